This design comes from an exercise in tuning for small area, a short achievable clock period and few clock cycles on the open sky130 flow, not from production work.
Where RTL was checked, it was by simulation tests only, not by an equivalence proof against the original.
The runs stand in the order in which they began. Some may have run side by side, so a run need not build on the results above it, and the first need not be the original design.
Not every run is shown, and edits may drop behaviour that the tests do not exercise.
For runs 5, 6, 12, 14, 17 to 20, 23, 24, 30 and 35, only the layout was checked, not whether the RTL still works.
In runs 25 to 54 the design's own scripts or RTL, not TritonCTS, make the clock network.
The clock port is modelled as an ideal driver, which makes a skipped or thinned clock tree look cheaper than it is; a real chip needs a root buffer or a tree.
Power and IR drop assume default switching activity.

==> design/flow/config.mk <==
export PLATFORM = sky130hd
export DESIGN_NAME = btcp_rx_check
export DESIGN_NICKNAME = btcp_rx_check
export VERILOG_FILES = /design/flow/design.v
export SDC_FILE = /design/flow/constraint.sdc
export NUM_CORES = 4
export LEC_CHECK = 0
export CAP_MARGIN = 20
export CORE_MARGIN = 2
export CORE_UTILIZATION = 40
export SLEW_MARGIN = 20
==> design/flow/design.v <==
module btcp_rx_check (
    input  wire        clk,
    input  wire        rst,
    input  wire        in_valid,
    output wire        in_ready,
    input  wire [31:0] in_data,
    input  wire        in_last,
    input  wire [2:0]  in_nbytes,    
    output wire        res_valid,
    input  wire        res_ready,
    output wire [1:0]  res_status,   
    output wire [15:0] res_seq,
    output wire [15:0] res_ack,
    output wire [7:0]  res_flags,
    output wire [7:0]  res_win,
    output wire [15:0] res_dlen,
    output wire [15:0] res_csum,     
    output wire [15:0] res_calc,     
    output wire        res_csum_ok,
    output wire [2:0]  res_type,
    output wire [9:0]  res_plen
);
    localparam [1:0] S_IDLE  = 2'd0,    
                     S_SHIFT = 2'd1,    
                     S_RES   = 2'd2;    
    localparam [10:0] MAX_IMAGE = 11'd1018;
    localparam [2:0] T_UNCLASSIFIED = 3'd0,
                     T_SYN          = 3'd1,
                     T_ACK          = 3'd2,
                     T_FIN          = 3'd3,
                     T_SYN_ACK      = 3'd4,
                     T_FIN_ACK      = 3'd5,
                     T_DATA         = 3'd6;
    reg [1:0]  state;
    reg [31:0] word;       
    reg [2:0]  nleft;      
    reg        wlast;      
    reg [10:0] count;      
    reg        over;       
    reg [15:0] crc;
    reg [79:0] hdr;        
    wire [7:0] cur_byte = word[31:24];
    wire [7:0] crc_byte = (count == 11'd8 || count == 11'd9) ? 8'h00 : cur_byte;
    reg [15:0] crc_next;
    integer i;
    always @* begin
        crc_next = crc ^ {crc_byte, 8'h00};
        for (i = 0; i < 8; i = i + 1)
            crc_next = crc_next[15] ? ({crc_next[14:0], 1'b0} ^ 16'h1021)
                                    : {crc_next[14:0], 1'b0};
    end
    always @(posedge clk) begin
        if (rst) begin
            state <= S_IDLE;
            nleft <= 3'd0;
            wlast <= 1'b0;
            count <= 11'd0;
            over  <= 1'b0;
            crc   <= 16'h0000;
        end else begin
            case (state)
            S_IDLE: begin
                if (in_valid) begin
                    word  <= in_data;
                    nleft <= in_last ? in_nbytes : 3'd4;
                    wlast <= in_last;
                    state <= S_SHIFT;
                end
            end
            S_SHIFT: begin
                if (!over) begin
                    if (count == MAX_IMAGE) begin
                        over <= 1'b1;
                    end else begin
                        count <= count + 11'd1;
                        crc   <= crc_next;
                        if (count < 11'd10)
                            hdr <= {hdr[71:0], cur_byte};
                    end
                end
                word  <= {word[23:0], 8'h00};
                nleft <= nleft - 3'd1;
                if (nleft == 3'd1)
                    state <= wlast ? S_RES : S_IDLE;
            end
            S_RES: begin
                if (res_ready) begin
                    state <= S_IDLE;
                    count <= 11'd0;
                    over  <= 1'b0;
                    crc   <= 16'h0000;
                end
            end
            default: state <= S_IDLE;
            endcase
        end
    end
    assign in_ready  = (state == S_IDLE);
    assign res_valid = (state == S_RES);
    assign res_status = over               ? 2'd2 :
                        (count < 11'd10)   ? 2'd1 : 2'd0;
    assign res_seq   = hdr[79:64];
    assign res_ack   = hdr[63:48];
    assign res_flags = hdr[47:40];
    assign res_win   = hdr[39:32];
    assign res_dlen  = hdr[31:16];
    assign res_csum  = hdr[15:0];
    assign res_calc  = crc;
    assign res_csum_ok = (crc == hdr[15:0]);
    wire [10:0] plen_full = count - 11'd10;
    assign res_plen = plen_full[9:0];
    reg [2:0] type_r;
    always @* begin
        case (hdr[47:40])
        8'h02:   type_r = T_SYN;
        8'h10:   type_r = T_ACK;
        8'h01:   type_r = T_FIN;
        8'h12:   type_r = T_SYN_ACK;
        8'h11:   type_r = T_FIN_ACK;
        default: type_r = (count != 11'd10) ? T_DATA : T_UNCLASSIFIED;
        endcase
    end
    assign res_type = type_r;
endmodule
==> design/flow/constraint.sdc <==
create_clock -name core_clock -period 6.0 [get_ports {clk}]
set_input_delay 1.2000 -clock core_clock [delete_from_list [all_inputs] [get_ports {clk}]]
set_output_delay 1.2000 -clock core_clock [all_outputs]
set_load 0.01 [all_outputs]
==> design/flow/run.sh <==
#!/bin/bash
# synth_recipe.tcl (not shown) runs the flow's synth.tcl, then flattens the netlist and writes it again
# the make line also repeats each setting of config.mk as NAME=value (left out here)
make -C /OpenROAD-flow-scripts/flow DESIGN_CONFIG=/design/flow/config.mk WORK_HOME=/design/flow/orfs CLKGATE_MAP_FILE= SYNTH_SCRIPT=/design/flow/synth_recipe.tcl finish
==> results.txt, run 1 <==
Synthesis:
- Among all flip-flop cells after synthesis, the most frequent one is edfxtp_1.
- Synthesis produced 467 cells.
- The combined area of all synthesized cells is 5930 µm².
- The number of nets in the synthesized netlist is 515.
- The mean instance size in the synthesized netlist is 12.7 µm².
- The count of unique library cells instantiated by Yosys is 39.
- The synthesized flop and latch total is 146.
- For this run, asynchronously set or reset flops after synthesis account for 0%.
- The number of enable flip-flop cells after synthesis is 112.
- The sequential element share of the synthesized area is 68.2%.
- For this run, the number of Yosys warnings is 1.

Drt:
- The first detailed-routing pass ran for 4 iterations.
- The remaining antenna violation count after routing is 0.
- Across all layers, the routed design uses 3976 vias.
- The post-detailed-route DRC marker count is 0.
- Summed over all nets, wire length on met2 after detailed routing comes to 5850 µm.
- In the routed layout, each cell is associated on average with a via count of 4.85.
- After detailed routing, no signal wire sits above met4.
- The post-detailed-route wirelength per cell is 15.6 µm.
- The detailed router put a total of 5640 µm of wire on met1.
- The detailed router finished its first iteration with 259 violations.
- The met3 routed wirelength is 1040 µm.
- Summed over all layers, the routed wires come to 12800 µm.

Clocking:
- TritonCTS built the clock tree.
- Post-CTS repair changed the size of 0 cells.
- The clock sink count is 146.
- CTS placed an instance of clkbuf_16 at the clock tree root.
- Counting the buffers created by CTS gives 17.
- Hold repair after CTS inserted 0 buffers.
- The number of post-CTS setup repair buffers is 0.
- CTS built an H-tree with a depth of 4.
- The number of buffers on the longest clock path is 2.
- The clock reaches the later pin of the worst-skew pair after 0.42 ns.
- Clock-pin slew was measured on the worst setup and hold paths at 0.05 ns.

STA:
- The number of pins exceeding their max-slew limit in the final report is 0.
- The final period demand of the worst path is 4.47 ns.
- The final worst-path cycle share is 74.5%.
- The worst-case clock skew is 0.00816 ns.
- Setup repair after global routing left no endpoint under its margin.
- Timing would allow up to 224 MHz.
- The sum of negative setup slack is 0 ns.
- The final count of hold timing violations came to 0.
- In this run the tightest slew margin relative to its limit is 32.6%.
- For the pin with the worst max-slew slack, the measured transition is 1.01 ns.
- The final setup violation count is 0.

Global route:
- The first global-routing pass estimated 19600 µm of wire.
- The number of global-route vias before repair is 3825.
- For this run, the total global-route usage over all layers was measured as 16.0%.
- Entering global routing, the biggest net connects 81 pins.
- The initial antenna violation count is 0.
- The global route total overflow is 0.

Place:
- The number of buffers added on ports is 153.
- The post-detailed-placement half-perimeter wirelength is 9070 µm.
- At the end of routability-driven placement, the weighted congestion stood at 0.783.
- The cell area after placement is 7640 µm².
- The total instance count after detailed placement is 787.

Floorplan:
- The horizontal die dimension is 126 µm.
- The starting utilization of the core area is 40.8%.
- The die area is 15800 µm².
- In this run the count of I/O pins placed on the die edge is 154.
- The die outline height is 126 µm.
- The standard cell core area is 14500 µm².
- Row generation in the floorplan step produced 44 rows.

Worst setup path:
- The internal reg-to-reg setup slack is 2.97 ns.
- The worst reg2reg path startpoint is count[4]$_SDFFE_PP0P_.
- The endpoint identified for the worst register-to-register timing path is hdr[0]$_DFFE_PP_.
- For the worst setup path, the data required time is 4.80 ns.
- The worst setup path category is reg2out.
- The worst setup path is launched from a flip-flop.
- For the worst flop-to-flop path, the logic depth is 4.
- The endpoint arrival time on the critical path is 3.27 ns.
- The worst setup path is captured at a primary output.
- Along the worst path, the maximum fanout reaches 11.
- The cell occurring most often along the worst timing path is or4_4.
- On the critical path, the stage with the largest delay is an instance of or4_4.
- The largest single stage delay on the critical path is 0.59 ns.
- The signal on the critical path passes through or4_4, or4_4, or2_1, nand2_1, o21ai_1, a221o_1, clkdlybuf4s50_1.

Min path:
- The endpoint of the worst hold path is hdr[34]$_DFFE_PP_.
- The kind of path behind the tightest hold check is reg2reg.
- The start point of the worst hold path is hdr[26]$_DFFE_PP_.
- The worst hold path stage count is 0.

Power:
- The power density over the cells is 312 nW/µm².
- The highest ir drop seen on vdd is 0.217 mV.
- The leakage power figure is 0.00294 µW.

Finish:
- The growth of design area from synthesis to finish is 38.0%.
- The net count of the finished layout is 670.
- In the layout the commonest cells are clkdlybuf4s50_1 (153), edfxtp_1 (112), nand2_1 (94).
- The number of diodes is 0.
- The finished layout holds 819 standard cells, fillers aside.
- The leading cell type in the layout, fill and taps excluded is clkdlybuf4s50_1.
- The final instance area is 8180 µm².
- The post-route netlist has 5.83% of its cells at a drive strength greater than 1.

Outcome:
- The flow ran to the end and the layout has no timing, DRC or antenna violations.

Run:
- The max capacitance violation total is 0.
## power by group
part	switching (µW)	internal (µW)	total (µW)	leakage, µW
clock network	372	607	979	0.000264
logic	166	183	349	0.00136
registers	57.7	1160	1220	0.00132
## cell type report
type	instances	area [µm²]
Fill cell	1237	6350
Timing Repair Buffer	157	1560
Tap cell	184	230
Clock inverter	7	83.8
Multi-Input combinational cell	291	1770
Inverter	9	33.8
Sequential cell	146	4040
Clock buffer	25	455
## metal layers
| layer | vias up | global-route usage, % |
|---|---|---|
| met2 | 154 | 24.8 |
| met5 | - | 0 |
| met3 | 19 | 5.56 |
| met4 | 0 | 7.50 |
| met1 | 1861 | 20.3 |
| li1 | 1942 | - |
## cell usage after synthesis (4+ instances only)
| library cell | n | share of area, % |
|---|---|---|
| inv_1 | 9 | 0.57 |
| nor2b_1 | 4 | 0.42 |
| clkbuf_1 | 14 | 0.89 |
| and2_1 | 11 | 1.2 |
| o21ai_1 | 4 | 0.34 |
| a22o_1 | 10 | 1.5 |
| a21oi_1 | 18 | 1.5 |
| o21ai_0 | 10 | 0.84 |
| xnor2_1 | 36 | 5.3 |
| nand2b_1 | 6 | 0.63 |
| nor3_1 | 5 | 0.42 |
| nand3_1 | 10 | 0.84 |
| ha_1 | 8 | 1.7 |
| nor2_1 | 20 | 1.3 |
| nand4_1 | 9 | 0.95 |
| edfxtp_1 | 112 | 57 |
| xor2_1 | 21 | 3.1 |
| dfxtp_1 | 34 | 11 |
| nand2_1 | 94 | 6.0 |
## cell families after synthesis
logic type               after synthesis  synth area share [%]
AO/OA/AOI/OAI                         52                  5.55
buffers and inverters                 30                  2.30
AND/OR/NAND/NOR                      172                  13.3
XOR/XNOR                              59                  8.97
flip-flops                           146                  68.2
adder cells (fa/ha/maj)                8                  1.69
## worst max-delay path: cells and delay by family (launching register included)
| kind | cells | cell delay, ns |
|---|---|---|
| simple gates | 4 | 1.58 |
| flops | 1 | 0.41 |
| compound gates | 2 | 0.39 |
| buf+inv | 1 | 0.48 |
## stage by stage
stage	util, %	setup WS, ns	hold slack, ns	power (µW)
floorplan	-	1.44	0.436	1430
global placement	52.6	2.06	0.431	1590
detailed placement	52.6	1.98	0.432	1600
CTS	56.3	1.52	0.443	2580
global route	56.3	1.40	0.456	2650
finish	56.3	1.53	0.445	2550
## flip-flops by register name, indices dropped and copies added, names as in the netlist
name,count
word,32
wlast,1
nleft,3
count,11
over,1
crc,16
hdr,80
state,2
## worst max-delay path by stage
stage	start	end	cells past startpoint
after floorplan	count[4]$_SDFFE_PP0P_	hdr[0]$_DFFE_PP_	5
after global placement	count[4]$_SDFFE_PP0P_	res_type[2]	7
after detailed placement	count[4]$_SDFFE_PP0P_	res_type[2]	7
after CTS	count[4]$_SDFFE_PP0P_	res_type[2]	7
after global routing	count[4]$_SDFFE_PP0P_	res_type[2]	7
final	count[4]$_SDFFE_PP0P_	res_type[2]	7
Testbench counts, summed over its fixed seeds: cycles 138,433.
==> run 2, diff against run 1 <==
==> design/flow/design.v (replaced) <==
module btcp_rx_check (
    input  wire        clk,
    input  wire        rst,
    input  wire        in_valid,
    output wire        in_ready,
    input  wire [31:0] in_data,
    input  wire        in_last,
    input  wire [2:0]  in_nbytes,    
    output wire        res_valid,
    input  wire        res_ready,
    output wire [1:0]  res_status,   
    output wire [15:0] res_seq,
    output wire [15:0] res_ack,
    output wire [7:0]  res_flags,
    output wire [7:0]  res_win,
    output wire [15:0] res_dlen,
    output wire [15:0] res_csum,     
    output wire [15:0] res_calc,     
    output wire        res_csum_ok,
    output wire [2:0]  res_type,
    output wire [9:0]  res_plen
);
    function [15:0] crc_m;
        input [31:0] u;
        reg   [15:0] c;
        integer k;
        begin
            c = 16'h0000;
            for (k = 31; k >= 0; k = k - 1)
                c = (c[15] ^ u[k]) ? ({c[14:0], 1'b0} ^ 16'h1021)
                                   : {c[14:0], 1'b0};
            crc_m = c;
        end
    endfunction
    function [15:0] crc_u;
        input [15:0] c0;
        reg   [15:0] c;
        integer k;
        begin
            c = c0;
            for (k = 0; k < 8; k = k + 1)
                c = c[0] ? ({1'b0, c[15:1]} ^ 16'h8810) : {1'b0, c[15:1]};
            crc_u = c;
        end
    endfunction
    reg        rx;         
    reg        f1;         
    reg        ub;         
    reg        eq;         
    reg        rv;         
    reg [1:0]  uc;         
    reg [1:0]  hp;         
    reg [7:0]  cnt;        
    reg [1:0]  plo;        
    reg        big;        
    reg [31:0] s;
    reg [15:0] seq_r, ack_r, dlen_r, csum_r;
    reg [7:0]  flags_r, win_r;
    reg        ok_r;
    reg [2:0]  type_r;
    reg [1:0]  status_r;
    wire acc  = in_valid & rx;
    wire h0   = (hp == 2'd0);
    wire nb1  = ~in_nbytes[2] & ~in_nbytes[1];
    wire nb12 = ~in_nbytes[2] & ~(in_nbytes[1] & in_nbytes[0]);
    wire nb123 = ~in_nbytes[2];
    wire [15:0] dh = in_data[31:16] & {{8{hp != 2'd2}}, {8{(hp != 2'd2) & ~(in_last & nb1)}}};
    wire [15:0] dl = in_data[15:0]  & {{8{~(in_last & nb12)}}, {8{~(in_last & nb123)}}};
    wire [15:0] ms = crc_m(s);
    wire [7:0] cbase = h0 ? 8'hFD : cnt;
    always @(posedge clk) begin
        if (rst) begin
            rx <= 1'b1;
            f1 <= 1'b0;
            ub <= 1'b0;
            eq <= 1'b0;
            rv <= 1'b0;
            hp <= 2'd0;
        end else begin
            f1 <= acc & in_last;
            if (acc) begin
                if (in_last) begin
                    rx <= 1'b0;
                    hp <= 2'd0;
                end else if (hp != 2'd3) begin
                    hp <= hp + 2'd1;
                end
            end
            if (f1) begin
                ub <= (uc != 2'd0);
                eq <= (uc == 2'd0);
            end else if (ub) begin
                ub <= (uc != 2'd1);
                eq <= (uc == 2'd1);
            end else begin
                eq <= 1'b0;
            end
            if (eq)
                rv <= 1'b1;
            if (rv & res_ready) begin
                rv <= 1'b0;
                rx <= 1'b1;
            end
        end
    end
    always @(posedge clk) begin
        if (acc) begin
            cnt <= cbase + {7'd0, ~in_last | in_nbytes[2] | in_nbytes[1]};
            big <= ~h0 & (big | (cnt == 8'd251 & ~in_last));
            plo <= {~in_nbytes[1], in_nbytes[0]};
            uc  <= 2'd0 - in_nbytes[1:0];
            s[31:16] <= (h0 ? 16'h0000 : ms) ^ dh;
            s[15:0]  <= dl;
        end else if (f1) begin
            s[31:16] <= ms;
        end else if (ub) begin
            s[31:16] <= crc_u(s[31:16]);
            uc <= uc - 2'd1;
        end
        if (rx & (hp == 2'd0)) begin
            seq_r <= in_data[31:16];
            ack_r <= in_data[15:0];
        end
        if (rx & (hp == 2'd1)) begin
            flags_r <= in_data[31:24];
            win_r   <= in_data[23:16];
            dlen_r  <= in_data[15:0];
        end
        if (rx & (hp == 2'd2))
            csum_r <= in_data[31:16];
        ok_r <= (s[31:16] == csum_r);
        case (flags_r)
        8'h02:   type_r <= 3'd1;
        8'h10:   type_r <= 3'd2;
        8'h01:   type_r <= 3'd3;
        8'h12:   type_r <= 3'd4;
        8'h11:   type_r <= 3'd5;
        default: type_r <= ({cnt, plo} != 10'd0) ? 3'd6 : 3'd0;
        endcase
        status_r <= big                           ? 2'd2 :
                    (cnt >= 8'hFD)                ? 2'd1 :
                    (cnt == 8'd252 && plo != 2'd0) ? 2'd2 : 2'd0;
    end
    assign in_ready    = rx;
    assign res_valid   = rv;
    assign res_status  = status_r;
    assign res_seq     = seq_r;
    assign res_ack     = ack_r;
    assign res_flags   = flags_r;
    assign res_win     = win_r;
    assign res_dlen    = dlen_r;
    assign res_csum    = csum_r;
    assign res_calc    = s[31:16];
    assign res_csum_ok = ok_r;
    assign res_type    = type_r;
    assign res_plen    = {cnt, plo};
endmodule
==> results.txt, run 2 <==
Outcome:
- The run finished with no timing, DRC or antenna violations.

Worst setup path:
- The slowest stage of the critical path is the nand2_1 cell.
- The kind of end point of the critical path is a flip-flop.
- The endpoint arrival time on the critical path is 3.81 ns (+0.54 ns).
- The largest fanout on the critical path came to 33 (+22).
- The kind of launch point of the worst setup path is an input pin.
- The data required time of the worst path is 6.30 ns (+1.50 ns).
- The count of buffering cells on the critical path with inverters included came to 3 (+2).
- The kind of cell with the highest combined delay along the critical path is buffers and inverters.
- The critical path in this run is classified as in2reg.
- The critical path's largest stage delay came to 0.60 ns (about the same).
- Traced cell by cell, the critical path runs through clkdlybuf4s50_1, nand2_1, inv_1, buf_4, o21ai_0, a22oi_1, nor2_1.

Clocking:
- The number of hold buffers added after CTS is 0 (unchanged).
- The number of buffers on the longest clock path is 2 (unchanged).
- TritonCTS built the clock tree.
- The count of H-tree levels built during CTS is 4 (unchanged).
- The number of post-CTS setup repair buffers is 0 (unchanged).
- The number of instances resized during post-cts repair was 0 (unchanged).
- The clock network latency to the later pin of the worst-skew pair is 0.42 ns (about the same).
- The clock-pin slew on the worst setup and hold paths was 0.06 ns (about the same).
- The number of buffers created by CTS came to 17 (unchanged).
- The clock sink count came to 138 (-5.5%).
- The buffer type at the clock tree root is clkbuf_16.

Floorplan:
- The standard cell core area is 16700 µm² (+15%).
- The horizontal die dimension is 135 µm (+7.4%).
- The starting utilization of the core area is 41.1% (+0.34 points).
- The die area is 18200 µm² (+15%).
- The number of primary I/O pins came to 154 (unchanged).
- The die outline height was 135 µm (+7.4%).
- The site row count is 47 (+6.8%).

Drt:
- The remaining antenna violation count after routing was 0 (unchanged).
- The average vias per placed instance was 4.90 (+1.0%).
- The wire length reported by the detailed router is 15600 µm (+22%).
- The count of routing violations after the opening detailed-route iteration is 228 (-12%).
- The number of iterations in the first detailed-routing pass came to 5 (+1).
- The total vias in the final route is 4272 (+7.4%).
- The post-detailed-route DRC marker count is 0 (unchanged).
- The post-detailed-route wirelength per cell is 17.9 µm (+14%).

Finish:
- The combined area of the multi-input logic cells is 2610 µm² (+47%).
- The post-layout instance count excluding filler cells is 871 (+6.3%).
- The final instance area was 9100 µm² (+11%).
- Leaving out fill and tap cells, the most frequent cell in the layout is clkdlybuf4s50_1.
- The largest register by flop count is s.
- The library cells used most frequently in the layout, excluding fill and tap cells, are clkdlybuf4s50_1 (153), edfxtp_1 (125), xnor2_1 (58).
- The flip-flop count of the largest register, all copies and words added came to 32 (-60%).
- The count of nets after finishing came to 687 (+2.5%).
- The area growth from synthesis to layout is 32.5%.
- The share of layout cells above drive strength 1 is 8.14% (+2.3 points).
- The number of diodes is 0 (unchanged).
- The total of fill cells in the finished design came to 1422 (+15%).
- The sequential cell area in the final layout is 4010 µm² (-0.74%).

Synthesis:
- The number of enable flip-flop cells after synthesis was 125 (+12%).
- By count the netlist is led by edfxtp_1 (125), xnor2_1 (58), xor2_1 (37).
- The top-area cell type share of the netlist area is 54.6% (-2.1 points).
- The sequential element share of the synthesized area came to 58.4% (-9.8 points).
- The yosys synthesis warning count is 1 (unchanged).
- The number of nets in the synthesized netlist came to 552 (+7.2%).
- The combined area of all synthesized cells is 6870 µm² (+16%).
- The mean instance size in the synthesized netlist is 13.7 µm² (+7.6%).
- By area the synthesized netlist is led by edfxtp_1 (55%), xnor2_1 (7.4%), xor2_1 (4.7%).
- The count of unique library cells instantiated by Yosys was 54 (+38%).
- The most used flip-flop cell after synthesis is edfxtp_1.
- The largest total area in the synthesized netlist belongs to edfxtp_1.
- The leading cell type by number of instances after synthesis is edfxtp_1.
- The share of synthesized registers carrying an async set or reset was 0% (unchanged).
- The synthesized flop and latch total came to 138 (-5.5%).
- The post-synthesis instance total is 503 (+7.7%).

Global route:
- The pin count of the biggest net entering global routing is 34 (-58%).
- The number of global-route vias before repair is 4340 (+13%).
- The total global-route track usage was 17.9% (+1.8 points).
- The initial antenna violation count is 0 (unchanged).
- The global route total overflow was 0 (unchanged).
- The first-pass GRT wire length is 24300 µm (+24%).

STA:
- The maximum clock frequency was 285 MHz (+27%).
- The actual slew at the worst max-slew pin is 1.04 ns (+0.0315 ns).
- The final period demand of the worst path was 3.51 ns (-0.960 ns).
- The final count of hold timing violations is 0 (unchanged).
- The number of pins exceeding their max-slew limit in the final report is 0 (unchanged).
- The final worst-path cycle share is 58.5% (-16 points).
- The final setup violation count was 0 (unchanged).
- Setup repair after global routing left no endpoint under its margin.
- The sum of negative setup slack came to 0 ns (unchanged).
- The worst-case clock skew was 0.00687 ns (-0.00129 ns).
- The worst relative slew slack is 30.3% (-2.3 points).

Place:
- The cell area after placement is 8470 µm² (+11%).
- The total instance count after detailed placement is 839 (+6.6%).
- The number of buffers added on ports was 153 (unchanged).
- The routability congestion estimate from global placement is 0.857 (+9.5%).
- The post-detailed-placement half-perimeter wirelength is 11600 µm (+28%).

Run:
- The max capacitance violation total came to 0 (unchanged).

Min path:
- The min-delay analysis places its worst path in the category reg2reg.
run 2: cell count changes after synthesis, moves of 9 or more:
cell      delta
a22o_1      -10
dfxtp_1     -21
xor2_1      +16
xnor3_1     +11
nor2_1      +15
nor2b_1      +9
buf_4       +14
xnor2_1     +22
nand2_1     -66
edfxtp_1    +13
run 2: worst min-delay path, cell delays in order, from the launching register on:
cell	delay, ns
dfxtp_1	0.29
nor2_1	0.07
a211oi_1	0.05
run 2: per-layer routing:
metal	GRT usage (%)	vias up	wire [µm]
li1	-	2044	-
met1	23.3	2034	6830
met2	29.2	179	7450
met3	4.47	15	1080
met4	6.13	0	189
met5	0	-	0
run 2: path summary, 6_finish.rpt:
check | start | slack (ns) | to | cells after the start
worst max-delay path | in_valid | 2.49 | hp[1]$_SDFFE_PP0P_ | 7
worst max register to register | s[31]$_DFFE_PP_ | 2.88 | s[25]$_DFFE_PP_ | 7
worst min-delay path | eq$_SDFF_PP0_ | 0.47 | rv$_SDFFE_PP0P_ | 2
worst min register to register | eq$_SDFF_PP0_ | 0.47 | rv$_SDFFE_PP0P_ | 2
run 2: kinds of logic after synthesis:
| kind of cell | synth area share, % |
|---|---|
| simple gates | 8.87 |
| mux | 0.437 |
| compound gates | 5.52 |
| xor+xnor | 21.4 |
| buf+inv | 3.73 |
| fa+ha+maj | 1.64 |
| flops | 58.4 |
run 2: metrics by stage:
stage,setup slack (ns),utilization (%),hold WS (ns)
finish,2.49,54.5,0.466
global route,2.26,54.5,0.495
CTS,2.52,54.5,0.467
detailed placement,2.08,50.7,0.462
global placement,2.19,50.7,0.452
floorplan,2.69,-,0.436
run 2: cell type report:
| class | count | area share (%) |
|---|---|---|
| Clock buffer | 18 | 4.82 |
| Clock inverter | 14 | 2.13 |
| Inverter | 10 | 0.412 |
| Multi-Input combinational cell | 317 | 28.6 |
| Sequential cell | 138 | 44.1 |
| Tap cell | 220 | 3.02 |
| Timing Repair Buffer | 154 | 16.9 |
Testbench counts for the RTL of run 2, summed over its fixed seeds: cycles 28,905.
Power of run 2 is not shown: the default activity estimate is doubtful for this run.
==> run 3, diff against run 2 <==
--- a/design/flow/config.mk
+++ b/design/flow/config.mk
@@ -8,4 +8,5 @@
 export CAP_MARGIN = 20
 export CORE_MARGIN = 2
 export CORE_UTILIZATION = 40
+export SETUP_SLACK_MARGIN = 3.5
 export SLEW_MARGIN = 20
==> results.txt, run 3 <==
Finish:
- The growth of design area from synthesis to finish is 48.3%.
- The largest register by flop count is s.
- The final instance area is 10200 µm² (+12%).
- The flip-flop count of the largest register, all copies and words added is 32 (unchanged).
- The number of diodes is 0 (unchanged).
- The count of nets after finishing is 763 (+11%).
- The core occupancy in the finished layout is 61.0% (+6.5 points).
- In the layout the commonest cells are edfxtp_1 (125), dlygate4sd2_1 (68), buf_4 (58).
- The leading cell type in the layout, fill and taps excluded is edfxtp_1.
- The share of layout cells above drive strength 1 is 24.2% (+16 points).
- The post-layout instance count excluding filler cells was 947 (+8.7%).

Global route:
- The number of global-route vias before repair is 4661 (+7.4%).
- The global route total overflow is 0 (unchanged).
- The pin count of the biggest net entering global routing is 34 (unchanged).
- The first-pass GRT wire length is 26700 µm (+10%).
- The initial antenna violation count came to 0 (unchanged).
- The total global-route track usage is 19.7% (+1.8 points).

Clocking:
- The buffer type at the clock tree root is clkbuf_16.
- The number of buffers created by CTS is 17 (unchanged).
- The clock-pin slew on the worst setup and hold paths is 0.06 ns (about the same).
- The number of hold buffers added after CTS is 0 (unchanged).
- TritonCTS built the clock tree.
- The clock network latency to the later pin of the worst-skew pair came to 0.42 ns (about the same).
- The number of buffers on the longest clock path was 2 (unchanged).
- The clock sink count came to 138 (unchanged).
- The count of H-tree levels built during CTS is 4 (unchanged).

Drt:
- The wire length reported by the detailed router is 17700 µm (+14%).
- The average vias per placed instance is 4.96 (+1.1%).
- The number of iterations in the first detailed-routing pass was 4 (-1).
- The total vias in the final route is 4698 (+10%).
- The remaining antenna violation count after routing is 0 (unchanged).
- The post-detailed-route DRC marker count is 0 (unchanged).
- The post-detailed-route wirelength per cell was 18.7 µm (+4.9%).
- The count of routing violations after the opening detailed-route iteration was 259 (+14%).

Synthesis:
- The combined area of all synthesized cells is 6870 µm² (unchanged).
- The top-area cell type share of the netlist area is 54.6% (unchanged).
- The sequential element share of the synthesized area is 58.4% (unchanged).
- The yosys synthesis warning count is 1 (unchanged).
- The count of unique library cells instantiated by Yosys is 54 (unchanged).
- The share of synthesized registers carrying an async set or reset is 0% (unchanged).
- The most common cell in the synthesized netlist is edfxtp_1.
- The most used flip-flop cell after synthesis is edfxtp_1.
- By count the netlist is led by edfxtp_1 (125), xnor2_1 (58), xor2_1 (37).
- The synthesized flop and latch total is 138 (unchanged).
- The number of enable flip-flop cells after synthesis was 125 (unchanged).
- The number of nets in the synthesized netlist is 552 (unchanged).
- The leading area contributor after synthesis is edfxtp_1.
- The mean instance size in the synthesized netlist was 13.7 µm² (unchanged).
- The post-synthesis instance total is 503 (unchanged).
- In the post-synthesis netlist, the biggest area contributors are edfxtp_1 (55%), xnor2_1 (7.4%), xor2_1 (4.7%).

STA:
- The worst setup slack after layout is 3.38 ns (+0.892 ns).
- The final worst-path cycle share came to 43.6% (-15 points).
- The hold slack is 0.471 ns (+0.00481 ns).
- The worst-case clock skew is 0.00797 ns (+0.00110 ns).
- The sum of negative setup slack is 0 ns (unchanged).
- The maximum clock frequency is 382 MHz (+34%).
- The number of pins exceeding their max-slew limit in the final report was 0 (unchanged).
- Setup repair after global routing could not meet its margin everywhere.
- The final period demand of the worst path is 2.62 ns (-0.892 ns).
- The final setup violation count came to 0 (unchanged).
- The actual slew at the worst max-slew pin is 0.905 ns (-0.138 ns).
- The worst relative slew slack is 39.7% (+9.4 points).
- The final count of hold timing violations is 0 (unchanged).

Worst setup path:
- The worst reg2reg path startpoint is s[31]$_DFFE_PP_.
- The number of cells on the worst reg-to-reg path is 9 (+2).
- The largest fanout on the critical path is 4 (-88%).
- The endpoint arrival time on the critical path is 2.78 ns (-1.03 ns).
- The kind of launch point of the worst setup path is a flip-flop.
- The endpoint of the worst register-to-register path is s[28]$_DFFE_PP_.
- The internal reg-to-reg setup slack was 3.38 ns (+0.50 ns).
- The worst setup path category is reg2reg.
- The worst setup path is captured at a flip-flop.
- The data required time of the worst path came to 6.16 ns (-0.14 ns).

Floorplan:
- The die outline height is 135 µm (unchanged).
- The starting utilization of the core area is 41.1% (unchanged).
- The site row count is 47 (unchanged).
- The number of primary I/O pins is 154 (unchanged).
- The horizontal die dimension is 135 µm (unchanged).
- The die area was 18200 µm² (unchanged).
- The standard cell core area was 16700 µm² (unchanged).

Place:
- The minimum setup slack after placement is 2.00 ns (-0.0769 ns).
- The post-detailed-placement half-perimeter wirelength is 11800 µm (+1.7%).
- The cell area after placement was 8520 µm² (+0.61%).
- The routability congestion estimate from global placement is 0.856 (-0.15%).
- The total instance count after detailed placement is 839 (unchanged).
- The number of buffers added on ports is 153 (unchanged).

Min path:
- The worst hold path stage count is 2 (unchanged).
- The endpoint of the worst hold path is rv$_SDFFE_PP0P_.
- In this run the most critical hold path is launched from eq$_SDFF_PP0_.
- The path class of the tightest hold or removal check is reg2reg.

Run:
- The max capacitance violation total is 0 (unchanged).

Outcome:
- The run finished with no timing, DRC or antenna violations.
-- run 3: cell types whose count changed in the layout (fill, tap and decap cells not counted), moves of 9 or more --
cell	before	now
buf_4	1	58
buf_6	0	16
clkdlybuf4s50_1	153	53
dlygate4sd2_1	0	68
dlymetal6s2s_1	0	28
xnor2_1	58	41
xnor2_4	1	10
-- run 3: cell type report --
cell class | count | area, µm²
fillers | 1334 | 6510
flip-flops and latches | 138 | 4020
clock inverters | 11 | 168
well taps | 220 | 275
repair buffers | 229 | 2170
multi-input cells | 318 | 3050
clock buffers | 21 | 460
inverters | 10 | 41.3
-- run 3: what timing repair did --
action                     CTS  global route
setup endpoints to repair  176            73
cloned                       0             1
pin swaps                   30             7
gates resized for setup    140            52
setup buffers               66             9
-- run 3: worst max-delay path, cell delays in order (launching register included) --
cell      delay (ns)
edfxtp_1        0.47
buf_12          0.19
xnor2_4         0.20
xnor3_2         0.42
xor2_4          0.21
buf_12          0.16
xnor2_2         0.20
xnor3_2         0.34
nand2_1         0.09
o211ai_1        0.08
-- run 3: logic make-up (layout without fill, tap and decap cells) --
logic type               count (synthesis)  after routing  share of synthesized area [%]
multiplexers                             3              3                          0.437
AND/OR/NAND/NOR                        124            125                           8.87
AO/OA/AOI/OAI                           56             56                           5.52
XOR/XNOR                               125            125                           21.4
adder cells (fa/ha/maj)                  9              9                           1.64
buffers and inverters                   48            271                           3.73
flip-flops                             138            138                           58.4
-- run 3: how the worst max path moves through the flow --
stage,to,slack [ns],from,depth (start not counted)
global placement,hp[1]$_SDFFE_PP0P_,2.17,in_valid,7
finish,s[28]$_DFFE_PP_,3.38,s[31]$_DFFE_PP_,9
CTS,s[25]$_DFFE_PP_,3.31,in_valid,6
global route,s[30]$_DFFE_PP_,3.32,s[18]$_DFFE_PP_,8
detailed placement,hp[1]$_SDFFE_PP0P_,2.00,in_valid,7
floorplan,s[29]$_DFFE_PP_,3.51,s[29]$_DFFE_PP_,7
-- run 3: per-layer routing --
layer | part of all wire [%] | track usage [%] | up-vias | wire length [µm]
li1 | - | - | 2195 | -
met3 | 6.5 | 4.62 | 15 | 1160
met1 | 43 | 25.9 | 2309 | 7650
met5 | 0 | 0 | - | 0
met4 | 1.1 | 6.60 | 0 | 203
met2 | 49 | 32.3 | 179 | 8730
Power of run 3 is not shown: the default activity estimate is doubtful for this run.
==> run 4, diff against run 3 <==
--- a/design/flow/config.mk
+++ b/design/flow/config.mk
@@ -5,6 +5,7 @@
 export SDC_FILE = /design/flow/constraint.sdc
 export NUM_CORES = 4
 export LEC_CHECK = 0
+export ABC_CLOCK_PERIOD_IN_PS = 2500
 export CAP_MARGIN = 20
 export CORE_MARGIN = 2
 export CORE_UTILIZATION = 40
==> results.txt, run 4 <==
STA:
- The final period demand of the worst path is 2.62 ns (unchanged).
- The sum of negative setup slack was 0 ns (unchanged).
- The worst setup slack after layout is 3.38 ns (unchanged).
- Setup repair after global routing could not meet its margin everywhere.
- The worst-case clock skew came to 0.00797 ns (unchanged).
- The hold slack was 0.471 ns (unchanged).
- The final count of hold timing violations was 0 (unchanged).
- The number of pins exceeding their max-slew limit in the final report is 0 (unchanged).
- The actual slew at the worst max-slew pin is 0.905 ns (unchanged).

Finish:
- The growth of design area from synthesis to finish is 48.3% (unchanged).
- Leaving out fill and tap cells, the most frequent cells in the layout are edfxtp_1 (125), dlygate4sd2_1 (68), buf_4 (58).
- The share of layout cells above drive strength 1 was 24.2% (unchanged).
- The number of diodes is 0 (unchanged).
- The leading cell type in the layout, fill and taps excluded is edfxtp_1.
- The core occupancy in the finished layout is 61.0% (unchanged).

Synthesis:
- The number of nets in the synthesized netlist is 552 (unchanged).
- The leading cell type by number of instances after synthesis is edfxtp_1.
- By area the synthesized netlist is led by edfxtp_1 (55%), xnor2_1 (7.4%), xor2_1 (4.7%).
- The number of enable flip-flop cells after synthesis is 125 (unchanged).
- The combined area of all synthesized cells is 6870 µm² (unchanged).
- The sequential element share of the synthesized area is 58.4% (unchanged).
- The leading area contributor after synthesis is edfxtp_1.
- The share of synthesized registers carrying an async set or reset came to 0% (unchanged).
- The mean instance size in the synthesized netlist is 13.7 µm² (unchanged).
- In the synthesized netlist the dominant register cell turns out to be edfxtp_1.
- The commonest cells after synthesis are edfxtp_1 (125), xnor2_1 (58), xor2_1 (37).
- The yosys synthesis warning count is 1 (unchanged).
- The top-area cell type share of the netlist area is 54.6% (unchanged).
- The post-synthesis instance total came to 503 (unchanged).

Worst setup path:
- Tracing the worst setup path back leads to its startpoint at s[31]$_DFFE_PP_.
- The worst setup path category is reg2reg.
- The internal reg-to-reg setup slack is 3.38 ns (about the same).
- The count of buffering cells on the critical path with inverters included is 2 (unchanged).
- The largest fanout on the critical path came to 4 (unchanged).
- The data required time of the worst path is 6.16 ns (about the same).
- The number of cells on the worst reg-to-reg path is 9 (unchanged).
- The slowest cell on the critical path is edfxtp_1.
- The worst reg2reg path startpoint is s[31]$_DFFE_PP_.
- The category of cells accounting for the largest share of critical-path delay is XOR/XNOR gates.
- Walking the worst path, the cells encountered are buf_12, xnor2_4, xnor3_2, xor2_4, buf_12, xnor2_2, xnor3_2, nand2_1, o211ai_1.
- The critical path's largest stage delay is 0.47 ns (about the same).

Clocking:
- The number of buffers on the longest clock path is 2 (unchanged).
- The clock network latency to the later pin of the worst-skew pair is 0.42 ns (about the same).
- TritonCTS built the clock tree.
- The clock sink count is 138 (unchanged).
- The number of hold buffers added after CTS is 0 (unchanged).
- The count of H-tree levels built during CTS is 4 (unchanged).
- The buffer type at the clock tree root is clkbuf_16.
- The number of buffers created by CTS is 17 (unchanged).

Place:
- The post-detailed-placement half-perimeter wirelength is 11800 µm (unchanged).
- The routability congestion estimate from global placement is 0.856 (unchanged).
- The minimum setup slack after placement is 2.00 ns (unchanged).
- The number of buffers added on ports is 153 (unchanged).

Global route:
- The global route total overflow is 0 (unchanged).
- The pin count of the biggest net entering global routing came to 34 (unchanged).
- The number of global-route vias before repair is 4661 (unchanged).
- The initial antenna violation count is 0 (unchanged).
- The first-pass GRT wire length is 26700 µm (unchanged).

Drt:
- The total vias in the final route was 4698 (unchanged).
- The average vias per placed instance is 4.96 (unchanged).
- The number of iterations in the first detailed-routing pass is 4 (unchanged).
- The wire length reported by the detailed router is 17700 µm (unchanged).
- The post-detailed-route DRC marker count is 0 (unchanged).

Min path:
- For hold timing, the worst endpoint is rv$_SDFFE_PP0P_.
- The worst hold path begins at eq$_SDFF_PP0_.
- The worst hold path stage count is 2 (unchanged).
- The worst hold path belongs to the class reg2reg.

Run:
- The max capacitance violation total came to 0 (unchanged).

Floorplan:
- The horizontal die dimension is 135 µm (unchanged).
- The die area came to 18200 µm² (unchanged).

Outcome:
- The flow ran to the end and the layout has no timing, DRC or antenna violations.
-- run 4: cell counts in the layout (fill, tap and decap cells not counted) --
No cell type changed its count.
-- run 4: layout make-up --
class | count | area (µm²)
inverter | 10 | 41.3
fill | 1334 | 6510
clock inverter | 11 | 168
tap | 220 | 275
sequential | 138 | 4020
timing repair buffer | 229 | 2170
multi-input combinational | 318 | 3050
clock buffer | 21 | 460
-- run 4: through the flow --
stage               area, µm²  std cells
floorplan                6930        503
global placement         8520        839
detailed placement       8520        839
CTS                      9870        937
global route            10200        947
finish                  10200        947
-- run 4: worst register-to-register path, delay by kind of cell, from the launching register on --
kind,cells,cell delay [ns]
DFF,1,0.47
xor gates and xnor gates,5,1.39
buffers and inverters,2,0.35
AOI/OAI and AO/OA,1,0.08
and+or+nand+nor,1,0.09
-- run 4: worst max-delay path by stage --
stage                     slack [ns]                  to  cells past startpoint
after floorplan                 3.51     s[29]$_DFFE_PP_                      7
after global placement          2.17  hp[1]$_SDFFE_PP0P_                      7
after detailed placement        2.00  hp[1]$_SDFFE_PP0P_                      7
after CTS                       3.31     s[25]$_DFFE_PP_                      6
after global routing            3.32     s[30]$_DFFE_PP_                      8
final                           3.38     s[28]$_DFFE_PP_                      9
-- run 4: logic make-up (layout without fill, tap and decap cells) --
group / count (synthesis) / after routing / synth area share [%]
AO/OA/AOI/OAI: 56 / 56 / 5.52
multiplexers: 3 / 3 / 0.437
adder cells (fa/ha/maj): 9 / 9 / 1.64
flip-flops: 138 / 138 / 58.4
XOR/XNOR: 125 / 125 / 21.4
buffers and inverters: 48 / 271 / 3.73
AND/OR/NAND/NOR: 124 / 125 / 8.87
-- run 4: what timing repair did --
item / 4_1_cts / 5_1_grt
pin swaps: 30 / 7
endpoints found under the setup margin: 176 / 73
setup buffers: 66 / 9
resized for setup: 140 / 52
gates cloned: 0 / 1
hold endpoints to repair: 0 / 0
-- run 4: routing by layer --
layer  global-route usage [%]  routed length (µm)  vias up
li1                         -                   -     2195
met1                     25.9                7650     2309
met5                        0                   0        -
met2                     32.3                8730      179
met3                     4.62                1160       15
met4                     6.60                 203        0
Power of run 4 is not shown: the default activity estimate is doubtful for this run.
==> run 5, diff against run 4 <==
--- a/design/flow/design.v
+++ b/design/flow/design.v
@@ -20,16 +20,30 @@
     output wire [2:0]  res_type,
     output wire [9:0]  res_plen
 );
-    function [15:0] crc_m;
-        input [31:0] u;
+    function [15:0] crc_x32;
+        input [15:0] v;
         reg   [15:0] c;
         integer k;
         begin
             c = 16'h0000;
-            for (k = 31; k >= 0; k = k - 1)
-                c = (c[15] ^ u[k]) ? ({c[14:0], 1'b0} ^ 16'h1021)
+            for (k = 15; k >= 0; k = k - 1)
+                c = (c[15] ^ v[k]) ? ({c[14:0], 1'b0} ^ 16'h1021)
                                    : {c[14:0], 1'b0};
-            crc_m = c;
+            for (k = 0; k < 16; k = k + 1)
+                c = c[15] ? ({c[14:0], 1'b0} ^ 16'h1021) : {c[14:0], 1'b0};
+            crc_x32 = c;
+        end
+    endfunction
+    function [15:0] crc_x16;
+        input [15:0] v;
+        reg   [15:0] c;
+        integer k;
+        begin
+            c = 16'h0000;
+            for (k = 15; k >= 0; k = k - 1)
+                c = (c[15] ^ v[k]) ? ({c[14:0], 1'b0} ^ 16'h1021)
+                                   : {c[14:0], 1'b0};
+            crc_x16 = c;
         end
     endfunction
     function [15:0] crc_u;
@@ -53,7 +67,8 @@
     reg [7:0]  cnt;        
     reg [1:0]  plo;        
     reg        big;        
-    reg [31:0] s;
+    reg [15:0] sh;         
+    reg [15:0] t;          
     reg [15:0] seq_r, ack_r, dlen_r, csum_r;
     reg [7:0]  flags_r, win_r;
     reg        ok_r;
@@ -66,7 +81,7 @@
     wire nb123 = ~in_nbytes[2];
     wire [15:0] dh = in_data[31:16] & {{8{hp != 2'd2}}, {8{(hp != 2'd2) & ~(in_last & nb1)}}};
     wire [15:0] dl = in_data[15:0]  & {{8{~(in_last & nb12)}}, {8{~(in_last & nb123)}}};
-    wire [15:0] ms = crc_m(s);
+    wire [15:0] ms = crc_x32(sh) ^ t;
     wire [7:0] cbase = h0 ? 8'hFD : cnt;
     always @(posedge clk) begin
         if (rst) begin
@@ -107,15 +122,18 @@
         if (acc) begin
             cnt <= cbase + {7'd0, ~in_last | in_nbytes[2] | in_nbytes[1]};
             big <= ~h0 & (big | (cnt == 8'd251 & ~in_last));
+            t   <= crc_x16(dl);
+            sh  <= (h0 ? 16'h0000 : ms) ^ dh;
+        end else if (f1) begin
+            sh  <= ms;
+        end else if (ub) begin
+            sh  <= crc_u(sh);
+        end
+        if (rx) begin
             plo <= {~in_nbytes[1], in_nbytes[0]};
             uc  <= 2'd0 - in_nbytes[1:0];
-            s[31:16] <= (h0 ? 16'h0000 : ms) ^ dh;
-            s[15:0]  <= dl;
-        end else if (f1) begin
-            s[31:16] <= ms;
         end else if (ub) begin
-            s[31:16] <= crc_u(s[31:16]);
-            uc <= uc - 2'd1;
+            uc  <= uc - 2'd1;
         end
         if (rx & (hp == 2'd0)) begin
             seq_r <= in_data[31:16];
@@ -128,7 +146,7 @@
         end
         if (rx & (hp == 2'd2))
             csum_r <= in_data[31:16];
-        ok_r <= (s[31:16] == csum_r);
+        ok_r <= (sh == csum_r);
         case (flags_r)
         8'h02:   type_r <= 3'd1;
         8'h10:   type_r <= 3'd2;
@@ -150,7 +168,7 @@
     assign res_win     = win_r;
     assign res_dlen    = dlen_r;
     assign res_csum    = csum_r;
-    assign res_calc    = s[31:16];
+    assign res_calc    = sh;
     assign res_csum_ok = ok_r;
     assign res_type    = type_r;
     assign res_plen    = {cnt, plo};
--- a/design/flow/config.mk
+++ b/design/flow/config.mk
@@ -5,7 +5,6 @@
 export SDC_FILE = /design/flow/constraint.sdc
 export NUM_CORES = 4
 export LEC_CHECK = 0
-export ABC_CLOCK_PERIOD_IN_PS = 2500
 export CAP_MARGIN = 20
 export CORE_MARGIN = 2
 export CORE_UTILIZATION = 40
==> results.txt, run 5 <==
Global route:
- The pin count of the biggest net entering global routing is 35 (+2.9%).
- The initial antenna violation count was 0 (unchanged).
- The number of global-route vias before repair is 5139 (+10%).
- The total global-route track usage is 21.5%.
- The global route total overflow was 0 (unchanged).
- The first-pass GRT wire length is 29200 µm (+9.4%).

Floorplan:
- The number of primary I/O pins is 154.
- In this run the vertical extent of the chip is 136 µm.
- The total area inside the core boundary comes to 17100 µm².
- The starting utilization of the core area is 40.5%.
- The horizontal die dimension is 136 µm (+0.43%).
- In this run the core area contains 48 standard-cell rows.
- The die area is 18400 µm² (+0.85%).

Synthesis:
- The number of nets in the synthesized netlist is 590 (+6.9%).
- Among all flip-flop cells after synthesis, the most frequent one is edfxtp_1.
- The top-area cell type share of the netlist area is 54.2% (-0.47 points).
- The mean instance size in the synthesized netlist is 12.8 µm² (-6.2%).
- The number of enable flip-flop cells after synthesis is 125 (unchanged).
- The share of synthesized registers carrying an async set or reset is 0% (unchanged).
- The sequential element share of the synthesized area is 57.9% (-0.51 points).
- Yosys instantiated no cell more often than edfxtp_1.
- The post-synthesis instance total is 541 (+7.6%).
- Sorting the synthesized cells by area gives the leading types as edfxtp_1 (54%), xnor2_1 (11%), xor2_1 (5.7%).
- Yosys mapped the design onto 50 distinct sky130hd cell types.
- The leading area contributor after synthesis is edfxtp_1.
- In the synthesized netlist, the cells that appear most often are edfxtp_1 (125), xnor2_1 (86), xor2_1 (45).
- The yosys synthesis warning count is 1 (unchanged).
- The combined area of all synthesized cells is 6930 µm² (+0.87%).
- In this run, synthesis produced a sequential element count of 138.

Place:
- The number of buffers added on ports is 153 (unchanged).
- The post-detailed-placement half-perimeter wirelength is 12800 µm (+8.6%).
- The minimum setup slack after placement is 1.74 ns (-0.269 ns).
- The routability congestion estimate from global placement is 0.857 (+0.14%).

Clocking:
- The clock-pin slew on the worst setup and hold paths is 0.06 ns.
- The clock network latency to the later pin of the worst-skew pair is 0.42 ns (about the same).
- TritonCTS built the clock tree.
- The number of buffers on the longest clock path is 2 (unchanged).
- The count of H-tree levels built during CTS was 4 (unchanged).
- The buffer type at the clock tree root is clkbuf_16.
- The clock sink count came to 138 (unchanged).
- The number of buffers created by CTS was 17 (unchanged).

STA:
- Measured against its own limit, the worst slew margin works out to 39.3%.
- The actual slew at the worst max-slew pin came to 0.909 ns (+0.00473 ns).
- Derived from the worst setup path, the maximum achievable clock frequency is 398 MHz.
- The final count of hold timing violations is 0 (unchanged).
- In the finished design, the share of the clock period the worst path needs comes to 41.8%.
- The worst setup slack after layout was 3.49 ns (+0.108 ns).
- The sum of negative setup slack came to 0 ns (unchanged).
- The worst-case clock skew came to 0.00757 ns (-0.000400 ns).
- The hold slack is 0.472 ns (+0.000938 ns).
- Setup violations remaining at the end of the flow were counted as 0.
- The number of pins exceeding their max-slew limit in the final report is 0 (unchanged).
- Setup repair after global routing could not meet its margin everywhere.
- The final period demand of the worst path is 2.51 ns (-0.108 ns).

Worst setup path:
- The largest fanout on the critical path is 3 (-1).
- STA classifies the critical path startpoint as a flip-flop.
- The data required time of the worst path is 6.28 ns (+0.12 ns).
- The endpoint arrival time on the critical path is 2.79 ns.
- STA classifies the critical path endpoint as a flip-flop.
- The worst reg2reg path startpoint is sh[13]$_DFFE_PP_.
- The number of cells on the worst reg-to-reg path came to 8 (-1).
- The internal reg-to-reg setup slack is 3.49 ns (+0.11 ns).
- The endpoint of the worst register-to-register path is sh[14]$_DFFE_PP_.
- The critical path in this run is classified as reg2reg.

Min path:
- The kind of path behind the tightest hold check is reg2reg.
- The worst hold path begins at eq$_SDFF_PP0_.
- The endpoint of the worst hold path is rv$_SDFFE_PP0P_.
- The worst hold path stage count was 2 (unchanged).

Drt:
- The average vias per placed instance was 5.05 (+1.8%).
- The wire length reported by the detailed router is 19300 µm (+9.1%).
- The count of routing violations after the opening detailed-route iteration is 320.
- In this run the remaining antenna-violating nets after routing total 0.
- The post-detailed-route wirelength per cell is 19.5 µm.
- The number of iterations in the first detailed-routing pass is 4 (unchanged).
- The total vias in the final route is 5014 (+6.7%).
- The post-detailed-route DRC marker count is 0 (unchanged).

Finish:
- In the layout the commonest cells are edfxtp_1 (125), dlygate4sd2_1 (80), xnor2_1 (71).
- The number of diodes is 0 (unchanged).
- The growth of design area from synthesis to finish is 48.6%.
- The total of fill cells in the finished design is 1393 (+4.4%).
- The share of layout cells above drive strength 1 is 23.8% (-0.38 points).
- The count of nets after finishing is 804.
- The core occupancy in the finished layout came to 60.2% (-0.84 points).
- The leading cell type in the layout, fill and taps excluded is edfxtp_1.

Outcome:
- The flow ran to the end and the layout has no timing, DRC or antenna violations.

Run:
- The max capacitance violation total came to 0 (unchanged).
==> run 5: worst max path at each step <==
stage,from,endpoint,slack [ns],depth (start not counted)
final,sh[13]$_DFFE_PP_,sh[14]$_DFFE_PP_,3.49,8
after CTS,sh[13]$_DFFE_PP_,sh[14]$_DFFE_PP_,3.50,8
after global placement,in_valid,sh[12]$_DFFE_PP_,1.89,7
after global routing,sh[13]$_DFFE_PP_,sh[14]$_DFFE_PP_,3.40,8
after floorplan,in_valid,sh[4]$_DFFE_PP_,3.45,7
after detailed placement,in_valid,sh[12]$_DFFE_PP_,1.74,7
==> run 5: cells by family after synthesis <==
| group | count (synthesis) | synth area share, % |
|---|---|---|
| and+or+nand+nor | 122 | 8.30 |
| buffers and inverters | 41 | 2.46 |
| adders and majority gates | 9 | 1.62 |
| DFF | 138 | 57.9 |
| xor gates and xnor gates | 145 | 21.2 |
| muxes | 9 | 1.35 |
| AOI/OAI and AO/OA | 77 | 7.19 |
==> run 5: per-layer routing <==
layer / up-vias / GRT usage (%) / share of wire [%]
met5: - / 0 / 0
met3: 28 / 4.86 / 7.3
met1: 2449 / 27.5 / 41
met2: 181 / 36.0 / 50
met4: 0 / 7.81 / 2.0
li1: 2356 / - / -
==> run 5: critical path, cell delays in order, from the launching register on <==
cell,delay [ns]
edfxtp_1,0.44
buf_4,0.19
xnor2_4,0.19
xnor3_2,0.50
buf_4,0.16
xnor2_1,0.23
xnor2_2,0.16
mux2_2,0.36
a21oi_1,0.15
==> run 5: what timing repair did <==
item | CTS | global route
resized for setup | 128 | 71
setup buffers | 58 | 11
pin swaps | 8 | 12
hold endpoints to repair | 0 | 0
setup endpoints to repair | 156 | 64
cloned | 2 | 0
hold buffers | 0 | 0
==> run 5: final cells by class <==
cell class              count  area, µm²  share of cell area (%)
multi-input cells         363       3210                    31.2
well taps                 225        282                    2.73
inverters                  10       41.3                   0.401
clock buffers              20        447                    4.34
repair buffers            224       2100                    20.4
flip-flops and latches    138       4020                    39.0
clock inverters            12        196                    1.91
repair inverters            1       5.00                  0.0486
==> run 5: metrics by stage <==
step,cells,area (µm²)
3_5_place_dp,890,8690
4_1_cts,982,9940
5_1_grt,993,10300
3_3_place_gp,890,8690
6_report,993,10300
2_1_floorplan,541,7010
Power of run 5 is not shown: the default activity estimate is doubtful for this run.
==> run 6, diff against run 5 <==
--- a/design/flow/config.mk
+++ b/design/flow/config.mk
@@ -8,5 +8,5 @@
 export CAP_MARGIN = 20
 export CORE_MARGIN = 2
 export CORE_UTILIZATION = 40
-export SETUP_SLACK_MARGIN = 3.5
+export SETUP_SLACK_MARGIN = 3.8
 export SLEW_MARGIN = 20
==> results.txt, run 6 <==
Finish:
- Leaving out fill and tap cells, the most frequent cells in the layout are edfxtp_1 (125), buf_2 (106), buf_4 (91).
- The number of diodes was 0 (unchanged).
- The count of nets after finishing is 856 (+6.5%).
- The combined area of the multi-input logic cells is 3590 µm² (+12%).
- The growth of design area from synthesis to finish is 52.2%.
- The share of layout cells above drive strength 1 is 46.0% (+22 points).
- The post-layout instance count excluding filler cells is 1045 (+5.2%).
- The sequential cell area in the final layout is 4020 µm² (about the same).
- The total of fill cells in the finished design is 1352 (-2.9%).
- Leaving out fill and tap cells, the most frequent cell in the layout is edfxtp_1.

Global route:
- The total global-route track usage came to 21.5% (about the same).
- The global route total overflow is 0 (unchanged).
- The number of global-route vias before repair is 5158 (+0.37%).
- The first-pass GRT wire length is 29600 µm (+1.4%).
- The pin count of the biggest net entering global routing came to 34 (-2.9%).
- The initial antenna violation count is 0 (unchanged).

Worst setup path:
- The worst setup path category is reg2out.
- The kind of end point of the critical path is a primary output.
- The critical path goes through buf_6, buf_6, buf_6.
- Counting stages on the worst path, the most repeated cell is buf_6.
- The slowest cell on the critical path is edfxtp_1.
- The largest fanout on the critical path was 2 (-1).
- The data required time of the worst path came to 4.80 ns (-1.48 ns).
- The kind of launch point of the worst setup path is a flip-flop.
- Grouping stages by cell kind, the critical path spends the most delay in flip-flops.
- The endpoint arrival time on the critical path is 1.24 ns (-1.55 ns).
- The internal reg-to-reg setup slack came to 3.56 ns (+0.07 ns).
- The count of buffering cells on the critical path with inverters included is 3 (+1).
- The critical path's largest stage delay is 0.45 ns (-0.05 ns).

STA:
- The maximum clock frequency is 410 MHz (+2.8%).
- The final worst-path cycle share is 40.7% (-1.2 points).
- The worst relative slew slack is 36.8% (-2.5 points).
- The final setup violation count is 0 (unchanged).
- The number of pins exceeding their max-slew limit in the final report is 0 (unchanged).
- The worst-case clock skew is 0.00718 ns (-0.000393 ns).
- The final count of hold timing violations is 0 (unchanged).
- The sum of negative setup slack came to 0 ns (unchanged).
- The worst setup slack after layout was 3.56 ns (+0.0693 ns).
- The final period demand of the worst path is 2.44 ns (-0.0693 ns).
- The actual slew at the worst max-slew pin is 0.947 ns (+0.0370 ns).
- Setup repair after global routing could not meet its margin everywhere.

Drt:
- The total vias in the final route is 5268 (+5.1%).
- The wire length reported by the detailed router is 19900 µm (+2.6%).
- The post-detailed-route wirelength per cell is 19.0 µm (-2.5%).
- The remaining antenna violation count after routing is 0 (unchanged).
- The count of routing violations after the opening detailed-route iteration came to 246 (-23%).
- The average vias per placed instance is 5.04 (-0.16%).
- The post-detailed-route DRC marker count came to 0 (unchanged).
- The number of iterations in the first detailed-routing pass is 4 (unchanged).

Clocking:
- CTS placed an instance of clkbuf_16 at the clock tree root.
- The clock-pin slew on the worst setup and hold paths is 0.06 ns (about the same).
- The clock network latency to the later pin of the worst-skew pair is 0.42 ns (about the same).
- The clock tree from TritonCTS is built.
- The number of hold buffers added after CTS came to 0 (unchanged).
- The count of H-tree levels built during CTS is 4 (unchanged).
- The number of buffers created by CTS is 17 (unchanged).
- The clock sink count is 138 (unchanged).
- The number of buffers on the longest clock path is 2 (unchanged).

Synthesis:
- The share of synthesized registers carrying an async set or reset is 0% (unchanged).
- The top-area cell type share of the netlist area is 54.2% (unchanged).
- Ranked by total cell area, the synthesized netlist is headed by edfxtp_1 (54%), xnor2_1 (11%), xor2_1 (5.7%).
- The combined area of all synthesized cells is 6930 µm² (unchanged).
- The post-synthesis instance total is 541 (unchanged).
- The yosys synthesis warning count is 1 (unchanged).
- In the synthesized netlist the dominant register cell turns out to be edfxtp_1.
- The sequential element share of the synthesized area came to 57.9% (unchanged).
- The commonest cells after synthesis are edfxtp_1 (125), xnor2_1 (86), xor2_1 (45).
- The synthesized flop and latch total came to 138 (unchanged).
- Among all cell types in the netlist, the one instantiated most often is edfxtp_1.
- The number of nets in the synthesized netlist was 590 (unchanged).
- The count of unique library cells instantiated by Yosys is 50 (unchanged).
- The mean instance size in the synthesized netlist is 12.8 µm² (unchanged).
- The biggest area contributor in the post-synthesis netlist is edfxtp_1.
- The number of enable flip-flop cells after synthesis is 125 (unchanged).

Place:
- The total instance count after detailed placement was 889 (-0.11%).
- The routability congestion estimate from global placement is 0.831 (-3.0%).
- The minimum setup slack after placement is 2.21 ns (+0.477 ns).
- The post-detailed-placement half-perimeter wirelength is 12500 µm (-2.4%).
- The number of buffers added on ports is 153 (unchanged).

Floorplan:
- The number of primary I/O pins was 154 (unchanged).
- The site row count is 48 (unchanged).
- The die outline height is 136 µm (unchanged).
- The die area is 18400 µm² (unchanged).
- The starting utilization of the core area is 40.5% (unchanged).
- The standard cell core area is 17100 µm² (unchanged).
- The horizontal die dimension came to 136 µm (unchanged).

Run:
- The max capacitance violation total is 0 (unchanged).

Min path:
- The worst hold path belongs to the class reg2reg.

Outcome:
- The run finished with no timing, DRC or antenna violations.
[run 6: cell counts after synthesis]
Identical to the previous run, type by type.
[run 6: kinds of logic after synthesis]
kind of cell               Yosys count  share of synthesized area [%]
AOI/OAI and AO/OA                   77                           7.19
adders and majority gates            9                           1.62
and+or+nand+nor                    122                           8.30
muxes                                9                           1.35
buffers and inverters               41                           2.46
DFF                                138                           57.9
xor gates and xnor gates           145                           21.2
[run 6: per-stage QoR]
stage	hold WS [ns]	utilization (%)	instance area [µm²]
after floorplan	0.436	-	7380
after global placement	0.457	52.4	8970
after detailed placement	0.465	52.4	8970
after CTS	0.453	58.9	10100
after global routing	0.451	61.6	10600
final	0.431	61.6	10600
[run 6: cell type report]
type                       instances  share of cell area, %
clock buffer                      23                   4.44
clock inverter                     9                  0.723
inverter                          10                  0.534
multi-input combinational        364                   34.0
sequential                       138                   38.1
tap                              225                   2.67
timing repair buffer             275                   19.4
timing repair inverter             1                 0.0830
[run 6: per-layer routing]
| metal | track usage (%) | routed length [µm] | share of wire [%] |
|---|---|---|---|
| met3 | 4.94 | 1320 | 6.7 |
| met5 | 0 | 0 | 0 |
| met2 | 36.1 | 9860 | 50 |
| met1 | 27.7 | 8280 | 42 |
| met4 | 6.94 | 395 | 2.0 |
[run 6: final timing paths]
kind | startpoint | to | cells after the start
max | sh[12]$_DFFE_PP_ | res_calc[12] | 3
min | rv$_SDFFE_PP0P_ | rv$_SDFFE_PP0P_ | 1
max reg2reg | sh[8]$_DFFE_PP_ | sh[14]$_DFFE_PP_ | 8
min reg2reg | rv$_SDFFE_PP0P_ | rv$_SDFFE_PP0P_ | 1
[run 6: timing repair]
item                                   in CTS  in global routing
resized for setup                         557                 70
setup endpoints to repair                 197                 84
setup buffers                              87                 34
endpoints found under the hold margin       0                  0
gates cloned                                2                  1
pin swaps                                  47                 39
[run 6: worst reg2reg max path, cell delays in order, from the launching register on]
cell	delay (ns)
edfxtp_1	0.42
buf_6	0.16
buf_4	0.16
xor2_4	0.27
xor2_4	0.22
xnor3_2	0.34
xnor2_2	0.26
mux2_4	0.33
a21oi_2	0.13
Power of run 6 is not shown: the default activity estimate is doubtful for this run.
==> run 7, diff against run 6 <==
--- a/design/flow/design.v
+++ b/design/flow/design.v
@@ -118,16 +118,19 @@
             end
         end
     end
+    wire        e0  = rx & (hp == 2'd0);
+    wire        e1  = rx & (hp == 2'd1);
+    wire        e2  = rx & (hp == 2'd2);
+    wire        keep = ~(acc | f1 | ub);
+    wire        gm  = (acc & ~h0) | f1;
+    wire [7:0]  cnext = cbase + {7'd0, ~in_last | in_nbytes[2] | in_nbytes[1]};
     always @(posedge clk) begin
+        sh <= (sh & {16{keep}}) | ((ms & {16{gm}}) ^ (dh & {16{acc}}))
+            | (crc_u(sh) & {16{ub}});
         if (acc) begin
-            cnt <= cbase + {7'd0, ~in_last | in_nbytes[2] | in_nbytes[1]};
+            cnt <= cnext;
             big <= ~h0 & (big | (cnt == 8'd251 & ~in_last));
             t   <= crc_x16(dl);
-            sh  <= (h0 ? 16'h0000 : ms) ^ dh;
-        end else if (f1) begin
-            sh  <= ms;
-        end else if (ub) begin
-            sh  <= crc_u(sh);
         end
         if (rx) begin
             plo <= {~in_nbytes[1], in_nbytes[0]};
@@ -135,17 +138,12 @@
         end else if (ub) begin
             uc  <= uc - 2'd1;
         end
-        if (rx & (hp == 2'd0)) begin
-            seq_r <= in_data[31:16];
-            ack_r <= in_data[15:0];
-        end
-        if (rx & (hp == 2'd1)) begin
-            flags_r <= in_data[31:24];
-            win_r   <= in_data[23:16];
-            dlen_r  <= in_data[15:0];
-        end
-        if (rx & (hp == 2'd2))
-            csum_r <= in_data[31:16];
+        if (e0) seq_r   <= in_data[31:16];
+        if (e0) ack_r   <= in_data[15:0];
+        if (e1) flags_r <= in_data[31:24];
+        if (e1) win_r   <= in_data[23:16];
+        if (e1) dlen_r  <= in_data[15:0];
+        if (e2) csum_r  <= in_data[31:16];
         ok_r <= (sh == csum_r);
         case (flags_r)
         8'h02:   type_r <= 3'd1;
==> results.txt, run 7 <==
Outcome:
- The flow ran to the end and the layout has no timing, DRC or antenna violations.

Finish:
- The final instance area is 9650 µm² (-8.5%).
- In the layout the commonest cells are edfxtp_1 (109), buf_2 (106), buf_4 (70).
- The count of nets after finishing is 779 (-9.0%).
- From synthesis to final layout, the design area changed by 39.2%.
- The number of diodes is 0 (unchanged).
- The total of fill cells in the finished design came to 1459 (+7.9%).

Synthesis:
- The most used flip-flop cell after synthesis is edfxtp_1.
- The count of unique library cells instantiated by Yosys is 55 (+10%).
- The combined area of all synthesized cells is 6930 µm² (about the same).
- The number of enable flip-flop cells after synthesis came to 109 (-13%).
- The top-area cell type share of the netlist area is 47.2% (-6.9 points).
- The share of synthesized registers carrying an async set or reset is 0% (unchanged).
- The number of nets in the synthesized netlist was 561 (-4.9%).
- Of all cell types, the one taking the most synthesized area is edfxtp_1.
- The sequential element share of the synthesized area came to 55.6% (-2.3 points).
- The post-synthesis instance total is 512 (-5.4%).

STA:
- The worst setup slack after layout is 3.78 ns (+0.218 ns).
- The worst-case clock skew is 0.0124 ns (+0.00520 ns).
- Setup repair after global routing could not meet its margin everywhere.
- The final worst-path cycle share is 37.0% (-3.6 points).
- The maximum clock frequency is 450 MHz (+9.8%).
- The worst relative slew slack came to 37.3% (+0.52 points).
- The number of pins exceeding their max-slew limit in the final report is 0 (unchanged).
- The actual slew at the worst max-slew pin is 0.940 ns (-0.00645 ns).
- The final setup violation count is 0 (unchanged).
- The sum of negative setup slack is 0 ns (unchanged).

Worst setup path:
- The kind of launch point of the worst setup path is a flip-flop.
- The worst register-to-register path ends at ack_r[2]$_DFFE_PP_.
- The critical path's largest stage delay is 0.44 ns (about the same).
- The internal reg-to-reg setup slack came to 3.93 ns (+0.37 ns).
- The count of buffering cells on the critical path with inverters included was 1 (-2).
- The worst reg2reg path startpoint is hp[0]$_SDFFE_PP0P_.
- The largest fanout on the critical path came to 2 (unchanged).
- The data required time of the worst path is 4.80 ns (about the same).
- The number of cells on the worst reg-to-reg path is 3 (-5).
- The signal on the critical path passes through buf_2.
- Among all stages on the critical path, the largest delay is contributed by edfxtp_1.
- The category of cells accounting for the largest share of critical-path delay is flip-flops.
- The endpoint arrival time on the critical path is 1.02 ns (-0.22 ns).

Floorplan:
- The die area is 18400 µm² (about the same).
- The starting utilization of the core area is 40.5% (about the same).
- The horizontal die dimension is 136 µm (about the same).
- The die outline height is 136 µm (about the same).
- The standard cell core area is 17100 µm² (unchanged).
- The number of primary I/O pins is 154 (unchanged).

Clocking:
- The number of post-CTS setup repair buffers was 62 (-29%).
- The number of hold buffers added after CTS is 0 (unchanged).
- The count of H-tree levels built during CTS is 4 (unchanged).
- The number of buffers on the longest clock path is 2 (unchanged).
- The clock tree from TritonCTS is built.
- The number of buffers created by CTS is 17 (unchanged).
- The number of instances resized during post-cts repair is 516 (-7.4%).
- The clock-pin slew on the worst setup and hold paths came to 0.06 ns (about the same).

Place:
- The minimum setup slack after placement came to 2.64 ns (+0.425 ns).
- The routability congestion estimate from global placement came to 0.869 (+4.5%).

Drt:
- The post-detailed-route wirelength per cell came to 18.4 µm (-2.9%).
- The number of iterations in the first detailed-routing pass came to 5 (+1).
- The count of routing violations after the opening detailed-route iteration is 362 (+47%).
- The average vias per placed instance came to 5.09 (+0.91%).
- The total vias in the final route is 4924 (-6.5%).

Min path:
- The start point of the worst hold path is rv$_SDFFE_PP0P_.
- The kind of path behind the tightest hold check is reg2reg.
- For hold timing, the worst endpoint is rv$_SDFFE_PP0P_.
- The worst hold path stage count is 1 (unchanged).

Global route:
- The total global-route track usage is 19.9% (-1.7 points).
- The number of global-route vias before repair is 4888 (-5.2%).
- The first-pass GRT wire length is 27300 µm (-7.9%).
- The initial antenna violation count is 0 (unchanged).
- The pin count of the biggest net entering global routing was 33 (-2.9%).
- The global route total overflow came to 0 (unchanged).
[run 7: logic make-up (layout without fill, tap and decap cells)]
kind of cell             count (synthesis)  count (layout)  share of synthesized area (%)
AO/OA/AOI/OAI                           82              83                           8.39
XOR/XNOR                               131             131                           23.4
adder cells (fa/ha/maj)                  9               9                           1.62
buffers and inverters                   42             272                           3.16
flip-flops                             138             138                           55.6
multiplexers                             1               1                          0.144
AND/OR/NAND/NOR                        109             109                           7.65
[run 7: final cells by class]
cell class / count / area (µm²) / area share, %
Clock buffer: 20 / 447 / 4.63
Inverter: 12 / 52.6 / 0.545
Tap cell: 225 / 282 / 2.92
Clock inverter: 12 / 244 / 2.53
Timing Repair inverter: 1 / 6.26 / 0.0648
Sequential cell: 138 / 3920 / 40.6
Multi-Input combinational cell: 333 / 3140 / 32.6
Timing Repair Buffer: 227 / 1560 / 16.1
[run 7: worst max-delay path by stage]
stage / from / to / depth (start not counted)
final: cnt[2]$_DFFE_PP_ / res_plen[4] / 1
after global routing: cnt[2]$_DFFE_PP_ / res_plen[4] / 1
after CTS: sh[0]$_DFF_P_ / res_calc[0] / 1
after floorplan: in_last / cnt[4]$_DFFE_PP_ / 7
after global placement: in_valid / sh[0]$_DFF_P_ / 7
after detailed placement: in_valid / sh[0]$_DFF_P_ / 7
[run 7: stage by stage]
| step | power (µW) | cells | hold slack, ns |
|---|---|---|---|
| 6_report | 5380 | 968 | 0.459 |
| 4_1_cts | 5420 | 957 | 0.460 |
| 5_1_grt | 5630 | 968 | 0.482 |
| 3_5_place_dp | 4080 | 861 | 0.461 |
| 2_1_floorplan | 3480 | 512 | 0.441 |
| 3_3_place_gp | 4060 | 861 | 0.455 |
[run 7: power groups by stage]
stage / combinational, µW / sequential, µW / clock (µW)
floorplan: 2200 / 1290 / 0
global placement: 2590 / 1470 / 0
detailed placement: 2610 / 1480 / 0
CTS: 2900 / 1270 / 1240
global route: 3060 / 1280 / 1290
finish: 2890 / 1270 / 1220
[run 7: layer usage]
metal  vias to the layer above  share of wire [%]  global-route usage (%)
li1                       2299                  -                       -
met3                        31                6.2                    5.42
met5                         -                  0                       0
met4                         0                1.8                    5.90
met2                       188                 50                    33.4
met1                      2406                 42                    25.2
Testbench counts for the RTL of run 7, summed over its fixed seeds: cycles 28,905.
==> run 8, diff against run 7 <==
--- a/design/flow/config.mk
+++ b/design/flow/config.mk
@@ -8,5 +8,8 @@
 export CAP_MARGIN = 20
 export CORE_MARGIN = 2
 export CORE_UTILIZATION = 40
+export CTS_BUF_LIST = sky130_fd_sc_hd__clkbuf_8
+export CTS_CLUSTER_DIAMETER = 200
+export CTS_CLUSTER_SIZE = 50
 export SETUP_SLACK_MARGIN = 3.8
 export SLEW_MARGIN = 20
==> results.txt, run 8 <==
Run:
- The max capacitance violation total is 0.

Place:
- The total instance count after detailed placement was 861 (unchanged).
- During placement, the flow inserted port buffers numbering 153.
- After legalization and detailed placement, the total HPWL measured 12000 µm.
- The routability congestion estimate from global placement came to 0.869 (unchanged).
- The minimum setup slack after placement is 2.64 ns (unchanged).

Worst setup path:
- The number of cells on the worst reg-to-reg path is 7 (+4).
- The category of cells accounting for the largest share of critical-path delay is flip-flops.
- The count of buffering cells on the critical path with inverters included is 1 (unchanged).
- Walking the worst path, the cells encountered are buf_2.
- The slowest cell on the critical path is edfxtp_1.
- The worst setup path is captured at a primary output.
- The largest fanout on the critical path came to 2 (unchanged).
- The critical path's largest stage delay is 0.44 ns (about the same).
- The data required time of the worst path is 4.80 ns (about the same).
- STA classifies the critical path startpoint as a flip-flop.
- The endpoint arrival time on the critical path is 1.06 ns (+0.04 ns).
- The worst setup path category is reg2out.
- The worst register-to-register path begins at hp[0]$_SDFFE_PP0P_.
- The internal reg-to-reg setup slack was 3.90 ns (-0.03 ns).
- The worst register-to-register path ends at cnt[4]$_DFFE_PP_.

Global route:
- The number of global-route vias before repair is 4894 (+0.12%).
- The pin count of the biggest net entering global routing is 33 (unchanged).
- The first-pass GRT wire length is 27100 µm (-0.61%).
- The total global-route track usage came to 19.7% (-0.15 points).
- The global route total overflow is 0 (unchanged).
- The initial antenna violation count was 0 (unchanged).

Drt:
- The count of routing violations after the opening detailed-route iteration was 275 (-24%).
- The number of iterations in the first detailed-routing pass is 5 (unchanged).
- The wire length reported by the detailed router is 17700 µm.
- The remaining antenna violation count after routing is 0.
- The post-detailed-route wirelength per cell is 18.3 µm (-0.81%).
- In the routed design, unresolved DRC markers number 0.
- The average vias per placed instance is 4.99 (-1.8%).
- The total vias in the final route is 4828 (-1.9%).

Synthesis:
- The leading area contributor after synthesis is edfxtp_1.
- Yosys attributes the largest share of cell area to edfxtp_1 (47%), dfxtp_1 (8.4%), xnor2_1 (8.2%).
- Each instance of the synthesized netlist takes up on average 13.5 µm².
- The most used flip-flop cell after synthesis is edfxtp_1.
- The number of enable flip-flop cells after synthesis is 109 (unchanged).
- The combined area of all synthesized cells is 6930 µm² (unchanged).
- The top-area cell type share of the netlist area is 47.2% (unchanged).
- For this run, the number of Yosys warnings is 1.
- By instance count, the leading cell after synthesis is edfxtp_1.
- The number of nets in the synthesized netlist came to 561 (unchanged).
- The commonest cells after synthesis are edfxtp_1 (109), xnor2_1 (65), xor2_1 (32).
- The sequential element share of the synthesized area is 55.6% (unchanged).
- The share of synthesized registers carrying an async set or reset is 0% (unchanged).
- Counting flops and latches in the post-synthesis netlist gives 138.
- The count of unique library cells instantiated by Yosys came to 55 (unchanged).
- The post-synthesis instance total is 512 (unchanged).

Floorplan:
- The horizontal die dimension is 136 µm (unchanged).
- The number of primary I/O pins is 154 (unchanged).
- The die outline height is 136 µm (unchanged).
- The standard cell core area is 17100 µm² (unchanged).
- The site row count is 48.
- The die area is 18400 µm² (unchanged).
- The starting utilization of the core area was 40.5% (unchanged).

STA:
- The worst relative slew slack is 37.7% (+0.33 points).
- The maximum clock frequency was 443 MHz (-1.6%).
- The number of pins exceeding their max-slew limit in the final report came to 0 (unchanged).
- The final period demand of the worst path is 2.26 ns.
- The worst setup slack after layout was 3.74 ns (-0.0370 ns).
- Setup repair after global routing could not meet its margin everywhere.
- The actual slew at the worst max-slew pin was 0.935 ns (-0.00489 ns).
- The sum of negative setup slack is 0 ns (unchanged).
- The worst-case clock skew was 0.0112 ns (-0.00115 ns).
- The final count of hold timing violations is 0.
- The final setup violation count came to 0 (unchanged).
- The final worst-path cycle share is 37.7% (+0.62 points).

Finish:
- The number of diodes is 0 (unchanged).
- The share of layout cells above drive strength 1 is 40.4%.
- The count of nets after finishing is 778 (-0.13%).
- In the layout the commonest cells are buf_2 (111), edfxtp_1 (109), buf_4 (69).
- The post-layout instance count excluding filler cells is 967 (-0.10%).
- The leading cell type in the layout, fill and taps excluded is buf_2.
- The growth of design area from synthesis to finish is 35.9%.

Power:
- The total power draw is 5090 µW (-5.4%).
- The analysis attributes to cell leakage a power of 0.00383 µW.
- For this design the ratio of total power to cell area is 541 nW/µm².
- The highest ir drop seen on vdd is 0.285 mV.

Clocking:
- The number of hold buffers added after CTS is 0 (unchanged).
- The clock-pin slew on the worst setup and hold paths is 0.08 ns (+0.02 ns).
- TritonCTS built the clock tree.
- The clock reaches the later pin of the worst-skew pair after 0.45 ns.
- For this design, the sink count on the clock tree is 138.
- The count of H-tree levels built during CTS was 4 (unchanged).
- The root buffer cell chosen for the clock tree is clkbuf_8.
- The number of buffers on the longest clock path is 2 (unchanged).
- The number of buffers created by CTS is 17 (unchanged).

Min path:
- The kind of path behind the tightest hold check is reg2reg.
- The endpoint of the worst hold path is rv$_SDFFE_PP0P_.
- The worst hold path stage count is 2 (+1).
- The start point of the worst hold path is eq$_SDFF_PP0_.

Outcome:
- The run finished with no timing, DRC or antenna violations.
[run 8: what timing repair did]
action / CTS / global route
cloned: 2 / 0
setup buffers: 63 / 9
pin swaps: 8 / 2
gates resized for setup: 532 / 25
setup endpoints to repair: 155 / 97
[run 8: layer usage]
metal / routed length [µm] / share of wire [%] / global-route usage [%] / up-vias
met2: 8910 / 50 / 33.2 / 160
met4: 277 / 1.6 / 6.71 / 0
met3: 983 / 5.6 / 4.60 / 25
met5: 0 / 0 / 0 / -
met1: 7520 / 43 / 25.0 / 2347
li1: - / - / - / 2296
[run 8: final cells by class]
| type | count | area (µm²) |
|---|---|---|
| Clock buffer | 18 | 248 |
| Clock inverter | 14 | 251 |
| Fill cell | 1483 | 7700 |
| Inverter | 12 | 52.6 |
| Multi-Input combinational cell | 333 | 3130 |
| Sequential cell | 138 | 3920 |
| Tap cell | 225 | 282 |
| Timing Repair Buffer | 226 | 1530 |
| Timing Repair inverter | 1 | 6.26 |
[run 8: power breakdown]
group / internal [µW] / switching, µW / total, µW
Combinational: 1530 / 1360 / 2880
Clock: 586 / 355 / 941
Sequential: 1200 / 64.5 / 1270
Total: 3320 / 1780 / 5090
[run 8: how the worst max path moves through the flow]
stage                          start          endpoint  depth (start not counted)
floorplan                    in_last  cnt[4]$_DFFE_PP_                          7
global placement            in_valid     sh[0]$_DFF_P_                          7
detailed placement          in_valid     sh[0]$_DFF_P_                          7
CTS                    sh[0]$_DFF_P_       res_calc[0]                          1
global route        cnt[2]$_DFFE_PP_       res_plen[4]                          1
finish              cnt[2]$_DFFE_PP_       res_plen[4]                          1
[run 8: stage by stage]
step | hold slack, ns | utilization [%] | area, µm²
after global routing | 0.516 | 55.0 | 9420
after global placement | 0.455 | 51.3 | 8780
after detailed placement | 0.461 | 51.3 | 8780
after CTS | 0.464 | 54.6 | 9340
after floorplan | 0.441 | - | 7150
final | 0.467 | 55.0 | 9420
[run 8: logic make-up after synthesis]
logic type	Yosys count	share of synthesized area (%)
compound gates	82	8.39
xor+xnor	131	23.4
fa+ha+maj	9	1.62
buf+inv	42	3.16
flops	138	55.6
mux	1	0.144
simple gates	109	7.65
==> run 9, diff against run 8 <==
--- a/design/flow/config.mk
+++ b/design/flow/config.mk
@@ -7,9 +7,10 @@
 export LEC_CHECK = 0
 export CAP_MARGIN = 20
 export CORE_MARGIN = 2
-export CORE_UTILIZATION = 40
+export CORE_UTILIZATION = 65
 export CTS_BUF_LIST = sky130_fd_sc_hd__clkbuf_8
 export CTS_CLUSTER_DIAMETER = 200
 export CTS_CLUSTER_SIZE = 50
+export PLACE_DENSITY = 0.75
 export SETUP_SLACK_MARGIN = 3.8
 export SLEW_MARGIN = 20
==> results.txt, run 9 <==
Clocking:
- The buffer type at the clock tree root is clkbuf_8.
- The count of H-tree levels built during CTS came to 4 (unchanged).
- TritonCTS built the clock tree.
- The clock sink count was 138 (unchanged).
- The clock network latency to the later pin of the worst-skew pair is 0.46 ns (about the same).
- The number of buffers on the longest clock path came to 2 (unchanged).
- The number of hold buffers added after CTS is 0 (unchanged).

Drt:
- The post-detailed-route wirelength per cell is 24.9 µm (+36%).
- The number of iterations in the first detailed-routing pass was 6 (+1).
- The count of routing violations after the opening detailed-route iteration came to 687 (+150%).
- The remaining antenna violation count after routing is 0 (unchanged).
- The wire length reported by the detailed router was 22300 µm (+26%).

Worst setup path:
- The largest fanout on the critical path is 2 (unchanged).
- The count of buffering cells on the critical path with inverters included is 1 (unchanged).
- The category of cells accounting for the largest share of critical-path delay is flip-flops.
- Tracing the worst setup path back leads to its startpoint at plo[0]$_DFFE_PP_.
- The data required time of the worst path came to 4.80 ns (about the same).
- The kind of launch point of the worst setup path is a flip-flop.
- The signal on the critical path passes through buf_2.
- The endpoint of the worst register-to-register path is cnt[5]$_DFFE_PP_.
- The kind of end point of the critical path is a primary output.
- The number of cells on the critical path was 1 (unchanged).
- The endpoint arrival time on the critical path is 1.09 ns (+0.03 ns).
- The number of cells on the worst reg-to-reg path is 8 (+1).
- The critical path in this run is classified as reg2out.
- In this run the critical register-to-register path is launched from hp[1]$_SDFFE_PP0P_.
- The slowest cell on the critical path is edfxtp_1.
- The internal reg-to-reg setup slack is 3.76 ns (-0.14 ns).
- The capture point of the critical path is res_plen[0].

Synthesis:
- Among all cell types in the netlist, the one instantiated most often is edfxtp_1.
- The number of enable flip-flop cells after synthesis was 109 (unchanged).
- The top-area cell type share of the netlist area is 47.2% (unchanged).
- The share of synthesized registers carrying an async set or reset is 0% (unchanged).
- The combined area of all synthesized cells is 6930 µm² (unchanged).
- Yosys attributes the largest share of cell area to edfxtp_1 (47%), dfxtp_1 (8.4%), xnor2_1 (8.2%).
- The count of unique library cells instantiated by Yosys is 55 (unchanged).
- The post-synthesis instance total came to 512 (unchanged).
- Ranked by instance count, the synthesized netlist is headed by edfxtp_1 (109), xnor2_1 (65), xor2_1 (32).
- The number of nets in the synthesized netlist is 561 (unchanged).
- The synthesized flop and latch total was 138 (unchanged).
- The yosys synthesis warning count is 1 (unchanged).
- The leading area contributor after synthesis is edfxtp_1.

Power:
- The leakage power figure came to 0.00385 µW (+0.59%).
- The highest ir drop seen on vdd came to 0.362 mV (+27%).

STA:
- The final period demand of the worst path is 2.29 ns (+0.0354 ns).
- The final worst-path cycle share is 38.2% (+0.59 points).
- The final count of hold timing violations came to 0 (unchanged).
- The actual slew at the worst max-slew pin is 0.917 ns (-0.0179 ns).

Finish:
- Compared with the post-synthesis result, the final layout area differs by 34.2%.
- The share of layout cells above drive strength 1 came to 42.2% (+1.8 points).
- The total of fill cells in the finished design is 360 (-76%).
- The post-layout instance count excluding filler cells was 897 (-7.2%).
- Leaving out fill and tap cells, the most frequent cells in the layout are buf_2 (112), edfxtp_1 (109), buf_4 (89).
- The leading cell type in the layout, fill and taps excluded is buf_2.
- The sequential cell area in the final layout is 3920 µm² (unchanged).
- The number of diodes was 0 (unchanged).
- The combined area of the multi-input logic cells is 3180 µm² (+1.4%).
- The count of nets after finishing is 797 (+2.4%).

Floorplan:
- The horizontal die dimension was 107 µm (-21%).
- The standard cell core area is 10300 µm² (-40%).
- The starting utilization of the core area is 67.1% (+27 points).
- The number of primary I/O pins came to 154 (unchanged).

Global route:
- The initial antenna violation count is 0 (unchanged).
- The first-pass GRT wire length came to 31600 µm (+17%).
- The total global-route track usage is 37.7% (+18 points).
- The number of global-route vias before repair is 5506 (+13%).

Run:
- The max capacitance violation total is 0 (unchanged).

Min path:
- The kind of path behind the tightest hold check is reg2reg.

Outcome:
- The run finished with no timing, DRC or antenna violations.

Place:
- The total instance count after detailed placement is 773 (-10%).
- The routability congestion estimate from global placement came to 0.909 (+4.6%).
-- run 9: area by class of cell --
cell class                 count  share of cell area (%)
sequential                   138                    42.1
timing repair buffer         245                    17.9
timing repair inverter         1                  0.0672
clock buffer                  18                    2.66
clock inverter                14                   0.740
tap                          136                    1.83
multi-input combinational    333                    34.1
inverter                      12                   0.565
-- run 9: what timing repair did --
action,4_1_cts,5_1_grt
gates resized for setup,544,31
endpoints found under the setup margin,156,114
hold endpoints to repair,0,0
pin swaps,11,11
setup buffers,69,21
cloned,2,0
-- run 9: cells by family after synthesis --
family	Yosys count	synth area share [%]
flip-flops	138	55.6
buffers and inverters	42	3.16
multiplexers	1	0.144
AO/OA/AOI/OAI	82	8.39
AND/OR/NAND/NOR	109	7.65
XOR/XNOR	131	23.4
adder cells (fa/ha/maj)	9	1.62
-- run 9: layer usage --
| metal | wire length (µm) | global-route usage [%] | vias up |
|---|---|---|---|
| li1 | - | - | 2339 |
| met1 | 7430 | 45.4 | 2723 |
| met2 | 11200 | 63.3 | 535 |
| met3 | 2460 | 10.4 | 128 |
| met4 | 1270 | 17.9 | 0 |
| met5 | 0 | 0 | - |
-- run 9: how the worst min path moves through the flow --
stage / startpoint / endpoint / depth (start not counted)
finish: eq$_SDFF_PP0_ / rv$_SDFFE_PP0P_ / 2
global route: eq$_SDFF_PP0_ / rv$_SDFFE_PP0P_ / 2
CTS: eq$_SDFF_PP0_ / rv$_SDFFE_PP0P_ / 2
detailed placement: eq$_SDFF_PP0_ / rv$_SDFFE_PP0P_ / 2
global placement: eq$_SDFF_PP0_ / rv$_SDFFE_PP0P_ / 2
floorplan: eq$_SDFF_PP0_ / rv$_SDFFE_PP0P_ / 2
-- run 9: metrics by stage --
step,setup WS [ns],power (µW),cell area (µm²),utilization (%)
floorplan,3.57,3480,7150,-
global placement,2.31,3990,8670,84.0
detailed placement,2.14,4060,8670,84.0
CTS,3.75,4760,9120,88.3
global route,3.69,5130,9300,90.1
finish,3.71,4950,9300,90.1
-- run 9: power breakdown --
group,switching [µW],internal (µW),total [µW],leakage (µW)
clock,356,282,638,0.000184
sequential,69.7,1200,1270,0.00128
combinational,1490,1540,3040,0.00238
total,1920,3030,4950,0.00385
==> run 10, diff against run 9 <==
--- a/design/flow/config.mk
+++ b/design/flow/config.mk
@@ -7,10 +7,9 @@
 export LEC_CHECK = 0
 export CAP_MARGIN = 20
 export CORE_MARGIN = 2
-export CORE_UTILIZATION = 65
+export CORE_UTILIZATION = 40
 export CTS_BUF_LIST = sky130_fd_sc_hd__clkbuf_8
 export CTS_CLUSTER_DIAMETER = 200
 export CTS_CLUSTER_SIZE = 50
-export PLACE_DENSITY = 0.75
-export SETUP_SLACK_MARGIN = 3.8
+export SETUP_SLACK_MARGIN = 3.6
 export SLEW_MARGIN = 20
==> results.txt, run 10 <==
Outcome:
- The run finished with no timing, DRC or antenna violations.

Power:
- The switching component of the power was 1770 µW (-7.6%).
- The fraction of power spent switching nets is 36.2% (-2.6 points).
- The internal power was 3120 µW (+3.1%).
- The leakage power figure came to 0.00382 µW (-0.70%).
- The share of power burned in combinational logic is 58.7% (-2.7 points).
- The share of total power in the clock network is 14.9% (+2.0 points).
- The highest ir drop seen on vdd came to 0.308 mV (-15%).

Worst setup path:
- Tracing the worst setup path back leads to its startpoint at in_valid.
- The endpoint of the worst register-to-register path is cnt[4]$_DFFE_PP_.
- The count of buffering cells on the critical path with inverters included is 3 (+2).
- The kind of launch point of the worst setup path is an input pin.
- The category of cells accounting for the largest share of critical-path delay is buffers and inverters.
- The largest fanout on the critical path is 15 (+13).
- The endpoint arrival time on the critical path is 2.71 ns (+1.62 ns).
- In this run the worst setup path terminates at sh[0]$_DFF_P_.
- The data required time of the worst path came to 6.33 ns (+1.53 ns).
- The internal reg-to-reg setup slack came to 3.93 ns (+0.17 ns).
- In this run the critical register-to-register path is launched from hp[0]$_SDFFE_PP0P_.
- The number of cells on the worst reg-to-reg path was 7 (-1).
- The number of cells on the critical path is 8 (+7).

Synthesis:
- The number of enable flip-flop cells after synthesis came to 109 (unchanged).
- The top-area cell type share of the netlist area is 47.2% (unchanged).
- The share of synthesized registers carrying an async set or reset came to 0% (unchanged).
- The leading area contributor after synthesis is edfxtp_1.
- The synthesized flop and latch total is 138 (unchanged).
- The yosys synthesis warning count was 1 (unchanged).
- The count of unique library cells instantiated by Yosys came to 55 (unchanged).
- The combined area of all synthesized cells came to 6930 µm² (unchanged).
- By count the netlist is led by edfxtp_1 (109), xnor2_1 (65), xor2_1 (32).
- The number of nets in the synthesized netlist is 561 (unchanged).
- Yosys attributes the largest share of cell area to edfxtp_1 (47%), dfxtp_1 (8.4%), xnor2_1 (8.2%).

Min path:
- The worst hold path stage count is 2 (unchanged).
- The path class of the tightest hold or removal check is reg2reg.
- The endpoint of the worst hold path is rv$_SDFFE_PP0P_.
- The start point of the worst hold path is eq$_SDFF_PP0_.

Clocking:
- The buffer type at the clock tree root is clkbuf_8.
- The number of hold buffers added after CTS is 0 (unchanged).
- The count of H-tree levels built during CTS is 4 (unchanged).
- The clock sink count is 138 (unchanged).
- The number of buffers on the longest clock path is 2 (unchanged).
- The clock network latency to the later pin of the worst-skew pair is 0.44 ns (-0.02 ns).
- TritonCTS built the clock tree.

Floorplan:
- The starting utilization of the core area is 40.5% (-27 points).
- The number of primary I/O pins is 154 (unchanged).
- The standard cell core area is 17100 µm² (+66%).

Place:
- The routability congestion estimate from global placement is 0.868 (-4.4%).
- The number of buffers added on ports is 153.

Drt:
- The remaining antenna violation count after routing is 0 (unchanged).
- The wire length reported by the detailed router came to 17100 µm (-23%).
- The count of routing violations after the opening detailed-route iteration was 310 (-55%).
- The post-detailed-route wirelength per cell came to 18.0 µm (-27%).
- The number of iterations in the first detailed-routing pass is 4 (-2).

Finish:
- Leaving out fill and tap cells, the most frequent cells in the layout are edfxtp_1 (109), dlygate4sd2_1 (105), xnor2_1 (64).
- The count of nets after finishing is 761 (-4.5%).
- The share of layout cells above drive strength 1 is 22.1% (-20 points).
- The number of diodes is 0 (unchanged).
- The leading cell type in the layout, fill and taps excluded is edfxtp_1.
- The growth of design area from synthesis to finish is 38.1%.
- The total of fill cells in the finished design is 1437 (+300%).

STA:
- The final period demand of the worst path is 2.38 ns (+0.0900 ns).
- Derived from the worst setup path, the maximum achievable clock frequency is 419 MHz.
- Between clock sinks in the finished design, the worst skew comes to 0.0117 ns.
- The final worst-path cycle share is 39.7% (+1.5 points).
- The final count of hold timing violations was 0 (unchanged).
- The actual slew at the worst max-slew pin is 0.921 ns (+0.00422 ns).

Run:
- The max capacitance violation total is 0 (unchanged).

Global route:
- The first-pass GRT wire length is 26400 µm (-16%).
- The total global-route track usage is 19.1% (-19 points).
- The number of global-route vias before repair came to 4693 (-15%).
- The initial antenna violation count is 0 (unchanged).
run 10: cell counts after synthesis:
Identical to the previous run, type by type.
run 10: final cells by class:
class,instances,area [µm²],share of cell area (%)
Sequential cell,138,3920,40.9
Multi-Input combinational cell,332,3060,32.0
Timing Repair Buffer,210,1840,19.3
Tap cell,225,282,2.94
Clock buffer,19,262,2.73
Clock inverter,13,126,1.32
Inverter,12,71.3,0.745
Timing Repair inverter,1,8.76,0.0915
run 10: power groups by stage:
stage,logic [µW],clock network (µW),registers [µW]
6_report,2870,732,1290
5_1_grt,3070,789,1310
4_1_cts,2870,754,1290
3_5_place_dp,2620,0,1460
3_3_place_gp,2590,0,1460
2_1_floorplan,2180,0,1290
run 10: kinds of logic after synthesis:
kind of cell | after synthesis | synth area share [%]
buf+inv | 42 | 3.16
compound gates | 82 | 8.39
flops | 138 | 55.6
mux | 1 | 0.144
simple gates | 109 | 7.65
xor+xnor | 131 | 23.4
fa+ha+maj | 9 | 1.62
run 10: metrics by stage:
step	std cells	area (µm²)	util [%]	hold slack [ns]	setup WS, ns
finish	950	9570	55.9	0.460	3.62
global route	950	9570	55.9	0.494	3.58
CTS	934	9400	54.9	0.468	3.59
detailed placement	861	8630	50.4	0.460	2.15
global placement	861	8630	50.4	0.453	2.25
floorplan	512	7000	-	0.441	3.55
run 10: worst reg2reg max path: stages, from the launching register on:
cell and delay (ns):
dfxtp_1 0.36, inv_1 0.10, ha_1 0.33, or2_2 0.37, ha_4 0.18, ha_4 0.17, a311oi_1 0.26, a21oi_1 0.07
run 10: per-layer routing:
metal  GRT usage [%]  wire length (µm)  vias up
met4            4.40                55        0
met1            24.0              7350     2328
met2            32.5              8710      145
met5               0                 0        -
li1                -                 -     2258
met3            5.61              1030        4
run 10: repair_timing:
action	4_1_cts	5_1_grt
setup endpoints to repair	153	38
hold endpoints to repair	0	0
resized for setup	189	29
cloned	1	1
pin swaps	7	2
setup buffers	40	15
==> run 11, diff against run 10 <==
==> design/flow/flow/run.sh (new file) <==
#!/bin/bash
# The standard layout (standard.sh), with two changes to the ORFS
# variables: port buffers use a small buffer cell, and after global
# routing's timing repair, cells off the critical paths are downsized
# (RECOVER_POWER). Each step's full log is under orfs/logs; make's own
# output goes to standard.log.
set -euo pipefail
bash standard.sh \
  BUFFER_PORTS_ARGS="-buffer_cell sky130_fd_sc_hd__buf_2" \
  RECOVER_POWER=100 \
  finish > standard.log 2>&1
==> design/flow/standard.sh (new file) <==
#!/bin/bash
# synth_recipe.tcl (not shown) runs the flow's synth.tcl, then flattens the netlist and writes it again
# the make line also repeats each setting of config.mk as NAME=value (left out here)
make -C /OpenROAD-flow-scripts/flow DESIGN_CONFIG=/design/flow/config.mk WORK_HOME=/design/flow/orfs CLKGATE_MAP_FILE= SYNTH_SCRIPT=/design/flow/synth_recipe.tcl "${@:-finish}"
--- a/design/flow/config.mk
+++ b/design/flow/config.mk
@@ -11,5 +11,5 @@
 export CTS_BUF_LIST = sky130_fd_sc_hd__clkbuf_8
 export CTS_CLUSTER_DIAMETER = 200
 export CTS_CLUSTER_SIZE = 50
-export SETUP_SLACK_MARGIN = 3.6
+export SETUP_SLACK_MARGIN = 3.8
 export SLEW_MARGIN = 20
removed: design/flow/run.sh
==> results.txt, run 11 <==
Finish:
- In the layout the commonest cells are clkbuf_1 (146), edfxtp_1 (109), xnor2_1 (63).
- The growth of design area from synthesis to finish is 23.8%.
- The final instance area is 8580 µm² (-10%).
- The number of diodes is 0 (unchanged).
- The count of nets after finishing was 764 (+0.39%).
- The leading cell type in the layout, fill and taps excluded is clkbuf_1.
- The share of layout cells above drive strength 1 is 19.0% (-3.1 points).
- The total of fill cells in the finished design is 1635 (+14%).

Floorplan:
- The number of primary I/O pins was 154 (unchanged).
- After floorplanning, the core was divided into 48 placement rows.
- The die area is 18400 µm².
- The floorplan step set the die width to 136 µm.
- The standard cell core area came to 17100 µm² (unchanged).
- In this run the vertical extent of the chip is 136 µm.
- The starting utilization of the core area is 40.5% (unchanged).

Global route:
- The initial antenna violation count is 0 (unchanged).
- The total global-route track usage is 19.4% (+0.37 points).
- The first-pass GRT wire length came to 26700 µm (+0.99%).
- The number of global-route vias before repair is 4955 (+5.6%).
- The global route total overflow is 0.
- Entering global routing, the biggest net connects 33 pins.

STA:
- The worst relative slew slack is -61.8%.
- The worst-case clock skew is 0.0154 ns (+0.00374 ns).
- For the final routed database, the setup TNS stands at 0 ns.
- Setup violations remaining at the end of the flow were counted as 0.
- The final worst-path cycle share is 60.3% (+21 points).
- The number of pins exceeding their max-slew limit in the final report is 66.
- The final count of hold timing violations was 0 (unchanged).
- The final period demand of the worst path is 3.62 ns (+1.23 ns).
- The maximum clock frequency is 277 MHz (-34%).
- Setup repair after global routing could not meet its margin everywhere.
- The hold slack was 0.473 ns (+0.0137 ns).
- The actual slew at the worst max-slew pin is 2.42 ns (+1.50 ns).

Run:
- The max capacitance violation total was 3 (+3).

Clocking:
- The clock network latency to the later pin of the worst-skew pair is 0.45 ns (about the same).
- The count of H-tree levels built during CTS is 4 (unchanged).
- The number of buffers on the longest clock path was 2 (unchanged).
- The buffer type at the clock tree root is clkbuf_8.
- The number of hold buffers added after CTS was 0 (unchanged).
- In this run, CTS created clock tree buffers numbering 17.
- The clock sink count came to 138 (unchanged).
- The clock tree from TritonCTS is built.
- Clock-pin slew was measured on the worst setup and hold paths at 0.08 ns.

Outcome:
- The layout checks failed on capacitance limit, slew limit.
- The flow ran to the end, but the layout failed its checks.

Power:
- The leakage power figure is 0.00319 µW (-17%).
- The highest ir drop seen on vdd was 0.292 mV (-5.4%).
- The power density over the cells is 555 nW/µm².

Min path:
- The kind of path behind the tightest hold check is reg2reg.
- The endpoint of the worst hold path is rv$_SDFFE_PP0P_.
- The start point of the worst hold path is eq$_SDFF_PP0_.
- The worst hold path stage count is 2 (unchanged).

Place:
- The routability congestion estimate from global placement was 0.847 (-2.5%).
- The cell area after placement is 8010 µm² (-7.2%).
- The post-detailed-placement half-perimeter wirelength is 12000 µm.
- The number of buffers added on ports is 153 (unchanged).

Synthesis:
- Sequential cells were found to cover 55.6% of the synthesized design area.
- The share of synthesized registers carrying an async set or reset is 0% (unchanged).
- In the post-synthesis netlist, the biggest area contributors are edfxtp_1 (47%), dfxtp_1 (8.4%), xnor2_1 (8.2%).
- The mean instance size in the synthesized netlist is 13.5 µm².
- The number of enable flip-flop cells after synthesis came to 109 (unchanged).
- The synthesized flop and latch total is 138 (unchanged).
- The most used flip-flop cell after synthesis is edfxtp_1.
- The commonest cells after synthesis are edfxtp_1 (109), xnor2_1 (65), xor2_1 (32).
- The count of unique library cells instantiated by Yosys came to 55 (unchanged).
- The number of nets in the synthesized netlist came to 561 (unchanged).
- The yosys synthesis warning count is 1 (unchanged).
- The leading cell type by number of instances after synthesis is edfxtp_1.
- The top-area cell type share of the netlist area was 47.2% (unchanged).
- The largest total area in the synthesized netlist belongs to edfxtp_1.
- In the synthesized netlist, the number of instances is 512.
- The combined area of all synthesized cells came to 6930 µm² (unchanged).

Worst setup path:
- The capture point of the critical path is sh[1]$_DFF_P_.
- The worst setup path is captured at a flip-flop.
- The data required time of the worst path was 6.37 ns (+0.04 ns).
- The largest fanout on the critical path is 30 (+15).
- The most critical setup path has its startpoint at in_valid.
- The setup path with the least slack is of type in2reg.
- The number of cells on the worst reg-to-reg path is 6 (-1).
- The internal reg-to-reg setup slack is 2.58 ns (-1.35 ns).
- The kind of launch point of the worst setup path is an input pin.
- In this run the critical register-to-register path is launched from rx$_SDFFE_PP1P_.
- The worst register-to-register path ends at sh[1]$_DFF_P_.
- The endpoint arrival time on the critical path was 3.99 ns (+1.28 ns).

Drt:
- The total vias in the final route is 4799.
- After detailed routing, the number of remaining DRC violations is 0.
- The remaining antenna violation count after routing came to 0 (unchanged).
- The wire length reported by the detailed router is 17400 µm (+1.5%).
- The number of iterations in the first detailed-routing pass is 5 (+1).
- The post-detailed-route wirelength per cell is 18.3 µm (+1.2%).
- The count of routing violations after the opening detailed-route iteration came to 372 (+20%).
- After detailed routing, the number of vias per cell comes to 5.04.
## run 11: changes by cell type in the layout (fill, tap and decap cells not counted), sizes merged
cell	before	now
a21oi	15	16
buf	57	65
bufinv	3	1
clkbuf	21	165
clkdlybuf4s15	18	0
clkdlybuf4s50	25	0
clkinvlp	2	4
dlygate4sd2	105	0
dlymetal6s2s	3	0
inv	12	13
## run 11: layer usage
| metal | vias to the layer above | global-route usage (%) | wire length, µm |
|---|---|---|---|
| li1 | 2270 | - | - |
| met5 | - | 0 | 0 |
| met2 | 167 | 32.9 | 8620 |
| met1 | 2342 | 24.0 | 7280 |
| met4 | 0 | 7.35 | 340 |
| met3 | 20 | 4.86 | 1160 |
## run 11: critical path, cell delays in order
cell        delay [ns]
clkbuf_1          0.10
nand2_1           0.13
clkinvlp_2        1.11
nor3_4            1.11
a22oi_1           0.20
nand3b_1          0.12
## run 11: power breakdown
group | internal (µW) | leakage (µW) | total, µW | switching (µW)
combinational | 1470 | 0.00174 | 2800 | 1330
clock | 326 | 0.000177 | 701 | 375
sequential | 1190 | 0.00127 | 1250 | 66.8
total | 2990 | 0.00319 | 4760 | 1770
## run 11: final cells by class
| type | count | area [µm²] | share of cell area, % |
|---|---|---|---|
| tap | 225 | 282 | 3.28 |
| timing repair buffer | 213 | 1020 | 11.9 |
| clock buffer | 17 | 234 | 2.73 |
| multi-input combinational | 333 | 2990 | 34.8 |
| sequential | 138 | 3880 | 45.2 |
| inverter | 12 | 46.3 | 0.540 |
| clock inverter | 15 | 128 | 1.49 |
## run 11: through the flow
step / setup WS, ns / total power, µW / instances / utilization, %
4_1_cts: 3.71 / 4830 / 942 / 51.5
2_1_floorplan: 3.57 / 3480 / 512 / -
3_5_place_dp: 3.05 / 3980 / 861 / 46.8
5_1_grt: 2.13 / 5010 / 953 / 50.1
6_report: 2.38 / 4760 / 953 / 50.1
3_3_place_gp: 3.10 / 3950 / 861 / 46.8
## run 11: logic make-up after synthesis
kind of cell,synth area share [%]
compound gates,8.39
xor+xnor,23.4
fa+ha+maj,1.62
buf+inv,3.16
flops,55.6
mux,0.144
simple gates,7.65
## run 11: timing repair
action | CTS | global route
endpoints found under the setup margin | 80 | 69
gates resized for setup | 39 | 1
setup buffers | 48 | 11
gates cloned | 1 | 0
pin swaps | 1 | 2
==> run 12, diff against run 11 <==
--- a/design/flow/design.v
+++ b/design/flow/design.v
@@ -20,30 +20,16 @@
     output wire [2:0]  res_type,
     output wire [9:0]  res_plen
 );
-    function [15:0] crc_x32;
-        input [15:0] v;
+    function [15:0] crc_m;
+        input [31:0] u;
         reg   [15:0] c;
         integer k;
         begin
             c = 16'h0000;
-            for (k = 15; k >= 0; k = k - 1)
-                c = (c[15] ^ v[k]) ? ({c[14:0], 1'b0} ^ 16'h1021)
+            for (k = 31; k >= 0; k = k - 1)
+                c = (c[15] ^ u[k]) ? ({c[14:0], 1'b0} ^ 16'h1021)
                                    : {c[14:0], 1'b0};
-            for (k = 0; k < 16; k = k + 1)
-                c = c[15] ? ({c[14:0], 1'b0} ^ 16'h1021) : {c[14:0], 1'b0};
-            crc_x32 = c;
-        end
-    endfunction
-    function [15:0] crc_x16;
-        input [15:0] v;
-        reg   [15:0] c;
-        integer k;
-        begin
-            c = 16'h0000;
-            for (k = 15; k >= 0; k = k - 1)
-                c = (c[15] ^ v[k]) ? ({c[14:0], 1'b0} ^ 16'h1021)
-                                   : {c[14:0], 1'b0};
-            crc_x16 = c;
+            crc_m = c;
         end
     endfunction
     function [15:0] crc_u;
@@ -58,7 +44,6 @@
         end
     endfunction
     reg        rx;         
-    reg        f1;         
     reg        ub;         
     reg        eq;         
     reg        rv;         
@@ -67,8 +52,7 @@
     reg [7:0]  cnt;        
     reg [1:0]  plo;        
     reg        big;        
-    reg [15:0] sh;         
-    reg [15:0] t;          
+    reg [15:0] crc;
     reg [15:0] seq_r, ack_r, dlen_r, csum_r;
     reg [7:0]  flags_r, win_r;
     reg        ok_r;
@@ -81,18 +65,16 @@
     wire nb123 = ~in_nbytes[2];
     wire [15:0] dh = in_data[31:16] & {{8{hp != 2'd2}}, {8{(hp != 2'd2) & ~(in_last & nb1)}}};
     wire [15:0] dl = in_data[15:0]  & {{8{~(in_last & nb12)}}, {8{~(in_last & nb123)}}};
-    wire [15:0] ms = crc_x32(sh) ^ t;
+    wire [15:0] cw = crc_m({(h0 ? 16'h0000 : crc) ^ dh, dl});
     wire [7:0] cbase = h0 ? 8'hFD : cnt;
     always @(posedge clk) begin
         if (rst) begin
             rx <= 1'b1;
-            f1 <= 1'b0;
             ub <= 1'b0;
             eq <= 1'b0;
             rv <= 1'b0;
             hp <= 2'd0;
         end else begin
-            f1 <= acc & in_last;
             if (acc) begin
                 if (in_last) begin
                     rx <= 1'b0;
@@ -101,9 +83,9 @@
                     hp <= hp + 2'd1;
                 end
             end
-            if (f1) begin
-                ub <= (uc != 2'd0);
-                eq <= (uc == 2'd0);
+            if (acc & in_last) begin
+                ub <= (in_nbytes[1:0] != 2'd0);
+                eq <= (in_nbytes[1:0] == 2'd0);
             end else if (ub) begin
                 ub <= (uc != 2'd1);
                 eq <= (uc == 2'd1);
@@ -121,16 +103,13 @@
     wire        e0  = rx & (hp == 2'd0);
     wire        e1  = rx & (hp == 2'd1);
     wire        e2  = rx & (hp == 2'd2);
-    wire        keep = ~(acc | f1 | ub);
-    wire        gm  = (acc & ~h0) | f1;
+    wire        keep = ~(acc | ub);
     wire [7:0]  cnext = cbase + {7'd0, ~in_last | in_nbytes[2] | in_nbytes[1]};
     always @(posedge clk) begin
-        sh <= (sh & {16{keep}}) | ((ms & {16{gm}}) ^ (dh & {16{acc}}))
-            | (crc_u(sh) & {16{ub}});
+        crc <= (crc & {16{keep}}) | (cw & {16{acc}}) | (crc_u(crc) & {16{ub}});
         if (acc) begin
             cnt <= cnext;
             big <= ~h0 & (big | (cnt == 8'd251 & ~in_last));
-            t   <= crc_x16(dl);
         end
         if (rx) begin
             plo <= {~in_nbytes[1], in_nbytes[0]};
@@ -144,7 +123,7 @@
         if (e1) win_r   <= in_data[23:16];
         if (e1) dlen_r  <= in_data[15:0];
         if (e2) csum_r  <= in_data[31:16];
-        ok_r <= (sh == csum_r);
+        ok_r <= (crc == csum_r);
         case (flags_r)
         8'h02:   type_r <= 3'd1;
         8'h10:   type_r <= 3'd2;
@@ -166,7 +145,7 @@
     assign res_win     = win_r;
     assign res_dlen    = dlen_r;
     assign res_csum    = csum_r;
-    assign res_calc    = sh;
+    assign res_calc    = crc;
     assign res_csum_ok = ok_r;
     assign res_type    = type_r;
     assign res_plen    = {cnt, plo};
==> design/flow/run.sh (new file) <==
#!/bin/bash
# synth_recipe.tcl (not shown) runs the flow's synth.tcl, then flattens the netlist and writes it again
# the make line also repeats each setting of config.mk as NAME=value (left out here)
make -C /OpenROAD-flow-scripts/flow DESIGN_CONFIG=/design/flow/config.mk WORK_HOME=/design/flow/orfs CLKGATE_MAP_FILE= SYNTH_SCRIPT=/design/flow/synth_recipe.tcl finish
removed: design/flow/flow/run.sh
removed: design/flow/standard.sh
==> results.txt, run 12 <==
Synthesis:
- The number of enable flip-flop cells after synthesis is 93 (-15%).
- By count the netlist is led by edfxtp_1 (93), xnor2_1 (79), nand2_1 (35).
- By area the synthesized netlist is led by edfxtp_1 (46%), xnor2_1 (11%), dfxtp_1 (9.2%).
- The synthesized flop and latch total is 121 (-12%).
- The sequential element share of the synthesized area was 55.2% (-0.35 points).
- The leading area contributor after synthesis is edfxtp_1.
- The combined area of all synthesized cells is 6070 µm² (-12%).
- The count of unique library cells instantiated by Yosys is 46 (-16%).
- The most common cell in the synthesized netlist is edfxtp_1.
- The post-synthesis instance total is 464 (-9.4%).
- The number of nets in the synthesized netlist came to 513 (-8.6%).
- The yosys synthesis warning count is 1 (unchanged).
- The share of synthesized registers carrying an async set or reset is 0% (unchanged).
- The most used flip-flop cell after synthesis is edfxtp_1.

Floorplan:
- The standard cell core area is 15000 µm² (-12%).
- The die outline height is 127 µm (-6.2%).
- The site row count was 45 (-6.3%).

Drt:
- The met3 routed wirelength came to 1200 µm (+3.9%).
- The post-detailed-route wirelength per cell came to 19.9 µm (+9.3%).
- The total vias in the final route is 4613 (-3.9%).
- The number of iterations in the first detailed-routing pass is 5 (unchanged).
- The remaining antenna violation count after routing is 0 (unchanged).
- The routed length on met1 is 8190 µm (+12%).
- The count of routing violations after the opening detailed-route iteration was 342 (-8.1%).
- The met2 wirelength from detailed routing is 8890 µm (+3.1%).
- The uppermost layer routed is met4.
- The wire length reported by the detailed router is 18700 µm (+7.2%).
- The average vias per placed instance is 4.93 (-2.0%).

Global route:
- The number of global-route vias before repair is 4621 (-6.7%).
- The met2 global-route usage is 35.3% (+2.4 points).
- The global routing's busiest layer is met2.
- The global route total overflow was 0 (unchanged).
- The pin count of the biggest net entering global routing is 33 (unchanged).
- The first-pass GRT wire length is 27200 µm (+2.0%).
- The met1 track demand over resource in global routing is 31.1% (+7.2 points).
- The total global-route track usage is 22.9% (+3.4 points).
- The initial antenna violation count is 0 (unchanged).

STA:
- The maximum clock frequency is 278 MHz (+0.37%).
- The sum of negative setup slack is 0 ns (unchanged).
- The actual slew at the worst max-slew pin is 0.814 ns (-1.61 ns).
- The final period demand of the worst path is 3.60 ns (-0.0133 ns).
- The final count of hold timing violations is 0 (unchanged).
- The number of pins exceeding their max-slew limit in the final report is 0 (-100%).

Clocking:
- The clock network latency to the later pin of the worst-skew pair is 0.44 ns (about the same).
- The clock sink count is 121 (-12%).
- The count of H-tree levels built during CTS is 4 (unchanged).
- The cell sitting at the root of the clock tree is a clkbuf_8.
- The number of buffers created by CTS is 17 (unchanged).
- The number of hold buffers added after CTS was 0 (unchanged).
- The clock-pin slew on the worst setup and hold paths came to 0.07 ns (about the same).

Worst setup path:
- The critical path goes through buf_8, ha_4, or3b_4, buf_6, nand2_4, xnor2_2, xnor3_1, xnor3_2, xor2_4, xnor3_2, xnor2_1, o221ai_1.
- The kind of launch point of the worst setup path is an input pin.
- The worst setup path category is in2reg.
- The largest fanout on the critical path is 5 (-83%).
- STA classifies the critical path endpoint as a flip-flop.
- The endpoint arrival time on the critical path is 3.88 ns (-0.11 ns).
- The count of buffering cells on the critical path with inverters included is 2 (unchanged).
- The cell occurring most often along the worst timing path is xnor3_2.
- The critical path's largest stage delay was 0.43 ns (-0.68 ns).
- The data required time of the worst path is 6.28 ns (-0.09 ns).
- On the critical path the largest part of the delay comes from XOR/XNOR gates.

Outcome:
- The run finished with no timing, DRC or antenna violations.

Finish:
- The count of nets after finishing is 783 (+2.5%).
- The combined area of the multi-input logic cells is 3130 µm² (+4.8%).
- Leaving out fill and tap cells, the most frequent cell in the layout is buf_2.
- In the layout the commonest cells are buf_2 (98), buf_4 (96), edfxtp_1 (93).
- The number of diodes is 0 (unchanged).
- The share of layout cells above drive strength 1 is 49.7% (+31 points).

Place:
- The post-detailed-placement half-perimeter wirelength is 11700 µm (-2.2%).
- The number of buffers added on ports is 153 (unchanged).

Run:
- The max capacitance violation total was 0 (-3).
-- run 12: cell types whose count changed in the layout (fill, tap and decap cells not counted), moves of 16 or more --
cell,change
clkbuf_1,-146
buf_6,+39
buf_2,+86
buf_4,+43
clkdlybuf4s50_1,+24
edfxtp_1,-16
-- run 12: through the flow --
step | area, µm² | hold slack, ns | util [%] | setup slack [ns] | cells
3_3_place_gp | 7920 | 0.435 | 52.7 | 1.40 | 784
2_1_floorplan | 6250 | 0.419 | - | 2.28 | 464
6_report | 9260 | 0.445 | 61.6 | 2.40 | 935
3_5_place_dp | 7920 | 0.431 | 52.7 | 1.27 | 784
4_1_cts | 8880 | 0.442 | 59.0 | 2.49 | 905
5_1_grt | 9260 | 0.476 | 61.6 | 2.34 | 935
-- run 12: worst reg2reg max path, delay by kind of cell (launching register included) --
| family | cells | cell delay, ns |
|---|---|---|
| AO/OA/AOI/OAI | 1 | 0.13 |
| flip-flops | 1 | 0.36 |
| XOR/XNOR | 6 | 2.15 |
| adder cells (fa/ha/maj) | 1 | 0.22 |
| AND/OR/NAND/NOR | 1 | 0.17 |
| buffers and inverters | 2 | 0.30 |
-- run 12: cell type report --
cell class | count | area share [%]
clock inverters | 15 | 1.58
clock buffers | 17 | 2.53
flip-flops and latches | 121 | 36.8
well taps | 188 | 2.54
inverters | 11 | 0.487
multi-input cells | 310 | 33.8
repair buffers | 273 | 22.2
-- run 12: timing repair --
action | CTS | global route
setup buffers | 88 | 30
resized for setup | 583 | 56
endpoints found under the hold margin | 0 | 0
gates cloned | 1 | 0
endpoints found under the setup margin | 152 | 151
pin swaps | 37 | 22
-- run 12: path summary, 6_finish.rpt --
kind	startpoint	to	slack, ns	cells after the start
worst max register to register	hp[0]$_SDFFE_PP0P_	crc[12]$_DFF_P_	2.51	11
worst min-delay path	big$_DFFE_PP_	status_r[0]$_SDFF_PP0_	0.45	1
worst max-delay path	in_nbytes[1]	crc[12]$_DFF_P_	2.40	12
worst min register to register	big$_DFFE_PP_	status_r[0]$_SDFF_PP0_	0.45	1
-- run 12: cell families after synthesis --
family / share of synthesized area [%]
AND/OR/NAND/NOR: 9.15
multiplexers: 0.350
buffers and inverters: 2.29
AO/OA/AOI/OAI: 5.83
flip-flops: 55.2
XOR/XNOR: 25.3
adder cells (fa/ha/maj): 1.86
Power of run 12 is not shown: the default activity estimate is doubtful for this run.
==> run 13, diff against run 12 <==
==> design/flow/design.v: back to that of run 7 <==
==> design/flow/flow/run.sh (new file) <==
#!/bin/bash
# The standard layout (standard.sh), with the port buffers made from a
# small buffer cell. Each step's full log is under orfs/logs; make's own
# output goes to standard.log.
set -euo pipefail
bash standard.sh \
  BUFFER_PORTS_ARGS="-buffer_cell sky130_fd_sc_hd__buf_1" \
  finish > standard.log 2>&1
==> design/flow/standard.sh (new file) <==
#!/bin/bash
# synth_recipe.tcl (not shown) runs the flow's synth.tcl, then flattens the netlist and writes it again
# the make line also repeats each setting of config.mk as NAME=value (left out here)
make -C /OpenROAD-flow-scripts/flow DESIGN_CONFIG=/design/flow/config.mk WORK_HOME=/design/flow/orfs CLKGATE_MAP_FILE= SYNTH_SCRIPT=/design/flow/synth_recipe.tcl "${@:-finish}"
removed: design/flow/run.sh
==> results.txt, run 13 <==
Drt:
- The average vias per placed instance is 5.03 (+1.9%).
- The count of routing violations after the opening detailed-route iteration is 331 (-3.2%).
- The total vias in the final route came to 4814 (+4.4%).
- The wire length reported by the detailed router is 17100 µm (-8.1%).
- The remaining antenna violation count after routing was 0 (unchanged).
- The post-detailed-route wirelength per cell is 17.9 µm (-10%).
- The post-detailed-route DRC marker count is 0.
- The number of iterations in the first detailed-routing pass is 7 (+2).

Clocking:
- Clock tree synthesis selected as its root buffer the cell clkbuf_8.
- The clock network latency to the later pin of the worst-skew pair is 0.44 ns (about the same).
- The clock-pin slew on the worst setup and hold paths came to 0.07 ns (about the same).
- The clock sink count is 138 (+14%).
- The number of buffers created by CTS is 17 (unchanged).
- The count of H-tree levels built during CTS is 4 (unchanged).
- The clock tree from TritonCTS is built.
- The number of buffers on the longest clock path is 2.

Synthesis:
- The post-synthesis instance total is 512 (+10%).
- Ranked by total cell area, the synthesized netlist is headed by edfxtp_1 (47%), dfxtp_1 (8.4%), xnor2_1 (8.2%).
- The yosys synthesis warning count came to 1 (unchanged).
- The most used flip-flop cell after synthesis is edfxtp_1.
- The count of unique library cells instantiated by Yosys is 55 (+20%).
- The sequential element share of the synthesized area is 55.6% (+0.35 points).
- The number of enable flip-flop cells after synthesis is 109 (+17%).
- The synthesized flop and latch total is 138 (+14%).
- The commonest cells after synthesis are edfxtp_1 (109), xnor2_1 (65), xor2_1 (32).
- In the post-synthesis netlist, the cell with the most instances is edfxtp_1.
- The leading area contributor after synthesis is edfxtp_1.
- The combined area of all synthesized cells is 6930 µm² (+14%).
- A synthesized cell averages 13.5 µm².
- The number of nets in the synthesized netlist is 561 (+9.4%).
- The top-area cell type share of the netlist area is 47.2%.
- The share of synthesized registers carrying an async set or reset came to 0% (unchanged).

Outcome:
- The run finished with no timing, DRC or antenna violations.

Worst setup path:
- The slowest cell on the critical path is edfxtp_1.
- The largest fanout on the critical path is 3 (-2).
- The signal on the critical path passes through clkbuf_2.
- The kind of end point of the critical path is a primary output.
- The worst setup path category is reg2out.
- The category of cells accounting for the largest share of critical-path delay is flip-flops.
- STA classifies the critical path startpoint as a flip-flop.
- The critical path's largest stage delay is 0.44 ns (about the same).
- The count of buffering cells on the critical path with inverters included was 1 (-1).
- The endpoint arrival time on the critical path was 1.04 ns (-2.84 ns).
- The data required time of the worst path is 4.80 ns (-1.48 ns).

Power:
- The proportion of power drawn by flip-flops and latches is 26.2%.
- In this run the static leakage power is 0.00345 µW.
- The highest ir drop seen on vdd is 0.335 mV.
- The fraction of power spent switching nets is 36.5%.
- Cell internal power was estimated by the tool at 3080 µW.
- The clock network is responsible for 15.2% of the overall power.
- Summed over all nets, the switching power comes to 1770 µW.
- Power spread over the standard cell area amounts to 546 nW/µm².
- The share of power burned in combinational logic is 58.6%.

Finish:
- In the layout the commonest cells are edfxtp_1 (109), buf_1 (85), buf_4 (66).
- The growth of design area from synthesis to finish is 28.0%.
- The total of fill cells in the finished design is 1527.
- The sequential cell area in the final layout is 3920 µm².
- The share of layout cells above drive strength 1 is 31.2% (-18 points).
- The combined area of the multi-input logic cells is 3080 µm² (-1.5%).
- The final instance area came to 8870 µm² (-4.1%).
- The number of diodes is 0 (unchanged).
- The count of nets after finishing came to 769 (-1.8%).
- The library cell used most frequently in the layout, excluding fill and tap cells, is edfxtp_1.

STA:
- The maximum clock frequency was 447 MHz (+61%).
- The worst pin sits at a relative slew slack of 38.9%.
- The number of pins exceeding their max-slew limit in the final report is 0 (unchanged).
- The actual slew at the worst max-slew pin is 0.917 ns (+0.103 ns).
- The worst-case clock skew is 0.0121 ns.
- The hold slack is 0.455 ns (+0.00962 ns).
- The final setup violation count is 0.
- The sum of negative setup slack is 0 ns (unchanged).
- Setup repair after global routing could not meet its margin everywhere.
- The final count of hold timing violations is 0 (unchanged).
- The final worst-path cycle share is 37.3%.
- The final period demand of the worst path came to 2.24 ns (-1.37 ns).

Global route:
- The total global-route track usage is 18.6% (-4.3 points).
- The first-pass GRT wire length is 25500 µm (-6.4%).
- The number of global-route vias before repair was 4684 (+1.4%).
- The global route total overflow is 0 (unchanged).
- The initial antenna violation count is 0 (unchanged).
- The pin count of the biggest net entering global routing is 33 (unchanged).

Place:
- The number of buffers added on ports is 153 (unchanged).
- The post-detailed-placement half-perimeter wirelength is 11600 µm (-0.53%).
- The cell area after placement is 7810 µm² (-1.4%).
- The congestion estimate from routability-driven global placement came to 0.846.

Floorplan:
- In this run the horizontal extent of the chip is 136 µm.
- Once the floorplan was initialized, standard cells occupied 40.5% of the core.
- The standard cell core area is 17100 µm² (+14%).
- The number of primary I/O pins is 154.
- The site row count is 48 (+6.7%).
- The die outline height is 136 µm (+6.7%).
- The die area is 18400 µm².

Run:
- The max capacitance violation total is 0 (unchanged).

Min path:
- The kind of path behind the tightest hold check is reg2reg.
run 13: final timing paths:
kind                           start               end  slack (ns)  depth (start not counted)
setup / recovery    plo[1]$_DFFE_PP_       res_plen[1]        3.76                          1
hold / removal       rv$_SDFFE_PP0P_   rv$_SDFFE_PP0P_        0.46                          1
setup reg to reg  hp[0]$_SDFFE_PP0P_  cnt[4]$_DFFE_PP_        3.94                          7
hold reg to reg      rv$_SDFFE_PP0P_   rv$_SDFFE_PP0P_        0.46                          1
run 13: layout make-up:
cell class,instances,share of cell area [%]
Clock inverter,13,1.44
Multi-Input combinational cell,333,34.8
Timing Repair Buffer,218,13.0
Inverter,12,0.564
Tap cell,225,3.17
Clock buffer,19,2.95
Sequential cell,138,44.2
run 13: timing repair:
item	CTS	global route
gates resized for setup	52	62
hold buffers	0	0
cloned	0	1
setup buffers	50	15
endpoints found under the setup margin	82	79
pin swaps	0	3
run 13: kinds of logic after synthesis:
logic type | count (synthesis) | share of synthesized area (%)
flip-flops | 138 | 55.6
multiplexers | 1 | 0.144
AND/OR/NAND/NOR | 109 | 7.65
AO/OA/AOI/OAI | 82 | 8.39
XOR/XNOR | 131 | 23.4
adder cells (fa/ha/maj) | 9 | 1.62
buffers and inverters | 42 | 3.16
run 13: routing by layer:
metal / GRT usage [%] / share of wire (%) / up-vias
li1: - / - / 2273
met1: 23.4 / 42 / 2339
met2: 31.4 / 50 / 183
met3: 5.09 / 6.5 / 19
met4: 5.61 / 1.4 / 0
met5: 0 / 0 / -
run 13: metrics by stage:
step | power, µW | util (%) | cells | setup WS [ns]
global placement | 3910 | 45.6 | 860 | 2.57
global route | 5100 | 51.8 | 958 | 3.70
floorplan | 3480 | - | 512 | 3.57
detailed placement | 3930 | 45.6 | 860 | 2.51
finish | 4840 | 51.8 | 958 | 3.76
CTS | 4830 | 50.7 | 942 | 3.66
run 13: power groups by stage:
stage                     clock network [µW]  registers [µW]  logic [µW]
final                                    738            1270        2840
after global routing                     799            1280        3020
after CTS                                763            1270        2800
after detailed placement                   0            1470        2460
after global placement                     0            1470        2440
after floorplan                            0            1290        2200
Testbench counts for the RTL of run 13, summed over its fixed seeds: cycles 28,905.
==> run 14, diff against run 13 <==
--- a/design/flow/design.v
+++ b/design/flow/design.v
@@ -121,12 +121,12 @@
     wire        e0  = rx & (hp == 2'd0);
     wire        e1  = rx & (hp == 2'd1);
     wire        e2  = rx & (hp == 2'd2);
-    wire        keep = ~(acc | f1 | ub);
-    wire        gm  = (acc & ~h0) | f1;
+    wire [15:0] sh_w = (ms & {16{~h0}}) ^ dh;
+    wire [15:0] sh_n = (sh & {16{~(f1 | ub)}}) | (ms & {16{f1}})
+                     | (crc_u(sh) & {16{ub}});
     wire [7:0]  cnext = cbase + {7'd0, ~in_last | in_nbytes[2] | in_nbytes[1]};
     always @(posedge clk) begin
-        sh <= (sh & {16{keep}}) | ((ms & {16{gm}}) ^ (dh & {16{acc}}))
-            | (crc_u(sh) & {16{ub}});
+        sh <= (sh_w & {16{acc}}) | (sh_n & {16{~acc}});
         if (acc) begin
             cnt <= cnext;
             big <= ~h0 & (big | (cnt == 8'd251 & ~in_last));
==> results.txt, run 14 <==
Clocking:
- The clock sink count was 138 (unchanged).
- The number of buffers on the longest clock path is 2 (unchanged).
- The clock tree from TritonCTS is built.
- The clock network latency to the later pin of the worst-skew pair is 0.44 ns (about the same).
- The count of H-tree levels built during CTS is 4 (unchanged).

Power:
- The highest ir drop seen on vdd was 0.367 mV (+9.4%).
- The switching component of the power is 2170 µW (+23%).
- The proportion of power drawn by flip-flops and latches came to 23.0% (-3.2 points).
- The leakage power figure came to 0.00373 µW (+8.2%).
- The share of total power in the clock network is 13.0% (-2.2 points).

Synthesis:
- The count of unique library cells instantiated by Yosys is 57 (+3.6%).
- The number of enable flip-flop cells after synthesis is 109 (unchanged).
- The number of nets in the synthesized netlist is 612 (+9.1%).
- The top-area cell type share of the netlist area is 46.2% (-1.0 points).
- The synthesized-area fraction occupied by ao, oa, aoi and oai cells is 9.61% (+1.2 points).
- The mux share of post-synthesis cell area is 0.706% (+0.56 points).
- The share of synthesized registers carrying an async set or reset is 0% (unchanged).
- The post-synthesis instance total is 563 (+10%).
- The fraction of the mapped netlist area in adder cells is 1.59% (-0.035 points).
- The combined area of all synthesized cells is 7080 µm² (+2.2%).
- The mean instance size in the synthesized netlist is 12.6 µm² (-7.1%).
- By instance count, the leading cell after synthesis is edfxtp_1.
- The synthesized flop and latch total is 138 (unchanged).
- The share of the synthesized netlist area taken by xor and xnor gates is 21.6% (-1.8 points).
- After synthesis, the cell types taking the most area are edfxtp_1 (46%), xnor2_1 (8.5%), dfxtp_1 (8.2%).

Worst setup path:
- The count of buffering cells on the critical path with inverters included is 1 (unchanged).
- The internal reg-to-reg setup slack is 3.84 ns (-0.10 ns).
- The endpoint arrival time on the critical path is 1.02 ns (-0.02 ns).
- The startpoint identified for the worst register-to-register timing path is sh[14]$_DFF_P_.
- The signal on the critical path passes through buf_1.
- The endpoint identified for the worst register-to-register timing path is sh[8]$_DFF_P_.
- The worst setup path is of the reg2out kind.
- The kind of end point of the critical path is a primary output.

STA:
- The hold slack is 0.456 ns (+0.00114 ns).
- The maximum clock frequency came to 450 MHz (+0.63%).
- The final worst-path cycle share came to 37.0% (-0.23 points).
- The worst relative slew slack was 40.8% (+1.9 points).
- The worst-case clock skew was 0.0180 ns (+0.00590 ns).
- The final period demand of the worst path was 2.22 ns (-0.0139 ns).
- The final setup violation count came to 0 (unchanged).
- The sum of negative setup slack is 0 ns (unchanged).
- Setup repair after global routing could not meet its margin everywhere.
- The actual slew at the worst max-slew pin is 0.888 ns (-0.0289 ns).

Global route:
- The first-pass GRT wire length is 28000 µm (+9.8%).
- The met1 track demand over resource in global routing was 24.3% (+0.92 points).
- The pin count of the biggest net entering global routing is 35 (+6.1%).
- The met2 global-route usage came to 34.2% (+2.8 points).
- The number of global-route vias before repair is 5250 (+12%).
- met2 is the most crowded layer.
- The global route total overflow came to 0 (unchanged).

Finish:
- The final instance area was 9390 µm² (+5.8%).
- The count of nets after finishing was 841 (+9.4%).
- The growth of design area from synthesis to finish is 32.6%.
- The number of diodes was 0 (unchanged).

Min path:
- The worst hold path terminates at rv$_SDFFE_PP0P_.
- The worst hold path stage count is 1 (unchanged).
- The start point of the worst hold path is rv$_SDFFE_PP0P_.

Floorplan:
- The starting utilization of the core area is 41.0% (+0.46 points).
- The standard cell core area was 17300 µm² (+1.1%).
- The die outline height was 137 µm (+1.1%).
- The horizontal die dimension is 137 µm (+1.1%).

Drt:
- The post-detailed-route wirelength per cell is 18.4 µm (+2.9%).
- The remaining antenna violation count after routing came to 0 (unchanged).
- The wire length reported by the detailed router is 19000 µm (+11%).
- The post-detailed-route DRC marker count was 0 (unchanged).
- The average vias per placed instance is 5.27 (+5.0%).
- The total vias in the final route is 5433 (+13%).
- The number of iterations in the first detailed-routing pass is 5 (-2).

Outcome:
- The flow ran to the end and the layout has no timing, DRC or antenna violations.

Place:
- The number of buffers added on ports is 153 (unchanged).
- The cell area after placement was 7970 µm² (+2.1%).
## run 14: cell count changes after synthesis, sizes merged, moves of 4 or more
cell / previous run / this run
a22oi: 13 / 8
inv: 12 / 16
and2: 4 / 8
nor2b: 2 / 6
a31oi: 1 / 9
a21oi: 15 / 21
nor2: 25 / 34
mux2i: 1 / 5
clkbuf: 12 / 18
nand3b: 5 / 0
and3: 0 / 8
a211o: 11 / 7
## run 14: power groups by stage
stage / combinational, µW / sequential (µW) / clock [µW]
detailed placement: 2850 / 1470 / 0
global route: 3830 / 1320 / 797
CTS: 3330 / 1300 / 755
floorplan: 2390 / 1290 / 0
global placement: 2830 / 1470 / 0
finish: 3620 / 1300 / 738
## run 14: cell families after synthesis
group	count (synthesis)
AND/OR/NAND/NOR	133
flip-flops	138
multiplexers	5
AO/OA/AOI/OAI	99
XOR/XNOR	130
buffers and inverters	49
adder cells (fa/ha/maj)	9
## run 14: what timing repair did
action	in CTS	in global routing
pin swaps	5	6
setup buffers	65	23
resized for setup	67	87
setup endpoints to repair	146	100
## run 14: how the worst max path moves through the flow
stage                         start               to  cells after the start  slack, ns
6_report       csum_r[11]$_DFFE_PP_     res_csum[11]                      1       3.78
5_1_grt         csum_r[2]$_DFFE_PP_      res_csum[2]                      1       3.72
4_1_cts                    in_valid    sh[0]$_DFF_P_                      7       3.73
3_5_place_dp               in_valid    sh[0]$_DFF_P_                      7       2.24
3_3_place_gp               in_valid   sh[13]$_DFF_P_                      7       2.32
2_1_floorplan               in_last  t[13]$_DFFE_PP_                      7       3.60
## run 14: metrics by stage
| stage | instances | power [µW] | setup WS, ns |
|---|---|---|---|
| floorplan | 563 | 3680 | 3.60 |
| global placement | 910 | 4300 | 2.32 |
| detailed placement | 910 | 4320 | 2.24 |
| CTS | 1007 | 5380 | 3.73 |
| global route | 1030 | 5940 | 3.72 |
| finish | 1030 | 5670 | 3.78 |
## run 14: routing by layer
layer  routed length, µm  up-vias
met5                   0        -
met4                 530        0
met3                1390       37
met2                9350      242
met1                7690     2655
li1                    -     2499
## run 14: layout make-up
| class | count | area [µm²] |
|---|---|---|
| repair buffers | 243 | 1410 |
| fillers | 1494 | 7910 |
| flip-flops and latches | 138 | 3920 |
| multi-input cells | 376 | 3330 |
| clock buffers | 18 | 248 |
| clock inverters | 14 | 133 |
| well taps | 225 | 282 |
| inverters | 16 | 72.6 |
==> run 15, diff against run 14 <==
--- a/design/flow/design.v
+++ b/design/flow/design.v
@@ -121,12 +121,12 @@
     wire        e0  = rx & (hp == 2'd0);
     wire        e1  = rx & (hp == 2'd1);
     wire        e2  = rx & (hp == 2'd2);
-    wire [15:0] sh_w = (ms & {16{~h0}}) ^ dh;
-    wire [15:0] sh_n = (sh & {16{~(f1 | ub)}}) | (ms & {16{f1}})
-                     | (crc_u(sh) & {16{ub}});
+    wire        keep = ~(acc | f1 | ub);
+    wire        gm  = (acc & ~h0) | f1;
     wire [7:0]  cnext = cbase + {7'd0, ~in_last | in_nbytes[2] | in_nbytes[1]};
     always @(posedge clk) begin
-        sh <= (sh_w & {16{acc}}) | (sh_n & {16{~acc}});
+        sh <= (sh & {16{keep}}) | ((ms & {16{gm}}) ^ (dh & {16{acc}}))
+            | (crc_u(sh) & {16{ub}});
         if (acc) begin
             cnt <= cnext;
             big <= ~h0 & (big | (cnt == 8'd251 & ~in_last));
--- a/design/flow/config.mk
+++ b/design/flow/config.mk
@@ -11,5 +11,5 @@
 export CTS_BUF_LIST = sky130_fd_sc_hd__clkbuf_8
 export CTS_CLUSTER_DIAMETER = 200
 export CTS_CLUSTER_SIZE = 50
-export SETUP_SLACK_MARGIN = 3.8
+export SETUP_SLACK_MARGIN = 3.4
 export SLEW_MARGIN = 20
==> results.txt, run 15 <==
Global route:
- The met2 global-route usage is 30.8% (-3.4 points).
- The met3 demand-to-capacity share in global routing is 5.42%.
- The number of global-route vias before repair came to 4438 (-15%).
- The pin count of the biggest net entering global routing is 33 (-5.7%).
- The met1 track demand over resource in global routing came to 22.4% (-1.9 points).
- Across every metal layer, demand over resource in global routing totals 18.0%.
- The initial antenna violation count is 0.
- The global route total overflow is 0 (unchanged).
- The first-pass GRT wire length is 24600 µm (-12%).
- The global routing's busiest layer is met2.

Worst setup path:
- By startpoint and endpoint, the worst setup path is classified as reg2out.
- In this run the worst path has a maximum fanout of 8.
- The kind of end point of the critical path is a primary output.
- The category of cells accounting for the largest share of critical-path delay is flip-flops.
- The slowest stage of the critical path belongs to the cell dfxtp_1.
- The signal on the critical path passes through buf_1.
- On the worst path, the slowest cell contributes a delay of 0.71 ns.
- The endpoint arrival time on the critical path was 1.37 ns (+0.35 ns).
- The data required time of the worst path is 4.80 ns.
- The kind of launch point of the worst setup path is a flip-flop.
- The count of buffering cells on the critical path with inverters included is 1 (unchanged).

Place:
- The routability congestion estimate from global placement is 0.842.
- The minimum setup slack after placement came to 2.53 ns (+0.290 ns).
- Once detailed placement completed, the half-perimeter wirelength came to 11900 µm.
- The number of buffers added on ports is 153 (unchanged).

Clocking:
- The number of buffers on the longest clock path came to 2 (unchanged).
- TritonCTS built the clock tree.
- The root buffer cell chosen for the clock tree is clkbuf_8.
- The number of hold buffers added after CTS is 0.
- The number of buffers created by CTS is 17.
- The count of H-tree levels built during CTS is 4 (unchanged).
- The clock network latency to the later pin of the worst-skew pair is 0.44 ns (about the same).
- The clock-pin slew on the worst setup and hold paths is 0.08 ns.
- The clock sink count is 138 (unchanged).

Finish:
- The leading cell type in the layout, fill and taps excluded is buf_1.
- The count of nets after finishing is 705 (-16%).
- The number of diodes is 0 (unchanged).
- The growth of design area from synthesis to finish is 16.9%.
- The core occupancy in the finished layout is 47.3%.
- Cells with a size suffix above 1 make up 10.3% of the layout.
- The library cells used most frequently in the layout, excluding fill and tap cells, are buf_1 (153), edfxtp_1 (109), xnor2_1 (65).

Min path:
- The kind of path behind the tightest hold check is reg2reg.

STA:
- The worst-case clock skew is 0.0142 ns (-0.00387 ns).
- The maximum clock frequency was 389 MHz (-14%).
- The final worst-path cycle share is 42.8% (+5.8 points).
- The worst setup slack after layout is 3.43 ns (-0.348 ns).
- The worst relative slew slack was 39.0% (-1.8 points).
- The actual slew at the worst max-slew pin was 0.915 ns (+0.0270 ns).
- The sum of negative setup slack is 0 ns (unchanged).
- Setup repair after global routing could not meet its margin everywhere.
- The hold slack was 0.478 ns (+0.0215 ns).
- The final count of hold timing violations is 0.
- The final period demand of the worst path came to 2.57 ns (+0.348 ns).
- The final setup violation count was 0 (unchanged).
- The number of pins exceeding their max-slew limit in the final report came to 0.

Floorplan:
- The die area is 18400 µm².
- The horizontal die dimension was 136 µm (-1.1%).
- The die outline height was 136 µm (-1.1%).
- The standard cell core area was 17100 µm² (-1.0%).
- The starting utilization of the core area came to 40.5% (-0.46 points).
- After floorplanning, the core was divided into 48 placement rows.
- The number of primary I/O pins is 154.

Run:
- The max capacitance violation total is 0.

Power:
- For this design the ratio of total power to cell area is 585 nW/µm².
- The leakage power figure came to 0.00291 µW (-22%).
- The highest ir drop seen on vdd is 0.318 mV (-13%).

Synthesis:
- The number of nets in the synthesized netlist is 561 (-8.3%).
- The combined area of all synthesized cells is 6930 µm² (-2.2%).
- The top-area cell type share of the netlist area came to 47.2% (+1.0 points).
- The synthesized flop and latch total was 138 (unchanged).
- The mean instance size in the synthesized netlist was 13.5 µm² (+7.6%).
- The yosys synthesis warning count is 1.
- The share of synthesized registers carrying an async set or reset was 0% (unchanged).
- The leading area contributor after synthesis is edfxtp_1.
- Yosys instantiated no cell more often than edfxtp_1.
- For this run, the register share of the synthesized area comes to 55.6%.
- The number of enable flip-flop cells after synthesis is 109 (unchanged).
- Sorting the synthesized cells by how often they occur yields edfxtp_1 (109), xnor2_1 (65), xor2_1 (32).
- The post-synthesis instance total is 512 (-9.1%).
- In the post-synthesis netlist, the biggest area contributors are edfxtp_1 (47%), dfxtp_1 (8.4%), xnor2_1 (8.2%).
- The count of unique library cells instantiated by Yosys is 55 (-3.5%).
- The most used flip-flop cell after synthesis is edfxtp_1.

Drt:
- The average vias per placed instance was 5.01 (-5.0%).
- The post-detailed-route wirelength per cell is 17.9 µm (-2.5%).
- The number of iterations in the first detailed-routing pass is 4 (-1).
- The total vias in the final route is 4478 (-18%).
- The count of routing violations after the opening detailed-route iteration is 270.
- The remaining antenna violation count after routing is 0 (unchanged).
- The post-detailed-route DRC marker count is 0 (unchanged).
- The wire length reported by the detailed router came to 16000 µm (-15%).

Outcome:
- The flow ran to the end and the layout has no timing, DRC or antenna violations.
-- run 15: layer usage --
metal / up-vias / wire, µm
li1: 2138 / -
met1: 2185 / 6950
met2: 145 / 8010
met3: 10 / 938
met4: 0 / 142
met5: - / 0
-- run 15: path summary, 6_finish.rpt --
path	start	endpoint	slack, ns	depth (start not counted)
worst max-delay path	sh[0]$_DFF_P_	res_calc[0]	3.43	1
worst min-delay path	eq$_SDFF_PP0_	rv$_SDFFE_PP0P_	0.48	2
worst max register to register	hp[0]$_SDFFE_PP0P_	sh[0]$_DFF_P_	3.66	7
worst min register to register	eq$_SDFF_PP0_	rv$_SDFFE_PP0P_	0.48	2
-- run 15: what timing repair did --
action | CTS | global route
setup endpoints to repair | 19 | 17
gates resized for setup | 6 | 5
pin swaps | 0 | 0
setup buffers | 0 | 1
-- run 15: power breakdown --
part	leakage (µW)	internal [µW]	total, µW	switching, µW
Combinational	0.00142	1380	2440	1070
Clock	0.000216	488	843	355
Sequential	0.00127	1180	1450	275
Total	0.00291	3040	4740	1700
-- run 15: metrics by stage --
stage               total power, µW  instances  cell area [µm²]
finish                         4740        894             8100
global route                   5020        894             8100
CTS                            4770        893             8080
detailed placement             3920        861             7630
global placement               3880        861             7630
floorplan                      3460        512             6940
-- run 15: final cells by class --
cell class                      count  area [µm²]
Clock buffer                       17         234
Multi-Input combinational cell    332        2880
Sequential cell                   138        3860
Timing Repair Buffer              155         589
Clock inverter                     15         208
Fill cell                        1590        9010
Inverter                           12        45.0
Tap cell                          225         282
-- run 15: cells by family after synthesis --
kind of cell / Yosys count / synth area share [%]
AO/OA/AOI/OAI: 82 / 8.39
XOR/XNOR: 131 / 23.4
adder cells (fa/ha/maj): 9 / 1.62
buffers and inverters: 42 / 3.16
flip-flops: 138 / 55.6
multiplexers: 1 / 0.144
AND/OR/NAND/NOR: 109 / 7.65
Testbench counts for the RTL of run 15, summed over its fixed seeds: cycles 28,905.
==> run 16, diff against run 15 <==
--- a/design/flow/config.mk
+++ b/design/flow/config.mk
@@ -11,5 +11,5 @@
 export CTS_BUF_LIST = sky130_fd_sc_hd__clkbuf_8
 export CTS_CLUSTER_DIAMETER = 200
 export CTS_CLUSTER_SIZE = 50
-export SETUP_SLACK_MARGIN = 3.4
+export SETUP_SLACK_MARGIN = 4.0
 export SLEW_MARGIN = 20
==> results.txt, run 16 <==
Outcome:
- The run finished with no timing, DRC or antenna violations.

Global route:
- The first-pass GRT wire length is 26500 µm (+7.7%).
- The initial antenna violation count was 0 (unchanged).
- The global route total overflow is 0 (unchanged).
- The total global-route track usage came to 19.2% (+1.3 points).

Synthesis:
- The most common cell in the synthesized netlist is edfxtp_1.
- The number of nets in the synthesized netlist came to 561 (unchanged).
- The combined area of all synthesized cells is 6930 µm² (unchanged).
- The most used flip-flop cell after synthesis is edfxtp_1.
- The top-area cell type share of the netlist area is 47.2% (unchanged).
- By area the synthesized netlist is led by edfxtp_1 (47%), dfxtp_1 (8.4%), xnor2_1 (8.2%).
- The share of synthesized registers carrying an async set or reset is 0% (unchanged).
- The post-synthesis instance total was 512 (unchanged).
- The sequential element share of the synthesized area is 55.6% (unchanged).
- Summed over all instances, the cell type with the most area after synthesis is edfxtp_1.
- Counting instances in the post-synthesis netlist gives the leading cell types as edfxtp_1 (109), xnor2_1 (65), xor2_1 (32).

Finish:
- Compared with the post-synthesis result, the final layout area differs by 41.0%.
- The total of fill cells in the finished design was 1399 (-12%).
- The count of nets after finishing is 806 (+14%).
- The number of diodes is 0 (unchanged).
- The leading cell type in the layout, fill and taps excluded is edfxtp_1.
- The library cells used most frequently in the layout, excluding fill and tap cells, are edfxtp_1 (109), buf_4 (91), clkbuf_2 (79).

Worst setup path:
- The largest fanout on the critical path came to 3 (-5).
- The endpoint arrival time on the critical path is 1.04 ns (-0.33 ns).
- By startpoint and endpoint, the worst setup path is classified as reg2out.
- The kind of launch point of the worst setup path is a flip-flop.
- The signal on the critical path passes through buf_1.
- The kind of end point of the critical path is a primary output.
- The number of cells on the worst reg-to-reg path is 6 (-1).
- The internal reg-to-reg setup slack is 4.05 ns (+0.39 ns).
- The critical path's largest stage delay is 0.44 ns (-0.27 ns).
- The slowest cell on the critical path is edfxtp_1.
- The data required time of the worst path came to 4.80 ns (about the same).

Drt:
- The total vias in the final route was 4979 (+11%).
- The count of routing violations after the opening detailed-route iteration is 352 (+30%).
- The number of iterations in the first detailed-routing pass is 4 (unchanged).
- The post-detailed-route wirelength per cell came to 17.9 µm (-0.42%).
- The post-detailed-route DRC marker count was 0 (unchanged).
- The average vias per placed instance is 5.00 (about the same).

Clocking:
- The clock-pin slew on the worst setup and hold paths is 0.08 ns (about the same).
- The count of H-tree levels built during CTS is 4 (unchanged).
- The number of buffers created by CTS is 17 (unchanged).
- The clock network latency to the later pin of the worst-skew pair came to 0.44 ns (about the same).
- TritonCTS built the clock tree.
- The clock sink count is 138 (unchanged).
- The buffer type at the clock tree root is clkbuf_8.
- The number of hold buffers added after CTS is 0 (unchanged).

STA:
- The worst relative slew slack is 40.5% (+1.5 points).
- The number of pins exceeding their max-slew limit in the final report was 0 (unchanged).
- The actual slew at the worst max-slew pin is 0.892 ns (-0.0230 ns).
- The sum of negative setup slack is 0 ns (unchanged).
- The final period demand of the worst path is 2.24 ns (-0.327 ns).
- The final setup violation count came to 0 (unchanged).
- Setup repair after global routing could not meet its margin everywhere.
- The final count of hold timing violations is 0 (unchanged).

Power:
- The share of total power in the clock network is 15.7% (-2.1 points).
- The leakage power figure came to 0.00396 µW (+36%).
- The fraction of power spent switching nets came to 35.4% (-0.41 points).
- The switching component of the power is 1970 µW (+16%).
- The highest ir drop seen on vdd came to 0.359 mV (+13%).

Floorplan:
- The horizontal die dimension is 136 µm (unchanged).
- The starting utilization of the core area is 40.5% (unchanged).
- The standard cell core area is 17100 µm² (unchanged).
- The site row count came to 48 (unchanged).
- The number of primary I/O pins came to 154 (unchanged).

Min path:
- The endpoint of the worst hold path is rv$_SDFFE_PP0P_.
- The worst hold path stage count is 2 (unchanged).

Run:
- The max capacitance violation total is 0 (unchanged).

Place:
- The number of buffers added on ports is 153 (unchanged).
- The routability congestion estimate from global placement is 0.851 (+1.2%).
- The post-detailed-placement half-perimeter wirelength is 11600 µm (-2.6%).
==> run 16: stage by stage <==
stage	total power, µW	instances	instance area, µm²	setup WS, ns	hold slack (ns)
final	5550	995	9770	3.76	0.463
after global placement	3940	860	7850	2.43	0.456
after CTS	5180	957	9130	3.69	0.467
after global routing	5820	995	9770	3.72	0.492
after floorplan	3490	512	7230	3.57	0.441
after detailed placement	3990	860	7850	2.32	0.463
==> run 16: how the worst max path moves through the flow <==
stage                                  end  slack [ns]  depth (start not counted)
final                          res_plen[9]        3.76                          1
after floorplan           cnt[4]$_DFFE_PP_        3.57                          7
after global routing           res_plen[7]        3.72                          1
after global placement       sh[0]$_DFF_P_        2.43                          6
after CTS                      res_plen[9]        3.69                          1
after detailed placement     sh[0]$_DFF_P_        2.32                          6
==> run 16: cells by family (layout without fill, tap and decap cells) <==
logic type	count (synthesis)	count (layout)	share of synthesized area (%)
AOI/OAI and AO/OA	82	83	8.39
xor gates and xnor gates	131	131	23.4
adders and majority gates	9	9	1.62
buffers and inverters	42	299	3.16
DFF	138	138	55.6
muxes	1	1	0.144
and+or+nand+nor	109	109	7.65
==> run 16: power groups by stage <==
stage | Sequential, µW | Clock, µW | Combinational, µW
after floorplan | 1290 | 0 | 2200
after global placement | 1460 | 0 | 2480
after detailed placement | 1470 | 0 | 2530
after CTS | 1280 | 891 | 3010
after global routing | 1300 | 927 | 3600
final | 1290 | 870 | 3400
==> run 16: repair_timing <==
| action | 4_1_cts | 5_1_grt |
|---|---|---|
| endpoints found under the setup margin | 185 | 173 |
| setup buffers | 64 | 37 |
| gates resized for setup | 112 | 136 |
| pin swaps | 15 | 43 |
| cloned | 1 | 1 |
==> run 16: cell type report <==
type	count	area, µm²	area share [%]
sequential	138	3920	40.1
multi-input combinational	333	3320	34.0
timing repair buffer	254	1710	17.5
tap	225	282	2.88
clock buffer	19	262	2.68
clock inverter	13	199	2.04
inverter	12	71.3	0.730
timing repair inverter	1	11.3	0.115
==> run 16: layer usage <==
| layer | wire length (µm) | track usage (%) |
|---|---|---|
| met3 | 1030 | 5.01 |
| met5 | 0 | 0 |
| met4 | 187 | 6.02 |
| met2 | 9020 | 32.0 |
| met1 | 7540 | 24.8 |
==> run 17, diff against run 16 <==
--- a/design/flow/design.v
+++ b/design/flow/design.v
@@ -34,16 +34,15 @@
             crc_x32 = c;
         end
     endfunction
-    function [15:0] crc_x16;
+    function [15:0] crc_d16;
         input [15:0] v;
         reg   [15:0] c;
         integer k;
         begin
-            c = 16'h0000;
-            for (k = 15; k >= 0; k = k - 1)
-                c = (c[15] ^ v[k]) ? ({c[14:0], 1'b0} ^ 16'h1021)
-                                   : {c[14:0], 1'b0};
-            crc_x16 = c;
+            c = v;
+            for (k = 0; k < 16; k = k + 1)
+                c = c[0] ? ({1'b0, c[15:1]} ^ 16'h8810) : {1'b0, c[15:1]};
+            crc_d16 = c;
         end
     endfunction
     function [15:0] crc_u;
@@ -68,7 +67,6 @@
     reg [1:0]  plo;        
     reg        big;        
     reg [15:0] sh;         
-    reg [15:0] t;          
     reg [15:0] seq_r, ack_r, dlen_r, csum_r;
     reg [7:0]  flags_r, win_r;
     reg        ok_r;
@@ -81,7 +79,7 @@
     wire nb123 = ~in_nbytes[2];
     wire [15:0] dh = in_data[31:16] & {{8{hp != 2'd2}}, {8{(hp != 2'd2) & ~(in_last & nb1)}}};
     wire [15:0] dl = in_data[15:0]  & {{8{~(in_last & nb12)}}, {8{~(in_last & nb123)}}};
-    wire [15:0] ms = crc_x32(sh) ^ t;
+    wire [15:0] ms = crc_x32(sh);
     wire [7:0] cbase = h0 ? 8'hFD : cnt;
     always @(posedge clk) begin
         if (rst) begin
@@ -125,12 +123,11 @@
     wire        gm  = (acc & ~h0) | f1;
     wire [7:0]  cnext = cbase + {7'd0, ~in_last | in_nbytes[2] | in_nbytes[1]};
     always @(posedge clk) begin
-        sh <= (sh & {16{keep}}) | ((ms & {16{gm}}) ^ (dh & {16{acc}}))
+        sh <= (sh & {16{keep}}) | ((ms & {16{gm}}) ^ ((dh ^ crc_d16(dl)) & {16{acc}}))
             | (crc_u(sh) & {16{ub}});
         if (acc) begin
             cnt <= cnext;
             big <= ~h0 & (big | (cnt == 8'd251 & ~in_last));
-            t   <= crc_x16(dl);
         end
         if (rx) begin
             plo <= {~in_nbytes[1], in_nbytes[0]};
--- a/design/flow/config.mk
+++ b/design/flow/config.mk
@@ -11,5 +11,5 @@
 export CTS_BUF_LIST = sky130_fd_sc_hd__clkbuf_8
 export CTS_CLUSTER_DIAMETER = 200
 export CTS_CLUSTER_SIZE = 50
-export SETUP_SLACK_MARGIN = 4.0
+export SETUP_SLACK_MARGIN = 3.6
 export SLEW_MARGIN = 20
==> results.txt, run 17 <==
Outcome:
- The run finished with no timing, DRC or antenna violations.

Finish:
- The growth of design area from synthesis to finish is 26.1%.
- Leaving out fill and tap cells, the most frequent cell in the layout is buf_1.
- The number of diodes is 0 (unchanged).
- The post-layout instance count excluding filler cells is 896 (-9.9%).
- The total of fill cells in the finished design is 1410 (+0.79%).
- The count of nets after finishing is 716 (-11%).

Worst setup path:
- STA classifies the critical path endpoint as a flip-flop.
- The endpoint identified for the worst register-to-register timing path is sh[13]$_DFF_P_.
- The data required time of the worst path came to 6.33 ns (+1.53 ns).
- The largest fanout on the critical path is 5 (+2).
- The internal reg-to-reg setup slack is 3.64 ns (-0.41 ns).
- The critical path in this run is classified as in2reg.
- The endpoint arrival time on the critical path is 2.84 ns (+1.80 ns).
- The kind of launch point of the worst setup path is an input pin.
- The capture point of the critical path is sh[7]$_DFF_P_.
- The number of cells on the worst reg-to-reg path is 7 (+1).

Clocking:
- The clock sink count was 122 (-12%).
- The count of H-tree levels built during CTS was 4 (unchanged).
- The number of hold buffers added after CTS came to 0 (unchanged).
- The clock tree from TritonCTS is built.
- The number of buffers created by CTS was 17 (unchanged).

Place:
- The routability congestion estimate from global placement is 0.884 (+3.8%).
- The post-detailed-placement half-perimeter wirelength is 12200 µm (+5.1%).
- The total instance count after detailed placement is 843 (-2.0%).
- The number of buffers added on ports was 153 (unchanged).

Drt:
- The average vias per placed instance is 4.96 (-0.97%).
- The post-detailed-route wirelength per cell came to 18.5 µm (+3.3%).
- The number of iterations in the first detailed-routing pass was 5 (+1).
- The post-detailed-route DRC marker count is 0 (unchanged).
- The count of routing violations after the opening detailed-route iteration is 232 (-34%).
- The total vias in the final route was 4440 (-11%).

Global route:
- The met3 demand-to-capacity share in global routing is 5.58% (+0.57 points).
- The global route total overflow is 0 (unchanged).
- The initial antenna violation count is 0 (unchanged).
- The first-pass GRT wire length is 25200 µm (-4.8%).
- The met2 global-route usage was 31.1% (-0.90 points).
- The number of global-route vias before repair is 4480.
- The total global-route track usage is 19.8% (+0.59 points).
- The met1 track demand over resource in global routing is 26.6% (+1.8 points).

Floorplan:
- The standard cell core area came to 15800 µm² (-7.5%).
- The site row count is 46 (-4.2%).
- The number of primary I/O pins is 154 (unchanged).
- The starting utilization of the core area is 40.8% (+0.26 points).
- The horizontal die dimension is 131 µm (-3.4%).

Synthesis:
- The post-synthesis instance total came to 500 (-2.3%).
- Sorting the synthesized cells by area gives the leading types as edfxtp_1 (43%), xnor2_1 (13%), dfxtp_1 (9.0%).
- The simple-gate share of the synthesized area is 9.50% (+1.9 points).
- The top-area cell type share of the netlist area was 43.3% (-3.9 points).
- The fraction of the mapped netlist area in adder cells came to 1.75% (+0.12 points).
- The number of nets in the synthesized netlist was 549 (-2.1%).
- The synthesized-area fraction occupied by ao, oa, aoi and oai cells is 5.41% (-3.0 points).
- The share of synthesized registers carrying an async set or reset is 0% (unchanged).
- By area, the combinational part of the netlist is dominated by XOR/XNOR gates.
- The most used flip-flop cell after synthesis is edfxtp_1.
- The share of the synthesized netlist area taken by xor and xnor gates is 26.5% (+3.1 points).
- The leading cell type by number of instances after synthesis is xnor2_1.
- The sequential element share of the synthesized area came to 52.3% (-3.3 points).

Power:
- The switching component of the power is 1940 µW (-1.2%).
- The share of total power in the clock network came to 14.5% (-1.2 points).
- The leakage power figure is 0.00294 µW (-26%).
- The fraction of power spent switching nets is 37.7% (+2.3 points).
- The highest ir drop seen on vdd is 0.694 mV (+94%).

STA:
- The sum of negative setup slack is 0 ns (unchanged).
- The worst relative slew slack came to 41.4% (+0.90 points).
- The final count of hold timing violations is 0 (unchanged).
- The number of pins exceeding their max-slew limit in the final report was 0 (unchanged).
- The actual slew at the worst max-slew pin is 0.878 ns (-0.0135 ns).
- The final setup violation count was 0 (unchanged).
- Setup repair after global routing could not meet its margin everywhere.

Run:
- The max capacitance violation total came to 0 (unchanged).
[run 17: cell families (layout without fill, tap and decap cells)]
kind of cell	count (synthesis)	after routing
simple gates	125	125
compound gates	44	44
buf+inv	40	220
xor+xnor	153	153
fa+ha+maj	9	9
mux	7	7
flops	122	122
[run 17: metrics by stage]
stage / total power (µW) / hold WS, ns / utilization, % / area (µm²) / setup slack (ns)
2_1_floorplan: 3820 / 0.436 / - / 6610 / 3.28
3_3_place_gp: 4270 / 0.451 / 46.1 / 7290 / 2.77
3_5_place_dp: 4270 / 0.475 / 46.1 / 7290 / 2.72
4_1_cts: 5100 / 0.484 / 50.3 / 7970 / 3.52
5_1_grt: 5480 / 0.505 / 51.4 / 8130 / 3.47
6_report: 5150 / 0.482 / 51.4 / 8130 / 3.49
[run 17: worst max-delay path: stages]
cell and delay, ns:
buf_8 0.10, buf_12 0.12, nor3b_4 0.28, buf_4 0.17
nor3b_1 0.05, xnor2_1 0.16, xor2_1 0.16, nor2_1 0.24
xnor2_1 0.10, a221o_1 0.25
[run 17: power by group through the flow]
stage / Combinational [µW] / Clock, µW / Sequential [µW]
3_3_place_gp: 2970 / 0 / 1290
6_report: 3100 / 746 / 1300
4_1_cts: 3040 / 763 / 1290
2_1_floorplan: 2690 / 0 / 1140
5_1_grt: 3360 / 798 / 1320
3_5_place_dp: 2980 / 0 / 1290
[run 17: area by class of cell]
class / instances / area (µm²) / area share (%)
multi-input combinational: 338 / 3120 / 38.4
timing repair buffer: 176 / 876 / 10.8
sequential: 122 / 3410 / 41.9
clock inverter: 14 / 159 / 1.95
inverter: 12 / 47.5 / 0.585
tap: 216 / 270 / 3.32
clock buffer: 18 / 248 / 3.05
[run 17: timing repair]
item / CTS / global route
gates resized for setup: 58 / 24
pin swaps: 13 / 14
setup endpoints to repair: 38 / 22
setup buffers: 13 / 8
[run 17: layer usage]
layer	vias to the layer above	share of wire [%]
met1	2193	43
met5	-	0
met4	0	1.4
met2	162	48
met3	16	7.2
li1	2069	-
==> run 18, diff against run 17 <==
--- a/design/flow/design.v
+++ b/design/flow/design.v
@@ -34,30 +34,29 @@
             crc_x32 = c;
         end
     endfunction
-    function [15:0] crc_d16;
+    function [15:0] crc_x8;
         input [15:0] v;
         reg   [15:0] c;
         integer k;
         begin
             c = v;
-            for (k = 0; k < 16; k = k + 1)
-                c = c[0] ? ({1'b0, c[15:1]} ^ 16'h8810) : {1'b0, c[15:1]};
-            crc_d16 = c;
+            for (k = 0; k < 8; k = k + 1)
+                c = c[15] ? ({c[14:0], 1'b0} ^ 16'h1021) : {c[14:0], 1'b0};
+            crc_x8 = c;
         end
     endfunction
-    function [15:0] crc_u;
-        input [15:0] c0;
+    function [15:0] crc_d8;
+        input [15:0] v;
         reg   [15:0] c;
         integer k;
         begin
-            c = c0;
+            c = v;
             for (k = 0; k < 8; k = k + 1)
                 c = c[0] ? ({1'b0, c[15:1]} ^ 16'h8810) : {1'b0, c[15:1]};
-            crc_u = c;
+            crc_d8 = c;
         end
     endfunction
     reg        rx;         
-    reg        f1;         
     reg        ub;         
     reg        eq;         
     reg        rv;         
@@ -72,25 +71,24 @@
     reg        ok_r;
     reg [2:0]  type_r;
     reg [1:0]  status_r;
-    wire acc  = in_valid & rx;
-    wire h0   = (hp == 2'd0);
-    wire nb1  = ~in_nbytes[2] & ~in_nbytes[1];
-    wire nb12 = ~in_nbytes[2] & ~(in_nbytes[1] & in_nbytes[0]);
+    wire acc   = in_valid & rx;
+    wire h0    = (hp == 2'd0);
+    wire nb1   = ~in_nbytes[2] & ~in_nbytes[1];
+    wire nb12  = ~in_nbytes[2] & ~(in_nbytes[1] & in_nbytes[0]);
     wire nb123 = ~in_nbytes[2];
     wire [15:0] dh = in_data[31:16] & {{8{hp != 2'd2}}, {8{(hp != 2'd2) & ~(in_last & nb1)}}};
     wire [15:0] dl = in_data[15:0]  & {{8{~(in_last & nb12)}}, {8{~(in_last & nb123)}}};
     wire [15:0] ms = crc_x32(sh);
+    wire [15:0] wd = crc_x8(dh) ^ crc_d8(dl);
     wire [7:0] cbase = h0 ? 8'hFD : cnt;
     always @(posedge clk) begin
         if (rst) begin
             rx <= 1'b1;
-            f1 <= 1'b0;
             ub <= 1'b0;
             eq <= 1'b0;
             rv <= 1'b0;
             hp <= 2'd0;
         end else begin
-            f1 <= acc & in_last;
             if (acc) begin
                 if (in_last) begin
                     rx <= 1'b0;
@@ -99,9 +97,9 @@
                     hp <= hp + 2'd1;
                 end
             end
-            if (f1) begin
-                ub <= (uc != 2'd0);
-                eq <= (uc == 2'd0);
+            if (acc & in_last) begin
+                ub <= ~nb1;
+                eq <= nb1;
             end else if (ub) begin
                 ub <= (uc != 2'd1);
                 eq <= (uc == 2'd1);
@@ -116,22 +114,21 @@
             end
         end
     end
-    wire        e0  = rx & (hp == 2'd0);
-    wire        e1  = rx & (hp == 2'd1);
-    wire        e2  = rx & (hp == 2'd2);
-    wire        keep = ~(acc | f1 | ub);
-    wire        gm  = (acc & ~h0) | f1;
+    wire        e0   = rx & (hp == 2'd0);
+    wire        e1   = rx & (hp == 2'd1);
+    wire        e2   = rx & (hp == 2'd2);
+    wire        keep = ~(acc | ub);
     wire [7:0]  cnext = cbase + {7'd0, ~in_last | in_nbytes[2] | in_nbytes[1]};
     always @(posedge clk) begin
-        sh <= (sh & {16{keep}}) | ((ms & {16{gm}}) ^ ((dh ^ crc_d16(dl)) & {16{acc}}))
-            | (crc_u(sh) & {16{ub}});
+        sh <= (sh & {16{keep}}) | (((ms & {16{~h0}}) ^ wd) & {16{acc}})
+            | (crc_x8(sh) & {16{ub}});
         if (acc) begin
             cnt <= cnext;
             big <= ~h0 & (big | (cnt == 8'd251 & ~in_last));
         end
         if (rx) begin
             plo <= {~in_nbytes[1], in_nbytes[0]};
-            uc  <= 2'd0 - in_nbytes[1:0];
+            uc  <= in_nbytes[1:0] - 2'd1;
         end else if (ub) begin
             uc  <= uc - 2'd1;
         end
--- a/design/flow/config.mk
+++ b/design/flow/config.mk
@@ -11,5 +11,5 @@
 export CTS_BUF_LIST = sky130_fd_sc_hd__clkbuf_8
 export CTS_CLUSTER_DIAMETER = 200
 export CTS_CLUSTER_SIZE = 50
-export SETUP_SLACK_MARGIN = 3.6
+export SETUP_SLACK_MARGIN = 3.5
 export SLEW_MARGIN = 20
==> results.txt, run 18 <==
Place:
- The cell area after placement is 7220 µm² (-1.0%).
- The routability congestion estimate from global placement is 0.866 (-2.0%).
- The number of buffers added on ports is 153 (unchanged).
- The post-detailed-placement half-perimeter wirelength was 12700 µm (+4.3%).

Worst setup path:
- In this run the critical register-to-register path is captured at sh[6]$_DFF_P_.
- The kind of launch point of the worst setup path is an input pin.
- The endpoint arrival time on the critical path is 2.91 ns (+0.07 ns).
- The number of cells on the worst reg-to-reg path is 6 (-1).
- The internal reg-to-reg setup slack is 3.48 ns (-0.16 ns).
- The kind of end point of the critical path is a flip-flop.
- The data required time of the worst path is 6.29 ns (-0.04 ns).
- The largest fanout on the critical path was 7 (+2).
- The critical path in this run is classified as in2reg.

Drt:
- The total vias in the final route is 4591 (+3.4%).
- The average vias per placed instance is 5.13 (+3.5%).
- The count of routing violations after the opening detailed-route iteration came to 222 (-4.3%).
- The remaining antenna violation count after routing is 0.
- The post-detailed-route wirelength per cell came to 19.0 µm (+2.8%).
- The number of iterations in the first detailed-routing pass came to 4 (-1).
- The post-detailed-route DRC marker count is 0 (unchanged).

Synthesis:
- By instance count, the leading cell after synthesis is edfxtp_1.
- The number of nets in the synthesized netlist was 568 (+3.5%).
- Ranked by total cell area, the synthesized netlist is headed by edfxtp_1 (43%), xnor2_1 (11%), dfxtp_1 (8.7%).
- For this run, the number of Yosys warnings is 1.
- The share of synthesized registers carrying an async set or reset is 0% (unchanged).
- The most used flip-flop cell after synthesis is edfxtp_1.
- The post-synthesis instance total is 520 (+4.0%).
- The sequential element share of the synthesized area is 52.0% (-0.31 points).
- The top-area cell type share of the netlist area is 43.3% (unchanged).

Global route:
- The initial antenna violation count is 0 (unchanged).
- The global route total overflow is 0 (unchanged).
- The number of global-route vias before repair is 4596 (+2.6%).
- The first-pass GRT wire length is 25800 µm (+2.3%).
- The total global-route track usage was 20.4% (+0.58 points).

STA:
- The final count of hold timing violations is 0 (unchanged).
- The actual slew at the worst max-slew pin was 0.739 ns (-0.139 ns).
- Setup repair after global routing could not meet its margin everywhere.
- The final setup violation count is 0 (unchanged).
- The hold slack is 0.475 ns (-0.00735 ns).
- The number of pins exceeding their max-slew limit in the final report is 0 (unchanged).
- The worst relative slew slack is 50.7% (+9.3 points).
- The sum of negative setup slack came to 0 ns (unchanged).

Floorplan:
- The starting utilization of the core area was 40.8% (unchanged).
- The number of primary I/O pins came to 154 (unchanged).
- The site row count is 46 (unchanged).
- The horizontal die dimension came to 131 µm (unchanged).
- The standard cell core area is 15800 µm² (unchanged).

Finish:
- The growth of design area from synthesis to finish is 21.1%.
- Leaving out fill and tap cells, the most frequent cell in the layout is buf_1.
- The sequential cell area in the final layout was 3370 µm² (-1.3%).
- The final instance area is 7810 µm² (-4.0%).
- The core occupancy in the finished layout came to 49.3% (-2.0 points).
- The count of nets after finishing came to 714 (-0.28%).
- The number of diodes is 0 (unchanged).
- The combined area of the multi-input logic cells is 3010 µm² (-3.7%).
- The total of fill cells in the finished design is 1444 (+2.4%).

Outcome:
- The flow ran to the end and the layout has no timing, DRC or antenna violations.

Run:
- The max capacitance violation total was 0 (unchanged).

Power:
- The fraction of power spent switching nets is 35.4% (-2.3 points).
- The highest ir drop seen on vdd came to 0.326 mV (-53%).
- The total power draw is 4940 µW (-4.1%).
- The switching component of the power is 1750 µW (-10%).
- The leakage power figure is 0.00281 µW (-4.6%).
- Of the total power, registers draw 25.6%.
- The share of total power in the clock network was 17.7% (+3.2 points).

Clocking:
- The count of H-tree levels built during CTS is 4 (unchanged).
- The clock sink count is 121 (-0.82%).
- The number of buffers created by CTS came to 17 (unchanged).
- The number of hold buffers added after CTS is 0 (unchanged).
- TritonCTS built the clock tree.

Min path:
- The worst hold path belongs to the class reg2reg.
==> run 18: cell types whose count changed after synthesis, moves of 9 or more <==
cell | previous run | this run
xnor2_1 | 98 | 83
a221o_1 | 16 | 1
nand2_1 | 36 | 27
o221ai_1 | 0 | 9
o21ai_0 | 6 | 18
clkbuf_1 | 10 | 22
==> run 18: through the flow <==
stage | worst slack [ns] | std cells
detailed placement | 2.64 | 860
global route | 3.34 | 895
floorplan | 3.40 | 520
CTS | 3.42 | 893
finish | 3.38 | 895
global placement | 2.67 | 860
==> run 18: cells by family after synthesis <==
group	synth area share [%]
flops	52.0
buf+inv	3.03
compound gates	8.67
fa+ha+maj	1.55
simple gates	9.15
mux	0.640
xor+xnor	25.0
==> run 18: timing repair <==
action	CTS	global route
endpoints found under the setup margin	32	21
setup buffers	1	1
pin swaps	1	4
resized for setup	18	16
cloned	0	1
==> run 18: how the worst max path moves through the flow <==
stage,cells after the start,slack (ns),startpoint,endpoint
5_1_grt,7,3.34,in_data[1],sh[9]$_DFF_P_
3_3_place_gp,8,2.67,in_last,sh[9]$_DFF_P_
6_report,7,3.38,in_data[1],sh[9]$_DFF_P_
2_1_floorplan,6,3.40,in_data[6],sh[10]$_DFF_P_
4_1_cts,7,3.42,in_data[1],sh[9]$_DFF_P_
3_5_place_dp,8,2.64,in_last,sh[9]$_DFF_P_
==> run 18: critical path, cell delays in order <==
cell	delay (ns)
buf_2	0.16
xnor3_1	0.49
o211a_1	0.23
o21a_1	0.18
a31oi_1	0.31
xnor2_1	0.20
o221ai_1	0.13
==> run 18: area by class of cell <==
class	instances	area share, %
sequential	121	43.1
multi-input combinational	354	38.5
timing repair buffer	158	8.04
tap	216	3.46
clock buffer	19	3.35
clock inverter	13	2.88
inverter	14	0.673
==> run 18: power groups by stage <==
stage,Combinational (µW),Sequential [µW],Clock (µW)
global placement,2730,1270,0
finish,2800,1260,873
detailed placement,2760,1270,0
global route,3000,1280,926
floorplan,2380,1120,0
CTS,2800,1260,891
==> run 18: routing by layer <==
metal,global-route usage [%],vias up,wire length [µm]
met5,0,-,0
met4,8.07,0,420
met3,5.05,31,1010
met2,33.6,155,8440
met1,26.0,2246,7110
li1,-,2159,-
==> run 19, diff against run 18 <==
==> design/flow/design.v: back to that of run 17 <==
--- a/design/flow/config.mk
+++ b/design/flow/config.mk
@@ -11,5 +11,5 @@
 export CTS_BUF_LIST = sky130_fd_sc_hd__clkbuf_8
 export CTS_CLUSTER_DIAMETER = 200
 export CTS_CLUSTER_SIZE = 50
-export SETUP_SLACK_MARGIN = 3.5
+export SETUP_SLACK_MARGIN = 3.8
 export SLEW_MARGIN = 20
==> results.txt, run 19 <==
Global route:
- The total global-route track usage is 20.6% (+0.22 points).
- The global route total overflow is 0 (unchanged).
- The first-pass GRT wire length was 26100 µm (+1.1%).
- The number of global-route vias before repair is 4782 (+4.0%).
- The initial antenna violation count was 0 (unchanged).

Synthesis:
- By instance count, the leading cell after synthesis is xnor2_1.
- The top-area cell type share of the netlist area is 43.3% (unchanged).
- The most used flip-flop cell after synthesis is edfxtp_1.
- The count of unique library cells instantiated by Yosys is 57.
- The yosys synthesis warning count is 1 (unchanged).
- The sequential element share of the synthesized area is 52.3% (+0.31 points).
- The share of synthesized registers carrying an async set or reset is 0% (unchanged).
- The post-synthesis instance total is 500 (-3.8%).
- The number of nets in the synthesized netlist is 549 (-3.3%).
- A synthesized cell averages 12.9 µm².

Worst setup path:
- In this run the critical register-to-register path is launched from sh[9]$_DFF_P_.
- The endpoint identified for the worst register-to-register timing path is sh[13]$_DFF_P_.
- Among all stages on the critical path, the largest delay is contributed by a221o_1.
- The endpoint arrival time on the critical path is 2.82 ns (-0.09 ns).
- Walking the worst path, the cells encountered are buf_8, nand2b_4, buf_12, buf_12, mux2i_4, xor2_2, buf_4, xnor2_2, nor2_2, xor2_1, a221o_1.
- The number of cells on the worst reg-to-reg path came to 8 (+2).
- The category of cells accounting for the largest share of critical-path delay is buffers and inverters.
- The data required time of the worst path is 6.34 ns (+0.05 ns).
- The internal reg-to-reg setup slack is 3.67 ns (+0.19 ns).
- The count of buffering cells on the critical path with inverters included is 4 (+3).
- The critical path's largest stage delay is 0.25 ns (-0.24 ns).
- The critical path in this run is classified as in2reg.
- The kind of launch point of the worst setup path is an input pin.
- The worst setup path is captured at a flip-flop.
- The largest fanout on the critical path was 4 (-3).
- In this design, the critical path's most frequently occurring cell is buf_12.

STA:
- The final setup violation count is 0 (unchanged).
- The worst relative slew slack is 41.5% (-9.2 points).
- Setup repair after global routing could not meet its margin everywhere.
- The final worst-path cycle share is 41.4%.
- The final count of hold timing violations came to 0 (unchanged).
- The actual slew at the worst max-slew pin is 0.876 ns (+0.137 ns).
- The sum of negative setup slack was 0 ns (unchanged).
- The number of pins exceeding their max-slew limit in the final report was 0 (unchanged).
- The final period demand of the worst path is 2.48 ns.

Floorplan:
- The site row count is 46 (unchanged).
- The starting utilization of the core area is 40.8% (unchanged).
- The number of primary I/O pins is 154 (unchanged).
- The horizontal die dimension came to 131 µm (unchanged).
- The standard cell core area was 15800 µm² (unchanged).

Clocking:
- The count of H-tree levels built during CTS was 4 (unchanged).
- The number of buffers created by CTS is 17 (unchanged).
- The clock sink count came to 122 (+0.83%).
- The clock tree from TritonCTS is built.

Power:
- Dividing total power by cell area gives a power density of 609 nW/µm².
- The total power draw is 5410 µW (+9.6%).
- The highest ir drop seen on vdd is 0.667 mV (+100%).
- The leakage power figure was 0.00351 µW (+25%).

Drt:
- The remaining antenna violation count after routing came to 0 (unchanged).
- The count of routing violations after the opening detailed-route iteration is 351 (+58%).
- The number of iterations in the first detailed-routing pass is 5 (+1).
- The average vias per placed instance is 4.89 (-4.6%).
- The total vias in the final route was 4731 (+3.0%).
- The post-detailed-route DRC marker count is 0 (unchanged).
- The post-detailed-route wirelength per cell is 18.0 µm (-4.9%).

Finish:
- The library cell used most frequently in the layout, excluding fill and tap cells, is edfxtp_1.
- The number of diodes came to 0 (unchanged).
- The count of nets after finishing is 787 (+10%).
- Relative to the synthesized area, the layout overhead comes to 37.8%.

Run:
- The max capacitance violation total was 0 (unchanged).

Min path:
- The kind of path behind the tightest hold check is reg2reg.
- For hold timing, the worst endpoint is rv$_SDFFE_PP0P_.

Outcome:
- The run finished with no timing, DRC or antenna violations.

Place:
- The post-detailed-placement half-perimeter wirelength was 12100 µm (-4.8%).
- The number of buffers added on ports is 153 (unchanged).
- The routability congestion estimate from global placement is 0.820 (-5.3%).
run 19: worst max-delay path by stage:
stage                      to         start  cells past startpoint  slack (ns)
2_1_floorplan  sh[11]$_DFF_P_    in_data[0]                      7        3.28
3_3_place_gp    sh[2]$_DFF_P_  in_nbytes[1]                      9        2.76
3_5_place_dp   sh[11]$_DFF_P_    in_data[0]                      8        2.68
4_1_cts        sh[11]$_DFF_P_    in_data[5]                      8        3.52
5_1_grt        sh[14]$_DFF_P_  in_nbytes[2]                     11        3.46
6_report       sh[14]$_DFF_P_  in_nbytes[2]                     11        3.52
run 19: layer usage:
metal | vias to the layer above | global-route usage, % | share of wire (%)
li1 | 2208 | - | -
met1 | 2341 | 26.0 | 42
met2 | 156 | 34.2 | 50
met3 | 26 | 4.85 | 5.5
met4 | 0 | 8.70 | 2.2
met5 | - | 0 | 0
run 19: worst reg2reg max path, delay by kind of cell (launching register included):
kind,cells,cell delay (ns)
buf+inv,1,0.15
simple gates,1,0.07
xor+xnor,5,1.38
compound gates,1,0.25
flops,1,0.35
run 19: cell families (layout without fill, tap and decap cells):
| logic type | count (synthesis) | count (layout) | share of synthesized area (%) |
|---|---|---|---|
| xor+xnor | 153 | 153 | 26.5 |
| simple gates | 125 | 125 | 9.50 |
| flops | 122 | 122 | 52.3 |
| compound gates | 44 | 44 | 5.41 |
| buf+inv | 40 | 291 | 3.18 |
| fa+ha+maj | 9 | 9 | 1.75 |
| mux | 7 | 7 | 1.34 |
run 19: area by class of cell:
type / count / area (µm²)
clock buffers: 19 / 262
clock inverters: 13 / 92.6
fillers: 1308 / 6940
inverters: 12 / 45.0
flip-flops and latches: 122 / 3440
multi-input cells: 338 / 3180
well taps: 216 / 270
repair buffers: 247 / 1600
run 19: repair_timing:
action,CTS,global route
pin swaps,23,22
setup endpoints to repair,81,97
resized for setup,98,88
hold buffers,0,0
setup buffers,67,25
run 19: where the power goes:
group	internal, µW	switching [µW]	total [µW]
Combinational	1940	1600	3540
Clock	338	319	658
Sequential	1060	151	1210
run 19: through the flow:
step	std cells	util [%]	cell area, µm²	setup WS (ns)	hold slack, ns
2_1_floorplan	500	-	6650	3.28	0.436
3_3_place_gp	843	46.3	7320	2.76	0.455
3_5_place_dp	843	46.3	7320	2.68	0.465
4_1_cts	942	53.5	8470	3.52	0.470
5_1_grt	967	56.2	8890	3.46	0.464
6_report	967	56.2	8890	3.52	0.449
==> run 20, diff against run 19 <==
==> design/flow/design.v: back to that of run 18 <==
==> results.txt, run 20 <==
Outcome:
- The flow ran to the end and the layout has no timing, DRC or antenna violations.

Global route:
- The total global-route track usage is 22.4% (+1.7 points).
- The initial antenna violation count is 0 (unchanged).
- The first-pass GRT wire length is 28100 µm (+7.8%).
- The number of global-route vias before repair is 5031 (+5.2%).
- The global route total overflow was 0 (unchanged).

Clocking:
- The number of buffers created by CTS came to 17 (unchanged).
- The clock tree from TritonCTS is built.
- The clock sink count is 121 (-0.82%).
- The number of hold buffers added after CTS is 0 (unchanged).

Worst setup path:
- The internal reg-to-reg setup slack is 3.78 ns (+0.11 ns).
- The start point of the critical path is in_data[2].
- The slowest cell on the critical path is xnor3_1.
- The kind of launch point of the worst setup path is an input pin.
- The endpoint arrival time on the critical path came to 2.67 ns (-0.15 ns).
- The data required time of the worst path was 6.33 ns (about the same).
- The worst setup path category is in2reg.
- Traced cell by cell, the critical path runs through buf_8, xnor3_1, buf_4, or3_4, a21oi_4, a221oi_4, xnor2_1, o21ai_1.
- The category of cells accounting for the largest share of critical-path delay is XOR/XNOR gates.
- The endpoint of the worst register-to-register path is sh[9]$_DFF_P_.
- Following the worst setup path forward leads to its endpoint at sh[10]$_DFF_P_.
- The number of cells on the worst reg-to-reg path is 7 (-1).
- The kind of end point of the critical path is a flip-flop.
- The number of cells on the critical path is 8 (-3).
- The critical path's largest stage delay is 0.42 ns (+0.17 ns).
- The largest fanout on the critical path is 2 (-2).

Finish:
- The post-layout instance count excluding filler cells is 1000 (+3.4%).
- The count of nets after finishing is 819 (+4.1%).
- Relative to the synthesized area, the layout overhead comes to 43.0%.
- The number of diodes was 0 (unchanged).

Floorplan:
- The number of primary I/O pins is 154 (unchanged).
- The starting utilization of the core area came to 40.8% (unchanged).
- The standard cell core area is 15800 µm² (unchanged).
- The site row count was 46 (unchanged).
- The horizontal die dimension is 131 µm (unchanged).

Synthesis:
- The yosys synthesis warning count is 1 (unchanged).
- The mean instance size in the synthesized netlist is 12.4 µm² (-3.8%).
- The leading cell type by number of instances after synthesis is edfxtp_1.
- The share of synthesized registers carrying an async set or reset is 0% (unchanged).
- The sequential element share of the synthesized area came to 52.0% (-0.31 points).
- The number of nets in the synthesized netlist is 568 (+3.5%).
- The count of unique library cells instantiated by Yosys is 57 (unchanged).
- The top-area cell type share of the netlist area was 43.3% (unchanged).

STA:
- Setup repair after global routing could not meet its margin everywhere.
- The hold slack is 0.453 ns (+0.00436 ns).
- The sum of negative setup slack is 0 ns (unchanged).
- The worst setup slack after layout was 3.66 ns (+0.144 ns).
- The number of pins exceeding their max-slew limit in the final report is 0 (unchanged).
- The actual slew at the worst max-slew pin is 0.748 ns (-0.127 ns).
- The final count of hold timing violations is 0 (unchanged).
- The final period demand of the worst path is 2.34 ns (-0.144 ns).
- The final worst-path cycle share is 39.0% (-2.4 points).

Place:
- The cell area after placement is 7310 µm² (-0.20%).
- The routability congestion estimate from global placement came to 0.891 (+8.6%).
- The number of buffers added on ports was 153 (unchanged).
- The minimum setup slack after placement is 2.64 ns (-0.0444 ns).
- The total instance count after detailed placement is 858 (+1.8%).

Min path:
- The worst hold path belongs to the class reg2reg.

Drt:
- The uppermost layer routed is met4.
- The average vias per placed instance is 5.12 (+4.6%).
- The number of iterations in the first detailed-routing pass is 5 (unchanged).
- The met2 wirelength from detailed routing was 9920 µm (+14%).
- The post-detailed-route wirelength per cell is 19.5 µm (+7.9%).
- The remaining antenna violation count after routing came to 0 (unchanged).
- The post-detailed-route DRC marker count is 0 (unchanged).
- The count of routing violations after the opening detailed-route iteration is 258 (-26%).
- The total vias in the final route is 5119 (+8.2%).

Power:
- The highest ir drop seen on vdd came to 0.455 mV (-32%).
- The power density over the cells was 591 nW/µm² (-3.0%).
- The total power draw is 5450 µW (+0.65%).

Run:
- The max capacitance violation total is 0 (unchanged).
## run 20: changes by cell type after synthesis, sizes merged, moves of 8 or more
cell	change
o221ai	+9
o21ai	+18
nand3	+8
nor2	-10
clkbuf	+11
xnor2	-17
nand2	-9
a221o	-15
## run 20: cell families after synthesis
family                     synth area share [%]
xor gates and xnor gates                   25.0
DFF                                        52.0
and+or+nand+nor                            9.15
AOI/OAI and AO/OA                          8.67
buffers and inverters                      3.03
adders and majority gates                  1.55
muxes                                     0.640
## run 20: final cells by class
type	count	area, µm²
flip-flops and latches	121	3420
clock inverters	15	206
repair buffers	260	1630
well taps	216	270
multi-input cells	356	3390
clock buffers	17	234
repair inverters	1	7.51
fillers	1297	6600
inverters	14	67.6
## run 20: how the worst min path moves through the flow
stage,start,endpoint,slack [ns],cells after the start
floorplan,big$_DFFE_PP_,status_r[0]$_SDFF_PP0_,0.44,1
CTS,eq$_SDFF_PP0_,rv$_SDFFE_PP0P_,0.48,2
detailed placement,eq$_SDFF_PP0_,rv$_SDFFE_PP0P_,0.47,2
global placement,big$_DFFE_PP_,status_r[0]$_SDFF_PP0_,0.47,1
global route,rv$_SDFFE_PP0P_,rv$_SDFFE_PP0P_,0.49,1
finish,rv$_SDFFE_PP0P_,rv$_SDFFE_PP0P_,0.45,1
## run 20: per-layer routing
layer	global-route usage, %	up-vias
li1	-	2380
met3	4.60	30
met5	0	-
met4	6.95	0
met2	38.1	181
met1	28.8	2528
## run 20: what timing repair did
item                       in CTS  in global routing
gates resized for setup       105                 99
cloned                          2                  2
pin swaps                      12                 28
setup endpoints to repair     121                 78
setup buffers                  75                 31
## run 20: power by group
| group | total, µW | internal [µW] | switching (µW) |
|---|---|---|---|
| combinational | 3490 | 2010 | 1480 |
| clock | 814 | 487 | 326 |
| sequential | 1140 | 1050 | 97.2 |
| total | 5450 | 3550 | 1900 |
## run 20: worst register-to-register path, cell delays in order, from the launching register on
cell	delay, ns
dfxtp_1	0.34
inv_1	0.23
ha_4	0.35
clkinvlp_4	0.27
or3_1	0.46
a31oi_4	0.18
xnor2_1	0.14
o221ai_1	0.11
==> run 21, diff against run 20 <==
--- a/design/flow/design.v
+++ b/design/flow/design.v
@@ -71,33 +71,43 @@
     reg        ok_r;
     reg [2:0]  type_r;
     reg [1:0]  status_r;
-    wire acc   = in_valid & rx;
+    reg        iv;
+    reg [31:0] id;
+    reg        il;
+    reg [2:0]  inb;
+    wire acc   = iv;
     wire h0    = (hp == 2'd0);
-    wire nb1   = ~in_nbytes[2] & ~in_nbytes[1];
-    wire nb12  = ~in_nbytes[2] & ~(in_nbytes[1] & in_nbytes[0]);
-    wire nb123 = ~in_nbytes[2];
-    wire [15:0] dh = in_data[31:16] & {{8{hp != 2'd2}}, {8{(hp != 2'd2) & ~(in_last & nb1)}}};
-    wire [15:0] dl = in_data[15:0]  & {{8{~(in_last & nb12)}}, {8{~(in_last & nb123)}}};
+    wire nb1   = ~inb[2] & ~inb[1];
+    wire nb12  = ~inb[2] & ~(inb[1] & inb[0]);
+    wire nb123 = ~inb[2];
+    wire [15:0] dh = id[31:16] & {{8{hp != 2'd2}}, {8{(hp != 2'd2) & ~(il & nb1)}}};
+    wire [15:0] dl = id[15:0]  & {{8{~(il & nb12)}}, {8{~(il & nb123)}}};
     wire [15:0] ms = crc_x32(sh);
     wire [15:0] wd = crc_x8(dh) ^ crc_d8(dl);
     wire [7:0] cbase = h0 ? 8'hFD : cnt;
     always @(posedge clk) begin
+        id  <= in_data;
+        il  <= in_last;
+        inb <= in_nbytes;
         if (rst) begin
+            iv <= 1'b0;
             rx <= 1'b1;
             ub <= 1'b0;
             eq <= 1'b0;
             rv <= 1'b0;
             hp <= 2'd0;
         end else begin
+            iv <= in_valid & rx;
+            if (in_valid & rx & in_last)
+                rx <= 1'b0;
             if (acc) begin
-                if (in_last) begin
-                    rx <= 1'b0;
+                if (il) begin
                     hp <= 2'd0;
                 end else if (hp != 2'd3) begin
                     hp <= hp + 2'd1;
                 end
             end
-            if (acc & in_last) begin
+            if (acc & il) begin
                 ub <= ~nb1;
                 eq <= nb1;
             end else if (ub) begin
@@ -114,30 +124,30 @@
             end
         end
     end
-    wire        e0   = rx & (hp == 2'd0);
-    wire        e1   = rx & (hp == 2'd1);
-    wire        e2   = rx & (hp == 2'd2);
+    wire        e0   = acc & (hp == 2'd0);
+    wire        e1   = acc & (hp == 2'd1);
+    wire        e2   = acc & (hp == 2'd2);
     wire        keep = ~(acc | ub);
-    wire [7:0]  cnext = cbase + {7'd0, ~in_last | in_nbytes[2] | in_nbytes[1]};
+    wire [7:0]  cnext = cbase + {7'd0, ~il | inb[2] | inb[1]};
     always @(posedge clk) begin
         sh <= (sh & {16{keep}}) | (((ms & {16{~h0}}) ^ wd) & {16{acc}})
             | (crc_x8(sh) & {16{ub}});
         if (acc) begin
             cnt <= cnext;
-            big <= ~h0 & (big | (cnt == 8'd251 & ~in_last));
+            big <= ~h0 & (big | (cnt == 8'd251 & ~il));
         end
-        if (rx) begin
-            plo <= {~in_nbytes[1], in_nbytes[0]};
-            uc  <= in_nbytes[1:0] - 2'd1;
+        if (acc) begin
+            plo <= {~inb[1], inb[0]};
+            uc  <= inb[1:0] - 2'd1;
         end else if (ub) begin
             uc  <= uc - 2'd1;
         end
-        if (e0) seq_r   <= in_data[31:16];
-        if (e0) ack_r   <= in_data[15:0];
-        if (e1) flags_r <= in_data[31:24];
-        if (e1) win_r   <= in_data[23:16];
-        if (e1) dlen_r  <= in_data[15:0];
-        if (e2) csum_r  <= in_data[31:16];
+        if (e0) seq_r   <= id[31:16];
+        if (e0) ack_r   <= id[15:0];
+        if (e1) flags_r <= id[31:24];
+        if (e1) win_r   <= id[23:16];
+        if (e1) dlen_r  <= id[15:0];
+        if (e2) csum_r  <= id[31:16];
         ok_r <= (sh == csum_r);
         case (flags_r)
         8'h02:   type_r <= 3'd1;
==> results.txt, run 21 <==
Outcome:
- The run finished with no timing, DRC or antenna violations.

Power:
- The internal power is 3240 µW (-8.6%).
- The switching component of the power was 1670 µW (-12%).
- The share of power burned in combinational logic is 56.5% (-7.6 points).
- The proportion of power drawn by flip-flops and latches came to 27.7% (+6.7 points).
- The share of total power in the clock network came to 15.8% (+0.9 points).
- The highest ir drop seen on vdd is 0.338 mV (-26%).
- The fraction of power spent switching nets is 34.0% (-0.88 points).
- The power density over the cells is 535 nW/µm² (-9.4%).

Clocking:
- TritonCTS built the clock tree.
- The number of buffers created by CTS came to 17 (unchanged).
- The number of hold buffers added after CTS is 0 (unchanged).
- The clock sink count was 158 (+31%).

Finish:
- The count of nets after finishing came to 818 (-0.12%).
- Cells with a size suffix above 1 make up 33.3% of the layout.
- The register with the most flip-flops in the layout has 32 of them.
- The growth of design area from synthesis to finish is 30.7%.
- Leaving out fill and tap cells, the most frequent cells in the layout are edfxtp_1 (93), buf_4 (76), xnor2_1 (75).
- The number of diodes is 0 (unchanged).

Synthesis:
- The sequential element share of the synthesized area is 58.3% (+6.3 points).
- Yosys attributes the largest share of cell area to edfxtp_1 (40%), dfxtp_1 (19%), xnor2_1 (9.7%).
- The share of synthesized registers carrying an async set or reset is 0% (unchanged).
- The top-area cell type share of the netlist area is 39.8% (-3.5 points).
- The count of unique library cells instantiated by Yosys is 55 (-3.5%).
- The yosys synthesis warning count is 1 (unchanged).
- Yosys instantiated no cell more often than edfxtp_1.
- The mean instance size in the synthesized netlist is 12.8 µm² (+3.1%).
- The number of nets in the synthesized netlist is 597 (+5.1%).

Worst setup path:
- The critical path is of the reg2out type.
- On the critical path the largest part of the delay comes from flip-flops.
- Tracing the worst setup path back leads to its startpoint at plo[0]$_DFFE_PP_.
- Walking the worst path, the cells encountered are buf_1.
- The data required time of the worst path is 4.80 ns (-1.53 ns).
- The endpoint arrival time on the critical path was 1.12 ns (-1.55 ns).
- The slowest cell on the critical path is edfxtp_1.
- The largest fanout on the critical path is 2 (unchanged).
- The number of cells on the critical path came to 1 (-7).
- STA classifies the critical path startpoint as a flip-flop.
- The critical path's largest stage delay came to 0.49 ns (+0.07 ns).
- The worst register-to-register path ends at sh[0]$_DFF_P_.
- The capture point of the critical path is res_plen[0].
- The number of cells on the worst reg-to-reg path was 7 (unchanged).
- The worst setup path is captured at a primary output.

STA:
- The final period demand of the worst path is 2.32 ns (-0.0234 ns).
- The sum of negative setup slack is 0 ns (unchanged).
- The number of pins exceeding their max-slew limit in the final report is 0 (unchanged).
- The final count of hold timing violations came to 0 (unchanged).
- The final worst-path cycle share came to 38.6% (-0.39 points).
- The actual slew at the worst max-slew pin came to 0.734 ns (-0.0147 ns).
- The hold slack was 0.456 ns (+0.00287 ns).
- Setup repair after global routing could not meet its margin everywhere.

Drt:
- The wire length reported by the detailed router is 19300 µm.
- The remaining antenna violation count after routing was 0 (unchanged).
- The post-detailed-route wirelength per cell is 19.2 µm (-1.5%).
- The average vias per placed instance came to 5.04 (-1.5%).
- The post-detailed-route DRC marker count was 0 (unchanged).
- The count of routing violations after the opening detailed-route iteration was 376 (+46%).
- The total vias in the final route is 5082 (-0.72%).
- The number of iterations in the first detailed-routing pass is 5 (unchanged).

Floorplan:
- The number of primary I/O pins is 154 (unchanged).
- The horizontal die dimension is 137 µm (+4.2%).
- The site row count was 48 (+4.3%).
- The starting utilization of the core area was 40.8% (about the same).
- The standard cell core area is 17200 µm² (+8.9%).

Global route:
- The number of global-route vias before repair was 5006 (-0.50%).
- The initial antenna violation count came to 0 (unchanged).
- The total global-route track usage is 20.6% (-1.8 points).

Place:
- The routability congestion estimate from global placement came to 0.856 (-3.9%).
- The number of buffers added on ports is 153 (unchanged).

Min path:
- The kind of path behind the tightest hold check is reg2reg.

Run:
- The max capacitance violation total was 0 (unchanged).
run 21: power by group through the flow:
stage                     Sequential [µW]  Clock [µW]  Combinational, µW
after global placement               1480           0               2080
final                                1360         778               2780
after detailed placement             1480           0               2130
after global routing                 1370         846               2930
after floorplan                      1350           0               1880
after CTS                            1360         801               2480
run 21: cell type report:
type,count,area [µm²]
Multi-Input combinational cell,346,2900
Clock buffer,20,275
Tap cell,225,282
Inverter,15,56.3
Clock inverter,12,124
Sequential cell,158,4160
Fill cell,1452,8050
Timing Repair Buffer,232,1380
run 21: metal layers:
metal	share of wire, %	vias to the layer above	wire [µm]	track usage, %
met5	0	-	0	0
met2	50	185	9600	33.8
met1	42	2479	8060	25.7
li1	-	2381	-	-
met3	5.8	37	1130	5.70
met4	2.8	0	539	8.51
run 21: worst min path at each step:
stage / startpoint / to / slack, ns / cells past startpoint
5_1_grt: rv$_SDFFE_PP0P_ / rv$_SDFFE_PP0P_ / 0.48 / 1
2_1_floorplan: big$_DFFE_PP_ / status_r[0]$_SDFF_PP0_ / 0.44 / 1
6_report: rv$_SDFFE_PP0P_ / rv$_SDFFE_PP0P_ / 0.46 / 1
4_1_cts: rv$_SDFFE_PP0P_ / rv$_SDFFE_PP0P_ / 0.46 / 1
3_5_place_dp: eq$_SDFF_PP0_ / rv$_SDFFE_PP0P_ / 0.45 / 2
3_3_place_gp: eq$_SDFF_PP0_ / rv$_SDFFE_PP0P_ / 0.45 / 2
run 21: logic make-up after synthesis:
family                     share of synthesized area, %
AOI/OAI and AO/OA                                  8.58
xor gates and xnor gates                           20.6
adders and majority gates                          1.42
buffers and inverters                              2.64
DFF                                                58.3
muxes                                             0.142
and+or+nand+nor                                    8.32
run 21: through the flow:
stage	area, µm²	power (µW)	cells	setup WS, ns
2_1_floorplan	7040	3230	549	3.83
3_3_place_gp	7790	3570	901	3.41
3_5_place_dp	7790	3620	901	3.26
4_1_cts	8790	4630	989	3.65
5_1_grt	9180	5150	1008	3.64
6_report	9180	4910	1008	3.68
run 21: timing repair:
item	in CTS	in global routing
gates resized for setup	76	100
endpoints found under the setup margin	139	112
pin swaps	0	4
setup buffers	56	19
Testbench counts for the RTL of run 21, summed over its fixed seeds: cycles 28,837.
==> run 22, diff against run 21 <==
--- a/design/flow/config.mk
+++ b/design/flow/config.mk
@@ -11,5 +11,5 @@
 export CTS_BUF_LIST = sky130_fd_sc_hd__clkbuf_8
 export CTS_CLUSTER_DIAMETER = 200
 export CTS_CLUSTER_SIZE = 50
-export SETUP_SLACK_MARGIN = 3.8
+export SETUP_SLACK_MARGIN = 3.6
 export SLEW_MARGIN = 20
==> results.txt, run 22 <==
Synthesis:
- Counting flops with a built-in enable in the synthesized netlist gives 93.
- Counting every instance in the synthesized netlist gives 549.
- The leading cell type by number of instances after synthesis is edfxtp_1.
- The number of nets in the synthesized netlist was 597 (unchanged).
- The count of unique library cells instantiated by Yosys is 55 (unchanged).
- The mean instance size in the synthesized netlist is 12.8 µm² (unchanged).
- The most used flip-flop cell after synthesis is edfxtp_1.
- The combined area of all synthesized cells is 7030 µm².
- The top-area cell type share of the netlist area is 39.8% (unchanged).
- The commonest cells after synthesis are edfxtp_1 (93), xnor2_1 (78), dfxtp_1 (65).
- Ranked by total cell area, the synthesized netlist is headed by edfxtp_1 (40%), dfxtp_1 (19%), xnor2_1 (9.7%).
- The sequential element share of the synthesized area came to 58.3% (unchanged).
- The leading area contributor after synthesis is edfxtp_1.
- The yosys synthesis warning count is 1 (unchanged).
- The share of synthesized registers carrying an async set or reset was 0% (unchanged).
- The synthesized flop and latch total is 158.

Place:
- The cell area after placement is 7770 µm² (-0.23%).
- The post-detailed-placement half-perimeter wirelength is 13000 µm.
- The total instance count after detailed placement is 899 (-0.22%).
- The number of buffers added on ports was 153 (unchanged).
- The routability congestion estimate from global placement came to 0.885 (+3.4%).

STA:
- The final count of hold timing violations came to 0 (unchanged).
- The final worst-path cycle share is 39.2% (+0.59 points).
- For this run, the top clock speed supported by timing is 425 MHz.
- The actual slew at the worst max-slew pin came to 0.848 ns (+0.114 ns).
- The worst-case clock skew is 0.0130 ns.
- The worst relative slew slack is 43.5%.
- The sum of negative setup slack is 0 ns (unchanged).
- The hold slack came to 0.485 ns (+0.0289 ns).
- Setup repair after global routing could not meet its margin everywhere.
- The number of pins exceeding their max-slew limit in the final report was 0 (unchanged).
- Setup violations remaining at the end of the flow were counted as 0.
- The final period demand of the worst path is 2.35 ns (+0.0357 ns).

Power:
- The internal power is 2990 µW (-7.7%).
- The share of power burned in combinational logic was 47.9% (-8.6 points).
- The power density over the cells was 540 nW/µm² (+0.94%).
- The switching component of the power was 1520 µW (-9.3%).
- The highest ir drop seen on vdd is 0.307 mV (-9.2%).
- The total power draw was 4510 µW (-8.2%).
- The analysis attributes to cell leakage a power of 0.00296 µW.
- The proportion of power drawn by flip-flops and latches is 32.6% (+4.9 points).
- The fraction of power spent switching nets came to 33.7% (-0.38 points).
- The share of total power in the clock network is 19.5% (+3.7 points).

Clocking:
- The buffer type at the clock tree root is clkbuf_8.
- The clock network latency to the later pin of the worst-skew pair is 0.45 ns.
- The number of buffers created by CTS is 17 (unchanged).
- The clock sink count came to 158 (unchanged).
- The number of hold buffers added after CTS is 0 (unchanged).
- The clock tree from TritonCTS is built.
- The clock-pin slew on the worst setup and hold paths is 0.09 ns.
- Counting along the longest clock path gives a buffer depth of 2.
- The count of H-tree levels built during CTS is 4.

Finish:
- Leaving out fill and tap cells, the most frequent cell in the layout is buf_1.
- The count of nets after finishing is 749 (-8.4%).
- The flip-flop count of the largest register, all copies and words added came to 32 (unchanged).
- The largest register by flop count is id.
- The growth of design area from synthesis to finish is 18.9%.
- The final instance area is 8350 µm² (-9.1%).
- The post-layout instance count excluding filler cells is 939 (-6.8%).
- The number of diodes came to 0 (unchanged).
- In the layout the commonest cells are buf_1 (153), edfxtp_1 (93), xnor2_1 (78).
- The share of layout cells above drive strength 1 was 10.2% (-23 points).

Worst setup path:
- The data required time of the worst path is 4.80 ns (about the same).
- The count of buffering cells on the critical path with inverters included is 1.
- The largest fanout on the critical path is 9 (+7).
- In this design, the largest share of critical-path delay is due to flip-flops.
- The signal on the critical path passes through buf_1.
- The kind of launch point of the worst setup path is a flip-flop.
- The endpoint arrival time on the critical path is 1.15 ns (+0.03 ns).
- The worst setup path category is reg2out.
- The critical path's largest stage delay was 0.51 ns (+0.02 ns).
- The largest individual stage delay along the critical path comes from the cell dfxtp_2.
- STA classifies the critical path endpoint as a primary output.

Global route:
- Global routing finished with a remaining overflow of 0.
- The number of global-route vias before repair came to 4740 (-5.3%).
- The total global-route track usage is 19.2% (-1.4 points).
- The pin count of the biggest net entering global routing is 34.
- The initial antenna violation count is 0 (unchanged).
- The first global-routing pass estimated 26700 µm of wire.

Drt:
- The total vias in the final route is 4740 (-6.7%).
- The post-detailed-route wirelength per cell is 18.9 µm (-1.5%).
- The average vias per placed instance was 5.05 (+0.12%).
- The wire length reported by the detailed router came to 17700 µm (-8.2%).
- The remaining antenna violation count after routing is 0 (unchanged).
- The post-detailed-route DRC marker count is 0 (unchanged).
- The number of iterations in the first detailed-routing pass came to 5 (unchanged).
- The count of routing violations after the opening detailed-route iteration is 330 (-12%).

Floorplan:
- The floorplan step defined a die boundary enclosing 18600 µm².
- The site row count was 48 (unchanged).
- The starting utilization of the core area is 40.8% (unchanged).
- The horizontal die dimension was 137 µm (unchanged).
- The number of primary I/O pins is 154 (unchanged).
- The die outline height is 137 µm.
- The standard cell core area is 17200 µm² (unchanged).

Run:
- The max capacitance violation total is 0 (unchanged).

Min path:
- The kind of path behind the tightest hold check is reg2reg.

Outcome:
- The run finished with no timing, DRC or antenna violations.
-- run 22: cells by family (layout without fill, tap and decap cells) --
family / count (synthesis) / after routing / share of synthesized area, %
flip-flops: 158 / 158 / 58.3
XOR/XNOR: 128 / 128 / 20.6
adder cells (fa/ha/maj): 8 / 8 / 1.42
AO/OA/AOI/OAI: 96 / 96 / 8.58
AND/OR/NAND/NOR: 113 / 113 / 8.32
multiplexers: 1 / 1 / 0.142
buffers and inverters: 45 / 210 / 2.64
-- run 22: power by group through the flow --
stage | clock, µW | sequential, µW | combinational [µW]
2_1_floorplan | 0 | 1350 | 1870
3_3_place_gp | 0 | 1480 | 2110
3_5_place_dp | 0 | 1480 | 2130
4_1_cts | 905 | 1470 | 2150
5_1_grt | 951 | 1490 | 2320
6_report | 881 | 1470 | 2160
-- run 22: metrics by stage --
stage | setup slack, ns | util (%)
floorplan | 3.70 | -
global placement | 3.48 | 45.1
detailed placement | 3.37 | 45.1
CTS | 3.60 | 47.9
global route | 3.59 | 48.4
finish | 3.65 | 48.4
-- run 22: layout make-up --
class	count	area (µm²)
inverters	15	56.3
flip-flops and latches	158	4120
clock inverters	14	204
well taps	225	282
fillers	1570	8890
multi-input cells	346	2790
repair buffers	163	649
clock buffers	18	248
-- run 22: per-layer routing --
metal  routed length [µm]  up-vias  global-route usage, %  share of wire [%]
li1                     -     2250                      -                  -
met1                 7710     2333                   25.6                 43
met5                    0        -                      0                  0
met3                  861       18                   4.00                4.9
met4                  242        0                   5.56                1.4
met2                 8920      139                   31.8                 50
-- run 22: final timing paths --
path              slack (ns)  depth (start not counted)           from          endpoint
setup / recovery        3.65                          1  sh[9]$_DFF_P_       res_calc[9]
hold reg to reg         0.49                          2  eq$_SDFF_PP0_   rv$_SDFFE_PP0P_
hold / removal          0.49                          2  eq$_SDFF_PP0_   rv$_SDFFE_PP0P_
setup reg to reg        3.71                          6     il$_DFF_P_  cnt[6]$_DFFE_PP_
-- run 22: what timing repair did --
| item | CTS | global route |
|---|---|---|
| setup buffers | 1 | 7 |
| resized for setup | 18 | 9 |
| setup endpoints to repair | 53 | 11 |
==> run 23, diff against run 22 <==
--- a/design/flow/design.v
+++ b/design/flow/design.v
@@ -66,48 +66,40 @@
     reg [1:0]  plo;        
     reg        big;        
     reg [15:0] sh;         
+    reg [15:0] t;          
     reg [15:0] seq_r, ack_r, dlen_r, csum_r;
     reg [7:0]  flags_r, win_r;
     reg        ok_r;
     reg [2:0]  type_r;
     reg [1:0]  status_r;
-    reg        iv;
-    reg [31:0] id;
-    reg        il;
-    reg [2:0]  inb;
-    wire acc   = iv;
+    wire acc   = in_valid & rx;
     wire h0    = (hp == 2'd0);
-    wire nb1   = ~inb[2] & ~inb[1];
-    wire nb12  = ~inb[2] & ~(inb[1] & inb[0]);
-    wire nb123 = ~inb[2];
-    wire [15:0] dh = id[31:16] & {{8{hp != 2'd2}}, {8{(hp != 2'd2) & ~(il & nb1)}}};
-    wire [15:0] dl = id[15:0]  & {{8{~(il & nb12)}}, {8{~(il & nb123)}}};
-    wire [15:0] ms = crc_x32(sh);
-    wire [15:0] wd = crc_x8(dh) ^ crc_d8(dl);
+    wire nb1   = ~in_nbytes[2] & ~in_nbytes[1];
+    wire nb12  = ~in_nbytes[2] & ~(in_nbytes[1] & in_nbytes[0]);
+    wire nb123 = ~in_nbytes[2];
+    wire [15:0] dh = in_data[31:16] & {{8{hp != 2'd2}}, {8{(hp != 2'd2) & ~(in_last & nb1)}}};
+    wire [15:0] dl = in_data[15:0]  & {{8{~(in_last & nb12)}}, {8{~(in_last & nb123)}}};
+    wire [15:0] s  = sh ^ t;
+    wire [15:0] ms = crc_x32(s);
+    wire [15:0] wd = crc_x8(dh);
     wire [7:0] cbase = h0 ? 8'hFD : cnt;
     always @(posedge clk) begin
-        id  <= in_data;
-        il  <= in_last;
-        inb <= in_nbytes;
         if (rst) begin
-            iv <= 1'b0;
             rx <= 1'b1;
             ub <= 1'b0;
             eq <= 1'b0;
             rv <= 1'b0;
             hp <= 2'd0;
         end else begin
-            iv <= in_valid & rx;
-            if (in_valid & rx & in_last)
-                rx <= 1'b0;
             if (acc) begin
-                if (il) begin
+                if (in_last) begin
+                    rx <= 1'b0;
                     hp <= 2'd0;
                 end else if (hp != 2'd3) begin
                     hp <= hp + 2'd1;
                 end
             end
-            if (acc & il) begin
+            if (acc & in_last) begin
                 ub <= ~nb1;
                 eq <= nb1;
             end else if (ub) begin
@@ -124,30 +116,32 @@
             end
         end
     end
-    wire        e0   = acc & (hp == 2'd0);
-    wire        e1   = acc & (hp == 2'd1);
-    wire        e2   = acc & (hp == 2'd2);
+    wire        e0   = rx & (hp == 2'd0);
+    wire        e1   = rx & (hp == 2'd1);
+    wire        e2   = rx & (hp == 2'd2);
     wire        keep = ~(acc | ub);
-    wire [7:0]  cnext = cbase + {7'd0, ~il | inb[2] | inb[1]};
+    wire [7:0]  cnext = cbase + {7'd0, ~in_last | in_nbytes[2] | in_nbytes[1]};
     always @(posedge clk) begin
         sh <= (sh & {16{keep}}) | (((ms & {16{~h0}}) ^ wd) & {16{acc}})
-            | (crc_x8(sh) & {16{ub}});
+            | (crc_x8(s) & {16{ub}});
+        if (acc | ub)
+            t <= crc_d8(dl) & {16{rx}};
         if (acc) begin
             cnt <= cnext;
-            big <= ~h0 & (big | (cnt == 8'd251 & ~il));
+            big <= ~h0 & (big | (cnt == 8'd251 & ~in_last));
         end
-        if (acc) begin
-            plo <= {~inb[1], inb[0]};
-            uc  <= inb[1:0] - 2'd1;
+        if (rx) begin
+            plo <= {~in_nbytes[1], in_nbytes[0]};
+            uc  <= in_nbytes[1:0] - 2'd1;
         end else if (ub) begin
             uc  <= uc - 2'd1;
         end
-        if (e0) seq_r   <= id[31:16];
-        if (e0) ack_r   <= id[15:0];
-        if (e1) flags_r <= id[31:24];
-        if (e1) win_r   <= id[23:16];
-        if (e1) dlen_r  <= id[15:0];
-        if (e2) csum_r  <= id[31:16];
+        if (e0) seq_r   <= in_data[31:16];
+        if (e0) ack_r   <= in_data[15:0];
+        if (e1) flags_r <= in_data[31:24];
+        if (e1) win_r   <= in_data[23:16];
+        if (e1) dlen_r  <= in_data[15:0];
+        if (e2) csum_r  <= in_data[31:16];
         ok_r <= (sh == csum_r);
         case (flags_r)
         8'h02:   type_r <= 3'd1;
--- a/design/flow/config.mk
+++ b/design/flow/config.mk
@@ -11,5 +11,5 @@
 export CTS_BUF_LIST = sky130_fd_sc_hd__clkbuf_8
 export CTS_CLUSTER_DIAMETER = 200
 export CTS_CLUSTER_SIZE = 50
-export SETUP_SLACK_MARGIN = 3.6
+export SETUP_SLACK_MARGIN = 3.8
 export SLEW_MARGIN = 20
==> results.txt, run 23 <==
Outcome:
- The flow ran to the end and the layout has no timing, DRC or antenna violations.

Finish:
- The total of fill cells in the finished design was 1413 (-10%).
- The number of diodes is 0 (unchanged).
- The combined area of the multi-input logic cells was 3240 µm² (+16%).
- The count of nets after finishing is 822 (+9.7%).
- The leading cell type in the layout, fill and taps excluded is edfxtp_1.
- The growth of design area from synthesis to finish is 39.5%.

STA:
- The final period demand of the worst path is 2.38 ns (+0.0306 ns).
- Setup repair after global routing could not meet its margin everywhere.
- The final worst-path cycle share came to 39.7% (+0.51 points).
- The final setup violation count came to 0 (unchanged).
- The sum of negative setup slack is 0 ns (unchanged).
- The number of pins exceeding their max-slew limit in the final report is 0 (unchanged).

Worst setup path:
- The critical path's largest stage delay is 0.46 ns (-0.05 ns).
- The worst reg2reg path startpoint is t[11]$_DFFE_PP_.
- The number of cells on the worst reg-to-reg path is 9 (+3).
- Walking the worst path, the cells encountered are xnor2_4, buf_4, xnor3_2, buf_6, xnor3_1, xnor3_1, nor2_2, xnor2_1, o221ai_1.
- The internal reg-to-reg setup slack came to 3.62 ns (-0.09 ns).
- The slowest cell on the critical path is edfxtp_1.
- STA classifies the critical path startpoint as a flip-flop.
- The kind of end point of the critical path is a flip-flop.
- The largest fanout on the critical path came to 3 (-6).
- The data required time of the worst path is 6.32 ns (+1.52 ns).
- The endpoint identified for the worst register-to-register timing path is sh[9]$_DFF_P_.
- The endpoint arrival time on the critical path is 2.70 ns (+1.55 ns).

Floorplan:
- The die area was 18000 µm² (-3.6%).
- The starting utilization of the core area is 40.8% (+0.043 points).
- The die outline height is 134 µm (-1.8%).
- The standard cell core area was 16600 µm² (-3.8%).
- The number of primary I/O pins is 154 (unchanged).
- The site row count is 47 (-2.1%).
- The horizontal die dimension came to 134 µm (-1.8%).

Synthesis:
- The most used flip-flop cell after synthesis is edfxtp_1.
- The post-synthesis instance total is 513 (-6.6%).
- Of all cell types, the one taking the most synthesized area is edfxtp_1.
- The top-area cell type share of the netlist area is 48.4% (+8.6 points).
- The synthesized flop and latch total is 137 (-13%).
- The share of synthesized registers carrying an async set or reset was 0% (unchanged).
- The leading cell type by number of instances after synthesis is edfxtp_1.
- The sequential element share of the synthesized area was 56.7% (-1.6 points).
- The combined area of all synthesized cells came to 6770 µm² (-3.7%).
- By count the netlist is led by edfxtp_1 (109), xnor2_1 (87), nor2_1 (43).
- The number of enable flip-flop cells after synthesis is 109 (+17%).
- The mean instance size in the synthesized netlist is 13.2 µm² (+3.1%).

Clocking:
- The number of buffers created by CTS is 17 (unchanged).
- The clock-pin slew on the worst setup and hold paths is 0.08 ns (about the same).
- The number of buffers on the longest clock path is 2 (unchanged).
- The buffer type at the clock tree root is clkbuf_8.
- The clock network latency to the later pin of the worst-skew pair is 0.44 ns (about the same).
- The clock sink count is 137 (-13%).
- The number of hold buffers added after CTS is 0 (unchanged).
- The count of H-tree levels built during CTS is 4 (unchanged).
- The clock tree from TritonCTS is built.

Place:
- The number of buffers added on ports is 153 (unchanged).
- The post-detailed-placement half-perimeter wirelength came to 11700 µm (-9.9%).

Min path:
- The worst hold path stage count was 2 (unchanged).
- The start point of the worst hold path is eq$_SDFF_PP0_.
- The kind of path behind the tightest hold check is reg2reg.
- The endpoint of the worst hold path is rv$_SDFFE_PP0P_.

Drt:
- The average vias per placed instance is 4.90 (-2.9%).
- The wire length reported by the detailed router is 17900 µm (+0.77%).
- The count of routing violations after the opening detailed-route iteration is 275 (-17%).
- The remaining antenna violation count after routing is 0 (unchanged).
- The number of iterations in the first detailed-routing pass came to 7 (+2).
- The post-detailed-route DRC marker count is 0 (unchanged).
- The total vias in the final route is 4938 (+4.2%).

Global route:
- The initial antenna violation count is 0 (unchanged).
- The first-pass GRT wire length is 26600 µm (-0.36%).
- The global route total overflow is 0 (unchanged).
- The total global-route track usage is 19.7% (+0.46 points).

Run:
- The max capacitance violation total was 0 (unchanged).
run 23: what timing repair did:
action,CTS,global route
endpoints found under the setup margin,157,78
pin swaps,33,30
endpoints found under the hold margin,0,0
resized for setup,110,67
setup buffers,77,28
run 23: worst max path at each step:
stage | slack [ns] | cells past startpoint | from | endpoint
3_5_place_dp | 2.80 | 7 | in_valid | sh[8]$_DFF_P_
6_report | 3.62 | 9 | t[11]$_DFFE_PP_ | sh[9]$_DFF_P_
3_3_place_gp | 2.86 | 7 | in_valid | sh[15]$_DFF_P_
4_1_cts | 3.64 | 7 | t[10]$_DFFE_PP_ | sh[6]$_DFF_P_
2_1_floorplan | 3.38 | 6 | in_nbytes[2] | cnt[6]$_DFFE_PP_
5_1_grt | 3.55 | 8 | t[7]$_DFFE_PP_ | sh[12]$_DFF_P_
run 23: kinds of logic (layout without fill, tap and decap cells):
logic type | after synthesis | count (layout) | share of synthesized area, %
multiplexers | 8 | 8 | 1.18
buffers and inverters | 27 | 301 | 2.13
adder cells (fa/ha/maj) | 8 | 8 | 1.48
flip-flops | 137 | 137 | 56.7
AND/OR/NAND/NOR | 134 | 134 | 9.32
XOR/XNOR | 144 | 144 | 23.5
AO/OA/AOI/OAI | 55 | 55 | 5.75
run 23: final cells by class:
class,instances,area share (%)
Sequential cell,137,41.3
Clock inverter,14,1.18
Multi-Input combinational cell,349,34.3
Inverter,10,0.424
Clock buffer,18,2.63
Timing Repair Buffer,259,17.2
Tap cell,220,2.92
run 23: per-layer routing:
| metal | GRT usage, % | up-vias | wire [µm] |
|---|---|---|---|
| met3 | 3.51 | 20 | 1050 |
| met1 | 25.7 | 2366 | 7620 |
| met4 | 7.37 | 0 | 380 |
| met5 | 0 | - | 0 |
| met2 | 33.0 | 191 | 8820 |
| li1 | - | 2361 | - |
run 23: critical path, delay by kind of cell, from the launching register on:
kind	cells	cell delay, ns
compound gates	1	0.13
buf+inv	2	0.30
simple gates	1	0.14
flops	1	0.46
xor+xnor	5	1.23
run 23: per-stage QoR:
stage	setup slack, ns	cell area (µm²)	hold WS, ns	instances
5_1_grt	3.55	9440	0.477	1007
6_report	3.62	9440	0.455	1007
3_3_place_gp	2.86	7590	0.459	870
4_1_cts	3.64	9020	0.461	979
2_1_floorplan	3.38	6850	0.436	513
3_5_place_dp	2.80	7590	0.458	870
Power of run 23 is not shown: the default activity estimate is doubtful for this run.
==> run 24, diff against run 23 <==
--- a/design/flow/config.mk
+++ b/design/flow/config.mk
@@ -11,5 +11,5 @@
 export CTS_BUF_LIST = sky130_fd_sc_hd__clkbuf_8
 export CTS_CLUSTER_DIAMETER = 200
 export CTS_CLUSTER_SIZE = 50
-export SETUP_SLACK_MARGIN = 3.8
+export SETUP_SLACK_MARGIN = 3.6
 export SLEW_MARGIN = 20
==> results.txt, run 24 <==
Global route:
- The pin count of the biggest net entering global routing is 33.
- The initial antenna violation count is 0 (unchanged).
- The total global-route track usage is 18.5% (-1.2 points).
- The met2 global-route usage came to 29.6% (-3.4 points).
- The met3 demand-to-capacity share in global routing is 4.65% (+1.1 points).
- The layer flagged by global routing as most heavily used is met2.
- The met1 track demand over resource in global routing is 24.9% (-0.79 points).
- The number of global-route vias before repair came to 4530.
- The first-pass GRT wire length came to 25200 µm (-5.6%).
- The global route total overflow came to 0 (unchanged).

Outcome:
- The run finished with no timing, DRC or antenna violations.

Drt:
- The post-detailed-route DRC marker count is 0 (unchanged).
- The average vias per placed instance is 4.97 (+1.4%).
- The total vias in the final route was 4609 (-6.7%).
- The count of routing violations after the opening detailed-route iteration came to 225 (-18%).
- After detailed routing, the average wire length per cell comes to 18.0 µm.
- The wire length reported by the detailed router is 16700 µm (-6.4%).
- The number of iterations in the first detailed-routing pass came to 5 (-2).
- The remaining antenna violation count after routing was 0 (unchanged).

Finish:
- The final instance area is 8490 µm² (-10%).
- The area growth from synthesis to layout is 25.4%.
- The leading cell type in the layout, fill and taps excluded is buf_1.
- The count of nets after finishing is 742 (-9.7%).
- Leaving out fill and tap cells, the most frequent cells in the layout are buf_1 (150), edfxtp_1 (109), xnor2_1 (73).
- The total of fill cells in the finished design was 1489 (+5.4%).
- The number of diodes is 0 (unchanged).
- The share of layout cells above drive strength 1 is 17.4%.

STA:
- The sum of negative setup slack is 0 ns (unchanged).
- The final worst-path cycle share was 40.0% (+0.33 points).
- For the pin with the worst max-slew slack, the measured transition is 0.951 ns.
- The worst setup slack after layout is 3.60 ns (-0.0196 ns).
- The final period demand of the worst path is 2.40 ns (+0.0196 ns).
- Setup repair after global routing could not meet its margin everywhere.
- For the final database, setup skew stands at 0.0158 ns.
- The number of pins exceeding their max-slew limit in the final report is 0 (unchanged).
- The final setup violation count came to 0 (unchanged).
- The final count of hold timing violations came to 0.
- Measured against its own limit, the worst slew margin works out to 36.5%.
- The maximum clock frequency is 416 MHz.

Worst setup path:
- The data required time of the worst path is 6.29 ns (-0.03 ns).
- The kind of launch point of the worst setup path is a flip-flop.
- The critical path is of the reg2reg type.
- The endpoint arrival time on the critical path is 2.70 ns (about the same).
- The largest fanout on the critical path is 5 (+2).
- STA classifies the critical path endpoint as a flip-flop.

Place:
- The number of buffers added on ports is 153 (unchanged).
- Routability-driven placement finished with a final weighted congestion of 0.859.
- The minimum setup slack after placement is 2.44 ns (-0.359 ns).
- The cell area after placement is 7550 µm² (-0.46%).
- The post-detailed-placement half-perimeter wirelength is 11700 µm (about the same).

Synthesis:
- The leading cell type by number of instances after synthesis is edfxtp_1.
- For this run, the number of Yosys warnings is 1.
- The synthesized flop and latch total was 137 (unchanged).
- The number of nets in the synthesized netlist is 561.
- The commonest cells after synthesis are edfxtp_1 (109), xnor2_1 (87), nor2_1 (43).
- The sequential element share of the synthesized area is 56.7% (unchanged).
- The most used flip-flop cell after synthesis is edfxtp_1.
- The number of enable flip-flop cells after synthesis came to 109 (unchanged).
- The combined area of all synthesized cells was 6770 µm² (unchanged).
- The top-area cell type share of the netlist area is 48.4% (unchanged).
- The mean instance size in the synthesized netlist is 13.2 µm² (unchanged).
- The leading area contributor after synthesis is edfxtp_1.
- The post-synthesis instance total is 513 (unchanged).
- The count of unique library cells instantiated by Yosys is 54.
- Yosys attributes the largest share of cell area to edfxtp_1 (48%), xnor2_1 (11%), dfxtp_1 (8.3%).
- The share of synthesized registers carrying an async set or reset is 0% (unchanged).

Floorplan:
- The die outline height is 134 µm (unchanged).
- The die area is 18000 µm² (unchanged).
- The standard cell core area was 16600 µm² (unchanged).
- The number of primary I/O pins is 154 (unchanged).
- The starting utilization of the core area is 40.8% (unchanged).
- The horizontal die dimension is 134 µm (unchanged).
- The site row count is 47 (unchanged).

Clocking:
- The clock-pin slew on the worst setup and hold paths was 0.08 ns (about the same).
- The number of buffers created by CTS is 17 (unchanged).
- The count of H-tree levels built during CTS is 4 (unchanged).
- The number of buffers on the longest clock path is 2 (unchanged).
- CTS placed an instance of clkbuf_8 at the clock tree root.
- The clock network latency to the later pin of the worst-skew pair is 0.44 ns (about the same).
- TritonCTS built the clock tree.
- The clock sink count is 137 (unchanged).

Run:
- The max capacitance violation total was 0 (unchanged).

Min path:
- The kind of path behind the tightest hold check is reg2reg.
[run 24: timing repair]
action                     4_1_cts  5_1_grt
pin swaps                       15       11
setup endpoints to repair       88       55
hold buffers                     0        0
gates cloned                     0        1
setup buffers                   18        7
gates resized for setup         43       14
[run 24: area by class of cell]
type | instances | area, µm² | share of cell area, %
tap | 220 | 275 | 3.24
inverter | 10 | 37.5 | 0.442
multi-input combinational | 350 | 3090 | 36.4
sequential | 137 | 3860 | 45.4
clock buffer | 18 | 248 | 2.92
timing repair buffer | 178 | 781 | 9.20
clock inverter | 14 | 204 | 2.40
[run 24: cells by family (layout without fill, tap and decap cells)]
kind of cell | Yosys count | after routing | share of synthesized area [%]
muxes | 8 | 8 | 1.18
adders and majority gates | 8 | 8 | 1.48
and+or+nand+nor | 134 | 135 | 9.32
AOI/OAI and AO/OA | 55 | 55 | 5.75
DFF | 137 | 137 | 56.7
xor gates and xnor gates | 144 | 144 | 23.5
buffers and inverters | 27 | 220 | 2.13
[run 24: metal layers]
layer	part of all wire, %	wire length [µm]
met5	0	0
met4	1.5	244
met3	6.3	1050
met2	48	7960
met1	45	7460
[run 24: worst paths after layout]
| check | from | to | slack, ns | cells after the start |
|---|---|---|---|---|
| worst max-delay path | t[12]$_DFFE_PP_ | sh[10]$_DFF_P_ | 3.60 | 8 |
| worst min-delay path | big$_DFFE_PP_ | status_r[0]$_SDFF_PP0_ | 0.48 | 1 |
| worst max register to register | t[12]$_DFFE_PP_ | sh[10]$_DFF_P_ | 3.60 | 8 |
| worst min register to register | big$_DFFE_PP_ | status_r[0]$_SDFF_PP0_ | 0.48 | 1 |
[run 24: stage by stage]
step                      instances  util [%]  hold slack [ns]
after floorplan                 513         -            0.436
after global placement          869      45.5            0.456
after detailed placement        869      45.5            0.465
after CTS                       919      50.4            0.479
after global routing            927      51.2            0.507
final                           927      51.2            0.482
[run 24: critical path: stages (launching register included)]
cell	delay, ns
edfxtp_1	0.47
xor2_4	0.23
buf_12	0.15
xnor2_4	0.29
xnor3_2	0.37
xor3_1	0.39
nor2_2	0.11
xnor2_1	0.13
o221ai_1	0.13
Power of run 24 is not shown: the default activity estimate is doubtful for this run.
==> run 25, diff against run 24 <==
==> design/flow/design.v: back to that of run 21 <==
==> design/flow/flow/run.sh (replaced) <==
#!/bin/bash
# The standard layout (standard.sh) with two changes: port buffers use
# a small buffer cell, and the CTS step is replaced by flow/cts.tcl, which
# builds a two-level clock tree (see flow/clock_tree.tcl) and then repairs
# timing as ORFS's CTS step does. Logs: standard_place.log, cts.log (and
# orfs/logs/.../4_1_cts.log), standard_finish.log, plus ORFS's own logs.
set -euo pipefail
ARGS=(BUFFER_PORTS_ARGS="-buffer_cell sky130_fd_sc_hd__buf_1")
bash standard.sh "${ARGS[@]}" place > standard_place.log 2>&1
FLOW_FLOW_DIR="$PWD/flow" bash standard.sh "${ARGS[@]}" run \
  RUN_SCRIPT="$PWD/flow/cts.tcl" RUN_LOG_NAME_STEM=4_1_cts > cts.log 2>&1
bash standard.sh "${ARGS[@]}" finish > standard_finish.log 2>&1
==> design/flow/flow/clock_tree.tcl (new file) <==
# Clock tree of two levels: the clock port drives nroot root buffers, each
# root drives nleaf leaf buffers, and each leaf drives the clock pins of a
# group of registers near it. The groups come from splitting the registers
# by position into halves, alternately by y and by x, until there are
# nroot*nleaf of them; a root serves nleaf neighbouring groups.
proc my_cts_split { sinks n } {
  set groups [list $sinks]
  set axis 1
  while {[llength $groups] < $n} {
    set ng {}
    foreach g $groups {
      set s [lsort -integer -index [expr {$axis + 1}] $g]
      set h [expr {[llength $s] / 2}]
      lappend ng [lrange $s 0 [expr {$h - 1}]] [lrange $s $h end]
    }
    set groups $ng
    set axis [expr {1 - $axis}]
  }
  return $groups
}

proc my_cts_centre { g } {
  set sx 0; set sy 0
  foreach s $g { incr sx [lindex $s 1]; incr sy [lindex $s 2] }
  return [list [expr {$sx / [llength $g]}] [expr {$sy / [llength $g]}]]
}

proc my_cts_buffer { block master name cx cy in_net out_net } {
  set inst [odb::dbInst_create $block $master $name]
  set w [[$inst getMaster] getWidth]
  set h [[$inst getMaster] getHeight]
  $inst setLocation [expr {$cx - $w / 2}] [expr {$cy - $h / 2}]
  $inst setPlacementStatus PLACED
  [$inst findITerm A] connect $in_net
  [$inst findITerm X] connect $out_net
  return $inst
}

proc my_cts_build { nroot nleaf root_cell leaf_cell } {
  set db [ord::get_db]
  set block [ord::get_db_block]
  set rmaster [$db findMaster $root_cell]
  set lmaster [$db findMaster $leaf_cell]
  set clknet [$block findNet clk]
  set sinks {}
  foreach it [$clknet getITerms] {
    set bb [[$it getInst] getBBox]
    lappend sinks [list $it [expr {([$bb xMin] + [$bb xMax]) / 2}] \
                           [expr {([$bb yMin] + [$bb yMax]) / 2}]]
  }
  puts "my_cts: [llength $sinks] clock sinks"
  set groups [my_cts_split $sinks [expr {$nroot * $nleaf}]]
  for {set r 0} {$r < $nroot} {incr r} {
    set rnet [odb::dbNet_create $block "clknet_root_$r"]
    $rnet setSigType CLOCK
    set leaves [lrange $groups [expr {$r * $nleaf}] [expr {$r * $nleaf + $nleaf - 1}]]
    set all {}
    for {set l 0} {$l < $nleaf} {incr l} {
      set g [lindex $leaves $l]
      set all [concat $all $g]
      lassign [my_cts_centre $g] cx cy
      set lnet [odb::dbNet_create $block "clknet_leaf_${r}_$l"]
      $lnet setSigType CLOCK
      foreach s $g {
        set it [lindex $s 0]
        $it disconnect
        $it connect $lnet
      }
      my_cts_buffer $block $lmaster "clkleaf_${r}_$l" $cx $cy $rnet $lnet
      puts "my_cts: leaf $r/$l at ($cx, $cy) drives [llength $g] sinks"
    }
    lassign [my_cts_centre $all] cx cy
    my_cts_buffer $block $rmaster "clkroot_$r" $cx $cy $clknet $rnet
    puts "my_cts: root $r at ($cx, $cy)"
  }
}
==> design/flow/flow/cts.tcl (new file) <==
# Replaces ORFS's CTS step (scripts/cts.tcl): the same steps, except that
# the clock tree is built by my_cts_build (clock_tree.tcl), two
# levels of buffers, instead of TritonCTS's H-tree.
utl::set_metrics_stage "cts__{}"
source $::env(SCRIPTS_DIR)/load.tcl
erase_non_stage_variables cts
load_design 3_place.odb 3_place.sdc

source $::env(FLOW_FLOW_DIR)/clock_tree.tcl
my_cts_build 4 2 sky130_fd_sc_hd__clkbuf_16 sky130_fd_sc_hd__clkbuf_16
global_connect
set_propagated_clock [all_clocks]

set_placement_padding -global \
  -left $::env(CELL_PAD_IN_SITES_DETAIL_PLACEMENT) \
  -right $::env(CELL_PAD_IN_SITES_DETAIL_PLACEMENT)
detailed_placement
estimate_parasitics -placement
report_clock_latency

repair_timing_helper
detailed_placement
check_placement -verbose

report_metrics 4 "cts final"
orfs_write_db $::env(RESULTS_DIR)/4_1_cts.odb
orfs_write_sdc $::env(RESULTS_DIR)/4_cts.sdc
--- a/design/flow/config.mk
+++ b/design/flow/config.mk
@@ -8,8 +8,5 @@
 export CAP_MARGIN = 20
 export CORE_MARGIN = 2
 export CORE_UTILIZATION = 40
-export CTS_BUF_LIST = sky130_fd_sc_hd__clkbuf_8
-export CTS_CLUSTER_DIAMETER = 200
-export CTS_CLUSTER_SIZE = 50
-export SETUP_SLACK_MARGIN = 3.6
+export SETUP_SLACK_MARGIN = 3.8
 export SLEW_MARGIN = 20
==> results.txt, run 25 <==
Outcome:
- The run finished with no timing, DRC or antenna violations.

Worst setup path:
- The kind of end point of the critical path is a primary output.
- The largest fanout on the critical path is 6 (+1).
- The slowest cell on the critical path is dfxtp_2.
- The internal reg-to-reg setup slack is 3.88 ns (+0.28 ns).
- The endpoint arrival time on the critical path came to 0.98 ns (-1.72 ns).
- The worst setup path is of the reg2out kind.
- The critical path's largest stage delay came to 0.50 ns (+0.03 ns).
- The number of cells on the critical path is 1 (-7).
- Walking the worst path, the cells encountered are buf_1.
- The count of buffering cells on the critical path with inverters included is 1 (unchanged).
- Among cell families on the critical path, the largest total delay comes from flip-flops.
- The number of cells on the worst reg-to-reg path is 7 (-1).
- The worst setup path is launched from a flip-flop.
- The data required time of the worst path is 4.80 ns (-1.49 ns).

Synthesis:
- The sequential element share of the synthesized area was 58.3% (+1.6 points).
- The leading cell type by number of instances after synthesis is edfxtp_1.
- The yosys synthesis warning count is 1 (unchanged).
- By count the netlist is led by edfxtp_1 (93), xnor2_1 (78), dfxtp_1 (65).
- The post-synthesis instance total came to 549 (+7.0%).
- The mean instance size in the synthesized netlist came to 12.8 µm² (-3.0%).
- The leading area contributor after synthesis is edfxtp_1.
- The number of enable flip-flop cells after synthesis is 93 (-15%).
- The top-area cell type share of the netlist area was 39.8% (-8.6 points).
- The count of unique library cells instantiated by Yosys is 55 (+1.9%).
- By area the synthesized netlist is led by edfxtp_1 (40%), dfxtp_1 (19%), xnor2_1 (9.7%).
- The synthesized flop and latch total came to 158 (+15%).
- The number of nets in the synthesized netlist is 597 (+6.4%).
- The combined area of all synthesized cells is 7030 µm² (+3.8%).
- The share of synthesized registers carrying an async set or reset is 0% (unchanged).
- Among all flip-flop cells after synthesis, the most frequent one is edfxtp_1.

STA:
- The final worst-path cycle share is 36.4% (-3.6 points).
- The worst-case clock skew is 0.0268 ns (+0.0110 ns).
- The worst setup slack after layout came to 3.82 ns (+0.218 ns).
- The final setup violation count is 0 (unchanged).
- The sum of negative setup slack was 0 ns (unchanged).
- The maximum clock frequency is 458 MHz (+10%).
- The final period demand of the worst path is 2.18 ns (-0.218 ns).
- The worst relative slew slack is 51.5% (+15 points).
- The final count of hold timing violations is 0 (unchanged).
- Setup repair after global routing could not meet its margin everywhere.
- The actual slew at the worst max-slew pin is 0.728 ns (-0.223 ns).
- The number of pins exceeding their max-slew limit in the final report was 0 (unchanged).

Drt:
- The total vias in the final route is 4779 (+3.7%).
- The average vias per placed instance is 5.18 (+4.3%).
- The count of routing violations after the opening detailed-route iteration is 354 (+57%).
- The post-detailed-route DRC marker count is 0 (unchanged).
- The remaining antenna violation count after routing came to 0 (unchanged).
- The post-detailed-route wirelength per cell is 19.8 µm (+9.5%).
- The number of iterations in the first detailed-routing pass was 4 (-1).
- The wire length reported by the detailed router is 18200 µm (+8.9%).

Power:
- The power density over the cells is 538 nW/µm².
- The leakage power figure is 0.00291 µW.
- Power comes to 4470 µW.
- The highest ir drop seen on vdd is 0.292 mV.

Clocking:
- The number of hold buffers added after CTS came to 0 (unchanged).
- The clock-pin slew on the worst setup and hold paths came to 0.10 ns (+0.02 ns).
- The clock network latency to the later pin of the worst-skew pair is 0.29 ns (-0.15 ns).

Finish:
- Relative to the synthesized area, the layout overhead comes to 18.4%.
- The number of diodes is 0 (unchanged).
- The top cell types in the final layout, fill and taps aside, are buf_1 (152), edfxtp_1 (93), xnor2_1 (78).
- The core occupancy in the finished layout came to 48.2% (-2.9 points).
- Ranked by flip-flop count, first place goes to id.
- The count of nets after finishing is 747 (+0.67%).
- The total of fill cells in the finished design was 1531 (+2.8%).
- The post-layout instance count excluding filler cells was 922 (-0.54%).
- Leaving out fill and tap cells, the most frequent cell in the layout is buf_1.
- The share of layout cells above drive strength 1 was 9.61% (-7.8 points).
- The register with the most flip-flops in the layout has 32 of them.

Run:
- The max capacitance violation total is 0 (unchanged).

Floorplan:
- The horizontal die dimension is 137 µm (+1.8%).
- The starting utilization of the core area was 40.8% (-0.043 points).
- The die outline height is 137 µm (+1.8%).
- The die area is 18600 µm² (+3.7%).
- The site row count is 48 (+2.1%).
- The number of primary I/O pins is 154 (unchanged).
- The standard cell core area is 17200 µm² (+3.9%).

Place:
- The post-detailed-placement half-perimeter wirelength was 13400 µm (+14%).
- The number of buffers added on ports is 153 (unchanged).
- The minimum setup slack after placement is 3.26 ns (+0.823 ns).
- The total instance count after detailed placement is 901 (+3.7%).
- The routability congestion estimate from global placement is 0.856 (-0.28%).

Global route:
- The pin count of the biggest net entering global routing is 29 (-12%).
- The initial antenna violation count was 0 (unchanged).
- The global route total overflow is 0 (unchanged).
- The first-pass GRT wire length was 27100 µm (+7.7%).
- The total global-route track usage is 18.8% (+0.33 points).
- The number of global-route vias before repair is 4629 (+2.2%).

Min path:
- The tightest min-delay check is of the reg2reg type.
- The worst hold path stage count is 2 (+1).
[run 25: cell types whose count changed after synthesis, moves of 7 or more]
cell	before	now
nor2_1	43	35
clkbuf_1	11	20
xnor2_1	87	78
a21oi_1	6	20
edfxtp_1	109	93
a22oi_1	3	15
dfxtp_1	28	65
xor2_1	33	26
nand2_1	31	19
nand3_1	14	6
o21ai_0	6	25
mux2i_1	8	1
[run 25: cells by family after synthesis]
| kind of cell | synth area share [%] |
|---|---|
| buf+inv | 2.64 |
| xor+xnor | 20.6 |
| fa+ha+maj | 1.42 |
| compound gates | 8.58 |
| mux | 0.142 |
| flops | 58.3 |
| simple gates | 8.32 |
[run 25: through the flow]
step	hold slack (ns)	area (µm²)
6_report	0.470	8320
5_1_grt	0.503	8320
3_5_place_dp	0.453	7790
3_3_place_gp	0.453	7790
2_1_floorplan	0.436	7040
[run 25: path summary, 6_finish.rpt]
kind                      startpoint          endpoint
setup / recovery      sh[10]$_DFF_P_      res_calc[10]
hold / removal         eq$_SDFF_PP0_   rv$_SDFFE_PP0P_
setup reg to reg  hp[0]$_SDFFE_PP0P_  cnt[4]$_DFFE_PP_
hold reg to reg        eq$_SDFF_PP0_   rv$_SDFFE_PP0P_
[run 25: timing repair]
action                                  CTS  global route
gates resized for setup                  33            12
endpoints found under the setup margin   61            37
pin swaps                                 2             2
setup buffers                             1             8
[run 25: where the power goes]
part / internal [µW] / total, µW / switching, µW
registers: 1260 / 1490 / 231
logic: 1380 / 2310 / 931
clock network: 356 / 665 / 308
[run 25: area by class of cell]
class	instances	area (µm²)	area share, %
well taps	225	282	3.39
flip-flops and latches	158	4150	49.8
inverters	15	56.3	0.677
multi-input cells	346	2840	34.2
repair buffers	166	689	8.29
plain buffers	12	300	3.61
[run 25: layer usage]
metal / wire, µm / track usage [%] / vias up
met5: 0 / 0 / -
met4: 433 / 4.57 / 0
met3: 1100 / 2.63 / 23
met2: 8890 / 31.6 / 164
met1: 7800 / 25.9 / 2359
li1: - / - / 2233
Testbench counts for the RTL of run 25, summed over its fixed seeds: cycles 28,837.
==> run 26, diff against run 25 <==
--- a/design/flow/config.mk
+++ b/design/flow/config.mk
@@ -8,5 +8,5 @@
 export CAP_MARGIN = 20
 export CORE_MARGIN = 2
 export CORE_UTILIZATION = 40
-export SETUP_SLACK_MARGIN = 3.8
+export SETUP_SLACK_MARGIN = 4.0
 export SLEW_MARGIN = 20
==> results.txt, run 26 <==
Power:
- The total power draw is 5320 µW (+19%).
- The power density over the cells came to 565 nW/µm² (+5.1%).
- The highest ir drop seen on vdd is 0.599 mV (+110%).
- The leakage power figure is 0.00371 µW (+28%).

STA:
- The worst relative slew slack came to 50.7% (-0.72 points).
- The final count of hold timing violations is 0 (unchanged).
- The final period demand of the worst path is 2.15 ns (-0.0304 ns).
- The final worst-path cycle share was 35.9% (-0.51 points).
- The maximum clock frequency is 464 MHz (+1.4%).
- The worst-case clock skew was 0.0285 ns (+0.00173 ns).
- The hold slack is 0.456 ns (-0.0144 ns).
- Setup repair after global routing could not meet its margin everywhere.
- The final setup violation count is 0 (unchanged).
- The actual slew at the worst max-slew pin is 0.738 ns (+0.00976 ns).
- The worst setup slack after layout is 3.85 ns (+0.0304 ns).
- The number of pins exceeding their max-slew limit in the final report came to 0 (unchanged).
- The sum of negative setup slack came to 0 ns (unchanged).

Worst setup path:
- The data required time of the worst path is 4.80 ns (about the same).
- The worst register-to-register path begins at sh[3]$_DFF_P_.
- The kind of end point of the critical path is a primary output.
- The largest fanout on the critical path is 2 (-4).
- The kind of launch point of the worst setup path is a flip-flop.
- The category of cells accounting for the largest share of critical-path delay is flip-flops.
- The count of buffering cells on the critical path with inverters included is 1 (unchanged).
- The endpoint arrival time on the critical path came to 0.95 ns (-0.03 ns).
- The critical path goes through buf_1.
- The start point of the critical path is csum_r[4]$_DFFE_PP_.
- The largest individual stage delay along the critical path comes from the cell edfxtp_1.
- The worst setup path is of the reg2out kind.
- The critical path's largest stage delay is 0.49 ns (about the same).

Min path:
- The kind of path behind the tightest hold check is reg2reg.
- The startpoint identified for the worst hold timing path is rv$_SDFFE_PP0P_.

Floorplan:
- The horizontal die dimension was 137 µm (unchanged).
- The starting utilization of the core area is 40.8% (unchanged).
- The number of primary I/O pins is 154 (unchanged).
- The standard cell core area is 17200 µm² (unchanged).
- The die outline height was 137 µm (unchanged).
- The die area came to 18600 µm² (unchanged).
- The site row count was 48 (unchanged).

Synthesis:
- The leading area contributor after synthesis is edfxtp_1.
- The synthesized flop and latch total is 158 (unchanged).
- The mean instance size in the synthesized netlist is 12.8 µm² (unchanged).
- The sequential element share of the synthesized area is 58.3% (unchanged).
- The number of enable flip-flop cells after synthesis was 93 (unchanged).
- The top-area cell type share of the netlist area came to 39.8% (unchanged).
- The number of nets in the synthesized netlist is 597 (unchanged).
- The post-synthesis instance total is 549 (unchanged).
- For this run, the leading register cell type out of synthesis is edfxtp_1.
- The combined area of all synthesized cells is 7030 µm² (unchanged).
- By area the synthesized netlist is led by edfxtp_1 (40%), dfxtp_1 (19%), xnor2_1 (9.7%).
- The yosys synthesis warning count is 1 (unchanged).
- The count of unique library cells instantiated by Yosys is 55 (unchanged).
- By count the netlist is led by edfxtp_1 (93), xnor2_1 (78), dfxtp_1 (65).
- The share of synthesized registers carrying an async set or reset came to 0% (unchanged).
- Yosys instantiated no cell more often than edfxtp_1.

Run:
- The max capacitance violation total is 0 (unchanged).

Finish:
- The total of fill cells in the finished design is 1463 (-4.4%).
- The count of nets after finishing is 827 (+11%).
- The largest register by flop count is id.
- The number of diodes is 0 (unchanged).
- The share of layout cells above drive strength 1 is 34.7% (+25 points).
- The core occupancy in the finished layout was 54.6% (+6.4 points).
- The growth of design area from synthesis to finish is 34.0%.
- The library cell used most frequently in the layout, excluding fill and tap cells, is edfxtp_1.
- In the layout the commonest cells are edfxtp_1 (93), buf_4 (84), xnor2_1 (67), clkbuf_2 (67), buf_1 (57).
- The flip-flop count of the largest register, all copies and words added is 32 (unchanged).

Clocking:
- The number of hold buffers added after CTS came to 0 (unchanged).
- The clock-pin slew on the worst setup and hold paths is 0.10 ns (about the same).
- The clock network latency to the later pin of the worst-skew pair is 0.29 ns (about the same).

Drt:
- The post-detailed-route wirelength per cell is 19.3 µm (-2.2%).
- The number of iterations in the first detailed-routing pass was 5 (+1).
- The wire length reported by the detailed router is 19400 µm (+6.3%).
- The count of routing violations after the opening detailed-route iteration is 427 (+21%).
- The post-detailed-route DRC marker count came to 0 (unchanged).
- The remaining antenna violation count after routing was 0 (unchanged).
- The total vias in the final route is 5139 (+7.5%).
- The average vias per placed instance came to 5.13 (-1.1%).

Global route:
- The first-pass GRT wire length is 28300 µm (+4.6%).
- The initial antenna violation count is 0 (unchanged).
- The global route total overflow is 0 (unchanged).
- The total global-route track usage is 19.8% (+0.95 points).
- The pin count of the biggest net entering global routing is 34 (+17%).
- The number of global-route vias before repair is 4950 (+6.9%).

Outcome:
- The run finished with no timing, DRC or antenna violations.

Place:
- The minimum setup slack after placement is 3.45 ns (+0.187 ns).
- The post-detailed-placement half-perimeter wirelength was 13000 µm (-2.6%).
- The number of buffers added on ports is 153 (unchanged).
- The routability congestion estimate from global placement is 0.879 (+2.7%).
-- run 26: cell counts after synthesis --
No cell type changed its count.
-- run 26: logic make-up after synthesis --
logic type	share of synthesized area, %
flops	58.3
xor+xnor	20.6
simple gates	8.32
compound gates	8.58
buf+inv	2.64
fa+ha+maj	1.42
mux	0.142
-- run 26: area by class of cell --
type | instances | area (µm²) | area share, %
Inverter | 15 | 56.3 | 0.598
Sequential cell | 158 | 4170 | 44.3
Multi-Input combinational cell | 347 | 3060 | 32.5
Timing Repair Buffer | 245 | 1550 | 16.5
Buffer | 12 | 300 | 3.19
Tap cell | 225 | 282 | 2.99
-- run 26: routing by layer --
metal / global-route usage, % / part of all wire (%)
met1: 26.7 / 42
met2: 33.1 / 49
met4: 4.46 / 2.4
met3: 3.96 / 6.8
met5: 0 / 0
-- run 26: final timing paths --
check / end / slack (ns) / cells past startpoint
max: res_csum[4] / 3.85 / 1
min: rv$_SDFFE_PP0P_ / 0.46 / 1
min reg2reg: rv$_SDFFE_PP0P_ / 0.46 / 1
max reg2reg: sh[12]$_DFF_P_ / 3.86 / 8
-- run 26: timing repair --
item | in CTS | in global routing
cloned | 0 | 1
setup buffers | 60 | 31
endpoints found under the setup margin | 166 | 159
resized for setup | 91 | 109
pin swaps | 11 | 12
-- run 26: stage by stage --
stage | cell area (µm²) | cells
after floorplan | 7130 | 549
after global placement | 7820 | 898
after detailed placement | 7820 | 898
after global routing | 9410 | 1002
final | 9410 | 1002
-- run 26: power breakdown --
part	switching [µW]	internal, µW
sequential	141	1270
combinational	1300	1940
clock	310	357
==> run 27, diff against run 26 <==
--- a/design/flow/config.mk
+++ b/design/flow/config.mk
@@ -8,5 +8,5 @@
 export CAP_MARGIN = 20
 export CORE_MARGIN = 2
 export CORE_UTILIZATION = 40
-export SETUP_SLACK_MARGIN = 4.0
+export SETUP_SLACK_MARGIN = 4.2
 export SLEW_MARGIN = 20
==> results.txt, run 27 <==
Drt:
- The met3 routed wirelength is 1230 µm (-7.4%).
- The highest layer touched by signal routing is met4.
- The total vias in the final route came to 5232 (+1.8%).
- The count of routing violations after the opening detailed-route iteration was 405 (-5.2%).
- The post-detailed-route DRC marker count was 0 (unchanged).
- The remaining antenna violation count after routing is 0 (unchanged).
- The met2 wirelength from detailed routing is 10100 µm (+6.5%).
- The wire length reported by the detailed router is 20400 µm (+5.4%).
- The routed length on met1 is 8670 µm (+6.7%).
- The post-detailed-route wirelength per cell is 20.0 µm (+3.7%).
- The average vias per placed instance is 5.14 (+0.21%).
- The number of iterations in the first detailed-routing pass is 5 (unchanged).

Synthesis:
- The top-area cell type share of the netlist area was 39.8% (unchanged).
- The post-synthesis instance total is 549 (unchanged).
- The share of synthesized registers carrying an async set or reset came to 0% (unchanged).
- The simple-gate share of the synthesized area was 8.32% (unchanged).
- The combined area of all synthesized cells is 7030 µm² (unchanged).
- By count the netlist is led by edfxtp_1 (93), xnor2_1 (78), dfxtp_1 (65).
- After synthesis, the largest family of logic cells by area is XOR/XNOR gates.
- After synthesis, the cell types taking the most area are edfxtp_1 (40%), dfxtp_1 (19%), xnor2_1 (9.7%).
- The sequential element share of the synthesized area is 58.3% (unchanged).
- The synthesized flop and latch total is 158 (unchanged).
- The share of the synthesized netlist area taken by xor and xnor gates is 20.6% (unchanged).
- The fraction of the mapped netlist area in adder cells came to 1.42% (unchanged).
- The most used flip-flop cell after synthesis is edfxtp_1.
- The number of enable flip-flop cells after synthesis came to 93 (unchanged).
- The count of unique library cells instantiated by Yosys was 55 (unchanged).
- The synthesized-area fraction occupied by ao, oa, aoi and oai cells was 8.58% (unchanged).
- The number of nets in the synthesized netlist is 597 (unchanged).
- The mux share of post-synthesis cell area is 0.142% (unchanged).
- The yosys synthesis warning count is 1 (unchanged).
- edfxtp_1 takes more of the synthesized area than any other cell.
- The leading cell type by number of instances after synthesis is edfxtp_1.
- The mean instance size in the synthesized netlist is 12.8 µm² (unchanged).

STA:
- The final setup violation count is 0 (unchanged).
- The sum of negative setup slack came to 0 ns (unchanged).
- The maximum clock frequency was 467 MHz (+0.66%).
- The number of pins exceeding their max-slew limit in the final report is 0 (unchanged).
- The final worst-path cycle share is 35.7% (-0.24 points).
- The worst relative slew slack is 48.3% (-2.5 points).
- The worst setup slack after layout is 3.86 ns (+0.0142 ns).
- The actual slew at the worst max-slew pin is 0.775 ns (+0.0369 ns).
- The final count of hold timing violations was 0 (unchanged).
- Setup repair after global routing could not meet its margin everywhere.
- The final period demand of the worst path is 2.14 ns (-0.0142 ns).
- The hold slack was 0.472 ns (+0.0164 ns).

Finish:
- The leading cell type in the layout, fill and taps excluded is edfxtp_1.
- The number of diodes is 0 (unchanged).
- The growth of design area from synthesis to finish is 39.7%.
- The flip-flop count of the largest register, all copies and words added came to 32 (unchanged).
- The largest register by flop count is id.
- Leaving out fill and tap cells, the most frequent cells in the layout are edfxtp_1 (93), buf_4 (88), xnor2_1 (65).
- The core occupancy in the finished layout is 56.9% (+2.3 points).
- The count of nets after finishing is 843 (+1.9%).
- The final instance area came to 9810 µm² (+4.3%).
- The share of layout cells above drive strength 1 was 40.5% (+5.7 points).

Worst setup path:
- The number of cells on the worst reg-to-reg path is 6 (-2).
- The category of cells accounting for the largest share of critical-path delay is flip-flops.
- The number of cells on the critical path came to 1 (unchanged).
- The slowest cell on the critical path is edfxtp_1.
- The worst reg2reg path startpoint is sh[8]$_DFF_P_.
- The endpoint arrival time on the critical path was 0.94 ns (about the same).
- The count of buffering cells on the critical path with inverters included is 1 (unchanged).
- The start point of the critical path is csum_r[4]$_DFFE_PP_.
- STA classifies the critical path endpoint as a primary output.
- The critical path's largest stage delay is 0.48 ns (about the same).
- The data required time of the worst path is 4.80 ns (about the same).
- The critical path goes through clkbuf_2.
- The kind of launch point of the worst setup path is a flip-flop.
- The internal reg-to-reg setup slack is 3.95 ns (+0.09 ns).
- The largest fanout on the critical path was 2 (unchanged).
- The worst register-to-register path ends at sh[0]$_DFF_P_.
- The critical path is of the reg2out type.

Floorplan:
- The die area is 18600 µm² (unchanged).
- The die outline height was 137 µm (unchanged).
- The starting utilization of the core area was 40.8% (unchanged).
- The horizontal die dimension came to 137 µm (unchanged).
- The number of primary I/O pins is 154 (unchanged).
- The site row count is 48 (unchanged).
- The standard cell core area was 17200 µm² (unchanged).

Run:
- The max capacitance violation total was 0 (unchanged).

Place:
- The routability congestion estimate from global placement came to 0.871 (-0.98%).
- The number of buffers added on ports is 153 (unchanged).
- The post-detailed-placement half-perimeter wirelength is 13600 µm (+4.5%).
- The cell area after placement is 7920 µm² (+1.2%).

Power:
- The leakage power figure is 0.00388 µW (+4.5%).
- The highest ir drop seen on vdd is 0.488 mV (-18%).
- The power density over the cells came to 555 nW/µm² (-1.8%).

Outcome:
- The run finished with no timing, DRC or antenna violations.

Min path:
- The start point of the worst hold path is eq$_SDFF_PP0_.
- The worst hold path stage count came to 2 (+1).
- The endpoint of the worst hold path is rv$_SDFFE_PP0P_.
- The tightest min-delay check is of the reg2reg type.

Global route:
- The global route total overflow is 0 (unchanged).
- The total global-route track usage was 21.3% (+1.5 points).
- The number of global-route vias before repair is 5166 (+4.4%).
- The initial antenna violation count is 0 (unchanged).
- The first-pass GRT wire length came to 30300 µm (+7.0%).
- The pin count of the biggest net entering global routing came to 34 (unchanged).

Clocking:
- The clock-pin slew on the worst setup and hold paths is 0.10 ns (about the same).
- The clock network latency to the later pin of the worst-skew pair is 0.29 ns (about the same).
- The number of hold buffers added after CTS is 0 (unchanged).
run 27: worst max path at each step:
stage	to	slack [ns]
6_report	res_csum[4]	3.86
3_3_place_gp	cnt[6]$_DFFE_PP_	3.51
5_1_grt	res_csum[4]	3.84
2_1_floorplan	sh[12]$_DFF_P_	4.00
3_5_place_dp	cnt[6]$_DFFE_PP_	3.40
4_1_cts	res_csum[4]	3.85
run 27: kinds of logic (layout without fill, tap and decap cells):
family,count (synthesis),in the layout
AOI/OAI and AO/OA,96,96
adders and majority gates,8,8
xor gates and xnor gates,128,128
and+or+nand+nor,113,113
muxes,1,1
DFF,158,158
buffers and inverters,45,289
run 27: report_power, final:
group / switching, µW / internal, µW
Combinational: 1390 / 1990
Clock: 316 / 357
Sequential: 121 / 1270
Total: 1830 / 3620
run 27: timing repair:
item,CTS,global route
cloned,0,0
setup endpoints to repair,217,135
endpoints found under the hold margin,0,0
pin swaps,25,35
gates resized for setup,137,117
setup buffers,81,27
run 27: layer usage:
metal	GRT usage (%)	vias up
li1	-	2419
met1	29.3	2588
met2	35.9	194
met3	3.00	31
met4	4.28	0
met5	0	-
run 27: stage by stage:
stage	power, µW	cells
6_report	5440	1018
5_1_grt	5690	1018
2_1_floorplan	3350	549
3_3_place_gp	3660	898
3_5_place_dp	3690	898
run 27: cell type report:
class                           count  area (µm²)
Buffer                             12         300
Fill cell                        1425        7420
Inverter                           15        58.8
Multi-Input combinational cell    346        3180
Sequential cell                   158        4180
Tap cell                          225         282
Timing Repair Buffer              262        1800
==> run 28, diff against run 27 <==
--- a/design/flow/config.mk
+++ b/design/flow/config.mk
@@ -8,5 +8,5 @@
 export CAP_MARGIN = 20
 export CORE_MARGIN = 2
 export CORE_UTILIZATION = 40
-export SETUP_SLACK_MARGIN = 4.2
+export SETUP_SLACK_MARGIN = 3.7
 export SLEW_MARGIN = 20
==> results.txt, run 28 <==
Place:
- The minimum setup slack after placement is 3.37 ns.
- The number of buffers added on ports was 153 (unchanged).
- The routability congestion estimate from global placement is 0.885 (+1.7%).
- The post-detailed-placement half-perimeter wirelength is 13000 µm (-4.5%).

Worst setup path:
- The internal reg-to-reg setup slack is 3.80 ns (-0.15 ns).
- The number of cells on the critical path is 1 (unchanged).
- The endpoint of the worst register-to-register path is sh[10]$_DFF_P_.
- The most critical setup path has its startpoint at sh[0]$_DFF_P_.
- The worst reg2reg path startpoint is sh[11]$_DFF_P_.
- Among all stages on the critical path, the largest delay is contributed by dfxtp_1.
- The endpoint arrival time on the critical path is 1.05 ns (+0.11 ns).
- The count of buffering cells on the critical path with inverters included came to 1 (unchanged).
- The worst setup path category is reg2out.
- The data required time of the worst path is 4.80 ns (about the same).
- The largest fanout on the critical path is 6 (+4).
- The number of cells on the worst reg-to-reg path came to 6 (unchanged).
- The kind of end point of the critical path is a primary output.
- The kind of launch point of the worst setup path is a flip-flop.
- On the critical path the largest part of the delay comes from flip-flops.
- Traced cell by cell, the critical path runs through buf_1.
- The critical path's largest stage delay is 0.57 ns (+0.09 ns).
- The capture point of the critical path is res_calc[0].

STA:
- The final worst-path cycle share is 37.6% (+1.9 points).
- Setup repair after global routing could not meet its margin everywhere.
- The maximum clock frequency is 444 MHz (-5.0%).
- The worst setup slack after layout is 3.75 ns (-0.113 ns).
- The worst-case clock skew is 0.0207 ns.
- The final period demand of the worst path is 2.25 ns (+0.113 ns).
- The final count of hold timing violations came to 0 (unchanged).
- The worst relative slew slack is 46.4% (-1.9 points).
- The number of pins exceeding their max-slew limit in the final report is 0 (unchanged).
- The sum of negative setup slack is 0 ns (unchanged).
- The final setup violation count was 0 (unchanged).
- The actual slew at the worst max-slew pin came to 0.805 ns (+0.0299 ns).

Synthesis:
- The combined area of all synthesized cells came to 7030 µm² (unchanged).
- The count of unique library cells instantiated by Yosys is 55 (unchanged).
- The leading cell type by number of instances after synthesis is edfxtp_1.
- The yosys synthesis warning count is 1 (unchanged).
- For this run, the leading register cell type out of synthesis is edfxtp_1.
- The number of nets in the synthesized netlist was 597 (unchanged).
- The post-synthesis instance total is 549 (unchanged).
- The synthesized flop and latch total is 158 (unchanged).
- By count the netlist is led by edfxtp_1 (93), xnor2_1 (78), dfxtp_1 (65).
- The number of enable flip-flop cells after synthesis is 93 (unchanged).
- The sequential element share of the synthesized area came to 58.3% (unchanged).
- The leading area contributor after synthesis is edfxtp_1.
- The share of synthesized registers carrying an async set or reset was 0% (unchanged).
- The top-area cell type share of the netlist area is 39.8% (unchanged).
- The mean instance size in the synthesized netlist is 12.8 µm² (unchanged).
- In the post-synthesis netlist, the biggest area contributors are edfxtp_1 (40%), dfxtp_1 (19%), xnor2_1 (9.7%).

Finish:
- The sequential cell area in the final layout came to 4110 µm² (-1.7%).
- The total of fill cells in the finished design is 1573 (+10%).
- More flip-flops sit in one register than any other, and that register is id.
- The share of layout cells above drive strength 1 is 6.82% (-34 points).
- The leading cell type in the layout, fill and taps excluded is buf_1.
- The number of diodes is 0 (unchanged).
- The flip-flop count of the largest register, all copies and words added is 32 (unchanged).
- The combined area of the multi-input logic cells is 2800 µm² (-12%).
- From synthesis to final layout, the design area changed by 16.3%.
- The count of nets after finishing was 739 (-12%).
- In the layout the commonest cells are buf_1 (153), edfxtp_1 (93), xnor2_1 (78).

Drt:
- The total vias in the final route was 4682 (-11%).
- The post-detailed-route DRC marker count is 0 (unchanged).
- The average vias per placed instance is 5.12 (-0.33%).
- The wire length reported by the detailed router is 17600 µm (-14%).
- The remaining antenna violation count after routing was 0 (unchanged).
- The number of iterations in the first detailed-routing pass was 5 (unchanged).
- The post-detailed-route wirelength per cell is 19.3 µm (-3.7%).
- The count of routing violations after the opening detailed-route iteration is 285 (-30%).

Global route:
- The initial antenna violation count is 0 (unchanged).
- The first-pass GRT wire length is 26300 µm (-13%).
- The pin count of the biggest net entering global routing is 34 (unchanged).
- The total global-route track usage is 18.1% (-3.1 points).
- The number of global-route vias before repair was 4652 (-9.9%).
- The global route total overflow was 0 (unchanged).

Power:
- The power density over the cells was 531 nW/µm² (-4.3%).
- The highest ir drop seen on vdd is 0.346 mV (-29%).
- The leakage power figure is 0.00286 µW (-26%).

Clocking:
- The clock-pin slew on the worst setup and hold paths is 0.09 ns (about the same).
- The clock network latency to the later pin of the worst-skew pair is 0.28 ns (about the same).
- The number of hold buffers added after CTS is 0 (unchanged).

Floorplan:
- The standard cell core area is 17200 µm² (unchanged).
- The site row count came to 48 (unchanged).
- The horizontal die dimension is 137 µm (unchanged).
- The die outline height is 137 µm (unchanged).
- The die area is 18600 µm² (unchanged).
- The number of primary I/O pins is 154 (unchanged).
- The starting utilization of the core area came to 40.8% (unchanged).

Outcome:
- The flow ran to the end and the layout has no timing, DRC or antenna violations.

Run:
- The max capacitance violation total came to 0 (unchanged).

Min path:
- The kind of path behind the tightest hold check is reg2reg.
==> run 28: cell counts after synthesis <==
No cell type changed its count.
==> run 28: layer usage <==
layer,vias up,track usage (%),part of all wire [%]
li1,2216,-,-
met1,2313,25.6,43
met2,134,31.1,50
met3,19,1.37,5.3
met4,0,2.95,1.6
met5,-,0,0
==> run 28: worst min path at each step <==
stage | start | endpoint | depth (start not counted)
after floorplan | big$_DFFE_PP_ | status_r[0]$_SDFF_PP0_ | 1
after global routing | id[27]$_DFF_P_ | flags_r[3]$_DFFE_PP_ | 0
final | eq$_SDFF_PP0_ | rv$_SDFFE_PP0P_ | 2
after CTS | eq$_SDFF_PP0_ | rv$_SDFFE_PP0P_ | 2
after detailed placement | eq$_SDFF_PP0_ | rv$_SDFFE_PP0P_ | 2
after global placement | eq$_SDFF_PP0_ | rv$_SDFFE_PP0P_ | 2
==> run 28: where the power goes <==
part / switching, µW / internal (µW)
sequential: 221 / 1250
clock: 305 / 356
combinational: 904 / 1310
total: 1430 / 2910
==> run 28: logic make-up after synthesis <==
family | count (synthesis) | synth area share (%)
muxes | 1 | 0.142
and+or+nand+nor | 113 | 8.32
buffers and inverters | 45 | 2.64
AOI/OAI and AO/OA | 96 | 8.58
adders and majority gates | 8 | 1.42
DFF | 158 | 58.3
xor gates and xnor gates | 128 | 20.6
==> run 28: repair_timing <==
item / 4_1_cts / 5_1_grt
setup buffers: 0 / 3
gates resized for setup: 15 / 9
pin swaps: 0 / 2
gates cloned: 0 / 0
endpoints found under the setup margin: 77 / 30
==> run 28: per-stage QoR <==
step           utilization, %  hold slack (ns)  cell area (µm²)  instances  power (µW)
3_5_place_dp             45.1            0.472             7770        899        3610
3_3_place_gp             45.1            0.470             7770        899        3590
5_1_grt                  47.4            0.525             8170        914        4570
2_1_floorplan               -            0.436             7030        549        3220
6_report                 47.4            0.486             8170        914        4340
==> run 28: worst min-delay path: stages, from the launching register on <==
cell and delay (ns):
dfxtp_1 0.31, nor2_1 0.08, a211oi_1 0.05
==> run 28: final cells by class <==
cell class                      instances  share of cell area, %
Multi-Input combinational cell        346                   34.3
Tap cell                              225                   3.45
Timing Repair Buffer                  158                   7.54
Buffer                                 12                   3.68
Inverter                               15                  0.689
Sequential cell                       158                   50.4
==> run 29, diff against run 28 <==
--- a/design/flow/config.mk
+++ b/design/flow/config.mk
@@ -8,5 +8,5 @@
 export CAP_MARGIN = 20
 export CORE_MARGIN = 2
 export CORE_UTILIZATION = 40
-export SETUP_SLACK_MARGIN = 3.7
+export SETUP_SLACK_MARGIN = 3.6
 export SLEW_MARGIN = 20
==> results.txt, run 29 <==
STA:
- The final setup violation count came to 0 (unchanged).
- The maximum clock frequency was 423 MHz (-4.6%).
- The final worst-path cycle share came to 39.4% (+1.8 points).
- The number of pins exceeding their max-slew limit in the final report is 0 (unchanged).
- The final count of hold timing violations came to 0 (unchanged).
- Setup repair after global routing left no endpoint under its margin.
- The sum of negative setup slack is 0 ns (unchanged).
- The worst setup slack after layout is 3.64 ns (-0.110 ns).
- The worst relative slew slack came to 43.5% (-2.9 points).
- The worst-case clock skew is 0.0208 ns (+0.0000418 ns).
- The final period demand of the worst path came to 2.36 ns (+0.110 ns).

Worst setup path:
- The critical path goes through buf_1.
- For this design, the slowest cell found on the critical path is dfxtp_1.
- The internal reg-to-reg setup slack was 3.72 ns (-0.08 ns).
- The endpoint arrival time on the critical path came to 1.16 ns (+0.11 ns).
- The category of cells accounting for the largest share of critical-path delay is flip-flops.
- The largest fanout on the critical path came to 9 (+3).
- The data required time of the worst path is 4.80 ns (about the same).
- The worst reg2reg path startpoint is il$_DFF_P_.
- The number of cells on the worst reg-to-reg path came to 6 (unchanged).

Drt:
- The post-detailed-route DRC marker count came to 0 (unchanged).
- The wire length reported by the detailed router came to 17500 µm (-0.64%).
- The remaining antenna violation count after routing is 0 (unchanged).
- The number of iterations in the first detailed-routing pass was 4 (-1).
- The total vias in the final route is 4668 (-0.30%).
- The post-detailed-route wirelength per cell was 19.2 µm (-0.31%).
- The average vias per placed instance was 5.12 (about the same).

Synthesis:
- The number of enable flip-flop cells after synthesis is 93 (unchanged).
- The count of unique library cells instantiated by Yosys came to 55 (unchanged).
- The post-synthesis instance total was 549 (unchanged).
- The leading area contributor after synthesis is edfxtp_1.
- The share of synthesized registers carrying an async set or reset is 0% (unchanged).
- The mean instance size in the synthesized netlist is 12.8 µm² (unchanged).
- The top-area cell type share of the netlist area is 39.8% (unchanged).
- For this run, the leading register cell type out of synthesis is edfxtp_1.
- The number of nets in the synthesized netlist is 597 (unchanged).
- The sequential element share of the synthesized area is 58.3% (unchanged).
- After synthesis, the most frequently instantiated cells are edfxtp_1 (93), xnor2_1 (78), dfxtp_1 (65).
- The combined area of all synthesized cells was 7030 µm² (unchanged).
- The yosys synthesis warning count is 1 (unchanged).

Floorplan:
- The site row count is 48 (unchanged).
- The die area is 18600 µm² (unchanged).
- The die outline height is 137 µm (unchanged).
- The number of primary I/O pins was 154 (unchanged).
- The horizontal die dimension is 137 µm (unchanged).
- The standard cell core area is 17200 µm² (unchanged).

Min path:
- For hold timing, the worst endpoint is rv$_SDFFE_PP0P_.
- The worst hold path stage count was 2 (unchanged).
- In this run the most critical hold path is launched from eq$_SDFF_PP0_.
- The worst hold path belongs to the class reg2reg.

Global route:
- The pin count of the biggest net entering global routing came to 34 (unchanged).
- The initial antenna violation count is 0 (unchanged).
- The global route total overflow is 0 (unchanged).
- The total global-route track usage came to 18.1% (about the same).

Power:
- The switching component of the power is 1420 µW (-0.67%).
- The power density over the cells is 527 nW/µm² (-0.70%).
- The highest ir drop seen on vdd is 0.308 mV (-11%).
- The fraction of power spent switching nets is 33.2% (+0.23 points).
- The share of total power in the clock network came to 15.5% (+0.3 points).
- The share of power burned in combinational logic is 50.5% (-0.4 points).

Finish:
- The library cell used most frequently in the layout, excluding fill and tap cells, is buf_1.
- The top cell types in the final layout, fill and taps aside, are buf_1 (153), edfxtp_1 (93), xnor2_1 (78).
- The count of nets after finishing is 736 (-0.41%).
- The share of layout cells above drive strength 1 is 5.54% (-1.3 points).

Outcome:
- The flow ran to the end and the layout has no timing, DRC or antenna violations.

Place:
- The post-detailed-placement half-perimeter wirelength is 13000 µm (unchanged).
- The minimum setup slack after placement was 3.37 ns (unchanged).
- The number of buffers added on ports is 153 (unchanged).

Run:
- The max capacitance violation total is 0 (unchanged).

Clocking:
- The clock network latency to the later pin of the worst-skew pair came to 0.28 ns (about the same).
- The number of post-CTS setup repair buffers is 0 (unchanged).
## run 29: metrics by stage
step | area, µm² | utilization (%) | hold slack, ns | power [µW] | instances
2_1_floorplan | 7030 | - | 0.436 | 3220 | 549
3_3_place_gp | 7770 | 45.1 | 0.470 | 3590 | 899
3_5_place_dp | 7770 | 45.1 | 0.472 | 3610 | 899
5_1_grt | 8120 | 47.1 | 0.525 | 4510 | 911
6_report | 8120 | 47.1 | 0.488 | 4280 | 911
## run 29: what timing repair did
item,in CTS,in global routing
cloned,0,0
setup endpoints to repair,37,16
resized for setup,5,10
## run 29: cell type report
class                           count  area [µm²]  share of cell area (%)
Inverter                           15        56.3                   0.694
Timing Repair Buffer              155         589                    7.26
Tap cell                          225         282                    3.47
Sequential cell                   158        4100                    50.6
Multi-Input combinational cell    346        2790                    34.3
Buffer                             12         300                    3.70
## run 29: logic make-up after synthesis
kind of cell | after synthesis | share of synthesized area (%)
AO/OA/AOI/OAI | 96 | 8.58
XOR/XNOR | 128 | 20.6
adder cells (fa/ha/maj) | 8 | 1.42
buffers and inverters | 45 | 2.64
flip-flops | 158 | 58.3
multiplexers | 1 | 0.142
AND/OR/NAND/NOR | 113 | 8.32
## run 29: power groups by stage
stage | Sequential (µW) | Combinational (µW) | Clock, µW
floorplan | 1350 | 1870 | 0
global placement | 1480 | 2110 | 0
detailed placement | 1480 | 2130 | 0
CTS | 1450 | 2150 | 683
global route | 1470 | 2310 | 719
finish | 1460 | 2160 | 663
## run 29: worst max path at each step
stage,startpoint,end,depth (start not counted)
floorplan,hp[0]$_SDFFE_PP0P_,cnt[4]$_DFFE_PP_,9
global placement,il$_DFF_P_,cnt[6]$_DFFE_PP_,6
detailed placement,il$_DFF_P_,cnt[6]$_DFFE_PP_,6
CTS,sh[11]$_DFF_P_,sh[0]$_DFF_P_,6
global route,iv$_SDFF_PP0_,dlen_r[1]$_DFFE_PP_,2
finish,sh[9]$_DFF_P_,res_calc[9],1
## run 29: layer usage
layer / track usage, % / share of wire, % / vias to the layer above / routed length, µm
met5: 0 / 0 / - / 0
met4: 2.95 / 1.6 / 0 / 276
met3: 1.37 / 4.7 / 19 / 823
met2: 31.1 / 50 / 128 / 8710
met1: 25.6 / 44 / 2311 / 7710
li1: - / - / 2210 / -
==> run 30, diff against run 29 <==
--- a/design/flow/design.v
+++ b/design/flow/design.v
@@ -66,50 +66,49 @@
     reg [1:0]  plo;        
     reg        big;        
     reg [15:0] sh;         
+    reg [15:0] wr;         
+    reg        wv;         
+    reg        wf;         
+    reg        wl;         
     reg [15:0] seq_r, ack_r, dlen_r, csum_r;
     reg [7:0]  flags_r, win_r;
     reg        ok_r;
     reg [2:0]  type_r;
     reg [1:0]  status_r;
-    reg        iv;
-    reg [31:0] id;
-    reg        il;
-    reg [2:0]  inb;
-    wire acc   = iv;
+    wire acc   = in_valid & rx;
     wire h0    = (hp == 2'd0);
-    wire nb1   = ~inb[2] & ~inb[1];
-    wire nb12  = ~inb[2] & ~(inb[1] & inb[0]);
-    wire nb123 = ~inb[2];
-    wire [15:0] dh = id[31:16] & {{8{hp != 2'd2}}, {8{(hp != 2'd2) & ~(il & nb1)}}};
-    wire [15:0] dl = id[15:0]  & {{8{~(il & nb12)}}, {8{~(il & nb123)}}};
+    wire nb1   = ~in_nbytes[2] & ~in_nbytes[1];
+    wire nb12  = ~in_nbytes[2] & ~(in_nbytes[1] & in_nbytes[0]);
+    wire nb123 = ~in_nbytes[2];
+    wire [15:0] dh = in_data[31:16] & {{8{hp != 2'd2}}, {8{(hp != 2'd2) & ~(in_last & nb1)}}};
+    wire [15:0] dl = in_data[15:0]  & {{8{~(in_last & nb12)}}, {8{~(in_last & nb123)}}};
     wire [15:0] ms = crc_x32(sh);
     wire [15:0] wd = crc_x8(dh) ^ crc_d8(dl);
     wire [7:0] cbase = h0 ? 8'hFD : cnt;
     always @(posedge clk) begin
-        id  <= in_data;
-        il  <= in_last;
-        inb <= in_nbytes;
+        wr <= wd;
+        wf <= h0;
+        wl <= in_last;
         if (rst) begin
-            iv <= 1'b0;
+            wv <= 1'b0;
             rx <= 1'b1;
             ub <= 1'b0;
             eq <= 1'b0;
             rv <= 1'b0;
             hp <= 2'd0;
         end else begin
-            iv <= in_valid & rx;
-            if (in_valid & rx & in_last)
-                rx <= 1'b0;
+            wv <= acc;
             if (acc) begin
-                if (il) begin
+                if (in_last) begin
+                    rx <= 1'b0;
                     hp <= 2'd0;
                 end else if (hp != 2'd3) begin
                     hp <= hp + 2'd1;
                 end
             end
-            if (acc & il) begin
-                ub <= ~nb1;
-                eq <= nb1;
+            if (wv & wl) begin
+                ub <= (uc != 2'd0);
+                eq <= (uc == 2'd0);
             end else if (ub) begin
                 ub <= (uc != 2'd1);
                 eq <= (uc == 2'd1);
@@ -124,30 +123,30 @@
             end
         end
     end
-    wire        e0   = acc & (hp == 2'd0);
-    wire        e1   = acc & (hp == 2'd1);
-    wire        e2   = acc & (hp == 2'd2);
-    wire        keep = ~(acc | ub);
-    wire [7:0]  cnext = cbase + {7'd0, ~il | inb[2] | inb[1]};
+    wire        e0   = rx & (hp == 2'd0);
+    wire        e1   = rx & (hp == 2'd1);
+    wire        e2   = rx & (hp == 2'd2);
+    wire        keep = ~(wv | ub);
+    wire [7:0]  cnext = cbase + {7'd0, ~in_last | in_nbytes[2] | in_nbytes[1]};
     always @(posedge clk) begin
-        sh <= (sh & {16{keep}}) | (((ms & {16{~h0}}) ^ wd) & {16{acc}})
+        sh <= (sh & {16{keep}}) | (((ms & {16{~wf}}) ^ wr) & {16{wv}})
             | (crc_x8(sh) & {16{ub}});
         if (acc) begin
             cnt <= cnext;
-            big <= ~h0 & (big | (cnt == 8'd251 & ~il));
+            big <= ~h0 & (big | (cnt == 8'd251 & ~in_last));
         end
-        if (acc) begin
-            plo <= {~inb[1], inb[0]};
-            uc  <= inb[1:0] - 2'd1;
+        if (rx) begin
+            plo <= {~in_nbytes[1], in_nbytes[0]};
+            uc  <= in_nbytes[1:0] - 2'd1;
         end else if (ub) begin
             uc  <= uc - 2'd1;
         end
-        if (e0) seq_r   <= id[31:16];
-        if (e0) ack_r   <= id[15:0];
-        if (e1) flags_r <= id[31:24];
-        if (e1) win_r   <= id[23:16];
-        if (e1) dlen_r  <= id[15:0];
-        if (e2) csum_r  <= id[31:16];
+        if (e0) seq_r   <= in_data[31:16];
+        if (e0) ack_r   <= in_data[15:0];
+        if (e1) flags_r <= in_data[31:24];
+        if (e1) win_r   <= in_data[23:16];
+        if (e1) dlen_r  <= in_data[15:0];
+        if (e2) csum_r  <= in_data[31:16];
         ok_r <= (sh == csum_r);
         case (flags_r)
         8'h02:   type_r <= 3'd1;
--- a/design/flow/config.mk
+++ b/design/flow/config.mk
@@ -8,5 +8,5 @@
 export CAP_MARGIN = 20
 export CORE_MARGIN = 2
 export CORE_UTILIZATION = 40
-export SETUP_SLACK_MARGIN = 3.6
+export SETUP_SLACK_MARGIN = 3.8
 export SLEW_MARGIN = 20
==> results.txt, run 30 <==
Outcome:
- The run finished with no timing, DRC or antenna violations.

STA:
- The final worst-path cycle share is 37.4% (-2.0 points).
- The final period demand of the worst path is 2.24 ns (-0.119 ns).
- The worst relative slew slack is 46.3% (+2.8 points).
- Setup repair after global routing could not meet its margin everywhere.
- The final count of hold timing violations is 0 (unchanged).
- The worst-case clock skew is 0.0149 ns (-0.00584 ns).
- The number of pins exceeding their max-slew limit in the final report is 0 (unchanged).
- The final setup violation count is 0 (unchanged).
- The sum of negative setup slack is 0 ns (unchanged).
- The actual slew at the worst max-slew pin is 0.805 ns.
- The worst setup slack after layout is 3.76 ns (+0.119 ns).
- The maximum clock frequency is 446 MHz (+5.3%).

Synthesis:
- The synthesized-area fraction occupied by ao, oa, aoi and oai cells is 9.41% (+0.82 points).
- The mean instance size in the synthesized netlist is 12.1 µm² (-5.7%).
- The combined area of all synthesized cells was 6600 µm² (-6.1%).
- The synthesized design contains 140 register bits.
- The sequential element share of the synthesized area is 56.6% (-1.7 points).
- The share of synthesized registers carrying an async set or reset came to 0% (unchanged).
- The count of unique library cells instantiated by Yosys is 49 (-11%).
- The yosys synthesis warning count is 1 (unchanged).
- The number of nets in the synthesized netlist is 596 (-0.17%).
- The top-area cell type share of the netlist area was 42.3% (+2.6 points).
- The simple-gate share of the synthesized area was 8.17% (-0.14 points).
- Sorting the synthesized cells by how often they occur yields edfxtp_1 (93), xnor2_1 (83), nor2_1 (49).
- After synthesis, the largest family of logic cells by area is XOR/XNOR gates.
- The mux share of post-synthesis cell area is 1.37% (+1.2 points).
- The number of enable flip-flop cells after synthesis was 93 (unchanged).
- The leading area contributor after synthesis is edfxtp_1.
- The post-synthesis instance total is 547 (-0.36%).
- The most used flip-flop cell after synthesis is edfxtp_1.
- By area the synthesized netlist is led by edfxtp_1 (42%), dfxtp_1 (14%), xnor2_1 (11%).
- The share of the synthesized netlist area taken by xor and xnor gates is 20.0% (-0.65 points).
- edfxtp_1 is the most common cell in the netlist.
- The fraction of the mapped netlist area in adder cells was 1.71% (+0.28 points).

Global route:
- The pin count of the biggest net entering global routing is 33 (-2.9%).
- The global route total overflow is 0 (unchanged).
- The initial antenna violation count is 0 (unchanged).
- The number of global-route vias before repair was 4675.
- The first-pass GRT wire length is 26700 µm.
- The total global-route track usage is 18.9% (+0.76 points).

Finish:
- 0 antenna diodes ended up in the layout.
- The library cells used most frequently in the layout, excluding fill and tap cells, are buf_1 (142), edfxtp_1 (93), xnor2_1 (78).
- The final instance area is 7990 µm² (-1.5%).
- The share of layout cells above drive strength 1 is 13.3% (+7.7 points).
- Relative to the synthesized area, the layout overhead comes to 21.1%.
- The combined area of the multi-input logic cells came to 2860 µm² (+2.7%).
- The core occupancy in the finished layout is 49.9% (+2.9 points).
- The layout has 1493 filler cells.
- The post-layout instance count excluding filler cells is 917 (+0.66%).
- Leaving out fill and tap cells, the most frequent cell in the layout is buf_1.
- The sequential cell area in the final layout was 3770 µm² (-8.2%).
- The count of nets after finishing is 752 (+2.2%).

Floorplan:
- The horizontal die dimension is 132 µm (-3.0%).
- The die outline height is 132 µm (-3.0%).
- The die area is 17500 µm² (-5.9%).
- The site row count was 46 (-4.2%).
- The standard cell core area is 16000 µm² (-7.2%).
- The initial utilization of the core area, before any placement, comes to 41.2%.
- The number of primary I/O pins is 154 (unchanged).

Power:
- The highest ir drop seen on vdd is 0.374 mV (+21%).
- The leakage power figure is 0.00285 µW.
- The power density over the cells came to 556 nW/µm² (+5.4%).

Worst setup path:
- The data required time of the worst path is 6.03 ns (+1.23 ns).
- The internal reg-to-reg setup slack is 3.88 ns (+0.16 ns).
- The worst reg2reg path startpoint is sh[4]$_DFF_P_.
- The worst setup path is launched from an input pin.
- The number of cells on the worst reg-to-reg path is 6 (unchanged).
- The endpoint of the worst register-to-register path is sh[6]$_DFF_P_.
- The endpoint arrival time on the critical path is 2.27 ns (+1.11 ns).
- The largest fanout on the critical path is 3 (-6).
- STA classifies the critical path endpoint as a flip-flop.
- The worst setup path category is in2reg.

Place:
- The post-detailed-placement half-perimeter wirelength is 12300 µm (-5.2%).
- The routability congestion estimate from global placement is 0.849.
- The cell area after placement is 7360 µm² (-5.2%).
- The total instance count after detailed placement is 889 (-1.1%).
- The minimum setup slack after placement was 2.80 ns (-0.563 ns).
- The number of buffers added on ports came to 153 (unchanged).

Drt:
- The average vias per placed instance is 5.14 (+0.39%).
- The post-detailed-route wirelength per cell is 18.7 µm (-2.6%).
- The total vias in the final route is 4717 (+1.0%).
- The post-detailed-route DRC marker count came to 0 (unchanged).
- The remaining antenna violation count after routing came to 0 (unchanged).
- For this block, the initial DRC count from the detailed router was 378.
- The wire length reported by the detailed router is 17200 µm (-2.0%).
- The number of iterations in the first detailed-routing pass is 6 (+2).

Clocking:
- The clock-pin slew on the worst setup and hold paths is 0.07 ns.
- The number of hold buffers added after CTS is 0.
- The clock network latency to the later pin of the worst-skew pair came to 0.28 ns (about the same).

Min path:
- The start point of the worst hold path is eq$_SDFF_PP0_.
- The worst hold path stage count is 2 (unchanged).
- The worst hold path terminates at rv$_SDFFE_PP0P_.
- The kind of path behind the tightest hold check is reg2reg.

Run:
- The max capacitance violation total came to 0 (unchanged).
[run 30: cell families after synthesis]
family	count (synthesis)
buffers and inverters	42
adders and majority gates	9
and+or+nand+nor	114
muxes	9
DFF	140
xor gates and xnor gates	130
AOI/OAI and AO/OA	103
[run 30: worst max path at each step]
stage	from	to	slack, ns	depth (start not counted)
final	in_nbytes[2]	cnt[7]$_DFFE_PP_	3.76	10
after global routing	in_nbytes[2]	cnt[7]$_DFFE_PP_	3.69	10
after CTS	cnt[4]$_DFFE_PP_	res_plen[6]	3.79	1
after detailed placement	in_last	wr[7]$_DFF_P_	2.80	6
after global placement	in_last	wr[7]$_DFF_P_	2.90	6
after floorplan	in_nbytes[2]	cnt[4]$_DFFE_PP_	3.51	8
[run 30: final cells by class]
class / instances / share of cell area (%)
sequential: 140 / 47.1
timing repair buffer: 171 / 9.25
inverter: 13 / 0.642
tap: 216 / 3.38
multi-input combinational: 365 / 35.8
buffer: 12 / 3.76
[run 30: critical path, cell delays in order]
cell      delay [ns]
buf_8           0.10
nand2b_4        0.14
nor2_4          0.13
inv_4           0.05
ha_4            0.18
nand2_4         0.07
nor2_4          0.04
nand4_1         0.11
xor2_1          0.17
nand2b_1        0.09
[run 30: metal layers]
metal	GRT usage, %	vias up	share of wire [%]
met5	0	-	0
met4	2.39	0	1.4
met3	2.64	28	6.4
met2	31.9	170	49
met1	26.7	2303	43
li1	-	2216	-
[run 30: repair_timing]
action                                  in CTS  in global routing
resized for setup                           39                 24
endpoints found under the setup margin      62                 26
setup buffers                                8                  8
pin swaps                                    5                  6
[run 30: metrics by stage]
stage                     hold WS [ns]  total power (µW)
after floorplan                  0.438              3280
after global placement           0.461              3660
after detailed placement         0.470              3660
after global routing             0.504              4700
final                            0.481              4440
[run 30: where the power goes]
group	internal, µW	switching [µW]	total, µW	leakage [µW]
Sequential	1180	236	1420	0.00127
Clock	356	291	647	0.000148
Combinational	1280	1100	2380	0.00143
==> run 31, diff against run 30 <==
--- a/design/flow/design.v
+++ b/design/flow/design.v
@@ -127,7 +127,9 @@
     wire        e1   = rx & (hp == 2'd1);
     wire        e2   = rx & (hp == 2'd2);
     wire        keep = ~(wv | ub);
-    wire [7:0]  cnext = cbase + {7'd0, ~in_last | in_nbytes[2] | in_nbytes[1]};
+    wire [7:0]  cinc  = cbase + 8'd1;
+    wire        inc   = ~in_last | in_nbytes[2] | in_nbytes[1];
+    wire [7:0]  cnext = (cinc & {8{inc}}) | (cbase & {8{~inc}});
     always @(posedge clk) begin
         sh <= (sh & {16{keep}}) | (((ms & {16{~wf}}) ^ wr) & {16{wv}})
             | (crc_x8(sh) & {16{ub}});
==> results.txt, run 31 <==
Drt:
- The number of iterations in the first detailed-routing pass came to 6 (unchanged).
- The wire length reported by the detailed router came to 17200 µm (+0.45%).
- The post-detailed-route DRC marker count is 0 (unchanged).
- The post-detailed-route wirelength per cell is 18.8 µm (+0.24%).
- The count of routing violations after the opening detailed-route iteration was 371 (-1.9%).
- The remaining antenna violation count after routing is 0 (unchanged).
- The total vias in the final route is 4679 (-0.81%).
- The average vias per placed instance is 5.09 (-1.0%).

Power:
- The share of total power in the clock network is 13.3% (-1.3 points).
- The leakage power figure is 0.00285 µW (+0.13%).
- The highest ir drop seen on vdd is 0.403 mV (+7.7%).
- The proportion of power drawn by flip-flops and latches was 29.0% (-2.9 points).
- The share of power burned in combinational logic was 57.7% (+4.2 points).
- The switching component of the power is 1750 µW (+7.9%).
- The internal power is 3120 µW (+11%).
- The power density over the cells is 608 nW/µm² (+9.4%).
- The fraction of power spent switching nets is 36.0% (-0.60 points).

Run:
- The max capacitance violation total came to 0 (unchanged).

Synthesis:
- After synthesis, the most frequently instantiated cells are edfxtp_1 (93), xnor2_1 (87), nor2_1 (49).
- The synthesized flop and latch total came to 140 (unchanged).
- The biggest area contributor in the post-synthesis netlist is edfxtp_1.
- The combined area of all synthesized cells is 6620 µm² (+0.28%).
- The share of synthesized registers carrying an async set or reset is 0% (unchanged).
- The yosys synthesis warning count is 1 (unchanged).
- The number of enable flip-flop cells after synthesis is 93 (unchanged).
- The mean instance size in the synthesized netlist is 12.2 µm² (+0.84%).
- The number of nets in the synthesized netlist came to 592 (-0.67%).
- The count of unique library cells instantiated by Yosys is 53 (+8.2%).
- The top-area cell type share of the netlist area is 42.2% (-0.12 points).
- For this run, the leading register cell type out of synthesis is edfxtp_1.
- The sequential element share of the synthesized area is 56.4% (-0.16 points).
- The leading cell type by number of instances after synthesis is edfxtp_1.
- Ranked by total cell area, the synthesized netlist is headed by edfxtp_1 (42%), dfxtp_1 (14%), xnor2_1 (12%).
- The post-synthesis instance total is 544 (-0.55%).

STA:
- The final worst-path cycle share is 36.6% (-0.76 points).
- The actual slew at the worst max-slew pin came to 0.853 ns (+0.0481 ns).
- The final setup violation count is 0 (unchanged).
- The worst relative slew slack came to 43.1% (-3.2 points).
- The final period demand of the worst path came to 2.20 ns (-0.0459 ns).
- The worst-case clock skew was 0.0108 ns (-0.00415 ns).
- The maximum clock frequency is 455 MHz (+2.1%).
- The sum of negative setup slack is 0 ns (unchanged).
- Setup repair after global routing could not meet its margin everywhere.
- The hold slack is 0.482 ns (+0.00128 ns).
- The number of pins exceeding their max-slew limit in the final report is 0 (unchanged).
- The final count of hold timing violations is 0 (unchanged).

Min path:
- The kind of path behind the tightest hold check is reg2reg.

Worst setup path:
- The critical path goes through buf_1.
- STA classifies the critical path startpoint as a flip-flop.
- The critical path's largest stage delay is 0.52 ns (+0.34 ns).
- The cell family contributing the most delay on the critical path is flip-flops.
- The count of buffering cells on the critical path with inverters included was 1 (-1).
- The data required time of the worst path is 4.80 ns (-1.23 ns).
- The kind of end point of the critical path is a primary output.
- The worst setup path category is reg2out.
- The largest fanout on the critical path came to 5 (+2).
- Among all stages on the critical path, the largest delay is contributed by dfxtp_1.
- The endpoint arrival time on the critical path came to 1.00 ns (-1.27 ns).

Finish:
- The leading cell type in the layout, fill and taps excluded is buf_1.
- The count of nets after finishing came to 749 (-0.40%).
- The share of layout cells above drive strength 1 came to 12.9% (-0.39 points).
- The number of diodes is 0 (unchanged).
- The total of fill cells in the finished design was 1530 (+2.5%).
- The library cells used most frequently in the layout, excluding fill and tap cells, are buf_1 (143), edfxtp_1 (93), xnor2_1 (79).
- The growth of design area from synthesis to finish is 21.1% (about the same).

Global route:
- The initial antenna violation count is 0 (unchanged).
- The number of global-route vias before repair came to 4672 (-0.064%).
- The first-pass GRT wire length is 26300 µm (-1.2%).
- The pin count of the biggest net entering global routing is 23 (-30%).
- The global route total overflow is 0 (unchanged).
- The total global-route track usage is 18.8% (-0.049 points).

Floorplan:
- The standard cell core area came to 16300 µm² (+2.2%).
- The starting utilization of the core area is 40.5% (-0.76 points).
- The horizontal die dimension is 133 µm (+0.14%).
- The die area is 17600 µm² (+0.27%).
- The die outline height was 133 µm (+0.14%).
- The number of primary I/O pins is 154 (unchanged).
- The site row count is 47 (+2.2%).

Outcome:
- The run finished with no timing, DRC or antenna violations.

Clocking:
- The clock-pin slew on the worst setup and hold paths came to 0.08 ns (about the same).
- The clock network latency to the later pin of the worst-skew pair is 0.27 ns (about the same).

Place:
- The number of buffers added on ports is 153 (unchanged).
- The post-detailed-placement half-perimeter wirelength was 12700 µm (+2.8%).
- The routability congestion estimate from global placement was 0.833 (-1.9%).
run 31: cell types whose count changed after synthesis, moves of 3 or more:
| cell | change |
|---|---|
| o21ai_0 | -3 |
| xnor2_1 | +4 |
| nand2_1 | +8 |
| a21oi_1 | -8 |
run 31: path summary, 6_finish.rpt:
| path | cells after the start | start | slack [ns] | endpoint |
|---|---|---|---|---|
| max | 1 | sh[6]$_DFF_P_ | 3.80 | res_calc[6] |
| min | 2 | eq$_SDFF_PP0_ | 0.48 | rv$_SDFFE_PP0P_ |
| max reg2reg | 7 | sh[12]$_DFF_P_ | 3.85 | sh[13]$_DFF_P_ |
| min reg2reg | 2 | eq$_SDFF_PP0_ | 0.48 | rv$_SDFFE_PP0P_ |
run 31: layer usage:
metal	vias to the layer above	share of wire, %	global-route usage [%]	wire [µm]
met2	147	49	32.0	8510
met4	0	1.5	3.35	259
li1	2211	-	-	-
met1	2300	45	26.6	7760
met3	21	4.2	1.69	716
met5	-	0	0	0
run 31: layout make-up:
type                       count  area (µm²)  area share (%)
buffer                        12         300            3.75
sequential                   140        3760            47.0
tap                          220         275            3.44
timing repair buffer         171         739            9.23
inverter                      11        41.3           0.515
multi-input combinational    365        2890            36.1
run 31: per-stage QoR:
| step | setup slack [ns] | total power (µW) | area [µm²] | std cells | util, % |
|---|---|---|---|---|---|
| after floorplan | 3.67 | 3610 | 6660 | 544 | - |
| final | 3.80 | 4870 | 8010 | 919 | 49.0 |
| after global routing | 3.75 | 5140 | 8010 | 919 | 49.0 |
| after detailed placement | 3.10 | 4050 | 7380 | 892 | 45.1 |
| after global placement | 3.14 | 4010 | 7380 | 892 | 45.1 |
run 31: cells by family after synthesis:
| family | share of synthesized area (%) |
|---|---|
| fa+ha+maj | 1.51 |
| simple gates | 8.49 |
| buf+inv | 2.76 |
| compound gates | 8.36 |
| xor+xnor | 20.6 |
| mux | 1.83 |
| flops | 56.4 |
run 31: power by group through the flow:
| stage | sequential, µW | combinational [µW] | clock, µW |
|---|---|---|---|
| finish | 1420 | 2810 | 646 |
| global route | 1430 | 3010 | 693 |
| CTS | 1400 | 2740 | 658 |
| detailed placement | 1400 | 2640 | 0 |
| global placement | 1400 | 2610 | 0 |
| floorplan | 1300 | 2320 | 0 |
run 31: what timing repair did:
action,in CTS,in global routing
setup endpoints to repair,78,45
setup buffers,3,12
resized for setup,29,32
hold buffers,0,0
pin swaps,3,6
Testbench counts for the RTL of run 31, summed over its fixed seeds: cycles 28,837.
==> run 32, diff against run 31 <==
--- a/design/flow/config.mk
+++ b/design/flow/config.mk
@@ -7,6 +7,6 @@
 export LEC_CHECK = 0
 export CAP_MARGIN = 20
 export CORE_MARGIN = 2
-export CORE_UTILIZATION = 40
+export CORE_UTILIZATION = 50
 export SETUP_SLACK_MARGIN = 3.8
 export SLEW_MARGIN = 20
==> results.txt, run 32 <==
Outcome:
- The flow ran to the end and the layout has no timing, DRC or antenna violations.

Synthesis:
- The combined area of all synthesized cells is 6620 µm² (unchanged).
- The number of enable flip-flop cells after synthesis came to 93 (unchanged).
- The top-area cell type share of the netlist area came to 42.2% (unchanged).
- The sequential element share of the synthesized area came to 56.4% (unchanged).
- The mean instance size in the synthesized netlist is 12.2 µm² (unchanged).
- The leading cell type by number of instances after synthesis is edfxtp_1.
- The largest total area in the synthesized netlist belongs to edfxtp_1.
- The share of synthesized registers carrying an async set or reset is 0% (unchanged).
- Counting instances in the post-synthesis netlist gives the leading cell types as edfxtp_1 (93), xnor2_1 (87), nor2_1 (49).
- By area the synthesized netlist is led by edfxtp_1 (42%), dfxtp_1 (14%), xnor2_1 (12%).
- The yosys synthesis warning count is 1 (unchanged).
- The number of nets in the synthesized netlist is 592 (unchanged).

Global route:
- The number of global-route vias before repair is 4421 (-5.4%).
- The pin count of the biggest net entering global routing is 23 (unchanged).
- The initial antenna violation count is 0 (unchanged).
- The total global-route track usage is 21.9% (+3.1 points).
- The first-pass GRT wire length is 24500 µm (-6.9%).
- The global route total overflow was 0 (unchanged).

Floorplan:
- The standard cell core area is 13100 µm² (-20%).
- The starting utilization of the core area came to 50.6% (+10 points).
- The number of primary I/O pins is 154 (unchanged).
- The die outline height is 119 µm (-10%).
- The die area is 14200 µm² (-19%).
- The site row count is 42 (-11%).

Power:
- The power density over the cells was 629 nW/µm² (+3.4%).
- The highest ir drop seen on vdd was 0.386 mV (-4.3%).

Worst setup path:
- Among all stages on the critical path, the largest delay is contributed by or3b_4.
- The number of cells on the worst reg-to-reg path is 7 (unchanged).
- The kind of launch point of the worst setup path is an input pin.
- The number of cells on the critical path was 6 (+5).
- The worst register-to-register path ends at sh[13]$_DFF_P_.
- The data required time of the worst path was 6.02 ns (+1.22 ns).
- The most critical setup path has its startpoint at in_last.
- Walking the worst path, the cells encountered are buf_4, nor2b_4, nand2_4, nand4_1, o21ai_1, or3b_4.
- The critical path's largest stage delay is 0.38 ns (-0.14 ns).
- The startpoint identified for the worst register-to-register timing path is sh[8]$_DFF_P_.
- The internal reg-to-reg setup slack is 3.88 ns (+0.03 ns).
- The largest fanout on the critical path is 7 (+2).

Finish:
- The count of nets after finishing is 746 (-0.40%).
- The growth of design area from synthesis to finish is 19.8%.
- The number of diodes is 0 (unchanged).
- In the layout the commonest cells are buf_1 (145), edfxtp_1 (93), xnor2_1 (75).
- The leading cell type in the layout, fill and taps excluded is buf_1.
- The post-layout instance count excluding filler cells is 872 (-5.1%).
- The share of layout cells above drive strength 1 is 12.5% (-0.38 points).

Place:
- The post-detailed-placement half-perimeter wirelength is 11900 µm (-6.0%).
- The routability congestion estimate from global placement is 0.859 (+3.1%).
- The number of buffers added on ports is 153 (unchanged).

STA:
- The final worst-path cycle share is 37.9% (+1.3 points).
- The actual slew at the worst max-slew pin was 0.810 ns (-0.0427 ns).
- The final count of hold timing violations came to 0 (unchanged).
- The number of pins exceeding their max-slew limit in the final report is 0 (unchanged).
- The final period demand of the worst path came to 2.27 ns (+0.0771 ns).
- The final setup violation count was 0 (unchanged).
- The worst relative slew slack is 45.9% (+2.9 points).
- The maximum clock frequency is 440 MHz (-3.4%).
- Setup repair after global routing could not meet its margin everywhere.
- The worst-case clock skew came to 0.0103 ns (-0.000504 ns).

Drt:
- The remaining antenna violation count after routing is 0 (unchanged).
- The wire length reported by the detailed router was 16000 µm (-7.2%).
- The post-detailed-route wirelength per cell is 18.4 µm (-2.2%).
- The total vias in the final route is 4647 (-0.68%).
- The average vias per placed instance is 5.33 (+4.7%).

Clocking:
- The clock-pin slew on the worst setup and hold paths was 0.08 ns (about the same).
- The clock network latency to the later pin of the worst-skew pair is 0.27 ns (about the same).
- The number of hold buffers added after CTS is 0 (unchanged).

Min path:
- The worst hold path stage count was 2 (unchanged).
- The kind of path behind the tightest hold check is reg2reg.
- The endpoint of the worst hold path is rv$_SDFFE_PP0P_.

Run:
- The max capacitance violation total was 0 (unchanged).
-- run 32: changes by cell type in the layout (fill, tap and decap cells not counted), moves of 2 or more --
cell	previous run	this run
buf_1	143	145
buf_2	4	2
buf_4	18	14
dfxtp_1	32	34
xnor2_1	79	75
xnor2_2	8	14
xnor2_4	3	1
-- run 32: worst reg2reg max path: cells and delay by family (launching register included) --
| family | cells | cell delay [ns] |
|---|---|---|
| AO/OA/AOI/OAI | 1 | 0.09 |
| buffers and inverters | 1 | 0.14 |
| XOR/XNOR | 4 | 1.21 |
| flip-flops | 1 | 0.38 |
| multiplexers | 1 | 0.15 |
-- run 32: layer usage --
layer,routed length (µm),global-route usage [%]
met1,6980,30.8
met2,8160,37.8
met3,693,1.92
met4,174,3.57
met5,0,0
-- run 32: kinds of logic (layout without fill, tap and decap cells) --
| logic type | Yosys count | in the layout | share of synthesized area (%) |
|---|---|---|---|
| DFF | 140 | 140 | 56.4 |
| muxes | 12 | 12 | 1.83 |
| and+or+nand+nor | 122 | 122 | 8.49 |
| xor gates and xnor gates | 133 | 133 | 20.6 |
| buffers and inverters | 39 | 191 | 2.76 |
| adders and majority gates | 8 | 8 | 1.51 |
| AOI/OAI and AO/OA | 90 | 90 | 8.36 |
-- run 32: timing repair --
item                                    CTS  global route
endpoints found under the setup margin   79            45
pin swaps                                 5             3
setup buffers                            10             3
resized for setup                        24            31
-- run 32: per-stage QoR --
| stage | hold WS [ns] | setup slack, ns | utilization [%] | area (µm²) | total power (µW) |
|---|---|---|---|---|---|
| 2_1_floorplan | 0.436 | 3.67 | - | 6660 | 3610 |
| 3_5_place_dp | 0.462 | 3.08 | 55.9 | 7320 | 4050 |
| 5_1_grt | 0.497 | 3.66 | 60.6 | 7920 | 5240 |
| 3_3_place_gp | 0.457 | 3.12 | 55.9 | 7320 | 4030 |
| 6_report | 0.468 | 3.73 | 60.6 | 7920 | 4980 |
-- run 32: cell type report --
cell class	instances	area [µm²]	area share [%]
plain buffers	12	300	3.79
inverters	11	45.0	0.568
multi-input cells	365	2890	36.4
flip-flops and latches	140	3760	47.4
well taps	176	220	2.78
repair buffers	168	716	9.03
-- run 32: power by group --
group          internal [µW]  leakage, µW  switching (µW)
registers               1180      0.00127             208
clock network            355     0.000148             281
logic                   1670      0.00143            1290
==> run 33, diff against run 32 <==
--- a/design/flow/design.v
+++ b/design/flow/design.v
@@ -68,8 +68,8 @@
     reg [15:0] sh;         
     reg [15:0] wr;         
     reg        wv;         
-    reg        wf;         
-    reg        wl;         
+    wire       wf = (hp == 2'd1);
+    wire       wl = ~rx;
     reg [15:0] seq_r, ack_r, dlen_r, csum_r;
     reg [7:0]  flags_r, win_r;
     reg        ok_r;
@@ -87,8 +87,6 @@
     wire [7:0] cbase = h0 ? 8'hFD : cnt;
     always @(posedge clk) begin
         wr <= wd;
-        wf <= h0;
-        wl <= in_last;
         if (rst) begin
             wv <= 1'b0;
             rx <= 1'b1;
--- a/design/flow/config.mk
+++ b/design/flow/config.mk
@@ -7,6 +7,6 @@
 export LEC_CHECK = 0
 export CAP_MARGIN = 20
 export CORE_MARGIN = 2
-export CORE_UTILIZATION = 50
+export CORE_UTILIZATION = 40
 export SETUP_SLACK_MARGIN = 3.8
 export SLEW_MARGIN = 20
==> results.txt, run 33 <==
Power:
- The proportion of power drawn by flip-flops and latches is 27.2% (-0.6 points).
- The switching component of the power is 1830 µW (+3.1%).
- The internal power is 3230 µW (+0.76%).
- The fraction of power spent switching nets is 36.2% (+0.53 points).
- The power density over the cells was 641 nW/µm² (+1.9%).
- The highest ir drop seen on vdd is 0.473 mV (+23%).
- The analysis attributes to cell leakage a power of 0.00283 µW.
- The share of power burned in combinational logic is 60.0% (+0.6 points).
- The share of total power in the clock network is 12.8% (about the same).
- The total power draw came to 5060 µW (+1.6%).

Synthesis:
- The post-synthesis instance total is 540.
- The number of enable flip-flop cells after synthesis is 93 (unchanged).
- The leading cell type by number of instances after synthesis is edfxtp_1.
- The mean instance size in the synthesized netlist is 12.2 µm² (about the same).
- edfxtp_1 takes more of the synthesized area than any other cell.
- Synthesis instantiated 54 different standard cells from the library.
- The combined area of all synthesized cells is 6570 µm² (-0.66%).
- The sequential element share of the synthesized area is 56.2% (-0.23 points).
- The number of nets in the synthesized netlist is 588 (-0.68%).
- The top-area cell type share of the netlist area was 42.5% (+0.28 points).
- Synthesis inferred 138 register bits.
- The most used flip-flop cell after synthesis is edfxtp_1.
- The share of synthesized registers carrying an async set or reset is 0% (unchanged).
- Counting instances in the post-synthesis netlist gives the leading cell types as edfxtp_1 (93), xnor2_1 (87), nor2_1 (51).
- Ranked by total cell area, the synthesized netlist is headed by edfxtp_1 (42%), dfxtp_1 (14%), xnor2_1 (12%).
- The yosys synthesis warning count is 1 (unchanged).

Finish:
- The leading cell type in the layout, fill and taps excluded is buf_1.
- The library cells used most frequently in the layout, excluding fill and tap cells, are buf_1 (145), edfxtp_1 (93), xnor2_1 (80).
- The growth of design area from synthesis to finish is 20.2%.
- The combined area of the multi-input logic cells is 2820 µm² (-2.3%).
- The core occupancy in the finished layout came to 49.4% (-11 points).
- The sequential cell area in the final layout is 3720 µm² (-0.93%).
- The post-layout instance count excluding filler cells is 913 (+4.7%).
- The share of layout cells above drive strength 1 came to 12.4% (-0.14 points).
- The count of nets after finishing was 746 (unchanged).
- The total of fill cells in the finished design is 1508.

STA:
- The actual slew at the worst max-slew pin is 0.772 ns (-0.0382 ns).
- The worst relative slew slack came to 48.5% (+2.5 points).
- The maximum clock frequency is 450 MHz (+2.3%).
- Setup repair after global routing could not meet its margin everywhere.
- In the final timing run, aggregate negative setup slack is 0 ns.
- The final period demand of the worst path came to 2.22 ns (-0.0502 ns).
- The worst-case clock skew is 0.0115 ns (+0.00124 ns).
- The final count of hold timing violations came to 0 (unchanged).
- The final setup violation count was 0 (unchanged).
- The number of pins exceeding their max-slew limit in the final report is 0 (unchanged).
- The final worst-path cycle share came to 37.1% (-0.84 points).

Global route:
- The pin count of the biggest net entering global routing is 33 (+43%).
- The initial antenna violation count is 0 (unchanged).
- The total global-route track usage is 18.6% (-3.3 points).
- The number of global-route vias before repair is 4708 (+6.5%).
- The global route total overflow was 0 (unchanged).
- The first-pass GRT wire length is 26100 µm (+6.6%).

Worst setup path:
- Data arrives at the worst endpoint at 2.25 ns.
- The data required time of the worst path is 6.02 ns (about the same).
- The largest fanout on the critical path came to 7 (unchanged).
- The kind of launch point of the worst setup path is an input pin.
- The worst setup path category is in2reg.
- The kind of end point of the critical path is a flip-flop.

Run:
- The max capacitance violation total is 0 (unchanged).

Drt:
- The remaining antenna violation count after routing is 0 (unchanged).
- After detailed routing, the number of remaining DRC violations is 0.
- The first detailed-routing pass ran for 6 iterations.
- The detailed router finished its first iteration with 232 violations.
- The wire length reported by the detailed router is 17000 µm (+6.2%).
- The average vias per placed instance is 5.08 (-4.6%).
- The total vias in the final route is 4640 (-0.15%).
- The post-detailed-route wirelength per cell came to 18.6 µm (+1.4%).

Floorplan:
- The starting utilization of the core area is 41.1% (-9.5 points).
- The die area was 17500 µm² (+23%).
- The number of primary I/O pins is 154 (unchanged).
- The standard cell core area is 16000 µm² (+22%).
- The site row count is 46 (+9.5%).
- The die outline height is 132 µm (+11%).
- The floorplan step set the die width to 132 µm.

Min path:
- In this run the worst hold path is classified as reg2reg.

Clocking:
- The clock network latency to the later pin of the worst-skew pair was 0.28 ns (about the same).
- The clock-pin slew on the worst setup and hold paths is 0.08 ns (about the same).
- The number of hold buffers added after CTS is 0 (unchanged).

Place:
- The post-detailed-placement half-perimeter wirelength is 12500 µm (+4.7%).
- Including well taps, the total number of placed cells is 884.
- The routability congestion estimate from global placement came to 0.877 (+2.2%).
- The number of buffers added on ports is 153 (unchanged).

Outcome:
- The flow ran to the end and the layout has no timing, DRC or antenna violations.
[run 33: changes by cell type in the layout (fill, tap and decap cells not counted), moves of 4 or more]
cell,change
dfxtp_1,-6
buf_4,+5
xnor2_1,+5
xnor2_2,-5
dfxtp_2,+4
[run 33: stage by stage]
step           setup slack (ns)  hold WS (ns)  instance area, µm²
3_5_place_dp               3.10         0.461                7320
2_1_floorplan              3.68         0.436                6610
5_1_grt                    3.70         0.494                7900
3_3_place_gp               3.15         0.462                7320
6_report                   3.78         0.465                7900
[run 33: cell families after synthesis]
kind of cell               after synthesis  share of synthesized area [%]
muxes                                   11                           1.69
and+or+nand+nor                        123                           8.62
xor gates and xnor gates               134                           20.9
AOI/OAI and AO/OA                       87                           8.15
adders and majority gates                8                           1.52
buffers and inverters                   39                           2.93
DFF                                    138                           56.2
[run 33: final timing paths]
check	slack (ns)	cells after the start	to	from
setup / recovery	3.78	6	cnt[7]$_DFFE_PP_	in_last
hold / removal	0.47	2	rv$_SDFFE_PP0P_	eq$_SDFF_PP0_
setup reg to reg	3.81	8	cnt[6]$_DFFE_PP_	hp[0]$_SDFFE_PP0P_
hold reg to reg	0.47	2	rv$_SDFFE_PP0P_	eq$_SDFF_PP0_
[run 33: what timing repair did]
action | 4_1_cts | 5_1_grt
gates resized for setup | 27 | 22
pin swaps | 1 | 5
setup endpoints to repair | 61 | 52
setup buffers | 4 | 12
[run 33: routing by layer]
layer | vias to the layer above | track usage (%) | wire length (µm)
met1 | 2244 | 24.6 | 7220
met2 | 171 | 32.0 | 8300
met3 | 34 | 2.15 | 939
li1 | 2191 | - | -
met4 | 0 | 5.85 | 532
met5 | - | 0 | 0
[run 33: power groups by stage]
stage          registers (µW)  clock network (µW)  logic, µW
2_1_floorplan            1280                   0       2480
3_3_place_gp             1380                   0       2780
3_5_place_dp             1380                   0       2810
4_1_cts                  1370                 665       2880
5_1_grt                  1400                 697       3270
6_report                 1380                 648       3040
[run 33: critical path, cell delays in order]
cell and delay (ns):
buf_12 0.11, nor2b_4 0.13, nand2_4 0.10, nand4_1 0.16, o21ai_1 0.17, or3b_4 0.38
[run 33: final cells by class]
cell class	instances	share of cell area, %
diodes	1	0.0317
plain buffers	12	3.80
inverters	11	0.523
multi-input cells	363	35.7
flip-flops and latches	138	47.1
well taps	216	3.42
repair buffers	172	9.42
Testbench counts for the RTL of run 33, summed over its fixed seeds: cycles 28,837.
==> run 34, diff against run 33 <==
--- a/design/flow/config.mk
+++ b/design/flow/config.mk
@@ -8,5 +8,5 @@
 export CAP_MARGIN = 20
 export CORE_MARGIN = 2
 export CORE_UTILIZATION = 40
-export SETUP_SLACK_MARGIN = 3.8
+export SETUP_SLACK_MARGIN = 3.9
 export SLEW_MARGIN = 20
==> results.txt, run 34 <==
Worst setup path:
- In this run the critical register-to-register path is launched from sh[8]$_DFF_P_.
- The largest fanout on the critical path was 6 (-1).
- STA classifies the critical path endpoint as a flip-flop.
- In this run the worst setup path begins at in_last.
- The endpoint arrival time on the critical path is 2.21 ns (-0.04 ns).
- The worst setup path category is in2reg.
- The data required time of the worst path is 6.02 ns (about the same).
- The kind of launch point of the worst setup path is an input pin.

Global route:
- The number of global-route vias before repair is 4757 (+1.0%).
- The global routing stage identified its most utilized layer as met2.
- The total global-route track usage is 19.4% (+0.88 points).
- The met2 global-route usage is 33.7% (+1.7 points).
- The initial antenna violation count came to 0 (unchanged).
- The pin count of the biggest net entering global routing was 33 (unchanged).
- The met3 demand-to-capacity share in global routing is 2.54% (+0.38 points).
- The met1 track demand over resource in global routing is 26.3% (+1.7 points).
- The first-pass GRT wire length was 27000 µm (+3.5%).
- The global route total overflow was 0 (unchanged).

Place:
- The routability congestion estimate from global placement is 0.849 (-3.2%).
- The post-detailed-placement half-perimeter wirelength is 12600 µm (+1.1%).
- The number of buffers added on ports is 153 (unchanged).
- The cell area after placement was 7320 µm² (about the same).

Synthesis:
- The leading cell type by number of instances after synthesis is edfxtp_1.
- The share of synthesized registers carrying an async set or reset is 0% (unchanged).
- The yosys synthesis warning count is 1 (unchanged).
- By count the netlist is led by edfxtp_1 (93), xnor2_1 (87), nor2_1 (51).
- The top-area cell type share of the netlist area is 42.5% (unchanged).
- The combined area of all synthesized cells was 6570 µm² (unchanged).
- The most used flip-flop cell after synthesis is edfxtp_1.
- The mean instance size in the synthesized netlist is 12.2 µm² (unchanged).
- The post-synthesis instance total is 540 (unchanged).
- The sequential element share of the synthesized area was 56.2% (unchanged).
- The leading area contributor after synthesis is edfxtp_1.
- The count of unique library cells instantiated by Yosys is 54 (unchanged).
- By area the synthesized netlist is led by edfxtp_1 (42%), dfxtp_1 (14%), xnor2_1 (12%).
- The number of nets in the synthesized netlist came to 588 (unchanged).
- The synthesized flop and latch total is 138 (unchanged).
- The number of enable flip-flop cells after synthesis came to 93 (unchanged).

Power:
- The power density over the cells is 640 nW/µm² (-0.14%).
- The highest ir drop seen on vdd is 0.492 mV (+4.1%).
- The leakage power figure is 0.00311 µW (+9.8%).

Drt:
- The post-detailed-route DRC marker count was 0 (unchanged).
- The total vias in the final route is 4882 (+5.2%).
- The number of iterations in the first detailed-routing pass came to 5 (-1).
- The average vias per placed instance was 5.17 (+1.7%).
- The remaining antenna violation count after routing is 0 (unchanged).
- The count of routing violations after the opening detailed-route iteration was 396 (+71%).
- The wire length reported by the detailed router was 17900 µm (+5.4%).
- The post-detailed-route wirelength per cell came to 18.9 µm (+1.8%).

Run:
- The max capacitance violation total came to 0 (unchanged).

Finish:
- The count of nets after finishing is 779 (+4.4%).
- The final instance area is 8410 µm² (+6.4%).
- In the layout the commonest cells are buf_1 (129), edfxtp_1 (93), xnor2_1 (72).
- The share of layout cells above drive strength 1 is 21.4% (+9.0 points).
- The growth of design area from synthesis to finish is 27.9%.
- The number of diodes is 0 (-1).
- Leaving out fill and tap cells, the most frequent cell in the layout is buf_1.

STA:
- The final setup violation count is 0 (unchanged).
- Setup repair after global routing could not meet its margin everywhere.
- The actual slew at the worst max-slew pin is 0.788 ns (+0.0159 ns).
- The worst-case clock skew is 0.0163 ns (+0.00479 ns).
- The maximum clock frequency is 457 MHz (+1.7%).
- The final period demand of the worst path is 2.19 ns (-0.0378 ns).
- The final count of hold timing violations is 0 (unchanged).
- The number of pins exceeding their max-slew limit in the final report came to 0 (unchanged).
- The final worst-path cycle share is 36.4% (-0.63 points).
- The worst relative slew slack is 47.4% (-1.1 points).
- The sum of negative setup slack is 0 ns (unchanged).

Floorplan:
- The standard cell core area is 16000 µm² (unchanged).
- The site row count was 46 (unchanged).
- The starting utilization of the core area is 41.1% (unchanged).
- The die area is 17500 µm² (unchanged).
- The horizontal die dimension is 132 µm (unchanged).
- The die outline height was 132 µm (unchanged).
- The number of primary I/O pins is 154 (unchanged).

Min path:
- The worst hold path belongs to the class reg2reg.
- The worst hold path begins at eq$_SDFF_PP0_.

Clocking:
- The clock-pin slew on the worst setup and hold paths is 0.08 ns (about the same).
- The clock network latency to the later pin of the worst-skew pair is 0.28 ns (about the same).

Outcome:
- The flow ran to the end and the layout has no timing, DRC or antenna violations.
[run 34: kinds of logic (layout without fill, tap and decap cells)]
logic type / count (synthesis) / after routing / synth area share (%)
xor+xnor: 134 / 134 / 20.9
fa+ha+maj: 8 / 8 / 1.52
simple gates: 123 / 123 / 8.62
mux: 11 / 11 / 1.69
buf+inv: 39 / 228 / 2.93
compound gates: 87 / 87 / 8.15
flops: 138 / 138 / 56.2
[run 34: metal layers]
metal  part of all wire (%)  wire (µm)
met5                      0          0
met3                    5.4        969
met2                     50       8970
met4                    2.1        374
met1                     42       7600
[run 34: cell type report]
type | count | area, µm²
Timing Repair Buffer | 205 | 1040
Sequential cell | 138 | 3750
Multi-Input combinational cell | 363 | 3000
Buffer | 12 | 300
Fill cell | 1433 | 7590
Inverter | 11 | 45.0
Tap cell | 216 | 270
[run 34: per-stage QoR]
step                hold slack [ns]  worst slack, ns  util, %  total power (µW)  cells
global placement              0.458             3.13     45.8              4160    882
detailed placement            0.456             3.09     45.8              4200    882
floorplan                     0.436             3.68        -              3770    540
finish                        0.475             3.81     52.5              5380    945
global route                  0.527             3.80     52.5              5670    945
[run 34: path summary, 6_finish.rpt]
check | slack [ns] | endpoint | depth (start not counted)
worst max-delay path | 3.81 | cnt[7]$_DFFE_PP_ | 6
worst max register to register | 3.96 | sh[6]$_DFF_P_ | 8
worst min register to register | 0.47 | rv$_SDFFE_PP0P_ | 2
worst min-delay path | 0.47 | rv$_SDFFE_PP0P_ | 2
[run 34: timing repair]
item | in CTS | in global routing
setup buffers | 29 | 22
hold buffers | 0 | 0
pin swaps | 7 | 15
gates cloned | 0 | 0
endpoints found under the setup margin | 111 | 74
gates resized for setup | 60 | 53
[run 34: power breakdown]
group          leakage [µW]  internal (µW)  switching [µW]  total, µW
logic               0.00170           1910            1440       3350
registers           0.00126           1180             200       1380
clock network      0.000148            356             294        650
total               0.00311           3450            1930       5380
[run 34: worst max-delay path, stage by stage]
cell and delay, ns:
buf_6 0.11, nor2b_4 0.14, nand2_4 0.08, nand4_1 0.14, o21ai_1 0.16, or3b_4 0.38
==> run 35, diff against run 34 <==
--- a/design/flow/design.v
+++ b/design/flow/design.v
@@ -84,7 +84,7 @@
     wire [15:0] dl = in_data[15:0]  & {{8{~(in_last & nb12)}}, {8{~(in_last & nb123)}}};
     wire [15:0] ms = crc_x32(sh);
     wire [15:0] wd = crc_x8(dh) ^ crc_d8(dl);
-    wire [7:0] cbase = h0 ? 8'hFD : cnt;
+    wire [7:0] cbase = (h0 & rx) ? 8'hFD : cnt;
     always @(posedge clk) begin
         wr <= wd;
         if (rst) begin
@@ -125,14 +125,14 @@
     wire        e1   = rx & (hp == 2'd1);
     wire        e2   = rx & (hp == 2'd2);
     wire        keep = ~(wv | ub);
-    wire [7:0]  cinc  = cbase + 8'd1;
-    wire        inc   = ~in_last | in_nbytes[2] | in_nbytes[1];
-    wire [7:0]  cnext = (cinc & {8{inc}}) | (cbase & {8{~inc}});
+    wire        cdec  = wv & ~rx & plo[1] & plo[0];
+    wire [7:0]  cnext = cbase + {{7{cdec}}, 1'b1};
     always @(posedge clk) begin
         sh <= (sh & {16{keep}}) | (((ms & {16{~wf}}) ^ wr) & {16{wv}})
             | (crc_x8(sh) & {16{ub}});
+        if (acc | cdec)
+            cnt <= cnext;
         if (acc) begin
-            cnt <= cnext;
             big <= ~h0 & (big | (cnt == 8'd251 & ~in_last));
         end
         if (rx) begin
--- a/design/flow/config.mk
+++ b/design/flow/config.mk
@@ -8,5 +8,5 @@
 export CAP_MARGIN = 20
 export CORE_MARGIN = 2
 export CORE_UTILIZATION = 40
-export SETUP_SLACK_MARGIN = 3.9
+export SETUP_SLACK_MARGIN = 3.8
 export SLEW_MARGIN = 20
==> results.txt, run 35 <==
Synthesis:
- The synthesized flop and latch total is 138 (unchanged).
- The yosys synthesis warning count is 1 (unchanged).
- The count of unique library cells instantiated by Yosys is 54 (unchanged).
- The share of synthesized registers carrying an async set or reset is 0% (unchanged).
- The mean instance size in the synthesized netlist is 12.0 µm² (-1.1%).
- The combined area of all synthesized cells is 6730 µm² (+2.3%).
- For this run, the leading register cell type out of synthesis is edfxtp_1.
- The number of enable flip-flop cells after synthesis is 93 (unchanged).
- The sequential element share of the synthesized area is 54.9% (-1.3 points).
- By instance count, the leading cell after synthesis is edfxtp_1.
- Counting instances in the post-synthesis netlist gives the leading cell types as edfxtp_1 (93), xnor2_1 (84), nor2_1 (47).
- The number of nets in the synthesized netlist is 613 (+4.3%).
- The top-area cell type share of the netlist area is 41.5% (-0.97 points).
- By area the synthesized netlist is led by edfxtp_1 (42%), dfxtp_1 (13%), xnor2_1 (11%).
- The post-synthesis instance total is 559 (+3.5%).
- The leading area contributor after synthesis is edfxtp_1.

STA:
- Setup repair after global routing could not meet its margin everywhere.
- The number of pins exceeding their max-slew limit in the final report is 0 (unchanged).
- The sum of negative setup slack is 0 ns (unchanged).
- The final worst-path cycle share is 36.1% (-0.31 points).
- The worst setup slack after layout was 3.83 ns (+0.0185 ns).
- The final setup violation count was 0 (unchanged).
- The final count of hold timing violations came to 0 (unchanged).
- The actual slew at the worst max-slew pin is 0.827 ns (+0.0394 ns).
- The worst-case clock skew came to 0.0127 ns (-0.00365 ns).
- The final period demand of the worst path is 2.17 ns (-0.0185 ns).
- The worst relative slew slack came to 44.8% (-2.6 points).
- The maximum clock frequency came to 461 MHz (+0.85%).

Global route:
- The total global-route track usage is 18.8% (-0.69 points).
- The global route total overflow is 0 (unchanged).
- The number of global-route vias before repair is 4784 (+0.57%).
- The pin count of the biggest net entering global routing is 33 (unchanged).
- The first-pass GRT wire length came to 26800 µm (-0.97%).
- The initial antenna violation count came to 1 (+1).

Finish:
- In the layout the commonest cells are buf_1 (142), edfxtp_1 (93), xnor2_1 (80).
- The total of fill cells in the finished design is 1519 (+6.0%).
- The sequential cell area in the final layout is 3730 µm² (-0.70%).
- The count of nets after finishing is 780 (+0.13%).
- The combined area of the multi-input logic cells is 3080 µm² (+2.6%).
- The final instance area came to 8250 µm² (-1.9%).
- The library cell used most frequently in the layout, excluding fill and tap cells, is buf_1.
- The share of layout cells above drive strength 1 is 15.6% (-5.8 points).
- The area growth from synthesis to layout is 22.6%.

Place:
- The minimum setup slack after placement is 2.67 ns (-0.419 ns).
- The number of buffers added on ports is 153 (unchanged).
- The routability congestion estimate from global placement is 0.853 (+0.45%).
- The post-detailed-placement half-perimeter wirelength is 12600 µm (-0.30%).
- The cell area after placement is 7470 µm² (+2.0%).

Worst setup path:
- The slowest stage of the critical path belongs to the cell dfxtp_2.
- The data required time of the worst path is 4.80 ns (-1.22 ns).
- The kind of end point of the critical path is a primary output.
- The critical path's largest stage delay is 0.50 ns (+0.12 ns).
- The largest fanout on the critical path was 7 (+1).
- The critical path is of the reg2out type.
- The count of buffering cells on the critical path with inverters included came to 1 (unchanged).
- The endpoint arrival time on the critical path was 0.97 ns (-1.24 ns).
- Walking the worst path, the cells encountered are buf_1.
- The category of cells accounting for the largest share of critical-path delay is flip-flops.
- The kind of launch point of the worst setup path is a flip-flop.

Outcome:
- The flow ran to the end and the layout has no timing, DRC or antenna violations.

Power:
- The power density over the cells is 594 nW/µm² (-7.2%).
- The highest ir drop seen on vdd is 0.517 mV (+5.0%).
- The leakage power figure is 0.00301 µW (-3.0%).

Floorplan:
- The standard cell core area is 16500 µm² (+3.3%).
- The number of primary I/O pins came to 154 (unchanged).
- The starting utilization of the core area is 40.7% (-0.37 points).
- The horizontal die dimension is 134 µm (+1.1%).
- The site row count came to 47 (+2.2%).
- The die area is 17900 µm² (+2.3%).
- The die outline height was 134 µm (+1.1%).

Drt:
- The routed length on met1 is 7710 µm (+1.6%).
- The remaining antenna violation count after routing is 0 (unchanged).
- The met2 wirelength from detailed routing is 8300 µm (-7.5%).
- The average vias per placed instance was 5.09 (-1.5%).
- The total vias in the final route is 4811 (-1.5%).
- The count of routing violations after the opening detailed-route iteration is 343 (-13%).
- The uppermost layer routed is met4.
- The met3 routed wirelength came to 1010 µm (+4.4%).
- The number of iterations in the first detailed-routing pass came to 4 (-1).
- The post-detailed-route DRC marker count was 0 (unchanged).
- The wire length reported by the detailed router came to 17300 µm (-3.5%).
- The post-detailed-route wirelength per cell is 18.3 µm (-3.5%).

Clocking:
- The clock-pin slew on the worst setup and hold paths is 0.08 ns (about the same).
- The clock network latency to the later pin of the worst-skew pair came to 0.27 ns (about the same).
- The number of hold buffers added after CTS was 0 (unchanged).

Min path:
- The path class of the tightest hold or removal check is reg2reg.

Run:
- The max capacitance violation total came to 0 (unchanged).
-- run 35: changes by cell type in the layout (fill, tap and decap cells not counted), moves of 7 or more --
cell	before	now
nand2_1	26	19
a21oi_1	22	29
clkbuf_2	14	3
buf_1	129	142
xnor2_1	72	80
xnor2_2	14	4
buf_4	50	28
dfxtp_2	3	15
dfxtp_4	15	4
o21ai_0	22	33
-- run 35: layout make-up --
type / instances / area share (%)
antenna: 1 / 0.0303
inverter: 16 / 0.758
buffer: 12 / 3.64
tap: 220 / 3.34
timing repair buffer: 180 / 9.71
sequential: 138 / 45.2
multi-input combinational: 378 / 37.3
-- run 35: path summary, 6_finish.rpt --
kind	start	slack, ns	cells past startpoint	to
hold reg to reg	eq$_SDFF_PP0_	0.47	2	rv$_SDFFE_PP0P_
hold / removal	eq$_SDFF_PP0_	0.47	2	rv$_SDFFE_PP0P_
setup reg to reg	hp[1]$_SDFFE_PP0P_	3.86	10	cnt[6]$_DFFE_PP_
setup / recovery	sh[11]$_DFF_P_	3.83	1	res_calc[11]
-- run 35: cells by family after synthesis --
logic type                 share of synthesized area [%]
buffers and inverters                               2.90
and+or+nand+nor                                     7.96
AOI/OAI and AO/OA                                   10.1
adders and majority gates                           2.72
xor gates and xnor gates                            20.3
DFF                                                 54.9
muxes                                               1.04
-- run 35: power by group --
| group | total (µW) | internal (µW) | switching (µW) |
|---|---|---|---|
| Sequential | 1400 | 1170 | 224 |
| Combinational | 2870 | 1620 | 1240 |
| Clock | 641 | 356 | 286 |
-- run 35: what timing repair did --
action,4_1_cts,5_1_grt
resized for setup,49,31
setup buffers,11,14
setup endpoints to repair,58,73
pin swaps,10,16
-- run 35: stage by stage --
step           hold slack [ns]  cells  utilization, %  power, µW
2_1_floorplan            0.436    559               -       3710
3_3_place_gp             0.466    907            45.2       4090
3_5_place_dp             0.470    907            45.2       4120
5_1_grt                  0.512    944            49.9       5230
6_report                 0.470    945            49.9       4900
-- run 35: per-layer routing --
metal | global-route usage (%) | vias up
li1 | - | 2286
met1 | 26.5 | 2371
met2 | 31.0 | 138
met3 | 3.23 | 16
met4 | 3.01 | 0
met5 | 0 | -
==> run 36, diff against run 35 <==
--- a/design/flow/design.v
+++ b/design/flow/design.v
@@ -84,7 +84,7 @@
     wire [15:0] dl = in_data[15:0]  & {{8{~(in_last & nb12)}}, {8{~(in_last & nb123)}}};
     wire [15:0] ms = crc_x32(sh);
     wire [15:0] wd = crc_x8(dh) ^ crc_d8(dl);
-    wire [7:0] cbase = (h0 & rx) ? 8'hFD : cnt;
+    wire [7:0] cbase = h0 ? 8'hFD : cnt;
     always @(posedge clk) begin
         wr <= wd;
         if (rst) begin
@@ -125,14 +125,14 @@
     wire        e1   = rx & (hp == 2'd1);
     wire        e2   = rx & (hp == 2'd2);
     wire        keep = ~(wv | ub);
-    wire        cdec  = wv & ~rx & plo[1] & plo[0];
-    wire [7:0]  cnext = cbase + {{7{cdec}}, 1'b1};
+    wire [7:0]  cinc  = cbase + 8'd1;
+    wire        inc   = ~in_last | in_nbytes[2] | in_nbytes[1];
+    wire [7:0]  cnext = (cinc & {8{inc}}) | (cbase & {8{~inc}});
     always @(posedge clk) begin
         sh <= (sh & {16{keep}}) | (((ms & {16{~wf}}) ^ wr) & {16{wv}})
             | (crc_x8(sh) & {16{ub}});
-        if (acc | cdec)
+        if (acc) begin
             cnt <= cnext;
-        if (acc) begin
             big <= ~h0 & (big | (cnt == 8'd251 & ~in_last));
         end
         if (rx) begin
--- a/design/flow/flow/cts.tcl
+++ b/design/flow/flow/cts.tcl
@@ -7,7 +7,7 @@
 load_design 3_place.odb 3_place.sdc
 
 source $::env(FLOW_FLOW_DIR)/clock_tree.tcl
-my_cts_build 4 2 sky130_fd_sc_hd__clkbuf_16 sky130_fd_sc_hd__clkbuf_16
+my_cts_build 4 2 sky130_fd_sc_hd__clkbuf_8 sky130_fd_sc_hd__clkbuf_16
 global_connect
 set_propagated_clock [all_clocks]
 
==> results.txt, run 36 <==
Worst setup path:
- The endpoint arrival time on the critical path is 2.25 ns (+1.28 ns).
- For this design, the slowest cell found on the critical path is or3b_4.
- The worst reg2reg path startpoint is hp[0]$_SDFFE_PP0P_.
- The worst setup path is launched from an input pin.
- The kind of cell with the highest combined delay along the critical path is simple AND/OR/NAND/NOR gates.
- Traced cell by cell, the critical path runs through buf_12, nor2b_4, nand2_4, nand4_1, o21ai_1, or3b_4.
- The largest fanout on the critical path is 7 (unchanged).
- The start point of the critical path is in_last.
- The count of buffering cells on the critical path with inverters included is 1 (unchanged).
- The worst setup path is captured at a flip-flop.
- The critical path's largest stage delay is 0.38 ns (-0.12 ns).
- The setup path with the least slack is of type in2reg.
- The data required time of the worst path is 6.04 ns (+1.24 ns).

Run:
- The max capacitance violation total is 0 (unchanged).

Global route:
- The number of global-route vias before repair is 4718 (-1.4%).
- The total global-route track usage is 18.5% (-0.21 points).
- The global route total overflow is 0 (unchanged).
- The pin count of the biggest net entering global routing was 33 (unchanged).
- The first-pass GRT wire length is 26100 µm (-2.5%).
- The initial antenna violation count was 0 (-1).

STA:
- The actual slew at the worst max-slew pin is 0.771 ns (-0.0563 ns).
- The number of pins exceeding their max-slew limit in the final report is 0 (unchanged).
- The worst relative slew slack is 48.5% (+3.8 points).
- The final period demand of the worst path was 2.21 ns (+0.0414 ns).
- The worst-case clock skew is 0.0172 ns (+0.00452 ns).
- Setup repair after global routing could not meet its margin everywhere.
- The final count of hold timing violations is 0 (unchanged).
- The maximum clock frequency was 453 MHz (-1.9%).
- The sum of negative setup slack is 0 ns (unchanged).
- The hold slack came to 0.466 ns (-0.00487 ns).
- The final setup violation count is 0 (unchanged).
- The final worst-path cycle share is 36.8% (+0.69 points).

Drt:
- The average vias per placed instance is 5.12 (+0.54%).
- The count of routing violations after the opening detailed-route iteration is 272 (-21%).
- The remaining antenna violation count after routing came to 0 (unchanged).
- The number of iterations in the first detailed-routing pass is 5 (+1).
- The wire length reported by the detailed router was 17000 µm (-1.7%).
- The post-detailed-route DRC marker count came to 0 (unchanged).
- The post-detailed-route wirelength per cell is 18.6 µm (+1.8%).
- The total vias in the final route came to 4668 (-3.0%).

Synthesis:
- The number of enable flip-flop cells after synthesis came to 93 (unchanged).
- The yosys synthesis warning count is 1 (unchanged).
- The post-synthesis instance total came to 540 (-3.4%).
- The synthesized flop and latch total is 138 (unchanged).
- The number of nets in the synthesized netlist came to 588 (-4.1%).
- After synthesis, the cell types taking the most area are edfxtp_1 (42%), dfxtp_1 (14%), xnor2_1 (12%).
- The combined area of all synthesized cells is 6570 µm² (-2.3%).
- The mean instance size in the synthesized netlist is 12.2 µm² (+1.2%).
- Among all flip-flop cells after synthesis, the most frequent one is edfxtp_1.
- The sequential element share of the synthesized area is 56.2% (+1.3 points).
- Sorting the synthesized cells by how often they occur yields edfxtp_1 (93), xnor2_1 (87), nor2_1 (51).
- The largest total area in the synthesized netlist belongs to edfxtp_1.
- The top-area cell type share of the netlist area is 42.5% (+0.97 points).
- The share of synthesized registers carrying an async set or reset is 0% (unchanged).
- The count of unique library cells instantiated by Yosys came to 54 (unchanged).
- The most common cell in the synthesized netlist is edfxtp_1.

Floorplan:
- The starting utilization of the core area is 41.1% (+0.37 points).
- The standard cell core area is 16000 µm² (-3.2%).
- The site row count is 46 (-2.1%).
- The die outline height is 132 µm (-1.1%).
- The number of primary I/O pins was 154 (unchanged).
- The die area is 17500 µm² (-2.2%).
- The horizontal die dimension is 132 µm (-1.1%).

Clocking:
- The number of hold buffers added after CTS is 0 (unchanged).
- The clock network latency to the later pin of the worst-skew pair is 0.29 ns (+0.02 ns).
- The clock-pin slew on the worst setup and hold paths is 0.08 ns (about the same).

Outcome:
- The run finished with no timing, DRC or antenna violations.

Power:
- The highest ir drop seen on vdd came to 0.467 mV (-9.6%).
- The leakage power figure is 0.00281 µW (-6.8%).
- The power density over the cells is 640 nW/µm² (+7.7%).

Finish:
- The share of layout cells above drive strength 1 is 12.2% (-3.4 points).
- The count of nets after finishing is 745 (-4.5%).
- In the layout the commonest cells are buf_1 (145), edfxtp_1 (93), xnor2_1 (80).
- Leaving out fill and tap cells, the most frequent cell in the layout is buf_1.
- The growth of design area from synthesis to finish is 19.8%.

Min path:
- The worst hold path begins at eq$_SDFF_PP0_.
- In this run the worst hold path is classified as reg2reg.

Place:
- The post-detailed-placement half-perimeter wirelength is 12500 µm (-0.78%).
- The routability congestion estimate from global placement is 0.877 (+2.8%).
- The number of buffers added on ports is 153 (unchanged).
[run 36: cell count changes after synthesis, sizes merged, moves of 5 or more]
cell | previous run | this run
o21ai | 37 | 32
a21oi | 31 | 22
inv | 16 | 11
ha | 13 | 8
nand2 | 21 | 28
nand2b | 9 | 4
[run 36: power breakdown]
part / switching [µW] / leakage (µW) / internal (µW) / total (µW)
clock: 290 / 0.000127 / 298 / 588
combinational: 1340 / 0.00143 / 1720 / 3060
sequential: 223 / 0.00125 / 1170 / 1390
total: 1850 / 0.00281 / 3190 / 5040
[run 36: metal layers]
metal	vias to the layer above	GRT usage, %	share of wire (%)
li1	2193	-	-
met1	2279	24.6	43
met2	167	32.0	49
met3	29	2.38	5.4
met4	0	5.20	2.6
met5	-	0	0
[run 36: layout make-up]
cell class              instances  area (µm²)
repair buffers                171         737
flip-flops and latches        138        3730
multi-input cells             363        2840
fillers                      1506        8130
well taps                     216         270
inverters                      11        41.3
diodes                          1        2.50
plain buffers                  12         255
[run 36: kinds of logic after synthesis]
| family | synth area share, % |
|---|---|
| flops | 56.2 |
| xor+xnor | 20.9 |
| simple gates | 8.62 |
| compound gates | 8.15 |
| buf+inv | 2.93 |
| mux | 1.69 |
| fa+ha+maj | 1.52 |
[run 36: metrics by stage]
| stage | total power [µW] | setup WS, ns | utilization, % | area, µm² | std cells |
|---|---|---|---|---|---|
| global placement | 4160 | 3.15 | 45.7 | 7320 | 884 |
| finish | 5040 | 3.79 | 49.2 | 7870 | 912 |
| detailed placement | 4200 | 3.10 | 45.7 | 7320 | 884 |
| floorplan | 3760 | 3.68 | - | 6610 | 540 |
| global route | 5340 | 3.71 | 49.2 | 7870 | 911 |
[run 36: worst paths after layout]
kind / endpoint / slack (ns) / cells after the start
max: cnt[7]$_DFFE_PP_ / 3.79 / 6
max reg2reg: cnt[6]$_DFFE_PP_ / 3.83 / 8
min reg2reg: rv$_SDFFE_PP0P_ / 0.47 / 2
min: rv$_SDFFE_PP0P_ / 0.47 / 2
[run 36: tightest hold or removal path: stages (launching register included)]
cell and delay, ns:
dfxtp_1 0.30, nor2_1 0.07, a211oi_1 0.05
[run 36: timing repair]
| item | 4_1_cts | 5_1_grt |
|---|---|---|
| gates resized for setup | 27 | 27 |
| setup buffers | 2 | 13 |
| pin swaps | 1 | 6 |
| setup endpoints to repair | 61 | 53 |
Testbench counts for the RTL of run 36, summed over its fixed seeds: cycles 28,837.
==> run 37, diff against run 36 <==
--- a/design/flow/design.v
+++ b/design/flow/design.v
@@ -68,8 +68,8 @@
     reg [15:0] sh;         
     reg [15:0] wr;         
     reg        wv;         
-    wire       wf = (hp == 2'd1);
-    wire       wl = ~rx;
+    reg        wf;         
+    reg        wl;         
     reg [15:0] seq_r, ack_r, dlen_r, csum_r;
     reg [7:0]  flags_r, win_r;
     reg        ok_r;
@@ -84,9 +84,11 @@
     wire [15:0] dl = in_data[15:0]  & {{8{~(in_last & nb12)}}, {8{~(in_last & nb123)}}};
     wire [15:0] ms = crc_x32(sh);
     wire [15:0] wd = crc_x8(dh) ^ crc_d8(dl);
-    wire [7:0] cbase = h0 ? 8'hFD : cnt;
+    wire [7:0] cbase = wf ? 8'hFD : cnt;
     always @(posedge clk) begin
         wr <= wd;
+        wf <= h0;
+        wl <= in_last;
         if (rst) begin
             wv <= 1'b0;
             rx <= 1'b1;
@@ -125,15 +127,13 @@
     wire        e1   = rx & (hp == 2'd1);
     wire        e2   = rx & (hp == 2'd2);
     wire        keep = ~(wv | ub);
-    wire [7:0]  cinc  = cbase + 8'd1;
-    wire        inc   = ~in_last | in_nbytes[2] | in_nbytes[1];
-    wire [7:0]  cnext = (cinc & {8{inc}}) | (cbase & {8{~inc}});
+    wire [7:0]  cnext = cbase + {7'd0, ~wl | ~(plo[1] & plo[0])};
     always @(posedge clk) begin
         sh <= (sh & {16{keep}}) | (((ms & {16{~wf}}) ^ wr) & {16{wv}})
             | (crc_x8(sh) & {16{ub}});
-        if (acc) begin
+        if (wv) begin
             cnt <= cnext;
-            big <= ~h0 & (big | (cnt == 8'd251 & ~in_last));
+            big <= ~wf & (big | (cnt == 8'd251 & ~wl));
         end
         if (rx) begin
             plo <= {~in_nbytes[1], in_nbytes[0]};
==> results.txt, run 37 <==
Outcome:
- The run finished with no timing, DRC or antenna violations.

STA:
- The final worst-path cycle share came to 37.1% (+0.24 points).
- The final period demand of the worst path came to 2.22 ns (+0.0145 ns).
- The actual slew at the worst max-slew pin is 0.725 ns (-0.0456 ns).
- The hold slack is 0.481 ns (+0.0158 ns).
- The final count of hold timing violations was 0 (unchanged).
- Setup repair after global routing could not meet its margin everywhere.
- The worst-case clock skew came to 0.0107 ns (-0.00650 ns).
- The sum of negative setup slack is 0 ns (unchanged).
- The number of pins exceeding their max-slew limit in the final report is 0 (unchanged).
- The worst setup slack after layout is 3.78 ns (-0.0145 ns).
- The final setup violation count was 0 (unchanged).
- The maximum clock frequency is 450 MHz (-0.65%).
- The worst relative slew slack is 51.6% (+3.0 points).

Synthesis:
- The synthesized flop and latch total is 140 (+1.4%).
- The post-synthesis instance total is 533 (-1.3%).
- Among all flip-flop cells after synthesis, the most frequent one is edfxtp_1.
- The number of nets in the synthesized netlist is 582 (-1.0%).
- The count of unique library cells instantiated by Yosys came to 52 (-3.7%).
- Sorting the synthesized cells by how often they occur yields edfxtp_1 (93), xnor2_1 (81), nor2_1 (48).
- The combined area of all synthesized cells is 6610 µm² (+0.57%).
- After synthesis, the cell types taking the most area are edfxtp_1 (42%), dfxtp_1 (14%), xnor2_1 (11%).
- The top-area cell type share of the netlist area is 42.2% (-0.24 points).
- The share of synthesized registers carrying an async set or reset is 0% (unchanged).
- The yosys synthesis warning count is 1 (unchanged).
- The leading cell type by number of instances after synthesis is edfxtp_1.
- The leading area contributor after synthesis is edfxtp_1.
- The sequential element share of the synthesized area is 56.5% (+0.29 points).
- The mean instance size in the synthesized netlist is 12.4 µm² (+1.9%).
- The number of enable flip-flop cells after synthesis is 93 (unchanged).

Clocking:
- The clock-pin slew on the worst setup and hold paths came to 0.08 ns (about the same).
- The clock network latency to the later pin of the worst-skew pair is 0.28 ns (about the same).
- The number of hold buffers added after CTS is 0 (unchanged).

Floorplan:
- The die area came to 17600 µm² (+0.55%).
- The site row count is 46 (unchanged).
- The die outline height is 133 µm (+0.28%).
- The starting utilization of the core area came to 41.3% (+0.23 points).
- The standard cell core area came to 16000 µm² (unchanged).
- The horizontal die dimension was 133 µm (+0.28%).
- The number of primary I/O pins was 154 (unchanged).

Worst setup path:
- The largest fanout on the critical path is 4 (-3).
- The worst setup path is launched from a flip-flop.
- The signal on the critical path passes through xor3_2, buf_6, xnor2_4, xnor2_2, xor2_1, or4_1, nand3_1.
- The critical path's largest stage delay is 0.52 ns (+0.14 ns).
- The critical path in this run is classified as reg2reg.
- The slowest cell on the critical path is xor3_2.
- The endpoint arrival time on the critical path was 2.44 ns (+0.19 ns).
- The kind of end point of the critical path is a flip-flop.
- The data required time of the worst path came to 6.22 ns (+0.18 ns).

Global route:
- The first-pass GRT wire length is 25900 µm (-0.92%).
- The total global-route track usage is 18.1% (-0.44 points).
- The initial antenna violation count is 0 (unchanged).
- The global route total overflow came to 0 (unchanged).
- The number of global-route vias before repair is 4704 (-0.30%).
- The pin count of the biggest net entering global routing is 35 (+6.1%).

Place:
- The routability congestion estimate from global placement came to 0.884 (+0.80%).
- The post-detailed-placement half-perimeter wirelength is 12000 µm (-3.7%).
- The cell area after placement came to 7300 µm² (-0.24%).
- The minimum setup slack after placement was 3.13 ns (+0.0287 ns).
- The number of buffers added on ports was 153 (unchanged).

Drt:
- The post-detailed-route wirelength per cell is 18.5 µm (-0.69%).
- The remaining antenna violation count after routing is 0 (unchanged).
- The count of routing violations after the opening detailed-route iteration is 393 (+44%).
- The wire length reported by the detailed router is 16900 µm (-0.69%).
- The average vias per placed instance is 5.09 (-0.62%).
- The post-detailed-route DRC marker count is 0 (unchanged).
- The total vias in the final route is 4639 (-0.62%).
- The number of iterations in the first detailed-routing pass was 5 (unchanged).

Finish:
- The leading cell type in the layout, fill and taps excluded is buf_1.
- Compared with the post-synthesis result, the final layout area differs by 20.3%.
- The final instance area was 7950 µm² (+1.0%).
- The top cell types in the final layout, fill and taps aside, are buf_1 (144), edfxtp_1 (93), xnor2_1 (71).
- The share of layout cells above drive strength 1 is 13.4% (+1.1 points).
- The number of diodes is 0 (-1).
- The count of nets after finishing came to 747 (+0.27%).

Power:
- The highest ir drop seen on vdd is 0.414 mV (-11%).
- The power density over the cells is 627 nW/µm² (-2.1%).
- The leakage power figure is 0.00285 µW (+1.4%).
- The total power draw was 4990 µW (-1.1%).

Run:
- The max capacitance violation total is 0 (unchanged).

Min path:
- The kind of path behind the tightest hold check is reg2reg.
[run 37: where the power goes]
group	internal, µW	switching [µW]	total (µW)
logic	1660	1340	2990
registers	1190	225	1410
clock network	298	281	579
total	3140	1840	4990
[run 37: final cells by class]
class                      instances  area, µm²
buffer                            12        255
fill                            1491       8050
inverter                          10       37.5
multi-input combinational        355       2830
sequential                       140       3770
tap                              216        270
timing repair buffer             179        792
[run 37: metrics by stage]
| step | util [%] | cells |
|---|---|---|
| finish | 49.7 | 912 |
| global route | 49.7 | 912 |
| detailed placement | 45.6 | 877 |
| global placement | 45.6 | 876 |
| floorplan | - | 533 |
[run 37: routing by layer]
layer	GRT usage, %	wire [µm]
met4	4.66	410
met3	2.80	1120
met2	30.4	8130
met1	24.6	7210
met5	0	0
[run 37: path summary, 6_finish.rpt]
kind / end / slack, ns / start / depth (start not counted)
worst max register to register: sh[9]$_DFF_P_ / 3.78 / sh[12]$_DFF_P_ / 7
worst min-delay path: status_r[0]$_SDFF_PP0_ / 0.48 / big$_DFFE_PP_ / 1
worst max-delay path: sh[9]$_DFF_P_ / 3.78 / sh[12]$_DFF_P_ / 7
worst min register to register: status_r[0]$_SDFF_PP0_ / 0.48 / big$_DFFE_PP_ / 1
[run 37: critical path: cells and delay by family (launching register included)]
kind	cells	cell delay, ns
buf+inv	1	0.17
simple gates	2	0.54
flops	1	0.37
xor+xnor	4	1.08
[run 37: kinds of logic (layout without fill, tap and decap cells)]
group	Yosys count	after routing	synth area share, %
muxes	8	8	1.21
AOI/OAI and AO/OA	87	87	8.12
xor gates and xnor gates	134	134	21.0
adders and majority gates	9	9	1.70
buffers and inverters	39	201	3.33
and+or+nand+nor	116	117	8.16
DFF	140	140	56.5
[run 37: what timing repair did]
action,4_1_cts,5_1_grt
setup endpoints to repair,39,41
resized for setup,32,31
setup buffers,6,16
cloned,0,1
pin swaps,4,11
Testbench counts for the RTL of run 37, summed over its fixed seeds: cycles 28,837.
==> run 38, diff against run 37 <==
--- a/design/flow/design.v
+++ b/design/flow/design.v
@@ -68,8 +68,8 @@
     reg [15:0] sh;         
     reg [15:0] wr;         
     reg        wv;         
-    reg        wf;         
-    reg        wl;         
+    wire       wf = (hp == 2'd1);
+    wire       wl = ~rx;
     reg [15:0] seq_r, ack_r, dlen_r, csum_r;
     reg [7:0]  flags_r, win_r;
     reg        ok_r;
@@ -84,11 +84,9 @@
     wire [15:0] dl = in_data[15:0]  & {{8{~(in_last & nb12)}}, {8{~(in_last & nb123)}}};
     wire [15:0] ms = crc_x32(sh);
     wire [15:0] wd = crc_x8(dh) ^ crc_d8(dl);
-    wire [7:0] cbase = wf ? 8'hFD : cnt;
+    wire [7:0] cbase = h0 ? 8'hFD : cnt;
     always @(posedge clk) begin
         wr <= wd;
-        wf <= h0;
-        wl <= in_last;
         if (rst) begin
             wv <= 1'b0;
             rx <= 1'b1;
@@ -127,13 +125,15 @@
     wire        e1   = rx & (hp == 2'd1);
     wire        e2   = rx & (hp == 2'd2);
     wire        keep = ~(wv | ub);
-    wire [7:0]  cnext = cbase + {7'd0, ~wl | ~(plo[1] & plo[0])};
+    wire [7:0]  cinc  = cbase + 8'd1;
+    wire        inc   = ~in_last | in_nbytes[2] | in_nbytes[1];
+    wire [7:0]  cnext = (cinc & {8{inc}}) | (cbase & {8{~inc}});
     always @(posedge clk) begin
         sh <= (sh & {16{keep}}) | (((ms & {16{~wf}}) ^ wr) & {16{wv}})
             | (crc_x8(sh) & {16{ub}});
-        if (wv) begin
+        if (acc) begin
             cnt <= cnext;
-            big <= ~wf & (big | (cnt == 8'd251 & ~wl));
+            big <= ~h0 & (big | (cnt == 8'd251 & ~in_last));
         end
         if (rx) begin
             plo <= {~in_nbytes[1], in_nbytes[0]};
--- a/design/flow/flow/cts.tcl
+++ b/design/flow/flow/cts.tcl
@@ -7,7 +7,7 @@
 load_design 3_place.odb 3_place.sdc
 
 source $::env(FLOW_FLOW_DIR)/clock_tree.tcl
-my_cts_build 4 2 sky130_fd_sc_hd__clkbuf_8 sky130_fd_sc_hd__clkbuf_16
+my_cts_build 4 2 sky130_fd_sc_hd__clkbuf_4 sky130_fd_sc_hd__clkbuf_16
 global_connect
 set_propagated_clock [all_clocks]
 
==> results.txt, run 38 <==
STA:
- The final count of hold timing violations is 0 (unchanged).
- The final worst-path cycle share is 36.7% (-0.37 points).
- The worst relative slew slack is 50.2% (-1.4 points).
- The number of pins exceeding their max-slew limit in the final report is 0 (unchanged).
- The sum of negative setup slack is 0 ns (unchanged).
- The final period demand of the worst path is 2.20 ns (-0.0222 ns).
- The maximum clock frequency is 454 MHz (+1.0%).
- The worst-case clock skew is 0.0248 ns (+0.0141 ns).
- Setup repair after global routing could not meet its margin everywhere.
- The actual slew at the worst max-slew pin is 0.746 ns (+0.0209 ns).
- The final setup violation count came to 0 (unchanged).

Synthesis:
- The combined area of all synthesized cells is 6570 µm² (-0.57%).
- The most used flip-flop cell after synthesis is edfxtp_1.
- The most common cell in the synthesized netlist is edfxtp_1.
- The number of enable flip-flop cells after synthesis was 93 (unchanged).
- The post-synthesis instance total is 540 (+1.3%).
- The simple-gate share of the synthesized area came to 8.62% (+0.47 points).
- The synthesized flop and latch total is 138 (-1.4%).
- The synthesized-area fraction occupied by ao, oa, aoi and oai cells is 8.15% (+0.027 points).
- The leading area contributor after synthesis is edfxtp_1.
- The fraction of the mapped netlist area in adder cells is 1.52% (-0.18 points).
- The mean instance size in the synthesized netlist is 12.2 µm² (-1.9%).
- Yosys attributes the largest share of cell area to edfxtp_1 (42%), dfxtp_1 (14%), xnor2_1 (12%).
- The yosys synthesis warning count is 1 (unchanged).
- The top-area cell type share of the netlist area was 42.5% (+0.24 points).
- After synthesis, the most frequently instantiated cells are edfxtp_1 (93), xnor2_1 (87), nor2_1 (51).
- The count of unique library cells instantiated by Yosys is 54 (+3.8%).

Power:
- The leakage power figure is 0.00282 µW (-0.87%).
- The proportion of power drawn by flip-flops and latches is 27.7% (-0.6 points).
- The share of total power in the clock network is 11.3% (-0.3 points).
- The share of power burned in combinational logic is 61.0% (+0.9 points).
- The highest ir drop seen on vdd was 0.464 mV (+12%).
- The total power draw came to 4960 µW (-0.51%).

Floorplan:
- The site row count is 46 (unchanged).
- The horizontal die dimension is 132 µm (-0.28%).
- The starting utilization of the core area is 41.1% (-0.23 points).
- The number of primary I/O pins is 154 (unchanged).
- The standard cell core area is 16000 µm² (unchanged).
- The die outline height is 132 µm (-0.28%).

Outcome:
- The run finished with no timing, DRC or antenna violations.

Drt:
- The total vias in the final route came to 4682 (+0.93%).
- The remaining antenna violation count after routing is 0 (unchanged).
- The post-detailed-route wirelength per cell is 18.6 µm (+0.44%).
- The count of routing violations after the opening detailed-route iteration came to 301 (-23%).
- The post-detailed-route DRC marker count was 0 (unchanged).
- The average vias per placed instance is 5.09 (+0.16%).
- The wire length reported by the detailed router is 17100 µm (+1.2%).
- The number of iterations in the first detailed-routing pass is 6 (+1).

Global route:
- The pin count of the biggest net entering global routing came to 33 (-5.7%).
- The initial antenna violation count is 0 (unchanged).
- The global route total overflow is 0 (unchanged).
- The total global-route track usage came to 18.7% (+0.56 points).
- The first-pass GRT wire length is 26200 µm (+1.4%).
- The number of global-route vias before repair is 4728 (+0.51%).

Clocking:
- The clock network latency to the later pin of the worst-skew pair is 0.33 ns (+0.05 ns).
- The clock-pin slew on the worst setup and hold paths is 0.08 ns (about the same).

Finish:
- The share of layout cells above drive strength 1 is 12.8% (-0.54 points).
- The count of nets after finishing came to 752 (+0.67%).
- The library cell used most frequently in the layout, excluding fill and tap cells, is buf_1.
- The total of fill cells in the finished design is 1504 (+0.87%).
- From synthesis to final layout, the design area changed by 19.6%.

Place:
- The number of buffers added on ports is 153 (unchanged).
- The routability congestion estimate from global placement is 0.877 (-0.79%).
- The post-detailed-placement half-perimeter wirelength is 12500 µm (+3.8%).

Worst setup path:
- The data required time of the worst path is 6.18 ns (-0.04 ns).
- The endpoint arrival time on the critical path was 2.38 ns (-0.06 ns).
- The largest fanout on the critical path is 8 (+4).
- The kind of launch point of the worst setup path is a flip-flop.
- The slowest cell on the critical path is xnor3_2.

Min path:
- The kind of path behind the tightest hold check is reg2reg.

Run:
- The max capacitance violation total is 0 (unchanged).
run 38: cell count changes after synthesis, moves of 4 or more:
cell,delta
nand2_1,+7
o21ai_0,+7
nand3_1,-6
o21ai_1,-6
xnor2_1,+6
xor2_1,-5
buf_2,+4
run 38: worst paths after layout:
check / startpoint / endpoint / slack [ns] / cells after the start
max: sh[8]$_DFF_P_ / sh[5]$_DFF_P_ / 3.80 / 6
min: eq$_SDFF_PP0_ / rv$_SDFFE_PP0P_ / 0.47 / 2
max reg2reg: sh[8]$_DFF_P_ / sh[5]$_DFF_P_ / 3.80 / 6
min reg2reg: eq$_SDFF_PP0_ / rv$_SDFFE_PP0P_ / 0.47 / 2
run 38: what timing repair did:
item                       4_1_cts  5_1_grt
setup buffers                    8       14
setup endpoints to repair       67       47
hold buffers                     0        0
pin swaps                        3        5
resized for setup               32       17
run 38: metrics by stage:
step	utilization, %	cells	hold slack [ns]	worst slack (ns)	area (µm²)
finish	49.1	919	0.466	3.80	7860
global route	49.1	918	0.494	3.71	7860
detailed placement	45.7	884	0.461	3.10	7320
floorplan	-	540	0.436	3.68	6610
global placement	45.7	884	0.462	3.15	7320
run 38: cell type report:
cell class	instances	area, µm²	share of cell area, %
antenna	1	2.50	0.0318
buffer	12	230	2.93
inverter	11	41.3	0.525
multi-input combinational	363	2810	35.7
sequential	138	3730	47.5
tap	216	270	3.44
timing repair buffer	178	779	9.92
run 38: worst max-delay path, delay by kind of cell, from the launching register on:
kind / cells / cell delay (ns)
AOI/OAI and AO/OA: 1 / 0.07
xor gates and xnor gates: 4 / 1.35
DFF: 1 / 0.44
muxes: 1 / 0.21
run 38: power by group through the flow:
stage               clock network [µW]  registers [µW]  logic, µW
floorplan                            0            1280       2480
global placement                     0            1380       2780
detailed placement                   0            1380       2810
CTS                                575            1380       2880
global route                       608            1400       3270
finish                             559            1380       3020
run 38: cell families (layout without fill, tap and decap cells):
family,after synthesis,after routing
simple gates,123,123
xor+xnor,134,134
flops,138,138
compound gates,87,87
fa+ha+maj,8,8
buf+inv,39,201
mux,11,11
other cells,0,1
run 38: metal layers:
| metal | wire length, µm | track usage [%] | up-vias |
|---|---|---|---|
| met3 | 907 | 2.35 | 28 |
| met4 | 399 | 4.96 | 0 |
| met5 | 0 | 0 | - |
| met1 | 7370 | 24.8 | 2281 |
| li1 | - | - | 2209 |
| met2 | 8400 | 32.4 | 164 |
Testbench counts for the RTL of run 38, summed over its fixed seeds: cycles 28,837.
==> run 39, diff against run 38 <==
--- a/design/flow/flow/cts.tcl
+++ b/design/flow/flow/cts.tcl
@@ -7,7 +7,7 @@
 load_design 3_place.odb 3_place.sdc
 
 source $::env(FLOW_FLOW_DIR)/clock_tree.tcl
-my_cts_build 4 2 sky130_fd_sc_hd__clkbuf_4 sky130_fd_sc_hd__clkbuf_16
+my_cts_build 4 2 sky130_fd_sc_hd__clkbuf_8 sky130_fd_sc_hd__clkbuf_16
 global_connect
 set_propagated_clock [all_clocks]
 
--- a/design/flow/config.mk
+++ b/design/flow/config.mk
@@ -8,5 +8,6 @@
 export CAP_MARGIN = 20
 export CORE_MARGIN = 2
 export CORE_UTILIZATION = 40
+export PLACE_DENSITY = 0.45
 export SETUP_SLACK_MARGIN = 3.8
 export SLEW_MARGIN = 20
==> results.txt, run 39 <==
Outcome:
- The run finished with no timing, DRC or antenna violations.

Worst setup path:
- The slowest cell on the critical path is or3b_4.
- The largest fanout on the critical path is 8 (unchanged).
- The cell family contributing the most delay on the critical path is simple AND/OR/NAND/NOR gates.
- The kind of launch point of the worst setup path is an input pin.
- The endpoint of the worst register-to-register path is cnt[6]$_DFFE_PP_.
- The number of cells on the worst reg-to-reg path is 8 (+2).
- The internal reg-to-reg setup slack was 3.90 ns (+0.10 ns).
- The count of buffering cells on the critical path with inverters included is 1 (+1).
- The number of cells on the critical path is 6 (unchanged).
- The critical path starts at in_last.

Finish:
- The leading cell type in the layout, fill and taps excluded is buf_1.
- The number of diodes was 0 (-1).
- The total of fill cells in the finished design came to 1560 (+3.7%).
- The combined area of the multi-input logic cells was 2890 µm² (+2.9%).
- The share of layout cells above drive strength 1 is 12.7% (-0.085 points).
- The count of nets after finishing is 741 (-1.5%).

Drt:
- The met2 wirelength from detailed routing came to 8370 µm (-0.35%).
- The remaining antenna violation count after routing is 0 (unchanged).
- The average vias per placed instance came to 5.09 (about the same).
- The count of routing violations after the opening detailed-route iteration is 271 (-10%).
- The number of iterations in the first detailed-routing pass came to 4 (-2).
- The uppermost layer routed is met4.
- The wire length reported by the detailed router was 17800 µm (+4.0%).
- The total vias in the final route was 4619 (-1.3%).
- The met3 routed wirelength is 936 µm (+3.2%).

Clocking:
- The number of hold buffers added after CTS is 0 (unchanged).
- The clock-pin slew on the worst setup and hold paths came to 0.08 ns (about the same).
- The clock network latency to the later pin of the worst-skew pair is 0.28 ns (-0.05 ns).

Place:
- The post-detailed-placement half-perimeter wirelength came to 13100 µm (+5.2%).
- The number of buffers added on ports is 153 (unchanged).
- The cell area after placement is 7320 µm² (unchanged).
- The routability congestion estimate from global placement is 0.833 (-5.0%).
- The total instance count after detailed placement is 884 (unchanged).
- The minimum setup slack after placement is 3.04 ns (-0.0628 ns).

Global route:
- The initial antenna violation count is 0 (unchanged).
- The global route total overflow is 0 (unchanged).
- The total global-route track usage is 19.7% (+1.0 points).
- The pin count of the biggest net entering global routing is 33 (unchanged).
- The number of global-route vias before repair was 4639 (-1.9%).

Floorplan:
- The horizontal die dimension came to 132 µm (unchanged).
- The number of primary I/O pins is 154 (unchanged).
- The site row count is 46 (unchanged).
- The starting utilization of the core area was 41.1% (unchanged).
- The standard cell core area is 16000 µm² (unchanged).
- The die outline height is 132 µm (unchanged).

STA:
- The maximum clock frequency came to 445 MHz (-2.1%).
- The actual slew at the worst max-slew pin is 0.804 ns (+0.0576 ns).
- The final worst-path cycle share is 37.5% (+0.78 points).
- The worst setup slack after layout is 3.75 ns (-0.0470 ns).
- The final count of hold timing violations is 0 (unchanged).
- The number of pins exceeding their max-slew limit in the final report is 0 (unchanged).
- The sum of negative setup slack came to 0 ns (unchanged).
- Setup repair after global routing could not meet its margin everywhere.

Synthesis:
- The post-synthesis instance total is 540 (unchanged).
- The top-area cell type share of the netlist area is 42.5% (unchanged).
- The yosys synthesis warning count is 1 (unchanged).
- The count of unique library cells instantiated by Yosys is 54 (unchanged).
- Yosys attributes the largest share of cell area to edfxtp_1 (42%), dfxtp_1 (14%), xnor2_1 (12%).
- The combined area of all synthesized cells is 6570 µm² (unchanged).
- The most used flip-flop cell after synthesis is edfxtp_1.
- Of all cell types, the one taking the most synthesized area is edfxtp_1.
- The number of enable flip-flop cells after synthesis came to 93 (unchanged).
- The mean instance size in the synthesized netlist came to 12.2 µm² (unchanged).
- edfxtp_1 is the most common cell in the netlist.

Power:
- The leakage power figure is 0.00280 µW (-0.66%).

Min path:
- The worst hold path belongs to the class reg2reg.
- The start point of the worst hold path is eq$_SDFF_PP0_.
- The endpoint of the worst hold path is rv$_SDFFE_PP0P_.
- The worst hold path stage count is 2 (unchanged).

Run:
- The max capacitance violation total was 0 (unchanged).
run 39: logic make-up after synthesis:
family          after synthesis  share of synthesized area, %
mux                          11                          1.69
compound gates               87                          8.15
simple gates                123                          8.62
buf+inv                      39                          2.93
flops                       138                          56.2
fa+ha+maj                     8                          1.52
xor+xnor                    134                          20.9
run 39: metrics by stage:
step                power (µW)  hold WS, ns
global placement          4200        0.456
floorplan                 3760        0.436
finish                    5000        0.464
detailed placement        4210        0.455
global route              5330        0.478
run 39: power by group through the flow:
stage | Sequential, µW | Clock [µW] | Combinational, µW
floorplan | 1280 | 0 | 2480
global placement | 1390 | 0 | 2810
detailed placement | 1390 | 0 | 2820
CTS | 1370 | 598 | 2930
global route | 1410 | 632 | 3290
finish | 1390 | 582 | 3030
run 39: cell type report:
type | instances | share of cell area (%)
Multi-Input combinational cell | 363 | 36.6
Timing Repair Buffer | 167 | 9.02
Tap cell | 216 | 3.42
Inverter | 11 | 0.523
Sequential cell | 138 | 47.2
Buffer | 12 | 3.23
run 39: layer usage:
metal / vias to the layer above / track usage, %
met3: 20 / 2.96
met4: 0 / 3.76
li1: 2190 / -
met1: 2276 / 27.6
met5: - / 0
met2: 133 / 32.8
run 39: what timing repair did:
action                                  CTS  global route
gates resized for setup                  34            27
cloned                                    0             0
pin swaps                                 3             6
endpoints found under the hold margin     0             0
setup buffers                             6             5
endpoints found under the setup margin   64            54
run 39: worst reg2reg max path: cells and delay by family (launching register included):
family | cells | cell delay (ns)
buffers and inverters | 1 | 0.11
flip-flops | 1 | 0.38
AO/OA/AOI/OAI | 1 | 0.27
AND/OR/NAND/NOR | 4 | 0.61
adder cells (fa/ha/maj) | 2 | 0.48
run 39: worst max path at each step:
stage                        to  slack, ns
6_report       cnt[7]$_DFFE_PP_       3.75
5_1_grt        cnt[7]$_DFFE_PP_       3.70
4_1_cts        cnt[7]$_DFFE_PP_       3.72
3_5_place_dp   cnt[7]$_DFFE_PP_       3.04
3_3_place_gp   cnt[7]$_DFFE_PP_       3.11
2_1_floorplan  cnt[7]$_DFFE_PP_       3.68
==> run 40, diff against run 39 <==
--- a/design/flow/config.mk
+++ b/design/flow/config.mk
@@ -8,6 +8,6 @@
 export CAP_MARGIN = 20
 export CORE_MARGIN = 2
 export CORE_UTILIZATION = 40
-export PLACE_DENSITY = 0.45
+export PLACE_DENSITY = 0.4
 export SETUP_SLACK_MARGIN = 3.8
 export SLEW_MARGIN = 20
==> results.txt, run 40 <==
Floorplan:
- The number of primary I/O pins came to 154 (unchanged).
- The site row count is 46 (unchanged).
- The die outline height came to 132 µm (unchanged).
- The starting utilization of the core area is 41.1% (unchanged).
- The standard cell core area is 16000 µm² (unchanged).
- The horizontal die dimension is 132 µm (unchanged).
- The die covers 17500 µm².

Synthesis:
- After synthesis, flip-flops and latches occupy 56.2% of the total area.
- The number of nets in the synthesized netlist is 588.
- The number of enable flip-flop cells after synthesis is 93 (unchanged).
- The leading cell type by number of instances after synthesis is edfxtp_1.
- The mean instance size in the synthesized netlist was 12.2 µm² (unchanged).
- The combined area of all synthesized cells is 6570 µm² (unchanged).
- The commonest cells after synthesis are edfxtp_1 (93), xnor2_1 (87), nor2_1 (51).
- The leading area contributor after synthesis is edfxtp_1.
- Yosys attributes the largest share of cell area to edfxtp_1 (42%), dfxtp_1 (14%), xnor2_1 (12%).
- The yosys synthesis warning count is 1 (unchanged).
- The post-synthesis instance total was 540 (unchanged).
- Among all flip-flop cells after synthesis, the most frequent one is edfxtp_1.
- For this run, asynchronously set or reset flops after synthesis account for 0%.
- The top-area cell type share of the netlist area is 42.5% (unchanged).
- The synthesized flop and latch total is 138.
- The count of unique library cells instantiated by Yosys was 54 (unchanged).

Power:
- The fraction of power spent switching nets is 36.2%.
- Sequential cells account for 27.8% of the total power.
- The switching component of the power is 1810 µW.
- The share of total power in the clock network is 11.6%.
- The leakage power figure is 0.00280 µW (unchanged).
- The internal power is 3190 µW.
- The total power draw is 5000 µW (unchanged).
- The power density over the cells is 634 nW/µm².
- IR analysis of the VDD net gives a maximum drop of 0.348 mV.
- Combinational logic burns 60.6% of the power.

Worst setup path:
- The largest fanout on the critical path is 8 (unchanged).
- The largest single stage delay on the critical path is 0.37 ns.
- The slowest cell on the critical path is or3b_4.
- The endpoint arrival time on the critical path is 2.28 ns.
- In this run the critical register-to-register path is captured at cnt[6]$_DFFE_PP_.
- The internal reg-to-reg setup slack came to 3.90 ns (about the same).
- The startpoint identified for the worst register-to-register timing path is hp[0]$_SDFFE_PP0P_.
- For the worst setup path, the data required time is 6.03 ns.
- The number of cells on the worst reg-to-reg path is 8 (unchanged).
- By startpoint and endpoint, the worst setup path is classified as in2reg.
- The kind of launch point of the worst setup path is an input pin.
- The kind of end point of the critical path is a flip-flop.
- Walking the worst path, the cells encountered are buf_4, nor2b_4, nand2_4, nand4_1, o21ai_1, or3b_4.

Place:
- The cell area after placement was 7320 µm² (unchanged).
- The minimum setup slack after placement is 3.04 ns (unchanged).
- The routability congestion estimate from global placement is 0.833 (unchanged).
- The post-detailed-placement half-perimeter wirelength is 13100 µm (unchanged).
- The number of buffers added on ports is 153 (unchanged).

Finish:
- In the layout the commonest cells are buf_1 (144), edfxtp_1 (93), xnor2_1 (79).
- The number of diodes is 0 (unchanged).
- The count of nets after finishing came to 741 (unchanged).
- The library cell used most frequently in the layout, excluding fill and tap cells, is buf_1.
- For this run, the share of the core covered by cells in the final layout is 49.3%.
- The final instance area is 7890 µm².
- Compared with the post-synthesis result, the final layout area differs by 20.1%.
- The share of layout cells above drive strength 1 was 12.7% (unchanged).

Global route:
- The number of global-route vias before repair is 4639 (unchanged).
- The initial antenna violation count is 0 (unchanged).
- The global route total overflow came to 0 (unchanged).
- The first-pass GRT wire length is 27200 µm.
- The total global-route track usage is 19.7% (unchanged).
- The pin count of the biggest net entering global routing is 33 (unchanged).

STA:
- The maximum clock frequency was 445 MHz (unchanged).
- Clock skew on the completed layout was measured at 0.00990 ns.
- The final setup violation count is 0.
- The final count of hold timing violations is 0 (unchanged).
- Setup repair after global routing could not meet its margin everywhere.
- The number of pins exceeding their max-slew limit in the final report is 0 (unchanged).
- The worst setup slack after layout is 3.75 ns (unchanged).
- The worst relative slew slack is 46.4%.
- The actual slew at the worst max-slew pin came to 0.804 ns (unchanged).
- The final worst-path cycle share is 37.5% (unchanged).
- The clock period could shrink to 2.25 ns.
- The sum of negative setup slack was 0 ns (unchanged).

Run:
- The max capacitance violation total is 0 (unchanged).

Outcome:
- The flow ran to the end and the layout has no timing, DRC or antenna violations.

Clocking:
- The number of hold buffers added after CTS is 0 (unchanged).
- The clock network latency to the later pin of the worst-skew pair came to 0.28 ns (about the same).
- The clock-pin slew on the worst setup and hold paths is 0.08 ns (about the same).

Min path:
- The kind of path behind the tightest hold check is reg2reg.
- The path with the worst hold slack has its endpoint at rv$_SDFFE_PP0P_.
- The worst hold path stage count is 2 (unchanged).
- The worst hold path begins at eq$_SDFF_PP0_.

Drt:
- The average vias per placed instance was 5.09 (unchanged).
- The number of iterations in the first detailed-routing pass is 4 (unchanged).
- The post-detailed-route DRC marker count is 0.
- The count of routing violations after the opening detailed-route iteration is 271 (unchanged).
- The remaining antenna violation count after routing is 0 (unchanged).
- The total vias in the final route is 4619 (unchanged).
- Dividing the detail-routed wire length by the instance count gives 19.6 µm.
- The wire length reported by the detailed router is 17800 µm (unchanged).
[run 40: cell counts in the layout (fill, tap and decap cells not counted)]
No cell type changed its count.
[run 40: worst max-delay path by stage]
stage / endpoint / startpoint / slack [ns] / cells after the start
after floorplan: cnt[7]$_DFFE_PP_ / in_last / 3.68 / 5
after global placement: cnt[7]$_DFFE_PP_ / in_last / 3.11 / 6
after detailed placement: cnt[7]$_DFFE_PP_ / in_last / 3.04 / 6
after CTS: cnt[7]$_DFFE_PP_ / in_nbytes[1] / 3.72 / 6
after global routing: cnt[7]$_DFFE_PP_ / in_last / 3.70 / 6
final: cnt[7]$_DFFE_PP_ / in_last / 3.75 / 6
[run 40: cells by family after synthesis]
logic type	count (synthesis)	synth area share (%)
xor+xnor	134	20.9
buf+inv	39	2.93
flops	138	56.2
fa+ha+maj	8	1.52
compound gates	87	8.15
mux	11	1.69
simple gates	123	8.62
[run 40: metal layers]
layer	up-vias	GRT usage [%]	part of all wire (%)
met3	20	2.96	5.3
li1	2190	-	-
met2	133	32.8	47
met1	2276	27.6	45
met5	-	0	0
met4	0	3.76	2.1
[run 40: cell type report]
type	count	area, µm²
Timing Repair Buffer	167	712
Sequential cell	138	3730
Multi-Input combinational cell	363	2890
Fill cell	1560	8110
Inverter	11	41.3
Buffer	12	255
Tap cell	216	270
[run 40: critical path: cells and delay by family]
kind,cells,cell delay (ns)
buffers and inverters,1,0.15
and+or+nand+nor,4,0.77
AOI/OAI and AO/OA,1,0.15
[run 40: timing repair]
| action | in CTS | in global routing |
|---|---|---|
| pin swaps | 3 | 6 |
| gates resized for setup | 34 | 27 |
| endpoints found under the setup margin | 64 | 54 |
| setup buffers | 6 | 5 |
| gates cloned | 0 | 0 |
[run 40: power by group through the flow]
| stage | clock network [µW] | logic [µW] | registers (µW) |
|---|---|---|---|
| 2_1_floorplan | 0 | 2480 | 1280 |
| 3_3_place_gp | 0 | 2810 | 1390 |
| 3_5_place_dp | 0 | 2820 | 1390 |
| 4_1_cts | 598 | 2930 | 1370 |
| 5_1_grt | 632 | 3290 | 1410 |
| 6_report | 582 | 3030 | 1390 |
[run 40: stage by stage]
step	cells	hold WS (ns)
floorplan	540	0.436
global placement	884	0.456
detailed placement	884	0.455
global route	907	0.478
finish	907	0.464
==> run 41, diff against run 40 <==
--- a/design/flow/config.mk
+++ b/design/flow/config.mk
@@ -8,6 +8,6 @@
 export CAP_MARGIN = 20
 export CORE_MARGIN = 2
 export CORE_UTILIZATION = 40
-export PLACE_DENSITY = 0.4
+export PLACE_DENSITY = 0.5
 export SETUP_SLACK_MARGIN = 3.8
 export SLEW_MARGIN = 20
==> results.txt, run 41 <==
Synthesis:
- The number of nets in the synthesized netlist was 588 (unchanged).
- After synthesis, the most frequently instantiated cells are edfxtp_1 (93), xnor2_1 (87), nor2_1 (51).
- The mean instance size in the synthesized netlist came to 12.2 µm² (unchanged).
- The post-synthesis instance total came to 540 (unchanged).
- The yosys synthesis warning count is 1 (unchanged).
- The sequential element share of the synthesized area is 56.2% (unchanged).
- The most used flip-flop cell after synthesis is edfxtp_1.
- The combined area of all synthesized cells came to 6570 µm² (unchanged).
- The count of unique library cells instantiated by Yosys is 54 (unchanged).
- The synthesized flop and latch total is 138 (unchanged).
- The leading area contributor after synthesis is edfxtp_1.
- The share of synthesized registers carrying an async set or reset is 0% (unchanged).
- The number of enable flip-flop cells after synthesis came to 93 (unchanged).
- After synthesis, the cell types taking the most area are edfxtp_1 (42%), dfxtp_1 (14%), xnor2_1 (12%).
- The top-area cell type share of the netlist area came to 42.5% (unchanged).
- The leading cell type by number of instances after synthesis is edfxtp_1.

Global route:
- The initial antenna violation count was 0 (unchanged).
- The pin count of the biggest net entering global routing came to 33 (unchanged).
- The number of global-route vias before repair came to 4619 (-0.43%).
- The global route total overflow is 0 (unchanged).
- The first-pass GRT wire length is 26800 µm (-1.8%).
- The total global-route track usage is 19.2% (-0.52 points).

Floorplan:
- The die area is 17500 µm² (unchanged).
- The die outline height came to 132 µm (unchanged).
- The site row count came to 46 (unchanged).
- The standard cell core area was 16000 µm² (unchanged).
- The starting utilization of the core area was 41.1% (unchanged).
- The horizontal die dimension is 132 µm (unchanged).
- The number of primary I/O pins is 154 (unchanged).

Clocking:
- The number of hold buffers added after CTS is 0 (unchanged).
- The clock-pin slew on the worst setup and hold paths is 0.07 ns (about the same).
- The clock network latency to the later pin of the worst-skew pair was 0.28 ns (about the same).

STA:
- The number of pins exceeding their max-slew limit in the final report is 0 (unchanged).
- The actual slew at the worst max-slew pin was 0.838 ns (+0.0343 ns).
- The final worst-path cycle share is 36.2% (-1.2 points).
- The worst-case clock skew is 0.00700 ns (-0.00289 ns).
- Setup repair after global routing could not meet its margin everywhere.
- The sum of negative setup slack is 0 ns (unchanged).
- The final count of hold timing violations is 0 (unchanged).
- The final setup violation count is 0 (unchanged).
- The worst relative slew slack was 44.0% (-2.4 points).
- The final period demand of the worst path is 2.17 ns (-0.0742 ns).
- The maximum clock frequency came to 460 MHz (+3.4%).

Finish:
- The core occupancy in the finished layout came to 49.4% (about the same).
- The share of layout cells above drive strength 1 was 13.1% (+0.41 points).
- The post-layout instance count excluding filler cells is 916 (+0.99%).
- The total of fill cells in the finished design was 1528 (-2.1%).
- The count of nets after finishing was 750 (+1.2%).
- The number of diodes is 0 (unchanged).
- The library cell used most frequently in the layout, excluding fill and tap cells, is buf_1.
- The growth of design area from synthesis to finish is 20.2% (about the same).
- Leaving out fill and tap cells, the most frequent cells in the layout are buf_1 (146), edfxtp_1 (93), xnor2_1 (82).

Worst setup path:
- The endpoint arrival time on the critical path came to 2.21 ns (-0.07 ns).
- STA classifies the critical path endpoint as a flip-flop.
- The largest fanout on the critical path is 6 (-2).
- The kind of launch point of the worst setup path is an input pin.
- The data required time of the worst path is 6.03 ns (about the same).
- The worst setup path category is in2reg.

Drt:
- The post-detailed-route wirelength per cell is 19.2 µm (-2.1%).
- The remaining antenna violation count after routing is 0 (unchanged).
- The average vias per placed instance came to 5.08 (-0.17%).
- The wire length reported by the detailed router was 17600 µm (-1.1%).
- The total vias in the final route came to 4657 (+0.82%).
- The count of routing violations after the opening detailed-route iteration was 254 (-6.3%).
- The number of iterations in the first detailed-routing pass is 5 (+1).
- The post-detailed-route DRC marker count is 0 (unchanged).

Min path:
- In this run the worst hold path is classified as reg2reg.

Place:
- The total instance count after detailed placement came to 884 (unchanged).
- The routability congestion estimate from global placement is 0.876 (+5.2%).
- The post-detailed-placement half-perimeter wirelength came to 12800 µm (-2.2%).
- The number of buffers added on ports is 153 (unchanged).

Outcome:
- The flow ran to the end and the layout has no timing, DRC or antenna violations.

Run:
- The max capacitance violation total was 0 (unchanged).

Power:
- The highest ir drop seen on vdd is 0.454 mV (+31%).
- The total power draw was 4990 µW (-0.16%).
- The leakage power figure came to 0.00282 µW (+0.60%).
- The power density over the cells is 632 nW/µm² (-0.23%).
-- run 41: cell count changes in the layout (fill, tap and decap cells not counted), sizes merged --
| cell | change |
|---|---|
| clkinvlp | +1 |
| inv | -1 |
| clkbuf | -1 |
| buf | +10 |
-- run 41: layout make-up --
class	count	area (µm²)	share of cell area, %
Tap cell	216	270	3.42
Timing Repair Buffer	176	786	9.95
Multi-Input combinational cell	363	2820	35.7
Inverter	11	45.0	0.570
Sequential cell	138	3720	47.1
Buffer	12	255	3.23
-- run 41: timing repair --
action,in CTS,in global routing
gates cloned,0,0
setup endpoints to repair,62,54
setup buffers,7,13
gates resized for setup,29,25
pin swaps,1,8
-- run 41: path summary, 6_finish.rpt --
check,start,endpoint,slack (ns),cells past startpoint
worst min-delay path,big$_DFFE_PP_,status_r[0]$_SDFF_PP0_,0.47,1
worst max register to register,sh[14]$_DFF_P_,sh[5]$_DFF_P_,3.87,6
worst max-delay path,in_last,cnt[7]$_DFFE_PP_,3.83,6
worst min register to register,big$_DFFE_PP_,status_r[0]$_SDFF_PP0_,0.47,1
-- run 41: per-layer routing --
metal  part of all wire [%]  track usage (%)  routed length (µm)  vias to the layer above
li1                       -                -                   -                     2204
met1                     45             26.7                7890                     2271
met2                     48             32.4                8430                      162
met3                    5.4             2.58                 950                       20
met4                    1.7             3.41                 291                        0
met5                      0                0                   0                        -
-- run 41: where the power goes --
part | switching, µW | total (µW) | internal [µW]
Clock | 288 | 587 | 299
Sequential | 192 | 1360 | 1170
Combinational | 1350 | 3050 | 1700
Total | 1830 | 4990 | 3160
-- run 41: worst max-delay path, stage by stage --
cell and delay [ns]:
buf_12 0.11, nor2b_4 0.13, nand2_4 0.08, nand4_1 0.16, o21ai_1 0.15, or3b_4 0.37
-- run 41: through the flow --
step | setup slack (ns) | cell area (µm²) | hold slack (ns)
after floorplan | 3.68 | 6610 | 0.436
after global placement | 3.14 | 7320 | 0.455
after detailed placement | 3.08 | 7320 | 0.455
after global routing | 3.75 | 7900 | 0.504
final | 3.83 | 7900 | 0.465
-- run 41: cells by family after synthesis --
kind of cell | Yosys count | share of synthesized area (%)
flops | 138 | 56.2
xor+xnor | 134 | 20.9
simple gates | 123 | 8.62
compound gates | 87 | 8.15
buf+inv | 39 | 2.93
mux | 11 | 1.69
fa+ha+maj | 8 | 1.52
==> run 42, diff against run 41 <==
--- a/design/flow/config.mk
+++ b/design/flow/config.mk
@@ -8,6 +8,6 @@
 export CAP_MARGIN = 20
 export CORE_MARGIN = 2
 export CORE_UTILIZATION = 40
-export PLACE_DENSITY = 0.5
+export PLACE_DENSITY = 0.55
 export SETUP_SLACK_MARGIN = 3.8
 export SLEW_MARGIN = 20
==> results.txt, run 42 <==
STA:
- The hold slack is 0.482 ns (+0.0166 ns).
- The worst setup slack after layout was 3.81 ns (-0.0160 ns).
- The worst relative slew slack was 46.9% (+2.8 points).
- The final period demand of the worst path is 2.19 ns (+0.0160 ns).
- Setup repair after global routing could not meet its margin everywhere.
- The final count of hold timing violations is 0 (unchanged).
- The number of pins exceeding their max-slew limit in the final report came to 0 (unchanged).
- The maximum clock frequency is 456 MHz (-0.73%).
- The worst-case clock skew is 0.00811 ns (+0.00111 ns).
- The sum of negative setup slack was 0 ns (unchanged).
- The actual slew at the worst max-slew pin is 0.796 ns (-0.0422 ns).
- The final worst-path cycle share came to 36.5% (+0.27 points).
- The final setup violation count was 0 (unchanged).

Worst setup path:
- Traced cell by cell, the critical path runs through clkbuf_2, xnor2_2, xnor2_1, a21oi_1, nor3b_1, o31ai_1.
- STA classifies the critical path endpoint as a flip-flop.
- The internal reg-to-reg setup slack is 3.86 ns (about the same).
- In this run the critical register-to-register path is captured at sh[5]$_DFF_P_.
- The number of cells on the worst reg-to-reg path came to 6 (unchanged).
- The data required time of the worst path is 6.13 ns (+0.10 ns).
- The critical path's largest stage delay is 0.26 ns (-0.11 ns).
- The worst setup path is launched from an input pin.
- The largest fanout on the critical path is 6 (unchanged).
- The worst setup path category is in2reg.
- The startpoint identified for the worst register-to-register timing path is sh[12]$_DFF_P_.
- The count of buffering cells on the critical path with inverters included is 1 (unchanged).
- The endpoint arrival time on the critical path is 2.32 ns (+0.11 ns).
- The category of cells accounting for the largest share of critical-path delay is XOR/XNOR gates.
- The slowest cell on the critical path is xnor2_1.

Synthesis:
- The top-area cell type share of the netlist area is 42.5% (unchanged).
- The share of synthesized registers carrying an async set or reset is 0% (unchanged).
- The leading cell type by number of instances after synthesis is edfxtp_1.
- The most used flip-flop cell after synthesis is edfxtp_1.
- By count the netlist is led by edfxtp_1 (93), xnor2_1 (87), nor2_1 (51).
- The number of nets in the synthesized netlist is 588 (unchanged).
- The sequential element share of the synthesized area was 56.2% (unchanged).
- The synthesized flop and latch total is 138 (unchanged).
- The count of unique library cells instantiated by Yosys is 54 (unchanged).
- The mean instance size in the synthesized netlist is 12.2 µm² (unchanged).
- Sorting the synthesized cells by area gives the leading types as edfxtp_1 (42%), dfxtp_1 (14%), xnor2_1 (12%).
- The post-synthesis instance total is 540 (unchanged).
- The combined area of all synthesized cells is 6570 µm² (unchanged).
- The number of enable flip-flop cells after synthesis is 93 (unchanged).
- The largest total area in the synthesized netlist belongs to edfxtp_1.
- The yosys synthesis warning count is 1 (unchanged).

Drt:
- The wire length reported by the detailed router came to 17600 µm (about the same).
- The count of routing violations after the opening detailed-route iteration came to 319 (+26%).
- The average vias per placed instance is 5.08 (about the same).
- The post-detailed-route wirelength per cell came to 19.3 µm (+0.62%).
- The number of iterations in the first detailed-routing pass is 5 (unchanged).
- The total vias in the final route is 4629 (-0.60%).
- The post-detailed-route DRC marker count was 0 (unchanged).
- The remaining antenna violation count after routing is 0 (unchanged).

Floorplan:
- The site row count is 46 (unchanged).
- The number of primary I/O pins came to 154 (unchanged).
- The die area was 17500 µm² (unchanged).
- The die outline height is 132 µm (unchanged).
- The horizontal die dimension came to 132 µm (unchanged).
- The standard cell core area was 16000 µm² (unchanged).
- The starting utilization of the core area is 41.1% (unchanged).

Clocking:
- The clock-pin slew on the worst setup and hold paths is 0.08 ns (about the same).
- The clock network latency to the later pin of the worst-skew pair is 0.28 ns (about the same).
- The number of hold buffers added after CTS is 0 (unchanged).

Power:
- The leakage power figure is 0.00283 µW (+0.23%).
- The highest ir drop seen on vdd is 0.370 mV (-19%).
- The power density over the cells is 623 nW/µm² (-1.4%).

Place:
- The routability congestion estimate from global placement is 0.909 (+3.8%).
- The number of buffers added on ports is 153 (unchanged).
- The post-detailed-placement half-perimeter wirelength is 12900 µm (+0.38%).
- The minimum setup slack after placement is 3.12 ns (+0.0426 ns).

Min path:
- The worst hold path terminates at rv$_SDFFE_PP0P_.
- The start point of the worst hold path is eq$_SDFF_PP0_.
- The worst hold path belongs to the class reg2reg.
- The worst hold path stage count is 2 (+1).

Finish:
- The growth of design area from synthesis to finish came to 20.2% (unchanged).
- The core occupancy in the finished layout is 49.4% (unchanged).
- The leading cell type in the layout, fill and taps excluded is buf_1.
- The number of diodes is 0 (unchanged).
- The count of nets after finishing is 745 (-0.67%).
- The share of layout cells above drive strength 1 came to 13.4% (+0.24 points).
- The top cell types in the final layout, fill and taps aside, are buf_1 (143), edfxtp_1 (93), xnor2_1 (80).

Global route:
- The number of global-route vias before repair is 4667 (+1.0%).
- The total global-route track usage is 19.2% (+0.028 points).
- The initial antenna violation count is 0 (unchanged).
- The global route total overflow is 0 (unchanged).
- The first-pass GRT wire length is 26900 µm (+0.44%).
- The pin count of the biggest net entering global routing was 33 (unchanged).

Run:
- The max capacitance violation total is 0 (unchanged).

Outcome:
- The run finished with no timing, DRC or antenna violations.
==> run 42: worst max-delay path by stage <==
| stage | startpoint | end | slack [ns] | cells past startpoint |
|---|---|---|---|---|
| 6_report | in_data[2] | wr[11]$_DFF_P_ | 3.81 | 6 |
| 5_1_grt | in_data[2] | wr[11]$_DFF_P_ | 3.71 | 6 |
| 4_1_cts | in_last | wr[9]$_DFF_P_ | 3.78 | 7 |
| 3_5_place_dp | in_last | cnt[6]$_DFFE_PP_ | 3.12 | 7 |
| 3_3_place_gp | in_last | cnt[7]$_DFFE_PP_ | 3.15 | 6 |
| 2_1_floorplan | in_last | cnt[7]$_DFFE_PP_ | 3.68 | 5 |
==> run 42: repair_timing <==
item	CTS	global route
endpoints found under the setup margin	69	41
gates resized for setup	31	32
setup buffers	4	12
pin swaps	5	6
hold endpoints to repair	0	0
==> run 42: cell families (layout without fill, tap and decap cells) <==
family | after synthesis | in the layout | share of synthesized area, %
buffers and inverters | 39 | 194 | 2.93
AND/OR/NAND/NOR | 123 | 123 | 8.62
AO/OA/AOI/OAI | 87 | 87 | 8.15
multiplexers | 11 | 11 | 1.69
XOR/XNOR | 134 | 134 | 20.9
adder cells (fa/ha/maj) | 8 | 8 | 1.52
flip-flops | 138 | 138 | 56.2
==> run 42: layout make-up <==
class	instances	area, µm²
fill	1518	8100
sequential	138	3730
multi-input combinational	363	2860
timing repair buffer	171	743
tap	216	270
buffer	12	255
inverter	11	41.3
==> run 42: layer usage <==
| layer | share of wire, % | wire length, µm | track usage [%] |
|---|---|---|---|
| met1 | 45 | 7880 | 26.8 |
| met2 | 49 | 8550 | 33.3 |
| met3 | 5.3 | 939 | 2.31 |
| met4 | 1.1 | 194 | 2.09 |
| met5 | 0 | 0 | 0 |
==> run 42: through the flow <==
stage | cells | instance area [µm²] | total power [µW]
2_1_floorplan | 540 | 6610 | 3760
3_3_place_gp | 883 | 7310 | 4170
3_5_place_dp | 883 | 7310 | 4210
5_1_grt | 911 | 7900 | 5200
6_report | 911 | 7900 | 4920
==> run 42: power by group <==
part | leakage [µW] | total, µW | internal (µW) | switching, µW
Combinational | 0.00145 | 2940 | 1650 | 1300
Clock | 0.000127 | 598 | 299 | 299
Sequential | 0.00125 | 1380 | 1170 | 211
==> run 43, diff against run 42 <==
--- a/design/flow/config.mk
+++ b/design/flow/config.mk
@@ -8,6 +8,6 @@
 export CAP_MARGIN = 20
 export CORE_MARGIN = 2
 export CORE_UTILIZATION = 40
-export PLACE_DENSITY = 0.55
+export PLACE_DENSITY = 0.65
 export SETUP_SLACK_MARGIN = 3.8
 export SLEW_MARGIN = 20
==> results.txt, run 43 <==
Global route:
- The initial antenna violation count came to 0 (unchanged).
- The total global-route track usage is 19.0% (-0.19 points).
- The met2 global-route usage is 32.8% (-0.49 points).
- The met1 track demand over resource in global routing is 26.0% (-0.83 points).
- The met3 demand-to-capacity share in global routing was 2.08% (-0.23 points).
- The number of global-route vias before repair was 4717 (+1.1%).
- In this run the most used layer during global routing was met2.
- The global route total overflow is 0 (unchanged).
- The pin count of the biggest net entering global routing is 30 (-9.1%).
- The first-pass GRT wire length is 26600 µm (-0.85%).

Synthesis:
- The mux share of post-synthesis cell area is 1.69% (unchanged).
- After synthesis, the largest family of logic cells by area is XOR/XNOR gates.
- The combined area of all synthesized cells is 6570 µm² (unchanged).
- The share of synthesized registers carrying an async set or reset is 0% (unchanged).
- The mean instance size in the synthesized netlist is 12.2 µm² (unchanged).
- The yosys synthesis warning count is 1 (unchanged).
- After synthesis, the cell types taking the most area are edfxtp_1 (42%), dfxtp_1 (14%), xnor2_1 (12%).
- In the synthesized netlist the dominant register cell turns out to be edfxtp_1.
- The share of the synthesized netlist area taken by xor and xnor gates is 20.9% (unchanged).
- The number of nets in the synthesized netlist is 588 (unchanged).
- Summed over all instances, the cell type with the most area after synthesis is edfxtp_1.
- The synthesized-area fraction occupied by ao, oa, aoi and oai cells was 8.15% (unchanged).
- The synthesized flop and latch total is 138 (unchanged).
- The simple-gate share of the synthesized area is 8.62% (unchanged).
- The count of unique library cells instantiated by Yosys is 54 (unchanged).
- By count the netlist is led by edfxtp_1 (93), xnor2_1 (87), nor2_1 (51).
- The sequential element share of the synthesized area came to 56.2% (unchanged).
- The fraction of the mapped netlist area in adder cells is 1.52% (unchanged).
- The leading cell type by number of instances after synthesis is edfxtp_1.
- The post-synthesis instance total came to 540 (unchanged).
- The number of enable flip-flop cells after synthesis is 93 (unchanged).
- The top-area cell type share of the netlist area is 42.5% (unchanged).

Floorplan:
- The die area was 17500 µm² (unchanged).
- The standard cell core area was 16000 µm² (unchanged).
- The die outline height is 132 µm (unchanged).
- The site row count was 46 (unchanged).
- The starting utilization of the core area was 41.1% (unchanged).
- The number of primary I/O pins is 154 (unchanged).
- The horizontal die dimension is 132 µm (unchanged).

Drt:
- The wire length reported by the detailed router is 17300 µm (-1.6%).
- The number of iterations in the first detailed-routing pass is 5 (unchanged).
- The post-detailed-route wirelength per cell is 19.0 µm (-1.6%).
- The count of routing violations after the opening detailed-route iteration is 265 (-17%).
- The total vias in the final route came to 4645 (+0.35%).
- The average vias per placed instance is 5.10 (+0.35%).
- The post-detailed-route DRC marker count came to 0 (unchanged).
- The remaining antenna violation count after routing is 0 (unchanged).

STA:
- The worst-case clock skew came to 0.0146 ns (+0.00651 ns).
- Setup repair after global routing could not meet its margin everywhere.
- The final worst-path cycle share is 37.5% (+1.0 points).
- The worst relative slew slack was 50.8% (+4.0 points).
- The worst setup slack after layout came to 3.75 ns (-0.0615 ns).
- The sum of negative setup slack was 0 ns (unchanged).
- The final period demand of the worst path was 2.25 ns (+0.0615 ns).
- The maximum clock frequency is 444 MHz (-2.7%).
- The final setup violation count came to 0 (unchanged).
- The number of pins exceeding their max-slew limit in the final report is 0 (unchanged).
- The actual slew at the worst max-slew pin was 0.737 ns (-0.0593 ns).
- The final count of hold timing violations is 0 (unchanged).

Place:
- The post-detailed-placement half-perimeter wirelength was 12700 µm (-1.6%).
- The routability congestion estimate from global placement was 0.871 (-4.3%).
- The minimum setup slack after placement was 3.10 ns (-0.0253 ns).
- The number of buffers added on ports came to 153 (unchanged).

Finish:
- The area growth from synthesis to layout is 20.6%.
- The share of layout cells above drive strength 1 was 13.4% (unchanged).
- The count of nets after finishing is 745 (unchanged).
- The library cell used most frequently in the layout, excluding fill and tap cells, is buf_1.
- The number of diodes is 0 (unchanged).
- The library cells used most frequently in the layout, excluding fill and tap cells, are buf_1 (146), edfxtp_1 (93), xnor2_1 (75).

Power:
- The power density over the cells is 650 nW/µm² (+4.4%).
- The leakage power figure is 0.00284 µW (+0.41%).
- The highest ir drop seen on vdd was 0.462 mV (+25%).

Run:
- The max capacitance violation total is 0 (unchanged).

Outcome:
- The run finished with no timing, DRC or antenna violations.

Worst setup path:
- The kind of end point of the critical path is a primary output.
- The worst setup path is launched from a flip-flop.
- The largest fanout on the critical path is 7 (+1).
- The endpoint arrival time on the critical path was 1.05 ns (-1.27 ns).
- The worst setup path category is reg2out.
- The data required time of the worst path is 4.80 ns (-1.33 ns).

Clocking:
- The number of hold buffers added after CTS is 0 (unchanged).
- The clock network latency to the later pin of the worst-skew pair is 0.29 ns (about the same).
- The clock-pin slew on the worst setup and hold paths is 0.08 ns (about the same).

Min path:
- In this run the worst hold path is classified as reg2reg.
-- run 43: power by group --
part	leakage [µW]	switching [µW]	internal (µW)	total, µW
Clock	0.000127	287	299	586
Sequential	0.00125	221	1170	1390
Combinational	0.00146	1410	1770	3180
-- run 43: critical path, cell delays in order (launching register included) --
cell and delay (ns):
dfxtp_4 0.46, buf_4 0.16, buf_1 0.14
-- run 43: final cells by class --
class / count / area, µm²
Timing Repair Buffer: 171 / 736
Buffer: 12 / 255
Sequential cell: 138 / 3720
Multi-Input combinational cell: 363 / 2900
Fill cell: 1494 / 8070
Tap cell: 216 / 270
Inverter: 11 / 41.3
-- run 43: timing repair --
action	4_1_cts	5_1_grt
endpoints found under the hold margin	0	0
resized for setup	36	27
setup buffers	7	9
pin swaps	4	7
setup endpoints to repair	93	39
-- run 43: metrics by stage --
| step | instance area (µm²) | utilization, % | hold WS (ns) | cells | power [µW] |
|---|---|---|---|---|---|
| global placement | 7310 | 45.7 | 0.463 | 883 | 4190 |
| detailed placement | 7310 | 45.7 | 0.465 | 883 | 4240 |
| global route | 7930 | 49.5 | 0.499 | 911 | 5470 |
| finish | 7930 | 49.5 | 0.474 | 911 | 5150 |
| floorplan | 6610 | - | 0.436 | 540 | 3760 |
-- run 43: kinds of logic after synthesis --
family,count (synthesis)
XOR/XNOR,134
buffers and inverters,39
flip-flops,138
adder cells (fa/ha/maj),8
multiplexers,11
AND/OR/NAND/NOR,123
AO/OA/AOI/OAI,87
-- run 43: worst paths after layout --
path	start	to	slack [ns]	cells past startpoint
worst max-delay path	sh[8]$_DFF_P_	res_calc[8]	3.75	2
worst min-delay path	eq$_SDFF_PP0_	rv$_SDFFE_PP0P_	0.47	2
worst max register to register	sh[12]$_DFF_P_	sh[13]$_DFF_P_	3.87	7
worst min register to register	eq$_SDFF_PP0_	rv$_SDFFE_PP0P_	0.47	2
-- run 43: per-layer routing --
metal	up-vias	share of wire, %
li1	2193	-
met1	2278	44
met2	151	49
met3	23	4.6
met4	0	2.2
met5	-	0
==> run 44, diff against run 43 <==
--- a/design/flow/config.mk
+++ b/design/flow/config.mk
@@ -8,6 +8,6 @@
 export CAP_MARGIN = 20
 export CORE_MARGIN = 2
 export CORE_UTILIZATION = 40
-export PLACE_DENSITY = 0.65
-export SETUP_SLACK_MARGIN = 3.8
+export PLACE_DENSITY = 0.5
+export SETUP_SLACK_MARGIN = 3.85
 export SLEW_MARGIN = 20
==> results.txt, run 44 <==
Outcome:
- The flow ran to the end and the layout has no timing, DRC or antenna violations.

Drt:
- The post-detailed-route DRC marker count was 0 (unchanged).
- The total vias in the final route is 4688 (+0.93%).
- The post-detailed-route wirelength per cell is 19.2 µm (+1.2%).
- The remaining antenna violation count after routing is 0 (unchanged).
- The average vias per placed instance came to 5.08 (-0.28%).
- The count of routing violations after the opening detailed-route iteration is 274 (+3.4%).
- The number of iterations in the first detailed-routing pass was 4 (-1).
- The wire length reported by the detailed router is 17700 µm (+2.5%).

Run:
- The max capacitance violation total is 0 (unchanged).

Global route:
- The number of global-route vias before repair came to 4668 (-1.0%).
- The pin count of the biggest net entering global routing is 33 (+10%).
- The total global-route track usage is 19.5% (+0.47 points).
- The initial antenna violation count was 0 (unchanged).
- The first-pass GRT wire length was 27200 µm (+2.1%).
- The global route total overflow is 0 (unchanged).

Finish:
- The library cell used most frequently in the layout, excluding fill and tap cells, is buf_1.
- The growth of design area from synthesis to finish is 21.9%.
- In the layout the commonest cells are buf_1 (145), edfxtp_1 (93), xnor2_1 (80).
- The post-layout instance count excluding filler cells was 922 (+1.2%).
- The total of fill cells in the finished design is 1505 (+0.74%).
- The share of layout cells above drive strength 1 is 14.3% (+0.92 points).
- The count of nets after finishing was 756 (+1.5%).
- The sequential cell area in the final layout is 3740 µm² (+0.34%).
- The number of diodes is 0 (unchanged).
- The combined area of the multi-input logic cells came to 2870 µm² (-1.0%).

Worst setup path:
- The capture point of the critical path is res_calc[6].
- STA classifies the critical path startpoint as a flip-flop.
- The worst register-to-register path begins at sh[8]$_DFF_P_.
- The kind of end point of the critical path is a primary output.
- On the critical path the largest part of the delay comes from flip-flops.
- In this run the worst setup path begins at sh[6]$_DFF_P_.
- The endpoint identified for the worst register-to-register timing path is sh[6]$_DFF_P_.
- The largest fanout on the critical path is 5 (-2).
- The number of cells on the critical path is 1 (-1).
- The count of buffering cells on the critical path with inverters included is 1 (-1).
- The critical path is of the reg2out type.
- The number of cells on the worst reg-to-reg path came to 7 (unchanged).
- The data required time of the worst path is 4.80 ns (about the same).
- The critical path's largest stage delay came to 0.48 ns (+0.02 ns).
- The internal reg-to-reg setup slack is 3.89 ns (+0.02 ns).
- The critical path goes through buf_1.
- The slowest cell on the critical path is dfxtp_1.
- The endpoint arrival time on the critical path is 0.96 ns (-0.09 ns).

Clocking:
- The clock network latency to the later pin of the worst-skew pair is 0.29 ns (about the same).
- The clock-pin slew on the worst setup and hold paths is 0.08 ns (about the same).
- The number of hold buffers added after CTS is 0 (unchanged).

Synthesis:
- The number of enable flip-flop cells after synthesis came to 93 (unchanged).
- By count the netlist is led by edfxtp_1 (93), xnor2_1 (87), nor2_1 (51).
- The yosys synthesis warning count came to 1 (unchanged).
- The number of nets in the synthesized netlist is 588 (unchanged).
- The share of synthesized registers carrying an async set or reset is 0% (unchanged).
- The leading area contributor after synthesis is edfxtp_1.
- The most common cell in the synthesized netlist is edfxtp_1.
- The post-synthesis instance total is 540 (unchanged).
- The sequential element share of the synthesized area is 56.2% (unchanged).
- The most used flip-flop cell after synthesis is edfxtp_1.
- The top-area cell type share of the netlist area is 42.5% (unchanged).
- By area the synthesized netlist is led by edfxtp_1 (42%), dfxtp_1 (14%), xnor2_1 (12%).
- The mean instance size in the synthesized netlist is 12.2 µm² (unchanged).
- The synthesized flop and latch total came to 138 (unchanged).
- The count of unique library cells instantiated by Yosys was 54 (unchanged).
- The combined area of all synthesized cells is 6570 µm² (unchanged).

STA:
- The actual slew at the worst max-slew pin came to 0.768 ns (+0.0312 ns).
- The worst-case clock skew is 0.0109 ns (-0.00369 ns).
- The worst relative slew slack came to 48.7% (-2.1 points).
- The number of pins exceeding their max-slew limit in the final report was 0 (unchanged).
- The maximum clock frequency is 463 MHz (+4.2%).
- The final worst-path cycle share was 36.0% (-1.5 points).
- The final count of hold timing violations is 0 (unchanged).
- The final setup violation count was 0 (unchanged).
- Setup repair after global routing could not meet its margin everywhere.
- The sum of negative setup slack is 0 ns (unchanged).
- The final period demand of the worst path is 2.16 ns (-0.0902 ns).

Power:
- The power density over the cells was 632 nW/µm² (-2.9%).
- The highest ir drop seen on vdd is 0.426 mV (-7.9%).
- The leakage power figure was 0.00287 µW (+0.96%).

Place:
- The post-detailed-placement half-perimeter wirelength is 12800 µm (+0.96%).
- The number of buffers added on ports was 153 (unchanged).
- The routability congestion estimate from global placement came to 0.856 (-1.7%).
- The total instance count after detailed placement is 883 (unchanged).

Floorplan:
- The die outline height was 132 µm (unchanged).
- The site row count is 46 (unchanged).
- The standard cell core area came to 16000 µm² (unchanged).
- The horizontal die dimension is 132 µm (unchanged).
- The starting utilization of the core area is 41.1% (unchanged).
- The number of primary I/O pins is 154 (unchanged).
- The die area is 17500 µm² (unchanged).

Min path:
- The tightest min-delay check is of the reg2reg type.
## run 44: logic make-up (layout without fill, tap and decap cells)
group / Yosys count / in the layout / share of synthesized area (%)
simple gates: 123 / 123 / 8.62
xor+xnor: 134 / 134 / 20.9
mux: 11 / 11 / 1.69
flops: 138 / 138 / 56.2
fa+ha+maj: 8 / 8 / 1.52
compound gates: 87 / 87 / 8.15
buf+inv: 39 / 205 / 2.93
## run 44: stage by stage
| stage | util [%] | area, µm² | total power [µW] | hold slack, ns | setup slack (ns) |
|---|---|---|---|---|---|
| floorplan | - | 6620 | 3760 | 0.436 | 3.68 |
| global placement | 45.8 | 7320 | 4230 | 0.454 | 3.10 |
| detailed placement | 45.8 | 7320 | 4230 | 0.467 | 3.07 |
| global route | 50.1 | 8010 | 5380 | 0.515 | 3.77 |
| finish | 50.1 | 8010 | 5060 | 0.473 | 3.84 |
## run 44: how the worst min path moves through the flow
stage                  startpoint                endpoint  depth (start not counted)
floorplan           big$_DFFE_PP_  status_r[0]$_SDFF_PP0_                          1
global placement    big$_DFFE_PP_  status_r[0]$_SDFF_PP0_                          1
detailed placement  big$_DFFE_PP_  status_r[0]$_SDFF_PP0_                          1
CTS                 eq$_SDFF_PP0_         rv$_SDFFE_PP0P_                          2
global route        big$_DFFE_PP_  status_r[0]$_SDFF_PP0_                          1
finish              eq$_SDFF_PP0_         rv$_SDFFE_PP0P_                          2
## run 44: final cells by class
cell class / instances / area share [%]
plain buffers: 12 / 3.19
flip-flops and latches: 138 / 46.6
inverters: 11 / 0.562
multi-input cells: 363 / 35.8
well taps: 216 / 3.37
repair buffers: 182 / 10.4
## run 44: power breakdown
| group | total, µW | switching, µW | internal, µW |
|---|---|---|---|
| logic | 3090 | 1360 | 1730 |
| registers | 1370 | 200 | 1170 |
| clock network | 597 | 298 | 299 |
## run 44: routing by layer
layer / vias to the layer above / GRT usage (%) / routed length (µm)
met1: 2290 / 28.3 / 8130
met2: 157 / 30.8 / 8190
met4: 0 / 4.42 / 361
met3: 25 / 3.11 / 1030
met5: - / 0 / 0
li1: 2216 / - / -
## run 44: repair_timing
| item | 4_1_cts | 5_1_grt |
|---|---|---|
| setup buffers | 16 | 11 |
| endpoints found under the setup margin | 100 | 62 |
| resized for setup | 42 | 25 |
| pin swaps | 5 | 7 |
==> run 45, diff against run 44 <==
--- a/design/flow/config.mk
+++ b/design/flow/config.mk
@@ -7,7 +7,7 @@
 export LEC_CHECK = 0
 export CAP_MARGIN = 20
 export CORE_MARGIN = 2
-export CORE_UTILIZATION = 40
+export CORE_UTILIZATION = 35
 export PLACE_DENSITY = 0.5
-export SETUP_SLACK_MARGIN = 3.85
+export SETUP_SLACK_MARGIN = 3.8
 export SLEW_MARGIN = 20
==> results.txt, run 45 <==
Synthesis:
- The number of enable flip-flop cells after synthesis is 93 (unchanged).
- The sequential element share of the synthesized area was 56.2% (unchanged).
- The combined area of all synthesized cells is 6570 µm² (unchanged).
- The mean instance size in the synthesized netlist is 12.2 µm² (unchanged).
- The synthesized flop and latch total is 138 (unchanged).
- After synthesis, the most frequently instantiated cells are edfxtp_1 (93), xnor2_1 (87), nor2_1 (51).
- The biggest area contributor in the post-synthesis netlist is edfxtp_1.
- The top-area cell type share of the netlist area is 42.5% (unchanged).
- The most used flip-flop cell after synthesis is edfxtp_1.
- The number of nets in the synthesized netlist came to 588 (unchanged).
- The most common cell in the synthesized netlist is edfxtp_1.
- After synthesis, the cell types taking the most area are edfxtp_1 (42%), dfxtp_1 (14%), xnor2_1 (12%).
- The post-synthesis instance total came to 540 (unchanged).
- The share of synthesized registers carrying an async set or reset is 0% (unchanged).
- The count of unique library cells instantiated by Yosys was 54 (unchanged).
- The yosys synthesis warning count is 1 (unchanged).

Finish:
- Leaving out fill and tap cells, the most frequent cell in the layout is buf_1.
- The combined area of the multi-input logic cells is 2820 µm² (-1.7%).
- The count of nets after finishing came to 749 (-0.93%).
- The sequential cell area in the final layout is 3730 µm² (-0.27%).
- The growth of design area from synthesis to finish is 20.5%.
- The share of layout cells above drive strength 1 is 13.2% (-1.1 points).
- The total of fill cells in the finished design is 1759 (+17%).
- The number of diodes was 0 (unchanged).
- In the layout the commonest cells are buf_1 (144), edfxtp_1 (93), xnor2_1 (81).

Global route:
- The global route total overflow is 0 (unchanged).
- The number of global-route vias before repair was 4546 (-2.6%).
- The first-pass GRT wire length came to 26100 µm (-3.9%).
- The pin count of the biggest net entering global routing is 33 (unchanged).
- The total global-route track usage is 16.7% (-2.8 points).
- The initial antenna violation count is 0 (unchanged).

Outcome:
- The flow ran to the end and the layout has no timing, DRC or antenna violations.

STA:
- The final setup violation count is 0 (unchanged).
- The worst relative slew slack is 44.1% (-4.6 points).
- The actual slew at the worst max-slew pin was 0.837 ns (+0.0688 ns).
- The final count of hold timing violations is 0 (unchanged).
- The maximum clock frequency is 465 MHz (+0.47%).
- The worst-case clock skew was 0.0184 ns (+0.00750 ns).
- The final period demand of the worst path is 2.15 ns (-0.0101 ns).
- The number of pins exceeding their max-slew limit in the final report is 0 (unchanged).
- The sum of negative setup slack came to 0 ns (unchanged).
- The hold slack came to 0.478 ns (+0.00529 ns).
- Setup repair after global routing left no endpoint under its margin.
- The final worst-path cycle share came to 35.9% (-0.17 points).

Worst setup path:
- The largest fanout on the critical path is 7 (+2).
- The category of cells accounting for the largest share of critical-path delay is flip-flops.
- The data required time of the worst path is 4.80 ns (about the same).
- The worst setup path category is reg2out.
- The count of buffering cells on the critical path with inverters included is 1 (unchanged).
- The start point of the critical path is sh[14]$_DFF_P_.
- The worst setup path is captured at a primary output.
- The endpoint arrival time on the critical path is 0.95 ns (about the same).
- The critical path's largest stage delay was 0.48 ns (about the same).
- STA classifies the critical path startpoint as a flip-flop.
- Walking the worst path, the cells encountered are buf_1.
- In this run the critical register-to-register path is launched from sh[11]$_DFF_P_.
- The slowest cell on the critical path is dfxtp_2.

Drt:
- The post-detailed-route DRC marker count was 0 (unchanged).
- The wire length reported by the detailed router came to 17600 µm (-0.90%).
- The average vias per placed instance is 4.94 (-2.9%).
- The remaining antenna violation count after routing is 0 (unchanged).
- The number of iterations in the first detailed-routing pass was 6 (+2).
- The count of routing violations after the opening detailed-route iteration is 261 (-4.7%).
- The total vias in the final route is 4607 (-1.7%).
- The post-detailed-route wirelength per cell is 18.8 µm (-2.1%).

Power:
- The power density over the cells came to 632 nW/µm² (about the same).
- The leakage power figure is 0.00282 µW (-1.5%).
- The highest ir drop seen on vdd is 0.359 mV (-16%).
- The total power draw is 5000 µW (-1.1%).

Run:
- The max capacitance violation total is 0 (unchanged).

Place:
- The post-detailed-placement half-perimeter wirelength is 12800 µm (+0.23%).
- The number of buffers added on ports was 153 (unchanged).
- The routability congestion estimate from global placement is 0.828 (-3.2%).

Floorplan:
- The die outline height came to 141 µm (+6.7%).
- The horizontal die dimension is 141 µm (+6.7%).
- The standard cell core area is 18600 µm² (+16%).
- The starting utilization of the core area is 35.4% (-5.7 points).
- The die area is 19900 µm² (+14%).
- The site row count came to 50 (+8.7%).
- The number of primary I/O pins came to 154 (unchanged).

Clocking:
- The number of hold buffers added after CTS came to 0 (unchanged).
- The clock network latency to the later pin of the worst-skew pair came to 0.29 ns (about the same).
- The clock-pin slew on the worst setup and hold paths is 0.08 ns (about the same).

Min path:
- The start point of the worst hold path is eq$_SDFF_PP0_.
- The path class of the tightest hold or removal check is reg2reg.
==> run 45: cell count changes in the layout (fill, tap and decap cells not counted), sizes merged <==
cell    change
buf        -10
clkbuf      +3
==> run 45: kinds of logic after synthesis <==
family | after synthesis | synth area share [%]
AOI/OAI and AO/OA | 87 | 8.15
xor gates and xnor gates | 134 | 20.9
adders and majority gates | 8 | 1.52
buffers and inverters | 39 | 2.93
DFF | 138 | 56.2
muxes | 11 | 1.69
and+or+nand+nor | 123 | 8.62
==> run 45: path summary, 6_finish.rpt <==
check               endpoint  slack (ns)  cells after the start
max             res_calc[14]        3.85                      1
max reg2reg    sh[5]$_DFF_P_        3.87                      6
min reg2reg  rv$_SDFFE_PP0P_        0.48                      2
min          rv$_SDFFE_PP0P_        0.48                      2
==> run 45: routing by layer <==
metal | GRT usage [%] | up-vias | routed length [µm]
met2 | 28.8 | 147 | 8550
met5 | 0 | - | 0
met3 | 2.17 | 20 | 1010
met4 | 2.74 | 0 | 286
met1 | 23.0 | 2239 | 7710
li1 | - | 2201 | -
==> run 45: layout make-up <==
cell class,count,share of cell area (%)
buffer,12,3.22
inverter,11,0.569
multi-input combinational,363,35.7
sequential,138,47.1
tap,234,3.70
timing repair buffer,175,9.80
==> run 45: report_power, final <==
| part | switching (µW) | internal [µW] |
|---|---|---|
| Sequential | 200 | 1170 |
| Combinational | 1330 | 1720 |
| Clock | 282 | 298 |
==> run 45: worst min-delay path: cells and delay by family (launching register included) <==
family,cells,cell delay (ns)
AOI/OAI and AO/OA,1,0.05
DFF,1,0.31
and+or+nand+nor,1,0.08
==> run 45: through the flow <==
step                utilization (%)  cells  cell area [µm²]  worst slack, ns
finish                         42.6    933             7920             3.85
global route                   42.6    933             7920             3.80
detailed placement             39.5    901             7340             3.13
global placement               39.5    901             7330             3.16
floorplan                         -    540             6610             3.68
==> run 45: repair_timing <==
action / in CTS / in global routing
pin swaps: 4 / 7
setup endpoints to repair: 59 / 53
gates resized for setup: 27 / 29
setup buffers: 9 / 11
==> run 46, diff against run 45 <==
--- a/design/flow/design.v
+++ b/design/flow/design.v
@@ -68,8 +68,8 @@
     reg [15:0] sh;         
     reg [15:0] wr;         
     reg        wv;         
-    wire       wf = (hp == 2'd1);
-    wire       wl = ~rx;
+    reg        wf;         
+    reg        wl;         
     reg [15:0] seq_r, ack_r, dlen_r, csum_r;
     reg [7:0]  flags_r, win_r;
     reg        ok_r;
@@ -84,9 +84,11 @@
     wire [15:0] dl = in_data[15:0]  & {{8{~(in_last & nb12)}}, {8{~(in_last & nb123)}}};
     wire [15:0] ms = crc_x32(sh);
     wire [15:0] wd = crc_x8(dh) ^ crc_d8(dl);
-    wire [7:0] cbase = h0 ? 8'hFD : cnt;
+    wire [7:0] cbase = wf ? 8'hFD : cnt;
     always @(posedge clk) begin
         wr <= wd;
+        wf <= h0;
+        wl <= in_last;
         if (rst) begin
             wv <= 1'b0;
             rx <= 1'b1;
@@ -125,15 +127,13 @@
     wire        e1   = rx & (hp == 2'd1);
     wire        e2   = rx & (hp == 2'd2);
     wire        keep = ~(wv | ub);
-    wire [7:0]  cinc  = cbase + 8'd1;
-    wire        inc   = ~in_last | in_nbytes[2] | in_nbytes[1];
-    wire [7:0]  cnext = (cinc & {8{inc}}) | (cbase & {8{~inc}});
+    wire [7:0]  cnext = cbase + {7'd0, ~wl | ~(plo[1] & plo[0])};
     always @(posedge clk) begin
         sh <= (sh & {16{keep}}) | (((ms & {16{~wf}}) ^ wr) & {16{wv}})
             | (crc_x8(sh) & {16{ub}});
-        if (acc) begin
+        if (wv) begin
             cnt <= cnext;
-            big <= ~h0 & (big | (cnt == 8'd251 & ~in_last));
+            big <= ~wf & (big | (cnt == 8'd251 & ~wl));
         end
         if (rx) begin
             plo <= {~in_nbytes[1], in_nbytes[0]};
--- a/design/flow/config.mk
+++ b/design/flow/config.mk
@@ -7,7 +7,7 @@
 export LEC_CHECK = 0
 export CAP_MARGIN = 20
 export CORE_MARGIN = 2
-export CORE_UTILIZATION = 35
+export CORE_UTILIZATION = 40
 export PLACE_DENSITY = 0.5
 export SETUP_SLACK_MARGIN = 3.8
 export SLEW_MARGIN = 20
==> results.txt, run 46 <==
Worst setup path:
- The category of cells accounting for the largest share of critical-path delay is flip-flops.
- The largest fanout on the critical path is 6 (-1).
- The slowest stage of the critical path belongs to the cell dfxtp_2.
- The count of buffering cells on the critical path with inverters included is 1 (unchanged).
- The worst setup path is launched from a flip-flop.
- The data required time of the worst path is 4.80 ns (about the same).
- The signal on the critical path passes through buf_1.
- The endpoint arrival time on the critical path came to 0.97 ns (+0.02 ns).
- The kind of end point of the critical path is a primary output.
- The worst setup path category is reg2out.
- The critical path's largest stage delay is 0.49 ns (about the same).

Global route:
- The initial antenna violation count came to 0 (unchanged).
- The total global-route track usage is 18.7% (+2.0 points).
- The met3 demand-to-capacity share in global routing was 2.57% (+0.39 points).
- The pin count of the biggest net entering global routing is 35 (+6.1%).
- The met2 global-route usage is 31.3% (+2.5 points).
- The number of global-route vias before repair was 4650 (+2.3%).
- The global routing's busiest layer is met2.
- The global route total overflow is 0 (unchanged).
- The met1 track demand over resource in global routing came to 25.9% (+2.9 points).
- The first-pass GRT wire length is 26400 µm (+0.90%).

Synthesis:
- After synthesis, the cell types taking the most area are edfxtp_1 (42%), dfxtp_1 (14%), xnor2_1 (11%).
- The number of enable flip-flop cells after synthesis is 93 (unchanged).
- The sequential element share of the synthesized area was 56.5% (+0.29 points).
- In the synthesized netlist, the cells that appear most often are edfxtp_1 (93), xnor2_1 (81), nor2_1 (48).
- The count of unique library cells instantiated by Yosys is 52 (-3.7%).
- The synthesized flop and latch total is 140 (+1.4%).
- The post-synthesis instance total is 533 (-1.3%).
- The leading cell type by number of instances after synthesis is edfxtp_1.
- The number of nets in the synthesized netlist is 582 (-1.0%).
- The mean instance size in the synthesized netlist is 12.4 µm² (+1.9%).
- The yosys synthesis warning count is 1 (unchanged).
- The share of synthesized registers carrying an async set or reset is 0% (unchanged).
- The top-area cell type share of the netlist area is 42.2% (-0.24 points).
- The most used flip-flop cell after synthesis is edfxtp_1.
- The leading area contributor after synthesis is edfxtp_1.
- The combined area of all synthesized cells is 6610 µm² (+0.57%).

STA:
- The sum of negative setup slack is 0 ns (unchanged).
- The worst-case clock skew is 0.0191 ns (+0.000677 ns).
- The final period demand of the worst path was 2.17 ns (+0.0195 ns).
- The actual slew at the worst max-slew pin is 0.771 ns (-0.0662 ns).
- The final setup violation count is 0 (unchanged).
- The final count of hold timing violations is 0 (unchanged).
- The maximum clock frequency is 461 MHz (-0.90%).
- Setup repair after global routing could not meet its margin everywhere.
- The worst relative slew slack was 48.5% (+4.4 points).
- The number of pins exceeding their max-slew limit in the final report is 0 (unchanged).
- The final worst-path cycle share came to 36.2% (+0.33 points).

Finish:
- The total of fill cells in the finished design is 1536 (-13%).
- The sequential cell area in the final layout is 3770 µm² (+1.1%).
- The combined area of the multi-input logic cells came to 2750 µm² (-2.7%).
- The core occupancy in the finished layout is 48.6% (+6.0 points).
- The share of layout cells above drive strength 1 was 10.4% (-2.8 points).
- The count of nets after finishing was 735 (-1.9%).
- In the layout the commonest cells are buf_1 (146), edfxtp_1 (93), xnor2_1 (76).
- The library cell used most frequently in the layout, excluding fill and tap cells, is buf_1.
- The growth of design area from synthesis to finish is 17.6%.

Outcome:
- The run finished with no timing, DRC or antenna violations.

Floorplan:
- The starting utilization of the core area is 41.3% (+5.9 points).
- The number of primary I/O pins is 154 (unchanged).
- The site row count was 46 (-8.0%).
- The die area is 17600 µm² (-12%).
- The horizontal die dimension was 133 µm (-6.0%).
- The standard cell core area is 16000 µm² (-14%).
- The die outline height is 133 µm (-6.0%).

Power:
- The leakage power figure was 0.00275 µW (-2.6%).
- The power density over the cells is 586 nW/µm² (-7.3%).
- The highest ir drop seen on vdd was 0.354 mV (-1.3%).

Drt:
- The average vias per placed instance was 5.01 (+1.5%).
- The total vias in the final route came to 4516 (-2.0%).
- The wire length reported by the detailed router is 16900 µm (-4.0%).
- The remaining antenna violation count after routing is 0 (unchanged).
- The post-detailed-route DRC marker count is 0 (unchanged).
- The count of routing violations after the opening detailed-route iteration is 302 (+16%).
- The number of iterations in the first detailed-routing pass is 5 (-1).
- The post-detailed-route wirelength per cell is 18.7 µm (-0.54%).

Run:
- The max capacitance violation total is 0 (unchanged).

Min path:
- The min-delay analysis places its worst path in the category reg2reg.

Clocking:
- The clock network latency to the later pin of the worst-skew pair was 0.29 ns (about the same).
- The clock-pin slew on the worst setup and hold paths is 0.07 ns (about the same).
- The number of hold buffers added after CTS is 0 (unchanged).

Place:
- The post-detailed-placement half-perimeter wirelength is 12200 µm (-4.6%).
- The routability congestion estimate from global placement is 0.827 (-0.11%).
- The number of buffers added on ports is 153 (unchanged).
## run 46: layer usage
layer | wire length, µm | vias up | part of all wire [%]
met3 | 814 | 20 | 4.8
met4 | 389 | 0 | 2.3
met5 | 0 | - | 0
met1 | 7660 | 2195 | 45
met2 | 8000 | 130 | 47
li1 | - | 2171 | -
## run 46: final timing paths
kind | startpoint | end | slack [ns] | cells past startpoint
setup / recovery | sh[9]$_DFF_P_ | res_calc[9] | 3.83 | 1
hold / removal | big$_DFFE_PP_ | status_r[0]$_SDFF_PP0_ | 0.47 | 1
setup reg to reg | sh[14]$_DFF_P_ | sh[9]$_DFF_P_ | 3.90 | 6
hold reg to reg | big$_DFFE_PP_ | status_r[0]$_SDFF_PP0_ | 0.47 | 1
## run 46: final cells by class
type                            instances  share of cell area [%]
Antenna cell                            1                  0.0322
Buffer                                 12                    3.28
Inverter                               10                   0.483
Multi-Input combinational cell        354                    35.3
Sequential cell                       140                    48.5
Tap cell                              216                    3.48
Timing Repair Buffer                  168                    8.95
## run 46: through the flow
stage               hold WS [ns]  instances  area, µm²  power, µW  worst slack, ns
floorplan                  0.436        533       6610       3400             3.82
global placement           0.465        877       7300       3810             3.24
detailed placement         0.464        877       7300       3810             3.15
global route               0.495        900       7770       4830             3.74
finish                     0.471        901       7780       4560             3.83
## run 46: worst reg2reg max path, stage by stage, from the launching register on
cell and delay [ns]:
dfxtp_4 0.47, xnor3_1 0.51, xor2_1 0.18, xnor2_1 0.26, xor2_1 0.13, or4_1 0.40, nand3_1 0.08
## run 46: logic make-up (layout without fill, tap and decap cells)
group / count (synthesis) / count (layout) / share of synthesized area [%]
adder cells (fa/ha/maj): 9 / 9 / 1.70
AND/OR/NAND/NOR: 116 / 116 / 8.16
XOR/XNOR: 134 / 134 / 21.0
other: 0 / 1 / 0
flip-flops: 140 / 140 / 56.5
buffers and inverters: 39 / 190 / 3.33
AO/OA/AOI/OAI: 87 / 87 / 8.12
multiplexers: 8 / 8 / 1.21
## run 46: what timing repair did
action / 4_1_cts / 5_1_grt
resized for setup: 27 / 18
endpoints found under the setup margin: 40 / 37
setup buffers: 4 / 7
hold endpoints to repair: 0 / 0
pin swaps: 1 / 6
## run 46: power breakdown
group | internal [µW] | switching (µW) | leakage [µW]
sequential | 1180 | 235 | 0.00127
clock | 299 | 294 | 0.000127
combinational | 1390 | 1160 | 0.00135
total | 2870 | 1690 | 0.00275
Testbench counts for the RTL of run 46, summed over its fixed seeds: cycles 28,837.
==> run 47, diff against run 46 <==
--- a/design/flow/config.mk
+++ b/design/flow/config.mk
@@ -7,7 +7,7 @@
 export LEC_CHECK = 0
 export CAP_MARGIN = 20
 export CORE_MARGIN = 2
-export CORE_UTILIZATION = 40
+export CORE_UTILIZATION = 35
 export PLACE_DENSITY = 0.5
 export SETUP_SLACK_MARGIN = 3.8
 export SLEW_MARGIN = 20
==> results.txt, run 47 <==
Power:
- The power density over the cells is 608 nW/µm² (+3.8%).
- The total power draw is 4790 µW (+5.1%).
- The leakage power figure is 0.00279 µW (+1.4%).

Worst setup path:
- The critical path's largest stage delay is 0.38 ns (-0.11 ns).
- The count of buffering cells on the critical path with inverters included was 2 (+1).
- The kind of launch point of the worst setup path is a flip-flop.
- The internal reg-to-reg setup slack is 3.84 ns (-0.06 ns).
- The number of cells on the critical path is 2 (+1).
- The most critical setup path has its endpoint at res_calc[8].
- The number of cells on the worst reg-to-reg path is 7 (+1).
- The worst register-to-register path begins at sh[8]$_DFF_P_.
- The critical path is of the reg2out type.
- Walking the worst path, the cells encountered are buf_4, buf_2.
- STA classifies the critical path endpoint as a primary output.

Synthesis:
- The leading cell type by number of instances after synthesis is edfxtp_1.
- Yosys attributes the largest share of cell area to edfxtp_1 (42%), dfxtp_1 (14%), xnor2_1 (11%).
- The mux share of post-synthesis cell area came to 1.21% (unchanged).
- The sequential element share of the synthesized area is 56.5% (unchanged).
- The combined area of all synthesized cells is 6610 µm² (unchanged).
- The synthesized flop and latch total is 140 (unchanged).
- The fraction of the mapped netlist area in adder cells is 1.70% (unchanged).
- The share of the synthesized netlist area taken by xor and xnor gates is 21.0% (unchanged).
- The count of unique library cells instantiated by Yosys is 52 (unchanged).
- The most used flip-flop cell after synthesis is edfxtp_1.
- The number of nets in the synthesized netlist came to 582 (unchanged).
- The top-area cell type share of the netlist area is 42.2% (unchanged).
- The synthesized-area fraction occupied by ao, oa, aoi and oai cells came to 8.12% (unchanged).
- The number of enable flip-flop cells after synthesis is 93 (unchanged).
- After synthesis, the largest family of logic cells by area is XOR/XNOR gates.
- The yosys synthesis warning count is 1 (unchanged).

Place:
- The number of buffers added on ports is 153 (unchanged).
- The post-detailed-placement half-perimeter wirelength is 12900 µm (+5.0%).
- The routability congestion estimate from global placement is 0.882 (+6.6%).

Floorplan:
- The horizontal die dimension is 141 µm (+6.7%).
- The die outline height came to 141 µm (+6.7%).
- The die area is 20000 µm² (+14%).
- The starting utilization of the core area is 35.5% (-5.9 points).

Finish:
- The count of nets after finishing is 738 (+0.41%).
- The number of diodes came to 0 (-1).
- The sequential cell area in the final layout was 3770 µm² (about the same).
- The total of fill cells in the finished design is 1819 (+18%).
- The library cell used most frequently in the layout, excluding fill and tap cells, is buf_1.
- The growth of design area from synthesis to finish is 19.2%.
- Leaving out fill and tap cells, the most frequent cells in the layout are buf_1 (145), edfxtp_1 (93), xnor2_1 (74).

Global route:
- The met2 global-route usage came to 29.6% (-1.7 points).
- The pin count of the biggest net entering global routing was 35 (unchanged).
- The first-pass GRT wire length is 26900 µm (+2.1%).
- The number of global-route vias before repair is 4633 (-0.37%).
- The total global-route track usage is 17.0% (-1.7 points).
- The met3 demand-to-capacity share in global routing is 2.33% (-0.24 points).
- The met1 track demand over resource in global routing came to 23.5% (-2.4 points).
- The initial antenna violation count came to 0 (unchanged).
- The global routing stage identified its most utilized layer as met2.

STA:
- The worst relative slew slack is 44.8% (-3.7 points).
- The actual slew at the worst max-slew pin is 0.826 ns (+0.0557 ns).
- The final setup violation count is 0 (unchanged).
- The worst-case clock skew was 0.0155 ns (-0.00359 ns).
- The final period demand of the worst path is 2.19 ns (+0.0144 ns).
- The sum of negative setup slack is 0 ns (unchanged).
- The maximum clock frequency came to 458 MHz (-0.66%).
- The number of pins exceeding their max-slew limit in the final report came to 0 (unchanged).

Clocking:
- The number of hold buffers added after CTS is 0 (unchanged).
- The clock-pin slew on the worst setup and hold paths is 0.08 ns (about the same).

Min path:
- The tightest min-delay check is of the reg2reg type.

Drt:
- The average vias per placed instance is 4.93 (-1.7%).
- The wire length reported by the detailed router is 17700 µm (+5.2%).
- The count of routing violations after the opening detailed-route iteration is 283 (-6.3%).
- The number of iterations in the first detailed-routing pass is 4 (-1).
- The total vias in the final route came to 4538 (+0.49%).
- The post-detailed-route wirelength per cell came to 19.3 µm (+2.9%).

Outcome:
- The run finished with no timing, DRC or antenna violations.
## run 47: cell counts after synthesis
Identical to the previous run, type by type.
## run 47: final cells by class
class                           instances  area share [%]
Inverter                               10           0.476
Multi-Input combinational cell        355            35.3
Buffer                                 12            3.24
Sequential cell                       140            47.9
Timing Repair Buffer                  170            9.40
Tap cell                              234            3.72
## run 47: cells by family after synthesis
kind of cell,after synthesis
AO/OA/AOI/OAI,87
XOR/XNOR,134
adder cells (fa/ha/maj),9
buffers and inverters,39
flip-flops,140
multiplexers,8
AND/OR/NAND/NOR,116
## run 47: worst register-to-register path, delay by kind of cell, from the launching register on
| family | cells | cell delay (ns) |
|---|---|---|
| buf+inv | 1 | 0.16 |
| simple gates | 2 | 0.49 |
| flops | 1 | 0.38 |
| xor+xnor | 4 | 1.06 |
## run 47: stage by stage
stage,setup slack (ns),instance area (µm²),utilization [%],std cells
after global placement,3.21,7320,39.2,894
final,3.81,7880,42.3,921
after global routing,3.73,7880,42.3,921
after floorplan,3.82,6610,-,533
after detailed placement,3.17,7320,39.3,894
## run 47: repair_timing
item / 4_1_cts / 5_1_grt
endpoints found under the setup margin: 41 / 39
gates resized for setup: 32 / 19
setup buffers: 3 / 11
pin swaps: 4 / 6
cloned: 0 / 1
endpoints found under the hold margin: 0 / 0
## run 47: worst min-delay path by stage
stage,slack (ns),to,cells after the start,start
global route,0.51,status_r[0]$_SDFF_PP0_,1,big$_DFFE_PP_
global placement,0.47,status_r[0]$_SDFF_PP0_,1,big$_DFFE_PP_
detailed placement,0.47,status_r[0]$_SDFF_PP0_,1,big$_DFFE_PP_
floorplan,0.44,status_r[0]$_SDFF_PP0_,1,big$_DFFE_PP_
finish,0.48,status_r[0]$_SDFF_PP0_,1,big$_DFFE_PP_
CTS,0.48,status_r[0]$_SDFF_PP0_,1,big$_DFFE_PP_
## run 47: routing by layer
| metal | wire length (µm) | vias to the layer above | part of all wire, % |
|---|---|---|---|
| met5 | 0 | - | 0 |
| met4 | 162 | 0 | 0.91 |
| met3 | 919 | 13 | 5.2 |
| met2 | 8760 | 121 | 49 |
| met1 | 7900 | 2222 | 45 |
| li1 | - | 2182 | - |
## run 47: power by group
group          total, µW  switching (µW)  internal, µW
sequential          1430             245          1180
clock                591             293           299
combinational       2770            1240          1530
total               4790            1780          3020
==> run 48, diff against run 47 <==
--- a/design/flow/config.mk
+++ b/design/flow/config.mk
@@ -7,7 +7,7 @@
 export LEC_CHECK = 0
 export CAP_MARGIN = 20
 export CORE_MARGIN = 2
-export CORE_UTILIZATION = 35
+export CORE_UTILIZATION = 40
 export PLACE_DENSITY = 0.5
-export SETUP_SLACK_MARGIN = 3.8
+export SETUP_SLACK_MARGIN = 3.85
 export SLEW_MARGIN = 20
==> results.txt, run 48 <==
Worst setup path:
- The number of cells on the worst reg-to-reg path is 6 (-1).
- The critical path's largest stage delay was 0.53 ns (+0.15 ns).
- In this run the critical register-to-register path is launched from sh[4]$_DFF_P_.
- The kind of launch point of the worst setup path is a flip-flop.
- The most critical setup path has its endpoint at sh[0]$_DFF_P_.
- The critical path goes through xor3_2, xnor2_4, xnor3_1, and2_0, a211oi_1, o21ai_1.
- The worst setup path category is reg2reg.
- The start point of the critical path is sh[4]$_DFF_P_.
- The internal reg-to-reg setup slack is 3.86 ns (+0.02 ns).

Finish:
- The sequential cell area in the final layout was 3790 µm² (+0.60%).
- The number of diodes is 0 (unchanged).
- The multi-input combinational cells in the finished layout cover a total of 2810 µm².
- The total of fill cells in the finished design came to 1506 (-17%).
- The leading cell type in the layout, fill and taps excluded is buf_1.
- From synthesis to final layout, the design area changed by 19.9%.
- Leaving out fill and tap cells, the most frequent cells in the layout are buf_1 (142), edfxtp_1 (93), xnor2_1 (73).
- The count of nets after finishing is 739 (+0.14%).

STA:
- The number of pins exceeding their max-slew limit in the final report is 0 (unchanged).
- The final period demand of the worst path is 2.14 ns (-0.0489 ns).
- The actual slew at the worst max-slew pin was 0.801 ns (-0.0253 ns).
- The final setup violation count was 0 (unchanged).
- The worst relative slew slack came to 46.5% (+1.7 points).
- The sum of negative setup slack is 0 ns (unchanged).
- The maximum clock frequency is 468 MHz (+2.3%).
- The worst-case clock skew is 0.0195 ns (+0.00403 ns).

Min path:
- The kind of path behind the tightest hold check is reg2reg.

Drt:
- The average vias per placed instance is 5.01 (+1.7%).
- The met2 wirelength from detailed routing was 8350 µm (-4.6%).
- The wire length reported by the detailed router was 17200 µm (-3.0%).
- In this run the top signal layer used is met4.
- The post-detailed-route DRC marker count is 0.
- The number of iterations in the first detailed-routing pass came to 5 (+1).
- The routed length on met1 is 7800 µm (-1.3%).
- The total vias in the final route was 4532 (-0.13%).

Outcome:
- The run finished with no timing, DRC or antenna violations.

Power:
- The share of power burned in combinational logic is 57.0% (-0.8 points).
- The combinational power is 2670 µW (-4%).
- The leakage power figure is 0.00281 µW (+1.0%).
- The internal power is 2930 µW (-2.7%).
- The power density over the cells came to 590 nW/µm² (-2.9%).
- The switching component of the power came to 1740 µW (-1.9%).
- The fraction of power spent switching nets was 37.3% (+0.19 points).
- The share of total power in the clock network was 12.4% (about the same).
- The group with the largest share of power is combinational logic.
- The power in the clock group is 582 µW (-2%).

Synthesis:
- The synthesized-area fraction occupied by ao, oa, aoi and oai cells came to 8.12% (unchanged).
- The number of nets in the synthesized netlist is 582 (unchanged).
- The combined area of all synthesized cells came to 6610 µm² (unchanged).
- For this run, asynchronously set or reset flops after synthesis account for 0%.
- The number of enable flip-flop cells after synthesis is 93 (unchanged).
- The main combinational cell family by area after synthesis is XOR/XNOR gates.
- By instance count, the leading cell after synthesis is edfxtp_1.
- The fraction of the mapped netlist area in adder cells is 1.70% (unchanged).
- The count of unique library cells instantiated by Yosys came to 52 (unchanged).
- The share of the synthesized netlist area taken by xor and xnor gates is 21.0% (unchanged).
- In the synthesized netlist the dominant register cell turns out to be edfxtp_1.
- The mux share of post-synthesis cell area is 1.21% (unchanged).
- In the post-synthesis netlist, the biggest area contributors are edfxtp_1 (42%), dfxtp_1 (14%), xnor2_1 (11%).
- The synthesized flop and latch total was 140 (unchanged).
- The yosys synthesis warning count was 1 (unchanged).

Clocking:
- The number of hold buffers added after CTS is 0 (unchanged).
- The clock-pin slew on the worst setup and hold paths came to 0.07 ns (about the same).

Global route:
- The number of global-route vias before repair is 4704 (+1.5%).
- The first-pass GRT wire length is 26400 µm (-1.8%).
- The pin count of the biggest net entering global routing is 35 (unchanged).
- The total global-route track usage is 18.9% (+2.0 points).

Place:
- The cell area after placement is 7300 µm² (-0.26%).
- The routability congestion estimate from global placement was 0.866 (-1.7%).

Floorplan:
- The starting utilization of the core area is 41.3% (+5.9 points).
- The die area was 17600 µm² (-12%).
- The die outline height is 133 µm (-6.3%).
## run 48: cell counts after synthesis
Identical to the previous run, type by type.
## run 48: cell type report
| type | count | area share [%] |
|---|---|---|
| Sequential cell | 140 | 47.9 |
| Multi-Input combinational cell | 354 | 35.5 |
| Timing Repair Buffer | 172 | 9.54 |
| Tap cell | 216 | 3.41 |
| Buffer | 12 | 3.22 |
| Inverter | 10 | 0.474 |
## run 48: kinds of logic (layout without fill, tap and decap cells)
logic type,count (synthesis),after routing
AOI/OAI and AO/OA,87,87
xor gates and xnor gates,134,134
adders and majority gates,9,9
buffers and inverters,39,194
DFF,140,140
muxes,8,8
and+or+nand+nor,116,116
## run 48: timing repair
item,CTS,global route
pin swaps,4,5
endpoints found under the setup margin,47,43
setup buffers,5,11
resized for setup,43,26
## run 48: how the worst min path moves through the flow
| stage | from | to | slack (ns) | cells past startpoint |
|---|---|---|---|---|
| after floorplan | big$_DFFE_PP_ | status_r[0]$_SDFF_PP0_ | 0.44 | 1 |
| after global placement | big$_DFFE_PP_ | status_r[0]$_SDFF_PP0_ | 0.46 | 1 |
| after detailed placement | eq$_SDFF_PP0_ | rv$_SDFFE_PP0P_ | 0.46 | 2 |
| after CTS | big$_DFFE_PP_ | status_r[0]$_SDFF_PP0_ | 0.48 | 1 |
| after global routing | eq$_SDFF_PP0_ | rv$_SDFFE_PP0P_ | 0.50 | 2 |
| final | eq$_SDFF_PP0_ | rv$_SDFFE_PP0P_ | 0.48 | 2 |
## run 48: through the flow
step / std cells / hold slack, ns / setup slack [ns] / util (%)
after floorplan: 533 / 0.436 / 3.89 / -
after global placement: 876 / 0.465 / 3.38 / 45.6
after detailed placement: 876 / 0.461 / 3.34 / 45.6
after global routing: 904 / 0.501 / 3.76 / 49.5
final: 904 / 0.475 / 3.86 / 49.5
## run 48: critical path: cells and delay by family, from the launching register on
family / cells / cell delay (ns)
flops: 1 / 0.37
simple gates: 1 / 0.17
xor+xnor: 3 / 1.21
compound gates: 2 / 0.26
## run 48: routing by layer
| metal | GRT usage (%) | vias to the layer above |
|---|---|---|
| met1 | 26.5 | 2213 |
| met4 | 3.76 | 0 |
| met3 | 2.26 | 17 |
| li1 | - | 2175 |
| met2 | 31.9 | 127 |
| met5 | 0 | - |
==> run 49, diff against run 48 <==
--- a/design/flow/design.v
+++ b/design/flow/design.v
@@ -60,7 +60,6 @@
     reg        ub;         
     reg        eq;         
     reg        rv;         
-    reg [1:0]  uc;         
     reg [1:0]  hp;         
     reg [7:0]  cnt;        
     reg [1:0]  plo;        
@@ -107,11 +106,12 @@
                 end
             end
             if (wv & wl) begin
-                ub <= (uc != 2'd0);
-                eq <= (uc == 2'd0);
+                ub <= (plo != 2'd3);
+                eq <= (plo == 2'd3);
             end else if (ub) begin
-                ub <= (uc != 2'd1);
-                eq <= (uc == 2'd1);
+                ub <= (hp != plo);
+                eq <= (hp == plo);
+                hp <= (hp == plo) ? 2'd0 : hp + 2'd1;
             end else begin
                 eq <= 1'b0;
             end
@@ -135,12 +135,8 @@
             cnt <= cnext;
             big <= ~wf & (big | (cnt == 8'd251 & ~wl));
         end
-        if (rx) begin
+        if (rx)
             plo <= {~in_nbytes[1], in_nbytes[0]};
-            uc  <= in_nbytes[1:0] - 2'd1;
-        end else if (ub) begin
-            uc  <= uc - 2'd1;
-        end
         if (e0) seq_r   <= in_data[31:16];
         if (e0) ack_r   <= in_data[15:0];
         if (e1) flags_r <= in_data[31:24];
--- a/design/flow/config.mk
+++ b/design/flow/config.mk
@@ -9,5 +9,5 @@
 export CORE_MARGIN = 2
 export CORE_UTILIZATION = 40
 export PLACE_DENSITY = 0.5
-export SETUP_SLACK_MARGIN = 3.85
+export SETUP_SLACK_MARGIN = 3.8
 export SLEW_MARGIN = 20
==> results.txt, run 49 <==
Worst setup path:
- The worst setup path category is in2reg.
- Grouping stages by cell kind, the critical path spends the most delay in compound AO/OA/AOI/OAI gates.
- The kind of end point of the critical path is a flip-flop.
- The slowest cell on the critical path is o31ai_1.
- The data required time of the worst path is 6.17 ns.
- The kind of launch point of the worst setup path is an input pin.
- The critical path goes through buf_2, xor2_1, xor2_1, o21ai_0, a21oi_1, o31ai_1.
- The number of cells on the critical path is 6 (unchanged).
- The endpoint arrival time on the critical path is 2.36 ns.
- The largest fanout on the critical path is 5.
- The number of cells on the worst reg-to-reg path is 6 (unchanged).
- The count of buffering cells on the critical path with inverters included is 1 (+1).
- The critical path's largest stage delay is 0.34 ns (-0.19 ns).
- The cell occurring most often along the worst timing path is xor2_1.

Floorplan:
- The die outline height is 131 µm (-0.94%).
- The die area is 17200 µm² (-1.9%).
- The starting utilization of the core area is 40.8% (-0.50 points).
- The horizontal die dimension is 131 µm.
- The site row count is 46.
- During I/O placement, the number of pins put on the boundary was 154.
- After floorplanning, the core was sized to cover 15900 µm².

Synthesis:
- The number of enable flip-flop cells after synthesis is 91 (-2.2%).
- The most used flip-flop cell after synthesis is edfxtp_1.
- The synthesized flop and latch total came to 138 (-1.4%).
- Summed over all instances, the cell type with the most area after synthesis is edfxtp_1.
- The sequential element share of the synthesized area is 56.7%.
- The combined area of all synthesized cells is 6480 µm² (-1.9%).
- The number of nets in the synthesized netlist is 562 (-3.4%).
- The leading cell type by number of instances after synthesis is edfxtp_1.
- The yosys synthesis warning count came to 1 (unchanged).
- Ranked by total cell area, the synthesized netlist is headed by edfxtp_1 (42%), dfxtp_1 (15%), xnor2_1 (12%).
- The count of unique library cells instantiated by Yosys came to 53 (+1.9%).
- The commonest cells after synthesis are edfxtp_1 (91), xnor2_1 (86), dfxtp_1 (47).
- The post-synthesis instance total is 516.
- The mean instance size in the synthesized netlist is 12.6 µm².
- The top-area cell type share of the netlist area is 42.2%.
- The share of synthesized registers carrying an async set or reset is 0% (unchanged).

Place:
- The post-detailed-placement half-perimeter wirelength is 12300 µm.
- The minimum setup slack after placement was 3.29 ns (-0.0510 ns).
- The routability congestion estimate from global placement was 0.831 (-4.1%).
- The count of buffers added on input and output ports is 153.

Finish:
- The share of layout cells above drive strength 1 is 10.7%.
- The core occupancy in the finished layout is 48.1% (-1.4 points).
- Leaving out fill and tap cells, the most frequent cell in the layout is buf_1.
- The growth of design area from synthesis to finish is 17.9%.
- The count of nets after finishing is 711 (-3.8%).
- In the layout the commonest cells are buf_1 (144), edfxtp_1 (91), xnor2_1 (80).
- The number of diodes is 0 (unchanged).
- The total of fill cells in the finished design is 1495 (-0.73%).

STA:
- Setup repair after global routing could not meet its margin everywhere.
- The final worst-path cycle share is 36.6%.
- The worst-case clock skew was 0.00987 ns (-0.00968 ns).
- The number of pins exceeding their max-slew limit in the final report is 0 (unchanged).
- The sum of negative setup slack was 0 ns (unchanged).
- The worst relative slew slack is 49.1% (+2.6 points).
- The final setup violation count is 0 (unchanged).
- The maximum clock frequency is 455 MHz (-2.7%).
- The final count of hold timing violations is 0.
- The worst setup slack after layout is 3.80 ns (-0.0594 ns).
- The final period demand of the worst path is 2.20 ns (+0.0594 ns).
- The actual slew at the worst max-slew pin is 0.762 ns (-0.0390 ns).

Clocking:
- The clock network latency to the later pin of the worst-skew pair is 0.28 ns.
- The clock-pin slew on the worst setup and hold paths is 0.07 ns (about the same).
- The number of hold buffers added after CTS is 0 (unchanged).

Power:
- The power density over the cells was 596 nW/µm² (+1.0%).
- The leakage power figure was 0.00268 µW (-4.9%).
- The highest ir drop seen on vdd is 0.483 mV.

Drt:
- Dividing the detail-routed wire length by the instance count gives 19.0 µm.
- The count of routing violations after the opening detailed-route iteration is 243.
- The post-detailed-route DRC marker count is 0 (unchanged).
- The count of nets left with antenna violations once routing finished came out at 0.
- The average vias per placed instance was 4.95 (-1.3%).
- The wire length reported by the detailed router is 16700 µm (-2.8%).
- The total vias in the final route is 4350 (-4.0%).
- The number of iterations in the first detailed-routing pass is 4 (-1).

Outcome:
- The flow ran to the end and the layout has no timing, DRC or antenna violations.

Global route:
- The total global-route track usage is 18.4% (-0.47 points).
- The met3 demand-to-capacity share in global routing was 3.05% (+0.79 points).
- The first-pass GRT wire length came to 25400 µm (-4.0%).
- The met1 track demand over resource in global routing is 26.4% (-0.13 points).
- The number of global-route vias before repair came to 4328 (-8.0%).
- The global routing's busiest layer is met2.
- The global route total overflow is 0.
- The initial antenna violation count is 0.
- The met2 global-route usage is 30.1% (-1.7 points).
- The pin count of the biggest net entering global routing was 33 (-5.7%).

Run:
- The max capacitance violation total is 0.

Min path:
- The kind of path behind the tightest hold check is reg2reg.
- The worst hold path stage count came to 1 (-1).
-- run 49: logic make-up (layout without fill, tap and decap cells) --
| group | after synthesis | after routing | share of synthesized area [%] |
|---|---|---|---|
| flops | 138 | 138 | 56.7 |
| simple gates | 119 | 119 | 8.42 |
| fa+ha+maj | 6 | 6 | 1.16 |
| compound gates | 81 | 81 | 7.88 |
| buf+inv | 30 | 177 | 2.93 |
| mux | 1 | 1 | 0.154 |
| xor+xnor | 141 | 141 | 22.8 |
-- run 49: through the flow --
step	area, µm²	std cells	power (µW)	hold WS, ns
after floorplan	6490	516	3430	0.436
after global placement	7180	862	3810	0.464
after detailed placement	7180	862	3830	0.466
after global routing	7640	879	4800	0.496
final	7640	879	4560	0.477
-- run 49: path summary, 6_finish.rpt --
path / startpoint / slack (ns) / endpoint
max reg2reg: sh[8]$_DFF_P_ / 3.89 / sh[5]$_DFF_P_
min: big$_DFFE_PP_ / 0.48 / status_r[0]$_SDFF_PP0_
max: in_data[0] / 3.80 / wr[9]$_DFF_P_
min reg2reg: big$_DFFE_PP_ / 0.48 / status_r[0]$_SDFF_PP0_
-- run 49: worst register-to-register path: cells and delay by family (launching register included) --
| family | cells | cell delay, ns |
|---|---|---|
| muxes | 1 | 0.16 |
| xor gates and xnor gates | 4 | 1.35 |
| AOI/OAI and AO/OA | 1 | 0.07 |
| DFF | 1 | 0.41 |
-- run 49: power breakdown --
part,switching [µW],internal [µW],total [µW],leakage [µW]
clock network,278,298,577,0.000127
logic,1040,1520,2560,0.00130
registers,243,1180,1420,0.00125
-- run 49: layer usage --
layer  share of wire [%]  routed length [µm]  up-vias
met5                   0                   0        -
met4                 1.7                 282        0
met3                 5.0                 835       19
met2                  47                7890      109
met1                  46                7710     2120
li1                    -                   -     2102
-- run 49: area by class of cell --
cell class | count | area, µm² | share of cell area [%]
multi-input combinational | 348 | 2750 | 35.9
sequential | 138 | 3710 | 48.6
timing repair buffer | 160 | 638 | 8.35
buffer | 12 | 255 | 3.34
inverter | 5 | 18.8 | 0.246
tap | 216 | 270 | 3.54
-- run 49: what timing repair did --
action | in CTS | in global routing
hold endpoints to repair | 0 | 0
pin swaps | 2 | 5
resized for setup | 28 | 25
setup buffers | 1 | 4
setup endpoints to repair | 57 | 39
Testbench counts for the RTL of run 49, summed over its fixed seeds: cycles 28,837.
==> run 50, diff against run 49 <==
--- a/design/flow/config.mk
+++ b/design/flow/config.mk
@@ -8,6 +8,5 @@
 export CAP_MARGIN = 20
 export CORE_MARGIN = 2
 export CORE_UTILIZATION = 40
-export PLACE_DENSITY = 0.5
 export SETUP_SLACK_MARGIN = 3.8
 export SLEW_MARGIN = 20
==> results.txt, run 50 <==
Outcome:
- The run finished with no timing, DRC or antenna violations.

Worst setup path:
- The endpoint arrival time on the critical path came to 2.37 ns (about the same).
- The slowest cell on the critical path is dfxtp_2.
- The worst setup path is of the reg2reg kind.
- The worst setup path is launched from a flip-flop.
- The data required time of the worst path is 6.15 ns (-0.02 ns).
- The signal on the critical path passes through xnor3_2, xnor3_2, xor2_2, xnor3_1, mux2i_1, o21ai_1.
- The kind of end point of the critical path is a flip-flop.
- The critical path's largest stage delay is 0.50 ns (+0.16 ns).
- The largest fanout on the critical path is 8 (+3).
- On the critical path the largest part of the delay comes from XOR/XNOR gates.
- The count of buffering cells on the critical path with inverters included came to 0 (-1).
- The most numerous cell type found on the critical path is xnor3_2.

Clocking:
- The clock network latency to the later pin of the worst-skew pair is 0.28 ns (about the same).
- The number of hold buffers added after CTS is 0 (unchanged).
- The clock-pin slew on the worst setup and hold paths is 0.08 ns (about the same).

Finish:
- The total of fill cells in the finished design is 1489 (-0.40%).
- The library cells used most frequently in the layout, excluding fill and tap cells, are buf_1 (145), edfxtp_1 (91), xnor2_1 (83).
- The combined area of the multi-input logic cells is 2720 µm² (-0.96%).
- The share of layout cells above drive strength 1 is 9.85% (-0.86 points).
- The sequential cell area in the final layout is 3700 µm² (-0.30%).
- The post-layout instance count excluding filler cells is 876 (-0.34%).
- The number of diodes is 0 (unchanged).
- The count of nets after finishing is 708 (-0.42%).
- The growth of design area from synthesis to finish is 16.9%.
- The leading cell type in the layout, fill and taps excluded is buf_1.

Floorplan:
- The starting utilization of the core area is 40.8% (unchanged).
- The die area is 17200 µm² (unchanged).
- The site row count is 46 (unchanged).
- The number of primary I/O pins was 154 (unchanged).
- The horizontal die dimension was 131 µm (unchanged).
- The die outline height is 131 µm (unchanged).
- The standard cell core area was 15900 µm² (unchanged).

Power:
- The leakage power figure is 0.00264 µW (-1.3%).
- The highest ir drop seen on vdd is 0.384 mV (-21%).
- The power density over the cells is 585 nW/µm² (-1.9%).

Drt:
- The average vias per placed instance is 5.01 (+1.2%).
- The count of routing violations after the opening detailed-route iteration came to 284 (+17%).
- The post-detailed-route DRC marker count is 0 (unchanged).
- The post-detailed-route wirelength per cell came to 18.5 µm (-2.7%).
- The number of iterations in the first detailed-routing pass is 4 (unchanged).
- The wire length reported by the detailed router is 16200 µm (-3.1%).
- The total vias in the final route is 4389 (+0.90%).
- The remaining antenna violation count after routing is 0 (unchanged).

Synthesis:
- The top-area cell type share of the netlist area is 42.2% (unchanged).
- In the post-synthesis netlist, the biggest area contributors are edfxtp_1 (42%), dfxtp_1 (15%), xnor2_1 (12%).
- The number of nets in the synthesized netlist was 562 (unchanged).
- The post-synthesis instance total is 516 (unchanged).
- The share of synthesized registers carrying an async set or reset is 0% (unchanged).
- The count of unique library cells instantiated by Yosys is 53 (unchanged).
- The yosys synthesis warning count is 1 (unchanged).
- The synthesized flop and latch total is 138 (unchanged).
- Of all cell types, the one taking the most synthesized area is edfxtp_1.
- The number of enable flip-flop cells after synthesis is 91 (unchanged).
- The sequential element share of the synthesized area is 56.7% (unchanged).
- The combined area of all synthesized cells is 6480 µm² (unchanged).
- Among all flip-flop cells after synthesis, the most frequent one is edfxtp_1.
- By count the netlist is led by edfxtp_1 (91), xnor2_1 (86), dfxtp_1 (47).
- The mean instance size in the synthesized netlist is 12.6 µm² (unchanged).
- The leading cell type by number of instances after synthesis is edfxtp_1.

Place:
- The number of buffers added on ports came to 153 (unchanged).
- The routability congestion estimate from global placement is 0.846 (+1.9%).
- The total instance count after detailed placement is 861 (-0.12%).
- The post-detailed-placement half-perimeter wirelength is 12000 µm (-2.5%).

Global route:
- The total global-route track usage is 17.9% (-0.54 points).
- The pin count of the biggest net entering global routing is 33 (unchanged).
- The number of global-route vias before repair is 4462 (+3.1%).
- The met2 global-route usage is 29.2% (-0.94 points).
- The met1 track demand over resource in global routing is 24.6% (-1.8 points).
- The first-pass GRT wire length is 25000 µm (-1.5%).
- The initial antenna violation count is 0 (unchanged).
- The global routing's busiest layer is met2.
- The global route total overflow is 0 (unchanged).
- The met3 demand-to-capacity share in global routing is 2.82% (-0.23 points).

STA:
- The number of pins exceeding their max-slew limit in the final report came to 0 (unchanged).
- The final setup violation count is 0 (unchanged).
- Setup repair after global routing could not meet its margin everywhere.
- The worst relative slew slack was 44.7% (-4.4 points).
- The worst-case clock skew was 0.0132 ns (+0.00330 ns).
- The final count of hold timing violations came to 0 (unchanged).
- The final period demand of the worst path is 2.21 ns (+0.0165 ns).
- The maximum clock frequency is 452 MHz (-0.75%).
- The actual slew at the worst max-slew pin is 0.830 ns (+0.0677 ns).
- The final worst-path cycle share came to 36.9% (+0.28 points).
- The sum of negative setup slack is 0 ns (unchanged).

Run:
- The max capacitance violation total came to 0 (unchanged).

Min path:
- The path class of the tightest hold or removal check is reg2reg.
-- run 50: worst register-to-register path: stages, from the launching register on --
cell	delay (ns)
dfxtp_2	0.50
xnor3_2	0.45
xnor3_2	0.31
xor2_2	0.24
xnor3_1	0.36
mux2i_1	0.16
o21ai_1	0.08
-- run 50: final timing paths --
path | from | endpoint | slack [ns] | cells past startpoint
worst max-delay path | sh[12]$_DFF_P_ | sh[5]$_DFF_P_ | 3.79 | 6
worst min-delay path | eq$_SDFF_PP0_ | rv$_SDFFE_PP0P_ | 0.47 | 2
worst min register to register | eq$_SDFF_PP0_ | rv$_SDFFE_PP0P_ | 0.47 | 2
worst max register to register | sh[12]$_DFF_P_ | sh[5]$_DFF_P_ | 3.79 | 6
-- run 50: repair_timing --
item,4_1_cts,5_1_grt
setup buffers,0,3
endpoints found under the hold margin,0,0
pin swaps,0,2
endpoints found under the setup margin,54,31
gates resized for setup,29,15
-- run 50: final cells by class --
class / instances / share of cell area, %
multi-input combinational: 348 / 35.9
buffer: 12 / 3.37
sequential: 138 / 48.8
timing repair buffer: 157 / 8.10
inverter: 5 / 0.248
tap: 216 / 3.57
-- run 50: metal layers --
layer / wire length (µm) / up-vias
li1: - / 2088
met1: 7190 / 2130
met2: 7600 / 142
met3: 893 / 29
met4: 528 / 0
met5: 0 / -
-- run 50: metrics by stage --
step	area [µm²]	total power, µW	worst slack [ns]	hold slack [ns]	utilization, %
2_1_floorplan	6490	3430	3.82	0.436	-
3_3_place_gp	7170	3790	3.29	0.467	45.1
3_5_place_dp	7170	3800	3.25	0.464	45.1
5_1_grt	7580	4660	3.72	0.493	47.7
6_report	7580	4430	3.79	0.471	47.7
-- run 50: kinds of logic after synthesis --
group	synth area share (%)
AO/OA/AOI/OAI	7.88
XOR/XNOR	22.8
adder cells (fa/ha/maj)	1.16
buffers and inverters	2.93
flip-flops	56.7
multiplexers	0.154
AND/OR/NAND/NOR	8.42
-- run 50: power breakdown --
| part | total (µW) | leakage, µW | switching (µW) | internal, µW |
|---|---|---|---|---|
| logic | 2450 | 0.00127 | 1000 | 1440 |
| clock network | 583 | 0.000127 | 285 | 298 |
| registers | 1410 | 0.00125 | 235 | 1170 |
==> run 51, diff against run 50 <==
--- a/design/flow/config.mk
+++ b/design/flow/config.mk
@@ -8,5 +8,6 @@
 export CAP_MARGIN = 20
 export CORE_MARGIN = 2
 export CORE_UTILIZATION = 40
-export SETUP_SLACK_MARGIN = 3.8
+export PLACE_DENSITY = 0.5
+export SETUP_SLACK_MARGIN = 3.85
 export SLEW_MARGIN = 20
==> results.txt, run 51 <==
Worst setup path:
- The critical path's largest stage delay came to 0.48 ns (-0.02 ns).
- The endpoint arrival time on the critical path came to 0.94 ns (-1.43 ns).
- The worst setup path category is reg2out.
- The endpoint of the worst register-to-register path is sh[5]$_DFF_P_.
- The kind of end point of the critical path is a primary output.
- The number of cells on the worst reg-to-reg path is 6 (unchanged).
- The worst register-to-register path begins at sh[10]$_DFF_P_.
- The internal reg-to-reg setup slack is 3.90 ns (+0.11 ns).
- The critical path goes through buf_1.
- The category of cells accounting for the largest share of critical-path delay is flip-flops.
- The worst setup path is launched from a flip-flop.

STA:
- The final period demand of the worst path is 2.14 ns (-0.0763 ns).
- Setup repair after global routing could not meet its margin everywhere.
- The number of pins exceeding their max-slew limit in the final report is 0 (unchanged).
- The final count of hold timing violations came to 0 (unchanged).
- The worst relative slew slack came to 46.1% (+1.4 points).
- The hold slack was 0.473 ns (+0.00197 ns).
- The sum of negative setup slack came to 0 ns (unchanged).
- The final worst-path cycle share came to 35.6% (-1.3 points).
- The worst-case clock skew is 0.0160 ns (+0.00284 ns).
- The actual slew at the worst max-slew pin is 0.808 ns (-0.0217 ns).
- The maximum clock frequency is 468 MHz (+3.6%).
- The final setup violation count is 0 (unchanged).

Drt:
- The remaining antenna violation count after routing is 0 (unchanged).
- The total vias in the final route is 4480 (+2.1%).
- The wire length reported by the detailed router came to 17200 µm (+5.9%).
- The average vias per placed instance is 5.02 (+0.13%).

Outcome:
- The flow ran to the end and the layout has no timing, DRC or antenna violations.

Synthesis:
- The synthesized flop and latch total is 138 (unchanged).
- The combined area of all synthesized cells was 6480 µm² (unchanged).
- The yosys synthesis warning count was 1 (unchanged).
- The mean instance size in the synthesized netlist is 12.6 µm² (unchanged).
- The share of the synthesized netlist area taken by xor and xnor gates came to 22.8% (unchanged).
- The number of enable flip-flop cells after synthesis is 91 (unchanged).
- The commonest cells after synthesis are edfxtp_1 (91), xnor2_1 (86), dfxtp_1 (47).
- The share of synthesized registers carrying an async set or reset is 0% (unchanged).
- Among all flip-flop cells after synthesis, the most frequent one is edfxtp_1.
- By area, the combinational part of the netlist is dominated by XOR/XNOR gates.
- The sequential element share of the synthesized area is 56.7% (unchanged).
- Sorting the synthesized cells by area gives the leading types as edfxtp_1 (42%), dfxtp_1 (15%), xnor2_1 (12%).
- The number of nets in the synthesized netlist came to 562 (unchanged).
- The leading area contributor after synthesis is edfxtp_1.
- The mux share of post-synthesis cell area is 0.154% (unchanged).
- The top-area cell type share of the netlist area came to 42.2% (unchanged).
- The synthesized-area fraction occupied by ao, oa, aoi and oai cells is 7.87% (unchanged).
- The count of unique library cells instantiated by Yosys is 53 (unchanged).

Finish:
- The share of layout cells above drive strength 1 is 13.4% (+3.6 points).
- The count of nets after finishing is 725 (+2.4%).
- In the layout the commonest cells are buf_1 (143), edfxtp_1 (91), xnor2_1 (82).
- The final instance area is 7770 µm² (+2.5%).
- The library cell used most frequently in the layout, excluding fill and tap cells, is buf_1.
- The number of diodes is 0 (unchanged).

Clocking:
- The clock-pin slew on the worst setup and hold paths is 0.08 ns (about the same).
- The clock network latency to the later pin of the worst-skew pair is 0.29 ns (about the same).

Place:
- The cell area after placement came to 7180 µm² (+0.12%).
- The post-detailed-placement half-perimeter wirelength came to 12500 µm (+3.9%).
- The number of buffers added on ports is 153 (unchanged).

Global route:
- The pin count of the biggest net entering global routing is 33 (unchanged).
- The total global-route track usage is 19.1% (+1.2 points).
- The initial antenna violation count was 0 (unchanged).
- The number of global-route vias before repair is 4514 (+1.2%).
- The global route total overflow is 0 (unchanged).

Floorplan:
- The number of primary I/O pins was 154 (unchanged).
- The standard cell core area is 15900 µm² (unchanged).
- The site row count is 46 (unchanged).
- The starting utilization of the core area is 40.8% (unchanged).
- The die area is 17200 µm² (unchanged).

Min path:
- The startpoint identified for the worst hold timing path is big$_DFFE_PP_.
- The path class of the tightest hold or removal check is reg2reg.

Power:
- The power density over the cells is 589 nW/µm² (+0.60%).
- The highest ir drop seen on vdd is 0.507 mV (+32%).
-- run 51: cell count changes in the layout (fill, tap and decap cells not counted), sizes merged --
cell | before | now
buf | 153 | 170
-- run 51: where the power goes --
part | leakage (µW) | switching [µW] | internal [µW]
Sequential | 0.00125 | 228 | 1180
Combinational | 0.00137 | 1080 | 1510
Clock | 0.000127 | 283 | 298
Total | 0.00275 | 1590 | 2990
-- run 51: repair_timing --
| action | in CTS | in global routing |
|---|---|---|
| endpoints found under the hold margin | 0 | 0 |
| gates resized for setup | 36 | 28 |
| pin swaps | 1 | 8 |
| setup buffers | 10 | 9 |
| setup endpoints to repair | 71 | 40 |
-- run 51: cell families after synthesis --
| group | count (synthesis) |
|---|---|
| mux | 1 |
| buf+inv | 30 |
| fa+ha+maj | 6 |
| compound gates | 81 |
| simple gates | 119 |
| flops | 138 |
| xor+xnor | 141 |
-- run 51: how the worst max path moves through the flow --
stage | endpoint | depth (start not counted) | startpoint
after floorplan | sh[5]$_DFF_P_ | 7 | sh[15]$_DFF_P_
after global placement | wr[12]$_DFF_P_ | 7 | in_last
after detailed placement | wr[12]$_DFF_P_ | 7 | in_last
after CTS | sh[5]$_DFF_P_ | 6 | sh[10]$_DFF_P_
after global routing | sh[5]$_DFF_P_ | 6 | sh[10]$_DFF_P_
final | res_calc[1] | 1 | sh[1]$_DFF_P_
-- run 51: routing by layer --
| layer | global-route usage, % | vias to the layer above | routed length, µm |
|---|---|---|---|
| li1 | - | 2122 | - |
| met1 | 27.4 | 2210 | 7930 |
| met3 | 2.16 | 18 | 770 |
| met5 | 0 | - | 0 |
| met4 | 3.56 | 0 | 297 |
| met2 | 31.7 | 130 | 8170 |
-- run 51: per-stage QoR --
step	setup slack [ns]	std cells	util [%]
2_1_floorplan	3.84	516	-
3_3_place_gp	3.28	862	45.2
6_report	3.86	893	48.9
3_5_place_dp	3.27	862	45.2
5_1_grt	3.81	893	48.9
-- run 51: worst register-to-register path, stage by stage, from the launching register on --
cell     delay, ns
dfxtp_4       0.43
xor3_2        0.52
xnor3_2       0.31
xor2_2        0.20
xnor3_1       0.24
mux2i_1       0.20
o21ai_1       0.07
-- run 51: area by class of cell --
class | instances | area (µm²)
fillers | 1513 | 8110
flip-flops and latches | 138 | 3720
multi-input cells | 348 | 2760
repair buffers | 174 | 744
well taps | 216 | 270
plain buffers | 12 | 255
inverters | 5 | 18.8
==> run 52, diff against run 51 <==
--- a/design/flow/config.mk
+++ b/design/flow/config.mk
@@ -9,5 +9,5 @@
 export CORE_MARGIN = 2
 export CORE_UTILIZATION = 40
 export PLACE_DENSITY = 0.5
-export SETUP_SLACK_MARGIN = 3.85
+export SETUP_SLACK_MARGIN = 3.9
 export SLEW_MARGIN = 20
==> results.txt, run 52 <==
Floorplan:
- The horizontal die dimension is 131 µm.
- The die area is 17200 µm² (unchanged).
- The number of primary I/O pins is 154 (unchanged).
- The starting utilization of the core area came to 40.8% (unchanged).
- The standard cell core area came to 15900 µm² (unchanged).
- The site row count is 46 (unchanged).
- The die is 131 µm tall.

Synthesis:
- The most used flip-flop cell after synthesis is edfxtp_1.
- The number of nets in the synthesized netlist was 562 (unchanged).
- The post-synthesis instance total is 516.
- The combined area of all synthesized cells is 6480 µm² (unchanged).
- The synthesized flop and latch total is 138 (unchanged).
- The leading area contributor after synthesis is edfxtp_1.
- The top-area cell type share of the netlist area is 42.2% (unchanged).
- The share of synthesized registers carrying an async set or reset was 0% (unchanged).
- The count of unique library cells instantiated by Yosys is 53 (unchanged).
- Ranked by instance count, the synthesized netlist is headed by edfxtp_1 (91), xnor2_1 (86), dfxtp_1 (47).
- The yosys synthesis warning count is 1 (unchanged).
- By instance count, the leading cell after synthesis is edfxtp_1.
- After synthesis, the cell types taking the most area are edfxtp_1 (42%), dfxtp_1 (15%), xnor2_1 (12%).
- The sequential element share of the synthesized area is 56.7% (unchanged).
- The number of enable flip-flop cells after synthesis was 91 (unchanged).
- The mean instance size in the synthesized netlist came to 12.6 µm² (unchanged).

Global route:
- The number of global-route vias before repair came to 4474 (-0.89%).
- The met3 demand-to-capacity share in global routing is 2.66% (+0.50 points).
- The first global-routing pass estimated 25800 µm of wire.
- In this run the most used layer during global routing was met2.
- The total global-route track usage is 18.7% (-0.34 points).
- The global route total overflow came to 0 (unchanged).
- The met2 global-route usage is 32.0% (+0.38 points).
- The initial antenna violation count is 0 (unchanged).
- The met1 track demand over resource in global routing is 26.0% (-1.4 points).
- The pin count of the biggest net entering global routing is 33 (unchanged).

Drt:
- The remaining antenna violation count after routing was 0 (unchanged).
- The average vias per placed instance came to 4.94 (-1.4%).
- The post-detailed-route DRC marker count is 0.
- The wire length reported by the detailed router is 17200 µm (+0.24%).
- The post-detailed-route wirelength per cell is 18.6 µm.
- The count of routing violations after the opening detailed-route iteration is 283.
- The total vias in the final route was 4564 (+1.9%).
- The number of iterations in the first detailed-routing pass is 4.

Worst setup path:
- The critical path's largest stage delay is 0.46 ns (-0.02 ns).
- The kind of end point of the critical path is a primary output.
- The category of cells accounting for the largest share of critical-path delay is flip-flops.
- The signal on the critical path passes through clkbuf_2.
- The slowest cell on the critical path is edfxtp_1.
- The kind of launch point of the worst setup path is a flip-flop.
- The critical path is of the reg2out type.
- The count of buffering cells on the critical path with inverters included is 1.
- The endpoint arrival time on the critical path is 0.91 ns (-0.03 ns).
- Along the worst path, the maximum fanout reaches 2.
- At the worst endpoint, the required time is 4.80 ns.

Place:
- The routability congestion estimate from global placement is 0.847.
- The cell area after placement was 7200 µm² (+0.21%).
- The number of buffers added on ports is 153 (unchanged).
- The post-detailed-placement half-perimeter wirelength came to 12300 µm (-1.6%).

Finish:
- The final instance area is 8180 µm² (+5.2%).
- Relative to the synthesized area, the layout overhead comes to 26.2%.
- The count of nets after finishing came to 755 (+4.1%).
- The total of fill cells in the finished design is 1476 (-2.4%).
- The share of layout cells above drive strength 1 was 20.9% (+7.5 points).
- The core occupancy in the finished layout is 51.5% (+2.6 points).
- The sequential cell area in the final layout is 3740 µm² (+0.34%).
- Leaving out fill and tap cells, the most frequent cells in the layout are buf_1 (129), edfxtp_1 (91), xnor2_1 (78).
- The combined area of the multi-input logic cells is 2870 µm² (+3.9%).
- The leading cell type in the layout, fill and taps excluded is buf_1.
- The number of diodes is 0 (unchanged).

Outcome:
- The flow ran to the end and the layout has no timing, DRC or antenna violations.

STA:
- The number of pins exceeding their max-slew limit in the final report is 0 (unchanged).
- The final setup violation count is 0 (unchanged).
- The actual slew at the worst max-slew pin is 0.794 ns (-0.0138 ns).
- The hold slack was 0.472 ns (-0.00144 ns).
- The final worst-path cycle share is 35.1% (-0.49 points).
- The maximum clock frequency is 475 MHz (+1.4%).
- The sum of negative setup slack was 0 ns (unchanged).
- The worst relative slew slack came to 47.1% (+0.98 points).
- The worst-case clock skew is 0.0144 ns (-0.00162 ns).
- Setup repair after global routing could not meet its margin everywhere.
- The final count of hold timing violations is 0 (unchanged).
- The final period demand of the worst path is 2.11 ns (-0.0296 ns).

Power:
- The power density over the cells was 589 nW/µm² (+0.10%).
- The highest ir drop seen on vdd is 0.383 mV (-25%).
- Summed over all cells, the static leakage comes to 0.00299 µW.

Run:
- The tool flagged a number of max-cap violations equal to 0.

Clocking:
- The clock network latency to the later pin of the worst-skew pair is 0.28 ns (about the same).
- Buffers inserted to repair hold after CTS numbered 0.
- The clock-pin slew on the worst setup and hold paths was 0.08 ns (about the same).

Min path:
- In this run the worst hold path is classified as reg2reg.
-- run 52: changes by cell type in the layout (fill, tap and decap cells not counted), moves of 3 or more --
cell and change:
buf_2 +3, xnor2_2 +3, buf_4 +27, dfxtp_4 +5, clkbuf_2 +9, buf_12 +3, xnor2_1 -4, buf_1 -14
dfxtp_2 -5
-- run 52: cell families (layout without fill, tap and decap cells) --
family / after synthesis / in the layout / share of synthesized area, %
AND/OR/NAND/NOR: 119 / 119 / 8.42
buffers and inverters: 30 / 221 / 2.93
multiplexers: 1 / 1 / 0.154
AO/OA/AOI/OAI: 81 / 81 / 7.88
adder cells (fa/ha/maj): 6 / 6 / 1.16
XOR/XNOR: 141 / 141 / 22.8
flip-flops: 138 / 138 / 56.7
-- run 52: report_power, final --
part	switching [µW]	internal, µW
Clock	285	298
Sequential	186	1180
Combinational	1170	1690
-- run 52: cell type report --
cell class | instances | share of cell area (%)
Inverter | 5 | 0.229
Timing Repair Buffer | 204 | 12.6
Multi-Input combinational cell | 348 | 35.1
Buffer | 12 | 3.12
Tap cell | 216 | 3.30
Sequential cell | 138 | 45.7
-- run 52: repair_timing --
action / in CTS / in global routing
resized for setup: 60 / 38
endpoints found under the hold margin: 0 / 0
pin swaps: 6 / 8
setup endpoints to repair: 79 / 57
setup buffers: 29 / 21
-- run 52: stage by stage --
| step | cells | total power [µW] | setup slack, ns |
|---|---|---|---|
| after detailed placement | 861 | 3820 | 3.20 |
| after global routing | 923 | 5090 | 3.81 |
| after floorplan | 516 | 3430 | 3.84 |
| after global placement | 861 | 3810 | 3.25 |
| final | 923 | 4820 | 3.89 |
-- run 52: worst paths after layout --
path                         from         endpoint  slack, ns  cells past startpoint
max          csum_r[11]$_DFFE_PP_     res_csum[11]       3.89                      1
min                 eq$_SDFF_PP0_  rv$_SDFFE_PP0P_       0.47                      2
max reg2reg         sh[8]$_DFF_P_   sh[13]$_DFF_P_       3.91                      6
min reg2reg         eq$_SDFF_PP0_  rv$_SDFFE_PP0P_       0.47                      2
-- run 52: per-layer routing --
metal	vias to the layer above	wire (µm)
met5	-	0
met3	24	913
met1	2216	7710
met2	135	8300
met4	0	286
li1	2189	-
==> run 53, diff against run 52 <==
--- a/design/flow/config.mk
+++ b/design/flow/config.mk
@@ -8,6 +8,6 @@
 export CAP_MARGIN = 20
 export CORE_MARGIN = 2
 export CORE_UTILIZATION = 40
-export PLACE_DENSITY = 0.5
-export SETUP_SLACK_MARGIN = 3.9
+export PLACE_DENSITY = 0.55
+export SETUP_SLACK_MARGIN = 3.85
 export SLEW_MARGIN = 20
==> results.txt, run 53 <==
STA:
- The sum of negative setup slack is 0 ns (unchanged).
- The worst-case clock skew came to 0.0167 ns (+0.00233 ns).
- The final count of hold timing violations is 0 (unchanged).
- The maximum clock frequency came to 464 MHz (-2.3%).
- The final setup violation count is 0 (unchanged).
- Setup repair after global routing could not meet its margin everywhere.
- The actual slew at the worst max-slew pin is 0.796 ns (+0.00179 ns).
- The final period demand of the worst path is 2.16 ns (+0.0488 ns).
- The number of pins exceeding their max-slew limit in the final report is 0 (unchanged).
- The worst relative slew slack came to 46.9% (-0.19 points).
- The final worst-path cycle share was 35.9% (+0.81 points).

Synthesis:
- The share of synthesized registers carrying an async set or reset is 0% (unchanged).
- The sequential element share of the synthesized area is 56.7% (unchanged).
- The mean instance size in the synthesized netlist is 12.6 µm² (unchanged).
- The commonest cells after synthesis are edfxtp_1 (91), xnor2_1 (86), dfxtp_1 (47).
- The synthesized flop and latch total is 138 (unchanged).
- The combined area of all synthesized cells came to 6480 µm² (unchanged).
- The count of unique library cells instantiated by Yosys came to 53 (unchanged).
- The yosys synthesis warning count is 1 (unchanged).
- The number of enable flip-flop cells after synthesis came to 91 (unchanged).
- The most used flip-flop cell after synthesis is edfxtp_1.
- The number of nets in the synthesized netlist came to 562 (unchanged).
- Of all cell types, the one taking the most synthesized area is edfxtp_1.
- The leading cell type by number of instances after synthesis is edfxtp_1.
- The top-area cell type share of the netlist area came to 42.2% (unchanged).
- The post-synthesis instance total is 516 (unchanged).
- Yosys attributes the largest share of cell area to edfxtp_1 (42%), dfxtp_1 (15%), xnor2_1 (12%).

Outcome:
- The run finished with no timing, DRC or antenna violations.

Power:
- The leakage power figure was 0.00283 µW (-5.3%).
- The power density over the cells is 607 nW/µm² (+2.9%).
- The internal power is 3150 µW (-0.95%).
- The proportion of power drawn by flip-flops and latches came to 29.3% (+0.9 points).
- The switching component of the power is 1660 µW (+1.1%).
- The highest ir drop seen on vdd was 0.408 mV (+6.6%).
- The share of power burned in combinational logic is 58.6% (-0.8 points).
- The fraction of power spent switching nets is 34.6% (+0.47 points).
- The share of total power in the clock network came to 12.1% (about the same).

Clocking:
- The clock-pin slew on the worst setup and hold paths is 0.08 ns (about the same).
- The clock network latency to the later pin of the worst-skew pair is 0.29 ns (about the same).
- The number of hold buffers added after CTS was 0 (unchanged).

Floorplan:
- The site row count is 46 (unchanged).
- The horizontal die dimension is 131 µm (unchanged).
- The number of primary I/O pins is 154 (unchanged).
- The die outline height is 131 µm (unchanged).
- The die area is 17200 µm² (unchanged).
- The starting utilization of the core area is 40.8% (unchanged).
- The standard cell core area is 15900 µm² (unchanged).

Drt:
- The total vias in the final route came to 4618 (+1.2%).
- The wire length reported by the detailed router was 17000 µm (-1.5%).
- The remaining antenna violation count after routing is 0 (unchanged).
- The average vias per placed instance is 5.10 (+3.1%).
- The count of routing violations after the opening detailed-route iteration is 295 (+4.2%).
- The number of iterations in the first detailed-routing pass was 4 (unchanged).
- The post-detailed-route DRC marker count was 0 (unchanged).
- The post-detailed-route wirelength per cell is 18.7 µm (+0.36%).

Finish:
- In the layout the commonest cells are buf_1 (141), edfxtp_1 (91), xnor2_1 (80).
- The combined area of the multi-input logic cells is 2800 µm² (-2.2%).
- The total of fill cells in the finished design was 1477 (+0.068%).
- The share of layout cells above drive strength 1 is 16.1% (-4.8 points).
- The count of nets after finishing is 738 (-2.3%).
- The core occupancy in the finished layout was 49.9% (-1.6 points).
- The sequential cell area in the final layout is 3730 µm² (-0.20%).
- The leading cell type in the layout, fill and taps excluded is buf_1.
- The number of diodes is 0 (unchanged).
- Relative to the synthesized area, the layout overhead comes to 22.3%.

Place:
- The post-detailed-placement half-perimeter wirelength is 12400 µm (+0.68%).
- The routability congestion estimate from global placement is 0.842 (-0.60%).
- The number of buffers added on ports came to 153 (unchanged).

Global route:
- The initial antenna violation count came to 0 (unchanged).
- The global route total overflow came to 0 (unchanged).
- The number of global-route vias before repair is 4526 (+1.2%).
- The pin count of the biggest net entering global routing came to 29 (-12%).
- The total global-route track usage is 18.5% (-0.25 points).
- The first-pass GRT wire length was 25700 µm (-0.35%).

Run:
- The max capacitance violation total is 0 (unchanged).

Worst setup path:
- The kind of end point of the critical path is a primary output.
- The critical path's largest stage delay is 0.48 ns (+0.02 ns).
- The slowest cell on the critical path is dfxtp_2.
- The setup path with the least slack is of type reg2out.
- The endpoint arrival time on the critical path was 0.96 ns (+0.05 ns).
- The internal reg-to-reg setup slack came to 3.89 ns (-0.02 ns).
- The data required time of the worst path is 4.80 ns (about the same).
- The category of cells accounting for the largest share of critical-path delay is flip-flops.
- STA classifies the critical path startpoint as a flip-flop.
- The largest fanout on the critical path is 6 (+4).
- The count of buffering cells on the critical path with inverters included is 1 (unchanged).
- Walking the worst path, the cells encountered are buf_1.

Min path:
- The tightest min-delay check is of the reg2reg type.
run 53: kinds of logic after synthesis:
| family | Yosys count | synth area share [%] |
|---|---|---|
| AO/OA/AOI/OAI | 81 | 7.88 |
| XOR/XNOR | 141 | 22.8 |
| adder cells (fa/ha/maj) | 6 | 1.16 |
| buffers and inverters | 30 | 2.93 |
| flip-flops | 138 | 56.7 |
| multiplexers | 1 | 0.154 |
| AND/OR/NAND/NOR | 119 | 8.42 |
run 53: path summary, 6_finish.rpt:
check | from | end | cells after the start
worst min-delay path | eq$_SDFF_PP0_ | rv$_SDFFE_PP0P_ | 2
worst max register to register | sh[10]$_DFF_P_ | sh[5]$_DFF_P_ | 6
worst min register to register | eq$_SDFF_PP0_ | rv$_SDFFE_PP0P_ | 2
worst max-delay path | sh[1]$_DFF_P_ | res_calc[1] | 1
run 53: layout make-up:
| class | instances | area share (%) |
|---|---|---|
| tap | 216 | 3.41 |
| multi-input combinational | 348 | 35.4 |
| timing repair buffer | 187 | 10.7 |
| buffer | 12 | 3.22 |
| inverter | 5 | 0.237 |
| sequential | 138 | 47.0 |
run 53: power groups by stage:
| stage | Combinational, µW | Sequential, µW | Clock [µW] |
|---|---|---|---|
| global route | 3020 | 1430 | 624 |
| global placement | 2390 | 1390 | 0 |
| floorplan | 2140 | 1290 | 0 |
| detailed placement | 2420 | 1400 | 0 |
| CTS | 2460 | 1410 | 595 |
| finish | 2820 | 1410 | 581 |
run 53: routing by layer:
layer | track usage [%] | up-vias | wire [µm]
met3 | 2.93 | 30 | 1120
met4 | 4.59 | 0 | 352
met1 | 25.1 | 2270 | 7210
li1 | - | 2157 | -
met5 | 0 | - | 0
met2 | 31.2 | 161 | 8270
run 53: stage by stage:
| step | cell area [µm²] | setup WS [ns] | total power, µW | hold WS (ns) | cells |
|---|---|---|---|---|---|
| 2_1_floorplan | 6490 | 3.84 | 3430 | 0.436 | 516 |
| 3_3_place_gp | 7180 | 3.30 | 3790 | 0.465 | 862 |
| 3_5_place_dp | 7180 | 3.20 | 3810 | 0.464 | 862 |
| 5_1_grt | 7930 | 3.77 | 5070 | 0.505 | 906 |
| 6_report | 7930 | 3.84 | 4810 | 0.471 | 906 |
run 53: repair_timing:
action	CTS	global route
hold endpoints to repair	0	0
pin swaps	1	12
setup endpoints to repair	68	43
resized for setup	40	35
setup buffers	8	24
==> run 54, diff against run 53 <==
--- a/design/flow/flow/cts.tcl
+++ b/design/flow/flow/cts.tcl
@@ -7,7 +7,7 @@
 load_design 3_place.odb 3_place.sdc
 
 source $::env(FLOW_FLOW_DIR)/clock_tree.tcl
-my_cts_build 4 2 sky130_fd_sc_hd__clkbuf_8 sky130_fd_sc_hd__clkbuf_16
+my_cts_build 4 2 sky130_fd_sc_hd__clkbuf_4 sky130_fd_sc_hd__clkbuf_16
 global_connect
 set_propagated_clock [all_clocks]
 
--- a/design/flow/config.mk
+++ b/design/flow/config.mk
@@ -8,6 +8,6 @@
 export CAP_MARGIN = 20
 export CORE_MARGIN = 2
 export CORE_UTILIZATION = 40
-export PLACE_DENSITY = 0.55
+export PLACE_DENSITY = 0.5
 export SETUP_SLACK_MARGIN = 3.85
 export SLEW_MARGIN = 20
==> results.txt, run 54 <==
Worst setup path:
- The worst register-to-register path begins at sh[15]$_DFF_P_.
- The worst setup path category is reg2out.
- STA classifies the critical path startpoint as a flip-flop.
- The endpoint arrival time on the critical path is 0.97 ns (about the same).
- The largest fanout on the critical path is 5 (-1).
- The critical path's largest stage delay is 0.47 ns (about the same).
- The internal reg-to-reg setup slack was 3.86 ns (-0.03 ns).
- The count of buffering cells on the critical path with inverters included came to 1 (unchanged).
- The worst setup path is captured at a primary output.

Floorplan:
- The standard cell core area is 15900 µm² (unchanged).
- The die outline height was 131 µm (unchanged).
- The horizontal die dimension is 131 µm (unchanged).
- The site row count was 46 (unchanged).
- The die area was 17200 µm² (unchanged).
- The number of primary I/O pins is 154 (unchanged).
- The starting utilization of the core area is 40.8% (unchanged).

Drt:
- The number of iterations in the first detailed-routing pass came to 4 (unchanged).
- The count of routing violations after the opening detailed-route iteration came to 218 (-26%).
- The total vias in the final route came to 4498 (-2.6%).
- The post-detailed-route wirelength per cell came to 19.0 µm (+1.8%).
- The average vias per placed instance was 4.96 (-2.6%).
- The post-detailed-route DRC marker count is 0 (unchanged).
- The remaining antenna violation count after routing is 0 (unchanged).

Power:
- The share of power burned in combinational logic was 56.8% (-1.8 points).
- The switching component of the power was 1580 µW (-4.7%).
- The internal power is 2960 µW (-6.0%).
- The power density over the cells was 578 nW/µm² (-4.6%).
- The highest ir drop seen on vdd was 0.504 mV (+23%).
- The fraction of power spent switching nets is 34.9% (+0.31 points).
- The share of total power in the clock network is 12.2% (about the same).
- The proportion of power drawn by flip-flops and latches came to 31.0% (+1.7 points).

Run:
- The max capacitance violation total is 0 (unchanged).

Synthesis:
- The share of the synthesized netlist area taken by xor and xnor gates came to 22.8% (unchanged).
- The leading cell type by number of instances after synthesis is edfxtp_1.
- The yosys synthesis warning count was 1 (unchanged).
- The synthesized-area fraction occupied by ao, oa, aoi and oai cells is 7.87% (unchanged).
- The count of unique library cells instantiated by Yosys is 53 (unchanged).
- The mean instance size in the synthesized netlist is 12.6 µm² (unchanged).
- The leading area contributor after synthesis is edfxtp_1.
- By area the synthesized netlist is led by edfxtp_1 (42%), dfxtp_1 (15%), xnor2_1 (12%).
- The synthesized flop and latch total is 138 (unchanged).
- After synthesis, the largest family of logic cells by area is XOR/XNOR gates.
- The top-area cell type share of the netlist area is 42.2% (unchanged).
- The share of synthesized registers carrying an async set or reset is 0% (unchanged).
- The number of enable flip-flop cells after synthesis is 91 (unchanged).

STA:
- The number of pins exceeding their max-slew limit in the final report is 0 (unchanged).
- The actual slew at the worst max-slew pin is 0.812 ns (+0.0162 ns).
- The final count of hold timing violations is 0 (unchanged).
- The final worst-path cycle share came to 36.1% (+0.19 points).
- The final setup violation count is 0 (unchanged).
- The maximum clock frequency is 461 MHz (-0.53%).
- Setup repair after global routing could not meet its margin everywhere.

Finish:
- The leading cell type in the layout, fill and taps excluded is buf_1.
- The final instance area is 7850 µm² (-0.96%).
- The total of fill cells in the finished design is 1507 (+2.0%).
- In the layout the commonest cells are buf_1 (141), edfxtp_1 (91), xnor2_1 (82).
- The core occupancy in the finished layout is 49.4% (-0.48 points).
- The count of nets after finishing was 737 (-0.14%).

Outcome:
- The flow ran to the end and the layout has no timing, DRC or antenna violations.

Global route:
- The initial antenna violation count is 1 (+1).
- The global route total overflow is 0 (unchanged).
- The number of global-route vias before repair is 4517 (-0.20%).
- The total global-route track usage is 19.0% (+0.55 points).
- The pin count of the biggest net entering global routing came to 33 (+14%).
- The first-pass GRT wire length was 26200 µm (+2.1%).

Clocking:
- The clock network latency to the later pin of the worst-skew pair is 0.32 ns (+0.03 ns).
- The number of hold buffers added after CTS is 0 (unchanged).

Place:
- The post-detailed-placement half-perimeter wirelength was 12500 µm (+0.91%).
- The number of buffers added on ports is 153 (unchanged).
- The routability congestion estimate from global placement was 0.803 (-4.6%).

Min path:
- The worst hold path terminates at status_r[0]$_SDFF_PP0_.
## run 54: worst max path at each step
| stage | slack (ns) | from | depth (start not counted) | end |
|---|---|---|---|---|
| floorplan | 3.84 | sh[15]$_DFF_P_ | 7 | sh[5]$_DFF_P_ |
| global placement | 3.28 | in_last | 7 | wr[12]$_DFF_P_ |
| detailed placement | 3.27 | in_last | 7 | wr[12]$_DFF_P_ |
| CTS | 3.75 | sh[15]$_DFF_P_ | 6 | sh[5]$_DFF_P_ |
| global route | 3.77 | sh[15]$_DFF_P_ | 6 | sh[5]$_DFF_P_ |
| finish | 3.83 | sh[4]$_DFF_P_ | 1 | res_calc[4] |
## run 54: kinds of logic after synthesis
kind of cell,Yosys count
simple gates,119
compound gates,81
mux,1
flops,138
buf+inv,30
xor+xnor,141
fa+ha+maj,6
## run 54: power groups by stage
| stage | logic, µW | clock network (µW) | registers [µW] |
|---|---|---|---|
| 5_1_grt | 2780 | 603 | 1430 |
| 2_1_floorplan | 2140 | 0 | 1290 |
| 3_3_place_gp | 2440 | 0 | 1390 |
| 3_5_place_dp | 2440 | 0 | 1400 |
| 4_1_cts | 2500 | 571 | 1400 |
| 6_report | 2580 | 552 | 1410 |
## run 54: metrics by stage
step	power, µW	setup WS [ns]	hold WS, ns	cells
finish	4540	3.83	0.474	906
global route	4800	3.77	0.521	905
detailed placement	3830	3.27	0.466	862
global placement	3830	3.28	0.466	862
floorplan	3430	3.84	0.436	516
## run 54: area by class of cell
cell class / count / area [µm²] / share of cell area [%]
diodes: 1 / 2.50 / 0.0319
plain buffers: 12 / 230 / 2.93
inverters: 5 / 18.8 / 0.239
multi-input cells: 348 / 2760 / 35.2
flip-flops and latches: 138 / 3730 / 47.5
well taps: 216 / 270 / 3.44
repair buffers: 186 / 837 / 10.7
## run 54: per-layer routing
layer  wire length, µm  vias up  GRT usage [%]
met1              8050     2189           27.4
met2              8160      131           31.5
met4               301        0           3.20
met5                 0        -              0
met3               738       23           2.43
li1                  -     2155              -
## run 54: timing repair
item | 4_1_cts | 5_1_grt
resized for setup | 44 | 23
setup buffers | 14 | 17
setup endpoints to repair | 76 | 48
pin swaps | 1 | 7

## re-timing with driven ports
How much do the figures lean on ideal ports? The routed layouts below were timed once more, with nothing changed but the port constraints.
Step 1 assumes that a clkbuf_16 drives the clock port and a buf_2 every other input.
Step 2 also shifts input and output timing later by t, the mid clock arrival at the registers, as if the neighbouring blocks saw the same clock.
Three values: ideal ports, drivers, drivers and shift; two values: the first two.
run	t (ns)	slack for setup (ns)	worst register clock-pin slew, ns
run 1	0.452	1.530 / 1.492 / 1.943	0.06 / 0.06
run 2	0.458	2.490 / 2.499 / 2.041	0.06 / 0.06
run 3	0.462	3.382 / 3.382 / 3.122	0.06 / 0.06
run 4	0.462	3.382 / 3.382 / 3.122	0.06 / 0.06
run 5	0.464	3.491 / 3.462 / 3.093	0.06 / 0.06
run 6	0.454	3.560 / 3.519 / 3.361	0.06 / 0.06
run 7	0.453	3.778 / 3.741 / 3.401	0.06 / 0.06
run 8	0.481	3.741 / 3.707 / 3.377	0.08 / 0.08
run 9	0.488	3.705 / 3.671 / 3.264	0.08 / 0.08
run 10	0.468	3.615 / 3.617 / 3.158	0.08 / 0.08
run 11	0.475	2.384 / 2.388 / 1.913	0.09 / 0.09
run 12	0.475	2.397 / 2.387 / 1.913	0.07 / 0.07
run 13	0.470	3.765 / 3.729 / 3.331	0.08 / 0.08
run 14	0.469	3.779 / 3.745 / 3.346	0.09 / 0.09
run 15	0.463	3.430 / 3.397 / 3.020	0.08 / 0.08
run 16	0.476	3.758 / 3.721 / 3.479	0.08 / 0.08
run 17	0.467	3.485 / 3.475 / 3.008	0.08 / 0.08
run 18	0.464	3.377 / 3.395 / 2.931	0.07 / 0.07
run 19	0.478	3.517 / 3.506 / 3.028	0.07 / 0.07
run 20	0.471	3.661 / 3.641 / 3.171	0.08 / 0.08
run 21	0.492	3.684 / 3.647 / 3.822	0.09 / 0.09
run 22	0.477	3.648 / 3.612 / 3.710	0.09 / 0.09
run 23	0.474	3.618 / 3.618 / 3.260	0.08 / 0.08
run 24	0.471	3.598 / 3.598 / 3.151	0.08 / 0.08
run 25	0.359	3.816 / 3.730 / 3.875	0.10 / 0.10
run 26	0.366	3.846 / 3.758 / 3.861	0.10 / 0.10
run 27	0.364	3.860 / 3.773 / 3.948	0.10 / 0.10
run 28	0.356	3.747 / 3.663 / 3.798	0.09 / 0.09
run 29	0.356	3.637 / 3.553 / 3.723	0.09 / 0.09
run 30	0.356	3.757 / 3.749 / 3.448	0.08 / 0.08
run 31	0.356	3.802 / 3.715 / 3.501	0.08 / 0.08
run 32	0.350	3.725 / 3.723 / 3.439	0.08 / 0.08
run 33	0.351	3.776 / 3.748 / 3.457	0.08 / 0.08
run 34	0.353	3.813 / 3.811 / 3.511	0.08 / 0.08
run 35	0.352	3.832 / 3.748 / 3.553	0.08 / 0.08
run 36	0.350	3.791 / 3.760 / 3.459	0.08 / 0.08
run 37	0.344	3.776 / 3.767 / 3.541	0.08 / 0.08
run 38	0.378	3.798 / 3.776 / 3.514	0.08 / 0.08
run 39	0.349	3.751 / 3.746 / 3.445	0.08 / 0.08
run 40	0.349	3.751 / 3.746 / 3.445	0.08 / 0.08
run 41	0.348	3.825 / 3.771 / 3.501	0.08 / 0.08
run 42	0.348	3.809 / 3.781 / 3.506	0.08 / 0.08
run 43	0.343	3.748 / 3.683 / 3.486	0.08 / 0.08
run 44	0.354	3.838 / 3.765 / 3.544	0.08 / 0.08
run 45	0.351	3.848 / 3.777 / 3.548	0.08 / 0.08
run 46	0.352	3.829 / 3.760 / 3.553	0.08 / 0.08
run 47	0.346	3.814 / 3.746 / 3.576	0.08 / 0.08
run 48	0.348	3.863 / 3.797 / 3.620	0.08 / 0.08
run 49	0.343	3.804 / 3.765 / 3.502	0.08 / 0.08
run 50	0.344	3.787 / 3.753 / 3.589	0.08 / 0.08
run 51	0.347	3.864 / 3.795 / 3.595	0.08 / 0.08
run 52	0.347	3.893 / 3.824 / 3.636	0.08 / 0.08
run 53	0.351	3.844 / 3.771 / 3.604	0.08 / 0.08
run 54	0.379	3.833 / 3.768 / 3.596	0.08 / 0.08
For run 20, which loses most, drivers alone change the setup slack by -0.020 ns; drivers and shift together by -0.490 ns.
